Context: an optimization exercise on an open-source flow, tuned for small area, a short achievable clock period and few clock cycles per item. The choices shown serve that exercise and are no tape-out recipe. RTL that was checked went through simulation tests only; none was proved equivalent to the original. Order is by start time. A run may have started before the one above it ended, and the first run may already hold edits. The series may have gaps, and a smaller design here may also do less where the tests do not look. For runs 2 to 9, 11 to 18, 21 to 24, 26, 27, 29 and 30, only the layout was checked, not whether the RTL still works. Power figures rest on the tool's default switching activity, not on a simulated workload.

==> run.sh <==
#!/bin/bash
# synth_recipe.tcl (not shown) runs the flow's synth.tcl, then flattens the netlist and writes it again
# the make line also repeats each setting of config.mk as NAME=value (left out here)
make -C /OpenROAD-flow-scripts/flow DESIGN_CONFIG=/design/flow/config.mk WORK_HOME=/design/flow/orfs CLKGATE_MAP_FILE= SYNTH_SCRIPT=/design/flow/synth_recipe.tcl finish
==> config.mk <==
export PLATFORM = sky130hd
export DESIGN_NAME = fpdiv
export DESIGN_NICKNAME = fpdiv
export VERILOG_FILES = /design/flow/design.v
export SDC_FILE = /design/flow/constraint.sdc
export NUM_CORES = 4
export LEC_CHECK = 0
export CAP_MARGIN = 20
export CORE_MARGIN = 2
export CORE_UTILIZATION = 40
export SLEW_MARGIN = 20
==> constraint.sdc <==
create_clock -name core_clock -period 10.0 [get_ports {clk}]
set_input_delay 2.0000 -clock core_clock [delete_from_list [all_inputs] [get_ports {clk}]]
set_output_delay 2.0000 -clock core_clock [all_outputs]
set_load 0.01 [all_outputs]
==> design.v <==
module fpdiv (
    input  wire        clk,
    input  wire        rst,           
    input  wire        in_valid,
    output wire        in_ready,
    input  wire [31:0] in_a,          
    input  wire [31:0] in_b,          
    output reg         out_valid,
    output reg  [31:0] out_result
);
    localparam [31:0] QNAN = 32'h7FC00000;
    localparam [2:0] S_IDLE  = 3'd0;
    localparam [2:0] S_NORM  = 3'd1;
    localparam [2:0] S_DIV   = 3'd2;
    localparam [2:0] S_ROUND = 3'd3;
    reg [2:0]  state;
    reg [31:0] a_q, b_q;
    reg              sign_q;
    reg [23:0]       mb_q;       
    reg signed [10:0] e_q;       
    reg [25:0]       rem_q;      
    reg [25:0]       quo_q;      
    reg [4:0]        cnt_q;
    assign in_ready = (state == S_IDLE);
    wire        sa = a_q[31];
    wire        sb = b_q[31];
    wire [7:0]  ea = a_q[30:23];
    wire [7:0]  eb = b_q[30:23];
    wire [22:0] fa = a_q[22:0];
    wire [22:0] fb = b_q[22:0];
    wire a_nan  = (ea == 8'hFF) && (fa != 0);
    wire b_nan  = (eb == 8'hFF) && (fb != 0);
    wire a_inf  = (ea == 8'hFF) && (fa == 0);
    wire b_inf  = (eb == 8'hFF) && (fb == 0);
    wire a_zero = (ea == 8'h00) && (fa == 0);
    wire b_zero = (eb == 8'h00) && (fb == 0);
    wire s_res  = sa ^ sb;
    function [4:0] lzc24;
        input [23:0] m;
        integer k;
        begin
            lzc24 = 5'd24;
            for (k = 0; k < 24; k = k + 1)
                if (m[k]) lzc24 = 5'd23 - k[4:0];
        end
    endfunction
    wire [23:0] ma_raw = {(ea != 0), fa};
    wire [23:0] mb_raw = {(eb != 0), fb};
    wire [4:0]  lza    = lzc24(ma_raw);
    wire [4:0]  lzb    = lzc24(mb_raw);
    wire [23:0] ma_n   = ma_raw << lza;
    wire [23:0] mb_n   = mb_raw << lzb;
    wire signed [10:0] ea_n = (ea == 0) ? 11'sd1 - $signed({6'd0, lza}) : $signed({3'd0, ea});
    wire signed [10:0] eb_n = (eb == 0) ? 11'sd1 - $signed({6'd0, lzb}) : $signed({3'd0, eb});
    wire               a_lt_b = (ma_n < mb_n);
    wire signed [10:0] e_div  = ea_n - eb_n + 11'sd127 - (a_lt_b ? 11'sd1 : 11'sd0);
    wire [25:0] rem_sub = rem_q - {2'b00, mb_q};
    wire        q_bit   = (rem_q >= {2'b00, mb_q});
    wire [25:0] rem_nxt = q_bit ? rem_sub : rem_q;
    wire        sticky_div = (rem_q != 0);
    wire        subn       = (e_q < 11'sd1);
    wire [10:0] sh_raw     = 11'sd1 - e_q;                 
    wire [4:0]  sh         = (subn && sh_raw > 11'd27) ? 5'd27 : (subn ? sh_raw[4:0] : 5'd0);
    wire [51:0] q_ext      = {quo_q, 26'd0} >> sh;
    wire [25:0] q_s        = q_ext[51:26];
    wire        sticky     = sticky_div || (q_ext[25:0] != 0);
    wire [23:0] m_pre      = q_s[25:2];
    wire        g_bit      = q_s[1];
    wire        r_bits     = q_s[0] || sticky;
    wire        rnd_up     = g_bit && (r_bits || m_pre[0]);
    wire [7:0]  e_field    = subn ? 8'd0 : e_q[7:0];
    wire [30:0] pack_word     = {e_field, m_pre[22:0]} + {30'd0, rnd_up};
    wire        ovf        = (e_q > 11'sd254);
    wire [31:0] rounded    = ovf ? {sign_q, 8'hFF, 23'd0} : {sign_q, pack_word};
    always @(posedge clk) begin
        if (rst) begin
            state      <= S_IDLE;
            out_valid  <= 1'b0;
            out_result <= 32'd0;
        end else begin
            out_valid <= 1'b0;
            case (state)
                S_IDLE: begin
                    if (in_valid) begin
                        a_q   <= in_a;
                        b_q   <= in_b;
                        state <= S_NORM;
                    end
                end
                S_NORM: begin
                    if (a_nan || b_nan || (a_inf && b_inf) || (a_zero && b_zero)) begin
                        out_result <= QNAN;
                        out_valid  <= 1'b1;
                        state      <= S_IDLE;
                    end else if (a_inf || b_zero) begin
                        out_result <= {s_res, 8'hFF, 23'd0};
                        out_valid  <= 1'b1;
                        state      <= S_IDLE;
                    end else if (b_inf || a_zero) begin
                        out_result <= {s_res, 31'd0};
                        out_valid  <= 1'b1;
                        state      <= S_IDLE;
                    end else begin
                        sign_q <= s_res;
                        mb_q   <= mb_n;
                        e_q    <= e_div;
                        rem_q  <= a_lt_b ? {1'b0, ma_n, 1'b0} : {2'b00, ma_n};
                        quo_q  <= 26'd0;
                        cnt_q  <= 5'd25;
                        state  <= S_DIV;
                    end
                end
                S_DIV: begin
                    quo_q <= {quo_q[24:0], q_bit};
                    rem_q <= {rem_nxt[24:0], 1'b0};
                    if (cnt_q == 5'd0)
                        state <= S_ROUND;
                    else
                        cnt_q <= cnt_q - 5'd1;
                end
                S_ROUND: begin
                    out_result <= rounded;
                    out_valid  <= 1'b1;
                    state      <= S_IDLE;
                end
                default: state <= S_IDLE;
            endcase
        end
    end
endmodule
==> results.yml, run 1 <==
floorplanning:
  die_area_um2: 41600
  fp.dieH_um: 204
  rows: 73
  coreArea_um2: 39600
  start_util_pct: 40.4
  ios: 101
  fp.dieW_um: 204
yosys:
  synth_edf_count: 157
  synth-async-reset-ratio_pct: 0
  yosys_register_bits: 192
  ys_warn_count: 1
  syn_area_um2: 16000
  synth.distinct_cells: 102
  netlist_instances: 1769
  synth_area_leaders: "edfxtp_1, mux2i_1, ha_1, dfxtp_1, nor2_1"
  synth_top_area_share_pct: 29.5
  synth.avg_cell_area_um2: 9.04
  synth_flop_cell: "edfxtp_1"
  synth_top_area_cell: "edfxtp_1"
  ys_seq_area_share_pct: 33.8
flow_run:
  cap_violations: 0
clock_tree:
  cts_sinks: 192
  cts.htree.levels: 4
  postCtsSetupBuffers: 0
  clock-root-buffer: "clkbuf_16"
  cts_tree: "built"
  cts_buffer_depth: 2
  clkLatencyLatePin_ns: 0.48
  cts-resized-gates: 0
  cts_buffers: 17
  holdBufCountCts: 0
  clk_pin_slew_ns: 0.07
timing:
  setup_viol: 0
  skew_ns: 0.0192
  fin_tns_setup_ns: 0
  timing.final.crit_share_pct: 77.7
  slew_violations: 0
  slew_headroom_pct: 31.0
  rsz0062_at_grt: "false"
  worst_pin_slew_ns: 1.03
  hold_viol: 0
  period_minus_slack_ns: 7.77
  fmax_mhz: 129
layout:
  fillCellCount: 3838
  final_cells: 2361
  drive_gt1_share_pct: 8.99
  multi_input_area_um2: 9820
  design_area_um2: 18100
  register_area_um2: 5420
  syn_to_final_growth_pct: 13.3
  diodes: 0
  nNetsFinal: 1970
route:
  first_pass_iters: 5
  postRouteAntennaNets: 0
  viasPerCell: 6.00
  dr_total_vias: 14200
  drt_iter0_drc: 1374
  wl_per_cell_um: 21.0
  wl_mm: 49.7
  drc: 0
worst_setup_path:
  cp_slowest_stage_delay_ns: 0.60
  r2r-start: "a_q[26]$_DFFE_PP_"
  crit_path_top_delay_cell: "a221oi_1"
  critical_path_class: "flop to flop"
  cp.arrival_ns: 7.99
  rr_endpoint: "e_q[9]$_DFFE_PP_"
  crit_buf_inv: 6
  reg2reg_slack_ns: 2.23
  crit_family: "compound AO/OA/AOI/OAI gates"
  ff2ff_path_depth: 32
  cp-end-kind: "flop"
  crit_fanout: 22
  critPathLaunchType: "flop"
  crit_required_ns: 10.22
pwr:
  leakage_nw: 6.95
  powerDensity_nw_per_um2: 116
  fin_total_pwr_mw: 2.10
  ir_worst_vdd_uv: 183
grt:
  grt_max_degree: 65
  antenna_found_initial: 0
  overflow: 0
  first_global_vias: 13300
  groute.usage.overall_pct: 23.8
  grt_pass1_wl_mm: 77.3
min_path:
  hold_path_end: "out_result[19]$_SDFFE_PP0P_"
  hold_path.class: "flop to flop"
  hold_start: "out_result[19]$_SDFFE_PP0P_"
  min_path_cells: 2
placement:
  io_buffers: 100
  dpl_cell_area_um2: 17500
  place_inst: 2328
  dp_hpwl_mm: 38.4
  place_congestion: 0.954
run_status:
  status: "finished clean"
[worst register-to-register path: cells and delay by family (launching register included)]
kind	cells	cell delay [ns]
compound gates	12	2.44
xor+xnor	1	0.14
fa+ha+maj	5	1.29
buf+inv	6	0.93
flops	1	0.44
mux	1	0.39
simple gates	7	1.86
[synthesized netlist by cell type (11+ instances only)]
library cell	instances
mux2_2	36
nor3_1	45
and3_1	39
o21ai_0	65
o31ai_1	17
nand2_1	135
dfxtp_1	35
nand4_1	21
a211oi_1	25
a31oi_1	16
a211o_1	18
nor2b_1	22
nor2_1	147
and2_1	13
clkbuf_1	54
a21oi_1	94
xnor2_1	35
nor4_1	33
buf_2	13
o21a_1	16
xor2_1	15
a22oi_1	11
mux2i_1	134
ha_1	76
buf_1	14
or2_2	15
o211ai_1	29
nand2b_1	28
inv_1	122
edfxtp_1	157
nand3_1	39
a21o_1	23
[worst max path at each step]
stage	cells past startpoint	from	endpoint	slack, ns
after floorplan	2	rst	a_q[0]$_DFFE_PP_	0.56
after global placement	32	a_q[26]$_DFFE_PP_	e_q[9]$_DFFE_PP_	2.53
after detailed placement	32	a_q[26]$_DFFE_PP_	e_q[9]$_DFFE_PP_	2.38
after CTS	32	a_q[26]$_DFFE_PP_	e_q[9]$_DFFE_PP_	2.35
after global routing	32	a_q[26]$_DFFE_PP_	e_q[9]$_DFFE_PP_	1.65
final	32	a_q[26]$_DFFE_PP_	e_q[9]$_DFFE_PP_	2.23
[cells in the final DEF, fill, tap and decap left out, drive strengths merged, types with 16 or more instances in the layout]
cell / n
buf: 21
a211oi: 31
a31oi: 16
clkbuf: 19
xnor2: 35
nor2b: 22
inv: 127
nand4: 22
ha: 76
nand2b: 28
nor2: 150
o31ai: 19
o211ai: 30
dfxtp: 35
nor4: 40
edfxtp: 157
and3: 39
a21o: 23
nor3: 47
mux2i: 135
nand2: 137
o21a: 16
mux2: 38
nand3: 39
clkdlybuf4s50: 100
a21oi: 95
o21ai: 74
a211o: 18
[metal layers]
layer  track usage [%]  vias to the layer above  wire length [um]
met5                 0                        -                 0
met2              37.5                      508             22200
met4              8.59                        0              1510
met3              3.89                       69              3040
li1                  -                     6792                 -
met1              33.0                     6804             23000
[through the flow]
stage / hold WS, ns / setup WS (ns) / util (%)
final: 0.450 / 2.23 / 45.8
after global routing: 0.484 / 1.65 / 45.8
after CTS: 0.451 / 2.35 / 45.7
after detailed placement: 0.441 / 2.38 / 44.2
after global placement: 0.438 / 2.53 / 44.2
after floorplan: 0.470 / 0.561 / -
[flip-flops by register name, indices dropped and copies added, names as in the netlist]
| register | flops |
|---|---|
| a_q | 32 |
| b_q | 32 |
| cnt_q | 5 |
| e_q | 11 |
| mb_q | 24 |
| out_result | 32 |
| out_valid | 1 |
| quo_q | 26 |
| rem_q | 26 |
| sign_q | 1 |
| state | 2 |
[power breakdown]
group	internal, mW	total [mW]	switching [mW]
clock network	0.394	0.723	0.329
logic	0.176	0.424	0.248
registers	0.911	0.950	0.0387
[cell families (layout without fill, tap and decap cells)]
kind of cell               count (synthesis)  in the layout  synth area share, %
AOI/OAI and AO/OA                        469            469                 21.3
xor gates and xnor gates                  50             50                 2.74
adders and majority gates                 80             80                 6.44
buffers and inverters                    212            279                 5.24
DFF                                      192            192                 33.8
muxes                                    174            174                 11.3
and+or+nand+nor                          592            592                 19.2
[layout make-up]
cell class | instances | area share (%)
Timing Repair Buffer | 121 | 6.50
Clock inverter | 13 | 0.883
Tap cell | 525 | 3.62
Clock buffer | 19 | 2.39
Sequential cell | 192 | 29.9
Inverter | 126 | 2.61
Multi-Input combinational cell | 1365 | 54.1
Testbench counts, summed over its fixed seeds: cycles 232,008, items 8,000.
==> run 2, diff against run 1 <==
==> design.v (replaced) <==
module fpdiv #(
    parameter integer K = 1             
) (
    input  wire        clk,
    input  wire        rst,           
    input  wire        in_valid,
    output wire        in_ready,
    input  wire [31:0] in_a,          
    input  wire [31:0] in_b,          
    output reg         out_valid,
    output reg  [31:0] out_result
);
    localparam integer NS = 24 / K;   
    localparam [1:0] C_FIN  = 2'd0;
    localparam [1:0] C_ZERO = 2'd1;
    localparam [1:0] C_INF  = 2'd2;
    localparam [1:0] C_NAN  = 2'd3;
    reg        rdy_q;                 
    reg        v0;
    reg        s0;                    
    reg  [7:0] ea0, eb0;
    reg [23:0] ma0, mb0;              
    reg        az0, bz0;              
    reg signed [5:0] c0;              
    assign in_ready = rdy_q;
    wire in_az = (in_a[30:0] == 31'd0);
    wire in_bz = (in_b[30:0] == 31'd0);
    wire in_ha = (in_a[30:23] != 8'd0);
    wire in_hb = (in_b[30:23] != 8'd0);
    wire need_a = ~ma0[23] & ~az0;
    wire need_b = ~mb0[23] & ~bz0;
    always @(posedge clk) begin
        if (rdy_q) begin
            s0  <= in_a[31] ^ in_b[31];
            ea0 <= in_a[30:23];
            eb0 <= in_b[30:23];
            ma0 <= {in_ha, in_a[22:0]};
            mb0 <= {in_hb, in_b[22:0]};
            az0 <= in_az;
            bz0 <= in_bz;
            c0  <= 6'sd0;
        end else begin
            if (need_a) ma0 <= {ma0[22:0], 1'b0};
            if (need_b) mb0 <= {mb0[22:0], 1'b0};
            c0 <= c0 + (need_b ? 6'sd1 : 6'sd0) - (need_a ? 6'sd1 : 6'sd0);
        end
    end
    always @(posedge clk) begin
        if (rst) begin
            rdy_q <= 1'b1;
            v0    <= 1'b0;
        end else if (rdy_q) begin
            v0    <= in_valid;
            rdy_q <= ~in_valid | (in_ha | in_az) & (in_hb | in_bz);
        end else begin
            rdy_q <= ~(need_a & ~ma0[22]) & ~(need_b & ~mb0[22]);
        end
    end
    wire v0_go = v0 & rdy_q;
    wire a_nan = (ea0 == 8'hFF) & (ma0[22:0] != 23'd0);
    wire b_nan = (eb0 == 8'hFF) & (mb0[22:0] != 23'd0);
    wire a_inf = (ea0 == 8'hFF) & (ma0[22:0] == 23'd0);
    wire b_inf = (eb0 == 8'hFF) & (mb0[22:0] == 23'd0);
    wire [24:0] d_1 = {1'b0, ma0} - {1'b0, mb0};           
    wire [24:0] d_2 = {ma0, 1'b0} - {1'b0, mb0};           
    wire        a_lt_b = d_1[24];
    wire [23:0] r1 = a_lt_b ? d_2[23:0] : d_1[23:0];
    wire signed [9:0] xa = (ea0 == 8'd0) ? 10'sd1 : $signed({2'b00, ea0});
    wire signed [9:0] xb = (eb0 == 8'd0) ? 10'sd1 : $signed({2'b00, eb0});
    wire signed [9:0] e_hi = xa - xb + {{4{c0[5]}}, c0} + 10'sd127;
    wire signed [9:0] e_lo = e_hi - 10'sd1;
    wire signed [9:0] e1 = a_lt_b ? e_lo : e_hi;
    wire e_ovf = a_lt_b ? (e_lo > 10'sd254) : (e_hi > 10'sd254);
    wire e_unf = a_lt_b ? (e_lo < -10'sd23) : (e_hi < -10'sd23);
    reg [1:0] cls1;
    always @(*) begin
        if (a_nan | b_nan | (a_inf & b_inf) | (az0 & bz0)) cls1 = C_NAN;
        else if (a_inf | bz0)                               cls1 = C_INF;
        else if (b_inf | az0)                               cls1 = C_ZERO;
        else if (e_ovf)                                     cls1 = C_INF;
        else if (e_unf)                                     cls1 = C_ZERO;
        else                                                cls1 = C_FIN;
    end
    localparam integer NP = NS + 2;
    reg [NP-1:0]      v_p;
    reg [NP-1:0]      s_p;
    reg [2*NP-1:0]    c_p;
    reg [9*NP-1:0]    e_p;
    reg [23*NP-1:0]   b_p;
    reg [24*NP-1:0]   r_p;
    reg [24*NP-1:0]   q_p;
    wire [24*NP-1:0] r_n;
    wire [K*NP-1:0]  q_n;
    genvar g;
    generate
        for (g = 1; g <= NS; g = g + 1) begin : st
            reg [23:0]    r;
            reg [K-1:0]   qb;
            reg [25:0]    t;
            integer       i;
            always @(*) begin
                r = r_p[24*g +: 24];
                for (i = 0; i < K; i = i + 1) begin
                    t = {1'b0, r, 1'b0} - {2'b01, b_p[23*g +: 23]};
                    qb[K-1-i] = ~t[25];
                    r = t[25] ? {r[22:0], 1'b0} : t[23:0];
                end
            end
            assign r_n[24*g +: 24] = r;
            assign q_n[K*g +: K]   = qb;
        end
    endgenerate
    integer n;
    always @(posedge clk) begin
        if (rst) v_p <= {NP{1'b0}};
        else     v_p <= {v_p[NP-2:1], v0_go, 1'b0};
        s_p[1]        <= s0;
        c_p[2 +: 2]   <= cls1;
        e_p[9 +: 9]   <= e1[8:0];
        b_p[23 +: 23] <= mb0[22:0];
        r_p[24 +: 24] <= r1;
        q_p[24 +: 24] <= 24'd0;
        for (n = 1; n <= NS; n = n + 1) begin
            s_p[n+1]             <= s_p[n];
            c_p[2*(n+1) +: 2]    <= c_p[2*n +: 2];
            e_p[9*(n+1) +: 9]    <= e_p[9*n +: 9];
            b_p[23*(n+1) +: 23]  <= b_p[23*n +: 23];
            r_p[24*(n+1) +: 24]  <= r_n[24*n +: 24];
            q_p[24*(n+1) +: 24]  <= {q_p[24*n +: 24-K], q_n[K*n +: K]};
        end
    end
    wire        vf  = v_p[NS+1];
    wire        sf  = s_p[NS+1];
    wire [1:0]  cf  = c_p[2*(NS+1) +: 2];
    wire signed [8:0] ef = e_p[9*(NS+1) +: 9];
    wire [23:0] qf  = q_p[24*(NS+1) +: 24];    
    wire        stk0 = (r_p[24*(NS+1) +: 24] != 24'd0);
    wire        subn = (ef < 9'sd1);
    wire [4:0]  sh   = subn ? (5'd1 - ef[4:0]) : 5'd0;    
    wire [24:0] x    = {1'b1, qf};
    wire [49:0] xs   = {x, 25'd0} >> sh;
    wire [23:0] m    = xs[49:26];
    wire        gb   = xs[25];
    wire        stk  = stk0 | (xs[24:0] != 25'd0);
    wire        rnd  = gb & (stk | m[0]);
    wire [7:0]  ef8  = subn ? 8'd0 : ef[7:0];
    wire [30:0] pk   = {ef8, m[22:0]} + {30'd0, rnd};
    reg  [31:0] res;
    always @(*) begin
        case (cf)
            C_FIN:   res = {sf, pk};
            C_ZERO:  res = {sf, 31'd0};
            C_INF:   res = {sf, 8'hFF, 23'd0};
            default: res = 32'h7FC00000;
        endcase
    end
    always @(posedge clk) begin
        if (rst) out_valid <= 1'b0;
        else     out_valid <= vf;
        out_result <= res;
    end
endmodule
==> results.yml, run 2 <==
route:
  first_pass_iters: 6
  drc: 0
  drt_iter0_drc: 2854
  wl_per_cell_um: 15.5
  wl_mm: 169
  postRouteAntennaNets: 0
  viasPerCell: 5.00
  dr_total_vias: 54400
layout:
  register_area_um2: 38400
  top_register: "r_p"
  fillCellCount: 18300
  syn_to_final_growth_pct: 14.0
  largest_register_ff_count: 600
  drive_gt1_share_pct: 9.54
  top_regs: "r_p x600, b_p x552, q_p x300"
  final_common_cell: "dfxtp_1"
  layout_common_cells: "dfxtp_1, inv_1, ha_1"
  multi_input_area_um2: 37300
  nNetsFinal: 8789
worst_setup_path:
  crit_fanout: 16
  worstSetupStartpoint: "e_p[226]$_DFF_P_"
  r2r-start: "e_p[226]$_DFF_P_"
  path_cells: "inv_1 -> ha_1 -> or4b_4 -> o21ai_4 -> and2_1 -> mux4_2 -> o22ai_1 -> a2bb2oi_2 -> nand4bb_1 -> nor4_2 -> a41o_1 -> nand3_1"
  crit_family: "simple AND/OR/NAND/NOR gates"
  path_depth: 12
  cp_slowest_stage_delay_ns: 0.79
  crit_required_ns: 10.67
  reg2reg_slack_ns: 4.50
  crit_path_top_delay_cell: "nor4_2"
  cp-end-kind: "flop"
  cp.arrival_ns: 6.17
  cp-endpoint: "out_result[30]$_DFF_P_"
  crit_buf_inv: 1
  ff2ff_path_depth: 12
  rr_endpoint: "out_result[30]$_DFF_P_"
  critical_path_class: "flop to flop"
  critPathLaunchType: "flop"
clock_tree:
  clkLatencyLatePin_ns: 0.84
  clk_pin_slew_ns: 0.06
  postCtsSetupBuffers: 0
  cts_sinks: 1885
  clock-root-buffer: "clkbuf_16"
  holdBufCountCts: 0
  cts_buffer_depth: 3
  cts_buffers: 192
  cts_tree: "built"
  cts-resized-gates: 0
  cts.htree.levels: 4
timing:
  period_minus_slack_ns: 5.50
  rsz0062_at_grt: "false"
  hold_viol: 0
  slew_headroom_pct: 26.9
  slew_violations: 0
  fmax_mhz: 182
  fin_tns_setup_ns: 0
  worst_pin_slew_ns: 1.10
  timing.final.crit_share_pct: 55.0
  setup_viol: 0
  skew_ns: 0.0494
flow_run:
  cap_violations: 0
grt:
  grt-busiest-layer: "met2"
  grt_max_degree: 105
  grtUsageMet1_pct: 18.7
  grtUsageMet2_pct: 31.7
  overflow: 0
  grt_pass1_wl_mm: 276
  antenna_found_initial: 3
  groute.usage.overall_pct: 16.8
  first_global_vias: 55000
  use_met3_pct: 2.48
yosys:
  synth_top_area_share_pct: 46.1
  synth.distinct_cells: 99
  synth-async-reset-ratio_pct: 0
  synth_top_area_cell: "dfxtp_1"
  synth_area_leaders: "dfxtp_1, ha_1, mux2_2, inv_1, xnor2_1"
  synth.avg_cell_area_um2: 9.99
  netlist_instances: 7899
  synth_common_cells: "dfxtp_1, inv_1, ha_1"
  ys_warn_count: 1
  synth_flop_cell: "dfxtp_1"
  yosys_register_bits: 1885
  synth_edf_count: 67
  synth_most_common_cell: "dfxtp_1"
  syn_area_um2: 78900
  ys_seq_area_share_pct: 48.7
floorplanning:
  rows: 163
  coreArea_um2: 197000
  start_util_pct: 40.1
  die_area_um2: 201000
  ios: 101
  fp.dieW_um: 448
  fp.dieH_um: 448
placement:
  place_congestion: 0.907
  dp_hpwl_mm: 130
  io_buffers: 100
min_path:
  min_path_cells: 0
  hold_path.class: "flop to flop"
run_status:
  status: "finished clean"
run 2: worst min-delay path by stage:
stage	start	endpoint	slack (ns)
global placement	e_p[110]$_DFF_P_	e_p[119]$_DFF_P_	0.31
CTS	q_p[216]$_DFF_P_	q_p[241]$_DFF_P_	0.29
global route	q_p[216]$_DFF_P_	q_p[241]$_DFF_P_	0.30
finish	q_p[216]$_DFF_P_	q_p[241]$_DFF_P_	0.30
floorplan	c_p[8]$_DFF_P_	c_p[10]$_DFF_P_	0.31
detailed placement	c_p[21]$_DFF_P_	c_p[23]$_DFF_P_	0.31
run 2: layout make-up:
type	instances	area share, %
diodes	1	0.00278
clock buffers	262	6.09
clock inverters	95	1.59
inverters	756	3.15
multi-input cells	5118	41.4
flip-flops and latches	1885	42.7
well taps	2640	3.67
repair buffers	125	1.34
run 2: stage by stage:
step,utilization [%],hold WS [ns],std cells,setup slack [ns],area [um2]
global placement,42.2,0.310,10500,4.56,83000
global route,45.8,0.301,10900,3.96,90000
CTS,45.7,0.285,10900,4.51,89900
floorplan,-,0.310,7899,5.44,78900
finish,45.8,0.300,10900,4.50,90000
detailed placement,42.2,0.312,10500,4.51,83000
run 2: cell families (layout without fill, tap and decap cells):
logic type,after synthesis,count (layout),share of synthesized area [%]
xor+xnor,484,484,5.37
mux,393,393,5.75
fa+ha+maj,644,644,10.5
compound gates,1738,1738,13.9
other cells,0,1,0
buf+inv,896,1238,4.33
flops,1885,1885,48.7
simple gates,1859,1859,11.5
run 2: layer usage:
metal	wire length [um]	up-vias
li1	-	27700
met1	69700	25400
met2	87600	888
met3	5240	352
met4	6470	0
met5	0	-
Power of run 2 is not shown: the default activity estimate is doubtful for this run.
==> run 3, diff against run 2 <==
--- a/design.v
+++ b/design.v
@@ -1,5 +1,5 @@
 module fpdiv #(
-    parameter integer K = 1             
+    parameter integer K = 2             
 ) (
     input  wire        clk,
     input  wire        rst,           
==> results.yml, run 3 <==
run_status:
  status: "finished clean"
layout:
  top_register: "r_p"
  syn_to_final_growth_pct: 11.8
  layout_common_cells: "dfxtp_1, ha_1, a21oi_1"
  largest_register_ff_count: 312
  final_common_cell: "dfxtp_1"
  drive_gt1_share_pct: 10.7
  top_regs: "r_p x312, b_p x276, q_p x156"
  nNetsFinal: 7465
yosys:
  synth_edf_count: 67
  synth_common_cells: "dfxtp_1, ha_1, a21oi_1"
  yosys_register_bits: 1021
  synth_most_common_cell: "dfxtp_1"
  synth.avg_cell_area_um2: 9.13
  ys_seq_area_share_pct: 34.8
  synth_flop_cell: "dfxtp_1"
  netlist_instances: 6654
  synth-async-reset-ratio_pct: 0
  syn_area_um2: 60700
  synth.distinct_cells: 98
  ys_warn_count: 1
  synth_area_leaders: "dfxtp_1, ha_1, mux2_2, xnor2_1, a21oi_1"
  synth_top_area_share_pct: 31.4
  synth_top_area_cell: "dfxtp_1"
grt:
  grt_pass1_wl_mm: 237
  first_global_vias: 45700
  grt_max_degree: 70
  groute.usage.overall_pct: 18.4
  antenna_found_initial: 3
  overflow: 0
clock_tree:
  clock-root-buffer: "clkbuf_16"
  cts_tree: "built"
  cts.htree.levels: 3
  cts_sinks: 1021
  cts_buffer_depth: 3
  cts-resized-gates: 0
  clkLatencyLatePin_ns: 0.77
  cts_buffers: 110
  postCtsSetupBuffers: 0
  clk_pin_slew_ns: 0.06
  holdBufCountCts: 0
route:
  postRouteAntennaNets: 0
  drc: 0
  wl_mm: 146
  wl_per_cell_um: 16.5
  drt_iter0_drc: 2899
  first_pass_iters: 5
  viasPerCell: 5.32
  dr_total_vias: 47200
min_path:
  hold_path.class: "flop to flop"
worst_setup_path:
  cp.arrival_ns: 8.47
  cp-end-kind: "flop"
  crit_fanout: 22
  critical_path_class: "flop to flop"
  critPathLaunchType: "flop"
  crit_required_ns: 10.63
floorplanning:
  ios: 101
  die_area_um2: 155000
  rows: 142
  start_util_pct: 40.4
  fp.dieH_um: 394
  coreArea_um2: 150000
  fp.dieW_um: 394
timing:
  timing.final.crit_share_pct: 78.4
  fin_tns_setup_ns: 0
  rsz0062_at_grt: "false"
  slew_violations: 0
  skew_ns: 0.0876
  setup_viol: 0
  fmax_mhz: 128
  whs_ns: 0.275
  slew_headroom_pct: 32.1
  period_minus_slack_ns: 7.84
  worst_pin_slew_ns: 1.01
  hold_viol: 0
flow_run:
  cap_violations: 0
placement:
  io_buffers: 100
  place_congestion: 0.898
  dp_hpwl_mm: 116
[run 3: area by class of cell]
type                       count  area (um2)
tap                         2016        2520
fill                       14600       82400
clock buffer                 151        3100
inverter                     487        1830
multi-input combinational   5012       37300
antenna                        3        7.51
clock inverter                54         823
sequential                  1021       21100
timing repair buffer         134        1260
[run 3: critical path, stage by stage, from the launching register on]
cell	delay, ns
dfxtp_1	0.32
inv_1	0.08
ha_1	0.28
nor2b_1	0.12
o21ai_0	0.13
o221ai_1	0.48
a211oi_1	0.22
or4b_2	0.70
a21bo_2	0.24
a21oi_2	0.61
mux2_2	0.43
ha_1	0.33
and3_1	0.22
o21a_1	0.13
o32ai_1	0.53
o21ai_0	0.28
o311ai_0	0.62
a31oi_1	0.29
a21o_1	0.24
a31oi_1	0.24
or2_2	0.20
nand2_1	0.53
mux2_2	0.50
[run 3: through the flow]
step | instances | worst slack (ns) | utilization [%] | area, um2
after floorplan | 6654 | 3.62 | - | 60700
after global placement | 8670 | 2.39 | 42.6 | 64000
after detailed placement | 8670 | 2.33 | 42.6 | 64000
after CTS | 8875 | 2.29 | 45.2 | 67900
after global routing | 8875 | 1.48 | 45.2 | 67900
final | 8878 | 2.16 | 45.2 | 67900
[run 3: metal layers]
metal,GRT usage (%),wire [um],vias to the layer above
li1,-,-,24100
met1,24.5,69200,22100
met2,31.1,68100,812
met3,2.29,5300,195
met4,4.83,3500,0
met5,0,0,-
[run 3: worst paths after layout]
kind	cells after the start	slack [ns]	end	startpoint
setup / recovery	22	2.16	r_p[320]$_DFF_P_	b_p[277]$_DFF_P_
hold / removal	0	0.28	b_p[190]$_DFF_P_	b_p[167]$_DFF_P_
setup reg to reg	22	2.16	r_p[320]$_DFF_P_	b_p[277]$_DFF_P_
hold reg to reg	0	0.28	b_p[190]$_DFF_P_	b_p[167]$_DFF_P_
[run 3: kinds of logic after synthesis]
logic type / Yosys count / synth area share (%)
muxes: 488 / 8.91
xor gates and xnor gates: 525 / 7.57
adders and majority gates: 632 / 13.2
AOI/OAI and AO/OA: 1717 / 18.3
and+or+nand+nor: 1650 / 13.3
buffers and inverters: 621 / 3.97
DFF: 1021 / 34.8
Power of run 3 is not shown: the default activity estimate is doubtful for this run.
==> run 4, diff against run 3 <==
--- a/design.v
+++ b/design.v
@@ -1,5 +1,5 @@
 module fpdiv #(
-    parameter integer K = 2             
+    parameter integer K = 3             
 ) (
     input  wire        clk,
     input  wire        rst,           
==> results.yml, run 4 <==
floorplanning:
  start_util_pct: 40.4
  rows: 134
  coreArea_um2: 134000
  fp.dieH_um: 371
  ios: 101
  die_area_um2: 138000
  fp.dieW_um: 371
grt:
  overflow: 0
  grt_pass1_wl_mm: 225
  grt_max_degree: 106
  groute.usage.overall_pct: 20.0
  first_global_vias: 43400
  antenna_found_initial: 2
route:
  wl_mm: 140
  wl_per_cell_um: 17.2
  dr_total_vias: 44600
  drc: 0
  drt_iter0_drc: 2486
  postRouteAntennaNets: 0
  first_pass_iters: 5
  viasPerCell: 5.47
yosys:
  synth_top_area_share_pct: 24.7
  ys_warn_count: 1
  synth.distinct_cells: 106
  ys_seq_area_share_pct: 28.4
  synth.avg_cell_area_um2: 8.74
  synth_area_leaders: "dfxtp_1, ha_1, mux2_2, xnor2_1, a21oi_1"
  netlist_instances: 6173
  yosys_register_bits: 733
  synth_flop_cell: "dfxtp_1"
  syn_area_um2: 54000
  synth_edf_count: 67
  synth_top_area_cell: "dfxtp_1"
  synth_common_cells: "dfxtp_1, ha_1, a21oi_1"
  synth-async-reset-ratio_pct: 0
  synth_most_common_cell: "dfxtp_1"
layout:
  nNetsFinal: 7004
  drive_gt1_share_pct: 10.9
  fillCellCount: 13000
  final_common_cell: "dfxtp_1"
  largest_register_ff_count: 216
  final_cells: 8151
  layout_common_cells: "dfxtp_1, ha_1, a21oi_1"
  syn_to_final_growth_pct: 11.5
  top_register: "r_p"
  top_regs: "r_p x216, b_p x184, q_p x108"
placement:
  dp_hpwl_mm: 113
  place_inst: 7990
  io_buffers: 100
  place_congestion: 0.895
  pre_cts_ws_ns: 0.206
worst_setup_path:
  critical_path_class: "flop to flop"
  critPathLaunchType: "flop"
  cp-end-kind: "flop"
  crit_required_ns: 10.55
  crit_path_top_delay_cell: "dfxtp_1"
  r2r-start: "b_p[162]$_DFF_P_"
  worstSetupStartpoint: "b_p[162]$_DFF_P_"
  cp_slowest_stage_delay_ns: 0.47
  crit_fanout: 24
  cp.arrival_ns: 9.97
timing:
  layout_setup_ws_ns: 0.575
  slew_violations: 0
  timing.final.crit_share_pct: 94.2
  setup_viol: 0
  hold_viol: 0
  fmax_mhz: 106
  slew_headroom_pct: 24.5
  skew_ns: 0.0364
  period_minus_slack_ns: 9.42
  worst_pin_slew_ns: 1.13
min_path:
  hold_start: "e_p[57]$_DFF_P_"
  hold_path.class: "flop to flop"
flow_run:
  cap_violations: 0
clock_tree:
  clkLatencyLatePin_ns: 0.70
  cts_buffer_depth: 3
  cts_tree: "built"
  cts_sinks: 733
  clk_pin_slew_ns: 0.07
  cts_buffers: 83
  clock-root-buffer: "clkbuf_16"
  cts.htree.levels: 3
run_status:
  status: "finished clean"
run 4: cell count changes in the layout (fill, tap and decap cells not counted), sizes merged, moves of 31 or more:
cell	delta
clkbuf	-48
nor2b	-31
nor2	-41
nand3	-35
buf	+47
dfxtp	-288
mux2	-70
o21ai	+72
inv	-94
a21oi	-56
nand2	+73
run 4: worst paths after layout:
kind	to	slack, ns	cells after the start
setup / recovery	r_p[193]$_DFF_P_	0.58	36
hold / removal	e_p[66]$_DFF_P_	0.31	0
setup reg to reg	r_p[193]$_DFF_P_	0.58	36
hold reg to reg	e_p[66]$_DFF_P_	0.31	0
run 4: per-stage QoR:
| stage | TNS [ns] | instance area [um2] | hold WS [ns] | utilization (%) |
|---|---|---|---|---|
| floorplan | 0 | 54000 | 0.310 | - |
| global placement | 0 | 57300 | 0.309 | 42.8 |
| detailed placement | 0 | 57300 | 0.312 | 42.8 |
| CTS | 0 | 60100 | 0.315 | 45.0 |
| global route | -0.0302 | 60200 | 0.325 | 45.0 |
| finish | 0 | 60200 | 0.307 | 45.0 |
run 4: critical path, delay by kind of cell, from the launching register on:
family / cells / cell delay (ns)
adder cells (fa/ha/maj): 3 / 0.96
buffers and inverters: 2 / 0.49
AO/OA/AOI/OAI: 21 / 5.10
multiplexers: 3 / 1.03
flip-flops: 1 / 0.47
AND/OR/NAND/NOR: 7 / 1.23
run 4: logic make-up (layout without fill, tap and decap cells):
logic type               count (synthesis)  in the layout  synth area share, %
AO/OA/AOI/OAI                         1727           1727                 20.6
XOR/XNOR                               533            533                 8.65
adder cells (fa/ha/maj)                628            628                 14.7
buffers and inverters                  518            724                 3.88
flip-flops                             733            733                 28.4
multiplexers                           433            433                 9.41
other                                    0              4                    0
AND/OR/NAND/NOR                       1601           1601                 14.3
run 4: cell type report:
| cell class | count | area [um2] | share of cell area, % |
|---|---|---|---|
| Tap cell | 1768 | 2210 | 3.67 |
| Timing Repair Buffer | 181 | 1680 | 2.78 |
| Inverter | 388 | 1460 | 2.42 |
| Clock inverter | 52 | 627 | 1.04 |
| Antenna cell | 4 | 10.0 | 0.0166 |
| Sequential cell | 733 | 15300 | 25.5 |
| Multi-Input combinational cell | 4922 | 36600 | 60.9 |
| Clock buffer | 103 | 2220 | 3.69 |
run 4: routing by layer:
metal | part of all wire [%] | global-route usage (%)
met4 | 3.0 | 6.35
met2 | 48 | 35.0
met3 | 3.5 | 2.27
met5 | 0 | 0
met1 | 45 | 25.5
run 4: what timing repair did:
action / 4_1_cts / 5_1_grt
endpoints found under the setup margin: 0 / 125
hold buffers: 0 / 0
setup buffers: 0 / 2
gates resized for setup: 0 / 20
Power of run 4 is left out: the tool's default activity adds up to more than one toggle a clock period on the data nets, which glitch-free logic cannot reach.
==> run 5, diff against run 4 <==
--- a/design.v
+++ b/design.v
@@ -72,91 +72,127 @@
     wire signed [9:0] e1 = a_lt_b ? e_lo : e_hi;
     wire e_ovf = a_lt_b ? (e_lo > 10'sd254) : (e_hi > 10'sd254);
     wire e_unf = a_lt_b ? (e_lo < -10'sd23) : (e_hi < -10'sd23);
-    reg [1:0] cls1;
+    localparam signed [8:0] E_INF  = 9'sd255;
+    localparam signed [8:0] E_ZERO = -9'sd24;
+    localparam signed [8:0] E_NAN  = 9'h100;
+    reg signed [8:0] ex1;
     always @(*) begin
-        if (a_nan | b_nan | (a_inf & b_inf) | (az0 & bz0)) cls1 = C_NAN;
-        else if (a_inf | bz0)                               cls1 = C_INF;
-        else if (b_inf | az0)                               cls1 = C_ZERO;
-        else if (e_ovf)                                     cls1 = C_INF;
-        else if (e_unf)                                     cls1 = C_ZERO;
-        else                                                cls1 = C_FIN;
+        if (a_nan | b_nan | (a_inf & b_inf) | (az0 & bz0)) ex1 = E_NAN;
+        else if (a_inf | bz0)                               ex1 = E_INF;
+        else if (b_inf | az0)                               ex1 = E_ZERO;
+        else if (e_ovf)                                     ex1 = E_INF;
+        else if (e_unf)                                     ex1 = E_ZERO;
+        else                                                ex1 = e1[8:0];
     end
     localparam integer NP = NS + 2;
     reg [NP-1:0]      v_p;
     reg [NP-1:0]      s_p;
-    reg [2*NP-1:0]    c_p;
     reg [9*NP-1:0]    e_p;
     reg [23*NP-1:0]   b_p;
-    reg [24*NP-1:0]   r_p;
-    reg [24*NP-1:0]   q_p;
-    wire [24*NP-1:0] r_n;
-    wire [K*NP-1:0]  q_n;
+    reg [26*NP-1:0]   ws_p;           
+    reg [26*NP-1:0]   wc_p;           
+    reg [24*NP-1:0]   qp_p;           
+    reg [24*NP-1:0]   qn_p;           
+    wire [26*NP-1:0] ws_n;
+    wire [26*NP-1:0] wc_n;
+    wire [K*NP-1:0]  qp_n;
+    wire [K*NP-1:0]  qn_n;
     genvar g;
     generate
         for (g = 1; g <= NS; g = g + 1) begin : st
-            reg [23:0]    r;
-            reg [K-1:0]   qb;
-            reg [25:0]    t;
+            reg [25:0]    ws, wc, y, ts, tc;
+            reg [3:0]     est;
+            reg           qpos, qneg;
+            reg [K-1:0]   qpb, qnb;
+            wire [25:0]   bb = {3'b001, b_p[23*g +: 23]};
             integer       i;
             always @(*) begin
-                r = r_p[24*g +: 24];
+                ws = ws_p[26*g +: 26];
+                wc = wc_p[26*g +: 26];
                 for (i = 0; i < K; i = i + 1) begin
-                    t = {1'b0, r, 1'b0} - {2'b01, b_p[23*g +: 23]};
-                    qb[K-1-i] = ~t[25];
-                    r = t[25] ? {r[22:0], 1'b0} : t[23:0];
+                    est  = ws[25:22] + wc[25:22];
+                    qpos = ~est[3];
+                    qneg = est[3] & ~(est[2:0] == 3'b111);
+                    y    = qpos ? ~bb : (qneg ? bb : 26'd0);
+                    ts   = {ws[24:0], 1'b0} ^ {wc[24:0], 1'b0} ^ y;
+                    tc   = ({ws[24:0], 1'b0} & {wc[24:0], 1'b0}) |
+                           ({ws[24:0], 1'b0} & y) | ({wc[24:0], 1'b0} & y);
+                    ws   = ts;
+                    wc   = {tc[24:0], qpos};
+                    qpb[K-1-i] = qpos;
+                    qnb[K-1-i] = qneg;
                 end
             end
-            assign r_n[24*g +: 24] = r;
-            assign q_n[K*g +: K]   = qb;
+            assign ws_n[26*g +: 26] = ws;
+            assign wc_n[26*g +: 26] = wc;
+            assign qp_n[K*g +: K]   = qpb;
+            assign qn_n[K*g +: K]   = qnb;
         end
     endgenerate
     integer n;
     always @(posedge clk) begin
         if (rst) v_p <= {NP{1'b0}};
         else     v_p <= {v_p[NP-2:1], v0_go, 1'b0};
-        s_p[1]        <= s0;
-        c_p[2 +: 2]   <= cls1;
-        e_p[9 +: 9]   <= e1[8:0];
-        b_p[23 +: 23] <= mb0[22:0];
-        r_p[24 +: 24] <= r1;
-        q_p[24 +: 24] <= 24'd0;
+        s_p[1]         <= s0;
+        e_p[9 +: 9]    <= ex1;
+        b_p[23 +: 23]  <= mb0[22:0];
+        ws_p[26 +: 26] <= {2'b00, r1};
+        wc_p[26 +: 26] <= 26'd0;
+        qp_p[24 +: 24] <= 24'd0;
+        qn_p[24 +: 24] <= 24'd0;
         for (n = 1; n <= NS; n = n + 1) begin
-            s_p[n+1]             <= s_p[n];
-            c_p[2*(n+1) +: 2]    <= c_p[2*n +: 2];
-            e_p[9*(n+1) +: 9]    <= e_p[9*n +: 9];
-            b_p[23*(n+1) +: 23]  <= b_p[23*n +: 23];
-            r_p[24*(n+1) +: 24]  <= r_n[24*n +: 24];
-            q_p[24*(n+1) +: 24]  <= {q_p[24*n +: 24-K], q_n[K*n +: K]};
+            s_p[n+1]              <= s_p[n];
+            e_p[9*(n+1) +: 9]     <= e_p[9*n +: 9];
+            b_p[23*(n+1) +: 23]   <= b_p[23*n +: 23];
+            ws_p[26*(n+1) +: 26]  <= ws_n[26*n +: 26];
+            wc_p[26*(n+1) +: 26]  <= wc_n[26*n +: 26];
+            qp_p[24*(n+1) +: 24]  <= {qp_p[24*n +: 24-K], qp_n[K*n +: K]};
+            qn_p[24*(n+1) +: 24]  <= {qn_p[24*n +: 24-K], qn_n[K*n +: K]};
         end
     end
-    wire        vf  = v_p[NS+1];
-    wire        sf  = s_p[NS+1];
-    wire [1:0]  cf  = c_p[2*(NS+1) +: 2];
-    wire signed [8:0] ef = e_p[9*(NS+1) +: 9];
-    wire [23:0] qf  = q_p[24*(NS+1) +: 24];    
-    wire        stk0 = (r_p[24*(NS+1) +: 24] != 24'd0);
-    wire        subn = (ef < 9'sd1);
+    wire [25:0] fws = ws_p[26*(NS+1) +: 26];
+    wire [25:0] fwc = wc_p[26*(NS+1) +: 26];
+    wire [25:0] fb  = {3'b001, b_p[23*(NS+1) +: 23]};
+    wire [25:0] fw  = fws + fwc;                       
+    wire        neg = fw[25];
+    wire [25:0] zs  = fws ^ fwc ^ fb;
+    wire [25:0] zc  = {(fws & fwc | fws & fb | fwc & fb), 1'b0};
+    wire        z0  = ((fws ^ fwc) == {(fws[24:0] | fwc[24:0]), 1'b0});
+    wire        zb  = ((zs ^ zc[25:0]) == {(zs[24:0] | zc[24:0]), 1'b0});
+    wire [23:0] qv  = qp_p[24*(NS+1) +: 24] + ~qn_p[24*(NS+1) +: 24] + {23'd0, ~neg};
+    reg         v_e, s_e, stk_e;
+    reg  [8:0]  e_e;
+    reg  [23:0] q_e;
+    always @(posedge clk) begin
+        if (rst) v_e <= 1'b0;
+        else     v_e <= v_p[NS+1];
+        s_e   <= s_p[NS+1];
+        e_e   <= e_p[9*(NS+1) +: 9];
+        q_e   <= qv;
+        stk_e <= ~(z0 | zb);
+    end
+    wire signed [8:0] ef = e_e;
+    wire        is_nan = ef[8] & ~ef[7];
+    wire        is_inf = (ef == E_INF);
+    wire        subn = ef[8] | (ef[7:0] == 8'd0);
     wire [4:0]  sh   = subn ? (5'd1 - ef[4:0]) : 5'd0;    
-    wire [24:0] x    = {1'b1, qf};
+    wire [24:0] x    = {1'b1, q_e};                       
     wire [49:0] xs   = {x, 25'd0} >> sh;
     wire [23:0] m    = xs[49:26];
     wire        gb   = xs[25];
-    wire        stk  = stk0 | (xs[24:0] != 25'd0);
+    wire        stk  = stk_e | (xs[24:0] != 25'd0);
     wire        rnd  = gb & (stk | m[0]);
     wire [7:0]  ef8  = subn ? 8'd0 : ef[7:0];
     wire [30:0] pk   = {ef8, m[22:0]} + {30'd0, rnd};
     reg  [31:0] res;
     always @(*) begin
-        case (cf)
-            C_FIN:   res = {sf, pk};
-            C_ZERO:  res = {sf, 31'd0};
-            C_INF:   res = {sf, 8'hFF, 23'd0};
-            default: res = 32'h7FC00000;
-        endcase
+        if (is_nan)      res = 32'h7FC00000;
+        else if (is_inf) res = {s_e, 8'hFF, 23'd0};
+        else             res = {s_e, pk};
     end
     always @(posedge clk) begin
         if (rst) out_valid <= 1'b0;
-        else     out_valid <= vf;
+        else     out_valid <= v_e;
         out_result <= res;
     end
 endmodule
==> results.yml, run 5 <==
floorplanning:
  rows: 137
  start_util_pct: 40.4
  fp.dieW_um: 380
  ios: 101
  die_area_um2: 144000
  fp.dieH_um: 380
  coreArea_um2: 140000
route:
  viasPerCell: 4.78
  drc: 0
  wl_mm: 125
  dr_total_vias: 37200
  postRouteAntennaNets: 0
  first_pass_iters: 6
  drt_iter0_drc: 1953
  wl_per_cell_um: 16.1
worst_setup_path:
  cp_slowest_stage_delay_ns: 0.73
  cp.arrival_ns: 8.77
  cp-end-kind: "flop"
  crit_path_top_delay_cell: "nand2_1"
  critPathLaunchType: "flop"
  crit_family: "adder cells"
  reg2reg_slack_ns: 1.82
  crit_fanout: 27
  critical_path_class: "flop to flop"
  rr_endpoint: "ws_p[173]$_DFF_P_"
  crit_required_ns: 10.59
  ff2ff_path_depth: 31
  crit_buf_inv: 8
  crit_top_cell: "buf_4"
  r2r-start: "ws_p[153]$_DFF_P_"
clock_tree:
  cts_buffers: 112
  cts-resized-gates: 0
  holdBufCountCts: 0
  postCtsSetupBuffers: 0
  clk_pin_slew_ns: 0.06
  clock-root-buffer: "clkbuf_16"
  cts_buffer_depth: 3
  cts_tree: "built"
  clkLatencyLatePin_ns: 0.74
  cts.htree.levels: 3
  cts_sinks: 1074
yosys:
  synth_flop_cell: "dfxtp_1"
  synthAdderAreaFrac_pct: 26.5
  yosys.area_share.simple_pct: 9.98
  yosys-mux-area-fraction_pct: 1.12
  synth_most_common_cell: "inv_1"
  synth_top_area_cell: "dfxtp_1"
  synth-async-reset-ratio_pct: 0
  ys_warn_count: 1
  synth_comb_area_leader: "adder cells"
  synth_compound_area_share_pct: 11.0
  synth_common_cells: "inv_1, dfxtp_1, fa_1"
  synth_area_leaders: "dfxtp_1, fa_1, inv_1, ha_1, a21oi_1"
  syn_area_um2: 56500
  ys_seq_area_share_pct: 39.3
  synth.distinct_cells: 96
  synth_top_area_share_pct: 35.7
  yosys_register_bits: 1074
  synth_xor_area_share_pct: 3.85
  netlist_instances: 5732
  synth_edf_count: 67
  synth.avg_cell_area_um2: 9.85
timing:
  slew_violations: 0
  rsz0062_at_grt: "false"
  setup_viol: 0
  skew_ns: 0.0463
  fin_tns_setup_ns: 0
  slew_headroom_pct: 24.3
  period_minus_slack_ns: 8.18
  hold_viol: 0
  whs_ns: 0.312
  worst_pin_slew_ns: 1.13
  timing.final.crit_share_pct: 81.8
  fmax_mhz: 122
layout:
  top_regs: "ws_p x232, b_p x207, wc_p x192"
  final_cells: 7786
  final_common_cell: "inv_1"
  diodes: 0
  nNetsFinal: 6739
  layout_common_cells: "inv_1, dfxtp_1, fa_1"
  drive_gt1_share_pct: 5.94
  top_register: "ws_p"
  largest_register_ff_count: 232
  syn_to_final_growth_pct: 12.7
flow_run:
  cap_violations: 0
grt:
  grt_pass1_wl_mm: 208
  overflow: 0
  first_global_vias: 38400
  grt_max_degree: 106
  antenna_found_initial: 4
  groute.usage.overall_pct: 17.7
placement:
  place_congestion: 0.891
  place_inst: 7575
  io_buffers: 100
  dp_hpwl_mm: 100
run_status:
  status: "finished clean"
min_path:
  hold_path_end: "qn_p[225]$_DFF_P_"
  min_path_cells: 0
  hold_start: "qn_p[198]$_DFF_P_"
  hold_path.class: "flop to flop"
run 5: cells by family after synthesis:
| group | after synthesis |
|---|---|
| mux | 59 |
| xor+xnor | 248 |
| simple gates | 1211 |
| fa+ha+maj | 858 |
| compound gates | 1048 |
| flops | 1074 |
| buf+inv | 1234 |
run 5: cell type report:
| cell class | instances | area [um2] |
|---|---|---|
| fillers | 13300 | 76200 |
| multi-input cells | 3424 | 29800 |
| flip-flops and latches | 1074 | 22200 |
| inverters | 1051 | 3950 |
| clock buffers | 151 | 3210 |
| well taps | 1876 | 2350 |
| repair buffers | 151 | 1400 |
| clock inverters | 59 | 772 |
run 5: through the flow:
stage | setup slack (ns) | cell area [um2] | utilization (%)
floorplan | 2.41 | 56500 | -
global placement | 1.69 | 59600 | 42.6
detailed placement | 1.57 | 59600 | 42.6
CTS | 1.54 | 63600 | 45.5
global route | 1.14 | 63700 | 45.5
finish | 1.82 | 63700 | 45.5
run 5: worst max path at each step:
stage | cells after the start | startpoint | slack, ns | end
floorplan | 31 | ws_p[75]$_DFF_P_ | 2.41 | ws_p[100]$_DFF_P_
global placement | 31 | ws_p[231]$_DFF_P_ | 1.69 | ws_p[251]$_DFF_P_
detailed placement | 31 | ws_p[231]$_DFF_P_ | 1.57 | ws_p[251]$_DFF_P_
CTS | 31 | ws_p[231]$_DFF_P_ | 1.54 | ws_p[247]$_DFF_P_
global route | 31 | ws_p[153]$_DFF_P_ | 1.14 | ws_p[173]$_DFF_P_
finish | 31 | ws_p[153]$_DFF_P_ | 1.82 | ws_p[173]$_DFF_P_
run 5: per-layer routing:
| metal | share of wire [%] | global-route usage [%] | vias to the layer above | routed length, um |
|---|---|---|---|---|
| met3 | 3.3 | 2.24 | 166 | 4080 |
| met5 | 0 | 0 | - | 0 |
| met4 | 2.2 | 4.53 | 0 | 2810 |
| met2 | 50 | 31.1 | 600 | 62500 |
| met1 | 45 | 22.9 | 18000 | 55900 |
| li1 | - | - | 18500 | - |
Power of run 5 is left out for the same reason.
==> run 6, diff against run 5 <==
--- a/config.mk
+++ b/config.mk
@@ -8,4 +8,5 @@
 export CAP_MARGIN = 20
 export CORE_MARGIN = 2
 export CORE_UTILIZATION = 40
+export SETUP_SLACK_MARGIN = 5
 export SLEW_MARGIN = 20
==> results.yml, run 6 <==
run_status:
  status: "finished clean"
floorplanning:
  start_util_pct: 40.4
  fp.dieH_um: 380
  coreArea_um2: 140000
  ios: 101
  die_area_um2: 144000
  fp.dieW_um: 380
  rows: 137
yosys:
  synth_edf_count: 67
  synth-async-reset-ratio_pct: 0
  yosys_register_bits: 1074
  netlist_instances: 5732
  synth_top_area_share_pct: 35.7
  synth_flop_cell: "dfxtp_1"
  ys_seq_area_share_pct: 39.3
  yosys.area_share.simple_pct: 9.98
  synth_xor_area_share_pct: 3.85
  synth.avg_cell_area_um2: 9.85
  synth_most_common_cell: "inv_1"
  synth.distinct_cells: 96
  synth_top_area_cell: "dfxtp_1"
  synth_compound_area_share_pct: 11.0
  synthAdderAreaFrac_pct: 26.5
  yosys-mux-area-fraction_pct: 1.12
  syn_area_um2: 56500
  synth_common_cells: "inv_1, dfxtp_1, fa_1"
  synth_area_leaders: "dfxtp_1, fa_1, inv_1, ha_1, a21oi_1"
  ys_warn_count: 1
  synth_comb_area_leader: "adder cells"
grt:
  grt_max_degree: 80
  first_global_vias: 43800
  groute.usage.overall_pct: 21.0
  overflow: 0
  antenna_found_initial: 1
  grt_pass1_wl_mm: 242
layout:
  syn_to_final_growth_pct: 34.3
  design_area_um2: 75800
  final_common_cell: "dfxtp_1"
  layout_common_cells: "dfxtp_1, inv_1, nor2_1"
  top_regs: "ws_p x232, b_p x207, wc_p x192"
  largest_register_ff_count: 232
  nNetsFinal: 7355
  top_register: "ws_p"
  drive_gt1_share_pct: 27.9
  post-route-util_pct: 54.2
  fillCellCount: 11700
worst_setup_path:
  r2r-start: "wc_p[75]$_DFF_P_"
  critical_path_class: "flop to flop"
  crit_required_ns: 10.63
  rr_endpoint: "ws_p[84]$_DFF_P_"
  crit_family: "adder cells"
  cp_slowest_stage_delay_ns: 0.55
  crit_path_top_delay_cell: "fa_2"
  ff2ff_path_depth: 32
  worstSetupStartpoint: "wc_p[75]$_DFF_P_"
  cp-end-kind: "flop"
  crit_fanout: 5
  critPathLaunchType: "flop"
  path_depth: 32
  cp.arrival_ns: 6.92
  crit_top_cell: "buf_12"
  reg2reg_slack_ns: 3.70
  crit_buf_inv: 9
  cp-endpoint: "ws_p[84]$_DFF_P_"
placement:
  place_congestion: 0.907
  dpl_cell_area_um2: 61200
  io_buffers: 100
  dp_hpwl_mm: 98.5
clock_tree:
  cts_tree: "built"
  cts_buffer_depth: 3
  clkLatencyLatePin_ns: 0.76
  cts.htree.levels: 3
  cts_buffers: 108
  clock-root-buffer: "clkbuf_16"
  cts_sinks: 1074
  clk_pin_slew_ns: 0.07
timing:
  rsz0062_at_grt: "true"
  timing.final.crit_share_pct: 63.0
  fin_tns_setup_ns: 0
  hold_viol: 0
  setup_viol: 0
  skew_ns: 0.0803
  slew_violations: 0
  period_minus_slack_ns: 6.30
  worst_pin_slew_ns: 0.912
  slew_headroom_pct: 38.6
  fmax_mhz: 159
route:
  first_pass_iters: 5
  drt_iter0_drc: 2407
  wl_per_cell_um: 18.8
  dr_total_vias: 41800
  drc: 0
  wl_mm: 158
  postRouteAntennaNets: 0
  viasPerCell: 4.98
flow_run:
  cap_violations: 0
min_path:
  hold_path.class: "flop to flop"
-- run 6: cell type report --
type,count,area [um2],area share [%]
Multi-Input combinational cell,3449,35200,46.5
Clock inverter,62,953,1.26
Timing Repair Buffer,746,7960,10.5
Inverter,1051,4120,5.43
Tap cell,1876,2350,3.10
Clock buffer,141,2990,3.94
Sequential cell,1074,22200,29.3
Antenna cell,2,5.00,0.00660
-- run 6: how the worst min path moves through the flow --
stage                           start                 to  slack, ns  cells past startpoint
global placement      e_p[61]$_DFF_P_    e_p[70]$_DFF_P_       0.31                      0
detailed placement    e_p[81]$_DFF_P_     e_e[0]$_DFF_P_       0.31                      0
floorplan             e_p[81]$_DFF_P_     e_e[0]$_DFF_P_       0.31                      0
CTS                 qn_p[201]$_DFF_P_  qn_p[228]$_DFF_P_       0.32                      0
global route        qn_p[201]$_DFF_P_  qn_p[228]$_DFF_P_       0.32                      0
finish               qn_p[97]$_DFF_P_  qn_p[124]$_DFF_P_       0.31                      0
-- run 6: per-layer routing --
| layer | GRT usage (%) | up-vias | part of all wire [%] | wire, um |
|---|---|---|---|---|
| met5 | 0 | - | 0 | 0 |
| met4 | 7.93 | 0 | 4.2 | 6670 |
| met3 | 2.80 | 354 | 3.8 | 6000 |
| met2 | 38.2 | 966 | 52 | 81500 |
| met1 | 25.0 | 20700 | 40 | 63400 |
| li1 | - | 19800 | - | - |
-- run 6: metrics by stage --
stage / std cells / hold WS, ns / setup slack [ns]
floorplan: 5732 / 0.310 / 3.52
global placement: 7576 / 0.310 / 1.97
detailed placement: 7576 / 0.312 / 1.80
CTS: 8294 / 0.322 / 3.78
global route: 8399 / 0.319 / 3.54
finish: 8401 / 0.314 / 3.70
-- run 6: worst register-to-register path: cells and delay by family, from the launching register on --
kind                       cells  cell delay [ns]
AOI/OAI and AO/OA              8             1.33
xor gates and xnor gates       5             0.94
adders and majority gates      6             2.13
buffers and inverters          9             1.01
DFF                            1             0.36
and+or+nand+nor                4             0.41
-- run 6: logic make-up (layout without fill, tap and decap cells) --
family,after synthesis,in the layout
AOI/OAI and AO/OA,1048,1048
xor gates and xnor gates,248,249
adders and majority gates,858,858
buffers and inverters,1234,2000
DFF,1074,1074
muxes,59,59
other,0,2
and+or+nand+nor,1211,1235
-- run 6: timing repair --
item,in CTS,in global routing
endpoints found under the hold margin,0,0
pin swaps,382,309
resized for setup,932,304
setup buffers,458,98
hold buffers,0,0
cloned,57,7
setup endpoints to repair,441,431
Power of run 6 is left out for the same reason.
==> run 7, diff against run 6 <==
==> design.v: back to that of run 2 <==
==> results.yml, run 7 <==
worst_setup_path:
  crit_buf_inv: 2
  crit_fanout: 8
  rr_endpoint: "c_p[2]$_SDFF_PP1_"
  critical_path_class: "flop to flop"
  ff2ff_path_depth: 23
  crit_required_ns: 10.70
  crit_family: "compound AO/OA/AOI/OAI gates"
  cp-end-kind: "flop"
  reg2reg_slack_ns: 5.24
  path_depth: 23
  cp.arrival_ns: 5.46
  critPathLaunchType: "flop"
  path_cells: "nor4_2 -> a41o_1 -> ha_2 -> fa_2 -> inv_1 -> a21oi_1 -> o21bai_1 -> a21o_1 -> a21o_1 -> xnor2_1 -> ha_1 -> inv_1 -> ha_4 -> nor2b_1 -> a221oi_2 -> o311ai_4 -> nor3b_4 -> nand3_1 -> o211ai_1 -> o211ai_1 -> nand4_1 -> nand3_1 -> a221o_1"
  cp_slowest_stage_delay_ns: 0.42
  crit_path_top_delay_cell: "edfxtp_1"
  r2r-start: "eb0[6]$_DFFE_PP_"
yosys:
  syn_area_um2: 78900
  synth_top_area_share_pct: 46.1
  synth_area_leaders: "dfxtp_1, ha_1, mux2_2, inv_1, xnor2_1"
  synth_top_area_cell: "dfxtp_1"
  ys_seq_area_share_pct: 48.7
  synth.avg_cell_area_um2: 9.99
  netlist_instances: 7899
  synth_edf_count: 67
  synth_common_cells: "dfxtp_1, inv_1, ha_1"
  synth_most_common_cell: "dfxtp_1"
  ys_warn_count: 1
  synth-async-reset-ratio_pct: 0
  synth.distinct_cells: 99
  yosys_register_bits: 1885
  synth_flop_cell: "dfxtp_1"
min_path:
  min_path_cells: 0
  hold_start: "q_p[216]$_DFF_P_"
  hold_path_end: "q_p[241]$_DFF_P_"
  hold_path.class: "flop to flop"
grt:
  overflow: 0
  grt-busiest-layer: "met2"
  grtUsageMet2_pct: 31.7
  grt_pass1_wl_mm: 276
  grt_max_degree: 105
  use_met3_pct: 2.48
  grtUsageMet1_pct: 18.7
  antenna_found_initial: 3
  first_global_vias: 55000
  groute.usage.overall_pct: 16.8
flow_run:
  cap_violations: 0
route:
  drc: 0
  drt_iter0_drc: 2878
  viasPerCell: 5.00
  wl_mm: 169
  wl_per_cell_um: 15.5
  first_pass_iters: 7
  postRouteAntennaNets: 0
  dr_total_vias: 54400
layout:
  layout_common_cells: "dfxtp_1, inv_1, ha_1"
  largest_register_ff_count: 600
  top_regs: "r_p x600, b_p x552, q_p x300"
  design_area_um2: 90300
  nNetsFinal: 8806
  register_area_um2: 38400
  drive_gt1_share_pct: 9.98
  syn_to_final_growth_pct: 14.4
  final_common_cell: "dfxtp_1"
  multi_input_area_um2: 37500
  top_register: "r_p"
  fillCellCount: 18300
placement:
  pre_cts_ws_ns: 4.51
  dp_hpwl_mm: 130
  io_buffers: 100
  place_congestion: 0.907
  dpl_cell_area_um2: 83000
timing:
  skew_ns: 0.0482
  timing.final.crit_share_pct: 47.6
  slew_headroom_pct: 26.4
  fin_tns_setup_ns: 0
  period_minus_slack_ns: 4.76
  fmax_mhz: 210
  worst_pin_slew_ns: 1.10
  setup_viol: 0
  slew_violations: 0
  hold_viol: 0
  layout_setup_ws_ns: 5.24
  rsz0062_at_grt: "true"
clock_tree:
  cts.htree.levels: 4
  cts_tree: "built"
  cts_buffer_depth: 3
  cts_buffers: 192
  clock-root-buffer: "clkbuf_16"
  clkLatencyLatePin_ns: 0.84
  holdBufCountCts: 0
  cts_sinks: 1885
  clk_pin_slew_ns: 0.06
floorplanning:
  die_area_um2: 201000
  ios: 101
  coreArea_um2: 197000
  start_util_pct: 40.1
  rows: 163
  fp.dieH_um: 448
  fp.dieW_um: 448
run_status:
  status: "finished clean"
==> run 7: worst max-delay path by stage <==
stage,start,endpoint,slack (ns)
global route,eb0[5]$_DFFE_PP_,c_p[2]$_SDFF_PP1_,4.91
global placement,eb0[4]$_DFFE_PP_,c_p[2]$_SDFF_PP1_,4.56
detailed placement,e_p[226]$_DFF_P_,out_result[30]$_DFF_P_,4.51
finish,eb0[6]$_DFFE_PP_,c_p[2]$_SDFF_PP1_,5.24
floorplan,eb0[4]$_DFFE_PP_,c_p[2]$_SDFF_PP1_,5.44
CTS,ea0[4]$_DFFE_PP_,c_p[2]$_SDFF_PP1_,4.92
==> run 7: stage by stage <==
step                hold WS [ns]  utilization (%)  instances
finish                     0.300             45.9      10900
CTS                        0.285             45.8      10900
floorplan                  0.310                -       7899
global route               0.301             45.9      10900
detailed placement         0.312             42.2      10500
global placement           0.310             42.2      10500
==> run 7: timing repair <==
item                       CTS  global route
setup buffers                0            17
gates resized for setup     11            24
gates cloned                 0             0
pin swaps                    0            10
hold endpoints to repair     0             0
setup endpoints to repair   19            19
==> run 7: logic make-up after synthesis <==
| group | synth area share, % |
|---|---|
| multiplexers | 5.75 |
| AO/OA/AOI/OAI | 13.9 |
| AND/OR/NAND/NOR | 11.5 |
| adder cells (fa/ha/maj) | 10.5 |
| XOR/XNOR | 5.37 |
| buffers and inverters | 4.33 |
| flip-flops | 48.7 |
==> run 7: layout make-up <==
| class | count | share of cell area, % |
|---|---|---|
| Inverter | 756 | 3.15 |
| Timing Repair Buffer | 142 | 1.48 |
| Clock buffer | 262 | 6.07 |
| Sequential cell | 1885 | 42.5 |
| Multi-Input combinational cell | 5118 | 41.5 |
| Clock inverter | 95 | 1.58 |
| Tap cell | 2640 | 3.66 |
| Antenna cell | 1 | 0.00277 |
==> run 7: per-layer routing <==
| layer | share of wire [%] | vias to the layer above |
|---|---|---|
| li1 | - | 27700 |
| met1 | 41 | 25500 |
| met2 | 52 | 913 |
| met3 | 3.2 | 349 |
| met4 | 3.8 | 0 |
| met5 | 0 | - |
Power of run 7 is not shown: the default activity estimate is doubtful for this run.
==> run 8, diff against run 7 <==
==> design.v (replaced) <==
module fpdiv (
    input  wire        clk,
    input  wire        rst,           
    input  wire        in_valid,
    output wire        in_ready,
    input  wire [31:0] in_a,          
    input  wire [31:0] in_b,          
    output reg         out_valid,
    output reg  [31:0] out_result
);
    localparam integer NS = 13;       
    localparam [1:0] C_FIN  = 2'd0;
    localparam [1:0] C_ZERO = 2'd1;
    localparam [1:0] C_INF  = 2'd2;
    localparam [1:0] C_NAN  = 2'd3;
    reg        rdy_q;                 
    reg        v0;
    reg        s0;                    
    reg  [7:0] ea0, eb0;
    reg [23:0] ma0, mb0;              
    reg        az0, bz0;              
    reg signed [5:0] c0;              
    assign in_ready = rdy_q;
    wire in_az = (in_a[30:0] == 31'd0);
    wire in_bz = (in_b[30:0] == 31'd0);
    wire in_ha = (in_a[30:23] != 8'd0);
    wire in_hb = (in_b[30:23] != 8'd0);
    wire need_a = ~ma0[23] & ~az0;
    wire need_b = ~mb0[23] & ~bz0;
    always @(posedge clk) begin
        if (rdy_q) begin
            s0  <= in_a[31] ^ in_b[31];
            ea0 <= in_a[30:23];
            eb0 <= in_b[30:23];
            ma0 <= {in_ha, in_a[22:0]};
            mb0 <= {in_hb, in_b[22:0]};
            az0 <= in_az;
            bz0 <= in_bz;
            c0  <= 6'sd0;
        end else begin
            if (need_a) ma0 <= {ma0[22:0], 1'b0};
            if (need_b) mb0 <= {mb0[22:0], 1'b0};
            c0 <= c0 + (need_b ? 6'sd1 : 6'sd0) - (need_a ? 6'sd1 : 6'sd0);
        end
    end
    always @(posedge clk) begin
        if (rst) begin
            rdy_q <= 1'b1;
            v0    <= 1'b0;
        end else if (rdy_q) begin
            v0    <= in_valid;
            rdy_q <= ~in_valid | (in_ha | in_az) & (in_hb | in_bz);
        end else begin
            rdy_q <= ~(need_a & ~ma0[22]) & ~(need_b & ~mb0[22]);
        end
    end
    wire v0_go = v0 & rdy_q;
    wire a_nan = (ea0 == 8'hFF) & (ma0[22:0] != 23'd0);
    wire b_nan = (eb0 == 8'hFF) & (mb0[22:0] != 23'd0);
    wire a_inf = (ea0 == 8'hFF) & (ma0[22:0] == 23'd0);
    wire b_inf = (eb0 == 8'hFF) & (mb0[22:0] == 23'd0);
    wire        a_lt_b = (ma0 < mb0);
    wire [26:0] w0 = a_lt_b ? {2'b00, ma0, 1'b0} : {3'b000, ma0};
    wire signed [9:0] xa = (ea0 == 8'd0) ? 10'sd1 : $signed({2'b00, ea0});
    wire signed [9:0] xb = (eb0 == 8'd0) ? 10'sd1 : $signed({2'b00, eb0});
    wire signed [9:0] e_hi = xa - xb + {{4{c0[5]}}, c0} + 10'sd127;
    wire signed [9:0] e_lo = e_hi - 10'sd1;
    wire signed [9:0] e1 = a_lt_b ? e_lo : e_hi;
    wire e_ovf = a_lt_b ? (e_lo > 10'sd254) : (e_hi > 10'sd254);
    wire e_unf = a_lt_b ? (e_lo < -10'sd23) : (e_hi < -10'sd23);
    localparam signed [8:0] E_INF  = 9'sd255;
    localparam signed [8:0] E_ZERO = -9'sd24;
    localparam signed [8:0] E_NAN  = 9'h100;
    function sel;
        input [6:0] est;
        input integer m;
        begin
            sel = ($signed(est) >= m);
        end
    endfunction
    reg signed [8:0] ex1;
    always @(*) begin
        if (a_nan | b_nan | (a_inf & b_inf) | (az0 & bz0)) ex1 = E_NAN;
        else if (a_inf | bz0)                               ex1 = E_INF;
        else if (b_inf | az0)                               ex1 = E_ZERO;
        else if (e_ovf)                                     ex1 = E_INF;
        else if (e_unf)                                     ex1 = E_ZERO;
        else                                                ex1 = e1[8:0];
    end
    localparam integer NP = NS + 2;
    reg [NP-1:0]      v_p;
    reg [NP-1:0]      s_p;
    reg [9*NP-1:0]    e_p;
    reg [23*NP-1:0]   b_p;
    reg [27*NP-1:0]   ws_p;           
    reg [27*NP-1:0]   wc_p;           
    reg [39*NP-1:0]   qd_p;           
    wire [27*NP-1:0] ws_n;
    wire [27*NP-1:0] wc_n;
    wire [3*NP-1:0]  qd_n;
    genvar g;
    generate
        for (g = 1; g <= NS; g = g + 1) begin : st
            wire [22:0] bf  = b_p[23*g +: 23];
            wire [28:0] d1  = {3'b000, 1'b1, bf, 2'b00};
            wire [28:0] d2  = {2'b00, 1'b1, bf, 3'b000};
            wire [26:0] ws  = ~ws_p[27*g +: 27];
            wire [26:0] wc  = ~wc_p[27*g +: 27];
            wire [6:0]  est = ws[26:20] + wc[26:20];
            reg         p2, p1, n1, n2;
            always @(*) begin
                p2 = 1'b0; p1 = 1'b0; n1 = 1'b0; n2 = 1'b0;
                case (bf[22:20])
                    3'd0: begin p2 = sel(est, 12); p1 = sel(est,  4) & ~p2; n2 = ~sel(est, -13); n1 = ~sel(est, -4) & ~n2; end
                    3'd1: begin p2 = sel(est, 14); p1 = sel(est,  4) & ~p2; n2 = ~sel(est, -15); n1 = ~sel(est, -6) & ~n2; end
                    3'd2: begin p2 = sel(est, 15); p1 = sel(est,  4) & ~p2; n2 = ~sel(est, -16); n1 = ~sel(est, -6) & ~n2; end
                    3'd3: begin p2 = sel(est, 16); p1 = sel(est,  4) & ~p2; n2 = ~sel(est, -18); n1 = ~sel(est, -6) & ~n2; end
                    3'd4: begin p2 = sel(est, 18); p1 = sel(est,  6) & ~p2; n2 = ~sel(est, -20); n1 = ~sel(est, -8) & ~n2; end
                    3'd5: begin p2 = sel(est, 20); p1 = sel(est,  6) & ~p2; n2 = ~sel(est, -20); n1 = ~sel(est, -8) & ~n2; end
                    3'd6: begin p2 = sel(est, 20); p1 = sel(est,  8) & ~p2; n2 = ~sel(est, -22); n1 = ~sel(est, -8) & ~n2; end
                    default: begin p2 = sel(est, 24); p1 = sel(est,  8) & ~p2; n2 = ~sel(est, -24); n1 = ~sel(est, -8) & ~n2; end
                endcase
            end
            wire [28:0] y  = ({29{p1}} & ~d1) | ({29{p2}} & ~d2) |
                             ({29{n1}} &  d1) | ({29{n2}} &  d2);
            wire [28:0] a4 = {ws, 2'b00};
            wire [28:0] c4 = {wc, 2'b00};
            wire [28:0] ts = a4 ^ c4 ^ y;
            wire [28:0] tc = (a4 & c4) | (a4 & y) | (c4 & y);
            assign ws_n[27*g +: 27] = ~ts[26:0];
            assign wc_n[27*g +: 27] = ~{tc[25:0], p1 | p2};
            assign qd_n[3*g +: 3]   = {n1 | n2, p2 | n2, p1 | n1};
        end
    endgenerate
    integer n;
    always @(posedge clk) begin
        if (rst) v_p <= {NP{1'b0}};
        else     v_p <= {v_p[NP-2:1], v0_go, 1'b0};
        s_p[1]         <= s0;
        e_p[9 +: 9]    <= ex1;
        b_p[23 +: 23]  <= mb0[22:0];
        ws_p[27 +: 27] <= ~w0;
        wc_p[27 +: 27] <= ~27'd0;
        qd_p[39 +: 39] <= 39'd0;
        for (n = 1; n <= NS; n = n + 1) begin
            s_p[n+1]              <= s_p[n];
            e_p[9*(n+1) +: 9]     <= e_p[9*n +: 9];
            b_p[23*(n+1) +: 23]   <= b_p[23*n +: 23];
            ws_p[27*(n+1) +: 27]  <= ws_n[27*n +: 27];
            wc_p[27*(n+1) +: 27]  <= wc_n[27*n +: 27];
            qd_p[39*(n+1) +: 39]  <= {qd_p[39*n +: 36], qd_n[3*n +: 3]};
        end
    end
    wire [26:0] fws = ~ws_p[27*(NS+1) +: 27];
    wire [26:0] fwc = ~wc_p[27*(NS+1) +: 27];
    wire [26:0] fb  = {2'b01, b_p[23*(NS+1) +: 23], 2'b00};
    wire [26:0] fw  = fws + fwc;                       
    wire        neg = fw[26];
    wire [26:0] zs  = fws ^ fwc ^ fb;
    wire [26:0] zc  = {(fws[25:0] & fwc[25:0] | fws[25:0] & fb[25:0] | fwc[25:0] & fb[25:0]), 1'b0};
    wire        z0  = ((fws ^ fwc) == {(fws[25:0] | fwc[25:0]), 1'b0});
    wire        zb  = ((zs ^ zc) == {(zs[25:0] | zc[25:0]), 1'b0});
    wire [38:0] fqd = qd_p[39*(NS+1) +: 39];
    reg  [25:0] qpos_v, qneg_v;
    integer j;
    always @(*) begin
        for (j = 0; j < 13; j = j + 1) begin
            qpos_v[2*j +: 2] = fqd[3*j+2] ? 2'b00 : fqd[3*j +: 2];
            qneg_v[2*j +: 2] = fqd[3*j+2] ? fqd[3*j +: 2] : 2'b00;
        end
    end
    wire [25:0] qv  = qpos_v + ~qneg_v + {25'd0, ~neg};
    reg         v_e, s_e, stk_e;
    reg  [8:0]  e_e;
    reg  [23:0] q_e;
    always @(posedge clk) begin
        if (rst) v_e <= 1'b0;
        else     v_e <= v_p[NS+1];
        s_e   <= s_p[NS+1];
        e_e   <= e_p[9*(NS+1) +: 9];
        q_e   <= qv[23:0];                            
        stk_e <= ~(z0 | zb);
    end
    wire signed [8:0] ef = e_e;
    wire        is_nan = ef[8] & ~ef[7];
    wire        is_inf = (ef == E_INF);
    wire        subn = ef[8] | (ef[7:0] == 8'd0);
    wire [4:0]  sh   = subn ? (5'd1 - ef[4:0]) : 5'd0;    
    wire [24:0] x    = {1'b1, q_e};                       
    wire [49:0] xs   = {x, 25'd0} >> sh;
    wire [23:0] m    = xs[49:26];
    wire        gb   = xs[25];
    wire        stk  = stk_e | (xs[24:0] != 25'd0);
    wire        rnd  = gb & (stk | m[0]);
    wire [7:0]  ef8  = subn ? 8'd0 : ef[7:0];
    wire [30:0] pk   = {ef8, m[22:0]} + {30'd0, rnd};
    reg  [31:0] res;
    always @(*) begin
        if (is_nan)      res = 32'h7FC00000;
        else if (is_inf) res = {s_e, 8'hFF, 23'd0};
        else             res = {s_e, pk};
    end
    always @(posedge clk) begin
        if (rst) out_valid <= 1'b0;
        else     out_valid <= v_e;
        out_result <= res;
    end
endmodule
--- a/config.mk
+++ b/config.mk
@@ -8,5 +8,4 @@
 export CAP_MARGIN = 20
 export CORE_MARGIN = 2
 export CORE_UTILIZATION = 40
-export SETUP_SLACK_MARGIN = 5
 export SLEW_MARGIN = 20
==> results.yml, run 8 <==
floorplanning:
  rows: 148
  coreArea_um2: 162000
  start_util_pct: 40.1
  fp.dieH_um: 407
  ios: 101
  fp.dieW_um: 407
  die_area_um2: 166000
route:
  postRouteAntennaNets: 0
  wl_met1_mm: 69.2
  drc: 0
  dr_total_vias: 45200
  top_layer: "met4"
  wl_per_cell_um: 17.5
  drt_iter0_drc: 3280
  wl_mm: 152
  met2WireLength_mm: 71.7
  viasPerCell: 5.22
  first_pass_iters: 5
  route.met3.wl_mm: 5.93
worst_setup_path:
  crit_family: "compound AO/OA/AOI/OAI gates"
  worstSetupStartpoint: "ws_p[236]$_DFF_P_"
  r2r-start: "ws_p[236]$_DFF_P_"
  crit_required_ns: 10.67
  cp-end-kind: "flop"
  crit_fanout: 23
  critical_path_class: "flop to flop"
  crit_buf_inv: 3
  crit_path_top_delay_cell: "and3_1"
  path_cells: "inv_1 -> ha_1 -> fa_1 -> a21o_1 -> a21o_1 -> a2111oi_0 -> a311o_1 -> clkinv_1 -> ha_1 -> o211a_1 -> a221oi_1 -> or3_1 -> and3_1 -> inv_1 -> a221oi_1 -> fa_1"
  cp_slowest_stage_delay_ns: 0.77
  cp.arrival_ns: 6.59
  critPathLaunchType: "flop"
grt:
  antenna_found_initial: 0
  overflow: 0
  grt_pass1_wl_mm: 245
  first_global_vias: 45100
  grt_max_degree: 75
  groute.usage.overall_pct: 18.0
yosys:
  synth_most_common_cell: "dfxtp_1"
  synth_compound_area_share_pct: 15.1
  yosys-mux-area-fraction_pct: 3.94
  synth_common_cells: "dfxtp_1, inv_1, nor2_1"
  synth_top_area_share_pct: 45.0
  synth-async-reset-ratio_pct: 0
  yosys_register_bits: 1529
  synth_top_area_cell: "dfxtp_1"
  synth_flop_cell: "dfxtp_1"
  ys_warn_count: 1
  synth_edf_count: 67
  ys_seq_area_share_pct: 48.1
  synth_area_leaders: "dfxtp_1, fa_1, ha_1, inv_1, edfxtp_1"
  synthAdderAreaFrac_pct: 14.0
  synth_comb_area_leader: "compound AO/OA/AOI/OAI gates"
  synth.avg_cell_area_um2: 10.3
  yosys.area_share.simple_pct: 11.2
  synth.distinct_cells: 99
  syn_area_um2: 65100
  synth_xor_area_share_pct: 2.92
  netlist_instances: 6332
clock_tree:
  postCtsSetupBuffers: 0
  cts_buffers: 153
  cts_tree: "built"
  clock-root-buffer: "clkbuf_16"
  clk_pin_slew_ns: 0.06
  cts_buffer_depth: 3
  clkLatencyLatePin_ns: 0.80
  cts.htree.levels: 4
  holdBufCountCts: 0
  cts-resized-gates: 0
  cts_sinks: 1529
layout:
  design_area_um2: 73700
  top_regs: "ws_p x350, wc_p x325, b_p x322"
  final_common_cell: "dfxtp_1"
  nNetsFinal: 6981
  multi_input_area_um2: 30800
  diodes: 0
  final_cells: 8657
  syn_to_final_growth_pct: 13.2
  largest_register_ff_count: 350
  top_register: "ws_p"
  fillCellCount: 15200
  register_area_um2: 31300
  drive_gt1_share_pct: 7.41
  layout_common_cells: "dfxtp_1, inv_1, nor2_1"
timing:
  period_minus_slack_ns: 5.92
  setup_viol: 0
  timing.final.crit_share_pct: 59.2
  rsz0062_at_grt: "false"
  slew_violations: 0
  slew_headroom_pct: 27.8
  worst_pin_slew_ns: 1.08
  hold_viol: 0
  layout_setup_ws_ns: 4.08
  fmax_mhz: 169
  fin_tns_setup_ns: 0
  skew_ns: 0.0549
placement:
  place_inst: 8381
  io_buffers: 100
  dpl_cell_area_um2: 68300
  dp_hpwl_mm: 112
  pre_cts_ws_ns: 3.87
  place_congestion: 0.910
flow_run:
  cap_violations: 0
run_status:
  status: "finished clean"
min_path:
  hold_path.class: "flop to flop"
  hold_start: "qd_p[239]$_DFF_P_"
run 8: cell count changes after synthesis, moves of 145 or more:
cell / previous run / this run
ha_1: 615 / 264
xnor2_1: 311 / 128
a21oi_1: 519 / 347
o21ai_0: 417 / 246
nand2_1: 495 / 302
inv_1: 755 / 541
dfxtp_1: 1818 / 1462
mux2_2: 306 / 56
a211oi_1: 51 / 196
fa_1: 29 / 289
run 8: through the flow:
stage	hold slack [ns]	utilization (%)
after floorplan	0.310	-
after global placement	0.310	42.1
after detailed placement	0.312	42.1
after CTS	0.296	45.4
after global routing	0.310	45.4
final	0.292	45.4
run 8: layout make-up:
type | count | area share, %
multi-input cells | 3971 | 41.8
clock inverters | 65 | 1.17
well taps | 2175 | 3.69
clock buffers | 211 | 6.07
repair buffers | 157 | 1.94
flip-flops and latches | 1529 | 42.5
inverters | 549 | 2.80
run 8: layer usage:
metal,vias to the layer above,track usage [%]
li1,22200,-
met1,21800,23.6
met2,997,29.9
met3,276,2.67
met4,0,6.69
met5,-,0
run 8: final timing paths:
kind         cells after the start           endpoint  slack, ns
max                             16  ws_p[266]$_DFF_P_       4.08
min                              0  qd_p[281]$_DFF_P_       0.29
min reg2reg                      0  qd_p[281]$_DFF_P_       0.29
max reg2reg                     16  ws_p[266]$_DFF_P_       4.08
run 8: cells by family after synthesis:
logic type / after synthesis
compound gates: 1450
xor+xnor: 217
simple gates: 1505
fa+ha+maj: 555
flops: 1529
buf+inv: 832
mux: 244
Power of run 8 is left out: the tool's default activity adds up to more than one toggle a clock period on the data nets, which glitch-free logic cannot reach.
==> run 9, diff against run 8 <==
--- a/config.mk
+++ b/config.mk
@@ -8,4 +8,5 @@
 export CAP_MARGIN = 20
 export CORE_MARGIN = 2
 export CORE_UTILIZATION = 40
+export SETUP_SLACK_MARGIN = 5
 export SLEW_MARGIN = 20
==> results.yml, run 9 <==
layout:
  drive_gt1_share_pct: 10.1
  largest_register_ff_count: 350
  post-route-util_pct: 46.2
  diodes: 0
  top_register: "ws_p"
  layout_common_cells: "dfxtp_1, inv_1, nor2_1"
  design_area_um2: 75000
  top_regs: "ws_p x350, wc_p x325, b_p x322"
  syn_to_final_growth_pct: 15.3
  final_common_cell: "dfxtp_1"
  nNetsFinal: 7044
min_path:
  hold_path.class: "flop to flop"
  min_path_cells: 0
timing:
  hold_viol: 0
  setup_viol: 0
  layout_setup_ws_ns: 5.01
  timing.final.crit_share_pct: 49.9
  slew_headroom_pct: 28.8
  period_minus_slack_ns: 4.99
  skew_ns: 0.0539
  rsz0062_at_grt: "true"
  slew_violations: 0
  fmax_mhz: 200
  worst_pin_slew_ns: 1.07
  fin_tns_setup_ns: 0
floorplanning:
  ios: 101
  start_util_pct: 40.1
  rows: 148
  fp.dieH_um: 407
  fp.dieW_um: 407
  coreArea_um2: 162000
  die_area_um2: 166000
grt:
  grt_max_degree: 75
  antenna_found_initial: 0
  grt_pass1_wl_mm: 248
  grtUsageMet2_pct: 30.5
  grtUsageMet1_pct: 23.7
  grt-busiest-layer: "met2"
  use_met3_pct: 2.54
  groute.usage.overall_pct: 18.2
  first_global_vias: 45400
  overflow: 0
yosys:
  synth_flop_cell: "dfxtp_1"
  synth_edf_count: 67
  synth_top_area_cell: "dfxtp_1"
  syn_area_um2: 65100
  ys_warn_count: 1
  synth-async-reset-ratio_pct: 0
  yosys_register_bits: 1529
  netlist_instances: 6332
  synth_common_cells: "dfxtp_1, inv_1, nor2_1"
  synth_area_leaders: "dfxtp_1, fa_1, ha_1, inv_1, edfxtp_1"
  synth_most_common_cell: "dfxtp_1"
  ys_seq_area_share_pct: 48.1
  synth.distinct_cells: 99
  synth.avg_cell_area_um2: 10.3
  synth_top_area_share_pct: 45.0
route:
  drc: 0
  viasPerCell: 5.24
  wl_per_cell_um: 17.9
  first_pass_iters: 6
  postRouteAntennaNets: 0
  drt_iter0_drc: 3319
  wl_mm: 157
  dr_total_vias: 45700
run_status:
  status: "finished clean"
clock_tree:
  clk_pin_slew_ns: 0.06
  cts_sinks: 1529
  cts_buffer_depth: 3
  cts_tree: "built"
  clkLatencyLatePin_ns: 0.81
  holdBufCountCts: 0
  cts.htree.levels: 4
  clock-root-buffer: "clkbuf_16"
  cts_buffers: 153
placement:
  dpl_cell_area_um2: 68300
  dp_hpwl_mm: 112
  io_buffers: 100
  pre_cts_ws_ns: 3.87
  place_congestion: 0.910
worst_setup_path:
  ff2ff_path_depth: 18
  crit_required_ns: 10.64
  cp-end-kind: "flop"
  cp.arrival_ns: 5.63
  critPathLaunchType: "flop"
  crit_fanout: 5
  critical_path_class: "flop to flop"
flow_run:
  cap_violations: 0
[run 9: cell counts after synthesis]
Identical to the previous run, type by type.
[run 9: repair_timing]
| action | 4_1_cts | 5_1_grt |
|---|---|---|
| setup buffers | 14 | 43 |
| gates resized for setup | 61 | 114 |
| endpoints found under the setup margin | 327 | 402 |
| pin swaps | 6 | 36 |
| cloned | 2 | 4 |
[run 9: layout make-up]
class / count / area, um2
Fill cell: 15100 / 87200
Tap cell: 2175 / 2720
Multi-Input combinational cell: 3977 / 31700
Sequential cell: 1529 / 31300
Inverter: 549 / 2090
Clock inverter: 65 / 862
Clock buffer: 211 / 4470
Timing Repair Buffer: 214 / 1930
[run 9: final timing paths]
check | start | end | slack, ns
worst max-delay path | eb0[4]$_DFFE_PP_ | e_p[14]$_SDFF_PP0_ | 5.01
worst min-delay path | qd_p[239]$_DFF_P_ | qd_p[281]$_DFF_P_ | 0.29
worst max register to register | eb0[4]$_DFFE_PP_ | e_p[14]$_SDFF_PP0_ | 5.01
worst min register to register | qd_p[239]$_DFF_P_ | qd_p[281]$_DFF_P_ | 0.29
[run 9: stage by stage]
stage	std cells	hold slack [ns]
floorplan	6332	0.310
global placement	8381	0.310
detailed placement	8381	0.312
CTS	8673	0.296
global route	8720	0.311
finish	8720	0.293
[run 9: worst max-delay path: stages (launching register included)]
cell and delay, ns:
edfxtp_1 0.42, nor4_2 0.32, a41o_1 0.25, ha_4 0.16, fa_2 0.44, ha_4 0.28
inv_2 0.04, ha_4 0.15, fa_2 0.40, a21o_1 0.22, a21oi_4 0.20, xnor2_4 0.13
or3_4 0.41, a2111oi_4 0.36, xor2_1 0.13, buf_4 0.17, a311oi_4 0.32, nor3b_4 0.33
a21oi_1 0.10
[run 9: metal layers]
metal | up-vias | wire length (um)
met5 | - | 0
met4 | 0 | 5450
met3 | 296 | 6520
met2 | 1096 | 74500
met1 | 22000 | 70000
li1 | 22300 | -
[run 9: cells by family after synthesis]
kind of cell    count (synthesis)  share of synthesized area [%]
flops                        1529                           48.1
simple gates                 1505                           11.2
compound gates               1450                           15.1
buf+inv                       832                           4.84
fa+ha+maj                     555                           14.0
mux                           244                           3.94
xor+xnor                      217                           2.92
Power of run 9 is left out for the same reason.
==> run 10, diff against run 9 <==
==> design.v (replaced) <==
module fpdiv #(
    parameter integer K = 2             
) (
    input  wire        clk,
    input  wire        rst,           
    input  wire        in_valid,
    output wire        in_ready,
    input  wire [31:0] in_a,          
    input  wire [31:0] in_b,          
    output reg         out_valid,
    output reg  [31:0] out_result
);
    localparam integer NS = 24 / K;   
    localparam [1:0] C_FIN  = 2'd0;
    localparam [1:0] C_ZERO = 2'd1;
    localparam [1:0] C_INF  = 2'd2;
    localparam [1:0] C_NAN  = 2'd3;
    reg        rdy_q;                 
    reg        v0;
    reg        s0;                    
    reg  [7:0] ea0, eb0;
    reg [23:0] ma0, mb0;              
    reg        az0, bz0;              
    reg signed [5:0] c0;              
    assign in_ready = rdy_q;
    wire in_az = (in_a[30:0] == 31'd0);
    wire in_bz = (in_b[30:0] == 31'd0);
    wire in_ha = (in_a[30:23] != 8'd0);
    wire in_hb = (in_b[30:23] != 8'd0);
    wire need_a = ~ma0[23] & ~az0;
    wire need_b = ~mb0[23] & ~bz0;
    always @(posedge clk) begin
        if (rdy_q) begin
            s0  <= in_a[31] ^ in_b[31];
            ea0 <= in_a[30:23];
            eb0 <= in_b[30:23];
            ma0 <= {in_ha, in_a[22:0]};
            mb0 <= {in_hb, in_b[22:0]};
            az0 <= in_az;
            bz0 <= in_bz;
            c0  <= 6'sd0;
        end else begin
            if (need_a) ma0 <= {ma0[22:0], 1'b0};
            if (need_b) mb0 <= {mb0[22:0], 1'b0};
            c0 <= c0 + (need_b ? 6'sd1 : 6'sd0) - (need_a ? 6'sd1 : 6'sd0);
        end
    end
    always @(posedge clk) begin
        if (rst) begin
            rdy_q <= 1'b1;
            v0    <= 1'b0;
        end else if (rdy_q) begin
            v0    <= in_valid;
            rdy_q <= ~in_valid | (in_ha | in_az) & (in_hb | in_bz);
        end else begin
            rdy_q <= ~(need_a & ~ma0[22]) & ~(need_b & ~mb0[22]);
        end
    end
    wire v0_go = v0 & rdy_q;
    wire a_nan = (ea0 == 8'hFF) & (ma0[22:0] != 23'd0);
    wire b_nan = (eb0 == 8'hFF) & (mb0[22:0] != 23'd0);
    wire a_inf = (ea0 == 8'hFF) & (ma0[22:0] == 23'd0);
    wire b_inf = (eb0 == 8'hFF) & (mb0[22:0] == 23'd0);
    wire [24:0] d_1 = {1'b0, ma0} - {1'b0, mb0};           
    wire [24:0] d_2 = {ma0, 1'b0} - {1'b0, mb0};           
    wire        a_lt_b = d_1[24];
    wire [23:0] r1 = a_lt_b ? d_2[23:0] : d_1[23:0];
    wire signed [9:0] xa = (ea0 == 8'd0) ? 10'sd1 : $signed({2'b00, ea0});
    wire signed [9:0] xb = (eb0 == 8'd0) ? 10'sd1 : $signed({2'b00, eb0});
    wire signed [9:0] e_hi = xa - xb + {{4{c0[5]}}, c0} + 10'sd127;
    wire signed [9:0] e_lo = e_hi - 10'sd1;
    wire signed [9:0] e1 = a_lt_b ? e_lo : e_hi;
    wire e_ovf = a_lt_b ? (e_lo > 10'sd254) : (e_hi > 10'sd254);
    wire e_unf = a_lt_b ? (e_lo < -10'sd23) : (e_hi < -10'sd23);
    localparam signed [8:0] E_INF  = 9'sd255;
    localparam signed [8:0] E_ZERO = -9'sd24;
    localparam signed [8:0] E_NAN  = 9'h100;
    reg signed [8:0] ex1;
    always @(*) begin
        if (a_nan | b_nan | (a_inf & b_inf) | (az0 & bz0)) ex1 = E_NAN;
        else if (a_inf | bz0)                               ex1 = E_INF;
        else if (b_inf | az0)                               ex1 = E_ZERO;
        else if (e_ovf)                                     ex1 = E_INF;
        else if (e_unf)                                     ex1 = E_ZERO;
        else                                                ex1 = e1[8:0];
    end
    localparam integer NP = NS + 2;
    reg [NP-1:0]      v_p;
    reg [NP-1:0]      s_p;
    reg [9*NP-1:0]    e_p;
    reg [23*NP-1:0]   b_p;
    reg [26*NP-1:0]   ws_p;           
    reg [26*NP-1:0]   wc_p;           
    reg [24*NP-1:0]   qp_p;           
    reg [24*NP-1:0]   qn_p;           
    wire [26*NP-1:0] ws_n;
    wire [26*NP-1:0] wc_n;
    wire [K*NP-1:0]  qp_n;
    wire [K*NP-1:0]  qn_n;
    genvar g;
    generate
        for (g = 1; g <= NS; g = g + 1) begin : st
            reg [25:0]    ws, wc, y, ts, tc;
            reg [3:0]     est;
            reg           qpos, qneg;
            reg [K-1:0]   qpb, qnb;
            wire [25:0]   bb = {3'b001, b_p[23*g +: 23]};
            integer       i;
            always @(*) begin
                ws = ws_p[26*g +: 26];
                wc = wc_p[26*g +: 26];
                for (i = 0; i < K; i = i + 1) begin
                    est  = ws[25:22] + wc[25:22];
                    qpos = ~est[3];
                    qneg = est[3] & ~(est[2:0] == 3'b111);
                    y    = qpos ? ~bb : (qneg ? bb : 26'd0);
                    ts   = {ws[24:0], 1'b0} ^ {wc[24:0], 1'b0} ^ y;
                    tc   = ({ws[24:0], 1'b0} & {wc[24:0], 1'b0}) |
                           ({ws[24:0], 1'b0} & y) | ({wc[24:0], 1'b0} & y);
                    ws   = ts;
                    wc   = {tc[24:0], qpos};
                    qpb[K-1-i] = qpos;
                    qnb[K-1-i] = qneg;
                end
            end
            assign ws_n[26*g +: 26] = ws;
            assign wc_n[26*g +: 26] = wc;
            assign qp_n[K*g +: K]   = qpb;
            assign qn_n[K*g +: K]   = qnb;
        end
    endgenerate
    integer n;
    always @(posedge clk) begin
        if (rst) v_p <= {NP{1'b0}};
        else     v_p <= {v_p[NP-2:1], v0_go, 1'b0};
        s_p[1]         <= s0;
        e_p[9 +: 9]    <= ex1;
        b_p[23 +: 23]  <= mb0[22:0];
        ws_p[26 +: 26] <= {2'b00, r1};
        wc_p[26 +: 26] <= 26'd0;
        qp_p[24 +: 24] <= 24'd0;
        qn_p[24 +: 24] <= 24'd0;
        for (n = 1; n <= NS; n = n + 1) begin
            s_p[n+1]              <= s_p[n];
            e_p[9*(n+1) +: 9]     <= e_p[9*n +: 9];
            b_p[23*(n+1) +: 23]   <= b_p[23*n +: 23];
            ws_p[26*(n+1) +: 26]  <= ws_n[26*n +: 26];
            wc_p[26*(n+1) +: 26]  <= wc_n[26*n +: 26];
            qp_p[24*(n+1) +: 24]  <= {qp_p[24*n +: 24-K], qp_n[K*n +: K]};
            qn_p[24*(n+1) +: 24]  <= {qn_p[24*n +: 24-K], qn_n[K*n +: K]};
        end
    end
    wire [25:0] fws = ws_p[26*(NS+1) +: 26];
    wire [25:0] fwc = wc_p[26*(NS+1) +: 26];
    wire [25:0] fb  = {3'b001, b_p[23*(NS+1) +: 23]};
    wire [25:0] fw  = fws + fwc;                       
    wire        neg = fw[25];
    wire [25:0] zs  = fws ^ fwc ^ fb;
    wire [25:0] zc  = {(fws & fwc | fws & fb | fwc & fb), 1'b0};
    wire        z0  = ((fws ^ fwc) == {(fws[24:0] | fwc[24:0]), 1'b0});
    wire        zb  = ((zs ^ zc[25:0]) == {(zs[24:0] | zc[24:0]), 1'b0});
    wire [23:0] qv  = qp_p[24*(NS+1) +: 24] + ~qn_p[24*(NS+1) +: 24] + {23'd0, ~neg};
    reg         v_e, s_e, stk_e;
    reg  [8:0]  e_e;
    reg  [23:0] q_e;
    always @(posedge clk) begin
        if (rst) v_e <= 1'b0;
        else     v_e <= v_p[NS+1];
        s_e   <= s_p[NS+1];
        e_e   <= e_p[9*(NS+1) +: 9];
        q_e   <= qv;
        stk_e <= ~(z0 | zb);
    end
    wire signed [8:0] ef = e_e;
    wire        is_nan = ef[8] & ~ef[7];
    wire        is_inf = (ef == E_INF);
    wire        subn = ef[8] | (ef[7:0] == 8'd0);
    wire [4:0]  sh   = subn ? (5'd1 - ef[4:0]) : 5'd0;    
    wire [24:0] x    = {1'b1, q_e};                       
    wire [49:0] xs   = {x, 25'd0} >> sh;
    wire [23:0] m    = xs[49:26];
    wire        gb   = xs[25];
    wire        stk  = stk_e | (xs[24:0] != 25'd0);
    wire        rnd  = gb & (stk | m[0]);
    wire [7:0]  ef8  = subn ? 8'd0 : ef[7:0];
    wire [30:0] pk   = {ef8, m[22:0]} + {30'd0, rnd};
    reg  [31:0] res;
    always @(*) begin
        if (is_nan)      res = 32'h7FC00000;
        else if (is_inf) res = {s_e, 8'hFF, 23'd0};
        else             res = {s_e, pk};
    end
    always @(posedge clk) begin
        if (rst) out_valid <= 1'b0;
        else     out_valid <= v_e;
        out_result <= res;
    end
endmodule
==> results.yml, run 10 <==
yosys:
  yosys_register_bits: 1498
  synthAdderAreaFrac_pct: 24.1
  synth_flop_cell: "dfxtp_1"
  netlist_instances: 5579
  ys_seq_area_share_pct: 49.0
  ys_warn_count: 1
  synth.distinct_cells: 90
  synth_common_cells: "dfxtp_1, fa_1, inv_1"
  synth_most_common_cell: "dfxtp_1"
  synth_top_area_cell: "dfxtp_1"
  syn_area_um2: 62600
  synth_edf_count: 67
  synth_top_area_share_pct: 45.8
  synth_area_leaders: "dfxtp_1, fa_1, ha_1, a21oi_1, edfxtp_1"
  yosys-mux-area-fraction_pct: 0.836
  synth_comb_area_leader: "adder cells"
  synth_xor_area_share_pct: 3.37
  synth-async-reset-ratio_pct: 0
  yosys.area_share.simple_pct: 8.61
  synth.avg_cell_area_um2: 11.2
  synth_compound_area_share_pct: 9.87
grt:
  antenna_found_initial: 0
  first_global_vias: 38200
  grt_pass1_wl_mm: 203
  overflow: 0
  grt_max_degree: 80
  groute.usage.overall_pct: 15.7
floorplanning:
  die_area_um2: 160000
  rows: 145
  coreArea_um2: 156000
  ios: 101
  fp.dieW_um: 399
  start_util_pct: 40.1
  fp.dieH_um: 399
run_status:
  status: "finished clean"
layout:
  layout_common_cells: "dfxtp_1, fa_1, inv_1"
  nNetsFinal: 6712
  fillCellCount: 14100
  largest_register_ff_count: 336
  syn_to_final_growth_pct: 16.6
  post-route-util_pct: 46.8
  top_regs: "ws_p x336, b_p x299, wc_p x288"
  final_cells: 7965
  final_common_cell: "dfxtp_1"
  top_register: "ws_p"
  drive_gt1_share_pct: 9.91
clock_tree:
  cts_tree: "built"
  clkLatencyLatePin_ns: 0.79
  cts.htree.levels: 4
  cts_buffer_depth: 3
  clock-root-buffer: "clkbuf_16"
  cts_sinks: 1498
  cts_buffers: 154
  clk_pin_slew_ns: 0.06
  holdBufCountCts: 0
timing:
  worst_pin_slew_ns: 0.846
  fmax_mhz: 201
  fin_tns_setup_ns: 0
  period_minus_slack_ns: 4.98
  slew_headroom_pct: 43.4
  setup_viol: 0
  timing.final.crit_share_pct: 49.8
  rsz0062_at_grt: "true"
  skew_ns: 0.0447
  slew_violations: 0
  hold_viol: 0
route:
  viasPerCell: 4.76
  dr_total_vias: 37900
  postRouteAntennaNets: 0
  drc: 0
  wl_mm: 131
  drt_iter0_drc: 1971
  first_pass_iters: 6
  wl_per_cell_um: 16.4
worst_setup_path:
  cp_slowest_stage_delay_ns: 0.36
  crit_fanout: 3
  crit_top_cell: "a21o_1"
  cp.arrival_ns: 5.67
  crit_path_top_delay_cell: "fa_2"
  critPathLaunchType: "flop"
  crit_required_ns: 10.69
  critical_path_class: "flop to flop"
  cp-end-kind: "flop"
placement:
  io_buffers: 100
  dp_hpwl_mm: 95.6
  place_congestion: 0.863
  place_inst: 7600
flow_run:
  cap_violations: 0
min_path:
  hold_path.class: "flop to flop"
-- run 10: changes by cell type after synthesis, moves of 51 or more --
cell	before	now
a21oi_1	347	437
nand2_1	302	362
clkbuf_1	255	159
a211oi_1	196	18
o21ai_0	246	355
nor3_1	133	43
fa_1	289	569
mux2i_1	184	23
nor2_1	524	439
o22ai_1	66	7
a221oi_1	55	4
-- run 10: metrics by stage --
stage          area (um2)  worst slack (ns)  hold slack (ns)
6_report            72900              5.02            0.312
3_3_place_gp        65900              3.57            0.310
2_1_floorplan       62600              5.03            0.310
4_1_cts             71600              4.80            0.313
5_1_grt             72900              4.71            0.312
3_5_place_dp        65900              3.78            0.312
-- run 10: kinds of logic after synthesis --
logic type | Yosys count
AOI/OAI and AO/OA | 1063
xor gates and xnor gates | 241
adders and majority gates | 862
buffers and inverters | 692
DFF | 1498
muxes | 48
and+or+nand+nor | 1175
-- run 10: critical path: cells and delay by family (launching register included) --
family,cells,cell delay [ns]
compound gates,16,2.77
fa+ha+maj,4,1.00
flops,1,0.34
xor+xnor,2,0.33
buf+inv,3,0.26
simple gates,2,0.22
-- run 10: final timing paths --
check                    start         endpoint  slack [ns]  depth (start not counted)
max          wc_p[340]$_DFF_P_  q_e[22]$_DFF_P_        5.02                         27
min            e_p[58]$_DFF_P_  e_p[67]$_DFF_P_        0.31                          0
max reg2reg  wc_p[340]$_DFF_P_  q_e[22]$_DFF_P_        5.02                         27
min reg2reg    e_p[58]$_DFF_P_  e_p[67]$_DFF_P_        0.31                          0
-- run 10: what timing repair did --
| item | 4_1_cts | 5_1_grt |
|---|---|---|
| resized for setup | 84 | 138 |
| endpoints found under the setup margin | 546 | 476 |
| pin swaps | 29 | 48 |
| setup buffers | 13 | 47 |
| cloned | 2 | 22 |
-- run 10: final cells by class --
class	instances	area, um2	area share, %
antenna	1	2.50	0.00343
clock buffer	220	4490	6.15
clock inverter	59	790	1.08
inverter	514	1960	2.69
multi-input combinational	3403	30300	41.5
sequential	1498	30700	42.1
tap	2058	2570	3.53
timing repair buffer	212	2160	2.96
-- run 10: routing by layer --
| metal | track usage (%) | vias up | part of all wire, % | routed length, um |
|---|---|---|---|---|
| met5 | 0 | - | 0 | 0 |
| met4 | 5.14 | 0 | 3.0 | 3880 |
| met3 | 2.57 | 221 | 3.2 | 4150 |
| met2 | 28.1 | 594 | 52 | 67700 |
| met1 | 19.2 | 18300 | 42 | 55200 |
| li1 | - | 18800 | - | - |
Testbench counts for the RTL of run 10, summed over its fixed seeds: cycles 8,128, items 8,000.
Power of run 10 is left out for the same reason.
==> run 11, diff against run 10 <==
==> design.v: back to that of run 8 <==
==> flow/run.sh (new file) <==
#!/bin/bash
# The standard layout, with timing repair aimed below the clock period
# (repair_timing's setup margin) and run on every violating endpoint.
set -euo pipefail
bash standard.sh SETUP_SLACK_MARGIN=6.3 TNS_END_PERCENT=100 finish > standard_flow.log 2>&1
==> standard.sh (new file) <==
#!/bin/bash
# synth_recipe.tcl (not shown) runs the flow's synth.tcl, then flattens the netlist and writes it again
# the make line also repeats each setting of config.mk as NAME=value (left out here)
make -C /OpenROAD-flow-scripts/flow DESIGN_CONFIG=/design/flow/config.mk WORK_HOME=/design/flow/orfs CLKGATE_MAP_FILE= SYNTH_SCRIPT=/design/flow/synth_recipe.tcl "${@:-finish}"
--- a/config.mk
+++ b/config.mk
@@ -8,5 +8,4 @@
 export CAP_MARGIN = 20
 export CORE_MARGIN = 2
 export CORE_UTILIZATION = 40
-export SETUP_SLACK_MARGIN = 5
 export SLEW_MARGIN = 20
removed: run.sh
==> results.yml, run 11 <==
layout:
  top_register: "ws_p"
  top_regs: "ws_p x350, wc_p x325, b_p x322"
  nNetsFinal: 7566
  diodes: 0
  largest_register_ff_count: 350
  layout_common_cells: "dfxtp_1, inv_1, nor2_1"
  fillCellCount: 13400
  drive_gt1_share_pct: 32.1
  syn_to_final_growth_pct: 36.9
  final_common_cell: "dfxtp_1"
  design_area_um2: 89100
placement:
  dp_hpwl_mm: 114
  place_congestion: 0.878
  io_buffers: 100
  dpl_cell_area_um2: 70300
clock_tree:
  cts_sinks: 1529
  clk_pin_slew_ns: 0.06
  cts.htree.levels: 4
  cts_buffers: 155
  cts_buffer_depth: 3
  clock-root-buffer: "clkbuf_16"
  cts_tree: "built"
  clkLatencyLatePin_ns: 0.79
worst_setup_path:
  critPathLaunchType: "flop"
  crit_required_ns: 10.63
  path_cells: "nor4_2 -> a41o_1 -> ha_4 -> fa_2 -> ha_4 -> inv_2 -> ha_4 -> fa_2 -> a21o_1 -> a21oi_4 -> o211ai_1 -> xor2_2 -> a2111oi_4 -> xor2_2 -> buf_4 -> a311oi_2 -> nor3b_4 -> a21oi_1"
  cp_slowest_stage_delay_ns: 0.45
  crit_top_cell: "ha_4"
  rr_endpoint: "e_p[12]$_SDFF_PP0_"
  ff2ff_path_depth: 18
  crit_buf_inv: 2
  cp.arrival_ns: 5.55
  critical_path_class: "flop to flop"
  crit_path_top_delay_cell: "fa_2"
  reg2reg_slack_ns: 5.08
  cp-end-kind: "flop"
  r2r-start: "eb0[6]$_DFFE_PP_"
  crit_fanout: 5
  worstSetupStartpoint: "eb0[6]$_DFFE_PP_"
  crit_family: "compound AO/OA/AOI/OAI gates"
route:
  viasPerCell: 5.33
  wl_mm: 189
  postRouteAntennaNets: 0
  wl_per_cell_um: 20.5
  drt_iter0_drc: 3267
  first_pass_iters: 6
  drc: 0
  dr_total_vias: 49300
floorplanning:
  rows: 148
  start_util_pct: 40.1
  ios: 101
  fp.dieH_um: 407
  die_area_um2: 166000
  coreArea_um2: 162000
  fp.dieW_um: 407
grt:
  grt_max_degree: 75
  first_global_vias: 49700
  use_met3_pct: 2.94
  antenna_found_initial: 1
  grt-busiest-layer: "met2"
  overflow: 0
  grt_pass1_wl_mm: 288
  grtUsageMet1_pct: 27.0
  grtUsageMet2_pct: 38.2
  groute.usage.overall_pct: 21.6
flow_run:
  cap_violations: 0
yosys:
  synth_common_cells: "dfxtp_1, inv_1, nor2_1"
  synth_area_leaders: "dfxtp_1, fa_1, ha_1, inv_1, edfxtp_1"
  synth_edf_count: 67
  yosys_register_bits: 1529
  synth_flop_cell: "dfxtp_1"
  syn_area_um2: 65100
  synth_top_area_cell: "dfxtp_1"
  synth.avg_cell_area_um2: 10.3
  netlist_instances: 6332
  synth_most_common_cell: "dfxtp_1"
  synth-async-reset-ratio_pct: 0
  ys_seq_area_share_pct: 48.1
  synth.distinct_cells: 99
  synth_top_area_share_pct: 45.0
  ys_warn_count: 1
timing:
  period_minus_slack_ns: 4.92
  hold_viol: 0
  slew_headroom_pct: 31.9
  fmax_mhz: 203
  worst_pin_slew_ns: 1.02
  slew_violations: 0
  fin_tns_setup_ns: 0
  skew_ns: 0.0390
  rsz0062_at_grt: "true"
  timing.final.crit_share_pct: 49.2
  setup_viol: 0
min_path:
  hold_path_end: "qd_p[560]$_DFF_P_"
  min_path_cells: 0
  hold_path.class: "flop to flop"
  hold_start: "qd_p[518]$_DFF_P_"
run_status:
  status: "finished clean"
==> run 11: worst max path at each step <==
| stage | endpoint | depth (start not counted) |
|---|---|---|
| 2_1_floorplan | e_p[17]$_SDFF_PP1_ | 17 |
| 3_3_place_gp | ws_p[265]$_DFF_P_ | 16 |
| 3_5_place_dp | ws_p[264]$_DFF_P_ | 16 |
| 4_1_cts | e_p[15]$_SDFF_PP0_ | 22 |
| 5_1_grt | e_p[12]$_SDFF_PP0_ | 18 |
| 6_report | e_p[12]$_SDFF_PP0_ | 18 |
==> run 11: area by class of cell <==
cell class / instances / area [um2] / share of cell area, %
inverter: 549 / 2150 / 2.41
clock inverter: 70 / 882 / 0.990
multi-input combinational: 3988 / 39200 / 44.0
clock buffer: 217 / 4440 / 4.98
sequential: 1529 / 31400 / 35.2
timing repair inverter: 2 / 12.5 / 0.0140
tap: 2175 / 2720 / 3.05
timing repair buffer: 721 / 8350 / 9.37
==> run 11: routing by layer <==
| layer | wire [um] | part of all wire, % |
|---|---|---|
| met2 | 94600 | 50 |
| met1 | 79300 | 42 |
| met4 | 7410 | 3.9 |
| met5 | 0 | 0 |
| met3 | 7880 | 4.2 |
==> run 11: logic make-up (layout without fill, tap and decap cells) <==
family	count (synthesis)	in the layout	share of synthesized area (%)
XOR/XNOR	217	217	2.92
AND/OR/NAND/NOR	1505	1514	11.2
adder cells (fa/ha/maj)	555	555	14.0
flip-flops	1529	1529	48.1
multiplexers	244	244	3.94
buffers and inverters	832	1559	4.84
AO/OA/AOI/OAI	1450	1458	15.1
==> run 11: per-stage QoR <==
step / setup WS [ns] / utilization (%) / hold slack, ns / std cells
finish: 5.08 / 54.9 / 0.300 / 9251
global route: 4.88 / 54.9 / 0.313 / 9251
CTS: 5.17 / 52.3 / 0.297 / 9084
detailed placement: 4.56 / 43.3 / 0.312 / 8379
global placement: 4.60 / 43.3 / 0.310 / 8379
floorplan: 5.42 / - / 0.310 / 6332
==> run 11: what timing repair did <==
action | CTS | global route
pin swaps | 374 | 322
resized for setup | 1009 | 603
endpoints found under the setup margin | 667 | 630
setup buffers | 353 | 159
hold buffers | 0 | 0
cloned | 65 | 8
Power of run 11 is left out for the same reason.
==> run 12, diff against run 11 <==
==> design.v (replaced) <==
module fpdiv (
    input  wire        clk,
    input  wire        rst,           
    input  wire        in_valid,
    output wire        in_ready,
    input  wire [31:0] in_a,          
    input  wire [31:0] in_b,          
    output reg         out_valid,
    output reg  [31:0] out_result
);
    localparam integer NS = 13;       
    reg        rdy_q;                 
    reg        rdy_o;                 
    reg        v0;
    reg        s0;                    
    reg  [7:0] ea0, eb0;
    reg [23:0] ma0, mb0;              
    reg        az0, bz0;              
    reg signed [5:0] c0;              
    assign in_ready = rdy_o;
    wire in_az = (in_a[30:0] == 31'd0);
    wire in_bz = (in_b[30:0] == 31'd0);
    wire in_ha = (in_a[30:23] != 8'd0);
    wire in_hb = (in_b[30:23] != 8'd0);
    wire need_a = ~ma0[23] & ~az0;
    wire need_b = ~mb0[23] & ~bz0;
    always @(posedge clk) begin
        if (rdy_q) begin
            s0  <= in_a[31] ^ in_b[31];
            ea0 <= in_a[30:23];
            eb0 <= in_b[30:23];
            ma0 <= {in_ha, in_a[22:0]};
            mb0 <= {in_hb, in_b[22:0]};
            az0 <= in_az;
            bz0 <= in_bz;
            c0  <= 6'sd0;
        end else begin
            if (need_a) ma0 <= {ma0[22:0], 1'b0};
            if (need_b) mb0 <= {mb0[22:0], 1'b0};
            c0 <= c0 + (need_b ? 6'sd1 : 6'sd0) - (need_a ? 6'sd1 : 6'sd0);
        end
    end
    wire rdy_n = rdy_q ? (~in_valid | (in_ha | in_az) & (in_hb | in_bz))
                       : (~(need_a & ~ma0[22]) & ~(need_b & ~mb0[22]));
    always @(posedge clk) begin
        if (rst) begin
            rdy_q <= 1'b1;
            rdy_o <= 1'b1;
            v0    <= 1'b0;
        end else begin
            rdy_q <= rdy_n;
            rdy_o <= rdy_n;
            if (rdy_q) v0 <= in_valid;
        end
    end
    wire v0_go = v0 & rdy_q;
    wire a_nan = (ea0 == 8'hFF) & (ma0[22:0] != 23'd0);
    wire b_nan = (eb0 == 8'hFF) & (mb0[22:0] != 23'd0);
    wire a_inf = (ea0 == 8'hFF) & (ma0[22:0] == 23'd0);
    wire b_inf = (eb0 == 8'hFF) & (mb0[22:0] == 23'd0);
    reg [1:0] spc1;
    always @(*) begin
        if (a_nan | b_nan | (a_inf & b_inf) | (az0 & bz0)) spc1 = 2'd3;
        else if (a_inf | bz0)                               spc1 = 2'd2;
        else if (b_inf | az0)                               spc1 = 2'd1;
        else                                                spc1 = 2'd0;
    end
    wire        a_lt_b = (ma0 < mb0);
    wire [27:0] w0 = a_lt_b ? {3'b000, ma0, 1'b0} : {4'b0000, ma0};
    wire signed [9:0] xa = (ea0 == 8'd0) ? 10'sd1 : $signed({2'b00, ea0});
    wire signed [9:0] xb = (eb0 == 8'd0) ? 10'sd1 : $signed({2'b00, eb0});
    wire signed [9:0] e_hi = xa - xb + {{4{c0[5]}}, c0} + 10'sd127;
    localparam signed [8:0] E_INF  = 9'sd255;
    localparam signed [8:0] E_ZERO = -9'sd24;
    localparam signed [8:0] E_NAN  = 9'h100;
    reg               v1, s1, lt1;
    reg  [1:0]        spc_1;
    reg signed [9:0]  eh1;
    wire signed [9:0] e2v   = eh1 - {9'd0, lt1};
    reg signed [8:0]  ex2;
    always @(*) begin
        case (spc_1)
            2'd3:    ex2 = E_NAN;
            2'd2:    ex2 = E_INF;
            2'd1:    ex2 = E_ZERO;
            default: begin
                if (e2v > 10'sd254)       ex2 = E_INF;
                else if (e2v < -10'sd23)  ex2 = E_ZERO;
                else                      ex2 = e2v[8:0];
            end
        endcase
    end
    localparam integer NP = NS + 2;
    reg [NP-1:0]      v_p;
    reg [NP-1:0]      s_p;
    reg [9*NP-1:0]    e_p;
    reg [23*NP-1:0]   b_p;
    reg [28*NP-1:0]   ws_p;           
    reg [28*NP-1:0]   wc_p;           
    reg [39*NP-1:0]   qd_p;           
    wire [28*NP-1:0] ws_n;
    wire [28*NP-1:0] wc_n;
    wire [3*NP-1:0]  qd_n;
    genvar g;
    generate
        for (g = 1; g <= NS; g = g + 1) begin : st
            wire [22:0] bf  = b_p[23*g +: 23];
            wire [29:0] d1  = {4'b0000, 1'b1, bf, 2'b00};
            wire [29:0] d2  = {3'b000, 1'b1, bf, 3'b000};
            wire [27:0] ws  = ~ws_p[28*g +: 28];
            wire [27:0] wc  = ~wc_p[28*g +: 28];
            reg  [7:0]  k2, k1, k0, kn;
            always @(*) begin
                case (bf[22:20])
                    3'd0: begin k2 = 8'd244; k1 = 8'd252; k0 = 8'd4; kn = 8'd13; end
                    3'd1: begin k2 = 8'd242; k1 = 8'd252; k0 = 8'd6; kn = 8'd15; end
                    3'd2: begin k2 = 8'd241; k1 = 8'd252; k0 = 8'd6; kn = 8'd16; end
                    3'd3: begin k2 = 8'd240; k1 = 8'd252; k0 = 8'd6; kn = 8'd18; end
                    3'd4: begin k2 = 8'd238; k1 = 8'd250; k0 = 8'd8; kn = 8'd20; end
                    3'd5: begin k2 = 8'd236; k1 = 8'd250; k0 = 8'd8; kn = 8'd20; end
                    3'd6: begin k2 = 8'd236; k1 = 8'd248; k0 = 8'd8; kn = 8'd22; end
                    default: begin k2 = 8'd232; k1 = 8'd248; k0 = 8'd8; kn = 8'd24; end
                endcase
            end
            wire [7:0]  t2  = ws[27:20] + wc[27:20] + k2;
            wire [7:0]  t1  = ws[27:20] + wc[27:20] + k1;
            wire [7:0]  t0  = ws[27:20] + wc[27:20] + k0;
            wire [7:0]  tn  = ws[27:20] + wc[27:20] + kn;
            wire        p2  = ~t2[7];
            wire        p1  = ~t1[7] & t2[7];
            wire        n1  = t0[7] & ~tn[7];
            wire        n2  = tn[7];
            wire [29:0] y  = ({30{p1}} & ~d1) | ({30{p2}} & ~d2) |
                             ({30{n1}} &  d1) | ({30{n2}} &  d2);
            wire [29:0] a4 = {ws, 2'b00};
            wire [29:0] c4 = {wc, 2'b00};
            wire [29:0] ts = a4 ^ c4 ^ y;
            wire [29:0] tc = (a4 & c4) | (a4 & y) | (c4 & y);
            assign ws_n[28*g +: 28] = ~ts[27:0];
            assign wc_n[28*g +: 28] = ~{tc[26:0], p1 | p2};
            assign qd_n[3*g +: 3]   = {n1 | n2, p2 | n2, p1 | n1};
        end
    endgenerate
    integer n;
    always @(posedge clk) begin
        if (rst) v_p <= {NP{1'b0}};
        else     v_p <= {v_p[NP-2:1], v0_go, 1'b0};
        s_p[1]         <= s0;
        spc_1          <= spc1;
        lt1            <= a_lt_b;
        eh1            <= e_hi;
        b_p[23 +: 23]  <= mb0[22:0];
        ws_p[28 +: 28] <= ~w0;
        wc_p[28 +: 28] <= ~28'd0;
        qd_p[39 +: 39] <= 39'd0;
        e_p[18 +: 9]   <= ex2;
        for (n = 1; n <= NS; n = n + 1) begin
            s_p[n+1]              <= s_p[n];
            if (n >= 2) e_p[9*(n+1) +: 9] <= e_p[9*n +: 9];
            b_p[23*(n+1) +: 23]   <= b_p[23*n +: 23];
            ws_p[28*(n+1) +: 28]  <= ws_n[28*n +: 28];
            wc_p[28*(n+1) +: 28]  <= wc_n[28*n +: 28];
            if (n < NS) qd_p[39*(n+1) +: 39] <= {qd_p[39*n +: 36], qd_n[3*n +: 3]};
        end
    end
    wire [35:0] ld  = qd_p[39*NS +: 36];
    reg  [23:0] lpos, lneg;
    integer j;
    always @(*) begin
        for (j = 0; j < 12; j = j + 1) begin
            lpos[2*j +: 2] = ld[3*j+2] ? 2'b00 : ld[3*j +: 2];
            lneg[2*j +: 2] = ld[3*j+2] ? ld[3*j +: 2] : 2'b00;
        end
    end
    wire [24:0] qa_n = {1'b0, lpos} - {1'b0, lneg};
    reg  [24:0] qa_f;                 
    reg  [2:0]  qd_f;                 
    always @(posedge clk) begin
        qa_f <= qa_n;
        qd_f <= qd_n[3*NS +: 3];
    end
    wire [27:0] fws = ~ws_p[28*(NS+1) +: 28];
    wire [27:0] fwc = ~wc_p[28*(NS+1) +: 28];
    wire [27:0] fb  = {3'b001, b_p[23*(NS+1) +: 23], 2'b00};
    wire [27:0] fw  = fws + fwc;                       
    wire        neg = fw[27];
    wire [27:0] zs  = fws ^ fwc ^ fb;
    wire [27:0] zc  = {(fws[26:0] & fwc[26:0] | fws[26:0] & fb[26:0] | fwc[26:0] & fb[26:0]), 1'b0};
    wire        z0  = ((fws ^ fwc) == {(fws[26:0] | fwc[26:0]), 1'b0});
    wire        zb  = ((zs ^ zc) == {(zs[26:0] | zc[26:0]), 1'b0});
    wire signed [3:0] dl  = qd_f[2] ? -$signed({2'b00, qd_f[1:0]}) : $signed({2'b00, qd_f[1:0]});
    wire signed [3:0] tl  = dl - {3'b000, neg};
    wire [24:0]       qam = qa_f - 25'd1;
    wire [23:0]       qv  = {(tl[3] ? qam[21:0] : qa_f[21:0]), tl[1:0]};
    wire signed [8:0] ep  = e_p[9*(NS+1) +: 9];
    wire        subn_p = ep[8] | (ep[7:0] == 8'd0);
    reg         v_e, s_e, stk_e, nan_e, inf_e, subn_e;
    reg  [7:0]  e8_e;
    reg  [4:0]  sh_e;
    reg  [23:0] q_e;
    always @(posedge clk) begin
        if (rst) v_e <= 1'b0;
        else     v_e <= v_p[NS+1];
        s_e    <= s_p[NS+1];
        nan_e  <= ep[8] & ~ep[7];
        inf_e  <= (ep == E_INF);
        subn_e <= subn_p;
        e8_e   <= subn_p ? 8'd0 : ep[7:0];
        sh_e   <= 5'd1 - ep[4:0];                     
        q_e    <= qv;                                  
        stk_e  <= ~(z0 | zb);
    end
    wire [4:0]  sh   = subn_e ? sh_e : 5'd0;
    wire [24:0] x    = {1'b1, q_e};
    wire [49:0] xs   = {x, 25'd0} >> sh;
    wire [23:0] m    = xs[49:26];
    wire        gb   = xs[25];
    wire        stk  = stk_e | (xs[24:0] != 25'd0);
    wire        rnd  = gb & (stk | m[0]);
    wire [30:0] pk   = {e8_e, m[22:0]} + {30'd0, rnd};
    reg  [31:0] res;
    always @(*) begin
        if (nan_e)      res = 32'h7FC00000;
        else if (inf_e) res = {s_e, 8'hFF, 23'd0};
        else            res = {s_e, pk};
    end
    always @(posedge clk) begin
        if (rst) out_valid <= 1'b0;
        else     out_valid <= v_e;
        out_result <= res;
    end
endmodule
==> run.sh (new file) <==
#!/bin/bash
# synth_recipe.tcl (not shown) runs the flow's synth.tcl, then flattens the netlist and writes it again
# the make line also repeats each setting of config.mk as NAME=value (left out here)
make -C /OpenROAD-flow-scripts/flow DESIGN_CONFIG=/design/flow/config.mk WORK_HOME=/design/flow/orfs CLKGATE_MAP_FILE= SYNTH_SCRIPT=/design/flow/synth_recipe.tcl finish
removed: flow/run.sh
removed: standard.sh
==> results.yml, run 12 <==
route:
  dr_total_vias: 46300
  viasPerCell: 4.87
  postRouteAntennaNets: 0
  drt_iter0_drc: 2594
  wl_mm: 155
  wl_per_cell_um: 16.3
  first_pass_iters: 7
  drc: 0
placement:
  dpl_cell_area_um2: 72500
  dp_hpwl_mm: 117
  pre_cts_ws_ns: 5.21
  io_buffers: 100
  place_congestion: 0.903
timing:
  skew_ns: 0.0428
  timing.final.crit_share_pct: 47.3
  hold_viol: 0
  slew_violations: 0
  setup_viol: 0
  fin_tns_setup_ns: 0
  layout_setup_ws_ns: 5.27
  worst_pin_slew_ns: 1.15
  fmax_mhz: 211
  rsz0062_at_grt: "false"
  slew_headroom_pct: 23.3
  period_minus_slack_ns: 4.73
clock_tree:
  clkLatencyLatePin_ns: 0.81
  cts-resized-gates: 0
  cts_tree: "built"
  postCtsSetupBuffers: 0
  clock-root-buffer: "clkbuf_16"
  cts_buffer_depth: 3
  cts_sinks: 1554
  cts_buffers: 165
  clk_pin_slew_ns: 0.06
  cts.htree.levels: 4
  holdBufCountCts: 0
layout:
  top_register: "ws_p"
  design_area_um2: 78200
  largest_register_ff_count: 362
  register_area_um2: 31800
  top_regs: "ws_p x362, wc_p x338, b_p x322"
  fillCellCount: 16100
  drive_gt1_share_pct: 6.39
  final_common_cell: "inv_1"
  nNetsFinal: 7826
  layout_common_cells: "inv_1, dfxtp_1, ha_1"
  syn_to_final_growth_pct: 13.2
  multi_input_area_um2: 30800
yosys:
  syn_area_um2: 69100
  netlist_instances: 7006
  synth_area_leaders: "dfxtp_1, fa_1, inv_1, ha_1, edfxtp_1"
  synth-async-reset-ratio_pct: 0
  synth_top_area_cell: "dfxtp_1"
  synth_edf_count: 67
  yosys_register_bits: 1554
  ys_seq_area_share_pct: 46.0
  synth_most_common_cell: "inv_1"
  synth.distinct_cells: 89
  ys_warn_count: 1
  synth_top_area_share_pct: 43.1
  synth_flop_cell: "dfxtp_1"
  synth_common_cells: "inv_1, dfxtp_1, ha_1"
  synth.avg_cell_area_um2: 9.86
grt:
  antenna_found_initial: 2
  grt_max_degree: 79
  groute.usage.overall_pct: 17.7
  grt_pass1_wl_mm: 251
  overflow: 0
  first_global_vias: 46500
flow_run:
  cap_violations: 0
worst_setup_path:
  crit_fanout: 7
  critPathLaunchType: "flop"
  cp-end-kind: "flop"
  cp.arrival_ns: 5.46
  critical_path_class: "flop to flop"
  crit_required_ns: 10.73
  reg2reg_slack_ns: 5.27
floorplanning:
  coreArea_um2: 172000
  fp.dieH_um: 420
  start_util_pct: 40.3
  fp.dieW_um: 420
  ios: 101
  rows: 152
  die_area_um2: 176000
run_status:
  status: "finished clean"
min_path:
  hold_path.class: "flop to flop"
-- run 12: critical path, cell delays in order (launching register included) --
cell and delay, ns:
dfxtp_1 0.34, inv_1 0.07, ha_1 0.31, a21o_1 0.12, a21o_1 0.12, a21oi_1 0.09
o21ai_0 0.23, nand3_1 0.10, a211oi_1 0.20, o21ai_0 0.14, xnor2_1 0.68, ha_1 0.32
inv_1 0.06, o21ai_0 0.15, a21oi_1 0.21, nor4_1 0.51, nand2_1 0.19, or2_2 0.37
nor4_1 0.23, xor2_1 0.19
-- run 12: routing by layer --
layer  global-route usage (%)  vias up  wire length (um)
met5                        0        -                 0
met4                     6.20        0              4680
met3                     2.57      257              5440
met2                     31.1      970             75900
met1                     21.9    21900             68800
li1                         -    23100                 -
-- run 12: cell families (layout without fill, tap and decap cells) --
logic type | count (synthesis) | in the layout | synth area share (%)
AND/OR/NAND/NOR | 1279 | 1279 | 9.18
flip-flops | 1554 | 1554 | 46.0
AO/OA/AOI/OAI | 1314 | 1314 | 13.8
adder cells (fa/ha/maj) | 710 | 710 | 16.1
XOR/XNOR | 225 | 225 | 2.85
multiplexers | 136 | 136 | 2.18
buffers and inverters | 1788 | 1967 | 9.80
other | 0 | 2 | 0
-- run 12: path summary, 6_finish.rpt --
kind,from,cells past startpoint,endpoint
worst min register to register,e_p[81]$_DFF_P_,0,e_p[90]$_DFF_P_
worst max register to register,wc_p[395]$_DFF_P_,19,q_e[23]$_DFF_P_
worst min-delay path,e_p[81]$_DFF_P_,0,e_p[90]$_DFF_P_
worst max-delay path,wc_p[395]$_DFF_P_,19,q_e[23]$_DFF_P_
-- run 12: per-stage QoR --
| step | hold WS (ns) | utilization (%) | cells |
|---|---|---|---|
| floorplan | 0.310 | - | 7006 |
| global placement | 0.310 | 42.2 | 9191 |
| CTS | 0.312 | 45.6 | 9494 |
| global route | 0.315 | 45.6 | 9495 |
| detailed placement | 0.312 | 42.3 | 9191 |
| finish | 0.306 | 45.6 | 9497 |
-- run 12: area by class of cell --
type	count	share of cell area, %
antenna	2	0.00640
multi-input combinational	3664	39.4
sequential	1554	40.6
clock inverter	75	1.26
inverter	1509	7.24
tap	2310	3.70
clock buffer	228	5.93
timing repair buffer	155	1.81
Power of run 12 is left out for the same reason.
==> run 13, diff against run 12 <==
--- a/design.v
+++ b/design.v
@@ -107,8 +107,8 @@
             wire [22:0] bf  = b_p[23*g +: 23];
             wire [29:0] d1  = {4'b0000, 1'b1, bf, 2'b00};
             wire [29:0] d2  = {3'b000, 1'b1, bf, 3'b000};
-            wire [27:0] ws  = ~ws_p[28*g +: 28];
-            wire [27:0] wc  = ~wc_p[28*g +: 28];
+            wire [27:0] ws  = ws_p[28*g +: 28];
+            wire [27:0] wc  = wc_p[28*g +: 28];
             reg  [7:0]  k2, k1, k0, kn;
             always @(*) begin
                 case (bf[22:20])
@@ -136,8 +136,8 @@
             wire [29:0] c4 = {wc, 2'b00};
             wire [29:0] ts = a4 ^ c4 ^ y;
             wire [29:0] tc = (a4 & c4) | (a4 & y) | (c4 & y);
-            assign ws_n[28*g +: 28] = ~ts[27:0];
-            assign wc_n[28*g +: 28] = ~{tc[26:0], p1 | p2};
+            assign ws_n[28*g +: 28] = ts[27:0];
+            assign wc_n[28*g +: 28] = {tc[26:0], p1 | p2};
             assign qd_n[3*g +: 3]   = {n1 | n2, p2 | n2, p1 | n1};
         end
     endgenerate
@@ -150,8 +150,8 @@
         lt1            <= a_lt_b;
         eh1            <= e_hi;
         b_p[23 +: 23]  <= mb0[22:0];
-        ws_p[28 +: 28] <= ~w0;
-        wc_p[28 +: 28] <= ~28'd0;
+        ws_p[28 +: 28] <= w0;
+        wc_p[28 +: 28] <= 28'd0;
         qd_p[39 +: 39] <= 39'd0;
         e_p[18 +: 9]   <= ex2;
         for (n = 1; n <= NS; n = n + 1) begin
@@ -179,8 +179,8 @@
         qa_f <= qa_n;
         qd_f <= qd_n[3*NS +: 3];
     end
-    wire [27:0] fws = ~ws_p[28*(NS+1) +: 28];
-    wire [27:0] fwc = ~wc_p[28*(NS+1) +: 28];
+    wire [27:0] fws = ws_p[28*(NS+1) +: 28];
+    wire [27:0] fwc = wc_p[28*(NS+1) +: 28];
     wire [27:0] fb  = {3'b001, b_p[23*(NS+1) +: 23], 2'b00};
     wire [27:0] fw  = fws + fwc;                       
     wire        neg = fw[27];
==> results.yml, run 13 <==
yosys:
  synth_top_area_cell: "dfxtp_1"
  synth_area_leaders: "dfxtp_1, fa_1, inv_1, ha_1, edfxtp_1"
  syn_area_um2: 67200
  synth_xor_area_share_pct: 3.55
  synth_top_area_share_pct: 44.3
  yosys-mux-area-fraction_pct: 2.32
  synthAdderAreaFrac_pct: 16.6
  yosys_register_bits: 1554
  synth_flop_cell: "dfxtp_1"
  synth_most_common_cell: "dfxtp_1"
  synth-async-reset-ratio_pct: 0
  netlist_instances: 6690
  synth_comb_area_leader: "adder cells"
  synth.distinct_cells: 90
  synth.avg_cell_area_um2: 10.0
  ys_warn_count: 1
  synth_compound_area_share_pct: 12.0
  synth_common_cells: "dfxtp_1, inv_1, ha_1"
  yosys.area_share.simple_pct: 8.90
  synth_edf_count: 67
  ys_seq_area_share_pct: 47.3
floorplanning:
  ios: 101
  fp.dieW_um: 414
  start_util_pct: 40.2
  fp.dieH_um: 414
  die_area_um2: 171000
  coreArea_um2: 167000
  rows: 150
clock_tree:
  holdBufCountCts: 0
  postCtsSetupBuffers: 0
  cts_tree: "built"
  clock-root-buffer: "clkbuf_16"
  clkLatencyLatePin_ns: 0.80
  cts_buffers: 163
  clk_pin_slew_ns: 0.06
  cts-resized-gates: 0
  cts_sinks: 1554
  cts.htree.levels: 4
  cts_buffer_depth: 3
route:
  dr_total_vias: 43700
  viasPerCell: 4.80
  met2WireLength_mm: 67.1
  top_layer: "met4"
  first_pass_iters: 5
  route.met3.wl_mm: 4.32
  wl_per_cell_um: 15.0
  wl_met1_mm: 61.2
  wl_mm: 136
  postRouteAntennaNets: 0
  drt_iter0_drc: 2421
  drc: 0
grt:
  grt_pass1_wl_mm: 226
  groute.usage.overall_pct: 16.1
  antenna_found_initial: 4
  grt_max_degree: 104
  overflow: 0
  first_global_vias: 44100
layout:
  fillCellCount: 15800
  post-route-util_pct: 45.6
  top_regs: "ws_p x375, wc_p x325, b_p x322"
  top_register: "ws_p"
  largest_register_ff_count: 375
  register_area_um2: 31800
  multi_input_area_um2: 29400
  syn_to_final_growth_pct: 13.3
  final_common_cell: "dfxtp_1"
  nNetsFinal: 7551
  drive_gt1_share_pct: 7.27
  layout_common_cells: "dfxtp_1, inv_1, ha_1"
  diodes: 0
timing:
  fin_tns_setup_ns: 0
  setup_viol: 0
  timing.final.crit_share_pct: 51.9
  worst_pin_slew_ns: 1.07
  fmax_mhz: 193
  rsz0062_at_grt: "false"
  skew_ns: 0.0447
  period_minus_slack_ns: 5.19
  hold_viol: 0
  whs_ns: 0.312
  slew_violations: 0
  slew_headroom_pct: 28.4
worst_setup_path:
  cp-end-kind: "flop"
  critPathLaunchType: "flop"
  crit_required_ns: 10.67
  cp.arrival_ns: 5.86
  reg2reg_slack_ns: 4.81
  critical_path_class: "flop to flop"
  crit_fanout: 5
placement:
  io_buffers: 100
  place_congestion: 0.857
  dp_hpwl_mm: 105
flow_run:
  cap_violations: 0
min_path:
  hold_path.class: "flop to flop"
run_status:
  status: "finished clean"
run 13: area by class of cell:
class                      count  area share [%]
clock buffer                 223            6.05
clock inverter                74            1.16
inverter                    1415            6.98
multi-input combinational   3488            38.6
sequential                  1554            41.7
tap                         2204            3.62
timing repair buffer         152            1.84
run 13: critical path: stages, from the launching register on:
cell and delay [ns]:
dfxtp_1 0.38, inv_1 0.06, ha_1 0.33, a21o_1 0.19
a21o_1 0.17, a21oi_1 0.15, o21ai_0 0.19, a311oi_1 0.30
o21ai_0 0.15, a221oi_1 0.28, o21ai_0 0.16, xnor2_1 0.54
ha_1 0.31, inv_1 0.06, o21ai_0 0.16, a21oi_1 0.18
nand2b_1 0.24, nor3_1 0.36, nand2_1 0.20, or2_2 0.38
nand2b_1 0.16, xnor2_1 0.13
run 13: final timing paths:
path / start / endpoint / cells after the start
max: ws_p[395]$_DFF_P_ / q_e[22]$_DFF_P_ / 21
min: qd_p[430]$_DFF_P_ / qd_p[472]$_DFF_P_ / 0
max reg2reg: ws_p[395]$_DFF_P_ / q_e[22]$_DFF_P_ / 21
min reg2reg: qd_p[430]$_DFF_P_ / qd_p[472]$_DFF_P_ / 0
run 13: cells by family after synthesis:
family | count (synthesis)
multiplexers | 140
AND/OR/NAND/NOR | 1226
adder cells (fa/ha/maj) | 710
buffers and inverters | 1648
AO/OA/AOI/OAI | 1142
flip-flops | 1554
XOR/XNOR | 270
run 13: per-stage QoR:
step                instance area [um2]  worst slack, ns  instances
floorplan                         67200             5.99       6690
global placement                  70600             4.82       8811
detailed placement                70600             4.71       8811
CTS                               76100             4.66       9108
global route                      76100             4.41       9110
finish                            76100             4.81       9110
run 13: routing by layer:
metal,up-vias,global-route usage [%]
li1,22000,-
met1,20700,19.6
met2,706,28.7
met3,238,2.35
met4,0,5.59
met5,-,0
Power of run 13 is left out for the same reason.
==> run 14, diff against run 13 <==
--- a/design.v
+++ b/design.v
@@ -107,8 +107,8 @@
             wire [22:0] bf  = b_p[23*g +: 23];
             wire [29:0] d1  = {4'b0000, 1'b1, bf, 2'b00};
             wire [29:0] d2  = {3'b000, 1'b1, bf, 3'b000};
-            wire [27:0] ws  = ws_p[28*g +: 28];
-            wire [27:0] wc  = wc_p[28*g +: 28];
+            wire [27:0] ws  = ~ws_p[28*g +: 28];
+            wire [27:0] wc  = ~wc_p[28*g +: 28];
             reg  [7:0]  k2, k1, k0, kn;
             always @(*) begin
                 case (bf[22:20])
@@ -136,8 +136,8 @@
             wire [29:0] c4 = {wc, 2'b00};
             wire [29:0] ts = a4 ^ c4 ^ y;
             wire [29:0] tc = (a4 & c4) | (a4 & y) | (c4 & y);
-            assign ws_n[28*g +: 28] = ts[27:0];
-            assign wc_n[28*g +: 28] = {tc[26:0], p1 | p2};
+            assign ws_n[28*g +: 28] = ~ts[27:0];
+            assign wc_n[28*g +: 28] = ~{tc[26:0], p1 | p2};
             assign qd_n[3*g +: 3]   = {n1 | n2, p2 | n2, p1 | n1};
         end
     endgenerate
@@ -150,8 +150,8 @@
         lt1            <= a_lt_b;
         eh1            <= e_hi;
         b_p[23 +: 23]  <= mb0[22:0];
-        ws_p[28 +: 28] <= w0;
-        wc_p[28 +: 28] <= 28'd0;
+        ws_p[28 +: 28] <= ~w0;
+        wc_p[28 +: 28] <= ~28'd0;
         qd_p[39 +: 39] <= 39'd0;
         e_p[18 +: 9]   <= ex2;
         for (n = 1; n <= NS; n = n + 1) begin
@@ -179,8 +179,8 @@
         qa_f <= qa_n;
         qd_f <= qd_n[3*NS +: 3];
     end
-    wire [27:0] fws = ws_p[28*(NS+1) +: 28];
-    wire [27:0] fwc = wc_p[28*(NS+1) +: 28];
+    wire [27:0] fws = ~ws_p[28*(NS+1) +: 28];
+    wire [27:0] fwc = ~wc_p[28*(NS+1) +: 28];
     wire [27:0] fb  = {3'b001, b_p[23*(NS+1) +: 23], 2'b00};
     wire [27:0] fw  = fws + fwc;                       
     wire        neg = fw[27];
--- a/config.mk
+++ b/config.mk
@@ -5,7 +5,8 @@
 export SDC_FILE = /design/flow/constraint.sdc
 export NUM_CORES = 4
 export LEC_CHECK = 0
-export CAP_MARGIN = 20
+export CAP_MARGIN = 50
 export CORE_MARGIN = 2
 export CORE_UTILIZATION = 40
-export SLEW_MARGIN = 20
+export SETUP_SLACK_MARGIN = 5
+export SLEW_MARGIN = 75
==> results.yml, run 14 <==
run_status:
  status: "finished clean"
clock_tree:
  clock-root-buffer: "clkbuf_16"
  cts_buffer_depth: 3
  clkLatencyLatePin_ns: 0.85
  cts_sinks: 1554
  cts_tree: "built"
  clk_pin_slew_ns: 0.06
  cts.htree.levels: 4
  holdBufCountCts: 0
  cts_buffers: 164
  cts-resized-gates: 0
  postCtsSetupBuffers: 0
grt:
  grt-busiest-layer: "met2"
  grtUsageMet1_pct: 21.8
  grt_pass1_wl_mm: 253
  grt_max_degree: 51
  groute.usage.overall_pct: 17.8
  grtUsageMet2_pct: 31.5
  use_met3_pct: 2.65
  overflow: 0
  antenna_found_initial: 2
  first_global_vias: 47300
worst_setup_path:
  crit_family: "simple AND/OR/NAND/NOR gates"
  cp-end-kind: "flop"
  critical_path_class: "flop to flop"
  crit_fanout: 10
  path_depth: 19
  reg2reg_slack_ns: 5.37
  crit_buf_inv: 5
  worstSetupStartpoint: "ws_p[76]$_DFF_P_"
  cp-endpoint: "ws_p[97]$_DFF_P_"
  crit_top_cell: "inv_1"
  cp.arrival_ns: 5.37
  cp_slowest_stage_delay_ns: 0.56
  r2r-start: "ws_p[76]$_DFF_P_"
  crit_required_ns: 10.74
  crit_path_top_delay_cell: "or4_1"
  critPathLaunchType: "flop"
  path_cells: "inv_1 -> ha_1 -> inv_1 -> fa_1 -> nor2b_1 -> o21a_1 -> or3_1 -> and2_1 -> ha_1 -> a21oi_1 -> o21ai_1 -> or4_1 -> a21oi_4 -> buf_2 -> buf_2 -> nand2_1 -> o211ai_1 -> fa_1 -> inv_1"
  ff2ff_path_depth: 19
  rr_endpoint: "ws_p[97]$_DFF_P_"
floorplanning:
  die_area_um2: 176000
  ios: 101
  coreArea_um2: 172000
  fp.dieH_um: 420
  start_util_pct: 40.3
  fp.dieW_um: 420
  rows: 152
timing:
  fin_tns_setup_ns: 0
  skew_ns: 0.0854
  hold_viol: 0
  slew_headroom_pct: 74.4
  period_minus_slack_ns: 4.63
  rsz0062_at_grt: "false"
  slew_violations: 0
  fmax_mhz: 216
  setup_viol: 0
  timing.final.crit_share_pct: 46.3
  worst_pin_slew_ns: 0.383
route:
  wl_mm: 156
  dr_total_vias: 46800
  drc: 0
  wl_per_cell_um: 16.2
  drt_iter0_drc: 2452
  postRouteAntennaNets: 0
  first_pass_iters: 5
  viasPerCell: 4.87
layout:
  largest_register_ff_count: 362
  design_area_um2: 80900
  top_regs: "ws_p x362, wc_p x338, b_p x322"
  drive_gt1_share_pct: 10.8
  layout_common_cells: "inv_1, dfxtp_1, ha_1"
  syn_to_final_growth_pct: 17.2
  final_common_cell: "inv_1"
  nNetsFinal: 7930
  fillCellCount: 15900
  top_register: "ws_p"
yosys:
  synth.distinct_cells: 89
  synth_flop_cell: "dfxtp_1"
  synth_most_common_cell: "inv_1"
  synth_top_area_cell: "dfxtp_1"
  synth_edf_count: 67
  synth_common_cells: "inv_1, dfxtp_1, ha_1"
  synth.avg_cell_area_um2: 9.86
  yosys_register_bits: 1554
  netlist_instances: 7006
  synth-async-reset-ratio_pct: 0
  synth_area_leaders: "dfxtp_1, fa_1, inv_1, ha_1, edfxtp_1"
  synth_top_area_share_pct: 43.1
  ys_warn_count: 1
  syn_area_um2: 69100
  ys_seq_area_share_pct: 46.0
placement:
  dp_hpwl_mm: 119
  dpl_cell_area_um2: 74200
  io_buffers: 100
  place_congestion: 0.903
min_path:
  hold_path.class: "flop to flop"
  hold_start: "e_p[88]$_DFF_P_"
flow_run:
  cap_violations: 0
-- run 14: worst register-to-register path: cells and delay by family (launching register included) --
kind / cells / cell delay (ns)
simple gates: 5 / 1.25
fa+ha+maj: 4 / 1.21
compound gates: 5 / 0.99
buf+inv: 5 / 0.76
flops: 1 / 0.36
-- run 14: logic make-up (layout without fill, tap and decap cells) --
family	Yosys count	after routing	synth area share [%]
compound gates	1314	1314	13.8
xor+xnor	225	225	2.85
simple gates	1279	1279	9.18
flops	1554	1554	46.0
fa+ha+maj	710	710	16.1
other cells	0	3	0
buf+inv	1788	2078	9.80
mux	136	136	2.18
-- run 14: worst min path at each step --
stage | to | cells past startpoint | slack, ns
6_report | e_p[97]$_DFF_P_ | 0 | 0.26
5_1_grt | e_p[97]$_DFF_P_ | 0 | 0.28
4_1_cts | e_p[97]$_DFF_P_ | 0 | 0.27
3_5_place_dp | e_p[117]$_DFF_P_ | 0 | 0.31
3_3_place_gp | ld[12]$_DFF_P_ | 0 | 0.31
2_1_floorplan | e_p[100]$_DFF_P_ | 0 | 0.31
-- run 14: layout make-up --
type / count / area [um2] / share of cell area (%)
diodes: 3 / 7.51 / 0.00928
clock buffers: 221 / 4680 / 5.78
clock inverters: 88 / 1460 / 1.80
inverters: 1509 / 5660 / 7.00
multi-input cells: 3664 / 32300 / 39.9
flip-flops and latches: 1554 / 31800 / 39.3
well taps: 2310 / 2890 / 3.57
repair buffers: 260 / 2100 / 2.60
-- run 14: metal layers --
metal  share of wire, %  vias to the layer above  wire length, um
met4                3.3                        0             5180
met1                 44                    22300            68400
met5                  0                        -                0
met2                 49                      897            76900
met3                3.6                      271             5600
li1                   -                    23400                -
-- run 14: stage by stage --
step	utilization [%]	hold slack, ns	instances	worst slack, ns
finish	47.2	0.260	9609	5.37
global route	47.2	0.276	9606	5.03
CTS	46.8	0.265	9597	5.06
detailed placement	43.3	0.312	9288	5.17
global placement	42.2	0.310	9191	5.18
floorplan	-	0.310	7006	6.04
Power of run 14 is left out for the same reason.
==> run 15, diff against run 14 <==
==> flow/run.sh (new file) <==
#!/bin/bash
# The standard layout, with the full adders left to abc: yosys's full-adder
# extraction (ADDER_MAP_FILE) is turned off, so abc maps the carry-save
# adders and comparators together with the logic around them.
set -euo pipefail
bash standard.sh ADDER_MAP_FILE= finish > standard_flow.log 2>&1
==> standard.sh (new file) <==
#!/bin/bash
# synth_recipe.tcl (not shown) runs the flow's synth.tcl, then flattens the netlist and writes it again
# the make line also repeats each setting of config.mk as NAME=value (left out here)
make -C /OpenROAD-flow-scripts/flow DESIGN_CONFIG=/design/flow/config.mk WORK_HOME=/design/flow/orfs CLKGATE_MAP_FILE= SYNTH_SCRIPT=/design/flow/synth_recipe.tcl "${@:-finish}"
--- a/config.mk
+++ b/config.mk
@@ -5,8 +5,8 @@
 export SDC_FILE = /design/flow/constraint.sdc
 export NUM_CORES = 4
 export LEC_CHECK = 0
-export CAP_MARGIN = 50
+export CAP_MARGIN = 20
 export CORE_MARGIN = 2
 export CORE_UTILIZATION = 40
 export SETUP_SLACK_MARGIN = 5
-export SLEW_MARGIN = 75
+export SLEW_MARGIN = 20
removed: run.sh
==> results.yml, run 15 <==
yosys:
  ys_warn_count: 1
  synth_xor_area_share_pct: 14.7
  yosys-mux-area-fraction_pct: 6.29
  synth_common_cells: "dfxtp_1, xnor2_1, nor2_1"
  synth.distinct_cells: 92
  yosys.area_share.simple_pct: 11.3
  synth_comb_area_leader: "XOR/XNOR gates"
  ys_seq_area_share_pct: 49.4
  synth-async-reset-ratio_pct: 0
  synth_area_leaders: "dfxtp_1, xnor2_1, maj3_1, mux2i_1, nor2_1"
  synth_top_area_share_pct: 46.2
  synth_most_common_cell: "dfxtp_1"
  synth_top_area_cell: "dfxtp_1"
  syn_area_um2: 64400
  synthAdderAreaFrac_pct: 4.89
  synth_compound_area_share_pct: 11.3
  yosys_register_bits: 1554
  synth_flop_cell: "dfxtp_1"
  netlist_instances: 6418
  synth.avg_cell_area_um2: 10.0
  synth_edf_count: 67
min_path:
  min_path_cells: 0
  hold_path.class: "flop to flop"
worst_setup_path:
  rr_endpoint: "wc_p[161]$_DFF_P_"
  crit_path_top_delay_cell: "nor3b_4"
  ff2ff_path_depth: 12
  reg2reg_slack_ns: 5.32
  crit_top_cell: "maj3_1"
  critical_path_class: "flop to flop"
  r2r-start: "wc_p[133]$_DFF_P_"
  cp-end-kind: "flop"
  path_cells: "o22ai_1 -> a31oi_1 -> maj3_2 -> maj3_2 -> maj3_1 -> maj3_1 -> xnor2_2 -> buf_4 -> nor3b_4 -> mux2_2 -> nor2_1 -> maj3_1"
  worstSetupStartpoint: "wc_p[133]$_DFF_P_"
  crit_fanout: 29
  cp_slowest_stage_delay_ns: 0.95
  crit_required_ns: 10.62
  critPathLaunchType: "flop"
  cp-endpoint: "wc_p[161]$_DFF_P_"
  cp.arrival_ns: 5.30
route:
  wl_mm: 140
  drt_iter0_drc: 2330
  drc: 0
  viasPerCell: 4.98
  first_pass_iters: 5
  wl_per_cell_um: 16.0
  dr_total_vias: 43500
  postRouteAntennaNets: 0
floorplanning:
  ios: 101
  fp.dieH_um: 405
  coreArea_um2: 160000
  rows: 147
  die_area_um2: 164000
  fp.dieW_um: 405
  start_util_pct: 40.2
timing:
  fmax_mhz: 214
  skew_ns: 0.0243
  hold_viol: 0
  timing.final.crit_share_pct: 46.8
  slew_headroom_pct: 26.4
  slew_violations: 0
  rsz0062_at_grt: "false"
  period_minus_slack_ns: 4.68
  fin_tns_setup_ns: 0
  worst_pin_slew_ns: 1.10
  setup_viol: 0
layout:
  final_common_cell: "dfxtp_1"
  top_register: "ws_p"
  fillCellCount: 14900
  drive_gt1_share_pct: 7.91
  nNetsFinal: 6519
  largest_register_ff_count: 362
  top_regs: "ws_p x362, wc_p x338, b_p x322"
  syn_to_final_growth_pct: 13.2
  layout_common_cells: "dfxtp_1, xnor2_1, nor2_1"
grt:
  grt_pass1_wl_mm: 224
  grt_max_degree: 97
  groute.usage.overall_pct: 16.8
  antenna_found_initial: 1
  overflow: 0
  first_global_vias: 41900
flow_run:
  cap_violations: 0
clock_tree:
  clk_pin_slew_ns: 0.06
  clkLatencyLatePin_ns: 0.76
  cts_tree: "built"
  cts-resized-gates: 1
  postCtsSetupBuffers: 0
  holdBufCountCts: 0
  cts_buffers: 158
  clock-root-buffer: "clkbuf_16"
  cts_buffer_depth: 3
  cts_sinks: 1554
  cts.htree.levels: 4
placement:
  place_congestion: 0.870
  dp_hpwl_mm: 105
  io_buffers: 100
run_status:
  status: "finished clean"
-- run 15: changes by cell type after synthesis, sizes merged, moves of 203 or more --
cell | before | now
fa | 301 | 0
ha | 409 | 0
inv | 1508 | 101
maj3 | 0 | 312
nor2 | 277 | 644
o21ai | 158 | 361
xnor2 | 151 | 815
-- run 15: logic make-up (layout without fill, tap and decap cells) --
group                    after synthesis  after routing
adder cells (fa/ha/maj)              312            312
buffers and inverters                370            528
other                                  0              1
AO/OA/AOI/OAI                       1142           1142
XOR/XNOR                            1075           1075
multiplexers                         366            366
AND/OR/NAND/NOR                     1599           1599
flip-flops                          1554           1554
-- run 15: layout make-up --
type | count | area (um2) | share of cell area, %
multi-input combinational | 4494 | 31400 | 43.1
inverter | 101 | 379 | 0.520
timing repair buffer | 143 | 1320 | 1.82
clock buffer | 227 | 4650 | 6.38
sequential | 1554 | 31800 | 43.6
tap | 2160 | 2700 | 3.71
clock inverter | 57 | 632 | 0.867
antenna | 1 | 2.50 | 0.00343
-- run 15: worst min path at each step --
| stage | start | endpoint |
|---|---|---|
| 6_report | e_p[85]$_DFF_P_ | e_p[94]$_DFF_P_ |
| 4_1_cts | qd_p[279]$_DFF_P_ | qd_p[321]$_DFF_P_ |
| 2_1_floorplan | e_p[91]$_DFF_P_ | e_p[100]$_DFF_P_ |
| 3_5_place_dp | e_p[110]$_DFF_P_ | e_p[119]$_DFF_P_ |
| 5_1_grt | e_p[63]$_DFF_P_ | e_p[72]$_DFF_P_ |
| 3_3_place_gp | s_p[5]$_DFF_P_ | s_p[6]$_DFF_P_ |
-- run 15: per-layer routing --
layer	GRT usage (%)	routed length, um
met2	30.2	70500
met1	20.2	60500
met4	6.01	4140
met5	0	0
met3	2.41	4650
-- run 15: per-stage QoR --
| stage | area [um2] | util [%] | hold WS [ns] | instances | worst slack [ns] |
|---|---|---|---|---|---|
| 5_1_grt | 72900 | 45.5 | 0.317 | 8736 | 5.06 |
| 4_1_cts | 72900 | 45.5 | 0.314 | 8736 | 5.08 |
| 2_1_floorplan | 64400 | - | 0.310 | 6418 | 6.13 |
| 3_5_place_dp | 67600 | 42.2 | 0.312 | 8452 | 4.82 |
| 6_report | 72900 | 45.5 | 0.312 | 8737 | 5.32 |
| 3_3_place_gp | 67600 | 42.2 | 0.310 | 8452 | 4.83 |
-- run 15: worst max-delay path, delay by kind of cell, from the launching register on --
family	cells	cell delay, ns
AOI/OAI and AO/OA	2	0.45
DFF	1	0.33
and+or+nand+nor	2	1.01
muxes	1	0.30
adders and majority gates	5	1.87
buffers and inverters	1	0.45
xor gates and xnor gates	1	0.13
Power of run 15 is left out for the same reason.
==> run 16, diff against run 15 <==
--- a/config.mk
+++ b/config.mk
@@ -7,6 +7,6 @@
 export LEC_CHECK = 0
 export CAP_MARGIN = 20
 export CORE_MARGIN = 2
-export CORE_UTILIZATION = 40
+export CORE_UTILIZATION = 60
 export SETUP_SLACK_MARGIN = 5
 export SLEW_MARGIN = 20
==> results.yml, run 16 <==
run_status:
  status: "finished clean"
grt:
  antenna_found_initial: 5
  overflow: 0
  grt-busiest-layer: "met2"
  grtUsageMet2_pct: 43.9
  grtUsageMet1_pct: 33.6
  groute.usage.overall_pct: 25.8
  grt_pass1_wl_mm: 231
  first_global_vias: 42900
  grt_max_degree: 80
  use_met3_pct: 3.70
clock_tree:
  cts_sinks: 1554
  clk_pin_slew_ns: 0.06
  cts_buffers: 156
  clock-root-buffer: "clkbuf_16"
  clkLatencyLatePin_ns: 0.77
  cts_buffer_depth: 3
  holdBufCountCts: 0
  cts.htree.levels: 4
  postCtsSetupBuffers: 0
  cts_tree: "built"
layout:
  drive_gt1_share_pct: 7.98
  largest_register_ff_count: 362
  nNetsFinal: 6517
  syn_to_final_growth_pct: 12.2
  top_register: "ws_p"
  post-route-util_pct: 67.7
  layout_common_cells: "dfxtp_1, xnor2_1, nor2_1"
  top_regs: "ws_p x362, wc_p x338, b_p x322"
  design_area_um2: 72200
  final_common_cell: "dfxtp_1"
  fillCellCount: 8343
flow_run:
  cap_violations: 0
route:
  wl_per_cell_um: 18.1
  first_pass_iters: 6
  viasPerCell: 5.57
  dr_total_vias: 44500
  postRouteAntennaNets: 0
  drc: 0
  drt_iter0_drc: 2921
  wl_mm: 145
yosys:
  synth_top_area_share_pct: 46.2
  yosys_register_bits: 1554
  netlist_instances: 6418
  synth_area_leaders: "dfxtp_1, xnor2_1, maj3_1, mux2i_1, nor2_1"
  synth_flop_cell: "dfxtp_1"
  synth-async-reset-ratio_pct: 0
  ys_seq_area_share_pct: 49.4
  syn_area_um2: 64400
  synth.avg_cell_area_um2: 10.0
  synth_most_common_cell: "dfxtp_1"
  synth_common_cells: "dfxtp_1, xnor2_1, nor2_1"
  synth_edf_count: 67
  synth.distinct_cells: 92
  ys_warn_count: 1
  synth_top_area_cell: "dfxtp_1"
timing:
  skew_ns: 0.0323
  fin_tns_setup_ns: 0
  layout_setup_ws_ns: 5.22
  timing.final.crit_share_pct: 47.8
  fmax_mhz: 209
  period_minus_slack_ns: 4.78
  rsz0062_at_grt: "false"
  slew_headroom_pct: 27.6
  slew_violations: 0
  hold_viol: 0
  setup_viol: 0
  worst_pin_slew_ns: 1.08
worst_setup_path:
  critical_path_class: "flop to flop"
  cp-end-kind: "flop"
  crit_fanout: 30
  crit_required_ns: 10.64
  cp.arrival_ns: 5.43
  critPathLaunchType: "flop"
floorplanning:
  fp.dieH_um: 332
  ios: 101
  fp.dieW_um: 332
  rows: 120
  start_util_pct: 60.3
  die_area_um2: 110000
  coreArea_um2: 107000
placement:
  pre_cts_ws_ns: 4.64
  dpl_cell_area_um2: 66600
  place_congestion: 0.932
  dp_hpwl_mm: 106
  io_buffers: 100
min_path:
  hold_path.class: "flop to flop"
## run 16: area by class of cell
| class | count | area [um2] | area share [%] |
|---|---|---|---|
| diodes | 1 | 2.50 | 0.00346 |
| clock buffers | 217 | 4480 | 6.20 |
| clock inverters | 72 | 1090 | 1.51 |
| inverters | 101 | 379 | 0.525 |
| multi-input cells | 4495 | 31400 | 43.5 |
| flip-flops and latches | 1554 | 31800 | 44.0 |
| well taps | 1403 | 1760 | 2.43 |
| repair buffers | 142 | 1320 | 1.82 |
## run 16: worst max-delay path, cell delays in order, from the launching register on
cell     delay, ns
dfxtp_1       0.34
o22ai_1       0.28
a31oi_1       0.20
maj3_2        0.38
maj3_2        0.37
maj3_1        0.37
maj3_1        0.40
xnor2_2       0.13
buf_4         0.47
nor3b_2       0.96
mux2_2        0.30
nor2_1        0.07
maj3_1        0.36
## run 16: layer usage
| metal | vias to the layer above | share of wire (%) |
|---|---|---|
| li1 | 22200 | - |
| met1 | 21100 | 45 |
| met2 | 921 | 48 |
| met3 | 266 | 4.2 |
| met4 | 2 | 2.9 |
| met5 | - | 0.0090 |
## run 16: final timing paths
path / start / endpoint / slack [ns] / depth (start not counted)
max: wc_p[217]$_DFF_P_ / wc_p[246]$_DFF_P_ / 5.22 / 12
min: qd_p[364]$_DFF_P_ / qd_p[406]$_DFF_P_ / 0.31 / 0
max reg2reg: wc_p[217]$_DFF_P_ / wc_p[246]$_DFF_P_ / 5.22 / 12
min reg2reg: qd_p[364]$_DFF_P_ / qd_p[406]$_DFF_P_ / 0.31 / 0
## run 16: kinds of logic (layout without fill, tap and decap cells)
family | after synthesis | after routing | share of synthesized area [%]
other cells | 0 | 1 | 0
flops | 1554 | 1554 | 49.4
compound gates | 1142 | 1142 | 11.3
mux | 366 | 366 | 6.29
fa+ha+maj | 312 | 312 | 4.89
buf+inv | 370 | 532 | 2.24
simple gates | 1599 | 1600 | 11.3
xor+xnor | 1075 | 1075 | 14.7
## run 16: metrics by stage
step	std cells	hold WS (ns)
finish	7985	0.309
global route	7984	0.322
CTS	7983	0.307
detailed placement	7694	0.312
global placement	7694	0.310
floorplan	6418	0.310
## run 16: timing repair
item                                    in CTS  in global routing
resized for setup                            3                  2
endpoints found under the setup margin       9                 18
gates cloned                                 0                  1
Power of run 16 is left out for the same reason.
==> run 17, diff against run 16 <==
--- a/design.v
+++ b/design.v
@@ -130,14 +130,14 @@
             wire        p1  = ~t1[7] & t2[7];
             wire        n1  = t0[7] & ~tn[7];
             wire        n2  = tn[7];
-            wire [29:0] y  = ({30{p1}} & ~d1) | ({30{p2}} & ~d2) |
-                             ({30{n1}} &  d1) | ({30{n2}} &  d2);
+            wire [29:0] y  = {({28{p1}} & ~d1[29:2]) | ({28{p2}} & ~d2[29:2]) |
+                              ({28{n1}} &  d1[29:2]) | ({28{n2}} &  d2[29:2]), 2'b00};
             wire [29:0] a4 = {ws, 2'b00};
             wire [29:0] c4 = {wc, 2'b00};
             wire [29:0] ts = a4 ^ c4 ^ y;
             wire [29:0] tc = (a4 & c4) | (a4 & y) | (c4 & y);
             assign ws_n[28*g +: 28] = ~ts[27:0];
-            assign wc_n[28*g +: 28] = ~{tc[26:0], p1 | p2};
+            assign wc_n[28*g +: 28] = ~{tc[26:2], p1 | p2, 2'b00};
             assign qd_n[3*g +: 3]   = {n1 | n2, p2 | n2, p1 | n1};
         end
     endgenerate
==> flow/run.sh (replaced) <==
#!/bin/bash
# The standard layout, with the full adders left to abc (yosys's full-adder
# extraction, ADDER_MAP_FILE, is turned off) and timing repair aimed at a
# setup margin of 5 ns.
set -euo pipefail
bash standard.sh ADDER_MAP_FILE= SETUP_SLACK_MARGIN=5 TNS_END_PERCENT=100 finish > standard_flow.log 2>&1
--- a/config.mk
+++ b/config.mk
@@ -7,6 +7,5 @@
 export LEC_CHECK = 0
 export CAP_MARGIN = 20
 export CORE_MARGIN = 2
-export CORE_UTILIZATION = 60
-export SETUP_SLACK_MARGIN = 5
+export CORE_UTILIZATION = 40
 export SLEW_MARGIN = 20
==> results.yml, run 17 <==
layout:
  multi_input_area_um2: 31600
  syn_to_final_growth_pct: 12.8
  largest_register_ff_count: 363
  final_common_cell: "dfxtp_1"
  drive_gt1_share_pct: 8.31
  top_register: "ws_p"
  top_regs: "ws_p x363, b_p x322, wc_p x313"
  layout_common_cells: "dfxtp_1, xnor2_1, nor2_1"
  post-route-util_pct: 45.3
  nNetsFinal: 6392
  fillCellCount: 15000
  register_area_um2: 31300
worst_setup_path:
  cp-end-kind: "flop"
  crit_required_ns: 10.62
  path_cells: "a211oi_2 -> o311ai_2 -> a31oi_2 -> xnor2_1 -> o31ai_1 -> nand3_1 -> nor2_2 -> buf_4 -> a21boi_0 -> o2bb2ai_1 -> maj3_1"
  r2r-start: "wc_p[188]$_DFF_P_"
  ff2ff_path_depth: 11
  cp_slowest_stage_delay_ns: 0.92
  crit_fanout: 24
  rr_endpoint: "wc_p[218]$_DFF_P_"
  critical_path_class: "flop to flop"
  cp.arrival_ns: 5.38
  reg2reg_slack_ns: 5.23
  crit_path_top_delay_cell: "nand3_1"
  critPathLaunchType: "flop"
yosys:
  ys_warn_count: 1
  synth.distinct_cells: 108
  syn_area_um2: 64500
  ys_seq_area_share_pct: 48.6
  synth.avg_cell_area_um2: 10.2
  synth-async-reset-ratio_pct: 0
  synth_most_common_cell: "dfxtp_1"
  netlist_instances: 6298
  synth_flop_cell: "dfxtp_1"
  synth_top_area_share_pct: 45.4
  yosys_register_bits: 1530
  synth_top_area_cell: "dfxtp_1"
  synth_edf_count: 67
  synth_area_leaders: "dfxtp_1, xnor2_1, mux2i_1, maj3_1, nor2_1"
  synth_common_cells: "dfxtp_1, xnor2_1, nor2_1"
placement:
  dp_hpwl_mm: 109
  io_buffers: 100
  place_congestion: 0.850
clock_tree:
  cts.htree.levels: 4
  cts_sinks: 1530
  clock-root-buffer: "clkbuf_16"
  cts_buffer_depth: 3
  clkLatencyLatePin_ns: 0.76
  cts_tree: "built"
  cts_buffers: 155
  clk_pin_slew_ns: 0.06
grt:
  grt_pass1_wl_mm: 233
  grt_max_degree: 97
  first_global_vias: 42500
  groute.usage.overall_pct: 17.5
  overflow: 0
  antenna_found_initial: 0
floorplanning:
  fp.dieH_um: 405
  ios: 101
  start_util_pct: 40.2
  die_area_um2: 164000
  rows: 147
  coreArea_um2: 160000
  fp.dieW_um: 405
route:
  dr_total_vias: 43700
  drc: 0
  first_pass_iters: 5
  wl_per_cell_um: 17.0
  postRouteAntennaNets: 0
  wl_mm: 146
  viasPerCell: 5.08
  drt_iter0_drc: 2312
timing:
  setup_viol: 0
  timing.final.crit_share_pct: 47.7
  worst_pin_slew_ns: 1.13
  slew_violations: 0
  hold_viol: 0
  fmax_mhz: 210
  slew_headroom_pct: 24.6
  skew_ns: 0.0237
  rsz0062_at_grt: "false"
  period_minus_slack_ns: 4.77
  fin_tns_setup_ns: 0
min_path:
  min_path_cells: 0
  hold_start: "e_p[65]$_DFF_P_"
  hold_path.class: "flop to flop"
  hold_path_end: "e_p[74]$_DFF_P_"
flow_run:
  cap_violations: 0
run_status:
  status: "finished clean"
[run 17: worst max-delay path by stage]
stage / start / end / cells after the start
floorplan: wc_p[356]$_DFF_P_ / wc_p[390]$_DFF_P_ / 11
global placement: ws_p[189]$_DFF_P_ / wc_p[220]$_DFF_P_ / 11
detailed placement: ws_p[189]$_DFF_P_ / wc_p[219]$_DFF_P_ / 11
CTS: wc_p[188]$_DFF_P_ / wc_p[218]$_DFF_P_ / 11
global route: wc_p[188]$_DFF_P_ / wc_p[211]$_DFF_P_ / 11
finish: wc_p[188]$_DFF_P_ / wc_p[218]$_DFF_P_ / 11
[run 17: critical path, delay by kind of cell, from the launching register on]
family | cells | cell delay, ns
AO/OA/AOI/OAI | 6 | 1.66
XOR/XNOR | 1 | 0.14
adder cells (fa/ha/maj) | 1 | 0.37
buffers and inverters | 1 | 0.33
flip-flops | 1 | 0.36
AND/OR/NAND/NOR | 2 | 1.76
[run 17: layout make-up]
class,count,area share (%)
multi-input cells,4362,43.4
flip-flops and latches,1530,43.0
clock buffers,226,6.34
well taps,2160,3.72
repair buffers,145,1.88
clock inverters,55,0.915
inverters,131,0.676
diodes,1,0.00344
[run 17: repair_timing]
item | CTS | global route
gates resized for setup | 0 | 4
hold buffers | 0 | 0
setup buffers | 0 | 0
setup endpoints to repair | 0 | 71
[run 17: kinds of logic after synthesis]
| kind of cell | after synthesis | synth area share, % |
|---|---|---|
| DFF | 1530 | 48.6 |
| and+or+nand+nor | 1435 | 10.5 |
| AOI/OAI and AO/OA | 1229 | 13.2 |
| xor gates and xnor gates | 1028 | 14.1 |
| buffers and inverters | 406 | 2.63 |
| muxes | 375 | 6.36 |
| adders and majority gates | 295 | 4.62 |
[run 17: metrics by stage]
step,instance area (um2),setup slack [ns],hold WS (ns),cells
2_1_floorplan,64500,6.89,0.310,6298
3_3_place_gp,67300,5.12,0.310,8321
3_5_place_dp,67400,5.14,0.312,8323
4_1_cts,72700,5.02,0.313,8604
5_1_grt,72700,5.00,0.327,8609
6_report,72700,5.23,0.316,8610
[run 17: layer usage]
metal  vias up  wire, um  GRT usage, %
met5         -         0             0
met4         0      4450          6.16
met3       241      4860          2.70
met2       718     71100          30.2
met1     20600     65900          22.0
li1      22200         -             -
Power of run 17 is left out for the same reason.
==> run 18, diff against run 17 <==
==> flow/run.sh (replaced) <==
#!/bin/bash
# The standard layout, with the full adders left to abc (yosys's full-adder
# extraction, ADDER_MAP_FILE, is turned off) and timing repair aimed at a
# setup margin of 6.2 ns.
set -euo pipefail
bash standard.sh ADDER_MAP_FILE= SETUP_SLACK_MARGIN=6.2 TNS_END_PERCENT=100 finish > standard_flow.log 2>&1
==> results.yml, run 18 <==
run_status:
  status: "finished clean"
grt:
  grt_pass1_wl_mm: 239
  overflow: 0
  antenna_found_initial: 0
  first_global_vias: 43100
  grt_max_degree: 49
  groute.usage.overall_pct: 18.0
worst_setup_path:
  cp.arrival_ns: 1.71
  crit_buf_inv: 1
  crit_family: "buffers and inverters"
  crit_required_ns: 8.00
  cp_slowest_stage_delay_ns: 0.57
  cp-end-kind: "output port"
  critical_path_class: "flop to output port"
  crit_path_top_delay_cell: "clkdlybuf4s50_1"
  critPathLaunchType: "flop"
  path_cells: "clkdlybuf4s50_1"
  crit_fanout: 1
yosys:
  synthAdderAreaFrac_pct: 4.62
  synth_flop_cell: "dfxtp_1"
  synth_most_common_cell: "dfxtp_1"
  synth_xor_area_share_pct: 14.1
  yosys_register_bits: 1530
  ys_seq_area_share_pct: 48.6
  synth_top_area_cell: "dfxtp_1"
  synth-async-reset-ratio_pct: 0
  synth_edf_count: 67
  ys_warn_count: 1
  syn_area_um2: 64500
  synth_compound_area_share_pct: 13.2
  yosys.area_share.simple_pct: 10.5
  synth.avg_cell_area_um2: 10.2
  synth_comb_area_leader: "XOR/XNOR gates"
  yosys-mux-area-fraction_pct: 6.36
  synth_top_area_share_pct: 45.4
  netlist_instances: 6298
  synth.distinct_cells: 108
  synth_common_cells: "dfxtp_1, xnor2_1, nor2_1"
  synth_area_leaders: "dfxtp_1, xnor2_1, mux2i_1, maj3_1, nor2_1"
clock_tree:
  cts.htree.levels: 4
  cts_buffers: 155
  cts_buffer_depth: 3
  clock-root-buffer: "clkbuf_16"
  cts_sinks: 1530
  clkLatencyLatePin_ns: 0.76
  holdBufCountCts: 0
  cts_tree: "built"
  clk_pin_slew_ns: 0.06
layout:
  final_common_cell: "dfxtp_1"
  fillCellCount: 14900
  top_regs: "ws_p x363, b_p x322, wc_p x313"
  layout_common_cells: "dfxtp_1, xnor2_1, nor2_1"
  top_register: "ws_p"
  multi_input_area_um2: 32200
  largest_register_ff_count: 363
  diodes: 0
  nNetsFinal: 6455
  register_area_um2: 31300
  drive_gt1_share_pct: 9.92
  syn_to_final_growth_pct: 14.5
timing:
  skew_ns: 0.0211
  worst_pin_slew_ns: 1.07
  period_minus_slack_ns: 3.71
  fin_tns_setup_ns: 0
  slew_headroom_pct: 27.8
  slew_violations: 0
  rsz0062_at_grt: "true"
  setup_viol: 0
  hold_viol: 0
  timing.final.crit_share_pct: 37.1
  fmax_mhz: 270
placement:
  dp_hpwl_mm: 109
  place_congestion: 0.850
  io_buffers: 100
floorplanning:
  die_area_um2: 164000
  fp.dieH_um: 405
  start_util_pct: 40.2
  ios: 101
  coreArea_um2: 160000
  rows: 147
  fp.dieW_um: 405
route:
  wl_per_cell_um: 17.6
  wl_mm: 153
  postRouteAntennaNets: 0
  first_pass_iters: 5
  drt_iter0_drc: 2354
  dr_total_vias: 44600
  viasPerCell: 5.14
  drc: 0
min_path:
  hold_path.class: "flop to flop"
flow_run:
  cap_violations: 0
==> run 18: cell count changes in the layout (fill, tap and decap cells not counted), sizes merged, moves of 2 or more <==
cell	before	now
a21boi	50	52
buf	45	90
nand3	62	64
nand3b	16	22
nor2	567	572
==> run 18: layout make-up <==
class | count | area share [%]
well taps | 2160 | 3.66
multi-input cells | 4380 | 43.6
clock inverters | 55 | 0.902
inverters | 131 | 0.673
clock buffers | 226 | 6.25
flip-flops and latches | 1530 | 42.4
repair buffers | 190 | 2.45
==> run 18: path summary, 6_finish.rpt <==
path | from | endpoint | slack, ns | depth (start not counted)
worst max-delay path | out_result[31]$_SDFF_PP0_ | out_result[31] | 6.29 | 1
worst min register to register | qd_p[355]$_DFF_P_ | qd_p[397]$_DFF_P_ | 0.32 | 0
worst min-delay path | qd_p[355]$_DFF_P_ | qd_p[397]$_DFF_P_ | 0.32 | 0
worst max register to register | wc_p[161]$_DFF_P_ | wc_p[192]$_DFF_P_ | 6.33 | 12
==> run 18: routing by layer <==
metal	up-vias	part of all wire [%]	GRT usage [%]
met4	0	3.4	6.82
li1	22400	-	-
met5	-	0	0
met3	262	3.4	2.73
met2	822	49	31.3
met1	21100	44	22.5
==> run 18: through the flow <==
step / setup WS (ns) / hold WS, ns / instances / utilization, % / area (um2)
detailed placement: 5.14 / 0.312 / 8323 / 42.0 / 67400
floorplan: 6.89 / 0.310 / 6298 / - / 64500
CTS: 6.21 / 0.313 / 8654 / 45.7 / 73300
global route: 6.18 / 0.327 / 8672 / 46.0 / 73800
global placement: 5.12 / 0.310 / 8321 / 42.0 / 67300
finish: 6.29 / 0.315 / 8672 / 46.0 / 73800
==> run 18: what timing repair did <==
action                     in CTS  in global routing
setup buffers                  36                 14
setup endpoints to repair     552                290
resized for setup              41                 56
pin swaps                      23                  9
cloned                         14                  4
==> run 18: cell families (layout without fill, tap and decap cells) <==
logic type,after synthesis,count (layout)
fa+ha+maj,295,295
xor+xnor,1028,1029
compound gates,1229,1232
simple gates,1435,1449
mux,375,375
buf+inv,406,602
flops,1530,1530
Power of run 18 is left out for the same reason.
==> run 19, diff against run 18 <==
--- a/design.v
+++ b/design.v
@@ -10,14 +10,14 @@
 );
     localparam integer NS = 13;       
     reg        rdy_q;                 
-    reg        rdy_o;                 
+    reg        busy_o;                
     reg        v0;
     reg        s0;                    
     reg  [7:0] ea0, eb0;
     reg [23:0] ma0, mb0;              
     reg        az0, bz0;              
     reg signed [5:0] c0;              
-    assign in_ready = rdy_o;
+    assign in_ready = ~busy_o;
     wire in_az = (in_a[30:0] == 31'd0);
     wire in_bz = (in_b[30:0] == 31'd0);
     wire in_ha = (in_a[30:23] != 8'd0);
@@ -44,12 +44,12 @@
                        : (~(need_a & ~ma0[22]) & ~(need_b & ~mb0[22]));
     always @(posedge clk) begin
         if (rst) begin
-            rdy_q <= 1'b1;
-            rdy_o <= 1'b1;
+            rdy_q  <= 1'b1;
+            busy_o <= 1'b0;
             v0    <= 1'b0;
         end else begin
-            rdy_q <= rdy_n;
-            rdy_o <= rdy_n;
+            rdy_q  <= rdy_n;
+            busy_o <= ~rdy_n;
             if (rdy_q) v0 <= in_valid;
         end
     end
@@ -194,7 +194,7 @@
     wire [23:0]       qv  = {(tl[3] ? qam[21:0] : qa_f[21:0]), tl[1:0]};
     wire signed [8:0] ep  = e_p[9*(NS+1) +: 9];
     wire        subn_p = ep[8] | (ep[7:0] == 8'd0);
-    reg         v_e, s_e, stk_e, nan_e, inf_e, subn_e;
+    reg         v_e, s_e, stk_e, nan_e, inf_e;
     reg  [7:0]  e8_e;
     reg  [4:0]  sh_e;
     reg  [23:0] q_e;
@@ -204,18 +204,17 @@
         s_e    <= s_p[NS+1];
         nan_e  <= ep[8] & ~ep[7];
         inf_e  <= (ep == E_INF);
-        subn_e <= subn_p;
         e8_e   <= subn_p ? 8'd0 : ep[7:0];
-        sh_e   <= 5'd1 - ep[4:0];                     
+        sh_e   <= subn_p ? 5'd1 - ep[4:0] : 5'd0;    
         q_e    <= qv;                                  
         stk_e  <= ~(z0 | zb);
     end
-    wire [4:0]  sh   = subn_e ? sh_e : 5'd0;
     wire [24:0] x    = {1'b1, q_e};
-    wire [49:0] xs   = {x, 25'd0} >> sh;
+    wire [49:0] xs   = {x, 25'd0} >> sh_e;
     wire [23:0] m    = xs[49:26];
     wire        gb   = xs[25];
-    wire        stk  = stk_e | (xs[24:0] != 25'd0);
+    wire [24:0] lost = ~({25{1'b1}} << sh_e);
+    wire        stk  = stk_e | ((x & lost) != 25'd0);
     wire        rnd  = gb & (stk | m[0]);
     wire [30:0] pk   = {e8_e, m[22:0]} + {30'd0, rnd};
     reg  [31:0] res;
==> flow/run.sh (replaced) <==
#!/bin/bash
# The standard layout, with the full adders left to abc (yosys's full-adder
# extraction, ADDER_MAP_FILE, is turned off) and timing repair aimed at a
# setup margin of 6.2 ns. All output goes to standard_flow.log here; ORFS
# keeps each step's own log under orfs/logs.
set -euo pipefail
bash standard.sh ADDER_MAP_FILE= SETUP_SLACK_MARGIN=6.2 TNS_END_PERCENT=100 finish > standard_flow.log 2>&1
==> results.yml, run 19 <==
worst_setup_path:
  crit_buf_inv: 1
  crit_fanout: 1
  cp.arrival_ns: 1.70
  r2r-start: "ws_p[133]$_DFF_P_"
  critPathLaunchType: "flop"
  critical_path_class: "flop to output port"
  reg2reg_slack_ns: 6.34
  crit_path_top_delay_cell: "clkdlybuf4s50_1"
  path_cells: "clkdlybuf4s50_1"
  crit_required_ns: 8.00
  cp_slowest_stage_delay_ns: 0.56
  rr_endpoint: "wc_p[155]$_DFF_P_"
  ff2ff_path_depth: 8
  cp-end-kind: "output port"
  crit_family: "buffers and inverters"
yosys:
  ys_seq_area_share_pct: 49.3
  synth_area_leaders: "dfxtp_1, xnor2_1, mux2i_1, xor2_1, maj3_1"
  synth_edf_count: 67
  synth_top_area_cell: "dfxtp_1"
  synth_common_cells: "dfxtp_1, xnor2_1, nor2_1"
  syn_area_um2: 63500
  synth.distinct_cells: 102
  synth.avg_cell_area_um2: 10.4
  synth_most_common_cell: "dfxtp_1"
  synth_top_area_share_pct: 46.1
  yosys_register_bits: 1530
  netlist_instances: 6118
  synth_flop_cell: "dfxtp_1"
  ys_warn_count: 1
  synth-async-reset-ratio_pct: 0
clock_tree:
  clk_pin_slew_ns: 0.06
  holdBufCountCts: 0
  cts.htree.levels: 4
  clkLatencyLatePin_ns: 0.79
  clock-root-buffer: "clkbuf_16"
  cts_tree: "built"
  cts_sinks: 1530
  cts_buffers: 152
  cts_buffer_depth: 3
floorplanning:
  die_area_um2: 162000
  coreArea_um2: 158000
  ios: 101
  start_util_pct: 40.2
  rows: 146
  fp.dieW_um: 402
  fp.dieH_um: 402
timing:
  timing.final.crit_share_pct: 37.0
  slew_violations: 0
  slew_headroom_pct: 28.2
  fmax_mhz: 270
  skew_ns: 0.0511
  worst_pin_slew_ns: 1.08
  fin_tns_setup_ns: 0
  setup_viol: 0
  hold_viol: 0
  period_minus_slack_ns: 3.70
  rsz0062_at_grt: "true"
grt:
  grt_max_degree: 98
  grt_pass1_wl_mm: 227
  antenna_found_initial: 2
  overflow: 0
  first_global_vias: 41600
  groute.usage.overall_pct: 17.2
flow_run:
  cap_violations: 0
layout:
  nNetsFinal: 6300
  top_register: "ws_p"
  largest_register_ff_count: 363
  syn_to_final_growth_pct: 15.3
  diodes: 0
  layout_common_cells: "dfxtp_1, xnor2_1, nor2_1"
  top_regs: "ws_p x363, b_p x322, wc_p x313"
  final_common_cell: "dfxtp_1"
  drive_gt1_share_pct: 12.5
placement:
  dp_hpwl_mm: 104
  io_buffers: 100
  place_congestion: 0.884
route:
  wl_mm: 144
  first_pass_iters: 6
  drt_iter0_drc: 2371
  drc: 0
  wl_per_cell_um: 17.1
  postRouteAntennaNets: 0
  viasPerCell: 5.10
  dr_total_vias: 43000
min_path:
  hold_start: "qd_p[443]$_DFF_P_"
  min_path_cells: 0
  hold_path.class: "flop to flop"
  hold_path_end: "qd_p[485]$_DFF_P_"
run_status:
  status: "finished clean"
[run 19: changes by cell type in the layout (fill, tap and decap cells not counted), sizes merged, moves of 36 or more]
cell,delta
xor2,+68
nor2,-75
o2bb2ai,-36
xnor2,-175
nand2,+39
a31oi,-45
or3,+38
a21boi,-40
[run 19: kinds of logic after synthesis]
group,count (synthesis),share of synthesized area [%]
AO/OA/AOI/OAI,1110,12.2
XOR/XNOR,916,12.9
adder cells (fa/ha/maj),276,4.47
buffers and inverters,369,2.47
flip-flops,1530,49.3
multiplexers,407,6.91
AND/OR/NAND/NOR,1510,11.8
[run 19: repair_timing]
item / CTS / global route
setup endpoints to repair: 431 / 423
hold endpoints to repair: 0 / 0
gates resized for setup: 46 / 89
gates cloned: 12 / 3
pin swaps: 14 / 21
setup buffers: 29 / 38
[run 19: through the flow]
step	util (%)	std cells	worst slack, ns	hold WS [ns]	cell area [um2]
floorplan	-	6118	6.63	0.310	63500
global placement	42.0	8069	5.82	0.310	66400
detailed placement	42.0	8069	5.70	0.312	66400
CTS	45.8	8384	6.16	0.311	72300
global route	46.3	8425	6.12	0.319	73200
finish	46.3	8425	6.30	0.313	73200
[run 19: how the worst max path moves through the flow]
stage | start | endpoint | slack, ns | cells past startpoint
after floorplan | ws_p[217]$_DFF_P_ | wc_p[237]$_DFF_P_ | 6.63 | 13
after global placement | wc_p[244]$_DFF_P_ | wc_p[272]$_DFF_P_ | 5.82 | 11
after detailed placement | wc_p[272]$_DFF_P_ | wc_p[297]$_DFF_P_ | 5.70 | 10
after CTS | wc_p[216]$_DFF_P_ | wc_p[233]$_DFF_P_ | 6.16 | 11
after global routing | ws_p[133]$_DFF_P_ | wc_p[161]$_DFF_P_ | 6.12 | 8
final | out_result[22]$_SDFF_PP1_ | out_result[22] | 6.30 | 1
[run 19: metal layers]
layer	global-route usage [%]	vias to the layer above	share of wire (%)
met2	31.0	671	50
li1	-	21700	-
met5	0	-	0.0090
met1	20.8	20300	43
met4	6.04	2	3.1
met3	2.37	259	3.1
[run 19: layout make-up]
cell class                 instances  area [um2]
tap                             2072        2590
clock inverter                    54         862
clock buffer                     220        4420
fill                           14600       84800
multi-input combinational       4231       31600
timing repair buffer             210        2030
inverter                         106         409
sequential                      1530       31300
timing repair inverter             2        10.0
Testbench counts for the RTL of run 19, summed over its fixed seeds: cycles 8,136, items 8,000.
Power of run 19 is left out for the same reason.
==> run 20, diff against run 19 <==
==> flow/run.sh (replaced) <==
#!/bin/bash
# The standard layout, with the full adders left to abc (yosys's full-adder
# extraction, ADDER_MAP_FILE, is turned off) and timing repair aimed at a
# setup margin of 6.45 ns. All output goes to standard_flow.log here; ORFS
# keeps each step's own log under orfs/logs.
set -euo pipefail
bash standard.sh ADDER_MAP_FILE= SETUP_SLACK_MARGIN=6.45 TNS_END_PERCENT=100 finish > standard_flow.log 2>&1
==> results.yml, run 20 <==
run_status:
  status: "finished clean"
grt:
  grt_pass1_wl_mm: 230
  first_global_vias: 42100
  antenna_found_initial: 1
  overflow: 0
  grt_max_degree: 98
  groute.usage.overall_pct: 17.4
layout:
  top_regs: "ws_p x363, b_p x322, wc_p x313"
  largest_register_ff_count: 363
  top_register: "ws_p"
  diodes: 0
  nNetsFinal: 6370
  final_common_cell: "dfxtp_1"
  drive_gt1_share_pct: 15.0
  layout_common_cells: "dfxtp_1, xnor2_1, nor2_1"
  fillCellCount: 14500
  design_area_um2: 74500
  syn_to_final_growth_pct: 17.3
timing:
  setup_viol: 0
  whs_ns: 0.312
  rsz0062_at_grt: "true"
  fin_tns_setup_ns: 0
  hold_viol: 0
  layout_setup_ws_ns: 6.51
  slew_headroom_pct: 28.1
  worst_pin_slew_ns: 1.08
  period_minus_slack_ns: 3.49
  fmax_mhz: 287
  slew_violations: 0
  timing.final.crit_share_pct: 34.9
  skew_ns: 0.0524
yosys:
  yosys_register_bits: 1530
  synth_top_area_cell: "dfxtp_1"
  synth.distinct_cells: 102
  synth_most_common_cell: "dfxtp_1"
  synth_top_area_share_pct: 46.1
  ys_warn_count: 1
  synth-async-reset-ratio_pct: 0
  syn_area_um2: 63500
  ys_seq_area_share_pct: 49.3
  synth_flop_cell: "dfxtp_1"
  synth_edf_count: 67
  synth.avg_cell_area_um2: 10.4
  synth_area_leaders: "dfxtp_1, xnor2_1, mux2i_1, xor2_1, maj3_1"
  synth_common_cells: "dfxtp_1, xnor2_1, nor2_1"
  netlist_instances: 6118
route:
  viasPerCell: 5.11
  first_pass_iters: 5
  postRouteAntennaNets: 0
  dr_total_vias: 43400
  drc: 0
  wl_per_cell_um: 17.2
  wl_mm: 146
  drt_iter0_drc: 2481
worst_setup_path:
  ff2ff_path_depth: 11
  crit_required_ns: 10.65
  cp-end-kind: "flop"
  critPathLaunchType: "flop"
  critical_path_class: "flop to flop"
  reg2reg_slack_ns: 6.51
  rr_endpoint: "wc_p[402]$_DFF_P_"
  r2r-start: "wc_p[384]$_DFF_P_"
  crit_fanout: 25
  cp.arrival_ns: 4.14
clock_tree:
  cts_tree: "built"
  cts_buffers: 152
  clkLatencyLatePin_ns: 0.79
  holdBufCountCts: 0
  cts_sinks: 1530
  cts_buffer_depth: 3
  cts.htree.levels: 4
  clk_pin_slew_ns: 0.06
  clock-root-buffer: "clkbuf_16"
min_path:
  hold_path.class: "flop to flop"
  hold_start: "qd_p[477]$_DFF_P_"
  min_path_cells: 0
  hold_path_end: "ld[12]$_DFF_P_"
floorplanning:
  fp.dieW_um: 402
  die_area_um2: 162000
  start_util_pct: 40.2
  fp.dieH_um: 402
  rows: 146
  ios: 101
  coreArea_um2: 158000
flow_run:
  cap_violations: 0
placement:
  io_buffers: 100
  place_congestion: 0.884
  pre_cts_ws_ns: 5.70
  dpl_cell_area_um2: 66400
  dp_hpwl_mm: 104
==> run 20: cell counts after synthesis <==
Identical to the previous run, type by type.
==> run 20: worst max-delay path by stage <==
stage               slack (ns)              start           endpoint
finish                    6.51  wc_p[384]$_DFF_P_  wc_p[402]$_DFF_P_
global route              6.41  mb0[15]$_DFFE_PP_   ws_p[28]$_DFF_P_
CTS                       6.37  wc_p[132]$_DFF_P_  wc_p[149]$_DFF_P_
detailed placement        5.70  wc_p[272]$_DFF_P_  wc_p[297]$_DFF_P_
global placement          5.82  wc_p[244]$_DFF_P_  wc_p[272]$_DFF_P_
floorplan                 6.63  ws_p[217]$_DFF_P_  wc_p[237]$_DFF_P_
==> run 20: final cells by class <==
class	instances	area [um2]	share of cell area [%]
well taps	2072	2590	3.48
clock inverters	54	862	1.16
inverters	106	409	0.549
multi-input cells	4234	32200	43.2
flip-flops and latches	1530	31300	42.0
clock buffers	220	4420	5.93
repair buffers	276	2710	3.64
repair inverters	3	15.0	0.0202
==> run 20: critical path, cell delays in order (launching register included) <==
cell and delay (ns):
dfxtp_4 0.38, o31ai_4 0.33, a31oi_4 0.16, maj3_2 0.37
maj3_2 0.37, o2111a_1 0.15, or3_4 0.39, or3_4 0.42
buf_8 0.18, nor2_1 0.11, a211oi_1 0.07, maj3_1 0.38
==> run 20: cells by family (layout without fill, tap and decap cells) <==
group	Yosys count	after routing	share of synthesized area [%]
flops	1530	1530	49.3
xor+xnor	916	923	12.9
simple gates	1510	1516	11.8
mux	407	407	6.91
compound gates	1110	1112	12.2
buf+inv	369	659	2.47
fa+ha+maj	276	276	4.47
==> run 20: per-stage QoR <==
step	std cells	util [%]
floorplan	6118	-
global placement	8069	42.0
detailed placement	8069	42.0
CTS	8436	46.4
global route	8495	47.2
finish	8495	47.2
==> run 20: timing repair <==
item	4_1_cts	5_1_grt
resized for setup	156	165
pin swaps	30	27
gates cloned	17	4
setup endpoints to repair	566	480
setup buffers	76	55
==> run 20: layer usage <==
metal  GRT usage, %  vias to the layer above  routed length [um]  part of all wire [%]
li1               -                    21900                   -                     -
met1           20.9                    20600               63300                    43
met2           31.7                      684               74200                    51
met3           2.36                      274                4250                   2.9
met4           6.07                        0                4510                   3.1
met5              0                        -                   0                     0
Power of run 20 is left out for the same reason.
==> run 21, diff against run 20 <==
--- a/design.v
+++ b/design.v
@@ -66,7 +66,7 @@
         else                                                spc1 = 2'd0;
     end
     wire        a_lt_b = (ma0 < mb0);
-    wire [27:0] w0 = a_lt_b ? {3'b000, ma0, 1'b0} : {4'b0000, ma0};
+    wire [26:0] w0 = a_lt_b ? {2'b00, ma0, 1'b0} : {3'b000, ma0};
     wire signed [9:0] xa = (ea0 == 8'd0) ? 10'sd1 : $signed({2'b00, ea0});
     wire signed [9:0] xb = (eb0 == 8'd0) ? 10'sd1 : $signed({2'b00, eb0});
     wire signed [9:0] e_hi = xa - xb + {{4{c0[5]}}, c0} + 10'sd127;
@@ -95,20 +95,20 @@
     reg [NP-1:0]      s_p;
     reg [9*NP-1:0]    e_p;
     reg [23*NP-1:0]   b_p;
-    reg [28*NP-1:0]   ws_p;           
-    reg [28*NP-1:0]   wc_p;           
+    reg [27*NP-1:0]   ws_p;           
+    reg [27*NP-1:0]   wc_p;           
     reg [39*NP-1:0]   qd_p;           
-    wire [28*NP-1:0] ws_n;
-    wire [28*NP-1:0] wc_n;
+    wire [27*NP-1:0] ws_n;
+    wire [27*NP-1:0] wc_n;
     wire [3*NP-1:0]  qd_n;
     genvar g;
     generate
         for (g = 1; g <= NS; g = g + 1) begin : st
             wire [22:0] bf  = b_p[23*g +: 23];
-            wire [29:0] d1  = {4'b0000, 1'b1, bf, 2'b00};
-            wire [29:0] d2  = {3'b000, 1'b1, bf, 3'b000};
-            wire [27:0] ws  = ~ws_p[28*g +: 28];
-            wire [27:0] wc  = ~wc_p[28*g +: 28];
+            wire [28:0] d1  = {3'b000, 1'b1, bf, 2'b00};
+            wire [28:0] d2  = {2'b00, 1'b1, bf, 3'b000};
+            wire [26:0] ws  = ~ws_p[27*g +: 27];
+            wire [26:0] wc  = ~wc_p[27*g +: 27];
             reg  [7:0]  k2, k1, k0, kn;
             always @(*) begin
                 case (bf[22:20])
@@ -122,22 +122,24 @@
                     default: begin k2 = 8'd232; k1 = 8'd248; k0 = 8'd8; kn = 8'd24; end
                 endcase
             end
-            wire [7:0]  t2  = ws[27:20] + wc[27:20] + k2;
-            wire [7:0]  t1  = ws[27:20] + wc[27:20] + k1;
-            wire [7:0]  t0  = ws[27:20] + wc[27:20] + k0;
-            wire [7:0]  tn  = ws[27:20] + wc[27:20] + kn;
-            wire        p2  = ~t2[7];
-            wire        p1  = ~t1[7] & t2[7];
-            wire        n1  = t0[7] & ~tn[7];
-            wire        n2  = tn[7];
-            wire [29:0] y  = {({28{p1}} & ~d1[29:2]) | ({28{p2}} & ~d2[29:2]) |
-                              ({28{n1}} &  d1[29:2]) | ({28{n2}} &  d2[29:2]), 2'b00};
-            wire [29:0] a4 = {ws, 2'b00};
-            wire [29:0] c4 = {wc, 2'b00};
-            wire [29:0] ts = a4 ^ c4 ^ y;
-            wire [29:0] tc = (a4 & c4) | (a4 & y) | (c4 & y);
-            assign ws_n[28*g +: 28] = ~ts[27:0];
-            assign wc_n[28*g +: 28] = ~{tc[26:2], p1 | p2, 2'b00};
+            wire [6:0]  est = ws[26:20] + wc[26:20];
+            wire signed [7:0] es = {est[6], est};
+            wire        ge2 = (es >= -$signed(k2));
+            wire        ge1 = (es >= -$signed(k1));
+            wire        ge0 = (es >= -$signed(k0));
+            wire        gen = (es >= -$signed(kn));
+            wire        p2  = ge2;
+            wire        p1  = ge1 & ~ge2;
+            wire        n1  = ~ge0 & gen;
+            wire        n2  = ~gen;
+            wire [28:0] y  = {({27{p1}} & ~d1[28:2]) | ({27{p2}} & ~d2[28:2]) |
+                              ({27{n1}} &  d1[28:2]) | ({27{n2}} &  d2[28:2]), 2'b00};
+            wire [28:0] a4 = {ws, 2'b00};
+            wire [28:0] c4 = {wc, 2'b00};
+            wire [28:0] ts = a4 ^ c4 ^ y;
+            wire [28:0] tc = (a4 & c4) | (a4 & y) | (c4 & y);
+            assign ws_n[27*g +: 27] = ~ts[26:0];
+            assign wc_n[27*g +: 27] = ~{tc[25:2], p1 | p2, 2'b00};
             assign qd_n[3*g +: 3]   = {n1 | n2, p2 | n2, p1 | n1};
         end
     endgenerate
@@ -150,16 +152,16 @@
         lt1            <= a_lt_b;
         eh1            <= e_hi;
         b_p[23 +: 23]  <= mb0[22:0];
-        ws_p[28 +: 28] <= ~w0;
-        wc_p[28 +: 28] <= ~28'd0;
+        ws_p[27 +: 27] <= ~w0;
+        wc_p[27 +: 27] <= ~27'd0;
         qd_p[39 +: 39] <= 39'd0;
         e_p[18 +: 9]   <= ex2;
         for (n = 1; n <= NS; n = n + 1) begin
             s_p[n+1]              <= s_p[n];
             if (n >= 2) e_p[9*(n+1) +: 9] <= e_p[9*n +: 9];
             b_p[23*(n+1) +: 23]   <= b_p[23*n +: 23];
-            ws_p[28*(n+1) +: 28]  <= ws_n[28*n +: 28];
-            wc_p[28*(n+1) +: 28]  <= wc_n[28*n +: 28];
+            ws_p[27*(n+1) +: 27]  <= ws_n[27*n +: 27];
+            wc_p[27*(n+1) +: 27]  <= wc_n[27*n +: 27];
             if (n < NS) qd_p[39*(n+1) +: 39] <= {qd_p[39*n +: 36], qd_n[3*n +: 3]};
         end
     end
@@ -179,15 +181,15 @@
         qa_f <= qa_n;
         qd_f <= qd_n[3*NS +: 3];
     end
-    wire [27:0] fws = ~ws_p[28*(NS+1) +: 28];
-    wire [27:0] fwc = ~wc_p[28*(NS+1) +: 28];
-    wire [27:0] fb  = {3'b001, b_p[23*(NS+1) +: 23], 2'b00};
-    wire [27:0] fw  = fws + fwc;                       
-    wire        neg = fw[27];
-    wire [27:0] zs  = fws ^ fwc ^ fb;
-    wire [27:0] zc  = {(fws[26:0] & fwc[26:0] | fws[26:0] & fb[26:0] | fwc[26:0] & fb[26:0]), 1'b0};
-    wire        z0  = ((fws ^ fwc) == {(fws[26:0] | fwc[26:0]), 1'b0});
-    wire        zb  = ((zs ^ zc) == {(zs[26:0] | zc[26:0]), 1'b0});
+    wire [26:0] fws = ~ws_p[27*(NS+1) +: 27];
+    wire [26:0] fwc = ~wc_p[27*(NS+1) +: 27];
+    wire [26:0] fb  = {2'b01, b_p[23*(NS+1) +: 23], 2'b00};
+    wire [26:0] fw  = fws + fwc;                       
+    wire        neg = fw[26];
+    wire [26:0] zs  = fws ^ fwc ^ fb;
+    wire [26:0] zc  = {(fws[25:0] & fwc[25:0] | fws[25:0] & fb[25:0] | fwc[25:0] & fb[25:0]), 1'b0};
+    wire        z0  = ((fws ^ fwc) == {(fws[25:0] | fwc[25:0]), 1'b0});
+    wire        zb  = ((zs ^ zc) == {(zs[25:0] | zc[25:0]), 1'b0});
     wire signed [3:0] dl  = qd_f[2] ? -$signed({2'b00, qd_f[1:0]}) : $signed({2'b00, qd_f[1:0]});
     wire signed [3:0] tl  = dl - {3'b000, neg};
     wire [24:0]       qam = qa_f - 25'd1;
==> results.yml, run 21 <==
clock_tree:
  cts_buffer_depth: 3
  clk_pin_slew_ns: 0.06
  cts_buffers: 153
  cts_sinks: 1505
  cts_tree: "built"
  cts.htree.levels: 4
  clock-root-buffer: "clkbuf_16"
  clkLatencyLatePin_ns: 0.78
placement:
  dpl_cell_area_um2: 62000
  place_inst: 7669
  io_buffers: 100
  dp_hpwl_mm: 98.1
  place_congestion: 0.907
yosys:
  synth_most_common_cell: "dfxtp_1"
  syn_area_um2: 59200
  yosys_register_bits: 1505
  synth_top_area_cell: "dfxtp_1"
  synth_edf_count: 67
  ys_warn_count: 1
  synth.avg_cell_area_um2: 10.1
  ys_seq_area_share_pct: 52.0
  synth-async-reset-ratio_pct: 0
  synth_flop_cell: "dfxtp_1"
  synth.distinct_cells: 102
  synth_top_area_share_pct: 48.6
  synth_common_cells: "dfxtp_1, nor2_1, xnor2_1"
  netlist_instances: 5843
  synth_area_leaders: "dfxtp_1, xnor2_1, maj3_1, nor2_1, edfxtp_1"
timing:
  skew_ns: 0.0352
  worst_pin_slew_ns: 1.12
  rsz0062_at_grt: "true"
  slew_violations: 0
  slew_headroom_pct: 25.1
  fmax_mhz: 262
  period_minus_slack_ns: 3.81
  timing.final.crit_share_pct: 38.1
  whs_ns: 0.310
  setup_viol: 0
  hold_viol: 0
  fin_tns_setup_ns: 0
worst_setup_path:
  crit_fanout: 7
  critical_path_class: "flop to flop"
  cp.arrival_ns: 4.50
  critPathLaunchType: "flop"
  crit_required_ns: 10.69
  cp-end-kind: "flop"
route:
  postRouteAntennaNets: 0
  viasPerCell: 5.21
  first_pass_iters: 6
  drt_iter0_drc: 2473
  drc: 0
  dr_total_vias: 42800
  wl_mm: 153
  wl_per_cell_um: 18.5
layout:
  syn_to_final_growth_pct: 24.2
  nNetsFinal: 6236
  largest_register_ff_count: 350
  drive_gt1_share_pct: 20.1
  final_cells: 8225
  final_common_cell: "dfxtp_1"
  design_area_um2: 73500
  fillCellCount: 12900
  layout_common_cells: "dfxtp_1, xnor2_1, nor2_1"
  top_regs: "ws_p x350, b_p x322, wc_p x301"
  top_register: "ws_p"
min_path:
  hold_path.class: "flop to flop"
floorplanning:
  coreArea_um2: 147000
  ios: 101
  fp.dieW_um: 389
  start_util_pct: 40.2
  fp.dieH_um: 389
  rows: 141
  die_area_um2: 151000
grt:
  first_global_vias: 41200
  grt_pass1_wl_mm: 232
  grt_max_degree: 97
  groute.usage.overall_pct: 19.2
  overflow: 0
  antenna_found_initial: 5
flow_run:
  cap_violations: 0
run_status:
  status: "finished clean"
## run 21: cell count changes in the layout (fill, tap and decap cells not counted), moves of 44 or more
cell,previous run,this run
nor2_4,10,60
a22o_1,5,72
xor2_1,273,207
dfxtp_1,1445,1394
buf_6,11,55
mux2i_1,332,61
a21oi_2,7,52
nor2_1,443,524
a21oi_1,232,303
## run 21: cell families (layout without fill, tap and decap cells)
logic type / count (synthesis) / after routing / synth area share (%)
muxes: 121 / 121 / 2.56
buffers and inverters: 351 / 772 / 2.36
AOI/OAI and AO/OA: 1277 / 1277 / 14.4
xor gates and xnor gates: 836 / 836 / 12.5
DFF: 1505 / 1505 / 52.0
other: 0 / 1 / 0
and+or+nand+nor: 1469 / 1499 / 11.3
adders and majority gates: 284 / 284 / 4.88
## run 21: what timing repair did
item | CTS | global route
pin swaps | 159 | 188
endpoints found under the setup margin | 634 | 470
hold endpoints to repair | 0 | 0
hold buffers | 0 | 0
gates resized for setup | 483 | 395
cloned | 40 | 9
setup buffers | 154 | 71
## run 21: stage by stage
stage	util [%]	setup WS [ns]
3_5_place_dp	42.1	5.35
4_1_cts	48.2	6.13
3_3_place_gp	42.1	5.37
2_1_floorplan	-	6.38
6_report	49.9	6.19
5_1_grt	49.9	6.09
## run 21: worst paths after layout
path,start,to,slack [ns],cells past startpoint
setup / recovery,wc_p[380]$_DFF_P_,q_e[22]$_DFF_P_,6.19,12
hold reg to reg,e_p[82]$_DFF_P_,e_p[91]$_DFF_P_,0.31,0
setup reg to reg,wc_p[380]$_DFF_P_,q_e[22]$_DFF_P_,6.19,12
hold / removal,e_p[82]$_DFF_P_,e_p[91]$_DFF_P_,0.31,0
## run 21: area by class of cell
| cell class | count | area [um2] | area share, % |
|---|---|---|---|
| sequential | 1505 | 30900 | 42.0 |
| timing repair buffer | 383 | 4090 | 5.56 |
| antenna | 1 | 2.50 | 0.00340 |
| tap | 1930 | 2410 | 3.28 |
| clock buffer | 228 | 4560 | 6.20 |
| clock inverter | 52 | 621 | 0.844 |
| inverter | 109 | 434 | 0.591 |
| multi-input combinational | 4017 | 30500 | 41.5 |
## run 21: layer usage
layer  vias up  global-route usage (%)  part of all wire, %  wire [um]
li1      21100                       -                    -          -
met1     20500                    22.4                   41      62500
met2       950                    34.8                   51      78000
met3       330                    2.85                  3.6       5490
met4         0                    8.35                  4.3       6510
met5         -                       0                    0          0
## run 21: critical path, stage by stage, from the launching register on
cell	delay, ns
dfxtp_2	0.32
or4_4	0.54
maj3_2	0.34
maj3_2	0.34
o21ai_4	0.09
a41oi_2	0.17
o41ai_4	0.35
xor2_2	0.15
a211oi_2	0.37
nand3_2	0.16
or4_4	0.55
nor4_4	0.18
xor2_1	0.19
Power of run 21 is left out for the same reason.
==> run 22, diff against run 21 <==
--- a/design.v
+++ b/design.v
@@ -66,7 +66,7 @@
         else                                                spc1 = 2'd0;
     end
     wire        a_lt_b = (ma0 < mb0);
-    wire [26:0] w0 = a_lt_b ? {2'b00, ma0, 1'b0} : {3'b000, ma0};
+    wire [27:0] w0 = a_lt_b ? {3'b000, ma0, 1'b0} : {4'b0000, ma0};
     wire signed [9:0] xa = (ea0 == 8'd0) ? 10'sd1 : $signed({2'b00, ea0});
     wire signed [9:0] xb = (eb0 == 8'd0) ? 10'sd1 : $signed({2'b00, eb0});
     wire signed [9:0] e_hi = xa - xb + {{4{c0[5]}}, c0} + 10'sd127;
@@ -95,20 +95,20 @@
     reg [NP-1:0]      s_p;
     reg [9*NP-1:0]    e_p;
     reg [23*NP-1:0]   b_p;
-    reg [27*NP-1:0]   ws_p;           
-    reg [27*NP-1:0]   wc_p;           
+    reg [28*NP-1:0]   ws_p;           
+    reg [28*NP-1:0]   wc_p;           
     reg [39*NP-1:0]   qd_p;           
-    wire [27*NP-1:0] ws_n;
-    wire [27*NP-1:0] wc_n;
+    wire [28*NP-1:0] ws_n;
+    wire [28*NP-1:0] wc_n;
     wire [3*NP-1:0]  qd_n;
     genvar g;
     generate
         for (g = 1; g <= NS; g = g + 1) begin : st
             wire [22:0] bf  = b_p[23*g +: 23];
-            wire [28:0] d1  = {3'b000, 1'b1, bf, 2'b00};
-            wire [28:0] d2  = {2'b00, 1'b1, bf, 3'b000};
-            wire [26:0] ws  = ~ws_p[27*g +: 27];
-            wire [26:0] wc  = ~wc_p[27*g +: 27];
+            wire [29:0] d1  = {4'b0000, 1'b1, bf, 2'b00};
+            wire [29:0] d2  = {3'b000, 1'b1, bf, 3'b000};
+            wire [27:0] ws  = ~ws_p[28*g +: 28];
+            wire [27:0] wc  = ~wc_p[28*g +: 28];
             reg  [7:0]  k2, k1, k0, kn;
             always @(*) begin
                 case (bf[22:20])
@@ -122,24 +122,24 @@
                     default: begin k2 = 8'd232; k1 = 8'd248; k0 = 8'd8; kn = 8'd24; end
                 endcase
             end
-            wire [6:0]  est = ws[26:20] + wc[26:20];
-            wire signed [7:0] es = {est[6], est};
-            wire        ge2 = (es >= -$signed(k2));
-            wire        ge1 = (es >= -$signed(k1));
-            wire        ge0 = (es >= -$signed(k0));
-            wire        gen = (es >= -$signed(kn));
-            wire        p2  = ge2;
-            wire        p1  = ge1 & ~ge2;
-            wire        n1  = ~ge0 & gen;
-            wire        n2  = ~gen;
-            wire [28:0] y  = {({27{p1}} & ~d1[28:2]) | ({27{p2}} & ~d2[28:2]) |
-                              ({27{n1}} &  d1[28:2]) | ({27{n2}} &  d2[28:2]), 2'b00};
-            wire [28:0] a4 = {ws, 2'b00};
-            wire [28:0] c4 = {wc, 2'b00};
-            wire [28:0] ts = a4 ^ c4 ^ y;
-            wire [28:0] tc = (a4 & c4) | (a4 & y) | (c4 & y);
-            assign ws_n[27*g +: 27] = ~ts[26:0];
-            assign wc_n[27*g +: 27] = ~{tc[25:2], p1 | p2, 2'b00};
+            wire [7:0]  t2  = ws[27:20] + wc[27:20] + k2;
+            wire [7:0]  t1  = ws[27:20] + wc[27:20] + k1;
+            wire [7:0]  t0  = ws[27:20] + wc[27:20] + k0;
+            wire [7:0]  tn  = ws[27:20] + wc[27:20] + kn;
+            wire        p2  = ~t2[7];
+            wire        p1  = ~t1[7] & t2[7];
+            wire        n1  = t0[7] & ~tn[7];
+            wire        n2  = tn[7];
+            wire        one = p1 | n1;
+            wire        two = p2 | n2;
+            wire        pos = p1 | p2;
+            wire [29:0] y  = {(({28{one}} & d1[29:2]) | ({28{two}} & d2[29:2])) ^ {28{pos}}, 2'b00};
+            wire [29:0] a4 = {ws, 2'b00};
+            wire [29:0] c4 = {wc, 2'b00};
+            wire [29:0] ts = a4 ^ c4 ^ y;
+            wire [29:0] tc = (a4 & c4) | (a4 & y) | (c4 & y);
+            assign ws_n[28*g +: 28] = ~ts[27:0];
+            assign wc_n[28*g +: 28] = ~{tc[26:2], p1 | p2, 2'b00};
             assign qd_n[3*g +: 3]   = {n1 | n2, p2 | n2, p1 | n1};
         end
     endgenerate
@@ -152,16 +152,16 @@
         lt1            <= a_lt_b;
         eh1            <= e_hi;
         b_p[23 +: 23]  <= mb0[22:0];
-        ws_p[27 +: 27] <= ~w0;
-        wc_p[27 +: 27] <= ~27'd0;
+        ws_p[28 +: 28] <= ~w0;
+        wc_p[28 +: 28] <= ~28'd0;
         qd_p[39 +: 39] <= 39'd0;
         e_p[18 +: 9]   <= ex2;
         for (n = 1; n <= NS; n = n + 1) begin
             s_p[n+1]              <= s_p[n];
             if (n >= 2) e_p[9*(n+1) +: 9] <= e_p[9*n +: 9];
             b_p[23*(n+1) +: 23]   <= b_p[23*n +: 23];
-            ws_p[27*(n+1) +: 27]  <= ws_n[27*n +: 27];
-            wc_p[27*(n+1) +: 27]  <= wc_n[27*n +: 27];
+            ws_p[28*(n+1) +: 28]  <= ws_n[28*n +: 28];
+            wc_p[28*(n+1) +: 28]  <= wc_n[28*n +: 28];
             if (n < NS) qd_p[39*(n+1) +: 39] <= {qd_p[39*n +: 36], qd_n[3*n +: 3]};
         end
     end
@@ -181,15 +181,15 @@
         qa_f <= qa_n;
         qd_f <= qd_n[3*NS +: 3];
     end
-    wire [26:0] fws = ~ws_p[27*(NS+1) +: 27];
-    wire [26:0] fwc = ~wc_p[27*(NS+1) +: 27];
-    wire [26:0] fb  = {2'b01, b_p[23*(NS+1) +: 23], 2'b00};
-    wire [26:0] fw  = fws + fwc;                       
-    wire        neg = fw[26];
-    wire [26:0] zs  = fws ^ fwc ^ fb;
-    wire [26:0] zc  = {(fws[25:0] & fwc[25:0] | fws[25:0] & fb[25:0] | fwc[25:0] & fb[25:0]), 1'b0};
-    wire        z0  = ((fws ^ fwc) == {(fws[25:0] | fwc[25:0]), 1'b0});
-    wire        zb  = ((zs ^ zc) == {(zs[25:0] | zc[25:0]), 1'b0});
+    wire [27:0] fws = ~ws_p[28*(NS+1) +: 28];
+    wire [27:0] fwc = ~wc_p[28*(NS+1) +: 28];
+    wire [27:0] fb  = {3'b001, b_p[23*(NS+1) +: 23], 2'b00};
+    wire [27:0] fw  = fws + fwc;                       
+    wire        neg = fw[27];
+    wire [27:0] zs  = fws ^ fwc ^ fb;
+    wire [27:0] zc  = {(fws[26:0] & fwc[26:0] | fws[26:0] & fb[26:0] | fwc[26:0] & fb[26:0]), 1'b0};
+    wire        z0  = ((fws ^ fwc) == {(fws[26:0] | fwc[26:0]), 1'b0});
+    wire        zb  = ((zs ^ zc) == {(zs[26:0] | zc[26:0]), 1'b0});
     wire signed [3:0] dl  = qd_f[2] ? -$signed({2'b00, qd_f[1:0]}) : $signed({2'b00, qd_f[1:0]});
     wire signed [3:0] tl  = dl - {3'b000, neg};
     wire [24:0]       qam = qa_f - 25'd1;
==> results.yml, run 22 <==
run_status:
  status: "finished clean"
yosys:
  synth_flop_cell: "dfxtp_1"
  ys_warn_count: 1
  synth_common_cells: "dfxtp_1, xnor2_1, nor2_1"
  netlist_instances: 5588
  syn_area_um2: 60400
  synth_edf_count: 67
  synth_top_area_share_pct: 48.5
  synth_most_common_cell: "dfxtp_1"
  synth_top_area_cell: "dfxtp_1"
  synth.distinct_cells: 107
  synth.avg_cell_area_um2: 10.8
  synth-async-reset-ratio_pct: 0
  yosys_register_bits: 1530
  ys_seq_area_share_pct: 51.8
  synth_area_leaders: "dfxtp_1, xnor2_1, maj3_1, xor2_1, edfxtp_1"
layout:
  design_area_um2: 72300
  drive_gt1_share_pct: 15.0
  syn_to_final_growth_pct: 19.6
  top_register: "ws_p"
  top_regs: "ws_p x363, b_p x322, wc_p x313"
  layout_common_cells: "dfxtp_1, xnor2_1, nor2_1"
  largest_register_ff_count: 363
  fillCellCount: 13700
  diodes: 0
  nNetsFinal: 5874
  final_common_cell: "dfxtp_1"
floorplanning:
  fp.dieW_um: 393
  coreArea_um2: 150000
  ios: 101
  start_util_pct: 40.3
  die_area_um2: 154000
  fp.dieH_um: 393
  rows: 142
timing:
  slew_headroom_pct: 29.3
  setup_viol: 0
  period_minus_slack_ns: 3.54
  slew_violations: 0
  hold_viol: 0
  fin_tns_setup_ns: 0
  fmax_mhz: 283
  timing.final.crit_share_pct: 35.4
  layout_setup_ws_ns: 6.46
  worst_pin_slew_ns: 1.06
  skew_ns: 0.0557
  rsz0062_at_grt: "true"
worst_setup_path:
  crit_buf_inv: 2
  cp-end-kind: "flop"
  critPathLaunchType: "flop"
  crit_path_top_delay_cell: "edfxtp_1"
  path_cells: "nor2b_4 -> maj3_2 -> maj3_2 -> maj3_2 -> maj3_2 -> maj3_2 -> maj3_2 -> maj3_2 -> o21ai_4 -> buf_12 -> clkbuf_16 -> nor2_1 -> a21oi_1"
  cp_slowest_stage_delay_ns: 0.51
  crit_fanout: 9
  crit_family: "adder cells"
  cp.arrival_ns: 4.22
  crit_required_ns: 10.68
  critical_path_class: "flop to flop"
  crit_top_cell: "maj3_2"
route:
  wl_mm: 129
  first_pass_iters: 5
  drc: 0
  wl_per_cell_um: 16.3
  dr_total_vias: 39700
  postRouteAntennaNets: 0
  drt_iter0_drc: 1925
  viasPerCell: 5.00
clock_tree:
  clkLatencyLatePin_ns: 0.79
  cts_sinks: 1530
  cts_buffers: 157
  cts_tree: "built"
  clock-root-buffer: "clkbuf_16"
  cts.htree.levels: 4
  clk_pin_slew_ns: 0.06
  cts_buffer_depth: 3
placement:
  place_congestion: 0.865
  pre_cts_ws_ns: 5.71
  dpl_cell_area_um2: 63300
  dp_hpwl_mm: 87.6
  io_buffers: 100
grt:
  grt_pass1_wl_mm: 201
  groute.usage.overall_pct: 15.8
  grt_max_degree: 97
  overflow: 0
  first_global_vias: 38600
  antenna_found_initial: 0
flow_run:
  cap_violations: 0
min_path:
  hold_path.class: "flop to flop"
[run 22: cell families after synthesis]
| logic type | Yosys count | share of synthesized area [%] |
|---|---|---|
| DFF | 1530 | 51.8 |
| and+or+nand+nor | 1117 | 9.12 |
| xor gates and xnor gates | 1115 | 16.3 |
| AOI/OAI and AO/OA | 1059 | 12.3 |
| adders and majority gates | 320 | 5.38 |
| buffers and inverters | 307 | 2.22 |
| muxes | 140 | 2.93 |
[run 22: repair_timing]
| item | 4_1_cts | 5_1_grt |
|---|---|---|
| setup buffers | 40 | 70 |
| gates resized for setup | 165 | 299 |
| pin swaps | 24 | 91 |
| gates cloned | 7 | 20 |
| hold buffers | 0 | 0 |
| setup endpoints to repair | 585 | 448 |
[run 22: worst reg2reg max path, delay by kind of cell, from the launching register on]
kind,cells,cell delay [ns]
and+or+nand+nor,2,0.11
DFF,1,0.51
adders and majority gates,7,2.21
buffers and inverters,2,0.31
AOI/OAI and AO/OA,2,0.28
[run 22: per-layer routing]
layer | global-route usage (%) | vias up | routed length (um)
li1 | - | 20000 | -
met1 | 19.6 | 18800 | 56900
met2 | 27.1 | 651 | 63700
met3 | 2.53 | 246 | 4070
met4 | 6.46 | 0 | 4720
met5 | 0 | - | 0
[run 22: worst paths after layout]
kind	start	to	slack [ns]	depth (start not counted)
max	ma0[0]$_SDFFCE_PN0P_	ws_p[30]$_DFF_P_	6.46	13
min	e_p[35]$_DFF_P_	e_p[44]$_DFF_P_	0.30	0
max reg2reg	ma0[0]$_SDFFCE_PN0P_	ws_p[30]$_DFF_P_	6.46	13
min reg2reg	e_p[35]$_DFF_P_	e_p[44]$_DFF_P_	0.30	0
[run 22: layout make-up]
| cell class | instances | area [um2] | area share (%) |
|---|---|---|---|
| Clock buffer | 213 | 4400 | 6.09 |
| Clock inverter | 67 | 1070 | 1.48 |
| Inverter | 102 | 423 | 0.585 |
| Multi-Input combinational cell | 3763 | 29800 | 41.2 |
| Sequential cell | 1530 | 31400 | 43.4 |
| Tap cell | 2016 | 2520 | 3.49 |
| Timing Repair Buffer | 252 | 2670 | 3.69 |
| Timing Repair inverter | 1 | 5.00 | 0.00693 |
[run 22: metrics by stage]
| step | instances | hold slack, ns | util, % |
|---|---|---|---|
| 6_report | 7944 | 0.299 | 48.2 |
| 2_1_floorplan | 5588 | 0.310 | - |
| 3_5_place_dp | 7526 | 0.312 | 42.2 |
| 5_1_grt | 7944 | 0.297 | 48.2 |
| 3_3_place_gp | 7525 | 0.310 | 42.2 |
| 4_1_cts | 7853 | 0.294 | 46.5 |
Power of run 22 is left out for the same reason.
==> run 23, diff against run 22 <==
==> flow/run.sh (replaced) <==
#!/bin/bash
# The standard layout, with the full adders left to abc (yosys's full-adder
# extraction, ADDER_MAP_FILE, is turned off) and timing repair aimed at a
# setup margin of 6.6 ns. All output goes to standard_flow.log here; ORFS
# keeps each step's own log under orfs/logs.
set -euo pipefail
bash standard.sh ADDER_MAP_FILE= SETUP_SLACK_MARGIN=6.6 TNS_END_PERCENT=100 finish > standard_flow.log 2>&1
--- a/config.mk
+++ b/config.mk
@@ -8,4 +8,6 @@
 export CAP_MARGIN = 20
 export CORE_MARGIN = 2
 export CORE_UTILIZATION = 40
+export CTS_CLUSTER_DIAMETER = 120
+export CTS_CLUSTER_SIZE = 25
 export SLEW_MARGIN = 20
==> results.yml, run 23 <==
floorplanning:
  rows: 142
  start_util_pct: 40.3
  die_area_um2: 154000
  fp.dieH_um: 393
  ios: 101
  coreArea_um2: 150000
  fp.dieW_um: 393
timing:
  worst_pin_slew_ns: 1.08
  slew_violations: 0
  timing.final.crit_share_pct: 35.9
  setup_viol: 0
  period_minus_slack_ns: 3.59
  fmax_mhz: 279
  skew_ns: 0.0436
  fin_tns_setup_ns: 0
  rsz0062_at_grt: "true"
  slew_headroom_pct: 27.9
  hold_viol: 0
clock_tree:
  clkLatencyLatePin_ns: 0.71
  clock-root-buffer: "clkbuf_16"
  clk_pin_slew_ns: 0.10
  cts_sinks: 1530
  cts_buffer_depth: 3
  cts.htree.levels: 3
  cts_buffers: 72
  cts_tree: "built"
grt:
  grt_max_degree: 97
  grt_pass1_wl_mm: 204
  groute.usage.overall_pct: 16.1
  overflow: 0
  first_global_vias: 38300
  antenna_found_initial: 0
route:
  dr_total_vias: 40200
  first_pass_iters: 5
  drc: 0
  postRouteAntennaNets: 0
  wl_per_cell_um: 17.2
  drt_iter0_drc: 1893
  viasPerCell: 5.06
  wl_mm: 137
worst_setup_path:
  critical_path_class: "flop to flop"
  cp-end-kind: "flop"
  r2r-start: "ma0[0]$_SDFFCE_PN0P_"
  rr_endpoint: "ws_p[44]$_DFF_P_"
  critPathLaunchType: "flop"
  worstSetupStartpoint: "ma0[0]$_SDFFCE_PN0P_"
  ff2ff_path_depth: 13
  cp.arrival_ns: 4.23
  cp-endpoint: "ws_p[44]$_DFF_P_"
  crit_fanout: 5
  crit_required_ns: 10.64
  reg2reg_slack_ns: 6.41
yosys:
  syn_area_um2: 60400
  synth_common_cells: "dfxtp_1, xnor2_1, nor2_1"
  synth_most_common_cell: "dfxtp_1"
  yosys_register_bits: 1530
  synth.distinct_cells: 107
  synth-async-reset-ratio_pct: 0
  ys_seq_area_share_pct: 51.8
  ys_warn_count: 1
  synth_top_area_share_pct: 48.5
  synth_area_leaders: "dfxtp_1, xnor2_1, maj3_1, xor2_1, edfxtp_1"
  synth_top_area_cell: "dfxtp_1"
  synth_edf_count: 67
  synth.avg_cell_area_um2: 10.8
  netlist_instances: 5588
  synth_flop_cell: "dfxtp_1"
min_path:
  hold_path.class: "flop to flop"
flow_run:
  cap_violations: 0
layout:
  layout_common_cells: "dfxtp_1, xnor2_1, nor2_1"
  syn_to_final_growth_pct: 20.4
  nNetsFinal: 5972
  final_common_cell: "dfxtp_1"
  drive_gt1_share_pct: 21.4
  top_regs: "ws_p x363, b_p x322, wc_p x313"
  top_register: "ws_p"
  fillCellCount: 13600
  largest_register_ff_count: 363
placement:
  io_buffers: 100
  dp_hpwl_mm: 87.6
  place_congestion: 0.865
run_status:
  status: "finished clean"
-- run 23: changes by cell type in the layout (fill, tap and decap cells not counted), moves of 21 or more --
cell | before | now
xnor2_2 | 34 | 95
a22oi_1 | 222 | 139
dfxtp_1 | 1415 | 1376
buf_6 | 9 | 33
buf_4 | 102 | 221
a22oi_2 | 38 | 121
xnor2_1 | 837 | 768
maj3_1 | 275 | 175
maj3_2 | 45 | 145
clkbuf_1 | 29 | 8
clkbuf_16 | 169 | 92
buf_12 | 21 | 45
clkbuf_8 | 26 | 1
-- run 23: cell type report --
cell class | count | area (um2) | area share, %
well taps | 2016 | 2520 | 3.47
repair buffers | 431 | 4680 | 6.44
clock buffers | 81 | 1850 | 2.54
flip-flops and latches | 1530 | 31500 | 43.3
multi-input cells | 3766 | 31600 | 43.4
diodes | 2 | 5.00 | 0.00688
clock inverters | 11 | 183 | 0.251
inverters | 102 | 433 | 0.595
repair inverters | 2 | 13.8 | 0.0189
-- run 23: timing repair --
item                                   4_1_cts  5_1_grt
resized for setup                          358      598
setup endpoints to repair                  650      530
pin swaps                                   76      356
hold buffers                                 0        0
gates cloned                                19       32
endpoints found under the hold margin        0        0
setup buffers                              113      157
-- run 23: cells by family (layout without fill, tap and decap cells) --
| family | count (synthesis) | after routing | share of synthesized area (%) |
|---|---|---|---|
| AND/OR/NAND/NOR | 1117 | 1121 | 9.12 |
| AO/OA/AOI/OAI | 1059 | 1063 | 12.3 |
| adder cells (fa/ha/maj) | 320 | 320 | 5.38 |
| flip-flops | 1530 | 1530 | 51.8 |
| other | 0 | 2 | 0 |
| buffers and inverters | 307 | 627 | 2.22 |
| XOR/XNOR | 1115 | 1115 | 16.3 |
| multiplexers | 140 | 147 | 2.93 |
-- run 23: per-layer routing --
layer  up-vias  track usage (%)  wire length [um]
met5         -                0                 0
met4         0             5.84              4800
met3       218             1.84              3860
met2       682             28.6             69200
met1     19100             20.1             58800
li1      20200                -                 -
-- run 23: worst max-delay path, stage by stage, from the launching register on --
cell and delay [ns]:
edfxtp_1 0.52, nor2b_4 0.06, maj3_2 0.30, maj3_2 0.31, maj3_2 0.31, maj3_2 0.31, maj3_2 0.32, maj3_2 0.31
maj3_2 0.34, o21ai_4 0.19, buf_6 0.15, buf_12 0.10, buf_16 0.11, mux2i_1 0.18
-- run 23: per-stage QoR --
| step | setup slack, ns | util, % | instances | hold slack, ns | instance area (um2) |
|---|---|---|---|---|---|
| 3_5_place_dp | 5.71 | 42.2 | 7526 | 0.312 | 63300 |
| 5_1_grt | 6.32 | 48.5 | 7939 | 0.331 | 72700 |
| 3_3_place_gp | 5.75 | 42.2 | 7525 | 0.310 | 63200 |
| 6_report | 6.41 | 48.5 | 7941 | 0.320 | 72700 |
| 2_1_floorplan | 6.60 | - | 5588 | 0.310 | 60400 |
| 4_1_cts | 6.34 | 45.4 | 7750 | 0.325 | 68100 |
-- run 23: worst min path at each step --
stage / cells after the start / end / from
after floorplan: 0 / e_p[100]$_DFF_P_ / e_p[91]$_DFF_P_
after global placement: 0 / s_p[6]$_DFF_P_ / s_p[5]$_DFF_P_
after detailed placement: 0 / e_p[110]$_DFF_P_ / e_p[101]$_DFF_P_
after CTS: 0 / e_p[129]$_DFF_P_ / e_p[120]$_DFF_P_
after global routing: 0 / e_p[129]$_DFF_P_ / e_p[120]$_DFF_P_
final: 0 / e_p[126]$_DFF_P_ / e_p[117]$_DFF_P_
Power of run 23 is left out for the same reason.
==> run 24, diff against run 23 <==
--- a/design.v
+++ b/design.v
@@ -66,7 +66,7 @@
         else                                                spc1 = 2'd0;
     end
     wire        a_lt_b = (ma0 < mb0);
-    wire [27:0] w0 = a_lt_b ? {3'b000, ma0, 1'b0} : {4'b0000, ma0};
+    wire [26:0] w0 = a_lt_b ? {2'b00, ma0, 1'b0} : {3'b000, ma0};
     wire signed [9:0] xa = (ea0 == 8'd0) ? 10'sd1 : $signed({2'b00, ea0});
     wire signed [9:0] xb = (eb0 == 8'd0) ? 10'sd1 : $signed({2'b00, eb0});
     wire signed [9:0] e_hi = xa - xb + {{4{c0[5]}}, c0} + 10'sd127;
@@ -95,52 +95,42 @@
     reg [NP-1:0]      s_p;
     reg [9*NP-1:0]    e_p;
     reg [23*NP-1:0]   b_p;
-    reg [28*NP-1:0]   ws_p;           
-    reg [28*NP-1:0]   wc_p;           
+    reg [27*NP-1:0]   w_p;            
     reg [39*NP-1:0]   qd_p;           
-    wire [28*NP-1:0] ws_n;
-    wire [28*NP-1:0] wc_n;
+    wire [27*NP-1:0] w_n;
     wire [3*NP-1:0]  qd_n;
     genvar g;
     generate
         for (g = 1; g <= NS; g = g + 1) begin : st
             wire [22:0] bf  = b_p[23*g +: 23];
-            wire [29:0] d1  = {4'b0000, 1'b1, bf, 2'b00};
-            wire [29:0] d2  = {3'b000, 1'b1, bf, 3'b000};
-            wire [27:0] ws  = ~ws_p[28*g +: 28];
-            wire [27:0] wc  = ~wc_p[28*g +: 28];
-            reg  [7:0]  k2, k1, k0, kn;
+            wire [24:0] b1  = {2'b01, bf};
+            wire [24:0] b2  = {1'b1, bf, 1'b0};
+            wire [26:0] w   = w_p[27*g +: 27];
+            wire signed [5:0] est = w[26:21];
+            reg  signed [5:0] m2, m1;
             always @(*) begin
                 case (bf[22:20])
-                    3'd0: begin k2 = 8'd244; k1 = 8'd252; k0 = 8'd4; kn = 8'd13; end
-                    3'd1: begin k2 = 8'd242; k1 = 8'd252; k0 = 8'd6; kn = 8'd15; end
-                    3'd2: begin k2 = 8'd241; k1 = 8'd252; k0 = 8'd6; kn = 8'd16; end
-                    3'd3: begin k2 = 8'd240; k1 = 8'd252; k0 = 8'd6; kn = 8'd18; end
-                    3'd4: begin k2 = 8'd238; k1 = 8'd250; k0 = 8'd8; kn = 8'd20; end
-                    3'd5: begin k2 = 8'd236; k1 = 8'd250; k0 = 8'd8; kn = 8'd20; end
-                    3'd6: begin k2 = 8'd236; k1 = 8'd248; k0 = 8'd8; kn = 8'd22; end
-                    default: begin k2 = 8'd232; k1 = 8'd248; k0 = 8'd8; kn = 8'd24; end
+                    3'd0: begin m2 = 6'sd6;  m1 = 6'sd2; end
+                    3'd1: begin m2 = 6'sd7;  m1 = 6'sd3; end
+                    3'd2: begin m2 = 6'sd8;  m1 = 6'sd3; end
+                    3'd3: begin m2 = 6'sd9;  m1 = 6'sd3; end
+                    3'd4: begin m2 = 6'sd10; m1 = 6'sd4; end
+                    3'd5: begin m2 = 6'sd10; m1 = 6'sd4; end
+                    3'd6: begin m2 = 6'sd11; m1 = 6'sd4; end
+                    default: begin m2 = 6'sd12; m1 = 6'sd5; end
                 endcase
             end
-            wire [7:0]  t2  = ws[27:20] + wc[27:20] + k2;
-            wire [7:0]  t1  = ws[27:20] + wc[27:20] + k1;
-            wire [7:0]  t0  = ws[27:20] + wc[27:20] + k0;
-            wire [7:0]  tn  = ws[27:20] + wc[27:20] + kn;
-            wire        p2  = ~t2[7];
-            wire        p1  = ~t1[7] & t2[7];
-            wire        n1  = t0[7] & ~tn[7];
-            wire        n2  = tn[7];
+            wire        p2  = (est >= m2);
+            wire        p1  = (est >= m1) & ~p2;
+            wire        n2  = (est < -m2);
+            wire        n1  = (est < -m1) & ~n2;
             wire        one = p1 | n1;
             wire        two = p2 | n2;
             wire        pos = p1 | p2;
-            wire [29:0] y  = {(({28{one}} & d1[29:2]) | ({28{two}} & d2[29:2])) ^ {28{pos}}, 2'b00};
-            wire [29:0] a4 = {ws, 2'b00};
-            wire [29:0] c4 = {wc, 2'b00};
-            wire [29:0] ts = a4 ^ c4 ^ y;
-            wire [29:0] tc = (a4 & c4) | (a4 & y) | (c4 & y);
-            assign ws_n[28*g +: 28] = ~ts[27:0];
-            assign wc_n[28*g +: 28] = ~{tc[26:2], p1 | p2, 2'b00};
-            assign qd_n[3*g +: 3]   = {n1 | n2, p2 | n2, p1 | n1};
+            wire [24:0] y   = ((({25{one}} & b1) | ({25{two}} & b2)) ^ {25{pos}});
+            wire [24:0] t   = w[24:0] + y + {24'd0, pos};
+            assign w_n[27*g +: 27] = {t, 2'b00};
+            assign qd_n[3*g +: 3]  = {n1 | n2, two, one};
         end
     endgenerate
     integer n;
@@ -152,16 +142,14 @@
         lt1            <= a_lt_b;
         eh1            <= e_hi;
         b_p[23 +: 23]  <= mb0[22:0];
-        ws_p[28 +: 28] <= ~w0;
-        wc_p[28 +: 28] <= ~28'd0;
+        w_p[27 +: 27]  <= w0;
         qd_p[39 +: 39] <= 39'd0;
         e_p[18 +: 9]   <= ex2;
         for (n = 1; n <= NS; n = n + 1) begin
             s_p[n+1]              <= s_p[n];
             if (n >= 2) e_p[9*(n+1) +: 9] <= e_p[9*n +: 9];
             b_p[23*(n+1) +: 23]   <= b_p[23*n +: 23];
-            ws_p[28*(n+1) +: 28]  <= ws_n[28*n +: 28];
-            wc_p[28*(n+1) +: 28]  <= wc_n[28*n +: 28];
+            w_p[27*(n+1) +: 27]   <= w_n[27*n +: 27];
             if (n < NS) qd_p[39*(n+1) +: 39] <= {qd_p[39*n +: 36], qd_n[3*n +: 3]};
         end
     end
@@ -181,15 +169,11 @@
         qa_f <= qa_n;
         qd_f <= qd_n[3*NS +: 3];
     end
-    wire [27:0] fws = ~ws_p[28*(NS+1) +: 28];
-    wire [27:0] fwc = ~wc_p[28*(NS+1) +: 28];
-    wire [27:0] fb  = {3'b001, b_p[23*(NS+1) +: 23], 2'b00};
-    wire [27:0] fw  = fws + fwc;                       
-    wire        neg = fw[27];
-    wire [27:0] zs  = fws ^ fwc ^ fb;
-    wire [27:0] zc  = {(fws[26:0] & fwc[26:0] | fws[26:0] & fb[26:0] | fwc[26:0] & fb[26:0]), 1'b0};
-    wire        z0  = ((fws ^ fwc) == {(fws[26:0] | fwc[26:0]), 1'b0});
-    wire        zb  = ((zs ^ zc) == {(zs[26:0] | zc[26:0]), 1'b0});
+    wire [26:0] fw  = w_p[27*(NS+1) +: 27];           
+    wire [26:0] fb  = {2'b01, b_p[23*(NS+1) +: 23], 2'b00};
+    wire        neg = fw[26];
+    wire        z0  = (fw == 27'd0);
+    wire        zb  = ((fw ^ fb) == {(fw[25:0] | fb[25:0]), 1'b0});
     wire signed [3:0] dl  = qd_f[2] ? -$signed({2'b00, qd_f[1:0]}) : $signed({2'b00, qd_f[1:0]});
     wire signed [3:0] tl  = dl - {3'b000, neg};
     wire [24:0]       qam = qa_f - 25'd1;
==> results.yml, run 24 <==
yosys:
  yosys.area_share.simple_pct: 12.3
  syn_area_um2: 55000
  synth_comb_area_leader: "compound AO/OA/AOI/OAI gates"
  synth_edf_count: 67
  synth_xor_area_share_pct: 14.4
  netlist_instances: 5676
  ys_seq_area_share_pct: 45.1
  synth.distinct_cells: 121
  synth_compound_area_share_pct: 18.6
  synth_top_area_cell: "dfxtp_1"
  synth_area_leaders: "dfxtp_1, xnor2_1, edfxtp_1, xor2_1, maj3_1"
  synth_most_common_cell: "dfxtp_1"
  yosys_register_bits: 1204
  synth_flop_cell: "dfxtp_1"
  synth_common_cells: "dfxtp_1, xnor2_1, nand2_1"
  synth.avg_cell_area_um2: 9.68
  ys_warn_count: 1
  synth-async-reset-ratio_pct: 0
  synthAdderAreaFrac_pct: 3.85
  synth_top_area_share_pct: 41.4
  yosys-mux-area-fraction_pct: 2.32
placement:
  dp_hpwl_mm: 96.8
  place_congestion: 0.881
  place_inst: 7353
  io_buffers: 100
  pre_cts_ws_ns: 4.10
timing:
  slew_headroom_pct: 28.8
  layout_setup_ws_ns: 4.80
  rsz0062_at_grt: "true"
  fmax_mhz: 192
  setup_viol: 0
  timing.final.crit_share_pct: 52.0
  hold_viol: 0
  worst_pin_slew_ns: 1.07
  fin_tns_setup_ns: 0
  slew_violations: 0
  skew_ns: 0.0611
  period_minus_slack_ns: 5.20
clock_tree:
  cts_tree: "built"
  clkLatencyLatePin_ns: 0.74
  cts_buffers: 55
  cts_buffer_depth: 3
  clk_pin_slew_ns: 0.10
  cts_sinks: 1204
  clock-root-buffer: "clkbuf_16"
  holdBufCountCts: 0
  cts.htree.levels: 2
min_path:
  hold_start: "e_p[91]$_DFF_P_"
  hold_path.class: "flop to flop"
  hold_path_end: "e_p[100]$_DFF_P_"
  min_path_cells: 0
floorplanning:
  rows: 136
  die_area_um2: 140000
  ios: 101
  fp.dieH_um: 375
  fp.dieW_um: 375
  start_util_pct: 40.1
  coreArea_um2: 137000
layout:
  drive_gt1_share_pct: 34.1
  layout_common_cells: "dfxtp_1, buf_4, xnor2_1"
  nNetsFinal: 6572
  final_common_cell: "dfxtp_1"
  final_cells: 8315
  register_area_um2: 25100
  top_regs: "w_p x350, b_p x322, qd_p x165"
  multi_input_area_um2: 35100
  syn_to_final_growth_pct: 35.5
  top_register: "w_p"
  fillCellCount: 11500
  largest_register_ff_count: 350
flow_run:
  cap_violations: 0
worst_setup_path:
  cp-end-kind: "flop"
  crit_top_cell: "maj3_2"
  r2r-start: "b_p[205]$_DFF_P_"
  crit_required_ns: 10.62
  cp_slowest_stage_delay_ns: 0.52
  cp.arrival_ns: 5.81
  crit_fanout: 6
  rr_endpoint: "w_p[268]$_DFF_P_"
  critical_path_class: "flop to flop"
  crit_path_top_delay_cell: "o211ai_1"
  reg2reg_slack_ns: 4.80
  path_cells: "buf_4 -> buf_4 -> o211a_1 -> o21ai_0 -> a221o_1 -> nor2b_4 -> or2_4 -> o211ai_1 -> xnor2_1 -> nor4_1 -> nand3_1 -> nand3_2 -> and2_4 -> a221o_1 -> a32oi_2 -> o31ai_2 -> maj3_2 -> maj3_2 -> maj3_2 -> maj3_2 -> xor2_1"
  worstSetupStartpoint: "b_p[205]$_DFF_P_"
  ff2ff_path_depth: 21
  critPathLaunchType: "flop"
route:
  viasPerCell: 5.47
  dr_total_vias: 45500
  first_pass_iters: 9
  postRouteAntennaNets: 0
  wl_per_cell_um: 18.4
  drc: 0
  drt_iter0_drc: 3301
  wl_mm: 153
grt:
  grt_pass1_wl_mm: 235
  antenna_found_initial: 5
  grt_max_degree: 105
  overflow: 0
  first_global_vias: 43400
  groute.usage.overall_pct: 20.3
run_status:
  status: "finished clean"
==> run 24: final cells by class <==
class	instances	share of cell area [%]
antenna	2	0.00672
clock buffer	65	1.91
clock inverter	6	0.141
inverter	215	1.14
multi-input combinational	4027	47.1
sequential	1204	33.7
tap	1794	3.01
timing repair buffer	1001	13.0
timing repair inverter	1	0.0118
==> run 24: logic make-up after synthesis <==
logic type / after synthesis
xor gates and xnor gates: 899
AOI/OAI and AO/OA: 1452
DFF: 1204
buffers and inverters: 464
muxes: 87
adders and majority gates: 208
and+or+nand+nor: 1362
==> run 24: critical path: cells and delay by family (launching register included) <==
kind	cells	cell delay, ns
buffers and inverters	2	0.23
adders and majority gates	4	1.29
xor gates and xnor gates	2	0.38
DFF	1	0.39
and+or+nand+nor	6	0.99
AOI/OAI and AO/OA	7	1.84
==> run 24: worst max-delay path by stage <==
| stage | endpoint | slack, ns | depth (start not counted) |
|---|---|---|---|
| global placement | w_p[240]$_DFF_P_ | 4.26 | 20 |
| CTS | w_p[159]$_DFF_P_ | 4.68 | 20 |
| floorplan | w_p[268]$_DFF_P_ | 5.10 | 21 |
| finish | w_p[268]$_DFF_P_ | 4.80 | 21 |
| detailed placement | w_p[240]$_DFF_P_ | 4.10 | 20 |
| global route | w_p[159]$_DFF_P_ | 4.58 | 21 |
==> run 24: routing by layer <==
metal / wire [um] / vias to the layer above / GRT usage [%]
li1: - / 22000 / -
met1: 65200 / 22100 / 26.1
met2: 76300 / 1169 / 35.8
met3: 6890 / 282 / 2.30
met4: 4510 / 0 / 5.61
met5: 0 / - / 0
==> run 24: timing repair <==
item	4_1_cts	5_1_grt
gates resized for setup	873	620
endpoints found under the setup margin	355	296
cloned	36	0
setup buffers	590	263
pin swaps	459	432
==> run 24: through the flow <==
step	area (um2)	util, %	hold slack, ns
2_1_floorplan	57100	-	0.310
4_1_cts	69500	50.7	0.318
3_5_place_dp	59100	43.1	0.312
3_3_place_gp	59100	43.1	0.310
6_report	74500	54.4	0.315
5_1_grt	74500	54.4	0.325
Power of run 24 is left out for the same reason.
==> run 25, diff against run 24 <==
==> design.v: back to that of run 19 <==
==> results.yml, run 25 <==
worst_setup_path:
  rr_endpoint: "wc_p[400]$_DFF_P_"
  cp.arrival_ns: 4.03
  worstSetupStartpoint: "ws_p[384]$_DFF_P_"
  r2r-start: "ws_p[384]$_DFF_P_"
  critPathLaunchType: "flop"
  crit_required_ns: 10.58
  cp-end-kind: "flop"
  critical_path_class: "flop to flop"
  crit_fanout: 7
  ff2ff_path_depth: 11
  reg2reg_slack_ns: 6.55
  cp-endpoint: "wc_p[400]$_DFF_P_"
clock_tree:
  clk_pin_slew_ns: 0.10
  cts.htree.levels: 3
  cts_sinks: 1530
  cts_tree: "built"
  holdBufCountCts: 0
  cts_buffer_depth: 3
  clkLatencyLatePin_ns: 0.71
  clock-root-buffer: "clkbuf_16"
  cts_buffers: 71
grt:
  antenna_found_initial: 2
  grt_pass1_wl_mm: 231
  groute.usage.overall_pct: 17.5
  first_global_vias: 41900
  grt_max_degree: 98
  overflow: 0
layout:
  diodes: 0
  top_register: "ws_p"
  nNetsFinal: 6362
  drive_gt1_share_pct: 16.2
  syn_to_final_growth_pct: 15.3
  layout_common_cells: "dfxtp_1, xnor2_1, nor2_1"
  final_common_cell: "dfxtp_1"
  largest_register_ff_count: 363
  top_regs: "ws_p x363, b_p x322, wc_p x313"
yosys:
  synth_flop_cell: "dfxtp_1"
  synth_most_common_cell: "dfxtp_1"
  syn_area_um2: 63500
  synth_common_cells: "dfxtp_1, xnor2_1, nor2_1"
  synth.distinct_cells: 102
  synth_area_leaders: "dfxtp_1, xnor2_1, mux2i_1, xor2_1, maj3_1"
  synth_edf_count: 67
  synth_top_area_share_pct: 46.1
  synth-async-reset-ratio_pct: 0
  yosys_register_bits: 1530
  synth_top_area_cell: "dfxtp_1"
  netlist_instances: 6118
  synth.avg_cell_area_um2: 10.4
  ys_warn_count: 1
  ys_seq_area_share_pct: 49.3
timing:
  fin_tns_setup_ns: 0
  skew_ns: 0.0352
  period_minus_slack_ns: 3.45
  slew_violations: 0
  hold_viol: 0
  timing.final.crit_share_pct: 34.5
  setup_viol: 0
  slew_headroom_pct: 27.1
  worst_pin_slew_ns: 1.09
  fmax_mhz: 290
  rsz0062_at_grt: "true"
  whs_ns: 0.317
floorplanning:
  rows: 146
  ios: 101
  die_area_um2: 162000
  fp.dieW_um: 402
  fp.dieH_um: 402
  start_util_pct: 40.2
  coreArea_um2: 158000
route:
  drc: 0
  first_pass_iters: 5
  viasPerCell: 5.19
  wl_mm: 150
  drt_iter0_drc: 2433
  postRouteAntennaNets: 0
  wl_per_cell_um: 17.9
  dr_total_vias: 43500
placement:
  place_congestion: 0.884
  dp_hpwl_mm: 104
  io_buffers: 100
min_path:
  hold_path.class: "flop to flop"
  hold_start: "qd_p[471]$_DFF_P_"
run_status:
  status: "finished clean"
flow_run:
  cap_violations: 0
run 25: worst min path at each step:
stage / endpoint / slack [ns] / depth (start not counted)
finish: ld[6]$_DFF_P_ / 0.32 / 0
global route: qd_p[443]$_DFF_P_ / 0.33 / 0
CTS: qd_p[455]$_DFF_P_ / 0.32 / 0
detailed placement: e_p[115]$_DFF_P_ / 0.31 / 0
global placement: s_p[4]$_DFF_P_ / 0.31 / 0
floorplan: e_p[100]$_DFF_P_ / 0.31 / 0
run 25: final cells by class:
| cell class | count | area, um2 |
|---|---|---|
| clock inverter | 9 | 181 |
| tap | 2072 | 2590 |
| timing repair inverter | 3 | 15.0 |
| sequential | 1530 | 31400 |
| timing repair buffer | 348 | 3790 |
| fill | 14600 | 84800 |
| inverter | 106 | 409 |
| multi-input combinational | 4235 | 33000 |
| clock buffer | 79 | 1810 |
run 25: timing repair:
| item | 4_1_cts | 5_1_grt |
|---|---|---|
| endpoints found under the setup margin | 641 | 556 |
| cloned | 26 | 14 |
| gates resized for setup | 298 | 290 |
| setup buffers | 135 | 50 |
| pin swaps | 65 | 102 |
| endpoints found under the hold margin | 0 | 0 |
run 25: logic make-up (layout without fill, tap and decap cells):
| logic type | Yosys count | in the layout | synth area share, % |
|---|---|---|---|
| AO/OA/AOI/OAI | 1110 | 1111 | 12.2 |
| XOR/XNOR | 916 | 923 | 12.9 |
| adder cells (fa/ha/maj) | 276 | 276 | 4.47 |
| buffers and inverters | 369 | 545 | 2.47 |
| flip-flops | 1530 | 1530 | 49.3 |
| multiplexers | 407 | 407 | 6.91 |
| AND/OR/NAND/NOR | 1510 | 1518 | 11.8 |
run 25: through the flow:
step	util, %	std cells	setup slack, ns	instance area, um2
floorplan	-	6118	6.63	63500
global placement	42.0	8069	5.82	66400
detailed placement	42.0	8069	5.70	66400
CTS	45.2	8318	6.54	71400
global route	46.3	8382	6.48	73200
finish	46.3	8382	6.55	73200
run 25: worst max-delay path, cell delays in order, from the launching register on:
cell	delay, ns
dfxtp_4	0.38
o31ai_4	0.31
a31oi_4	0.13
maj3_2	0.34
maj3_2	0.35
o2111a_1	0.15
or3_4	0.45
or3_4	0.50
buf_12	0.19
nor2_2	0.09
a211oi_2	0.06
maj3_1	0.38
run 25: metal layers:
metal | vias to the layer above | share of wire [%] | track usage, %
met5 | - | 0 | 0
met4 | 0 | 3.0 | 5.01
met3 | 232 | 2.9 | 2.04
met2 | 701 | 52 | 32.6
met1 | 20900 | 42 | 21.1
li1 | 21700 | - | -
Testbench counts for the RTL of run 25, summed over its fixed seeds: cycles 8,136, items 8,000.
Power of run 25 is left out for the same reason.
==> run 26, diff against run 25 <==
==> design.v: back to that of run 24 <==
==> flow/run.sh (replaced) <==
#!/bin/bash
# The standard layout, with timing repair aimed at a setup margin of 6.6 ns
# and run on every violating endpoint. All output goes to standard_flow.log
# here; ORFS keeps each step's own log under orfs/logs.
set -euo pipefail
bash standard.sh SETUP_SLACK_MARGIN=6.6 TNS_END_PERCENT=100 finish > standard_flow.log 2>&1
==> results.yml, run 26 <==
worst_setup_path:
  r2r-start: "b_p[275]$_DFF_P_"
  critical_path_class: "flop to flop"
  crit_buf_inv: 2
  crit_family: "compound AO/OA/AOI/OAI gates"
  cp-end-kind: "flop"
  worstSetupStartpoint: "b_p[275]$_DFF_P_"
  crit_required_ns: 10.63
  crit_fanout: 6
  cp_slowest_stage_delay_ns: 0.38
  reg2reg_slack_ns: 4.55
  rr_endpoint: "w_p[350]$_DFF_P_"
  crit_path_top_delay_cell: "dfxtp_4"
  cp.arrival_ns: 6.08
  critPathLaunchType: "flop"
  ff2ff_path_depth: 28
floorplanning:
  die_area_um2: 150000
  ios: 101
  rows: 140
  fp.dieH_um: 388
  start_util_pct: 40.4
  coreArea_um2: 146000
  fp.dieW_um: 388
min_path:
  hold_start: "qd_p[438]$_DFF_P_"
  hold_path_end: "qd_p[480]$_DFF_P_"
  hold_path.class: "flop to flop"
  min_path_cells: 0
route:
  first_pass_iters: 7
  viasPerCell: 5.33
  wl_per_cell_um: 18.3
  drt_iter0_drc: 2556
  drc: 0
  postRouteAntennaNets: 0
  dr_total_vias: 46200
  wl_mm: 159
timing:
  hold_viol: 0
  fmax_mhz: 183
  timing.final.crit_share_pct: 54.5
  period_minus_slack_ns: 5.45
  rsz0062_at_grt: "true"
  fin_tns_setup_ns: 0
  slew_headroom_pct: 31.3
  whs_ns: 0.296
  skew_ns: 0.0565
  setup_viol: 0
  slew_violations: 0
  worst_pin_slew_ns: 1.03
layout:
  final_common_cell: "dfxtp_1"
  fillCellCount: 12700
  multi_input_area_um2: 38400
  syn_to_final_growth_pct: 29.0
  register_area_um2: 24900
  nNetsFinal: 7450
  layout_common_cells: "dfxtp_1, ha_1, buf_4"
  top_regs: "w_p x350, b_p x322, qd_p x165"
  largest_register_ff_count: 350
  drive_gt1_share_pct: 27.9
  top_register: "w_p"
clock_tree:
  cts_sinks: 1204
  cts_buffers: 54
  clk_pin_slew_ns: 0.11
  cts.htree.levels: 2
  clkLatencyLatePin_ns: 0.72
  cts_tree: "built"
  clock-root-buffer: "clkbuf_16"
  cts_buffer_depth: 3
yosys:
  synth_most_common_cell: "dfxtp_1"
  syn_area_um2: 58900
  synth_common_cells: "dfxtp_1, ha_1, xnor2_1"
  synth.avg_cell_area_um2: 9.83
  synth_flop_cell: "dfxtp_1"
  synth_top_area_cell: "dfxtp_1"
  yosys_register_bits: 1204
  synth.distinct_cells: 100
  synth_edf_count: 67
  netlist_instances: 5993
  synth-async-reset-ratio_pct: 0
  synth_area_leaders: "dfxtp_1, ha_1, xnor2_1, edfxtp_1, a22oi_1"
  synth_top_area_share_pct: 38.6
  ys_seq_area_share_pct: 42.1
  ys_warn_count: 1
grt:
  grt_pass1_wl_mm: 242
  first_global_vias: 44900
  grt_max_degree: 102
  overflow: 0
  groute.usage.overall_pct: 19.7
  antenna_found_initial: 0
placement:
  dp_hpwl_mm: 109
  io_buffers: 100
  place_congestion: 0.877
flow_run:
  cap_violations: 0
run_status:
  status: "finished clean"
-- run 26: changes by cell type after synthesis, moves of 167 or more --
cell / before / now
a22oi_1: 12 / 255
a21o_1: 9 / 176
dfxtp_1: 1463 / 1137
inv_1: 106 / 315
maj3_1: 215 / 7
mux2i_1: 334 / 34
ha_1: 0 / 632
-- run 26: cell type report --
| cell class | instances | share of cell area, % |
|---|---|---|
| Antenna cell | 1 | 0.00329 |
| Clock buffer | 65 | 1.91 |
| Clock inverter | 4 | 0.100 |
| Inverter | 325 | 1.73 |
| Multi-Input combinational cell | 4361 | 50.6 |
| Sequential cell | 1204 | 32.8 |
| Tap cell | 1917 | 3.16 |
| Timing Repair Buffer | 801 | 9.71 |
-- run 26: layer usage --
layer	up-vias	track usage, %	share of wire, %
met5	-	0	0
met4	0	5.21	2.6
met3	215	1.85	3.6
met2	905	34.6	49
met1	22300	25.7	45
li1	22800	-	-
-- run 26: stage by stage --
step           std cells  worst slack, ns  util [%]  cell area, um2
6_report            8678             4.55      52.1           76000
5_1_grt             8677             4.39      52.1           76000
4_1_cts             8459             4.69      49.1           71600
3_5_place_dp        7905             3.75      43.4           63300
3_3_place_gp        7905             3.77      43.4           63300
2_1_floorplan       6028             4.72         -           60800
-- run 26: cell families (layout without fill, tap and decap cells) --
| group | count (synthesis) | after routing | share of synthesized area (%) |
|---|---|---|---|
| AOI/OAI and AO/OA | 1498 | 1507 | 16.9 |
| xor gates and xnor gates | 683 | 683 | 10.2 |
| adders and majority gates | 643 | 643 | 13.7 |
| buffers and inverters | 482 | 1195 | 3.14 |
| DFF | 1204 | 1204 | 42.1 |
| muxes | 108 | 108 | 2.36 |
| other | 1 | 37 | 0.00637 |
| and+or+nand+nor | 1374 | 1384 | 11.7 |
-- run 26: worst max path at each step --
stage | endpoint | slack (ns) | depth (start not counted)
finish | w_p[350]$_DFF_P_ | 4.55 | 28
global route | w_p[350]$_DFF_P_ | 4.39 | 28
CTS | w_p[350]$_DFF_P_ | 4.69 | 28
detailed placement | w_p[350]$_DFF_P_ | 3.75 | 28
global placement | w_p[350]$_DFF_P_ | 3.77 | 28
floorplan | w_p[350]$_DFF_P_ | 4.72 | 30
-- run 26: worst register-to-register path: cells and delay by family, from the launching register on --
kind | cells | cell delay, ns
compound gates | 17 | 3.27
buf+inv | 2 | 0.08
fa+ha+maj | 3 | 0.87
flops | 1 | 0.38
simple gates | 4 | 0.51
xor+xnor | 2 | 0.31
-- run 26: timing repair --
action                     CTS  global route
setup buffers              463           215
resized for setup          716           553
setup endpoints to repair  384           336
pin swaps                  485           449
hold buffers                 0             0
cloned                      22             3
Power of run 26 is left out for the same reason.
==> run 27, diff against run 26 <==
--- a/design.v
+++ b/design.v
@@ -66,7 +66,7 @@
         else                                                spc1 = 2'd0;
     end
     wire        a_lt_b = (ma0 < mb0);
-    wire [26:0] w0 = a_lt_b ? {2'b00, ma0, 1'b0} : {3'b000, ma0};
+    wire [27:0] w0 = a_lt_b ? {2'b00, ma0, 2'b00} : {3'b000, ma0, 1'b0};
     wire signed [9:0] xa = (ea0 == 8'd0) ? 10'sd1 : $signed({2'b00, ea0});
     wire signed [9:0] xb = (eb0 == 8'd0) ? 10'sd1 : $signed({2'b00, eb0});
     wire signed [9:0] e_hi = xa - xb + {{4{c0[5]}}, c0} + 10'sd127;
@@ -95,18 +95,18 @@
     reg [NP-1:0]      s_p;
     reg [9*NP-1:0]    e_p;
     reg [23*NP-1:0]   b_p;
-    reg [27*NP-1:0]   w_p;            
+    reg [28*NP-1:0]   w_p;            
     reg [39*NP-1:0]   qd_p;           
-    wire [27*NP-1:0] w_n;
+    wire [28*NP-1:0] w_n;
     wire [3*NP-1:0]  qd_n;
     genvar g;
     generate
         for (g = 1; g <= NS; g = g + 1) begin : st
             wire [22:0] bf  = b_p[23*g +: 23];
-            wire [24:0] b1  = {2'b01, bf};
-            wire [24:0] b2  = {1'b1, bf, 1'b0};
-            wire [26:0] w   = w_p[27*g +: 27];
-            wire signed [5:0] est = w[26:21];
+            wire [25:0] b1  = {2'b01, bf, 1'b0};
+            wire [25:0] b2  = {1'b1, bf, 2'b00};
+            wire [27:0] w   = w_p[28*g +: 28];
+            wire signed [5:0] est = w[27:22];
             reg  signed [5:0] m2, m1;
             always @(*) begin
                 case (bf[22:20])
@@ -127,9 +127,9 @@
             wire        one = p1 | n1;
             wire        two = p2 | n2;
             wire        pos = p1 | p2;
-            wire [24:0] y   = ((({25{one}} & b1) | ({25{two}} & b2)) ^ {25{pos}});
-            wire [24:0] t   = w[24:0] + y + {24'd0, pos};
-            assign w_n[27*g +: 27] = {t, 2'b00};
+            wire [25:0] y   = ((({26{one}} & b1) | ({26{two}} & b2)) ^ {26{pos}});
+            wire [25:0] t   = {w[25:1], pos} + y;
+            assign w_n[28*g +: 28] = {t, 2'b00};
             assign qd_n[3*g +: 3]  = {n1 | n2, two, one};
         end
     endgenerate
@@ -142,14 +142,14 @@
         lt1            <= a_lt_b;
         eh1            <= e_hi;
         b_p[23 +: 23]  <= mb0[22:0];
-        w_p[27 +: 27]  <= w0;
+        w_p[28 +: 28]  <= w0;
         qd_p[39 +: 39] <= 39'd0;
         e_p[18 +: 9]   <= ex2;
         for (n = 1; n <= NS; n = n + 1) begin
             s_p[n+1]              <= s_p[n];
             if (n >= 2) e_p[9*(n+1) +: 9] <= e_p[9*n +: 9];
             b_p[23*(n+1) +: 23]   <= b_p[23*n +: 23];
-            w_p[27*(n+1) +: 27]   <= w_n[27*n +: 27];
+            w_p[28*(n+1) +: 28]   <= w_n[28*n +: 28];
             if (n < NS) qd_p[39*(n+1) +: 39] <= {qd_p[39*n +: 36], qd_n[3*n +: 3]};
         end
     end
@@ -169,11 +169,11 @@
         qa_f <= qa_n;
         qd_f <= qd_n[3*NS +: 3];
     end
-    wire [26:0] fw  = w_p[27*(NS+1) +: 27];           
-    wire [26:0] fb  = {2'b01, b_p[23*(NS+1) +: 23], 2'b00};
-    wire        neg = fw[26];
-    wire        z0  = (fw == 27'd0);
-    wire        zb  = ((fw ^ fb) == {(fw[25:0] | fb[25:0]), 1'b0});
+    wire [27:0] fw  = w_p[28*(NS+1) +: 28];           
+    wire [27:0] fb  = {2'b01, b_p[23*(NS+1) +: 23], 3'b000};
+    wire        neg = fw[27];
+    wire        z0  = (fw == 28'd0);
+    wire        zb  = ((fw ^ fb) == {(fw[26:0] | fb[26:0]), 1'b0});
     wire signed [3:0] dl  = qd_f[2] ? -$signed({2'b00, qd_f[1:0]}) : $signed({2'b00, qd_f[1:0]});
     wire signed [3:0] tl  = dl - {3'b000, neg};
     wire [24:0]       qam = qa_f - 25'd1;
==> flow/run.sh (replaced) <==
#!/bin/bash
# The standard layout, with the full adders left to abc (yosys's full-adder
# extraction, ADDER_MAP_FILE, is turned off) and timing repair aimed at a
# setup margin of 6.6 ns. All output goes to standard_flow.log here; ORFS
# keeps each step's own log under orfs/logs.
set -euo pipefail
bash standard.sh ADDER_MAP_FILE= SETUP_SLACK_MARGIN=6.6 TNS_END_PERCENT=100 finish > standard_flow.log 2>&1
==> results.yml, run 27 <==
run_status:
  status: "finished clean"
route:
  drc: 0
  drt_iter0_drc: 3102
  wl_mm: 146
  postRouteAntennaNets: 0
  viasPerCell: 5.41
  wl_per_cell_um: 18.3
  dr_total_vias: 43200
  first_pass_iters: 7
clock_tree:
  cts.htree.levels: 2
  cts_buffers: 55
  holdBufCountCts: 0
  clkLatencyLatePin_ns: 0.70
  cts_tree: "built"
  clock-root-buffer: "clkbuf_16"
  clk_pin_slew_ns: 0.11
  cts_buffer_depth: 3
  cts_sinks: 1204
yosys:
  synth_top_area_cell: "dfxtp_1"
  synth_most_common_cell: "dfxtp_1"
  yosys_register_bits: 1204
  synth_edf_count: 67
  synth_comb_area_leader: "compound AO/OA/AOI/OAI gates"
  synth_common_cells: "dfxtp_1, xnor2_1, nor2_1"
  yosys-mux-area-fraction_pct: 2.83
  synth.distinct_cells: 120
  synth.avg_cell_area_um2: 9.86
  synth_compound_area_share_pct: 17.4
  synth_xor_area_share_pct: 15.5
  ys_seq_area_share_pct: 45.8
  syn_area_um2: 54100
  synth_top_area_share_pct: 42.1
  synth-async-reset-ratio_pct: 0
  synth_area_leaders: "dfxtp_1, xnor2_1, xor2_1, edfxtp_1, a22oi_1"
  ys_warn_count: 1
  synthAdderAreaFrac_pct: 3.66
  netlist_instances: 5481
  synth_flop_cell: "dfxtp_1"
  yosys.area_share.simple_pct: 11.7
worst_setup_path:
  crit_top_cell: "maj3_2"
  cp-end-kind: "flop"
  r2r-start: "mb0[0]$_SDFFCE_PN0P_"
  critical_path_class: "flop to flop"
  ff2ff_path_depth: 22
  crit_fanout: 13
  rr_endpoint: "w_p[34]$_DFF_P_"
  cp_slowest_stage_delay_ns: 0.43
  cp.arrival_ns: 6.41
  critPathLaunchType: "flop"
  crit_required_ns: 10.60
  crit_path_top_delay_cell: "edfxtp_1"
  reg2reg_slack_ns: 4.20
  path_cells: "inv_1 -> o21ai_0 -> a31oi_1 -> maj3_2 -> maj3_2 -> maj3_2 -> maj3_2 -> maj3_2 -> o221ai_2 -> a21oi_1 -> maj3_2 -> maj3_2 -> maj3_2 -> a31oi_1 -> a21oi_1 -> maj3_2 -> maj3_2 -> maj3_2 -> maj3_2 -> o21ai_4 -> buf_12 -> mux2_2"
timing:
  hold_viol: 0
  worst_pin_slew_ns: 0.846
  fmax_mhz: 172
  fin_tns_setup_ns: 0
  skew_ns: 0.0207
  whs_ns: 0.312
  rsz0062_at_grt: "true"
  slew_headroom_pct: 42.1
  slew_violations: 0
  timing.final.crit_share_pct: 58.0
  setup_viol: 0
  period_minus_slack_ns: 5.80
layout:
  nNetsFinal: 6264
  layout_common_cells: "dfxtp_1, xnor2_1, buf_4"
  fillCellCount: 11400
  final_common_cell: "dfxtp_1"
  top_register: "w_p"
  top_regs: "w_p x350, b_p x322, qd_p x165"
  multi_input_area_um2: 33700
  largest_register_ff_count: 350
  drive_gt1_share_pct: 32.6
  post-route-util_pct: 53.8
  syn_to_final_growth_pct: 33.1
  register_area_um2: 25100
floorplanning:
  fp.dieW_um: 372
  rows: 134
  coreArea_um2: 134000
  ios: 101
  fp.dieH_um: 372
  die_area_um2: 138000
  start_util_pct: 40.4
grt:
  grt_max_degree: 69
  antenna_found_initial: 2
  first_global_vias: 41000
  overflow: 0
  groute.usage.overall_pct: 19.8
  grt_pass1_wl_mm: 223
flow_run:
  cap_violations: 0
min_path:
  hold_path.class: "flop to flop"
  hold_path_end: "s_p[7]$_DFF_P_"
  min_path_cells: 0
  hold_start: "s_p[6]$_DFF_P_"
placement:
  io_buffers: 100
  dp_hpwl_mm: 92.9
  place_congestion: 0.844
[run 27: layout make-up]
| class | count | area share (%) |
|---|---|---|
| multi-input combinational | 3867 | 46.9 |
| inverter | 187 | 1.04 |
| timing repair buffer | 878 | 12.0 |
| clock buffer | 65 | 2.04 |
| antenna | 1 | 0.00348 |
| tap | 1768 | 3.07 |
| sequential | 1204 | 34.8 |
| timing repair inverter | 4 | 0.0348 |
| clock inverter | 5 | 0.104 |
[run 27: kinds of logic (layout without fill, tap and decap cells)]
logic type | after synthesis | in the layout
AOI/OAI and AO/OA | 1323 | 1329
and+or+nand+nor | 1275 | 1278
DFF | 1204 | 1204
xor gates and xnor gates | 950 | 950
buffers and inverters | 419 | 1139
adders and majority gates | 193 | 193
muxes | 117 | 117
other | 0 | 1
[run 27: worst max-delay path by stage]
stage / cells after the start / slack [ns] / from / to
2_1_floorplan: 22 / 4.40 / ma0[0]$_SDFFCE_PN0P_ / w_p[46]$_DFF_P_
3_3_place_gp: 21 / 3.39 / b_p[90]$_DFF_P_ / w_p[139]$_DFF_P_
3_5_place_dp: 21 / 3.26 / b_p[90]$_DFF_P_ / w_p[139]$_DFF_P_
4_1_cts: 22 / 4.23 / ma0[1]$_DFFE_PP_ / w_p[34]$_DFF_P_
5_1_grt: 22 / 3.98 / ma0[1]$_DFFE_PP_ / w_p[34]$_DFF_P_
6_report: 22 / 4.20 / mb0[0]$_SDFFCE_PN0P_ / w_p[34]$_DFF_P_
[run 27: per-layer routing]
layer	global-route usage [%]	wire length (um)	part of all wire, %	up-vias
met5	0	0	0	-
met4	5.02	3530	2.4	0
met3	2.14	6290	4.3	233
met2	34.5	71900	49	1155
met1	26.0	64200	44	20900
li1	-	-	-	20900
[run 27: repair_timing]
action / in CTS / in global routing
endpoints found under the hold margin: 0 / 0
pin swaps: 402 / 408
setup buffers: 463 / 264
gates resized for setup: 822 / 496
gates cloned: 30 / 1
setup endpoints to repair: 358 / 294
[run 27: critical path, delay by kind of cell, from the launching register on]
kind / cells / cell delay (ns)
compound gates: 7 / 0.90
mux: 1 / 0.34
buf+inv: 2 / 0.25
flops: 1 / 0.43
fa+ha+maj: 12 / 3.77
[run 27: per-stage QoR]
step | setup slack (ns) | std cells | instance area, um2
after floorplan | 4.40 | 5481 | 56300
after global placement | 3.39 | 7150 | 58300
after detailed placement | 3.26 | 7150 | 58300
after CTS | 4.23 | 7713 | 67500
after global routing | 3.98 | 7978 | 72000
final | 4.20 | 7979 | 72000
Power of run 27 is left out for the same reason.
==> run 28, diff against run 27 <==
==> design.v: back to that of run 19 <==
--- a/config.mk
+++ b/config.mk
@@ -5,6 +5,7 @@
 export SDC_FILE = /design/flow/constraint.sdc
 export NUM_CORES = 4
 export LEC_CHECK = 0
+export ABC_AREA = 1
 export CAP_MARGIN = 20
 export CORE_MARGIN = 2
 export CORE_UTILIZATION = 40
==> results.yml, run 28 <==
run_status:
  status: "finished clean"
clock_tree:
  cts_buffers: 74
  cts_buffer_depth: 3
  clock-root-buffer: "clkbuf_16"
  cts_tree: "built"
  clkLatencyLatePin_ns: 0.71
  clk_pin_slew_ns: 0.10
  holdBufCountCts: 0
  cts_sinks: 1530
  cts.htree.levels: 3
timing:
  fmax_mhz: 302
  rsz0062_at_grt: "true"
  skew_ns: 0.0436
  layout_setup_ws_ns: 6.69
  setup_viol: 0
  hold_viol: 0
  timing.final.crit_share_pct: 33.1
  period_minus_slack_ns: 3.31
  slew_headroom_pct: 27.9
  worst_pin_slew_ns: 1.08
  fin_tns_setup_ns: 0
  slew_violations: 0
grt:
  first_global_vias: 59600
  overflow: 0
  grt_pass1_wl_mm: 311
  grt_max_degree: 118
  antenna_found_initial: 5
  groute.usage.overall_pct: 21.0
worst_setup_path:
  critical_path_class: "flop to output port"
  cp.arrival_ns: 1.31
  critPathLaunchType: "flop"
  crit_path_top_delay_cell: "dfxtp_1"
  cp_slowest_stage_delay_ns: 0.31
  path_cells: "inv_1 -> clkdlybuf4s15_1"
  cp-end-kind: "output port"
  crit_required_ns: 8.00
  crit_fanout: 1
route:
  wl_per_cell_um: 15.6
  postRouteAntennaNets: 0
  dr_total_vias: 64000
  wl_met1_mm: 85.9
  top_layer: "met4"
  first_pass_iters: 9
  viasPerCell: 5.11
  met2WireLength_mm: 93.0
  wl_mm: 196
  route.met3.wl_mm: 9.99
  drc: 0
  drt_iter0_drc: 5188
layout:
  top_register: "ws_p"
  final_common_cell: "nand2_1"
  top_regs: "ws_p x363, b_p x322, wc_p x313"
  layout_common_cells: "nand2_1, inv_1, dfxtp_1"
  nNetsFinal: 10200
  largest_register_ff_count: 363
  diodes: 0
  syn_to_final_growth_pct: 7.28
  drive_gt1_share_pct: 5.70
flow_run:
  cap_violations: 0
placement:
  place_congestion: 0.920
  pre_cts_ws_ns: 6.07
  io_buffers: 100
  dp_hpwl_mm: 151
min_path:
  hold_path.class: "flop to flop"
yosys:
  synth_top_area_share_pct: 41.2
  ys_warn_count: 1
  synth_compound_area_share_pct: 5.03
  syn_area_um2: 71100
  yosys_register_bits: 1530
  synth_xor_area_share_pct: 2.09
  synth_most_common_cell: "nand2_1"
  synth_area_leaders: "dfxtp_1, nand2_1, nand3_1, inv_1, nand4_1"
  synthAdderAreaFrac_pct: 0
  yosys.area_share.simple_pct: 38.3
  synth_flop_cell: "dfxtp_1"
  synth.distinct_cells: 70
  synth-async-reset-ratio_pct: 0
  synth_edf_count: 67
  synth_common_cells: "nand2_1, inv_1, dfxtp_1"
  synth_top_area_cell: "dfxtp_1"
  yosys-mux-area-fraction_pct: 0.0986
  netlist_instances: 10200
  ys_seq_area_share_pct: 44.1
  synth.avg_cell_area_um2: 6.97
  synth_comb_area_leader: "simple AND/OR/NAND/NOR gates"
floorplanning:
  start_util_pct: 40.3
  die_area_um2: 181000
  ios: 101
  fp.dieH_um: 425
  coreArea_um2: 176000
  rows: 154
  fp.dieW_um: 425
[run 28: logic make-up (layout without fill, tap and decap cells)]
logic type | Yosys count | in the layout
and+or+nand+nor | 6025 | 6025
buffers and inverters | 1834 | 1824
DFF | 1530 | 1530
AOI/OAI and AO/OA | 641 | 641
xor gates and xnor gates | 157 | 158
muxes | 7 | 7
[run 28: final timing paths]
| kind | from | end | slack [ns] | cells after the start |
|---|---|---|---|---|
| worst max-delay path | busy_o$_SDFF_PP0_ | in_ready | 6.69 | 2 |
| worst min-delay path | qd_p[407]$_DFF_P_ | qd_p[449]$_DFF_P_ | 0.31 | 0 |
| worst max register to register | wc_p[384]$_DFF_P_ | wc_p[418]$_DFF_P_ | 6.71 | 15 |
| worst min register to register | qd_p[407]$_DFF_P_ | qd_p[449]$_DFF_P_ | 0.31 | 0 |
[run 28: timing repair]
action / 4_1_cts / 5_1_grt
setup buffers: 0 / 4
hold endpoints to repair: 0 / 0
setup endpoints to repair: 367 / 477
resized for setup: 57 / 40
gates cloned: 0 / 3
pin swaps: 0 / 1
[run 28: final cells by class]
type / instances / area (um2)
clock buffer: 86 / 1950
clock inverter: 10 / 133
fill: 18000 / 100000
inverter: 1588 / 5980
multi-input combinational: 6831 / 32700
sequential: 1530 / 31300
tap: 2340 / 2930
timing repair buffer: 138 / 1260
timing repair inverter: 2 / 12.5
[run 28: stage by stage]
step,instances,hold WS (ns),util (%),instance area [um2]
finish,12500,0.314,43.2,76200
global route,12500,0.318,43.2,76200
CTS,12500,0.310,43.1,76000
detailed placement,12400,0.312,41.9,73800
global placement,12400,0.310,41.9,73800
floorplan,10200,0.310,-,71100
[run 28: routing by layer]
metal	track usage [%]	vias up
met3	2.12	360
met4	7.19	0
li1	-	32600
met2	36.7	1758
met1	26.9	29300
met5	0	-
[run 28: critical path: cells and delay by family (launching register included)]
kind,cells,cell delay (ns)
buf+inv,2,0.30
flops,1,0.31
Testbench counts for the RTL of run 28, summed over its fixed seeds: cycles 8,136, items 8,000.
Power of run 28 is left out for the same reason.
==> run 29, diff against run 28 <==
==> design.v: back to that of run 27 <==
==> results.yml, run 29 <==
layout:
  multi_input_area_um2: 37000
  top_regs: "w_p x350, b_p x322, qd_p x165"
  drive_gt1_share_pct: 6.64
  fillCellCount: 17600
  layout_common_cells: "nand2_1, inv_1, dfxtp_1"
  largest_register_ff_count: 350
  syn_to_final_growth_pct: 9.67
  register_area_um2: 24900
  top_register: "w_p"
  nNetsFinal: 10900
  final_common_cell: "nand2_1"
yosys:
  syn_area_um2: 67000
  netlist_instances: 10700
  ys_warn_count: 1
  synth_top_area_share_pct: 34.0
  ys_seq_area_share_pct: 37.0
  synth_common_cells: "nand2_1, inv_1, dfxtp_1"
  synth_area_leaders: "dfxtp_1, nand2_1, nand3_1, inv_1, nor2_1"
  yosys_register_bits: 1204
  synth_top_area_cell: "dfxtp_1"
  synth_most_common_cell: "nand2_1"
  synth_flop_cell: "dfxtp_1"
  synth.distinct_cells: 70
  synth-async-reset-ratio_pct: 0
  synth_edf_count: 67
  synth.avg_cell_area_um2: 6.24
route:
  wl_per_cell_um: 16.2
  wl_mm: 211
  postRouteAntennaNets: 0
  viasPerCell: 5.04
  first_pass_iters: 9
  drc: 0
  dr_total_vias: 65700
  drt_iter0_drc: 5293
timing:
  setup_viol: 0
  layout_setup_ws_ns: 6.66
  fin_tns_setup_ns: 0
  skew_ns: 0.0305
  worst_pin_slew_ns: 0.846
  fmax_mhz: 300
  whs_ns: 0.322
  rsz0062_at_grt: "true"
  slew_headroom_pct: 43.6
  timing.final.crit_share_pct: 33.4
  period_minus_slack_ns: 3.34
  slew_violations: 0
  hold_viol: 0
clock_tree:
  clk_pin_slew_ns: 0.10
  clock-root-buffer: "clkbuf_16"
  cts_tree: "built"
  cts_buffers: 57
  cts.htree.levels: 2
  clkLatencyLatePin_ns: 0.71
  cts_sinks: 1204
  cts_buffer_depth: 3
  holdBufCountCts: 0
grt:
  first_global_vias: 59100
  groute.usage.overall_pct: 23.2
  antenna_found_initial: 7
  grt_max_degree: 94
  grt_pass1_wl_mm: 319
  overflow: 0
worst_setup_path:
  crit_fanout: 2
  critical_path_class: "input port to flop"
  r2r-start: "b_p[91]$_DFF_P_"
  cp_slowest_stage_delay_ns: 0.42
  cp.arrival_ns: 3.95
  path_cells: "clkdlybuf4s50_1 -> or3_4 -> nor4_4 -> buf_4 -> nand2_2 -> nor3_2 -> o22ai_1 -> nand3_1 -> o311ai_0 -> nand2_1 -> inv_1"
  cp-end-kind: "flop"
  critPathLaunchType: "input port"
  crit_path_top_delay_cell: "clkdlybuf4s50_1"
  worstSetupStartpoint: "in_a[23]"
  reg2reg_slack_ns: 6.76
  crit_required_ns: 10.61
floorplanning:
  fp.dieH_um: 413
  rows: 150
  coreArea_um2: 167000
  ios: 101
  die_area_um2: 171000
  start_util_pct: 40.2
  fp.dieW_um: 413
min_path:
  hold_path.class: "flop to flop"
  hold_start: "qd_p[159]$_DFF_P_"
flow_run:
  cap_violations: 0
placement:
  pre_cts_ws_ns: 5.49
  dp_hpwl_mm: 166
  io_buffers: 100
  place_congestion: 0.939
run_status:
  status: "finished clean"
## run 29: path summary, 6_finish.rpt
kind,endpoint,cells after the start
worst max-delay path,busy_o$_SDFF_PP0_,11
worst max register to register,w_p[136]$_DFF_P_,21
worst min register to register,qd_p[201]$_DFF_P_,0
worst min-delay path,qd_p[201]$_DFF_P_,0
## run 29: cell type report
| cell class | count | area share [%] |
|---|---|---|
| Inverter | 1430 | 7.39 |
| Clock inverter | 11 | 0.214 |
| Antenna cell | 1 | 0.00340 |
| Clock buffer | 72 | 2.14 |
| Multi-Input combinational cell | 7952 | 50.3 |
| Sequential cell | 1204 | 33.9 |
| Tap cell | 2204 | 3.75 |
| Timing Repair Buffer | 160 | 2.30 |
| Timing Repair inverter | 3 | 0.0272 |
## run 29: stage by stage
step	instance area [um2]	util, %	cells
floorplan	67000	-	10700
global placement	69800	41.9	12900
detailed placement	69800	41.9	12900
CTS	71900	43.1	13000
global route	73500	44.1	13000
finish	73500	44.1	13000
## run 29: what timing repair did
item / 4_1_cts / 5_1_grt
pin swaps: 2 / 29
setup endpoints to repair: 298 / 271
gates cloned: 4 / 21
setup buffers: 7 / 32
gates resized for setup: 136 / 289
## run 29: critical path, delay by kind of cell
kind                   cells  cell delay, ns
AO/OA/AOI/OAI              2            0.24
buffers and inverters      3            0.64
AND/OR/NAND/NOR            6            1.07
## run 29: per-layer routing
layer,wire length [um],global-route usage (%)
met1,99400,32.1
met2,96100,38.7
met3,10700,2.51
met4,4400,5.48
met5,0,0
## run 29: logic make-up after synthesis
kind of cell	count (synthesis)	synth area share [%]
flops	1204	37.0
compound gates	888	7.41
xor+xnor	272	3.55
mux	8	0.119
buf+inv	1606	9.60
simple gates	6767	42.3
fa+ha+maj	1	0.0149
Power of run 29 is left out for the same reason.
==> run 30, diff against run 29 <==
--- a/design.v
+++ b/design.v
@@ -148,7 +148,7 @@
         for (n = 1; n <= NS; n = n + 1) begin
             s_p[n+1]              <= s_p[n];
             if (n >= 2) e_p[9*(n+1) +: 9] <= e_p[9*n +: 9];
-            b_p[23*(n+1) +: 23]   <= b_p[23*n +: 23];
+            if (n < NS) b_p[23*(n+1) +: 23] <= b_p[23*n +: 23];
             w_p[28*(n+1) +: 28]   <= w_n[28*n +: 28];
             if (n < NS) qd_p[39*(n+1) +: 39] <= {qd_p[39*n +: 36], qd_n[3*n +: 3]};
         end
@@ -170,10 +170,8 @@
         qd_f <= qd_n[3*NS +: 3];
     end
     wire [27:0] fw  = w_p[28*(NS+1) +: 28];           
-    wire [27:0] fb  = {2'b01, b_p[23*(NS+1) +: 23], 3'b000};
     wire        neg = fw[27];
     wire        z0  = (fw == 28'd0);
-    wire        zb  = ((fw ^ fb) == {(fw[26:0] | fb[26:0]), 1'b0});
     wire signed [3:0] dl  = qd_f[2] ? -$signed({2'b00, qd_f[1:0]}) : $signed({2'b00, qd_f[1:0]});
     wire signed [3:0] tl  = dl - {3'b000, neg};
     wire [24:0]       qam = qa_f - 25'd1;
@@ -193,7 +191,7 @@
         e8_e   <= subn_p ? 8'd0 : ep[7:0];
         sh_e   <= subn_p ? 5'd1 - ep[4:0] : 5'd0;    
         q_e    <= qv;                                  
-        stk_e  <= ~(z0 | zb);
+        stk_e  <= ~z0;
     end
     wire [24:0] x    = {1'b1, q_e};
     wire [49:0] xs   = {x, 25'd0} >> sh_e;
==> flow/run.sh (replaced) <==
#!/bin/bash
# The standard layout, with the full adders left to abc (yosys's full-adder
# extraction, ADDER_MAP_FILE, is turned off) and timing repair aimed at a
# setup margin of 6.7 ns. All output goes to standard_flow.log here; ORFS
# keeps each step's own log under orfs/logs.
set -euo pipefail
bash standard.sh ADDER_MAP_FILE= SETUP_SLACK_MARGIN=6.7 TNS_END_PERCENT=100 finish > standard_flow.log 2>&1
--- a/config.mk
+++ b/config.mk
@@ -10,5 +10,5 @@
 export CORE_MARGIN = 2
 export CORE_UTILIZATION = 40
 export CTS_CLUSTER_DIAMETER = 120
-export CTS_CLUSTER_SIZE = 25
+export CTS_CLUSTER_SIZE = 27
 export SLEW_MARGIN = 20
==> results.yml, run 30 <==
worst_setup_path:
  ff2ff_path_depth: 14
  crit_required_ns: 10.61
  cp.arrival_ns: 3.87
  cp-end-kind: "flop"
  crit_fanout: 2
  critPathLaunchType: "input port"
  critical_path_class: "input port to flop"
timing:
  period_minus_slack_ns: 3.25
  slew_violations: 0
  timing.final.crit_share_pct: 32.5
  fin_tns_setup_ns: 0
  skew_ns: 0.0368
  worst_pin_slew_ns: 0.837
  slew_headroom_pct: 43.7
  hold_viol: 0
  fmax_mhz: 307
  rsz0062_at_grt: "true"
  setup_viol: 0
yosys:
  synth_common_cells: "nand2_1, inv_1, nand3_1"
  synth.avg_cell_area_um2: 6.13
  synth.distinct_cells: 63
  synth_edf_count: 67
  ys_warn_count: 1
  synth_area_leaders: "dfxtp_1, nand2_1, nand3_1, inv_1, nor2_1"
  synth_top_area_cell: "dfxtp_1"
  syn_area_um2: 66500
  synth_most_common_cell: "nand2_1"
  netlist_instances: 10800
  ys_seq_area_share_pct: 36.6
  synth_flop_cell: "dfxtp_1"
  synth-async-reset-ratio_pct: 0
  synth_top_area_share_pct: 33.6
  yosys_register_bits: 1181
min_path:
  hold_path.class: "flop to flop"
  min_path_cells: 0
run_status:
  status: "finished clean"
route:
  wl_per_cell_um: 16.1
  wl_mm: 212
  viasPerCell: 5.03
  dr_total_vias: 66200
  drc: 0
  drt_iter0_drc: 5497
  postRouteAntennaNets: 0
  first_pass_iters: 6
clock_tree:
  cts.htree.levels: 2
  cts_tree: "built"
  clkLatencyLatePin_ns: 0.70
  clk_pin_slew_ns: 0.11
  holdBufCountCts: 0
  cts_buffer_depth: 3
  clock-root-buffer: "clkbuf_16"
  cts_buffers: 54
  cts_sinks: 1181
layout:
  syn_to_final_growth_pct: 11.5
  layout_common_cells: "nand2_1, inv_1, nand3_1"
  drive_gt1_share_pct: 7.38
  nNetsFinal: 11000
  design_area_um2: 74100
  final_common_cell: "nand2_1"
  largest_register_ff_count: 350
  top_regs: "w_p x350, b_p x299, qd_p x165"
  top_register: "w_p"
grt:
  antenna_found_initial: 12
  grt_pass1_wl_mm: 321
  groute.usage.overall_pct: 23.4
  grt_max_degree: 118
  first_global_vias: 60100
  overflow: 0
placement:
  place_congestion: 0.933
  dp_hpwl_mm: 165
  dpl_cell_area_um2: 69300
  io_buffers: 100
flow_run:
  cap_violations: 0
floorplanning:
  fp.dieH_um: 412
  coreArea_um2: 165000
  start_util_pct: 40.3
  fp.dieW_um: 412
  ios: 101
  die_area_um2: 169000
  rows: 149
## run 30: cell count changes after synthesis, moves of 21 or more
cell	delta
a21oi_1	-39
dfxtp_1	-23
inv_1	+87
inv_2	-23
nand2_1	+269
nand2_2	-34
nand3_1	+86
nor2_1	-79
nor3_1	-21
o21ai_0	-30
or2_2	-22
## run 30: through the flow
stage | setup slack (ns) | utilization [%] | hold WS, ns | instances
floorplan | 6.72 | - | 0.310 | 10800
global placement | 5.49 | 42.0 | 0.310 | 13000
detailed placement | 5.44 | 42.0 | 0.312 | 13000
CTS | 6.66 | 43.5 | 0.323 | 13100
global route | 6.61 | 44.9 | 0.322 | 13200
finish | 6.75 | 44.9 | 0.319 | 13200
## run 30: worst max-delay path: stages
cell and delay [ns]:
clkdlybuf4s50_1 0.44, or3_4 0.35, nor4_4 0.32, nand2_2 0.16, nor3_4 0.22, o22ai_2 0.09
nand3_1 0.07, o311ai_1 0.09, nand2_1 0.09, inv_1 0.04
## run 30: what timing repair did
item / 4_1_cts / 5_1_grt
pin swaps: 4 / 49
resized for setup: 261 / 384
gates cloned: 15 / 28
setup endpoints to repair: 335 / 272
setup buffers: 16 / 62
## run 30: cell type report
cell class,instances,area [um2]
clock buffers,64,1420
flip-flops and latches,1181,24500
clock inverters,13,185
well taps,2189,2740
diodes,1,2.50
repair buffers,209,2320
fillers,17400,90900
repair inverters,10,72.6
multi-input cells,8002,37100
inverters,1499,5690
## run 30: path summary, 6_finish.rpt
| kind | from | to | slack, ns |
|---|---|---|---|
| max | in_a[27] | busy_o$_SDFF_PP0_ | 6.75 |
| min | qd_p[281]$_DFF_P_ | qd_p[323]$_DFF_P_ | 0.32 |
| max reg2reg | sh_e[1]$_SDFF_PN0_ | out_result[22]$_SDFF_PP1_ | 6.84 |
| min reg2reg | qd_p[281]$_DFF_P_ | qd_p[323]$_DFF_P_ | 0.32 |
## run 30: per-layer routing
| metal | track usage [%] | up-vias | routed length [um] | part of all wire, % |
|---|---|---|---|---|
| met5 | 0 | - | 18 | 0.0085 |
| met4 | 6.70 | 2 | 6100 | 2.9 |
| met3 | 2.41 | 303 | 11300 | 5.3 |
| met2 | 40.4 | 1759 | 99200 | 47 |
| met1 | 30.8 | 30000 | 95900 | 45 |
| li1 | - | 34100 | - | - |
## run 30: kinds of logic after synthesis
| group | after synthesis | share of synthesized area, % |
|---|---|---|
| simple gates | 6937 | 43.4 |
| buf+inv | 1677 | 10.1 |
| xor+xnor | 262 | 3.45 |
| compound gates | 774 | 6.44 |
| mux | 6 | 0.0904 |
| fa+ha+maj | 1 | 0.0151 |
| flops | 1181 | 36.6 |
Power of run 30 is left out for the same reason.
==> run 31, diff against run 30 <==
--- a/design.v
+++ b/design.v
@@ -66,7 +66,7 @@
         else                                                spc1 = 2'd0;
     end
     wire        a_lt_b = (ma0 < mb0);
-    wire [27:0] w0 = a_lt_b ? {2'b00, ma0, 2'b00} : {3'b000, ma0, 1'b0};
+    wire [27:0] w0 = a_lt_b ? {3'b000, ma0, 1'b0} : {4'b0000, ma0};
     wire signed [9:0] xa = (ea0 == 8'd0) ? 10'sd1 : $signed({2'b00, ea0});
     wire signed [9:0] xb = (eb0 == 8'd0) ? 10'sd1 : $signed({2'b00, eb0});
     wire signed [9:0] e_hi = xa - xb + {{4{c0[5]}}, c0} + 10'sd127;
@@ -95,42 +95,50 @@
     reg [NP-1:0]      s_p;
     reg [9*NP-1:0]    e_p;
     reg [23*NP-1:0]   b_p;
-    reg [28*NP-1:0]   w_p;            
+    reg [28*NP-1:0]   ws_p;           
+    reg [28*NP-1:0]   wc_p;           
     reg [39*NP-1:0]   qd_p;           
-    wire [28*NP-1:0] w_n;
+    wire [28*NP-1:0] ws_n;
+    wire [28*NP-1:0] wc_n;
     wire [3*NP-1:0]  qd_n;
     genvar g;
     generate
         for (g = 1; g <= NS; g = g + 1) begin : st
             wire [22:0] bf  = b_p[23*g +: 23];
-            wire [25:0] b1  = {2'b01, bf, 1'b0};
-            wire [25:0] b2  = {1'b1, bf, 2'b00};
-            wire [27:0] w   = w_p[28*g +: 28];
-            wire signed [5:0] est = w[27:22];
-            reg  signed [5:0] m2, m1;
+            wire [29:0] d1  = {4'b0000, 1'b1, bf, 2'b00};
+            wire [29:0] d2  = {3'b000, 1'b1, bf, 3'b000};
+            wire [27:0] ws  = ~ws_p[28*g +: 28];
+            wire [27:0] wc  = ~wc_p[28*g +: 28];
+            reg  [7:0]  k2, k1, k0, kn;
             always @(*) begin
                 case (bf[22:20])
-                    3'd0: begin m2 = 6'sd6;  m1 = 6'sd2; end
-                    3'd1: begin m2 = 6'sd7;  m1 = 6'sd3; end
-                    3'd2: begin m2 = 6'sd8;  m1 = 6'sd3; end
-                    3'd3: begin m2 = 6'sd9;  m1 = 6'sd3; end
-                    3'd4: begin m2 = 6'sd10; m1 = 6'sd4; end
-                    3'd5: begin m2 = 6'sd10; m1 = 6'sd4; end
-                    3'd6: begin m2 = 6'sd11; m1 = 6'sd4; end
-                    default: begin m2 = 6'sd12; m1 = 6'sd5; end
+                    3'd0: begin k2 = 8'd244; k1 = 8'd252; k0 = 8'd4; kn = 8'd13; end
+                    3'd1: begin k2 = 8'd242; k1 = 8'd252; k0 = 8'd6; kn = 8'd15; end
+                    3'd2: begin k2 = 8'd241; k1 = 8'd252; k0 = 8'd6; kn = 8'd16; end
+                    3'd3: begin k2 = 8'd240; k1 = 8'd252; k0 = 8'd6; kn = 8'd18; end
+                    3'd4: begin k2 = 8'd238; k1 = 8'd250; k0 = 8'd8; kn = 8'd20; end
+                    3'd5: begin k2 = 8'd236; k1 = 8'd250; k0 = 8'd8; kn = 8'd20; end
+                    3'd6: begin k2 = 8'd236; k1 = 8'd248; k0 = 8'd8; kn = 8'd22; end
+                    default: begin k2 = 8'd232; k1 = 8'd248; k0 = 8'd8; kn = 8'd24; end
                 endcase
             end
-            wire        p2  = (est >= m2);
-            wire        p1  = (est >= m1) & ~p2;
-            wire        n2  = (est < -m2);
-            wire        n1  = (est < -m1) & ~n2;
-            wire        one = p1 | n1;
-            wire        two = p2 | n2;
-            wire        pos = p1 | p2;
-            wire [25:0] y   = ((({26{one}} & b1) | ({26{two}} & b2)) ^ {26{pos}});
-            wire [25:0] t   = {w[25:1], pos} + y;
-            assign w_n[28*g +: 28] = {t, 2'b00};
-            assign qd_n[3*g +: 3]  = {n1 | n2, two, one};
+            wire [7:0]  t2  = ws[27:20] + wc[27:20] + k2;
+            wire [7:0]  t1  = ws[27:20] + wc[27:20] + k1;
+            wire [7:0]  t0  = ws[27:20] + wc[27:20] + k0;
+            wire [7:0]  tn  = ws[27:20] + wc[27:20] + kn;
+            wire        p2  = ~t2[7];
+            wire        p1  = ~t1[7] & t2[7];
+            wire        n1  = t0[7] & ~tn[7];
+            wire        n2  = tn[7];
+            wire [29:0] y  = {({28{p1}} & ~d1[29:2]) | ({28{p2}} & ~d2[29:2]) |
+                              ({28{n1}} &  d1[29:2]) | ({28{n2}} &  d2[29:2]), 2'b00};
+            wire [29:0] a4 = {ws, 2'b00};
+            wire [29:0] c4 = {wc, 2'b00};
+            wire [29:0] ts = a4 ^ c4 ^ y;
+            wire [29:0] tc = (a4 & c4) | (a4 & y) | (c4 & y);
+            assign ws_n[28*g +: 28] = ~ts[27:0];
+            assign wc_n[28*g +: 28] = ~{tc[26:2], p1 | p2, 2'b00};
+            assign qd_n[3*g +: 3]   = {n1 | n2, p2 | n2, p1 | n1};
         end
     endgenerate
     integer n;
@@ -142,14 +150,16 @@
         lt1            <= a_lt_b;
         eh1            <= e_hi;
         b_p[23 +: 23]  <= mb0[22:0];
-        w_p[28 +: 28]  <= w0;
+        ws_p[28 +: 28] <= ~w0;
+        wc_p[28 +: 28] <= ~28'd0;
         qd_p[39 +: 39] <= 39'd0;
         e_p[18 +: 9]   <= ex2;
         for (n = 1; n <= NS; n = n + 1) begin
             s_p[n+1]              <= s_p[n];
             if (n >= 2) e_p[9*(n+1) +: 9] <= e_p[9*n +: 9];
             if (n < NS) b_p[23*(n+1) +: 23] <= b_p[23*n +: 23];
-            w_p[28*(n+1) +: 28]   <= w_n[28*n +: 28];
+            ws_p[28*(n+1) +: 28]  <= ws_n[28*n +: 28];
+            wc_p[28*(n+1) +: 28]  <= wc_n[28*n +: 28];
             if (n < NS) qd_p[39*(n+1) +: 39] <= {qd_p[39*n +: 36], qd_n[3*n +: 3]};
         end
     end
@@ -169,9 +179,11 @@
         qa_f <= qa_n;
         qd_f <= qd_n[3*NS +: 3];
     end
-    wire [27:0] fw  = w_p[28*(NS+1) +: 28];           
+    wire [27:0] fws = ~ws_p[28*(NS+1) +: 28];
+    wire [27:0] fwc = ~wc_p[28*(NS+1) +: 28];
+    wire [27:0] fw  = fws + fwc;                       
     wire        neg = fw[27];
-    wire        z0  = (fw == 28'd0);
+    wire        z0  = ((fws ^ fwc) == {(fws[26:0] | fwc[26:0]), 1'b0});
     wire signed [3:0] dl  = qd_f[2] ? -$signed({2'b00, qd_f[1:0]}) : $signed({2'b00, qd_f[1:0]});
     wire signed [3:0] tl  = dl - {3'b000, neg};
     wire [24:0]       qam = qa_f - 25'd1;
--- a/config.mk
+++ b/config.mk
@@ -5,7 +5,6 @@
 export SDC_FILE = /design/flow/constraint.sdc
 export NUM_CORES = 4
 export LEC_CHECK = 0
-export ABC_AREA = 1
 export CAP_MARGIN = 20
 export CORE_MARGIN = 2
 export CORE_UTILIZATION = 40
==> results.yml, run 31 <==
layout:
  top_register: "ws_p"
  drive_gt1_share_pct: 15.0
  diodes: 0
  post-route-util_pct: 46.0
  layout_common_cells: "dfxtp_1, nor2_1, xnor2_1"
  syn_to_final_growth_pct: 14.3
  largest_register_ff_count: 363
  nNetsFinal: 6555
  top_regs: "ws_p x363, wc_p x313, b_p x299"
  fillCellCount: 14600
  final_common_cell: "dfxtp_1"
yosys:
  syn_area_um2: 63600
  synth.avg_cell_area_um2: 10.0
  ys_seq_area_share_pct: 48.5
  netlist_instances: 6343
  synth_top_area_share_pct: 45.3
  ys_warn_count: 1
  synth_common_cells: "dfxtp_1, nor2_1, xnor2_1"
  synth_top_area_cell: "dfxtp_1"
  synth_edf_count: 67
  synth_most_common_cell: "dfxtp_1"
  synth_flop_cell: "dfxtp_1"
  synth_area_leaders: "dfxtp_1, xnor2_1, mux2i_1, xor2_1, nor2_1"
  synth-async-reset-ratio_pct: 0
  yosys_register_bits: 1507
  synth.distinct_cells: 106
route:
  drt_iter0_drc: 2615
  wl_per_cell_um: 18.3
  wl_mm: 157
  first_pass_iters: 6
  drc: 0
  dr_total_vias: 45200
  postRouteAntennaNets: 0
  viasPerCell: 5.27
clock_tree:
  clkLatencyLatePin_ns: 0.68
  cts_sinks: 1507
  clk_pin_slew_ns: 0.11
  cts_buffers: 66
  cts_tree: "built"
  cts.htree.levels: 3
  clock-root-buffer: "clkbuf_16"
  cts_buffer_depth: 3
timing:
  rsz0062_at_grt: "true"
  layout_setup_ws_ns: 6.65
  period_minus_slack_ns: 3.35
  hold_viol: 0
  fmax_mhz: 298
  timing.final.crit_share_pct: 33.5
  fin_tns_setup_ns: 0
  slew_violations: 0
  slew_headroom_pct: 29.7
  setup_viol: 0
  whs_ns: 0.322
  skew_ns: 0.0295
  worst_pin_slew_ns: 1.05
grt:
  antenna_found_initial: 0
  overflow: 0
  first_global_vias: 43300
  grt_pass1_wl_mm: 239
  groute.usage.overall_pct: 18.1
  grt_max_degree: 94
min_path:
  hold_path.class: "flop to flop"
worst_setup_path:
  reg2reg_slack_ns: 6.65
  critical_path_class: "flop to flop"
  critPathLaunchType: "flop"
  crit_top_cell: "buf_6"
  cp-end-kind: "flop"
  crit_path_top_delay_cell: "dfxtp_4"
  cp_slowest_stage_delay_ns: 0.37
  path_cells: "o31ai_4 -> a31oi_2 -> maj3_2 -> maj3_2 -> buf_6 -> or2_4 -> a32oi_4 -> buf_6 -> nand3b_1 -> buf_6 -> nor2_2 -> a311oi_2 -> buf_4 -> maj3_1"
  crit_fanout: 10
  cp.arrival_ns: 3.92
  crit_required_ns: 10.57
floorplanning:
  coreArea_um2: 158000
  start_util_pct: 40.2
  die_area_um2: 162000
  fp.dieW_um: 403
  rows: 146
  ios: 101
  fp.dieH_um: 403
placement:
  pre_cts_ws_ns: 5.22
  dp_hpwl_mm: 106
  place_congestion: 0.891
  io_buffers: 100
flow_run:
  cap_violations: 0
run_status:
  status: "finished clean"
-- run 31: changes by cell type after synthesis, sizes merged, moves of 118 or more --
cell | previous run | this run
clkbuf | 43 | 218
dfxtp | 1114 | 1440
inv | 1489 | 67
maj3 | 1 | 197
mux2 | 0 | 120
mux2i | 6 | 388
nand2 | 4588 | 474
nand2b | 0 | 118
nand3 | 1157 | 108
nand4 | 170 | 22
nor2 | 870 | 572
xnor2 | 99 | 529
xor2 | 163 | 339
-- run 31: path summary, 6_finish.rpt --
path,start,to,cells after the start
max,ws_p[132]$_DFF_P_,wc_p[164]$_DFF_P_,14
min,qd_p[486]$_DFF_P_,ld[21]$_DFF_P_,0
max reg2reg,ws_p[132]$_DFF_P_,wc_p[164]$_DFF_P_,14
min reg2reg,qd_p[486]$_DFF_P_,ld[21]$_DFF_P_,0
-- run 31: worst max-delay path: cells and delay by family (launching register included) --
kind / cells / cell delay, ns
adders and majority gates: 3 / 1.02
DFF: 1 / 0.37
buffers and inverters: 4 / 0.70
AOI/OAI and AO/OA: 4 / 0.69
and+or+nand+nor: 3 / 0.45
-- run 31: repair_timing --
action | in CTS | in global routing
pin swaps | 59 | 81
gates resized for setup | 386 | 316
endpoints found under the hold margin | 0 | 0
hold buffers | 0 | 0
setup buffers | 88 | 75
cloned | 28 | 15
endpoints found under the setup margin | 713 | 536
-- run 31: stage by stage --
step / cell area [um2] / cells
2_1_floorplan: 63600 / 6343
3_3_place_gp: 66700 / 8286
3_5_place_dp: 66700 / 8286
4_1_cts: 70700 / 8484
5_1_grt: 72700 / 8574
6_report: 72700 / 8574
-- run 31: layout make-up --
type                       count  area (um2)  area share (%)
clock inverter                 8         118           0.162
clock buffer                  74        1700            2.34
sequential                  1507       31000            42.6
tap                         2072        2590            3.56
timing repair buffer         324        3110            4.27
inverter                      70         277           0.380
multi-input combinational   4519       34000            46.7
-- run 31: cells by family (layout without fill, tap and decap cells) --
group,after synthesis,in the layout,synth area share [%]
buffers and inverters,346,476,2.20
multiplexers,540,540,9.41
AO/OA/AOI/OAI,1188,1195,12.4
adder cells (fa/ha/maj),197,197,3.11
AND/OR/NAND/NOR,1696,1716,12.4
flip-flops,1507,1507,48.5
XOR/XNOR,869,871,12.0
-- run 31: metal layers --
metal	global-route usage (%)	part of all wire (%)	routed length [um]	up-vias
met2	33.5	52	80800	921
met5	0	0	0	-
li1	-	-	-	22400
met4	5.60	3.3	5100	0
met3	2.16	3.3	5110	288
met1	21.7	42	65700	21600
Testbench counts for the RTL of run 31, summed over its fixed seeds: cycles 8,136, items 8,000.
Power of run 31 is left out for the same reason.
==> run 32, diff against run 31 <==
--- a/design.v
+++ b/design.v
@@ -66,7 +66,7 @@
         else                                                spc1 = 2'd0;
     end
     wire        a_lt_b = (ma0 < mb0);
-    wire [27:0] w0 = a_lt_b ? {3'b000, ma0, 1'b0} : {4'b0000, ma0};
+    wire [27:0] w0 = a_lt_b ? {2'b00, ma0, 2'b00} : {3'b000, ma0, 1'b0};
     wire signed [9:0] xa = (ea0 == 8'd0) ? 10'sd1 : $signed({2'b00, ea0});
     wire signed [9:0] xb = (eb0 == 8'd0) ? 10'sd1 : $signed({2'b00, eb0});
     wire signed [9:0] e_hi = xa - xb + {{4{c0[5]}}, c0} + 10'sd127;
@@ -95,50 +95,42 @@
     reg [NP-1:0]      s_p;
     reg [9*NP-1:0]    e_p;
     reg [23*NP-1:0]   b_p;
-    reg [28*NP-1:0]   ws_p;           
-    reg [28*NP-1:0]   wc_p;           
+    reg [28*NP-1:0]   w_p;            
     reg [39*NP-1:0]   qd_p;           
-    wire [28*NP-1:0] ws_n;
-    wire [28*NP-1:0] wc_n;
+    wire [28*NP-1:0] w_n;
     wire [3*NP-1:0]  qd_n;
     genvar g;
     generate
         for (g = 1; g <= NS; g = g + 1) begin : st
             wire [22:0] bf  = b_p[23*g +: 23];
-            wire [29:0] d1  = {4'b0000, 1'b1, bf, 2'b00};
-            wire [29:0] d2  = {3'b000, 1'b1, bf, 3'b000};
-            wire [27:0] ws  = ~ws_p[28*g +: 28];
-            wire [27:0] wc  = ~wc_p[28*g +: 28];
-            reg  [7:0]  k2, k1, k0, kn;
+            wire [25:0] b1  = {2'b01, bf, 1'b0};
+            wire [25:0] b2  = {1'b1, bf, 2'b00};
+            wire [27:0] w   = w_p[28*g +: 28];
+            wire signed [5:0] est = w[27:22];
+            reg  signed [5:0] m2, m1;
             always @(*) begin
                 case (bf[22:20])
-                    3'd0: begin k2 = 8'd244; k1 = 8'd252; k0 = 8'd4; kn = 8'd13; end
-                    3'd1: begin k2 = 8'd242; k1 = 8'd252; k0 = 8'd6; kn = 8'd15; end
-                    3'd2: begin k2 = 8'd241; k1 = 8'd252; k0 = 8'd6; kn = 8'd16; end
-                    3'd3: begin k2 = 8'd240; k1 = 8'd252; k0 = 8'd6; kn = 8'd18; end
-                    3'd4: begin k2 = 8'd238; k1 = 8'd250; k0 = 8'd8; kn = 8'd20; end
-                    3'd5: begin k2 = 8'd236; k1 = 8'd250; k0 = 8'd8; kn = 8'd20; end
-                    3'd6: begin k2 = 8'd236; k1 = 8'd248; k0 = 8'd8; kn = 8'd22; end
-                    default: begin k2 = 8'd232; k1 = 8'd248; k0 = 8'd8; kn = 8'd24; end
+                    3'd0: begin m2 = 6'sd6;  m1 = 6'sd2; end
+                    3'd1: begin m2 = 6'sd7;  m1 = 6'sd3; end
+                    3'd2: begin m2 = 6'sd8;  m1 = 6'sd3; end
+                    3'd3: begin m2 = 6'sd9;  m1 = 6'sd3; end
+                    3'd4: begin m2 = 6'sd10; m1 = 6'sd4; end
+                    3'd5: begin m2 = 6'sd10; m1 = 6'sd4; end
+                    3'd6: begin m2 = 6'sd11; m1 = 6'sd4; end
+                    default: begin m2 = 6'sd12; m1 = 6'sd5; end
                 endcase
             end
-            wire [7:0]  t2  = ws[27:20] + wc[27:20] + k2;
-            wire [7:0]  t1  = ws[27:20] + wc[27:20] + k1;
-            wire [7:0]  t0  = ws[27:20] + wc[27:20] + k0;
-            wire [7:0]  tn  = ws[27:20] + wc[27:20] + kn;
-            wire        p2  = ~t2[7];
-            wire        p1  = ~t1[7] & t2[7];
-            wire        n1  = t0[7] & ~tn[7];
-            wire        n2  = tn[7];
-            wire [29:0] y  = {({28{p1}} & ~d1[29:2]) | ({28{p2}} & ~d2[29:2]) |
-                              ({28{n1}} &  d1[29:2]) | ({28{n2}} &  d2[29:2]), 2'b00};
-            wire [29:0] a4 = {ws, 2'b00};
-            wire [29:0] c4 = {wc, 2'b00};
-            wire [29:0] ts = a4 ^ c4 ^ y;
-            wire [29:0] tc = (a4 & c4) | (a4 & y) | (c4 & y);
-            assign ws_n[28*g +: 28] = ~ts[27:0];
-            assign wc_n[28*g +: 28] = ~{tc[26:2], p1 | p2, 2'b00};
-            assign qd_n[3*g +: 3]   = {n1 | n2, p2 | n2, p1 | n1};
+            wire        p2  = (est >= m2);
+            wire        p1  = (g == 1) ? ~p2 : (est >= m1) & ~p2;
+            wire        n2  = (g == 1) ? 1'b0 : (est < -m2);
+            wire        n1  = (g == 1) ? 1'b0 : (est < -m1) & ~n2;
+            wire        one = p1 | n1;
+            wire        two = p2 | n2;
+            wire        pos = p1 | p2;
+            wire [25:0] y   = ((({26{one}} & b1) | ({26{two}} & b2)) ^ {26{pos}});
+            wire [25:0] t   = {w[25:1], pos} + y;
+            assign w_n[28*g +: 28] = {t, 2'b00};
+            assign qd_n[3*g +: 3]  = {n1 | n2, two, one};
         end
     endgenerate
     integer n;
@@ -150,16 +142,14 @@
         lt1            <= a_lt_b;
         eh1            <= e_hi;
         b_p[23 +: 23]  <= mb0[22:0];
-        ws_p[28 +: 28] <= ~w0;
-        wc_p[28 +: 28] <= ~28'd0;
+        w_p[28 +: 28]  <= w0;
         qd_p[39 +: 39] <= 39'd0;
         e_p[18 +: 9]   <= ex2;
         for (n = 1; n <= NS; n = n + 1) begin
             s_p[n+1]              <= s_p[n];
             if (n >= 2) e_p[9*(n+1) +: 9] <= e_p[9*n +: 9];
             if (n < NS) b_p[23*(n+1) +: 23] <= b_p[23*n +: 23];
-            ws_p[28*(n+1) +: 28]  <= ws_n[28*n +: 28];
-            wc_p[28*(n+1) +: 28]  <= wc_n[28*n +: 28];
+            w_p[28*(n+1) +: 28]   <= w_n[28*n +: 28];
             if (n < NS) qd_p[39*(n+1) +: 39] <= {qd_p[39*n +: 36], qd_n[3*n +: 3]};
         end
     end
@@ -179,11 +169,9 @@
         qa_f <= qa_n;
         qd_f <= qd_n[3*NS +: 3];
     end
-    wire [27:0] fws = ~ws_p[28*(NS+1) +: 28];
-    wire [27:0] fwc = ~wc_p[28*(NS+1) +: 28];
-    wire [27:0] fw  = fws + fwc;                       
+    wire [27:0] fw  = w_p[28*(NS+1) +: 28];           
     wire        neg = fw[27];
-    wire        z0  = ((fws ^ fwc) == {(fws[26:0] | fwc[26:0]), 1'b0});
+    wire        z0  = (fw == 28'd0);
     wire signed [3:0] dl  = qd_f[2] ? -$signed({2'b00, qd_f[1:0]}) : $signed({2'b00, qd_f[1:0]});
     wire signed [3:0] tl  = dl - {3'b000, neg};
     wire [24:0]       qam = qa_f - 25'd1;
--- a/config.mk
+++ b/config.mk
@@ -5,9 +5,10 @@
 export SDC_FILE = /design/flow/constraint.sdc
 export NUM_CORES = 4
 export LEC_CHECK = 0
+export ABC_AREA = 1
 export CAP_MARGIN = 20
 export CORE_MARGIN = 2
-export CORE_UTILIZATION = 40
+export CORE_UTILIZATION = 55
 export CTS_CLUSTER_DIAMETER = 120
 export CTS_CLUSTER_SIZE = 27
 export SLEW_MARGIN = 20
==> results.yml, run 32 <==
min_path:
  hold_start: "qd_p[390]$_DFF_P_"
  hold_path.class: "flop to flop"
yosys:
  synth.distinct_cells: 67
  synth_common_cells: "nand2_1, inv_1, dfxtp_1"
  synth_area_leaders: "dfxtp_1, nand2_1, nand3_1, inv_1, nor2_1"
  yosys_register_bits: 1181
  netlist_instances: 10500
  ys_warn_count: 1
  synth_top_area_cell: "dfxtp_1"
  synth_top_area_share_pct: 34.2
  ys_seq_area_share_pct: 37.3
  synth-async-reset-ratio_pct: 0
  synth.avg_cell_area_um2: 6.20
  synth_most_common_cell: "nand2_1"
  synth_edf_count: 67
  synth_flop_cell: "dfxtp_1"
  syn_area_um2: 65200
timing:
  fin_tns_setup_ns: 0
  period_minus_slack_ns: 3.24
  worst_pin_slew_ns: 1.06
  skew_ns: 0.0320
  slew_violations: 0
  setup_viol: 0
  rsz0062_at_grt: "true"
  slew_headroom_pct: 29.3
  timing.final.crit_share_pct: 32.4
  hold_viol: 0
  fmax_mhz: 309
  layout_setup_ws_ns: 6.76
layout:
  fillCellCount: 11400
  multi_input_area_um2: 36100
  final_common_cell: "nand2_1"
  register_area_um2: 24500
  top_regs: "w_p x350, b_p x299, qd_p x165"
  largest_register_ff_count: 350
  design_area_um2: 70800
  diodes: 0
  drive_gt1_share_pct: 5.71
  layout_common_cells: "nand2_1, inv_1, dfxtp_1"
  syn_to_final_growth_pct: 8.54
  nNetsFinal: 10600
  top_register: "w_p"
worst_setup_path:
  crit_buf_inv: 1
  crit_required_ns: 8.00
  crit_fanout: 1
  r2r-start: "w_p[163]$_DFF_P_"
  cp.arrival_ns: 1.24
  critPathLaunchType: "flop"
  cp-end-kind: "output port"
  crit_path_top_delay_cell: "dfxtp_1"
  cp_slowest_stage_delay_ns: 0.32
  worstSetupStartpoint: "out_result[2]$_SDFF_PP0_"
  path_cells: "clkdlybuf4s15_1"
  crit_family: "flip-flops"
  critical_path_class: "flop to output port"
route:
  met2WireLength_mm: 92.7
  first_pass_iters: 8
  drc: 0
  wl_met1_mm: 84.2
  wl_per_cell_um: 16.3
  viasPerCell: 5.35
  route.met3.wl_mm: 11.7
  top_layer: "met5"
  dr_total_vias: 64800
  wl_mm: 197
  drt_iter0_drc: 5403
  postRouteAntennaNets: 0
run_status:
  status: "finished clean"
floorplanning:
  coreArea_um2: 118000
  rows: 126
  die_area_um2: 121000
  start_util_pct: 55.4
  ios: 101
  fp.dieW_um: 348
  fp.dieH_um: 348
clock_tree:
  clk_pin_slew_ns: 0.11
  cts_buffers: 51
  clock-root-buffer: "clkbuf_16"
  clkLatencyLatePin_ns: 0.72
  cts_tree: "built"
  cts.htree.levels: 2
  holdBufCountCts: 0
  cts_buffer_depth: 3
  cts_sinks: 1181
grt:
  grt_pass1_wl_mm: 301
  overflow: 0
  first_global_vias: 58600
  groute.usage.overall_pct: 30.5
  antenna_found_initial: 12
  grt_max_degree: 117
placement:
  io_buffers: 100
  place_congestion: 0.979
  pre_cts_ws_ns: 5.86
  dp_hpwl_mm: 154
  dpl_cell_area_um2: 67200
flow_run:
  cap_violations: 0
run 32: changes by cell type after synthesis, moves of 326 or more:
| cell | change |
|---|---|
| nand2_1 | +3729 |
| nand3_1 | +922 |
| nor2_1 | +360 |
| inv_1 | +1248 |
| mux2i_1 | -385 |
| dfxtp_1 | -326 |
| xnor2_1 | -431 |
run 32: logic make-up (layout without fill, tap and decap cells):
family                   count (synthesis)  count (layout)  synth area share, %
AND/OR/NAND/NOR                       6651            6667                 42.3
multiplexers                             3               3               0.0461
XOR/XNOR                               269             269                 3.61
buffers and inverters                 1549            1593                 9.50
flip-flops                            1181            1181                 37.3
adder cells (fa/ha/maj)                  1               1               0.0154
AO/OA/AOI/OAI                          857             859                 7.18
run 32: final timing paths:
check                                          to  cells past startpoint  slack, ns
worst max-delay path                out_result[2]                      1       6.76
worst min-delay path            qd_p[432]$_DFF_P_                      0       0.32
worst max register to register   w_p[190]$_DFF_P_                     17       6.85
worst min register to register  qd_p[432]$_DFF_P_                      0       0.32
run 32: routing by layer:
| metal | GRT usage [%] | vias to the layer above |
|---|---|---|
| li1 | - | 33100 |
| met1 | 38.9 | 29300 |
| met2 | 52.8 | 2042 |
| met3 | 3.23 | 426 |
| met4 | 11.6 | 4 |
| met5 | 0 | - |
run 32: area by class of cell:
cell class | count | area share [%]
timing repair buffer | 156 | 2.25
clock inverter | 8 | 0.214
timing repair inverter | 3 | 0.0283
clock buffer | 61 | 1.90
multi-input combinational | 7799 | 51.0
inverter | 1365 | 7.33
sequential | 1181 | 34.6
tap | 1536 | 2.72
run 32: what timing repair did:
item                       CTS  global route
gates resized for setup    189           339
setup buffers               11            29
setup endpoints to repair  319           292
pin swaps                    3            32
gates cloned                 6            19
run 32: through the flow:
stage / utilization [%] / std cells / hold slack (ns)
6_report: 60.1 / 12100 / 0.316
5_1_grt: 60.1 / 12100 / 0.320
4_1_cts: 58.7 / 12100 / 0.325
3_5_place_dp: 57.0 / 12000 / 0.312
3_3_place_gp: 57.0 / 12000 / 0.310
2_1_floorplan: - / 10500 / 0.310
Testbench counts for the RTL of run 32, summed over its fixed seeds: cycles 8,136, items 8,000.
Power of run 32 is left out for the same reason.
==> run 33, diff against run 32 <==
--- a/config.mk
+++ b/config.mk
@@ -8,7 +8,7 @@
 export ABC_AREA = 1
 export CAP_MARGIN = 20
 export CORE_MARGIN = 2
-export CORE_UTILIZATION = 55
+export CORE_UTILIZATION = 70
 export CTS_CLUSTER_DIAMETER = 120
 export CTS_CLUSTER_SIZE = 27
 export SLEW_MARGIN = 20
==> results.yml, run 33 <==
layout:
  nNetsFinal: 10600
  register_area_um2: 24500
  syn_to_final_growth_pct: 7.33
  drive_gt1_share_pct: 5.29
  layout_common_cells: "nand2_1, inv_1, dfxtp_1"
  multi_input_area_um2: 36000
  fillCellCount: 7290
  top_regs: "w_p x350, b_p x299, qd_p x165"
  largest_register_ff_count: 350
  top_register: "w_p"
  final_common_cell: "nand2_1"
worst_setup_path:
  rr_endpoint: "w_p[264]$_DFF_P_"
  crit_top_cell: "nand2_1"
  ff2ff_path_depth: 22
  worstSetupStartpoint: "w_p[246]$_DFF_P_"
  crit_fanout: 6
  critical_path_class: "flop to flop"
  crit_buf_inv: 2
  crit_required_ns: 10.62
  cp.arrival_ns: 3.91
  r2r-start: "w_p[246]$_DFF_P_"
  critPathLaunchType: "flop"
  crit_family: "simple AND/OR/NAND/NOR gates"
  reg2reg_slack_ns: 6.71
  cp_slowest_stage_delay_ns: 0.43
  path_cells: "inv_1 -> nor2_1 -> o21ai_1 -> nand2_1 -> nand2_1 -> nand2_1 -> nand2_2 -> nand2_4 -> nand2_8 -> and2_1 -> nor2_2 -> nand3_1 -> nand2_1 -> nand2_1 -> inv_1 -> nand2_1 -> nand2_2 -> nand2_1 -> nand2_2 -> nand2_1 -> nand2_1 -> xor2_1"
  cp-end-kind: "flop"
  path_depth: 22
  crit_path_top_delay_cell: "dfxtp_1"
clock_tree:
  clk_pin_slew_ns: 0.11
  cts.htree.levels: 2
  clock-root-buffer: "clkbuf_16"
  cts_buffer_depth: 3
  cts_sinks: 1181
  cts_buffers: 50
  clkLatencyLatePin_ns: 0.71
  cts_tree: "built"
yosys:
  synth-async-reset-ratio_pct: 0
  synth_common_cells: "nand2_1, inv_1, dfxtp_1"
  ys_seq_area_share_pct: 37.3
  netlist_instances: 10500
  syn_area_um2: 65200
  synth.distinct_cells: 67
  synth_area_leaders: "dfxtp_1, nand2_1, nand3_1, inv_1, nor2_1"
  yosys_register_bits: 1181
  synth_most_common_cell: "nand2_1"
  synth_edf_count: 67
  synth_top_area_share_pct: 34.2
  synth_top_area_cell: "dfxtp_1"
  synth_flop_cell: "dfxtp_1"
  ys_warn_count: 1
  synth.avg_cell_area_um2: 6.20
grt:
  grtUsageMet1_pct: 46.8
  grt_max_degree: 118
  grt_pass1_wl_mm: 304
  first_global_vias: 62300
  groute.usage.overall_pct: 38.8
  overflow: 0
  grt-busiest-layer: "met2"
  grtUsageMet2_pct: 67.5
  antenna_found_initial: 2
  use_met3_pct: 4.99
route:
  dr_total_vias: 68600
  viasPerCell: 5.81
  wl_per_cell_um: 16.9
  drt_iter0_drc: 8089
  wl_mm: 200
  drc: 0
  postRouteAntennaNets: 0
  first_pass_iters: 10
floorplanning:
  coreArea_um2: 91900
  rows: 111
  fp.dieH_um: 309
  fp.dieW_um: 309
  ios: 101
  die_area_um2: 95600
  start_util_pct: 70.9
placement:
  place_congestion: 1.02
  dp_hpwl_mm: 149
  io_buffers: 100
timing:
  rsz0062_at_grt: "true"
  timing.final.crit_share_pct: 32.9
  worst_pin_slew_ns: 1.12
  slew_violations: 0
  slew_headroom_pct: 25.5
  fmax_mhz: 304
  skew_ns: 0.0404
  hold_viol: 0
  period_minus_slack_ns: 3.29
  setup_viol: 0
  fin_tns_setup_ns: 0
min_path:
  hold_path.class: "flop to flop"
  min_path_cells: 0
  hold_start: "qd_p[318]$_DFF_P_"
  hold_path_end: "qd_p[360]$_DFF_P_"
flow_run:
  cap_violations: 0
run_status:
  status: "finished clean"
-- run 33: cell counts after synthesis --
No cell type changed its count.
-- run 33: per-stage QoR --
stage | util [%] | hold WS (ns) | area [um2] | std cells | setup WS, ns
3_3_place_gp | 72.6 | 0.310 | 66800 | 11700 | 5.94
5_1_grt | 76.1 | 0.316 | 70000 | 11800 | 6.58
6_report | 76.1 | 0.306 | 70000 | 11800 | 6.71
4_1_cts | 74.6 | 0.300 | 68600 | 11800 | 6.69
3_5_place_dp | 72.6 | 0.312 | 66800 | 11700 | 5.82
2_1_floorplan | - | 0.310 | 65200 | 10500 | 6.72
-- run 33: worst register-to-register path: stages (launching register included) --
cell and delay (ns):
dfxtp_1 0.43, inv_1 0.17, nor2_1 0.17, o21ai_1 0.13, nand2_1 0.11, nand2_1 0.07, nand2_1 0.10, nand2_2 0.12
nand2_4 0.19, nand2_8 0.11, and2_1 0.20, nor2_2 0.17, nand3_1 0.16, nand2_1 0.09, nand2_1 0.10, inv_1 0.14
nand2_1 0.08, nand2_2 0.11, nand2_1 0.08, nand2_2 0.13, nand2_1 0.07, nand2_1 0.07, xor2_1 0.22
-- run 33: metal layers --
metal	wire length, um	up-vias
li1	-	33100
met1	76000	30800
met2	94500	3756
met3	17100	924
met4	12200	2
met5	11	-
-- run 33: area by class of cell --
cell class / count / share of cell area, %
Antenna cell: 3 / 0.0107
Clock buffer: 56 / 1.83
Clock inverter: 5 / 0.188
Inverter: 1365 / 7.40
Multi-Input combinational cell: 7802 / 51.4
Sequential cell: 1181 / 35.0
Tap cell: 1243 / 2.22
Timing Repair Buffer: 143 / 1.94
Timing Repair inverter: 4 / 0.0429
-- run 33: kinds of logic after synthesis --
logic type / count (synthesis) / synth area share, %
simple gates: 6651 / 42.3
compound gates: 857 / 7.18
mux: 3 / 0.0461
buf+inv: 1549 / 9.50
fa+ha+maj: 1 / 0.0154
flops: 1181 / 37.3
xor+xnor: 269 / 3.61
-- run 33: worst max path at each step --
stage	to	slack [ns]
6_report	w_p[264]$_DFF_P_	6.71
5_1_grt	w_p[251]$_DFF_P_	6.58
4_1_cts	w_p[335]$_DFF_P_	6.69
3_5_place_dp	busy_o$_SDFF_PP0_	5.82
3_3_place_gp	busy_o$_SDFF_PP0_	5.94
2_1_floorplan	busy_o$_SDFF_PP0_	6.72
-- run 33: timing repair --
item                       in CTS  in global routing
gates cloned                    6                 20
setup buffers                  13                 17
pin swaps                      14                 27
setup endpoints to repair     316                308
hold buffers                    0                  0
gates resized for setup       154                320
Power of run 33 is left out for the same reason.
==> run 34, diff against run 33 <==
==> design.v: back to that of run 31 <==
--- a/config.mk
+++ b/config.mk
@@ -5,10 +5,9 @@
 export SDC_FILE = /design/flow/constraint.sdc
 export NUM_CORES = 4
 export LEC_CHECK = 0
-export ABC_AREA = 1
 export CAP_MARGIN = 20
 export CORE_MARGIN = 2
-export CORE_UTILIZATION = 70
+export CORE_UTILIZATION = 60
 export CTS_CLUSTER_DIAMETER = 120
 export CTS_CLUSTER_SIZE = 27
 export SLEW_MARGIN = 20
==> results.yml, run 34 <==
yosys:
  synth_top_area_share_pct: 45.3
  ys_warn_count: 1
  synth_area_leaders: "dfxtp_1, xnor2_1, mux2i_1, xor2_1, nor2_1"
  synth_most_common_cell: "dfxtp_1"
  synth_flop_cell: "dfxtp_1"
  syn_area_um2: 63600
  synth_edf_count: 67
  synth_top_area_cell: "dfxtp_1"
  ys_seq_area_share_pct: 48.5
  synth_common_cells: "dfxtp_1, nor2_1, xnor2_1"
  netlist_instances: 6343
  synth.avg_cell_area_um2: 10.0
  yosys_register_bits: 1507
  synth.distinct_cells: 106
  synth-async-reset-ratio_pct: 0
worst_setup_path:
  cp-end-kind: "flop"
  crit_required_ns: 10.62
  r2r-start: "wc_p[132]$_DFF_P_"
  rr_endpoint: "wc_p[148]$_DFF_P_"
  cp.arrival_ns: 3.99
  crit_fanout: 12
  critical_path_class: "flop to flop"
  reg2reg_slack_ns: 6.63
  ff2ff_path_depth: 13
  critPathLaunchType: "flop"
placement:
  dp_hpwl_mm: 105
  pre_cts_ws_ns: 5.48
  io_buffers: 100
  place_congestion: 0.872
layout:
  fillCellCount: 8286
  nNetsFinal: 6501
  drive_gt1_share_pct: 13.5
  top_register: "ws_p"
  largest_register_ff_count: 363
  syn_to_final_growth_pct: 11.3
  final_common_cell: "dfxtp_1"
  top_regs: "ws_p x363, wc_p x313, b_p x299"
  layout_common_cells: "dfxtp_1, nor2_1, xnor2_1"
timing:
  slew_violations: 0
  timing.final.crit_share_pct: 33.7
  slew_headroom_pct: 29.1
  worst_pin_slew_ns: 1.06
  fin_tns_setup_ns: 0
  fmax_mhz: 297
  hold_viol: 0
  period_minus_slack_ns: 3.37
  setup_viol: 0
  layout_setup_ws_ns: 6.63
  rsz0062_at_grt: "true"
  skew_ns: 0.0394
floorplanning:
  coreArea_um2: 105000
  ios: 101
  fp.dieW_um: 330
  rows: 119
  start_util_pct: 60.5
  fp.dieH_um: 330
  die_area_um2: 109000
clock_tree:
  clock-root-buffer: "clkbuf_16"
  cts_tree: "built"
  clk_pin_slew_ns: 0.10
  clkLatencyLatePin_ns: 0.74
  cts.htree.levels: 2
  cts_buffer_depth: 3
  cts_sinks: 1507
  cts_buffers: 61
grt:
  groute.usage.overall_pct: 26.5
  grt_max_degree: 94
  grt_pass1_wl_mm: 233
  antenna_found_initial: 4
  first_global_vias: 42000
  overflow: 0
min_path:
  hold_path.class: "flop to flop"
  min_path_cells: 0
  hold_start: "qd_p[474]$_DFF_P_"
  hold_path_end: "ld[9]$_DFF_P_"
run_status:
  status: "finished clean"
route:
  wl_per_cell_um: 19.5
  first_pass_iters: 6
  wl_mm: 153
  dr_total_vias: 45500
  viasPerCell: 5.81
  postRouteAntennaNets: 0
  drt_iter0_drc: 3195
  drc: 0
flow_run:
  cap_violations: 0
-- run 34: changes by cell type in the layout (fill, tap and decap cells not counted), sizes merged, moves of 107 or more --
cell / change
a31oi: +107
buf: +160
dfxtp: +326
inv: -1289
maj3: +196
mux2: +120
mux2i: +385
nand2: -3801
nand2b: +121
nand3: -938
nand4: -153
nor2: -408
xnor2: +434
xor2: +166
-- run 34: through the flow --
step | hold WS, ns | area [um2] | std cells | utilization, %
final | 0.325 | 70800 | 7837 | 67.3
after global routing | 0.334 | 70800 | 7834 | 67.3
after CTS | 0.321 | 68800 | 7756 | 65.3
after detailed placement | 0.312 | 65800 | 7609 | 62.5
after global placement | 0.309 | 65800 | 7609 | 62.5
after floorplan | 0.310 | 63600 | 6343 | -
-- run 34: logic make-up (layout without fill, tap and decap cells) --
kind of cell               Yosys count  count (layout)  synth area share [%]
AOI/OAI and AO/OA                 1188            1195                  12.4
xor gates and xnor gates           869             870                  12.0
and+or+nand+nor                   1696            1712                  12.4
other                                0               3                     0
adders and majority gates          197             197                  3.11
DFF                               1507            1507                  48.5
buffers and inverters              346             422                  2.20
muxes                              540             540                  9.41
-- run 34: worst max-delay path, cell delays in order, from the launching register on --
cell and delay, ns:
dfxtp_4 0.38, o31ai_4 0.31, a31oi_4 0.13, maj3_2 0.34
maj3_2 0.37, a2111o_1 0.47, nand3_4 0.18, buf_12 0.13
xor2_4 0.07, buf_8 0.15, mux2i_4 0.14, a311oi_2 0.05
buf_4 0.17, maj3_1 0.34
-- run 34: worst max-delay path by stage --
stage                                            to                from  slack [ns]
final                             wc_p[148]$_DFF_P_   wc_p[132]$_DFF_P_        6.63
after global routing              ws_p[148]$_DFF_P_   wc_p[132]$_DFF_P_        6.55
after CTS                 out_result[30]$_SDFF_PP1_  sh_e[1]$_SDFF_PN0_        6.58
after detailed placement  out_result[30]$_SDFF_PP1_  sh_e[2]$_SDFF_PN0_        5.48
after global placement    out_result[30]$_SDFF_PP1_  sh_e[2]$_SDFF_PN0_        5.52
after floorplan           out_result[28]$_SDFF_PP1_  sh_e[0]$_SDFF_PN0_        6.73
-- run 34: layout make-up --
| type | instances | area (um2) | share of cell area, % |
|---|---|---|---|
| Tap cell | 1391 | 1740 | 2.46 |
| Inverter | 70 | 279 | 0.394 |
| Sequential cell | 1507 | 30900 | 43.7 |
| Antenna cell | 3 | 7.51 | 0.0106 |
| Clock inverter | 4 | 66.3 | 0.0936 |
| Timing Repair Buffer | 280 | 2620 | 3.70 |
| Clock buffer | 68 | 1550 | 2.19 |
| Multi-Input combinational cell | 4514 | 33600 | 47.5 |
-- run 34: timing repair --
item                                    CTS  global route
gates resized for setup                 325           322
hold endpoints to repair                  0             0
pin swaps                                33            69
hold buffers                              0             0
gates cloned                             18            18
setup buffers                            57            60
endpoints found under the setup margin  708           553
-- run 34: per-layer routing --
layer	part of all wire [%]	GRT usage, %	routed length, um
met1	44	35.9	67900
met2	49	45.2	74500
met3	4.3	3.08	6510
met4	2.7	6.81	4060
met5	0.015	0	23
Testbench counts for the RTL of run 34, summed over its fixed seeds: cycles 8,136, items 8,000.
Power of run 34 is left out for the same reason.
==> run 35, diff against run 34 <==
==> design.v: back to that of run 32 <==
==> flow/run.sh (replaced) <==
#!/bin/bash
# The standard layout, with timing repair aimed at a setup margin of 6.7 ns
# and run on every violating endpoint. All output goes to standard_flow.log
# here; ORFS keeps each step's own log under orfs/logs.
set -euo pipefail
bash standard.sh SETUP_SLACK_MARGIN=6.7 TNS_END_PERCENT=100 finish > standard_flow.log 2>&1
--- a/config.mk
+++ b/config.mk
@@ -5,9 +5,10 @@
 export SDC_FILE = /design/flow/constraint.sdc
 export NUM_CORES = 4
 export LEC_CHECK = 0
+export ABC_AREA = 1
 export CAP_MARGIN = 20
 export CORE_MARGIN = 2
-export CORE_UTILIZATION = 60
+export CORE_UTILIZATION = 55
 export CTS_CLUSTER_DIAMETER = 120
 export CTS_CLUSTER_SIZE = 27
 export SLEW_MARGIN = 20
==> results.yml, run 35 <==
run_status:
  status: "finished clean"
flow_run:
  cap_violations: 0
placement:
  pre_cts_ws_ns: 5.17
  place_congestion: 0.967
  dp_hpwl_mm: 140
  dpl_cell_area_um2: 67400
  io_buffers: 100
route:
  postRouteAntennaNets: 0
  drt_iter0_drc: 6667
  dr_total_vias: 64900
  wl_per_cell_um: 22.5
  drc: 0
  first_pass_iters: 9
  viasPerCell: 5.98
  wl_mm: 245
layout:
  largest_register_ff_count: 350
  top_register: "w_p"
  fillCellCount: 6733
  drive_gt1_share_pct: 38.6
  nNetsFinal: 9975
  syn_to_final_growth_pct: 45.7
  final_common_cell: "nand2_1"
  design_area_um2: 92100
  top_regs: "w_p x350, b_p x299, qd_p x165"
  layout_common_cells: "nand2_1, dfxtp_1, inv_1"
grt:
  grt_pass1_wl_mm: 312
  groute.usage.overall_pct: 33.1
  overflow: 0
  antenna_found_initial: 13
  grt_max_degree: 99
  first_global_vias: 57900
clock_tree:
  cts_sinks: 1181
  cts_tree: "built"
  holdBufCountCts: 0
  cts_buffers: 51
  clock-root-buffer: "clkbuf_16"
  clkLatencyLatePin_ns: 0.77
  clk_pin_slew_ns: 0.12
  cts.htree.levels: 2
  cts_buffer_depth: 3
yosys:
  synth.distinct_cells: 65
  synth_top_area_cell: "dfxtp_1"
  synth-async-reset-ratio_pct: 0
  ys_seq_area_share_pct: 38.5
  synth_flop_cell: "dfxtp_1"
  yosys_register_bits: 1181
  synth_edf_count: 67
  synth.avg_cell_area_um2: 7.70
  synth_top_area_share_pct: 35.3
  netlist_instances: 8204
  synth_common_cells: "nand2_1, inv_1, dfxtp_1"
  ys_warn_count: 1
  syn_area_um2: 63200
  synth_most_common_cell: "nand2_1"
  synth_area_leaders: "dfxtp_1, ha_1, nand2_1, inv_1, xor2_1"
timing:
  slew_headroom_pct: 39.6
  slew_violations: 0
  timing.final.crit_share_pct: 44.9
  skew_ns: 0.0720
  worst_pin_slew_ns: 0.899
  fin_tns_setup_ns: 0
  period_minus_slack_ns: 4.49
  setup_viol: 0
  fmax_mhz: 223
  rsz0062_at_grt: "true"
  hold_viol: 0
  layout_setup_ws_ns: 5.51
worst_setup_path:
  crit_required_ns: 10.69
  critPathLaunchType: "flop"
  reg2reg_slack_ns: 5.51
  critical_path_class: "flop to flop"
  cp-end-kind: "flop"
  crit_fanout: 8
  cp.arrival_ns: 5.18
floorplanning:
  start_util_pct: 55.3
  rows: 124
  die_area_um2: 118000
  fp.dieW_um: 343
  fp.dieH_um: 343
  ios: 101
  coreArea_um2: 114000
min_path:
  hold_path.class: "flop to flop"
[run 35: critical path, cell delays in order, from the launching register on]
cell	delay [ns]
dfxtp_4	0.41
inv_4	0.08
a21oi_4	0.04
nor2_4	0.12
inv_2	0.05
ha_4	0.15
xnor2_2	0.14
ha_1	0.28
nand2_1	0.06
nor2_2	0.11
o21ai_2	0.08
nand3_2	0.08
nand2_2	0.06
nand2_4	0.11
nand2_4	0.08
nand2_8	0.16
buf_4	0.14
buf_4	0.14
nand2_1	0.08
ha_1	0.40
nor3_4	0.43
nand2_1	0.31
nand2_4	0.27
nand4_1	0.29
nand2_1	0.18
nand2_1	0.08
nand2_1	0.10
[run 35: stage by stage]
step | utilization, % | instances | hold WS (ns)
finish | 80.6 | 10900 | 0.294
global route | 80.6 | 10800 | 0.314
CTS | 72.2 | 10500 | 0.306
detailed placement | 59.0 | 9746 | 0.312
global placement | 59.0 | 9746 | 0.310
floorplan | - | 8239 | 0.310
[run 35: final cells by class]
| cell class | instances | area, um2 | area share [%] |
|---|---|---|---|
| inverters | 1274 | 5190 | 5.64 |
| well taps | 1512 | 1890 | 2.05 |
| repair buffers | 1088 | 9740 | 10.6 |
| diodes | 16 | 40.0 | 0.0435 |
| clock inverters | 10 | 176 | 0.192 |
| repair inverters | 39 | 450 | 0.489 |
| flip-flops and latches | 1181 | 24500 | 26.6 |
| multi-input cells | 5672 | 48800 | 53.0 |
| clock buffers | 64 | 1340 | 1.45 |
[run 35: kinds of logic after synthesis]
logic type	Yosys count	share of synthesized area [%]
adders and majority gates	601	11.9
muxes	23	0.370
buffers and inverters	1390	8.34
DFF	1181	38.5
xor gates and xnor gates	573	7.94
other	1	0.00594
and+or+nand+nor	2958	19.5
AOI/OAI and AO/OA	1477	13.5
[run 35: worst paths after layout]
| kind | end | from | cells after the start |
|---|---|---|---|
| hold / removal | qd_p[484]$_DFF_P_ | qd_p[442]$_DFF_P_ | 0 |
| setup / recovery | w_p[221]$_DFF_P_ | b_p[160]$_DFF_P_ | 26 |
| hold reg to reg | qd_p[484]$_DFF_P_ | qd_p[442]$_DFF_P_ | 0 |
| setup reg to reg | w_p[221]$_DFF_P_ | b_p[160]$_DFF_P_ | 26 |
[run 35: what timing repair did]
| action | in CTS | in global routing |
|---|---|---|
| cloned | 40 | 4 |
| endpoints found under the setup margin | 330 | 322 |
| pin swaps | 842 | 786 |
| resized for setup | 2007 | 1489 |
| setup buffers | 626 | 350 |
[run 35: routing by layer]
layer	vias up	GRT usage, %	part of all wire, %
li1	29000	-	-
met1	30600	44.2	38
met2	3889	54.1	45
met3	1378	4.37	9.4
met4	14	13.3	7.3
met5	-	0	0.080
Testbench counts for the RTL of run 35, summed over its fixed seeds: cycles 8,136, items 8,000.
Power of run 35 is left out for the same reason.
==> run 36, diff against run 35 <==
==> flow/run.sh (replaced) <==
#!/bin/bash
# The standard layout, with the full adders left to abc (yosys's full-adder
# extraction, ADDER_MAP_FILE, is turned off) and timing repair aimed at a
# setup margin of 6.85 ns. All output goes to standard_flow.log here; ORFS
# keeps each step's own log under orfs/logs.
set -euo pipefail
bash standard.sh ADDER_MAP_FILE= SETUP_SLACK_MARGIN=6.85 TNS_END_PERCENT=100 finish > standard_flow.log 2>&1
==> results.yml, run 36 <==
run_status:
  status: "finished clean"
timing:
  slew_headroom_pct: 42.4
  setup_viol: 0
  period_minus_slack_ns: 3.19
  layout_setup_ws_ns: 6.81
  hold_viol: 0
  timing.final.crit_share_pct: 31.9
  fin_tns_setup_ns: 0
  rsz0062_at_grt: "true"
  skew_ns: 0.0411
  slew_violations: 0
  fmax_mhz: 314
  worst_pin_slew_ns: 0.864
  whs_ns: 0.318
layout:
  drive_gt1_share_pct: 9.36
  post-route-util_pct: 61.9
  largest_register_ff_count: 350
  final_common_cell: "nand2_1"
  syn_to_final_growth_pct: 11.9
  nNetsFinal: 10700
  top_register: "w_p"
  layout_common_cells: "nand2_1, inv_1, dfxtp_1"
  top_regs: "w_p x350, b_p x299, qd_p x165"
route:
  viasPerCell: 5.43
  dr_total_vias: 66200
  drc: 0
  first_pass_iters: 9
  postRouteAntennaNets: 0
  drt_iter0_drc: 5709
  wl_per_cell_um: 16.7
  wl_mm: 204
yosys:
  ys_warn_count: 1
  synth_compound_area_share_pct: 7.18
  synth.avg_cell_area_um2: 6.20
  synth_common_cells: "nand2_1, inv_1, dfxtp_1"
  synth_area_leaders: "dfxtp_1, nand2_1, nand3_1, inv_1, nor2_1"
  synth.distinct_cells: 67
  synth_top_area_cell: "dfxtp_1"
  yosys.area_share.simple_pct: 42.3
  synth_most_common_cell: "nand2_1"
  yosys_register_bits: 1181
  synthAdderAreaFrac_pct: 0.0154
  netlist_instances: 10500
  syn_area_um2: 65200
  synth-async-reset-ratio_pct: 0
  synth_edf_count: 67
  synth_top_area_share_pct: 34.2
  synth_comb_area_leader: "simple AND/OR/NAND/NOR gates"
  synth_xor_area_share_pct: 3.61
  ys_seq_area_share_pct: 37.3
  yosys-mux-area-fraction_pct: 0.0461
  synth_flop_cell: "dfxtp_1"
placement:
  pre_cts_ws_ns: 5.81
  place_congestion: 0.986
  io_buffers: 100
  dp_hpwl_mm: 155
worst_setup_path:
  cp_slowest_stage_delay_ns: 0.33
  path_cells: "inv_1 -> buf_6"
  crit_fanout: 1
  crit_required_ns: 8.00
  critPathLaunchType: "flop"
  cp-end-kind: "output port"
  cp.arrival_ns: 1.19
  critical_path_class: "flop to output port"
  crit_path_top_delay_cell: "dfxtp_1"
min_path:
  hold_path.class: "flop to flop"
clock_tree:
  clock-root-buffer: "clkbuf_16"
  clk_pin_slew_ns: 0.11
  cts_tree: "built"
  cts_sinks: 1181
  clkLatencyLatePin_ns: 0.72
  holdBufCountCts: 0
  cts_buffer_depth: 3
  cts_buffers: 51
  cts.htree.levels: 2
grt:
  overflow: 0
  grt_pass1_wl_mm: 308
  groute.usage.overall_pct: 31.2
  antenna_found_initial: 11
  grt_max_degree: 118
  first_global_vias: 59700
floorplanning:
  coreArea_um2: 118000
  die_area_um2: 121000
  start_util_pct: 55.4
  ios: 101
  rows: 126
  fp.dieH_um: 348
  fp.dieW_um: 348
flow_run:
  cap_violations: 0
==> run 36: what timing repair did <==
action	in CTS	in global routing
setup buffers	18	94
setup endpoints to repair	332	320
cloned	16	22
pin swaps	17	102
resized for setup	336	683
==> run 36: worst paths after layout <==
kind | depth (start not counted) | start | slack, ns | end
worst max-delay path | 2 | busy_o$_SDFF_PP0_ | 6.81 | in_ready
worst min-delay path | 0 | qd_p[366]$_DFF_P_ | 0.32 | qd_p[408]$_DFF_P_
worst min register to register | 0 | qd_p[366]$_DFF_P_ | 0.32 | qd_p[408]$_DFF_P_
worst max register to register | 20 | w_p[108]$_DFF_P_ | 6.90 | w_p[139]$_DFF_P_
==> run 36: layout make-up <==
| cell class | count | area [um2] |
|---|---|---|
| Clock buffer | 58 | 1300 |
| Timing Repair Buffer | 230 | 2270 |
| Antenna cell | 3 | 7.51 |
| Sequential cell | 1181 | 24500 |
| Fill cell | 11200 | 44800 |
| Timing Repair inverter | 3 | 22.5 |
| Tap cell | 1536 | 1920 |
| Clock inverter | 11 | 160 |
| Multi-Input combinational cell | 7809 | 37500 |
| Inverter | 1365 | 5210 |
==> run 36: cells by family (layout without fill, tap and decap cells) <==
logic type | after synthesis | in the layout
simple gates | 6651 | 6676
fa+ha+maj | 1 | 1
other cells | 0 | 3
compound gates | 857 | 860
mux | 3 | 3
xor+xnor | 269 | 269
buf+inv | 1549 | 1667
flops | 1181 | 1181
==> run 36: worst max-delay path: cells and delay by family, from the launching register on <==
kind	cells	cell delay, ns
buffers and inverters	2	0.16
DFF	1	0.33
==> run 36: per-layer routing <==
| layer | wire (um) | track usage (%) |
|---|---|---|
| met1 | 86700 | 40.1 |
| met4 | 8450 | 11.9 |
| met3 | 12100 | 3.21 |
| met2 | 96600 | 53.9 |
| met5 | 12 | 0 |
==> run 36: stage by stage <==
step,instance area (um2),std cells
2_1_floorplan,65200,10500
3_3_place_gp,67200,12000
3_5_place_dp,67200,12000
4_1_cts,69400,12100
5_1_grt,72900,12200
6_report,73000,12200
Power of run 36 is left out for the same reason.
==> run 37, diff against run 36 <==
==> flow/run.sh (replaced) <==
#!/bin/bash
# The standard layout with two changes to how synthesis maps the logic and
# with timing repair aimed at a setup margin of 6.7 ns:
#  - yosys's full-adder extraction (ADDER_MAP_FILE) is turned off, and
#  - abc maps with flow/abc_map.script instead of ORFS's abc script.
# The synthesis is otherwise the standard flow's own (synth_recipe.tcl): same passes,
# same flattening and renaming, so the registers are the standard ones.
# All output goes to standard_flow.log here; ORFS keeps each step's own log
# under orfs/logs.
set -euo pipefail
here=$(pwd)
cat > "$here/own_synth.tcl" <<TCL
proc abc {args} {
  set i [lsearch -exact \$args -script]
  if {\$i >= 0} { lset args [expr {\$i + 1}] $here/flow/abc_map.script }
  yosys abc {*}\$args
}
source $here/synth_recipe.tcl
TCL
bash standard.sh ADDER_MAP_FILE= SYNTH_SCRIPT="$here/own_synth.tcl" SETUP_SLACK_MARGIN=6.7 TNS_END_PERCENT=100 finish > standard_flow.log 2>&1
==> flow/abc_map.script (new file) <==
strash
dch
map -a
topo
stime -c
buffer -c
--- a/config.mk
+++ b/config.mk
@@ -5,7 +5,6 @@
 export SDC_FILE = /design/flow/constraint.sdc
 export NUM_CORES = 4
 export LEC_CHECK = 0
-export ABC_AREA = 1
 export CAP_MARGIN = 20
 export CORE_MARGIN = 2
 export CORE_UTILIZATION = 55
==> results.yml, run 37 <==
yosys:
  synth_common_cells: "inv_1, nand2_1, dfxtp_1"
  synth_top_area_cell: "dfxtp_1"
  synth_area_leaders: "dfxtp_1, inv_1, xor2_1, nand2_1, nor2_1"
  synth-async-reset-ratio_pct: 0
  synth_edf_count: 67
  ys_warn_count: 1
  synth_top_area_share_pct: 40.8
  ys_seq_area_share_pct: 44.5
  synth_most_common_cell: "inv_1"
  netlist_instances: 7184
  yosys_register_bits: 1181
  synth_flop_cell: "dfxtp_1"
  synth.avg_cell_area_um2: 7.61
  syn_area_um2: 54700
  synth.distinct_cells: 58
worst_setup_path:
  ff2ff_path_depth: 56
  path_depth: 56
  crit_family: "buffers and inverters"
  cp_slowest_stage_delay_ns: 0.39
  crit_required_ns: 10.62
  crit_buf_inv: 30
  critical_path_class: "flop to flop"
  crit_path_top_delay_cell: "dfxtp_4"
  cp-end-kind: "flop"
  crit_top_cell: "buf_6"
  crit_fanout: 6
  critPathLaunchType: "flop"
  cp.arrival_ns: 6.34
timing:
  hold_viol: 0
  slew_violations: 0
  timing.final.crit_share_pct: 57.2
  slew_headroom_pct: 29.4
  worst_pin_slew_ns: 1.06
  skew_ns: 0.0226
  whs_ns: 0.318
  fin_tns_setup_ns: 0
  period_minus_slack_ns: 5.72
  rsz0062_at_grt: "true"
  setup_viol: 0
  fmax_mhz: 175
grt:
  grt_max_degree: 109
  grt_pass1_wl_mm: 244
  groute.usage.overall_pct: 29.3
  first_global_vias: 47500
  antenna_found_initial: 4
  overflow: 0
layout:
  layout_common_cells: "inv_1, dfxtp_1, nand2_1"
  diodes: 0
  top_regs: "w_p x350, b_p x299, qd_p x165"
  fillCellCount: 7113
  nNetsFinal: 8379
  top_register: "w_p"
  drive_gt1_share_pct: 27.5
  syn_to_final_growth_pct: 34.6
  largest_register_ff_count: 350
  final_common_cell: "inv_1"
clock_tree:
  cts_buffers: 50
  cts_tree: "built"
  cts_buffer_depth: 3
  cts.htree.levels: 2
  clock-root-buffer: "clkbuf_16"
  holdBufCountCts: 0
  clkLatencyLatePin_ns: 0.68
  clk_pin_slew_ns: 0.12
  cts_sinks: 1181
floorplanning:
  start_util_pct: 55.6
  die_area_um2: 102000
  ios: 101
  fp.dieH_um: 319
  rows: 115
  coreArea_um2: 98400
  fp.dieW_um: 319
route:
  drt_iter0_drc: 3840
  drc: 0
  wl_per_cell_um: 17.5
  viasPerCell: 5.28
  first_pass_iters: 6
  dr_total_vias: 50700
  postRouteAntennaNets: 0
  wl_mm: 168
placement:
  place_congestion: 0.911
  io_buffers: 100
  dp_hpwl_mm: 99.6
flow_run:
  cap_violations: 0
run_status:
  status: "finished clean"
min_path:
  min_path_cells: 0
  hold_path.class: "flop to flop"
[run 37: cell type report]
type                       count  area, um2  area share, %
tap                         1287       1610           2.19
clock inverter                 3       41.3         0.0561
inverter                    1423       5750           7.81
timing repair inverter        30        203          0.275
timing repair buffer        1163      11100           15.1
sequential                  1181      24500           33.3
multi-input combinational   4463      29100           39.5
clock buffer                  61       1340           1.83
[run 37: cell families after synthesis]
group | count (synthesis) | share of synthesized area, %
flops | 1181 | 44.5
compound gates | 1348 | 14.4
simple gates | 2464 | 18.0
xor+xnor | 637 | 10.2
fa+ha+maj | 5 | 0.0915
mux | 5 | 0.0915
buf+inv | 1544 | 12.8
[run 37: through the flow]
stage | std cells | util (%) | worst slack (ns) | area [um2]
6_report | 9611 | 74.8 | 4.28 | 73600
3_5_place_dp | 8467 | 57.8 | 3.39 | 56900
5_1_grt | 9611 | 74.8 | 4.03 | 73600
2_1_floorplan | 7184 | - | 5.06 | 55800
3_3_place_gp | 8467 | 57.8 | 3.26 | 56900
4_1_cts | 9362 | 69.6 | 4.60 | 68500
[run 37: worst register-to-register path, delay by kind of cell, from the launching register on]
family / cells / cell delay [ns]
compound gates: 4 / 0.51
flops: 1 / 0.39
simple gates: 22 / 2.25
buf+inv: 30 / 2.54
[run 37: layer usage]
layer	track usage, %	share of wire [%]	up-vias
li1	-	-	25000
met1	37.6	42	23900
met2	52.0	50	1465
met3	3.02	4.5	410
met4	8.89	3.7	0
met5	0	0	-
[run 37: worst paths after layout]
kind,start,endpoint,slack [ns]
setup / recovery,sh_e[0]$_SDFF_PN0_,out_result[17]$_SDFF_PP0_,4.28
hold / removal,qd_p[199]$_DFF_P_,qd_p[241]$_DFF_P_,0.32
setup reg to reg,sh_e[0]$_SDFF_PN0_,out_result[17]$_SDFF_PP0_,4.28
hold reg to reg,qd_p[199]$_DFF_P_,qd_p[241]$_DFF_P_,0.32
[run 37: timing repair]
action                                  in CTS  in global routing
pin swaps                                  459                478
endpoints found under the setup margin     348                323
hold endpoints to repair                     0                  0
gates cloned                                44                  3
setup buffers                              787                246
gates resized for setup                   1075                806
Power of run 37 is left out for the same reason.
==> run 38, diff against run 37 <==
==> flow/abc_map.script (replaced) <==
strash
dch
map -B 0.9
topo
stime -c
buffer -c
dnsize -c
==> results.yml, run 38 <==
yosys:
  yosys_register_bits: 1181
  synth_edf_count: 67
  synthAdderAreaFrac_pct: 0.0156
  synth_compound_area_share_pct: 7.19
  syn_area_um2: 64400
  synth-async-reset-ratio_pct: 0
  synth_top_area_cell: "dfxtp_1"
  netlist_instances: 10500
  ys_seq_area_share_pct: 37.8
  synth_common_cells: "nand2_1, inv_1, dfxtp_1"
  ys_warn_count: 1
  yosys-mux-area-fraction_pct: 0.0467
  synth.distinct_cells: 48
  synth.avg_cell_area_um2: 6.12
  synth_top_area_share_pct: 34.6
  synth_most_common_cell: "nand2_1"
  synth_area_leaders: "dfxtp_1, nand2_1, nand3_1, inv_1, nor2_1"
  synth_flop_cell: "dfxtp_1"
  synth_xor_area_share_pct: 3.66
  yosys.area_share.simple_pct: 42.3
  synth_comb_area_leader: "simple AND/OR/NAND/NOR gates"
timing:
  timing.final.crit_share_pct: 33.0
  skew_ns: 0.0307
  whs_ns: 0.317
  rsz0062_at_grt: "true"
  period_minus_slack_ns: 3.30
  slew_headroom_pct: 43.0
  fin_tns_setup_ns: 0
  setup_viol: 0
  slew_violations: 0
  worst_pin_slew_ns: 0.852
  hold_viol: 0
  fmax_mhz: 303
placement:
  place_congestion: 0.982
  io_buffers: 100
  dp_hpwl_mm: 156
  place_inst: 12000
layout:
  layout_common_cells: "nand2_1, inv_1, dfxtp_1"
  largest_register_ff_count: 350
  nNetsFinal: 10700
  drive_gt1_share_pct: 5.74
  top_register: "w_p"
  top_regs: "w_p x350, b_p x299, qd_p x165"
  final_cells: 12100
  final_common_cell: "nand2_1"
  syn_to_final_growth_pct: 10.4
clock_tree:
  holdBufCountCts: 0
  cts_sinks: 1181
  cts.htree.levels: 2
  clk_pin_slew_ns: 0.11
  clock-root-buffer: "clkbuf_16"
  cts_buffers: 51
  cts_buffer_depth: 3
  clkLatencyLatePin_ns: 0.72
  cts_tree: "built"
worst_setup_path:
  crit_required_ns: 10.62
  critPathLaunchType: "input port"
  ff2ff_path_depth: 18
  critical_path_class: "input port to flop"
  cp.arrival_ns: 3.92
  crit_fanout: 2
  cp-end-kind: "flop"
  reg2reg_slack_ns: 6.80
floorplanning:
  ios: 101
  die_area_um2: 120000
  coreArea_um2: 116000
  fp.dieH_um: 346
  start_util_pct: 55.4
  rows: 125
  fp.dieW_um: 346
route:
  drc: 0
  drt_iter0_drc: 5898
  viasPerCell: 5.40
  postRouteAntennaNets: 0
  dr_total_vias: 65500
  wl_mm: 201
  first_pass_iters: 8
  wl_per_cell_um: 16.6
min_path:
  hold_path.class: "flop to flop"
  min_path_cells: 0
grt:
  grt_max_degree: 98
  overflow: 0
  grt_pass1_wl_mm: 306
  groute.usage.overall_pct: 31.3
  first_global_vias: 58900
  antenna_found_initial: 5
run_status:
  status: "finished clean"
flow_run:
  cap_violations: 0
run 38: critical path: stages:
cell and delay (ns):
clkdlybuf4s50_1 0.43, nor4_1 0.34, nand4_1 0.32, nor3_2 0.32, o22ai_1 0.11, nand3_1 0.12
o311ai_2 0.12, nand2_1 0.12, inv_1 0.04
run 38: layout make-up:
cell class | count | area, um2
clock buffers | 57 | 1300
well taps | 1524 | 1910
inverters | 1365 | 5180
multi-input cells | 7800 | 36000
repair inverters | 4 | 27.5
repair buffers | 188 | 2020
clock inverters | 8 | 121
diodes | 10 | 25.0
fillers | 11300 | 45200
flip-flops and latches | 1181 | 24500
run 38: what timing repair did:
item / CTS / global route
setup endpoints to repair: 335 / 287
gates cloned: 6 / 25
pin swaps: 5 / 44
setup buffers: 14 / 36
resized for setup: 246 / 459
run 38: stage by stage:
step | instance area, um2 | setup WS, ns | utilization, %
4_1_cts | 68800 | 6.57 | 59.2
3_5_place_dp | 66800 | 5.84 | 57.5
2_1_floorplan | 64400 | 6.72 | -
3_3_place_gp | 66800 | 5.92 | 57.5
5_1_grt | 71000 | 6.64 | 61.1
6_report | 71000 | 6.70 | 61.1
run 38: path summary, 6_finish.rpt:
kind | startpoint | end
worst min register to register | qd_p[490]$_DFF_P_ | ld[25]$_DFF_P_
worst max register to register | b_p[275]$_DFF_P_ | w_p[353]$_DFF_P_
worst max-delay path | in_a[14] | busy_o$_SDFF_PP0_
worst min-delay path | qd_p[490]$_DFF_P_ | ld[25]$_DFF_P_
run 38: kinds of logic after synthesis:
logic type               after synthesis
AND/OR/NAND/NOR                     6651
AO/OA/AOI/OAI                        857
flip-flops                          1181
XOR/XNOR                             269
adder cells (fa/ha/maj)                1
buffers and inverters               1549
multiplexers                           3
run 38: routing by layer:
layer,up-vias,GRT usage (%),routed length [um],part of all wire (%)
met4,0,13.0,8850,4.4
met3,468,2.95,12300,6.1
met2,2313,53.4,93900,47
li1,33100,-,-,-
met1,29600,40.5,86300,43
met5,-,0,0,0
Power of run 38 is left out for the same reason.
==> run 39, diff against run 38 <==
==> flow/run.sh (replaced) <==
#!/bin/bash
# The standard layout, with the full adders left to abc (yosys's full-adder
# extraction, ADDER_MAP_FILE, is turned off) and timing repair aimed at a
# setup margin of 6.7 ns. All output goes to standard_flow.log here; ORFS
# keeps each step's own log under orfs/logs.
set -euo pipefail
bash standard.sh ADDER_MAP_FILE= SETUP_SLACK_MARGIN=6.7 TNS_END_PERCENT=100 finish > standard_flow.log 2>&1
--- a/config.mk
+++ b/config.mk
@@ -5,9 +5,10 @@
 export SDC_FILE = /design/flow/constraint.sdc
 export NUM_CORES = 4
 export LEC_CHECK = 0
+export ABC_AREA = 1
 export CAP_MARGIN = 20
 export CORE_MARGIN = 2
-export CORE_UTILIZATION = 55
+export CORE_UTILIZATION = 50
 export CTS_CLUSTER_DIAMETER = 120
 export CTS_CLUSTER_SIZE = 27
 export SLEW_MARGIN = 20
removed: flow/abc_map.script
==> results.yml, run 39 <==
layout:
  largest_register_ff_count: 350
  top_regs: "w_p x350, b_p x299, qd_p x165"
  post-route-util_pct: 54.8
  fillCellCount: 13200
  final_common_cell: "nand2_1"
  layout_common_cells: "nand2_1, inv_1, dfxtp_1"
  top_register: "w_p"
  drive_gt1_share_pct: 5.69
  nNetsFinal: 10600
  final_cells: 12300
  syn_to_final_growth_pct: 8.77
yosys:
  synth_flop_cell: "dfxtp_1"
  synth_area_leaders: "dfxtp_1, nand2_1, nand3_1, inv_1, nor2_1"
  synth_edf_count: 67
  syn_area_um2: 65200
  synth_top_area_share_pct: 34.2
  synth_most_common_cell: "nand2_1"
  synth-async-reset-ratio_pct: 0
  synth.distinct_cells: 67
  synth_common_cells: "nand2_1, inv_1, dfxtp_1"
  synth_top_area_cell: "dfxtp_1"
  synth.avg_cell_area_um2: 6.20
  ys_seq_area_share_pct: 37.3
  yosys_register_bits: 1181
  ys_warn_count: 1
  netlist_instances: 10500
worst_setup_path:
  r2r-start: "b_p[229]$_DFF_P_"
  cp-endpoint: "busy_o$_SDFF_PP0_"
  rr_endpoint: "w_p[292]$_DFF_P_"
  reg2reg_slack_ns: 6.78
  critical_path_class: "input port to flop"
  crit_fanout: 2
  cp-end-kind: "flop"
  worstSetupStartpoint: "in_b[14]"
  crit_required_ns: 10.64
  cp.arrival_ns: 3.92
  critPathLaunchType: "input port"
  ff2ff_path_depth: 19
floorplanning:
  ios: 101
  fp.dieH_um: 365
  rows: 132
  start_util_pct: 50.3
  coreArea_um2: 129000
  die_area_um2: 133000
  fp.dieW_um: 365
route:
  dr_total_vias: 64600
  viasPerCell: 5.23
  wl_per_cell_um: 16.1
  postRouteAntennaNets: 0
  drt_iter0_drc: 5303
  drc: 0
  wl_mm: 199
  first_pass_iters: 11
timing:
  slew_headroom_pct: 43.5
  hold_viol: 0
  slew_violations: 0
  setup_viol: 0
  fin_tns_setup_ns: 0
  fmax_mhz: 305
  rsz0062_at_grt: "true"
  period_minus_slack_ns: 3.28
  skew_ns: 0.0476
  timing.final.crit_share_pct: 32.8
  worst_pin_slew_ns: 0.847
grt:
  antenna_found_initial: 11
  grt_max_degree: 118
  groute.usage.overall_pct: 28.2
  first_global_vias: 57700
  grt_pass1_wl_mm: 304
  overflow: 0
placement:
  dp_hpwl_mm: 156
  io_buffers: 100
  place_inst: 12200
  place_congestion: 0.975
min_path:
  min_path_cells: 0
  hold_path.class: "flop to flop"
clock_tree:
  clk_pin_slew_ns: 0.11
  clock-root-buffer: "clkbuf_16"
  cts_buffer_depth: 3
  cts_sinks: 1181
  cts_tree: "built"
  clkLatencyLatePin_ns: 0.72
  holdBufCountCts: 0
  cts.htree.levels: 2
  cts_buffers: 52
flow_run:
  cap_violations: 0
run_status:
  status: "finished clean"
==> run 39: critical path: stages <==
cell and delay (ns):
clkdlybuf4s50_1 0.42, nor4_1 0.43, nand4_1 0.31, nor3_1 0.35, o22ai_2 0.11, nand3_1 0.08, o311ai_1 0.09, nand2_1 0.10
inv_1 0.04
==> run 39: layer usage <==
metal	GRT usage, %	wire (um)	vias up
met5	0	0	-
met4	10.0	6600	0
met3	2.49	9880	318
met2	48.5	94200	1769
met1	36.8	88400	29300
li1	-	-	33100
==> run 39: worst min-delay path by stage <==
stage,from,endpoint,slack (ns)
2_1_floorplan,e_p[91]$_DFF_P_,e_p[100]$_DFF_P_,0.31
3_3_place_gp,qd_p[277]$_DFF_P_,qd_p[319]$_DFF_P_,0.31
3_5_place_dp,e_p[38]$_DFF_P_,e_p[47]$_DFF_P_,0.31
4_1_cts,qd_p[326]$_DFF_P_,qd_p[368]$_DFF_P_,0.32
5_1_grt,s_p[2]$_DFF_P_,s_p[3]$_DFF_P_,0.33
6_report,qd_p[326]$_DFF_P_,qd_p[368]$_DFF_P_,0.32
==> run 39: cell families after synthesis <==
logic type	Yosys count	share of synthesized area, %
XOR/XNOR	269	3.61
flip-flops	1181	37.3
adder cells (fa/ha/maj)	1	0.0154
AO/OA/AOI/OAI	857	7.18
buffers and inverters	1549	9.50
AND/OR/NAND/NOR	6651	42.3
multiplexers	3	0.0461
==> run 39: stage by stage <==
step	instance area [um2]	setup WS, ns	hold slack (ns)
finish	70900	6.72	0.321
global route	70900	6.65	0.333
CTS	69200	6.70	0.321
detailed placement	67400	5.91	0.312
global placement	67400	5.89	0.310
floorplan	65200	6.72	0.310
==> run 39: timing repair <==
| action | in CTS | in global routing |
|---|---|---|
| pin swaps | 4 | 35 |
| setup buffers | 6 | 28 |
| endpoints found under the setup margin | 314 | 270 |
| endpoints found under the hold margin | 0 | 0 |
| cloned | 7 | 21 |
| gates resized for setup | 233 | 309 |
==> run 39: final cells by class <==
class / instances / area (um2) / share of cell area (%)
Timing Repair inverter: 4 / 30.0 / 0.0423
Inverter: 1365 / 5190 / 7.32
Tap cell: 1742 / 2180 / 3.07
Antenna cell: 18 / 45.0 / 0.0635
Multi-Input combinational cell: 7803 / 36000 / 50.7
Sequential cell: 1181 / 24500 / 34.5
Timing Repair Buffer: 151 / 1450 / 2.04
Clock inverter: 15 / 246 / 0.348
Clock buffer: 58 / 1330 / 1.88
Power of run 39 is left out for the same reason.
==> run 40, diff against run 39 <==
--- a/config.mk
+++ b/config.mk
@@ -8,7 +8,7 @@
 export ABC_AREA = 1
 export CAP_MARGIN = 20
 export CORE_MARGIN = 2
-export CORE_UTILIZATION = 50
+export CORE_UTILIZATION = 62
 export CTS_CLUSTER_DIAMETER = 120
 export CTS_CLUSTER_SIZE = 27
 export SLEW_MARGIN = 20
==> results.yml, run 40 <==
timing:
  skew_ns: 0.0275
  fin_tns_setup_ns: 0
  hold_viol: 0
  slew_headroom_pct: 30.8
  fmax_mhz: 307
  rsz0062_at_grt: "true"
  timing.final.crit_share_pct: 32.5
  period_minus_slack_ns: 3.25
  setup_viol: 0
  slew_violations: 0
  worst_pin_slew_ns: 1.03
placement:
  place_congestion: 1.01
  io_buffers: 100
  dp_hpwl_mm: 150
  dpl_cell_area_um2: 67000
worst_setup_path:
  cp_slowest_stage_delay_ns: 0.32
  path_cells: "clkdlybuf4s15_1"
  critPathLaunchType: "flop"
  critical_path_class: "flop to output port"
  crit_path_top_delay_cell: "dfxtp_1"
  cp.arrival_ns: 1.25
  crit_buf_inv: 1
  crit_fanout: 1
  crit_family: "flip-flops"
  cp-end-kind: "output port"
  crit_required_ns: 8.00
yosys:
  syn_area_um2: 65200
  ys_warn_count: 1
  synth.avg_cell_area_um2: 6.20
  synth.distinct_cells: 67
  synth_area_leaders: "dfxtp_1, nand2_1, nand3_1, inv_1, nor2_1"
  netlist_instances: 10500
  synth_most_common_cell: "nand2_1"
  synth_flop_cell: "dfxtp_1"
  synth_edf_count: 67
  synth_top_area_share_pct: 34.2
  ys_seq_area_share_pct: 37.3
  synth_common_cells: "nand2_1, inv_1, dfxtp_1"
  synth_top_area_cell: "dfxtp_1"
  synth-async-reset-ratio_pct: 0
  yosys_register_bits: 1181
grt:
  grt_pass1_wl_mm: 296
  overflow: 0
  grt_max_degree: 118
  first_global_vias: 59100
  antenna_found_initial: 6
  groute.usage.overall_pct: 33.6
route:
  dr_total_vias: 66100
  drc: 0
  wl_per_cell_um: 16.2
  drt_iter0_drc: 6338
  viasPerCell: 5.54
  wl_mm: 194
  first_pass_iters: 7
  postRouteAntennaNets: 0
flow_run:
  cap_violations: 0
layout:
  design_area_um2: 70100
  largest_register_ff_count: 350
  syn_to_final_growth_pct: 7.50
  drive_gt1_share_pct: 5.20
  final_common_cell: "nand2_1"
  top_regs: "w_p x350, b_p x299, qd_p x165"
  layout_common_cells: "nand2_1, inv_1, dfxtp_1"
  nNetsFinal: 10600
  top_register: "w_p"
clock_tree:
  clock-root-buffer: "clkbuf_16"
  cts_buffer_depth: 3
  holdBufCountCts: 0
  cts_sinks: 1181
  clkLatencyLatePin_ns: 0.71
  cts.htree.levels: 2
  cts_buffers: 50
  cts_tree: "built"
  clk_pin_slew_ns: 0.12
floorplanning:
  fp.dieW_um: 328
  ios: 101
  die_area_um2: 108000
  fp.dieH_um: 328
  coreArea_um2: 104000
  rows: 118
  start_util_pct: 62.7
min_path:
  hold_path.class: "flop to flop"
run_status:
  status: "finished clean"
## run 40: cell counts after synthesis
No cell type changed its count.
## run 40: final timing paths
check | startpoint | to | slack (ns) | cells after the start
worst min register to register | e_p[67]$_DFF_P_ | e_p[76]$_DFF_P_ | 0.31 | 0
worst min-delay path | e_p[67]$_DFF_P_ | e_p[76]$_DFF_P_ | 0.31 | 0
worst max register to register | w_p[108]$_DFF_P_ | w_p[130]$_DFF_P_ | 6.78 | 18
worst max-delay path | out_result[3]$_SDFF_PP0_ | out_result[3] | 6.75 | 1
## run 40: per-layer routing
metal / global-route usage, % / part of all wire, %
met5: 0 / 0.013
met4: 14.9 / 4.7
met3: 3.20 / 6.6
met2: 58.2 / 48
met1: 42.4 / 41
## run 40: per-stage QoR
stage / setup WS [ns] / utilization, % / hold WS (ns) / instances
3_3_place_gp: 5.86 / 64.4 / 0.310 / 11800
2_1_floorplan: 6.72 / - / 0.310 / 10500
6_report: 6.75 / 67.4 / 0.307 / 11900
4_1_cts: 6.70 / 66.1 / 0.312 / 11900
5_1_grt: 6.56 / 67.4 / 0.325 / 11900
3_5_place_dp: 5.83 / 64.4 / 0.312 / 11800
## run 40: logic make-up after synthesis
kind of cell    share of synthesized area [%]
simple gates                             42.3
compound gates                           7.18
buf+inv                                  9.50
xor+xnor                                 3.61
mux                                    0.0461
flops                                    37.3
fa+ha+maj                              0.0154
## run 40: area by class of cell
| cell class | count | area (um2) |
|---|---|---|
| Multi-Input combinational cell | 7801 | 35800 |
| Fill cell | 9424 | 33900 |
| Sequential cell | 1181 | 24500 |
| Inverter | 1365 | 5200 |
| Tap cell | 1380 | 1730 |
| Timing Repair Buffer | 142 | 1450 |
| Clock buffer | 58 | 1290 |
| Clock inverter | 7 | 97.6 |
| Timing Repair inverter | 3 | 22.5 |
| Antenna cell | 2 | 5.00 |
## run 40: timing repair
action | CTS | global route
pin swaps | 3 | 33
endpoints found under the setup margin | 307 | 277
setup buffers | 3 | 23
cloned | 6 | 20
endpoints found under the hold margin | 0 | 0
resized for setup | 161 | 297
Power of run 40 is left out for the same reason.

[re-timing with driven ports]
In the flow no input, the clock included, has a driving cell. The finished layouts below were timed again as built, in two steps.
Step 1, drivers: a clkbuf_16 drives clk and a buf_2 each remaining input, both assumed.
Step 2 times the ports against the registers' clock, not the clock port: input delays grow and output delays shrink by t, the midpoint of the rising clock arrivals with the driver on.
a / b / c = ideal ports / drivers / drivers and shift; a / b = the first two.
run	shift t [ns]	slack for setup (ns)	worst setup path at the end	worst register clock-pin slew, ns	pins driven straight from the clock port
run 1	0.524	2.228 / 2.228 / 2.228	register to register	0.09 / 0.09	1
run 2	0.898	4.505 / 4.505 / 4.505	register to register	0.07 / 0.07	1
run 3	0.810	2.164 / 2.164 / 2.164	register to register	0.07 / 0.07	1
run 4	0.754	0.575 / 0.575 / 0.575	register to register	0.07 / 0.07	1
run 5	0.789	1.824 / 1.824 / 1.824	register to register	0.07 / 0.07	1
run 6	0.802	3.704 / 3.704 / 3.704	register to register	0.07 / 0.07	1
run 7	0.898	5.239 / 5.239 / 5.239	register to register	0.06 / 0.06	1
run 8	0.845	4.083 / 4.083 / 4.083	register to register	0.07 / 0.07	1
run 9	0.851	5.006 / 5.006 / 5.006	register to register	0.07 / 0.07	1
run 10	0.850	5.021 / 5.021 / 5.021	register to register	0.07 / 0.07	1
run 11	0.859	5.084 / 5.084 / 5.084	register to register	0.07 / 0.07	1
run 12	0.872	5.272 / 5.272 / 5.272	register to register	0.07 / 0.07	1
run 13	0.849	4.809 / 4.809 / 4.809	register to register	0.06 / 0.06	1
run 14	0.881	5.370 / 5.370 / 5.370	register to register	0.06 / 0.06	1
run 15	0.829	5.319 / 5.319 / 5.319	register to register	0.07 / 0.07	1
run 16	0.832	5.216 / 5.216 / 5.216	register to register	0.07 / 0.07	1
run 17	0.827	5.234 / 5.234 / 5.234	register to register	0.07 / 0.07	1
run 18	0.831	6.291 / 6.215 / 6.042	input to register	0.07 / 0.07	1
run 19	0.845	6.295 / 6.217 / 6.129	input to register	0.07 / 0.07	1
run 20	0.843	6.512 / 6.493 / 6.118	input to register	0.07 / 0.07	1
run 21	0.843	6.187 / 6.187 / 5.899	input to register	0.06 / 0.06	1
run 22	0.846	6.462 / 6.462 / 5.913	input to register	0.06 / 0.06	1
run 23	0.770	6.412 / 6.412 / 6.066	input to register	0.10 / 0.10	1
run 24	0.776	4.804 / 4.804 / 4.804	register to register	0.11 / 0.11	1
run 25	0.773	6.551 / 6.551 / 6.128	input to register	0.10 / 0.10	1
run 26	0.764	4.549 / 4.549 / 4.549	register to register	0.11 / 0.11	1
run 27	0.766	4.195 / 4.195 / 4.195	register to register	0.11 / 0.11	1
run 28	0.766	6.691 / 6.610 / 6.034	input to register	0.11 / 0.11	1
run 29	0.780	6.662 / 6.604 / 5.943	input to register	0.11 / 0.11	1
run 30	0.768	6.748 / 6.683 / 6.035	input to register	0.12 / 0.12	1
run 31	0.750	6.649 / 6.649 / 6.157	input to register	0.11 / 0.11	1
run 32	0.776	6.762 / 6.688 / 6.085	input to register	0.12 / 0.12	1
run 33	0.769	6.707 / 6.642 / 6.089	input to register	0.12 / 0.12	1
run 34	0.801	6.633 / 6.633 / 6.104	input to register	0.11 / 0.11	1
run 35	0.804	5.509 / 5.509 / 5.509	register to register	0.12 / 0.12	1
run 36	0.782	6.812 / 6.737 / 6.141	input to register	0.12 / 0.12	1
run 37	0.755	4.283 / 4.283 / 4.283	register to register	0.12 / 0.12	1
run 38	0.774	6.702 / 6.667 / 5.978	input to register	0.12 / 0.12	1
run 39	0.780	6.722 / 6.706 / 5.995	input to register	0.11 / 0.11	1
run 40	0.777	6.746 / 6.673 / 6.073	input to register	0.12 / 0.12	1
After both steps every run listed still meets setup and hold. For run 39, which loses most, drivers alone change the setup slack by -0.016 ns; drivers and shift together by -0.727 ns.
